Background: an optimization exercise with open tools, aiming at small area. Do not read the settings as production practice.
RTL that was checked went through simulation tests only; none was proved equivalent to the original.
Order is by start time. A run may have started before the one above it ended, and the first run may already hold edits.
Some runs may be left out. An edit can pass the tests and still lose a function that they never use.
The RTL of runs 3 to 6 was laid out without a check of its function.

==> design/flow/design.v <==
module meter_b (
    input  wire        clk,
    input  wire        rst,
    input  wire        rx_valid,
    input  wire [7:0]  rx_data,
    input  wire        clr_minmax,
    input  wire        tick,
    input  wire        cond_reset,
    input  wire [3:0]  cond1_index,
    input  wire [2:0]  cond1_cmp,
    input  wire [24:0] cond1_threshold,
    input  wire [15:0] cond1_duration,
    input  wire [3:0]  cond2_index,
    input  wire [2:0]  cond2_cmp,
    input  wire [24:0] cond2_threshold,
    input  wire [15:0] cond2_duration,
    input  wire [2:0]  rd_idx,
    output wire [24:0] rd_last,
    output wire [24:0] rd_min,
    output wire [24:0] rd_max,
    output wire        cond1_result,
    output wire        cond2_result,
    output reg  [15:0] good_count,
    output reg  [15:0] bad_count
);
    localparam [7:0] HDR = 8'h55;
    localparam       PKT_LEN = 35;
    reg [7:0] pkt [0:PKT_LEN-1];
    reg [5:0] idx;
    reg [7:0] sum;
    integer k;
    always @(*) begin
        sum = 8'd0;
        for (k = 0; k < PKT_LEN - 1; k = k + 1)
            sum = sum + pkt[k];
    end
    wire last_byte = rx_valid && (idx == PKT_LEN - 1);
    wire cks_ok    = (rx_data == ~sum);
    wire commit    = last_byte && cks_ok;
    always @(posedge clk) begin
        if (rst) begin
            idx <= 6'd0;
        end else if (rx_valid) begin
            if (idx == 6'd0) begin
                if (rx_data == HDR) begin
                    pkt[0] <= rx_data;
                    idx    <= 6'd1;
                end
            end else begin
                pkt[idx] <= rx_data;
                if (idx == PKT_LEN - 1)
                    idx <= 6'd0;
                else
                    idx <= idx + 6'd1;
            end
        end
    end
    always @(posedge clk) begin
        if (rst) begin
            good_count <= 16'd0;
            bad_count  <= 16'd0;
        end else if (last_byte) begin
            if (cks_ok) good_count <= good_count + 16'd1;
            else        bad_count  <= bad_count + 16'd1;
        end
    end
    function [24:0] u24;
        input [7:0] b0, b1, b2;
        u24 = {1'b0, b0, b1, b2};
    endfunction
    function [24:0] s24;
        input [7:0] b0, b1, b2;
        s24 = {b0[7], b0, b1, b2};
    endfunction
    wire [24:0] new_val [0:7];
    assign new_val[0] = u24(pkt[1],  pkt[2],  pkt[3]);
    assign new_val[1] = u24(pkt[4],  pkt[5],  pkt[6]);
    assign new_val[2] = u24(pkt[7],  pkt[8],  pkt[9]);
    assign new_val[3] = s24(pkt[10], pkt[11], pkt[12]);
    assign new_val[4] = s24(pkt[13], pkt[14], pkt[15]);
    assign new_val[5] = s24(pkt[16], pkt[17], pkt[18]);
    assign new_val[6] = s24(pkt[19], pkt[20], pkt[21]);
    assign new_val[7] = new_val[5] + new_val[6];
    reg [24:0] d_last [0:7];
    reg [24:0] d_min  [0:7];
    reg [24:0] d_max  [0:7];
    integer i;
    always @(posedge clk) begin
        if (rst) begin
            for (i = 0; i < 8; i = i + 1) begin
                d_last[i] <= 25'd0;
                d_min[i]  <= 25'd0;
                d_max[i]  <= 25'd0;
            end
        end else begin
            if (commit) begin
                for (i = 0; i < 8; i = i + 1) begin
                    d_last[i] <= new_val[i];
                    if ($signed(new_val[i]) < $signed(d_min[i]))
                        d_min[i] <= new_val[i];
                    if ($signed(new_val[i]) > $signed(d_max[i]))
                        d_max[i] <= new_val[i];
                end
            end
            if (clr_minmax) begin
                for (i = 0; i < 8; i = i + 1) begin
                    d_min[i] <= 25'd0;
                    d_max[i] <= 25'd0;
                end
            end
        end
    end
    assign rd_last = d_last[rd_idx];
    assign rd_min  = d_min[rd_idx];
    assign rd_max  = d_max[rd_idx];
    reg [31:0] now;
    always @(posedge clk) begin
        if (rst)       now <= 32'd0;
        else if (tick) now <= now + 32'd1;
    end
    meter_b_cond u_cond1 (
        .clk         (clk),
        .rst         (rst),
        .tick        (tick),
        .cond_reset  (cond_reset),
        .now         (now),
        .index       (cond1_index),
        .cmp         (cond1_cmp),
        .threshold   (cond1_threshold),
        .duration    (cond1_duration),
        .v0(d_last[0]), .v1(d_last[1]), .v2(d_last[2]), .v3(d_last[3]),
        .v4(d_last[4]), .v5(d_last[5]), .v6(d_last[6]), .v7(d_last[7]),
        .result      (cond1_result)
    );
    meter_b_cond u_cond2 (
        .clk         (clk),
        .rst         (rst),
        .tick        (tick),
        .cond_reset  (cond_reset),
        .now         (now),
        .index       (cond2_index),
        .cmp         (cond2_cmp),
        .threshold   (cond2_threshold),
        .duration    (cond2_duration),
        .v0(d_last[0]), .v1(d_last[1]), .v2(d_last[2]), .v3(d_last[3]),
        .v4(d_last[4]), .v5(d_last[5]), .v6(d_last[6]), .v7(d_last[7]),
        .result      (cond2_result)
    );
endmodule
module meter_b_cond (
    input  wire        clk,
    input  wire        rst,
    input  wire        tick,
    input  wire        cond_reset,
    input  wire [31:0] now,
    input  wire [3:0]  index,
    input  wire [2:0]  cmp,
    input  wire [24:0] threshold,
    input  wire [15:0] duration,
    input  wire [24:0] v0, v1, v2, v3, v4, v5, v6, v7,
    output reg         result
);
    localparam [2:0] CMP_LT = 3'd0, CMP_LE = 3'd1, CMP_EQ = 3'd2,
                     CMP_GE = 3'd3, CMP_GT = 3'd4, CMP_NE = 3'd5;
    reg        last_outcome;
    reg        pending_reset;
    reg [31:0] streak_start;
    reg [24:0] value;
    always @(*) begin
        case (index[2:0])
            3'd0: value = v0;
            3'd1: value = v1;
            3'd2: value = v2;
            3'd3: value = v3;
            3'd4: value = v4;
            3'd5: value = v5;
            3'd6: value = v6;
            default: value = v7;
        endcase
    end
    wire signed [24:0] th = threshold;
    wire signed [24:0] v  = value;
    reg hit;
    always @(*) begin
        case (cmp)
            CMP_LT:  hit = th <  v;
            CMP_LE:  hit = th <= v;
            CMP_EQ:  hit = th == v;
            CMP_GE:  hit = th >= v;
            CMP_GT:  hit = th >  v;
            CMP_NE:  hit = th != v;
            default: hit = 1'b0;
        endcase
    end
    wire        c     = (index < 4'd8) && hit;
    wire [31:0] start = (c != last_outcome) ? now : streak_start;
    wire [31:0] held  = now - start;
    always @(posedge clk) begin
        if (rst) begin
            result        <= 1'b0;
            last_outcome  <= 1'b0;
            pending_reset <= 1'b0;
            streak_start  <= 32'd0;
        end else if (cond_reset) begin
            result        <= 1'b0;
            pending_reset <= 1'b1;
        end else if (tick) begin
            if (pending_reset) begin
                result        <= 1'b0;
                last_outcome  <= 1'b0;
                streak_start  <= now;
                pending_reset <= 1'b0;
            end else begin
                if (!c) begin
                    result       <= 1'b0;
                    streak_start <= now;
                end else begin
                    streak_start <= start;
                    if (held >= {16'd0, duration})
                        result <= 1'b1;
                end
                last_outcome <= c;
            end
        end
    end
endmodule
==> design/flow/run.sh <==
#!/bin/bash
# synth_recipe.tcl (not shown) runs the flow's synth.tcl, then flattens the netlist and writes it again
# the make line also repeats each setting of config.mk as NAME=value (left out here)
make -C /OpenROAD-flow-scripts/flow DESIGN_CONFIG=/design/flow/config.mk WORK_HOME=/design/flow/orfs CLKGATE_MAP_FILE= SYNTH_SCRIPT=/design/flow/synth_recipe.tcl finish
==> design/flow/config.mk <==
export PLATFORM = sky130hd
export DESIGN_NAME = meter_b
export DESIGN_NICKNAME = meter_b
export VERILOG_FILES = /design/flow/design.v
export SDC_FILE = /design/flow/constraint.sdc
export NUM_CORES = 4
export LEC_CHECK = 0
export CAP_MARGIN = 20
export CORE_MARGIN = 2
export CORE_UTILIZATION = 40
export PLACE_DENSITY = 0.6
export SLEW_MARGIN = 20
==> design/flow/constraint.sdc <==
create_clock -name core_clock -period 12.0 [get_ports {clk}]
set_input_delay 2.4000 -clock core_clock [delete_from_list [all_inputs] [get_ports {clk}]]
set_output_delay 2.4000 -clock core_clock [all_outputs]
set_load 0.01 [all_outputs]
==> summary.md, run 1 <==
| Metric | Value |
|---|---|
| Status | `finished clean` |
| Grt ovf | `0` |
| Total routed wirelength | `283.2 mm` |
| Post-layout instance count excluding filler cells | `9,353` |
| Highest cell delay on the worst timing path | `0.66 ns` |
| Residual DRC | `0` |
| Synth Area per Inst | `9.328 um2` |
| Multi-input combinational cell area | `38,170 um2` |
| Global-route wire length before repair | `393.2 mm` |
| Height of the chip | `405.2 um` |
| Leading register cell type out of synthesis | `sky130_fd_sc_hd__dfxtp_1` |
| Most common cell after layout, fill and taps aside | `sky130_fd_sc_hd__nor2_1` |
| Max Transition Viols Final | `0` |
| Most common cell type on the critical path | `sky130_fd_sc_hd__a2111oi_0` |
| Detailed Route Iter0 Violations | `5,533` |
| Syn-to-layout area delta | `14.24%` |
| TritonCTS clock tree | `done` |
| Overall via count from detail_route | `54,290` |
| Die outline width | `405.2 um` |
| CTS sink count | `990` |
| Hold Path Stages | `2` |
| Final period util | `93.24%` |
| DP Area | `69,530 um2` |
| Synthesized netlist net count | `7,766` |
| Post-synthesis instance area | `64,370 um2` |
| Capture instance of the worst register-to-register path | `d_last[5][8]` |
| Area of all sequential standard cells | `22,540 um2` |
| Vias per std cell | `5.805` |
| Number of iterations in the first detailed-routing pass | `6` |
| Setup violation total in the final timing report | `0` |
| Global placement routability congestion | `1.058` |
| Hold endpoint | `u_cond1.streak_start[19]` |
| Starting utilization of the core area | `40.18%` |
| Worst r2r path cells | `23` |
| Wire per inst | `30.28 um` |
| Total buffers and inverters traversed by the critical path | `3` |
| Ports placed on the boundary | `222` |
| Number of CTS-inserted buffers | `114` |
| Final critical path time including I/O delays and setup | `11.19 ns` |
| Number of filler instances in the final layout | `15,350` |
| Cell at the root of the clock tree | `sky130_fd_sc_hd__clkbuf_16` |
| CP max FO | `18` |
| Number of synthesized flops with an enable pin | `272` |
| Category of the critical setup timing path | `in2reg` |
| Worst path depth | `37` |
| Library cell contributing the largest single delay on the critical path | `sky130_fd_sc_hd__or4_2` |
| Number of hold violations in the final report | `0` |
| Count of port buffers added during placement | `221` |
| Pin count of the biggest net entering global routing | `113` |
| Relative slew margins | `20.76%` |
| Clock-pin slew on the worst setup and hold paths | `0.06 ns` |
| Proportion of register bits with asynchronous set or reset after synthesis | `0%` |
| Flip-flop and latch count after synthesis | `990` |
| Post-synthesis instance total | `6,901` |
| Unrepaired setup endpoints after global routing | `false` |
| Critical path launch point type | `input pin` |
| Resized cells post-CTS | `0` |
| Fraction of layout cells with a size suffix above 1 | `7.348%` |
| Hold-fix buffers, CTS | `0` |
| Sum of negative setup slack | `0 ns` |
| Core outline area | `160,200 um2` |
| Gr usage total | `33.92%` |
| Initial antenna violation count | `22` |
| Post-Route Utilization | `45.91%` |
| Placement row count | `147` |
| CTS H-tree depth | `3` |
| Highest achievable clock rate | `0.08938 GHz` |
| Type of element capturing the critical path | `flop` |
| Number of global-route vias before repair | `51,810` |
| Nets | `7,954` |
| Antenna-violating nets left | `0` |
| Largest buffer count on any clock path | `3` |
| Setup slack of the worst register-to-register path | `1.91 ns` |
| Worst endpoint data arrival time | `11.82 ns` |
| Post-layout instance area | `73,540 um2` |
| Critical path required time | `12.63 ns` |
| Max-cap violation count | `0` |
| Startpoint of the most critical hold path | `u_cond1.streak_start[19]` |
| HPWL after DPL | `219.9 mm` |
| Proportion of synthesized chip area in sequential cells | `35.02%` |
| Clock latency (worst-skew pair) | `0.77 ns` |
| Die footprint | `164,200 um2` |
| Buffers inserted by post-CTS timing repair | `0` |
| Startpoint of the lowest-slack register-to-register path | `pkt[14][3]` |
| Number of placed instances, taps included | `9,128` |
| Number of different library cells in the post-synthesis netlist | `100` |
| Pin slew with the least headroom to its limit | `1.184 ns` |
| Warnings from Yosys | `8` |
| Clock Skew | `0.07698 ns` |
| Commonest cells after routing, fill and taps aside | `sky130_fd_sc_hd__nor2_1, sky130_fd_sc_hd__dfxtp_1, sky130_fd_sc_hd__mux2i_1` |
| Hold/Removal Path Class | `reg2reg` |
| Delay-heaviest family, CP | `compound AO/OA/AOI/OAI gates` |
==> layout make-up <==
type	instances	area share, %
Multi-Input combinational cell	4901	51.91
Sequential cell	990	30.65
Timing Repair Buffer	410	5.053
Clock buffer	162	4.510
Tap cell	2160	3.675
Inverter	672	3.430
Clock inverter	51	0.7503
Antenna cell	7	0.02382
==> routing by layer <==
layer / up-vias / GRT usage (%) / share of wire (%)
li1: 24590 / - / -
met1: 26800 / 44.48 / 41
met2: 2278 / 52.19 / 44
met3: 604 / 4.774 / 6.9
met4: 20 / 22.30 / 7.8
met5: - / 0 / 0.055
==> stage by stage <==
step	worst slack (ns)	hold slack, ns
3_3_place_gp	0.2202	0.4418
6_report	0.8113	0.4522
4_1_cts	1.014	0.4553
2_1_floorplan	0.2574	0.4360
3_5_place_dp	0.2323	0.4477
5_1_grt	0.09489	0.4683
==> Yosys cell counts, types with 19 or more instances <==
cell type / number / area, um2
sky130_fd_sc_hd__nor3_1: 46 / 230.2
sky130_fd_sc_hd__a22oi_1: 21 / 157.7
sky130_fd_sc_hd__nand4_1: 95 / 594.3
sky130_fd_sc_hd__ha_1: 556 / 6957
sky130_fd_sc_hd__clkbuf_1: 242 / 908.4
sky130_fd_sc_hd__a2111oi_0: 19 / 166.4
sky130_fd_sc_hd__xnor2_1: 129 / 1130
sky130_fd_sc_hd__a211oi_1: 44 / 330.3
sky130_fd_sc_hd__fa_1: 196 / 3924
sky130_fd_sc_hd__o21a_1: 45 / 337.8
sky130_fd_sc_hd__a221oi_1: 76 / 665.6
sky130_fd_sc_hd__o21ai_0: 246 / 1231
sky130_fd_sc_hd__mux4_2: 51 / 1149
sky130_fd_sc_hd__a21oi_1: 369 / 1847
sky130_fd_sc_hd__o22ai_1: 69 / 431.7
sky130_fd_sc_hd__xor2_1: 62 / 543.0
sky130_fd_sc_hd__nand2_1: 373 / 1400
sky130_fd_sc_hd__nand2b_1: 97 / 606.8
sky130_fd_sc_hd__buf_1: 68 / 255.2
sky130_fd_sc_hd__inv_1: 671 / 2519
sky130_fd_sc_hd__and3_1: 22 / 137.6
sky130_fd_sc_hd__dfxtp_1: 718 / 14370
sky130_fd_sc_hd__mux2i_1: 706 / 7067
sky130_fd_sc_hd__nor2_1: 924 / 3468
sky130_fd_sc_hd__mux2_2: 31 / 349.1
sky130_fd_sc_hd__or3_1: 29 / 181.4
sky130_fd_sc_hd__a21o_1: 146 / 1096
sky130_fd_sc_hd__a22o_1: 21 / 183.9
sky130_fd_sc_hd__a31oi_1: 57 / 356.6
sky130_fd_sc_hd__nor2b_1: 106 / 663.1
sky130_fd_sc_hd__nand3_1: 78 / 390.4
sky130_fd_sc_hd__buf_2: 26 / 130.1
sky130_fd_sc_hd__edfxtp_1: 272 / 8168
==> kinds of logic after synthesis <==
| group | count (synthesis) | share of synthesized area, % |
|---|---|---|
| flops | 990 | 35.02 |
| buf+inv | 1010 | 5.953 |
| mux | 788 | 13.30 |
| fa+ha+maj | 761 | 17.04 |
| xor+xnor | 191 | 2.599 |
| simple gates | 1870 | 13.11 |
| compound gates | 1291 | 12.98 |
==> how the worst max path moves through the flow <==
stage / start / endpoint
after detailed placement: cond1_index[0] / u_cond1.result
after global placement: cond1_index[0] / u_cond1.result
final: cond2_index[1] / u_cond2.result
after global routing: cond2_index[1] / u_cond2.result
after CTS: cond1_index[0] / u_cond1.result
after floorplan: cond1_index[0] / u_cond1.result
==> flip-flops by register name, indices dropped and copies added, names as in the netlist, 32 cells and up <==
signal and count:
pkt 272, d_last 193, d_max 193, d_min 193, now 32, u_cond1.streak_start 32, u_cond2.streak_start 32
==> worst min-delay path: stages, from the launching register on <==
cell	delay, ns
sky130_fd_sc_hd__dfxtp_1	0.31
sky130_fd_sc_hd__nand2_1	0.05
sky130_fd_sc_hd__a21oi_1	0.05
Power of run 1 is not shown: the default activity estimate is doubtful for this run.
==> run 2, diff against run 1 <==
==> design/flow/design.v (replaced) <==
module meter_b (
    input  wire        clk,
    input  wire        rst,
    input  wire        rx_valid,
    input  wire [7:0]  rx_data,
    input  wire        clr_minmax,
    input  wire        tick,
    input  wire        cond_reset,
    input  wire [3:0]  cond1_index,
    input  wire [2:0]  cond1_cmp,
    input  wire [24:0] cond1_threshold,
    input  wire [15:0] cond1_duration,
    input  wire [3:0]  cond2_index,
    input  wire [2:0]  cond2_cmp,
    input  wire [24:0] cond2_threshold,
    input  wire [15:0] cond2_duration,
    input  wire [2:0]  rd_idx,
    output wire [24:0] rd_last,
    output wire [24:0] rd_min,
    output wire [24:0] rd_max,
    output reg         cond1_result,
    output reg         cond2_result,
    output reg  [15:0] good_count,
    output reg  [15:0] bad_count
);
    function slt;
        input [24:0] a, b;
        integer j;
        reg r;
        begin
            r = 1'b0;
            for (j = 0; j < 24; j = j + 1)
                r = (~a[j] & b[j]) | (~(a[j] ^ b[j]) & r);
            slt = (a[24] & ~b[24]) | (~(a[24] ^ b[24]) & r);
        end
    endfunction
    reg  [5:0] idx;      
    reg  [7:0] sum;      
    wire [7:0] sum_n  = sum + rx_data;
    wire       idle   = (idx == 6'd0);
    wire       store  = rx_valid & ~idle;
    wire       lastb  = store & (idx == 6'd34);
    wire       ok     = (sum_n == 8'hFF);       
    wire       commit = lastb & ok;
    always @(posedge clk) begin
        if (rst)
            idx <= 6'd0;
        else if (rx_valid) begin
            if (idle) begin
                if (rx_data == 8'h55) idx <= 6'd1;
            end else if (idx == 6'd34)
                idx <= 6'd0;
            else
                idx <= idx + 6'd1;
        end
    end
    always @(posedge clk)
        if (rx_valid) sum <= idle ? 8'h55 : sum_n;
    always @(posedge clk) begin
        if (rst) begin
            good_count <= 16'd0;
            bad_count  <= 16'd0;
        end else if (lastb) begin
            if (ok) good_count <= good_count + 16'd1;
            else    bad_count  <= bad_count + 16'd1;
        end
    end
    reg  [7:0] bb [1:21];
    wire [7:0] wbyte = rst ? 8'h00 : rx_data;
    integer k;
    always @(posedge clk)
        for (k = 1; k <= 21; k = k + 1)
            if (rst | (store & (idx == k)))
                bb[k] <= wbyte;
    reg        rst_d;
    always @(posedge clk) rst_d <= rst;
    reg [23:0] last [0:6];
    integer f;
    always @(posedge clk)
        if (commit | rst_d)
            for (f = 0; f < 7; f = f + 1)
                last[f] <= {bb[3*f+1], bb[3*f+2], bb[3*f+3]};
    wire [24:0] e_sum = {last[5][23], last[5]} + {last[6][23], last[6]};
    reg [23:0] max_u [0:2];    
    reg [22:0] max_s [3:6];    
    reg [23:0] max_e;          
    reg [23:0] min_s [3:6];    
    reg [24:0] min_e;          
    reg  [3:0] seq;
    wire       fr  = seq[3];
    always @(posedge clk) begin
        if (rst)              seq <= 4'd0;
        else if (commit)      seq <= 4'd8;
        else if (tick)        seq <= 4'd1;
        else if (seq == 4'd2) seq <= 4'd0;
        else if (seq != 4'd0) seq <= seq + 4'd1;
    end
    wire [2:0] sel = (seq == 4'd0) ? rd_idx :
                     fr            ? seq[2:0] :
                     seq[1]        ? cond2_index[2:0] : cond1_index[2:0];
    reg [24:0] L, MN, MX;
    always @(*) begin
        case (sel)
            3'd0: L = {1'b0, last[0]};
            3'd1: L = {1'b0, last[1]};
            3'd2: L = {1'b0, last[2]};
            3'd3: L = {last[3][23], last[3]};
            3'd4: L = {last[4][23], last[4]};
            3'd5: L = {last[5][23], last[5]};
            3'd6: L = {last[6][23], last[6]};
            default: L = e_sum;
        endcase
        case (sel)
            3'd0: MX = {1'b0, max_u[0]};
            3'd1: MX = {1'b0, max_u[1]};
            3'd2: MX = {1'b0, max_u[2]};
            3'd3: MX = {2'b00, max_s[3]};
            3'd4: MX = {2'b00, max_s[4]};
            3'd5: MX = {2'b00, max_s[5]};
            3'd6: MX = {2'b00, max_s[6]};
            default: MX = {1'b0, max_e};
        endcase
        case (sel)
            3'd3: MN = {min_s[3][23], min_s[3]};
            3'd4: MN = {min_s[4][23], min_s[4]};
            3'd5: MN = {min_s[5][23], min_s[5]};
            3'd6: MN = {min_s[6][23], min_s[6]};
            3'd7: MN = min_e;
            default: MN = 25'd0;
        endcase
    end
    assign rd_last = L;
    assign rd_min  = MN;
    assign rd_max  = MX;
    wire lt_min = slt(L, MN);
    wire gt_max = slt(MX, L);
    wire        clr = rst | clr_minmax;
    wire [24:0] W   = clr ? 25'd0 : L;
    wire [2:0]  d   = seq[2:0];
    always @(posedge clk) begin
        for (f = 0; f < 3; f = f + 1)
            if (clr | (fr & (d == f) & gt_max)) max_u[f] <= W[23:0];
        for (f = 3; f < 7; f = f + 1) begin
            if (clr | (fr & (d == f) & gt_max)) max_s[f] <= W[22:0];
            if (clr | (fr & (d == f) & lt_min)) min_s[f] <= W[23:0];
        end
        if (clr | (fr & (d == 3'd7) & gt_max)) max_e <= W[23:0];
        if (clr | (fr & (d == 3'd7) & lt_min)) min_e <= W;
    end
    wire        c2    = seq[1];
    wire [24:0] th    = c2 ? cond2_threshold : cond1_threshold;
    wire [2:0]  ccmp  = c2 ? cond2_cmp : cond1_cmp;
    wire        cbad  = c2 ? cond2_index[3] : cond1_index[3];
    wire        th_lt = slt(th, L);       
    wire        th_gt = slt(L, th);       
    reg         hit;
    always @(*) begin
        case (ccmp)
            3'd0:    hit = th_lt;
            3'd1:    hit = ~th_gt;
            3'd2:    hit = ~th_lt & ~th_gt;
            3'd3:    hit = ~th_lt;
            3'd4:    hit = th_gt;
            3'd5:    hit = th_lt | th_gt;
            default: hit = 1'b0;
        endcase
    end
    wire c = ~cbad & hit;
    reg [31:0] held1, held2;
    reg        lo1, lo2, pend1, pend2;
    wire [31:0] h1 = lo1 ? held1 : 32'd0;
    wire [31:0] h2 = lo2 ? held2 : 32'd0;
    wire        ge1 = (h1 >= {16'd0, cond1_duration});
    wire        ge2 = (h2 >= {16'd0, cond2_duration});
    always @(posedge clk) begin
        if (rst) begin
            cond1_result <= 1'b0; lo1 <= 1'b0; pend1 <= 1'b0;
        end else if (cond_reset) begin
            cond1_result <= 1'b0; pend1 <= 1'b1;
        end else if (seq == 4'd1) begin
            if (pend1 | ~c) begin
                cond1_result <= 1'b0;
                held1        <= 32'd1;
            end else begin
                if (ge1) cond1_result <= 1'b1;
                held1 <= h1 + 32'd1;
            end
            lo1   <= c & ~pend1;
            pend1 <= 1'b0;
        end
    end
    always @(posedge clk) begin
        if (rst) begin
            cond2_result <= 1'b0; lo2 <= 1'b0; pend2 <= 1'b0;
        end else if (cond_reset) begin
            cond2_result <= 1'b0; pend2 <= 1'b1;
        end else if (seq == 4'd2) begin
            if (pend2 | ~c) begin
                cond2_result <= 1'b0;
                held2        <= 32'd1;
            end else begin
                if (ge2) cond2_result <= 1'b1;
                held2 <= h2 + 32'd1;
            end
            lo2   <= c & ~pend2;
            pend2 <= 1'b0;
        end
    end
endmodule
--- a/design/flow/config.mk
+++ b/design/flow/config.mk
@@ -5,6 +5,7 @@
 export SDC_FILE = /design/flow/constraint.sdc
 export NUM_CORES = 4
 export LEC_CHECK = 0
+export ABC_AREA = 1
 export CAP_MARGIN = 20
 export CORE_MARGIN = 2
 export CORE_UTILIZATION = 40
==> summary.md, run 2 <==
| Metric | Value |
|---|---|
| Proportion of synthesized chip area in sequential cells | `64.70% (was 35.02%)` |
| Capture instance of the worst register-to-register path | `held1[3] (was d_last[5][8])` |
| Placement row count | `108 (was 147)` |
| Die footprint | `89,360 um2 (was 164,200 um2)` |
| Commonest cells after routing, fill and taps aside | `sky130_fd_sc_hd__edfxtp_1, sky130_fd_sc_hd__nand2_1, sky130_fd_sc_hd__inv_1 (was sky130_fd_sc_hd__nor2_1, sky130_fd_sc_hd__dfxtp_1, sky130_fd_sc_hd__mux2i_1)` |
| Height of the chip | `298.9 um (was 405.2 um)` |
| Post-Route Utilization | `47.59% (was 45.91%)` |
| Gr usage total | `19.98% (was 33.92%)` |
| Cell at the root of the clock tree | `sky130_fd_sc_hd__clkbuf_16 (unchanged)` |
| HPWL after DPL | `60.40 mm (was 219.9 mm)` |
| Worst endpoint data arrival time | `9.78 ns (was 11.82 ns)` |
| List of most frequent post-synthesis cells | `sky130_fd_sc_hd__edfxtp_1, sky130_fd_sc_hd__nand2_1, sky130_fd_sc_hd__inv_1 (was sky130_fd_sc_hd__nor2_1, sky130_fd_sc_hd__dfxtp_1, sky130_fd_sc_hd__mux2i_1)` |
| Share of the synthesized area in the top cell type | `61.88% (was 22.33%)` |
| Global placement routability congestion | `0.8382 (was 1.058)` |
| Hold-fix buffers, CTS | `0 (unchanged)` |
| Max Transition Viols Final | `0 (unchanged)` |
| Number of CTS-inserted buffers | `82 (was 114)` |
| Number of global-route vias before repair | `22,060 (was 51,810)` |
| Wire per inst | `19.84 um (was 30.28 um)` |
| Leading register cell type out of synthesis | `sky130_fd_sc_hd__edfxtp_1 (was sky130_fd_sc_hd__dfxtp_1)` |
| Initial antenna violation count | `3 (was 22)` |
| Post-synthesis instance area | `34,790 um2 (was 64,370 um2)` |
| Category of the critical setup timing path | `in2reg (unchanged)` |
| Number of iterations in the first detailed-routing pass | `5 (was 6)` |
| Proportion of register bits with asynchronous set or reset after synthesis | `0% (unchanged)` |
| Post-synthesis cell type with the largest combined area | `sky130_fd_sc_hd__edfxtp_1 (was sky130_fd_sc_hd__dfxtp_1)` |
| Total routed wirelength | `89.82 mm (was 283.2 mm)` |
| Worst r2r path cells | `56 (was 23)` |
| Critical path launch point type | `input pin (unchanged)` |
| Hold/Removal Path Class | `reg2reg (unchanged)` |
| Antenna-violating nets left | `0 (unchanged)` |
| Sum of negative setup slack | `0 ns (unchanged)` |
| Number of different library cells in the post-synthesis netlist | `59 (was 100)` |
| Startpoint of the lowest-slack register-to-register path | `seq[1] (was pkt[14][3])` |
| Hold endpoint | `last[5][4] (was u_cond1.streak_start[19])` |
| Clock Skew | `0.03087 ns (was 0.07698 ns)` |
| Post-placement setup slack | `2.092 ns (was 0.2323 ns)` |
| Largest buffer count on any clock path | `3 (unchanged)` |
| Starting utilization of the core area | `40.23% (was 40.18%)` |
| Most frequent cell after synthesis | `sky130_fd_sc_hd__edfxtp_1 (was sky130_fd_sc_hd__nor2_1)` |
| TritonCTS clock tree | `done (unchanged)` |
| Highest cell delay on the worst timing path | `0.77 ns (was 0.66 ns)` |
| Core outline area | `86,480 um2 (was 160,200 um2)` |
| Final critical path time including I/O delays and setup | `9.306 ns (was 11.19 ns)` |
| Setup slack of the worst register-to-register path | `3.90 ns (was 1.91 ns)` |
| Met1 layer usage reported by global route | `26.96% (was 44.48%)` |
| Number of synthesized flops with an enable pin | `717 (was 272)` |
| Die outline width | `298.9 um (was 405.2 um)` |
| Global-route track usage on met3 | `4.675% (was 4.774%)` |
| Library cell contributing the largest single delay on the critical path | `sky130_fd_sc_hd__a2111oi_0 (was sky130_fd_sc_hd__or4_2)` |
| Clock-pin slew on the worst setup and hold paths | `0.06 ns (about the same)` |
| Synth Area per Inst | `11.49 um2 (was 9.328 um2)` |
| Most common cell type on the critical path | `sky130_fd_sc_hd__nand2_1 (was sky130_fd_sc_hd__a2111oi_0)` |
| CP max FO | `33 (was 18)` |
| CTS H-tree depth | `3 (unchanged)` |
| Final setup margin | `2.694 ns (was 0.8113 ns)` |
| Clock latency (worst-skew pair) | `0.65 ns (was 0.77 ns)` |
| Buffers inserted by post-CTS timing repair | `0 (unchanged)` |
| Detailed Route Iter0 Violations | `2,007 (was 5,533)` |
| Largest registers | `bb: 168 flops, last: 168 flops, min_s: 96 flops` |
| Vias per std cell | `5.024 (was 5.805)` |
| Relative slew margins | `27.32% (was 20.76%)` |
| Overall via count from detail_route | `22,740 (was 54,290)` |
| Resized cells post-CTS | `0 (unchanged)` |
| Global-route wire length before repair | `134.8 mm (was 393.2 mm)` |
| Hold Path Stages | `0 (was 2)` |
| Nets | `3,590 (was 7,954)` |
| Startpoint of the most critical hold path | `bb[18][4] (was u_cond1.streak_start[19])` |
| Pin slew with the least headroom to its limit | `1.083 ns (was 1.184 ns)` |
| WHS | `0.4116 ns (was 0.4522 ns)` |
| Routing usage on met2 | `32.08% (was 52.19%)` |
| Busiest metal layer after global routing | `met2 (unchanged)` |
| Cells taking the most area after synthesis | `sky130_fd_sc_hd__edfxtp_1, sky130_fd_sc_hd__nand2_1, sky130_fd_sc_hd__ha_1 (was sky130_fd_sc_hd__dfxtp_1, sky130_fd_sc_hd__edfxtp_1, sky130_fd_sc_hd__mux2i_1)` |
| Type of element capturing the critical path | `flop (unchanged)` |
| Flip-flop and latch count after synthesis | `766 (was 990)` |
| Grt ovf | `0 (unchanged)` |
| Post-synthesis instance total | `3,028 (was 6,901)` |
| Fraction of layout cells with a size suffix above 1 | `8.457% (was 7.348%)` |
| Highest achievable clock rate | `0.1075 GHz (was 0.08938 GHz)` |
| Synthesized netlist net count | `3,315 (was 7,766)` |
| Ports placed on the boundary | `222 (unchanged)` |
| Final period util | `77.55% (was 93.24%)` |
| Residual DRC | `0 (unchanged)` |
| Unrepaired setup endpoints after global routing | `false (unchanged)` |
| Setup violation total in the final timing report | `0 (unchanged)` |
| Count of port buffers added during placement | `220 (was 221)` |
| Max-cap violation count | `0 (unchanged)` |
| Critical path required time | `12.48 ns (was 12.63 ns)` |
| Pin count of the biggest net entering global routing | `65 (was 113)` |
| Number of hold violations in the final report | `0 (unchanged)` |
| Syn-to-layout area delta | `18.29% (was 14.24%)` |
| Status | `finished clean (unchanged)` |
| Most common cell after layout, fill and taps aside | `sky130_fd_sc_hd__edfxtp_1 (was sky130_fd_sc_hd__nor2_1)` |
| CTS sink count | `766 (was 990)` |
| Warnings from Yosys | `6 (was 8)` |
run 2: critical path, delay by kind of cell:
| kind | cells | cell delay, ns |
|---|---|---|
| AOI/OAI and AO/OA | 3 | 1.25 |
| and+or+nand+nor | 48 | 4.55 |
| adders and majority gates | 1 | 0.27 |
| buffers and inverters | 4 | 1.27 |
run 2: stage by stage:
step	std cells	instance area, um2
after CTS	4525	41140
after global routing	4525	41150
after global placement	4374	38530
after floorplan	3028	34790
after detailed placement	4374	38540
final	4526	41160
run 2: cell families after synthesis:
kind of cell | synth area share [%]
AO/OA/AOI/OAI | 8.005
XOR/XNOR | 1.611
adder cells (fa/ha/maj) | 6.301
buffers and inverters | 5.977
flip-flops | 64.70
multiplexers | 0.05754
other | 0.01078
AND/OR/NAND/NOR | 13.33
run 2: area by class of cell:
cell class                 count  area [um2]
clock inverter                50       473.0
clock buffer                 101        2123
timing repair buffer         273        2600
multi-input combinational   1725       10290
sequential                   766       22510
antenna                        1       2.502
tap                         1155        1445
inverter                     455        1710
fill                        7833       45330
run 2: worst max-delay path by stage:
| stage | slack (ns) | start | endpoint |
|---|---|---|---|
| finish | 2.69 | cond2_index[0] | held1[3] |
| global route | 2.02 | cond2_index[0] | held1[3] |
| CTS | 2.75 | cond2_index[0] | max_e[6] |
| detailed placement | 2.09 | cond2_index[0] | max_e[8] |
| global placement | 2.24 | cond2_index[0] | max_e[8] |
| floorplan | 3.20 | cond2_index[2] | max_e[0] |
run 2: routing by layer:
layer / wire [um] / up-vias
met2: 41430 / 639
li1: - / 11060
met1: 39400 / 10900
met3: 6495 / 136
met4: 2470 / 4
met5: 26 / -
Power of run 2 is not shown: the default activity estimate is doubtful for this run.
==> run 3, diff against run 2 <==
--- a/design/flow/design.v
+++ b/design/flow/design.v
@@ -30,13 +30,33 @@
         begin
             r = 1'b0;
             for (j = 0; j < 24; j = j + 1)
-                r = (~a[j] & b[j]) | (~(a[j] ^ b[j]) & r);
-            slt = (a[24] & ~b[24]) | (~(a[24] ^ b[24]) & r);
+                r = (~a[j] & b[j]) | (~a[j] & r) | (b[j] & r);
+            slt = (a[24] & ~b[24]) | (a[24] & r) | (~b[24] & r);
+        end
+    endfunction
+    function uge16;
+        input [15:0] a, b;
+        integer j;
+        reg r;
+        begin
+            r = 1'b1;
+            for (j = 0; j < 16; j = j + 1)
+                r = (a[j] & ~b[j]) | (a[j] & r) | (~b[j] & r);
+            uge16 = r;
         end
     endfunction
     reg  [5:0] idx;      
     reg  [7:0] sum;      
-    wire [7:0] sum_n  = sum + rx_data;
+    reg  [7:0] sum_n;
+    reg  [8:0] sc;
+    integer j;
+    always @(*) begin
+        sc[0] = 1'b0;
+        for (j = 0; j < 8; j = j + 1) begin
+            sum_n[j]  = sum[j] ^ rx_data[j] ^ sc[j];
+            sc[j + 1] = (sum[j] & rx_data[j]) | (sum[j] & sc[j]) | (rx_data[j] & sc[j]);
+        end
+    end
     wire       idle   = (idx == 6'd0);
     wire       store  = rx_valid & ~idle;
     wire       lastb  = store & (idx == 6'd34);
@@ -56,15 +76,6 @@
     end
     always @(posedge clk)
         if (rx_valid) sum <= idle ? 8'h55 : sum_n;
-    always @(posedge clk) begin
-        if (rst) begin
-            good_count <= 16'd0;
-            bad_count  <= 16'd0;
-        end else if (lastb) begin
-            if (ok) good_count <= good_count + 16'd1;
-            else    bad_count  <= bad_count + 16'd1;
-        end
-    end
     reg  [7:0] bb [1:21];
     wire [7:0] wbyte = rst ? 8'h00 : rx_data;
     integer k;
@@ -72,32 +83,64 @@
         for (k = 1; k <= 21; k = k + 1)
             if (rst | (store & (idx == k)))
                 bb[k] <= wbyte;
-    reg        rst_d;
-    always @(posedge clk) rst_d <= rst;
+    reg       busy;
+    reg [4:0] t;
+    reg       ty_fr, ty_cnt, ty_tk, ty_rst;
+    always @(posedge clk) begin
+        if (rst | lastb | tick) begin
+            busy   <= 1'b1;
+            t      <= 5'd0;
+            ty_fr  <= ~rst & commit;
+            ty_cnt <= rst | lastb;
+            ty_tk  <= ~rst & tick;
+            ty_rst <= rst;
+        end else if (busy) begin
+            t    <= t + 5'd1;
+            if (t == 5'd31) busy <= 1'b0;
+        end
+    end
+    reg  cg, cb;       
+    wire rot_c = busy & ty_cnt & ~t[4];
+    always @(posedge clk) begin
+        if (rst | lastb) begin
+            cg <= ~rst & ok;
+            cb <= ~rst & ~ok;
+        end else if (rot_c) begin
+            good_count <= {~ty_rst & (good_count[0] ^ cg), good_count[15:1]};
+            bad_count  <= {~ty_rst & (bad_count[0] ^ cb), bad_count[15:1]};
+            cg <= cg & good_count[0];
+            cb <= cb & bad_count[0];
+        end
+    end
     reg [23:0] last [0:6];
+    integer q;
+    always @(posedge clk)
+        if (commit | (busy & ty_rst & (t == 5'd0)))
+            for (q = 0; q < 7; q = q + 1)
+                last[q] <= {bb[3*q+1], bb[3*q+2], bb[3*q+3]};
+    reg [24:0] e_sum;
+    reg [25:0] ec;
+    reg [24:0] ea, eb;
+    integer m;
+    always @(*) begin
+        ea = {last[5][23], last[5]};
+        eb = {last[6][23], last[6]};
+        ec[0] = 1'b0;
+        for (m = 0; m < 25; m = m + 1) begin
+            e_sum[m]  = ea[m] ^ eb[m] ^ ec[m];
+            ec[m + 1] = (ea[m] & eb[m]) | (ea[m] & ec[m]) | (eb[m] & ec[m]);
+        end
+    end
     integer f;
-    always @(posedge clk)
-        if (commit | rst_d)
-            for (f = 0; f < 7; f = f + 1)
-                last[f] <= {bb[3*f+1], bb[3*f+2], bb[3*f+3]};
-    wire [24:0] e_sum = {last[5][23], last[5]} + {last[6][23], last[6]};
     reg [23:0] max_u [0:2];    
     reg [22:0] max_s [3:6];    
     reg [23:0] max_e;          
     reg [23:0] min_s [3:6];    
     reg [24:0] min_e;          
-    reg  [3:0] seq;
-    wire       fr  = seq[3];
-    always @(posedge clk) begin
-        if (rst)              seq <= 4'd0;
-        else if (commit)      seq <= 4'd8;
-        else if (tick)        seq <= 4'd1;
-        else if (seq == 4'd2) seq <= 4'd0;
-        else if (seq != 4'd0) seq <= seq + 4'd1;
-    end
-    wire [2:0] sel = (seq == 4'd0) ? rd_idx :
-                     fr            ? seq[2:0] :
-                     seq[1]        ? cond2_index[2:0] : cond1_index[2:0];
+    wire       early = busy & (t[4:3] == 2'b00);
+    wire [2:0] sel = ~early ? rd_idx :
+                     ty_tk  ? (t[0] ? cond2_index[2:0] : cond1_index[2:0]) :
+                     t[2:0];
     reg [24:0] L, MN, MX;
     always @(*) begin
         case (sel)
@@ -134,20 +177,21 @@
     assign rd_max  = MX;
     wire lt_min = slt(L, MN);
     wire gt_max = slt(MX, L);
-    wire        clr = rst | clr_minmax;
-    wire [24:0] W   = clr ? 25'd0 : L;
-    wire [2:0]  d   = seq[2:0];
+    wire        clr  = rst | clr_minmax;
+    wire [24:0] W    = clr ? 25'd0 : L;
+    wire        mm   = early & ty_fr;
+    wire [2:0]  d    = t[2:0];
     always @(posedge clk) begin
         for (f = 0; f < 3; f = f + 1)
-            if (clr | (fr & (d == f) & gt_max)) max_u[f] <= W[23:0];
+            if (clr | (mm & (d == f) & gt_max)) max_u[f] <= W[23:0];
         for (f = 3; f < 7; f = f + 1) begin
-            if (clr | (fr & (d == f) & gt_max)) max_s[f] <= W[22:0];
-            if (clr | (fr & (d == f) & lt_min)) min_s[f] <= W[23:0];
-        end
-        if (clr | (fr & (d == 3'd7) & gt_max)) max_e <= W[23:0];
-        if (clr | (fr & (d == 3'd7) & lt_min)) min_e <= W;
-    end
-    wire        c2    = seq[1];
+            if (clr | (mm & (d == f) & gt_max)) max_s[f] <= W[22:0];
+            if (clr | (mm & (d == f) & lt_min)) min_s[f] <= W[23:0];
+        end
+        if (clr | (mm & (d == 3'd7) & gt_max)) max_e <= W[23:0];
+        if (clr | (mm & (d == 3'd7) & lt_min)) min_e <= W;
+    end
+    wire        c2    = t[0];
     wire [24:0] th    = c2 ? cond2_threshold : cond1_threshold;
     wire [2:0]  ccmp  = c2 ? cond2_cmp : cond1_cmp;
     wire        cbad  = c2 ? cond2_index[3] : cond1_index[3];
@@ -168,23 +212,25 @@
     wire c = ~cbad & hit;
     reg [31:0] held1, held2;
     reg        lo1, lo2, pend1, pend2;
-    wire [31:0] h1 = lo1 ? held1 : 32'd0;
-    wire [31:0] h2 = lo2 ? held2 : 32'd0;
-    wire        ge1 = (h1 >= {16'd0, cond1_duration});
-    wire        ge2 = (h2 >= {16'd0, cond2_duration});
+    reg        inc1, inc2, ch1, ch2;
+    wire ge1 = (lo1 & ((|held1[31:16]) | uge16(held1[15:0], cond1_duration))) |
+               (cond1_duration == 16'd0);
+    wire ge2 = (lo2 & ((|held2[31:16]) | uge16(held2[15:0], cond2_duration))) |
+               (cond2_duration == 16'd0);
+    wire step1 = busy & ty_tk & (t == 5'd0);
+    wire step2 = busy & ty_tk & (t == 5'd1);
+    wire rot_h = busy & ty_tk & (t[4] ^ t[3]);    
     always @(posedge clk) begin
         if (rst) begin
             cond1_result <= 1'b0; lo1 <= 1'b0; pend1 <= 1'b0;
         end else if (cond_reset) begin
             cond1_result <= 1'b0; pend1 <= 1'b1;
-        end else if (seq == 4'd1) begin
-            if (pend1 | ~c) begin
+        end else if (step1) begin
+            if (pend1 | ~c)
                 cond1_result <= 1'b0;
-                held1        <= 32'd1;
-            end else begin
-                if (ge1) cond1_result <= 1'b1;
-                held1 <= h1 + 32'd1;
-            end
+            else if (ge1)
+                cond1_result <= 1'b1;
+            inc1  <= lo1 & c & ~pend1;
             lo1   <= c & ~pend1;
             pend1 <= 1'b0;
         end
@@ -194,16 +240,29 @@
             cond2_result <= 1'b0; lo2 <= 1'b0; pend2 <= 1'b0;
         end else if (cond_reset) begin
             cond2_result <= 1'b0; pend2 <= 1'b1;
-        end else if (seq == 4'd2) begin
-            if (pend2 | ~c) begin
+        end else if (step2) begin
+            if (pend2 | ~c)
                 cond2_result <= 1'b0;
-                held2        <= 32'd1;
-            end else begin
-                if (ge2) cond2_result <= 1'b1;
-                held2 <= h2 + 32'd1;
-            end
+            else if (ge2)
+                cond2_result <= 1'b1;
+            inc2  <= lo2 & c & ~pend2;
             lo2   <= c & ~pend2;
             pend2 <= 1'b0;
         end
     end
+    wire [1:0] hb1 = inc1 ? held1[1:0] : 2'b00;
+    wire [1:0] hb2 = inc2 ? held2[1:0] : 2'b00;
+    wire [1:0] hs1 = {hb1[1] ^ (hb1[0] & ch1), hb1[0] ^ ch1};
+    wire [1:0] hs2 = {hb2[1] ^ (hb2[0] & ch2), hb2[0] ^ ch2};
+    always @(posedge clk) begin
+        if (step1 | step2) begin
+            ch1 <= 1'b1;
+            ch2 <= 1'b1;
+        end else if (rot_h) begin
+            held1 <= {hs1, held1[31:2]};
+            held2 <= {hs2, held2[31:2]};
+            ch1   <= ch1 & hb1[0] & hb1[1];
+            ch2   <= ch2 & hb2[0] & hb2[1];
+        end
+    end
 endmodule
--- a/design/flow/config.mk
+++ b/design/flow/config.mk
@@ -9,5 +9,6 @@
 export CAP_MARGIN = 20
 export CORE_MARGIN = 2
 export CORE_UTILIZATION = 40
+export CTS_BUF_LIST = sky130_fd_sc_hd__clkbuf_4
 export PLACE_DENSITY = 0.6
 export SLEW_MARGIN = 20
==> summary.md, run 3 <==
| Metric | Value |
|---|---|
| Post-synthesis instance total | `2,268 (was 3,028)` |
| Vias per std cell | `5.091 (was 5.024)` |
| Share of the synthesized area in the top cell type | `72.37% (was 61.88%)` |
| Grt ovf | `0 (unchanged)` |
| Startpoint of the lowest-slack register-to-register path | `last[5][0] (was seq[1])` |
| Final period util | `106.8% (was 77.55%)` |
| Antenna-violating nets left | `0 (unchanged)` |
| TritonCTS clock tree | `done (unchanged)` |
| Setup slack of the worst register-to-register path | `1.10 ns (was 3.90 ns)` |
| Max Transition Viols Final | `0 (unchanged)` |
| Final setup margin | `-0.8109 ns (was 2.694 ns)` |
| Initial antenna violation count | `2 (was 3)` |
| Highest achievable clock rate | `0.07806 GHz (was 0.1075 GHz)` |
| Destination of the critical timing path | `rd_last[23] (was held1[3])` |
| Unrepaired setup endpoints after global routing | `true (was false)` |
| Starting utilization of the core area | `40.48% (was 40.23%)` |
| Cells taking the most area after synthesis | `sky130_fd_sc_hd__edfxtp_1, sky130_fd_sc_hd__nand2_1, sky130_fd_sc_hd__inv_1 (was sky130_fd_sc_hd__edfxtp_1, sky130_fd_sc_hd__nand2_1, sky130_fd_sc_hd__ha_1)` |
| Global-route wire length before repair | `119.5 mm (was 134.8 mm)` |
| Flip-flop and latch count after synthesis | `777 (was 766)` |
| Syn-to-layout area delta | `19.38% (was 18.29%)` |
| Total routed wirelength | `80.30 mm (was 89.82 mm)` |
| Wire per inst | `20.79 um (was 19.84 um)` |
| CP max FO | `2 (was 33)` |
| Status | `failed layout checks (was finished clean)` |
| Number of different library cells in the post-synthesis netlist | `65 (was 59)` |
| Startpoint of the worst setup timing path | `last[5][0] (was cond2_index[0])` |
| Worst r2r path cells | `36 (was 56)` |
| Commonest cells after routing, fill and taps aside | `sky130_fd_sc_hd__edfxtp_1, sky130_fd_sc_hd__nand2_1, sky130_fd_sc_hd__clkbuf_4 (was sky130_fd_sc_hd__edfxtp_1, sky130_fd_sc_hd__nand2_1, sky130_fd_sc_hd__inv_1)` |
| Category of the critical setup timing path | `reg2out (was in2reg)` |
| Clock-pin slew on the worst setup and hold paths | `0.06 ns (about the same)` |
| Placement row count | `102 (was 108)` |
| Set of violated layout checks | `setup timing` |
| Post-synthesis cell type with the largest combined area | `sky130_fd_sc_hd__edfxtp_1 (unchanged)` |
| Max-cap violation count | `0 (unchanged)` |
| CTS H-tree depth | `4 (was 3)` |
| Synth Area per Inst | `13.85 um2 (was 11.49 um2)` |
| Number of CTS-inserted buffers | `193 (was 82)` |
| Largest registers | `bb: 168 flops, last: 168 flops, min_s: 96 flops (unchanged)` |
| Die footprint | `80,780 um2 (was 89,360 um2)` |
| Relative slew margins | `26.62% (was 27.32%)` |
| Warnings from Yosys | `6 (unchanged)` |
| Number of global-route vias before repair | `20,130 (was 22,060)` |
| Type of element capturing the critical path | `primary output (was flop)` |
| Synthesized netlist net count | `2,431 (was 3,315)` |
| Number of hold violations in the final report | `0 (unchanged)` |
| Final critical path time including I/O delays and setup | `12.81 ns (was 9.306 ns)` |
| Overall via count from detail_route | `19,660 (was 22,740)` |
| Hold/Removal Path Class | `reg2reg (unchanged)` |
| Fraction of layout cells with a size suffix above 1 | `16.99% (was 8.457%)` |
| HPWL after DPL | `52.56 mm (was 60.40 mm)` |
| Proportion of register bits with asynchronous set or reset after synthesis | `0% (unchanged)` |
| Pin slew with the least headroom to its limit | `1.093 ns (was 1.083 ns)` |
| Leading register cell type out of synthesis | `sky130_fd_sc_hd__edfxtp_1 (unchanged)` |
| Clock Skew | `0.05775 ns (was 0.03087 ns)` |
| Pin count of the biggest net entering global routing | `79 (was 65)` |
| Gr usage total | `19.74% (was 19.98%)` |
| Count of port buffers added during placement | `220 (unchanged)` |
| Number of iterations in the first detailed-routing pass | `5 (unchanged)` |
| Worst endpoint data arrival time | `10.41 ns (was 9.78 ns)` |
| CTS sink count | `777 (was 766)` |
| Hold-fix buffers, CTS | `0 (unchanged)` |
| Capture instance of the worst register-to-register path | `min_e[4] (was held1[3])` |
| Largest buffer count on any clock path | `3 (unchanged)` |
| Most common cell after layout, fill and taps aside | `sky130_fd_sc_hd__edfxtp_1 (unchanged)` |
| Proportion of synthesized chip area in sequential cells | `73.65% (was 64.70%)` |
| Global placement routability congestion | `0.8470 (was 0.8382)` |
| Height of the chip | `284.2 um (was 298.9 um)` |
| Core outline area | `77,590 um2 (was 86,480 um2)` |
| Sum of negative setup slack | `-1.914 ns (was 0 ns)` |
| Setup violation total in the final timing report | `3 (was 0)` |
| List of most frequent post-synthesis cells | `sky130_fd_sc_hd__edfxtp_1, sky130_fd_sc_hd__nand2_1, sky130_fd_sc_hd__inv_1 (unchanged)` |
| Nets | `2,836 (was 3,590)` |
| Ports placed on the boundary | `222 (unchanged)` |
| Clock latency (worst-skew pair) | `1.02 ns (was 0.65 ns)` |
| Critical path required time | `9.60 ns (was 12.48 ns)` |
| Post-synthesis instance area | `31,410 um2 (was 34,790 um2)` |
| Most frequent cell after synthesis | `sky130_fd_sc_hd__edfxtp_1 (unchanged)` |
| Die outline width | `284.2 um (was 298.9 um)` |
| Detailed Route Iter0 Violations | `1,654 (was 2,007)` |
| Number of synthesized flops with an enable pin | `757 (was 717)` |
| Critical path launch point type | `flop (was input pin)` |
| Residual DRC | `0 (unchanged)` |
| Cell at the root of the clock tree | `sky130_fd_sc_hd__clkbuf_4 (was sky130_fd_sc_hd__clkbuf_16)` |
-- run 3: changes by cell type after synthesis, sizes merged, moves of 28 or more --
cell and delta:
xor2 -58, nor2 -56, edfxtp +40, ha -152
clkbuf -46, o21ai -49, inv -195, o22ai +28
nand4 -41, buf +28, dfxtp -29, a21oi -56
nand2 -203, fa +28
-- run 3: kinds of logic after synthesis --
kind of cell,share of synthesized area (%)
xor gates and xnor gates,0.1116
buffers and inverters,4.509
other,0.01194
DFF,73.65
muxes,0.7329
and+or+nand+nor,10.66
adders and majority gates,2.709
AOI/OAI and AO/OA,7.624
-- run 3: what timing repair did --
item | CTS | global route
cloned | 0 | 0
setup buffers | 4 | 1
setup endpoints to repair | 7 | 6
pin swaps | 9 | 5
gates resized for setup | 44 | 4
-- run 3: cell type report --
class	instances	area, um2
Clock buffer	270	2027
Fill cell	6849	40100
Timing Repair Buffer	274	2618
Antenna cell	2	5.005
Sequential cell	777	23130
Tap cell	1040	1301
Inverter	260	984.7
Clock inverter	72	406.6
Multi-Input combinational cell	1167	7023
-- run 3: critical path: stages (launching register included) --
cell and delay [ns]:
sky130_fd_sc_hd__edfxtp_1 0.40, sky130_fd_sc_hd__ha_2 0.21, sky130_fd_sc_hd__fa_2 0.34, sky130_fd_sc_hd__fa_2 0.35
sky130_fd_sc_hd__fa_2 0.34, sky130_fd_sc_hd__fa_2 0.35, sky130_fd_sc_hd__fa_2 0.35, sky130_fd_sc_hd__fa_2 0.35
sky130_fd_sc_hd__fa_2 0.35, sky130_fd_sc_hd__fa_2 0.38, sky130_fd_sc_hd__fa_2 0.38, sky130_fd_sc_hd__fa_2 0.36
sky130_fd_sc_hd__fa_2 0.35, sky130_fd_sc_hd__fa_2 0.38, sky130_fd_sc_hd__fa_2 0.34, sky130_fd_sc_hd__fa_2 0.37
sky130_fd_sc_hd__fa_2 0.38, sky130_fd_sc_hd__fa_2 0.36, sky130_fd_sc_hd__fa_2 0.35, sky130_fd_sc_hd__fa_2 0.37
sky130_fd_sc_hd__fa_2 0.35, sky130_fd_sc_hd__fa_2 0.34, sky130_fd_sc_hd__fa_2 0.35, sky130_fd_sc_hd__fa_2 0.36
sky130_fd_sc_hd__fa_1 0.45, sky130_fd_sc_hd__a221oi_2 0.25, sky130_fd_sc_hd__nand2_1 0.12, sky130_fd_sc_hd__buf_6 0.15
-- run 3: stage by stage --
step / setup slack (ns) / instances / util (%) / hold WS [ns] / instance area (um2)
3_5_place_dp: -0.8865 / 3513 / 45.01 / 0.4045 / 34920
4_1_cts: -1.026 / 3859 / 48.26 / 0.4025 / 37450
3_3_place_gp: -0.8528 / 3512 / 44.97 / 0.4006 / 34900
6_report: -0.8109 / 3862 / 48.33 / 0.4016 / 37500
2_1_floorplan: 0.04016 / 2268 / - / 0.4003 / 31430
5_1_grt: -1.134 / 3862 / 48.33 / 0.4205 / 37500
-- run 3: worst min path at each step --
stage                    from     endpoint  slack, ns  depth (start not counted)
global route        bb[10][4]  last[3][20]       0.42                          0
CTS                 bb[17][6]  last[5][14]       0.40                          0
floorplan            bb[3][0]   last[0][0]       0.40                          0
detailed placement   bb[3][0]   last[0][0]       0.40                          0
finish              bb[14][1]   last[4][9]       0.40                          0
global placement     bb[1][0]  last[0][16]       0.40                          0
-- run 3: metal layers --
| metal | part of all wire (%) | vias to the layer above | GRT usage [%] |
|---|---|---|---|
| li1 | - | 9172 | - |
| met1 | 41 | 9730 | 24.78 |
| met2 | 50 | 646 | 33.34 |
| met3 | 6.4 | 115 | 4.061 |
| met4 | 2.8 | 0 | 8.132 |
| met5 | 0 | - | 0 |
Power of run 3 is not shown: the default activity estimate is doubtful for this run.
==> run 4, diff against run 3 <==
--- a/design/flow/config.mk
+++ b/design/flow/config.mk
@@ -9,6 +9,6 @@
 export CAP_MARGIN = 20
 export CORE_MARGIN = 2
 export CORE_UTILIZATION = 40
-export CTS_BUF_LIST = sky130_fd_sc_hd__clkbuf_4
+export CTS_BUF_LIST = sky130_fd_sc_hd__clkbuf_8
 export PLACE_DENSITY = 0.6
 export SLEW_MARGIN = 20
==> summary.md, run 4 <==
| Metric | Value |
|---|---|
| Status | `failed layout checks (unchanged)` |
| Set of violated layout checks | `setup timing (unchanged)` |
| Clock latency (worst-skew pair) | `0.75 ns (was 1.02 ns)` |
| Detailed Route Iter0 Violations | `1,660 (was 1,654)` |
| TritonCTS clock tree | `done (unchanged)` |
| Largest registers | `bb: 168 flops, last: 168 flops, min_s: 96 flops (unchanged)` |
| Residual DRC | `0 (unchanged)` |
| Syn-to-layout area delta | `18.44% (was 19.38%)` |
| Global-route wire length before repair | `118.3 mm (was 119.5 mm)` |
| Post-synthesis instance area | `31,410 um2 (unchanged)` |
| Post-synthesis instance total | `2,268 (unchanged)` |
| Nets | `2,762 (was 2,836)` |
| Number of different library cells in the post-synthesis netlist | `65 (unchanged)` |
| Gr usage total | `19.38% (was 19.74%)` |
| Type of element capturing the critical path | `primary output (unchanged)` |
| Most common cell type on the critical path | `sky130_fd_sc_hd__fa_2 (unchanged)` |
| Library cell contributing the largest single delay on the critical path | `sky130_fd_sc_hd__fa_1 (unchanged)` |
| Count of port buffers added during placement | `220 (unchanged)` |
| Number of synthesized flops with an enable pin | `757 (unchanged)` |
| Hold-fix buffers, CTS | `0 (unchanged)` |
| Cell at the root of the clock tree | `sky130_fd_sc_hd__clkbuf_8 (was sky130_fd_sc_hd__clkbuf_4)` |
| Starting utilization of the core area | `40.48% (unchanged)` |
| Vias per std cell | `5.161 (was 5.091)` |
| Antenna-violating nets left | `0 (unchanged)` |
| Overall via count from detail_route | `19,260 (was 19,660)` |
| CTS H-tree depth | `3 (was 4)` |
| CP max FO | `2 (unchanged)` |
| Final period util | `104.8% (was 106.8%)` |
| Final setup margin | `-0.5814 ns (was -0.8109 ns)` |
| Ports placed on the boundary | `222 (unchanged)` |
| Most common cell after layout, fill and taps aside | `sky130_fd_sc_hd__edfxtp_1 (unchanged)` |
| Grt ovf | `0 (unchanged)` |
| Clock Skew | `0.04461 ns (was 0.05775 ns)` |
| Pin count of the biggest net entering global routing | `79 (unchanged)` |
| Delay-heaviest family, CP | `adder cells (unchanged)` |
| Height of the chip | `284.2 um (unchanged)` |
| Most frequent cell after synthesis | `sky130_fd_sc_hd__edfxtp_1 (unchanged)` |
| Number of hold violations in the final report | `0 (unchanged)` |
| Number of CTS-inserted buffers | `118 (was 193)` |
| Proportion of register bits with asynchronous set or reset after synthesis | `0% (unchanged)` |
| Initial antenna violation count | `2 (unchanged)` |
| Final critical path time including I/O delays and setup | `12.58 ns (was 12.81 ns)` |
| Post-layout instance area | `37,200 um2 (was 37,500 um2)` |
| Max-cap violation count | `0 (unchanged)` |
| Largest buffer count on any clock path | `3 (unchanged)` |
| Post-placement setup slack | `-0.8865 ns (unchanged)` |
| Placement row count | `102 (unchanged)` |
| Relative slew margins | `26.97% (was 26.62%)` |
| List of most frequent post-synthesis cells | `sky130_fd_sc_hd__edfxtp_1, sky130_fd_sc_hd__nand2_1, sky130_fd_sc_hd__inv_1 (unchanged)` |
| Critical path required time | `9.60 ns (about the same)` |
| Number of global-route vias before repair | `19,390 (was 20,130)` |
| Total routed wirelength | `79.81 mm (was 80.30 mm)` |
| WHS | `0.3953 ns (was 0.4016 ns)` |
| Pin slew with the least headroom to its limit | `1.088 ns (was 1.093 ns)` |
| Global placement routability congestion | `0.8470 (unchanged)` |
| Total buffers and inverters traversed by the critical path | `1 (unchanged)` |
| Commonest cells after routing, fill and taps aside | `sky130_fd_sc_hd__edfxtp_1, sky130_fd_sc_hd__nand2_1, sky130_fd_sc_hd__inv_1 (was sky130_fd_sc_hd__edfxtp_1, sky130_fd_sc_hd__nand2_1, sky130_fd_sc_hd__clkbuf_4)` |
| Core outline area | `77,590 um2 (unchanged)` |
| Share of the synthesized area in the top cell type | `72.37% (unchanged)` |
| Wire per inst | `21.39 um (was 20.79 um)` |
| Setup violation total in the final timing report | `3 (unchanged)` |
| Fraction of layout cells with a size suffix above 1 | `11.93% (was 16.99%)` |
| Warnings from Yosys | `6 (unchanged)` |
| Max Transition Viols Final | `0 (unchanged)` |
| Flip-flop and latch count after synthesis | `777 (unchanged)` |
| Die outline width | `284.2 um (unchanged)` |
| Post-synthesis cell type with the largest combined area | `sky130_fd_sc_hd__edfxtp_1 (unchanged)` |
| Hold/Removal Path Class | `reg2reg (unchanged)` |
| Highest cell delay on the worst timing path | `0.45 ns (about the same)` |
| Clock-pin slew on the worst setup and hold paths | `0.07 ns (was 0.06 ns)` |
| HPWL after DPL | `52.56 mm (unchanged)` |
| Die footprint | `80,780 um2 (unchanged)` |
| CTS sink count | `777 (unchanged)` |
| Leading register cell type out of synthesis | `sky130_fd_sc_hd__edfxtp_1 (unchanged)` |
| DP Area | `34,920 um2 (unchanged)` |
| Synthesized netlist net count | `2,431 (unchanged)` |
| Category of the critical setup timing path | `reg2out (unchanged)` |
| Number of iterations in the first detailed-routing pass | `7 (was 5)` |
| Critical path launch point type | `flop (unchanged)` |
| Proportion of synthesized chip area in sequential cells | `73.65% (unchanged)` |
| Worst endpoint data arrival time | `10.18 ns (was 10.41 ns)` |
| Cells taking the most area after synthesis | `sky130_fd_sc_hd__edfxtp_1, sky130_fd_sc_hd__nand2_1, sky130_fd_sc_hd__inv_1 (unchanged)` |
| Unrepaired setup endpoints after global routing | `true (unchanged)` |
| Highest achievable clock rate | `0.07948 GHz (was 0.07806 GHz)` |
| Synth Area per Inst | `13.85 um2 (unchanged)` |
-- run 4: routing by layer --
layer  vias up  GRT usage [%]  part of all wire (%)
li1       8900              -                     -
met1      9612          25.26                    41
met2       637          32.95                    50
met3       110          3.058                   6.0
met4         0          6.829                   2.6
met5         -              0                     0
-- run 4: cells by family (layout without fill, tap and decap cells) --
family / after synthesis / in the layout / share of synthesized area [%]
flops: 777 / 777 / 73.65
simple gates: 767 / 767 / 10.66
buf+inv: 324 / 746 / 4.509
compound gates: 322 / 322 / 7.624
fa+ha+maj: 50 / 50 / 2.709
mux: 23 / 23 / 0.7329
xor+xnor: 4 / 4 / 0.1116
other cells: 1 / 3 / 0.01194
-- run 4: area by class of cell --
type	count	area, um2
Inverter	260	984.7
Tap cell	1040	1301
Sequential cell	777	23130
Clock buffer	118	1624
Antenna cell	2	5.005
Timing Repair Buffer	275	2620
Fill cell	6756	40390
Multi-Input combinational cell	1167	7020
Clock inverter	93	511.7
-- run 4: worst register-to-register path, delay by kind of cell, from the launching register on --
family | cells | cell delay [ns]
DFF | 1 | 0.40
AOI/OAI and AO/OA | 1 | 0.25
and+or+nand+nor | 11 | 1.17
adders and majority gates | 24 | 8.53
buffers and inverters | 4 | 0.47
-- run 4: final timing paths --
path | from | endpoint | slack (ns) | cells past startpoint
hold reg to reg | bb[13][7] | last[4][23] | 0.40 | 0
setup reg to reg | last[5][0] | inc1 | 0.98 | 40
setup / recovery | last[5][0] | rd_last[23] | -0.58 | 27
hold / removal | bb[13][7] | last[4][23] | 0.40 | 0
-- run 4: stage by stage --
stage	utilization, %	cells	setup TNS [ns]
2_1_floorplan	-	2268	0
3_3_place_gp	44.97	3512	-2.148
3_5_place_dp	45.01	3513	-2.260
4_1_cts	47.87	3727	-1.574
5_1_grt	47.94	3732	-1.861
6_report	47.94	3732	-1.200
-- run 4: repair_timing --
| action | 4_1_cts | 5_1_grt |
|---|---|---|
| setup buffers | 4 | 4 |
| setup endpoints to repair | 6 | 5 |
| gates resized for setup | 39 | 3 |
| pin swaps | 9 | 5 |
Power of run 4 is not shown: the default activity estimate is doubtful for this run.
==> run 5, diff against run 4 <==
==> design/flow/flow/run.sh (new file) <==
#!/bin/bash
# Layout flow: the standard ORFS flow, with three changes to how the
# layout is made:
#  - synthesis maps logic with an area-oriented ABC script (flow/abc_area.script);
#    the registers, their names and cells are those of the standard synthesis
#  - port buffers use the smallest buffer cell
#  - clock tree built from small clock buffers, without dummy loads
# Every tool's output goes to logs in this folder (make.log, orfs/logs/...).
set -euo pipefail
W=$PWD
rm -rf "$W/scripts_mod"
cp -r "$FLOW_HOME/scripts" "$W/scripts_mod"
cp "$W/flow/abc_area.script" "$W/scripts_mod/abc_area.script"

CTS="-sink_clustering_enable -repair_clock_nets -dont_use_dummy_load -buf_list sky130_fd_sc_hd__clkbuf_4"

make -C "$FLOW_HOME" DESIGN_CONFIG="$FLOW_CONFIG" WORK_HOME="$W/orfs" \
    CLKGATE_MAP_FILE= SYNTH_SCRIPT="$W/synth_recipe.tcl" \
    SCRIPTS_DIR="$W/scripts_mod" \
    BUFFER_PORTS_ARGS="-buffer_cell sky130_fd_sc_hd__buf_1" \
    CTS_ARGS="$CTS" \
    finish > "$W/make.log" 2>&1

R="$W/orfs/results/$FLOW_PLATFORM/meter_b/base"
: # left out here: write the final layout as DEF
==> design/flow/flow/abc_area.script (new file) <==
strash
&get -n
&dch -f
&nf -R 1000
&put
topo
==> design/flow/standard.sh (new file) <==
#!/bin/bash
# synth_recipe.tcl (not shown) runs the flow's synth.tcl, then flattens the netlist and writes it again
# the make line also repeats each setting of config.mk as NAME=value (left out here)
make -C /OpenROAD-flow-scripts/flow DESIGN_CONFIG=/design/flow/config.mk WORK_HOME=/design/flow/orfs CLKGATE_MAP_FILE= SYNTH_SCRIPT=/design/flow/synth_recipe.tcl "${@:-finish}"
--- a/design/flow/config.mk
+++ b/design/flow/config.mk
@@ -9,6 +9,5 @@
 export CAP_MARGIN = 20
 export CORE_MARGIN = 2
 export CORE_UTILIZATION = 40
-export CTS_BUF_LIST = sky130_fd_sc_hd__clkbuf_8
 export PLACE_DENSITY = 0.6
 export SLEW_MARGIN = 20
removed: design/flow/run.sh
==> summary.md, run 5 <==
| Metric | Value |
|---|---|
| Die footprint | `76,120 um2 (was 80,780 um2)` |
| Count of port buffers added during placement | `220 (unchanged)` |
| Number of placed instances, taps included | `2,948 (was 3,513)` |
| Largest registers | `bb: 168 flops, last: 168 flops, min_s: 96 flops (unchanged)` |
| Set of violated layout checks | `setup timing (unchanged)` |
| Post-synthesis instance total | `1,700 (was 2,268)` |
| Most common cell after layout, fill and taps aside | `sky130_fd_sc_hd__edfxtp_1 (unchanged)` |
| Type of element capturing the critical path | `primary output (unchanged)` |
| Detailed Route Iter0 Violations | `1,910 (was 1,660)` |
| Startpoint of the lowest-slack register-to-register path | `last[5][0] (unchanged)` |
| Leading register cell type out of synthesis | `sky130_fd_sc_hd__edfxtp_1 (unchanged)` |
| Overall via count from detail_route | `17,610 (was 19,260)` |
| Most frequent cell after synthesis | `sky130_fd_sc_hd__edfxtp_1 (unchanged)` |
| Setup slack of the worst register-to-register path | `0.69 ns (was 0.98 ns)` |
| Max-cap violation count | `0 (unchanged)` |
| CTS H-tree depth | `4 (was 3)` |
| Proportion of register bits with asynchronous set or reset after synthesis | `0% (unchanged)` |
| Critical path required time | `9.60 ns (about the same)` |
| Multi-input combinational cell area | `6396 um2 (was 7020 um2)` |
| Hold endpoint | `last[6][7] (was last[4][23])` |
| Grt ovf | `0 (unchanged)` |
| Flip-flop and latch count after synthesis | `777 (unchanged)` |
| Relative slew margins | `29.12% (was 26.97%)` |
| Commonest cells after routing, fill and taps aside | `sky130_fd_sc_hd__edfxtp_1, sky130_fd_sc_hd__buf_1, sky130_fd_sc_hd__clkbuf_4 (was sky130_fd_sc_hd__edfxtp_1, sky130_fd_sc_hd__nand2_1, sky130_fd_sc_hd__inv_1)` |
| Wire per inst | `23.46 um (was 21.39 um)` |
| List of most frequent post-synthesis cells | `sky130_fd_sc_hd__edfxtp_1, sky130_fd_sc_hd__nand2_1, sky130_fd_sc_hd__a22oi_1 (was sky130_fd_sc_hd__edfxtp_1, sky130_fd_sc_hd__nand2_1, sky130_fd_sc_hd__inv_1)` |
| Clock-pin slew on the worst setup and hold paths | `0.07 ns (about the same)` |
| Final period util | `107.0% (was 104.8%)` |
| Hold Path Stages | `0 (unchanged)` |
| Syn-to-layout area delta | `15.12% (was 18.44%)` |
| Number of iterations in the first detailed-routing pass | `22 (was 7)` |
| Synth Area per Inst | `17.39 um2 (was 13.85 um2)` |
| Hold/Removal Path Class | `reg2reg (unchanged)` |
| Ports placed on the boundary | `222 (unchanged)` |
| Number of CTS-inserted buffers | `190 (was 118)` |
| Global-route wire length before repair | `108.7 mm (was 118.3 mm)` |
| Number of global-route vias before repair | `17,930 (was 19,390)` |
| Total routed wirelength | `73.73 mm (was 79.81 mm)` |
| Placement row count | `99 (was 102)` |
| Share of the synthesized area in the top cell type | `76.88% (was 72.37%)` |
| Pin count of the biggest net entering global routing | `169 (was 79)` |
| Category of the critical setup timing path | `reg2out (unchanged)` |
| Cells taking the most area after synthesis | `sky130_fd_sc_hd__edfxtp_1, sky130_fd_sc_hd__a22oi_1, sky130_fd_sc_hd__fa_1 (was sky130_fd_sc_hd__edfxtp_1, sky130_fd_sc_hd__nand2_1, sky130_fd_sc_hd__inv_1)` |
| Synthesized netlist net count | `1,863 (was 2,431)` |
| Proportion of synthesized chip area in sequential cells | `78.23% (was 73.65%)` |
| Post-synthesis instance area | `29,570 um2 (was 31,410 um2)` |
| Residual DRC | `0 (unchanged)` |
| Largest buffer count on any clock path | `3 (unchanged)` |
| Highest achievable clock rate | `0.07789 GHz (was 0.07948 GHz)` |
| Max Transition Viols Final | `0 (unchanged)` |
| Final setup margin | `-0.8390 ns (was -0.5814 ns)` |
| HPWL after DPL | `46.43 mm (was 52.56 mm)` |
| TritonCTS clock tree | `done (unchanged)` |
| CP max FO | `2 (unchanged)` |
| Number of different library cells in the post-synthesis netlist | `53 (was 65)` |
| Vias per std cell | `5.604 (was 5.161)` |
| CTS sink count | `777 (unchanged)` |
| Post-synthesis cell type with the largest combined area | `sky130_fd_sc_hd__edfxtp_1 (unchanged)` |
| Fraction of layout cells with a size suffix above 1 | `15.22% (was 11.93%)` |
| Final critical path time including I/O delays and setup | `12.84 ns (was 12.58 ns)` |
| Unrepaired setup endpoints after global routing | `true (unchanged)` |
| Worst endpoint data arrival time | `10.44 ns (was 10.18 ns)` |
| Number of hold violations in the final report | `0 (unchanged)` |
| Number of filler instances in the final layout | `6,329 (was 6,756)` |
| Nets | `2,347 (was 2,762)` |
| Post-layout instance count excluding filler cells | `3,143 (was 3,732)` |
| Status | `failed layout checks (unchanged)` |
| Pin slew with the least headroom to its limit | `1.059 ns (was 1.088 ns)` |
| Die outline width | `275.9 um (was 284.2 um)` |
| Gr usage total | `19.42% (was 19.38%)` |
| Area of all sequential standard cells | `23,130 um2 (unchanged)` |
| Capture instance of the worst register-to-register path | `lo1 (was inc1)` |
| Startpoint of the most critical hold path | `bb[21][7] (was bb[13][7])` |
| Initial antenna violation count | `2 (unchanged)` |
| Antenna-violating nets left | `0 (unchanged)` |
| Starting utilization of the core area | `40.46% (was 40.48%)` |
| Cell at the root of the clock tree | `sky130_fd_sc_hd__clkbuf_4 (was sky130_fd_sc_hd__clkbuf_8)` |
| Global placement routability congestion | `0.8350 (was 0.8470)` |
| Number of synthesized flops with an enable pin | `757 (unchanged)` |
| Warnings from Yosys | `6 (unchanged)` |
| Core outline area | `73,080 um2 (was 77,590 um2)` |
| Clock latency (worst-skew pair) | `1.02 ns (was 0.75 ns)` |
| Setup violation total in the final timing report | `4 (was 3)` |
| Clock Skew | `0.1495 ns (was 0.04461 ns)` |
| Critical path launch point type | `flop (unchanged)` |
| Worst r2r path cells | `37 (was 40)` |
| Height of the chip | `275.9 um (was 284.2 um)` |
[run 5: changes by cell type after synthesis, moves of 20 or more]
cell,change
sky130_fd_sc_hd__nor2_1,-30
sky130_fd_sc_hd__a22oi_1,+96
sky130_fd_sc_hd__buf_6,-20
sky130_fd_sc_hd__a222oi_1,+55
sky130_fd_sc_hd__a221oi_1,-25
sky130_fd_sc_hd__buf_2,-24
sky130_fd_sc_hd__nand3_1,-53
sky130_fd_sc_hd__nand2_1,-337
sky130_fd_sc_hd__maj3_1,+44
sky130_fd_sc_hd__a22o_1,-35
sky130_fd_sc_hd__inv_1,-237
sky130_fd_sc_hd__clkinv_1,+80
[run 5: stage by stage]
step	TNS, ns	utilization, %	worst slack (ns)	hold WS, ns	instance area, um2
2_1_floorplan	-1.807	-	-0.06220	0.4003	29650
3_3_place_gp	-0.8476	44.48	-0.4847	0.4004	32500
3_5_place_dp	-1.011	44.48	-0.5483	0.4045	32500
4_1_cts	-3.014	46.54	-0.9696	0.3631	34010
5_1_grt	-3.815	46.58	-1.197	0.3657	34040
6_report	-2.242	46.58	-0.8390	0.3538	34040
[run 5: final cells by class]
type	count	share of cell area (%)
well taps	959	3.525
inverters	82	0.9115
diodes	2	0.01470
multi-input cells	840	18.79
clock buffers	190	4.190
repair buffers	293	4.613
flip-flops and latches	777	67.96
[run 5: what timing repair did]
item | 4_1_cts | 5_1_grt
resized for setup | 22 | 4
setup buffers | 3 | 0
hold buffers | 0 | 0
setup endpoints to repair | 7 | 5
pin swaps | 6 | 2
[run 5: worst max-delay path by stage]
stage	startpoint	endpoint	cells past startpoint
2_1_floorplan	cond1_index[2]	min_e[0]	32
3_3_place_gp	last[5][0]	rd_last[23]	27
3_5_place_dp	last[5][0]	rd_last[23]	27
4_1_cts	last[5][0]	rd_last[23]	27
5_1_grt	last[5][0]	rd_last[23]	27
6_report	last[5][0]	rd_last[23]	27
[run 5: worst max-delay path, stage by stage, from the launching register on]
cell and delay, ns:
sky130_fd_sc_hd__edfxtp_1 0.40, sky130_fd_sc_hd__ha_2 0.21, sky130_fd_sc_hd__fa_2 0.34, sky130_fd_sc_hd__fa_2 0.38
sky130_fd_sc_hd__fa_2 0.36, sky130_fd_sc_hd__fa_2 0.35, sky130_fd_sc_hd__fa_2 0.35, sky130_fd_sc_hd__fa_2 0.36
sky130_fd_sc_hd__fa_2 0.39, sky130_fd_sc_hd__fa_2 0.35, sky130_fd_sc_hd__fa_2 0.36, sky130_fd_sc_hd__fa_2 0.36
sky130_fd_sc_hd__fa_2 0.36, sky130_fd_sc_hd__fa_2 0.37, sky130_fd_sc_hd__fa_2 0.35, sky130_fd_sc_hd__fa_2 0.35
sky130_fd_sc_hd__fa_2 0.35, sky130_fd_sc_hd__fa_2 0.35, sky130_fd_sc_hd__fa_2 0.36, sky130_fd_sc_hd__fa_2 0.35
sky130_fd_sc_hd__fa_2 0.35, sky130_fd_sc_hd__fa_2 0.37, sky130_fd_sc_hd__fa_2 0.36, sky130_fd_sc_hd__fa_2 0.38
sky130_fd_sc_hd__fa_1 0.48, sky130_fd_sc_hd__a211oi_4 0.26, sky130_fd_sc_hd__clkinv_2 0.12, sky130_fd_sc_hd__buf_6 0.14
[run 5: routing by layer]
metal,part of all wire [%],GRT usage (%),vias up
li1,-,-,7949
met1,42,26.05,8876
met2,48,30.52,674
met3,7.4,4.379,114
met4,3.1,8.447,0
met5,0,0,-
[run 5: logic make-up after synthesis]
group | share of synthesized area, %
buf+inv | 1.066
fa+ha+maj | 4.367
compound gates | 9.779
flops | 78.23
mux | 1.168
simple gates | 5.230
xor+xnor | 0.1481
other cells | 0.01268
Power of run 5 is not shown: the default activity estimate is doubtful for this run.
==> run 6, diff against run 5 <==
--- a/design/flow/design.v
+++ b/design/flow/design.v
@@ -118,18 +118,26 @@
         if (commit | (busy & ty_rst & (t == 5'd0)))
             for (q = 0; q < 7; q = q + 1)
                 last[q] <= {bb[3*q+1], bb[3*q+2], bb[3*q+3]};
-    reg [24:0] e_sum;
-    reg [25:0] ec;
-    reg [24:0] ea, eb;
+    reg  [24:0] e_sum;
+    reg  [24:0] eci, eco;      
+    reg  [24:0] ea, eb;
+    reg         ec8_q, ec16_q;
     integer m;
     always @(*) begin
         ea = {last[5][23], last[5]};
         eb = {last[6][23], last[6]};
-        ec[0] = 1'b0;
         for (m = 0; m < 25; m = m + 1) begin
-            e_sum[m]  = ea[m] ^ eb[m] ^ ec[m];
-            ec[m + 1] = (ea[m] & eb[m]) | (ea[m] & ec[m]) | (eb[m] & ec[m]);
-        end
+            if (m == 0)       eci[m] = 1'b0;
+            else if (m == 8)  eci[m] = ec8_q;
+            else if (m == 16) eci[m] = ec16_q;
+            else              eci[m] = eco[m - 1];
+            e_sum[m] = ea[m] ^ eb[m] ^ eci[m];
+            eco[m]   = (ea[m] & eb[m]) | (ea[m] & eci[m]) | (eb[m] & eci[m]);
+        end
+    end
+    always @(posedge clk) begin
+        ec8_q  <= eco[7];
+        ec16_q <= eco[15];
     end
     integer f;
     reg [23:0] max_u [0:2];    
==> summary.md, run 6 <==
| Metric | Value |
|---|---|
| Ports placed on the boundary | `222 (unchanged)` |
| Die outline width | `276.0 um (was 275.9 um)` |
| Worst endpoint data arrival time | `11.55 ns (was 10.44 ns)` |
| Total routed wirelength | `74.87 mm (was 73.73 mm)` |
| Final period util | `90.26% (was 107.0%)` |
| Highest achievable clock rate | `0.09233 GHz (was 0.07789 GHz)` |
| Proportion of register bits with asynchronous set or reset after synthesis | `0% (unchanged)` |
| Post-synthesis instance total | `1,687 (was 1,700)` |
| CTS H-tree depth | `4 (unchanged)` |
| Busiest metal layer after global routing | `met2 (unchanged)` |
| Critical path launch point type | `input pin (was flop)` |
| List of most frequent post-synthesis cells | `sky130_fd_sc_hd__edfxtp_1, sky130_fd_sc_hd__a22oi_1, sky130_fd_sc_hd__clkinv_1 (was sky130_fd_sc_hd__edfxtp_1, sky130_fd_sc_hd__nand2_1, sky130_fd_sc_hd__a22oi_1)` |
| Syn-to-layout area delta | `14.90% (was 15.12%)` |
| Hold/Removal Path Class | `reg2reg (unchanged)` |
| Global placement routability congestion | `0.8130 (was 0.8350)` |
| Nets | `2,339 (was 2,347)` |
| Status | `finished clean (was failed layout checks)` |
| Largest buffer count on any clock path | `3 (unchanged)` |
| Met1 layer usage reported by global route | `25.97% (was 26.05%)` |
| Starting utilization of the core area | `40.48% (was 40.46%)` |
| Number of global-route vias before repair | `17,670 (was 17,930)` |
| HPWL after DPL | `49.19 mm (was 46.43 mm)` |
| Initial antenna violation count | `3 (was 2)` |
| Count of port buffers added during placement | `220 (unchanged)` |
| Pin slew with the least headroom to its limit | `1.038 ns (was 1.059 ns)` |
| Relative slew margins | `30.83% (was 29.12%)` |
| Most frequent cell after synthesis | `sky130_fd_sc_hd__edfxtp_1 (unchanged)` |
| Number of different library cells in the post-synthesis netlist | `47 (was 53)` |
| Global-route wire length before repair | `109.3 mm (was 108.7 mm)` |
| Final critical path time including I/O delays and setup | `10.83 ns (was 12.84 ns)` |
| Largest registers | `bb: 168 flops, last: 168 flops, min_s: 96 flops (unchanged)` |
| Setup violation total in the final timing report | `0 (was 4)` |
| Critical path required time | `12.72 ns (was 9.60 ns)` |
| Clock latency (worst-skew pair) | `1.05 ns (was 1.02 ns)` |
| Proportion of synthesized chip area in sequential cells | `78.33% (was 78.23%)` |
| Library cell contributing the largest single delay on the critical path | `sky130_fd_sc_hd__a222oi_1 (was sky130_fd_sc_hd__fa_1)` |
| Pin count of the biggest net entering global routing | `80 (was 169)` |
| Synthesized netlist net count | `1,850 (was 1,863)` |
| Number of CTS-inserted buffers | `192 (was 190)` |
| Hold-fix buffers, CTS | `0 (unchanged)` |
| Cell at the root of the clock tree | `sky130_fd_sc_hd__clkbuf_4 (unchanged)` |
| Number of synthesized flops with an enable pin | `757 (unchanged)` |
| Die footprint | `76,150 um2 (was 76,120 um2)` |
| WHS | `0.3511 ns (was 0.3538 ns)` |
| Most common cell after layout, fill and taps aside | `sky130_fd_sc_hd__edfxtp_1 (unchanged)` |
| Overall via count from detail_route | `17,540 (was 17,610)` |
| Max-cap violation count | `0 (unchanged)` |
| Most common cell type on the critical path | `sky130_fd_sc_hd__maj3_2 (was sky130_fd_sc_hd__fa_2)` |
| Warnings from Yosys | `6 (unchanged)` |
| Placement row count | `99 (unchanged)` |
| CP max FO | `24 (was 2)` |
| Resized cells post-CTS | `0 (was 22)` |
| Routing usage on met2 | `31.26% (was 30.52%)` |
| Buffers inserted by post-CTS timing repair | `0 (was 3)` |
| Unrepaired setup endpoints after global routing | `false (was true)` |
| Total buffers and inverters traversed by the critical path | `6 (was 2)` |
| Fraction of layout cells with a size suffix above 1 | `15.23% (was 15.22%)` |
| Core outline area | `73,080 um2 (unchanged)` |
| Highest cell delay on the worst timing path | `0.48 ns (about the same)` |
| Wire per inst | `23.87 um (was 23.46 um)` |
| Antenna-violating nets left | `0 (unchanged)` |
| Clock-pin slew on the worst setup and hold paths | `0.06 ns (was 0.07 ns)` |
| Flip-flop and latch count after synthesis | `779 (was 777)` |
| Type of element capturing the critical path | `flop (was primary output)` |
| Number of iterations in the first detailed-routing pass | `19 (was 22)` |
| Delay-heaviest family, CP | `adder cells (unchanged)` |
| Post-synthesis cell type with the largest combined area | `sky130_fd_sc_hd__edfxtp_1 (unchanged)` |
| TritonCTS clock tree | `done (unchanged)` |
| Leading register cell type out of synthesis | `sky130_fd_sc_hd__edfxtp_1 (unchanged)` |
| Grt ovf | `0 (unchanged)` |
| Post-synthesis instance area | `29,580 um2 (was 29,570 um2)` |
| Max Transition Viols Final | `0 (unchanged)` |
| Category of the critical setup timing path | `in2reg (was reg2out)` |
| Global-route track usage on met3 | `4.569% (was 4.379%)` |
| Height of the chip | `276.0 um (was 275.9 um)` |
| Gr usage total | `19.60% (was 19.42%)` |
| Detailed Route Iter0 Violations | `1,782 (was 1,910)` |
| Commonest cells after routing, fill and taps aside | `sky130_fd_sc_hd__edfxtp_1, sky130_fd_sc_hd__buf_1, sky130_fd_sc_hd__clkbuf_4 (unchanged)` |
| Share of the synthesized area in the top cell type | `76.84% (was 76.88%)` |
| Residual DRC | `0 (unchanged)` |
| Number of hold violations in the final report | `0 (unchanged)` |
| Vias per std cell | `5.591 (was 5.604)` |
| Clock Skew | `0.1377 ns (was 0.1495 ns)` |
| CTS sink count | `779 (was 777)` |
| Cells taking the most area after synthesis | `sky130_fd_sc_hd__edfxtp_1, sky130_fd_sc_hd__a22oi_1, sky130_fd_sc_hd__a222oi_1 (was sky130_fd_sc_hd__edfxtp_1, sky130_fd_sc_hd__a22oi_1, sky130_fd_sc_hd__fa_1)` |
| Synth Area per Inst | `17.54 um2 (was 17.39 um2)` |
## run 6: changes by cell type in the layout (fill, tap and decap cells not counted), moves of 21 or more
cell / change
sky130_fd_sc_hd__fa_2: -23
sky130_fd_sc_hd__fa_1: +23
sky130_fd_sc_hd__nand3_1: +21
sky130_fd_sc_hd__maj3_2: +21
sky130_fd_sc_hd__nand2_1: -32
## run 6: cell type report
cell class	count	area (um2)
antenna	4	10.01
clock buffer	192	1441
fill	6398	39090
inverter	96	365.4
multi-input combinational	811	6305
sequential	779	23170
tap	959	1200
timing repair buffer	296	1496
## run 6: cells by family (layout without fill, tap and decap cells)
kind of cell,Yosys count,count (layout),synth area share [%]
AOI/OAI and AO/OA,357,357,9.304
other,1,5,0.01268
buffers and inverters,97,584,1.243
xor gates and xnor gates,4,4,0.1184
adders and majority gates,113,113,5.007
DFF,779,779,78.33
and+or+nand+nor,302,302,4.749
muxes,34,34,1.239
## run 6: stage by stage
step	area [um2]	cells	util [%]	setup WS, ns	setup TNS [ns]
global route	33990	3137	46.51	0.9503	0
floorplan	29760	1687	-	-0.06919	-3.321
global placement	32490	2939	44.45	0.3191	0
CTS	33960	3132	46.47	1.223	0
finish	33990	3137	46.51	1.169	0
detailed placement	32520	2940	44.49	0.1912	0
## run 6: routing by layer
layer / vias up / wire length [um]
li1: 7882 / -
met1: 8844 / 31180
met2: 699 / 36420
met3: 113 / 4941
met4: 0 / 2329
met5: - / 0
## run 6: final timing paths
check / startpoint / slack, ns / to / cells past startpoint
setup reg to reg: t[4] / 1.81 / min_s[5][2] / 40
setup / recovery: cond1_index[1] / 1.17 / min_s[5][2] / 39
hold / removal: bb[7][6] / 0.35 / last[2][22] / 0
hold reg to reg: bb[7][6] / 0.35 / last[2][22] / 0
Power of run 6 is not shown: the default activity estimate is doubtful for this run.
==> run 7, diff against run 6 <==
--- a/design/flow/design.v
+++ b/design/flow/design.v
@@ -83,24 +83,20 @@
         for (k = 1; k <= 21; k = k + 1)
             if (rst | (store & (idx == k)))
                 bb[k] <= wbyte;
-    reg       busy;
-    reg [4:0] t;
+    reg [4:0] t;        
     reg       ty_fr, ty_cnt, ty_tk, ty_rst;
     always @(posedge clk) begin
         if (rst | lastb | tick) begin
-            busy   <= 1'b1;
             t      <= 5'd0;
             ty_fr  <= ~rst & commit;
             ty_cnt <= rst | lastb;
             ty_tk  <= ~rst & tick;
             ty_rst <= rst;
-        end else if (busy) begin
-            t    <= t + 5'd1;
-            if (t == 5'd31) busy <= 1'b0;
-        end
+        end else if (t != 5'd31)
+            t <= t + 5'd1;
     end
     reg  cg, cb;       
-    wire rot_c = busy & ty_cnt & ~t[4];
+    wire rot_c = ty_cnt & ~t[4];
     always @(posedge clk) begin
         if (rst | lastb) begin
             cg <= ~rst & ok;
@@ -115,7 +111,7 @@
     reg [23:0] last [0:6];
     integer q;
     always @(posedge clk)
-        if (commit | (busy & ty_rst & (t == 5'd0)))
+        if (commit | (ty_rst & (t == 5'd0)))
             for (q = 0; q < 7; q = q + 1)
                 last[q] <= {bb[3*q+1], bb[3*q+2], bb[3*q+3]};
     reg  [24:0] e_sum;
@@ -145,7 +141,7 @@
     reg [23:0] max_e;          
     reg [23:0] min_s [3:6];    
     reg [24:0] min_e;          
-    wire       early = busy & (t[4:3] == 2'b00);
+    wire       early = (t[4:3] == 2'b00);
     wire [2:0] sel = ~early ? rd_idx :
                      ty_tk  ? (t[0] ? cond2_index[2:0] : cond1_index[2:0]) :
                      t[2:0];
@@ -218,19 +214,17 @@
         endcase
     end
     wire c = ~cbad & hit;
-    reg [31:0] held1, held2;
-    reg        lo1, lo2, pend1, pend2;
-    reg        inc1, inc2, ch1, ch2;
-    wire ge1 = (lo1 & ((|held1[31:16]) | uge16(held1[15:0], cond1_duration))) |
-               (cond1_duration == 16'd0);
-    wire ge2 = (lo2 & ((|held2[31:16]) | uge16(held2[15:0], cond2_duration))) |
-               (cond2_duration == 16'd0);
-    wire step1 = busy & ty_tk & (t == 5'd0);
-    wire step2 = busy & ty_tk & (t == 5'd1);
-    wire rot_h = busy & ty_tk & (t[4] ^ t[3]);    
+    reg [15:0] held1, held2;
+    reg        pend1, pend2;
+    reg        keep1, keep2, ch1, ch2;
+    wire ge1 = uge16(held1, cond1_duration);
+    wire ge2 = uge16(held2, cond2_duration);
+    wire step1 = ty_tk & (t == 5'd0);
+    wire step2 = ty_tk & (t == 5'd1);
+    wire rot_h = (ty_tk | ty_rst) & (t[4] ^ t[3]);    
     always @(posedge clk) begin
         if (rst) begin
-            cond1_result <= 1'b0; lo1 <= 1'b0; pend1 <= 1'b0;
+            cond1_result <= 1'b0; pend1 <= 1'b0; keep1 <= 1'b0;
         end else if (cond_reset) begin
             cond1_result <= 1'b0; pend1 <= 1'b1;
         end else if (step1) begin
@@ -238,14 +232,13 @@
                 cond1_result <= 1'b0;
             else if (ge1)
                 cond1_result <= 1'b1;
-            inc1  <= lo1 & c & ~pend1;
-            lo1   <= c & ~pend1;
+            keep1 <= c & ~pend1;
             pend1 <= 1'b0;
         end
     end
     always @(posedge clk) begin
         if (rst) begin
-            cond2_result <= 1'b0; lo2 <= 1'b0; pend2 <= 1'b0;
+            cond2_result <= 1'b0; pend2 <= 1'b0; keep2 <= 1'b0;
         end else if (cond_reset) begin
             cond2_result <= 1'b0; pend2 <= 1'b1;
         end else if (step2) begin
@@ -253,24 +246,19 @@
                 cond2_result <= 1'b0;
             else if (ge2)
                 cond2_result <= 1'b1;
-            inc2  <= lo2 & c & ~pend2;
-            lo2   <= c & ~pend2;
+            keep2 <= c & ~pend2;
             pend2 <= 1'b0;
         end
     end
-    wire [1:0] hb1 = inc1 ? held1[1:0] : 2'b00;
-    wire [1:0] hb2 = inc2 ? held2[1:0] : 2'b00;
-    wire [1:0] hs1 = {hb1[1] ^ (hb1[0] & ch1), hb1[0] ^ ch1};
-    wire [1:0] hs2 = {hb2[1] ^ (hb2[0] & ch2), hb2[0] ^ ch2};
     always @(posedge clk) begin
         if (step1 | step2) begin
             ch1 <= 1'b1;
             ch2 <= 1'b1;
         end else if (rot_h) begin
-            held1 <= {hs1, held1[31:2]};
-            held2 <= {hs2, held2[31:2]};
-            ch1   <= ch1 & hb1[0] & hb1[1];
-            ch2   <= ch2 & hb2[0] & hb2[1];
+            held1 <= {keep1 & (held1[0] ^ ch1), held1[15:1]};
+            held2 <= {keep2 & (held2[0] ^ ch2), held2[15:1]};
+            ch1   <= ch1 & held1[0];
+            ch2   <= ch2 & held2[0];
         end
     end
 endmodule
--- a/design/flow/flow/run.sh
+++ b/design/flow/flow/run.sh
@@ -12,7 +12,7 @@
 cp -r "$FLOW_HOME/scripts" "$W/scripts_mod"
 cp "$W/flow/abc_area.script" "$W/scripts_mod/abc_area.script"
 
-CTS="-sink_clustering_enable -repair_clock_nets -dont_use_dummy_load -buf_list sky130_fd_sc_hd__clkbuf_4"
+CTS="-sink_clustering_enable -repair_clock_nets -dont_use_dummy_load -buf_list sky130_fd_sc_hd__clkbuf_4 -sink_clustering_size 10 -sink_clustering_max_diameter 50"
 
 make -C "$FLOW_HOME" DESIGN_CONFIG="$FLOW_CONFIG" WORK_HOME="$W/orfs" \
     CLKGATE_MAP_FILE= SYNTH_SCRIPT="$W/synth_recipe.tcl" \
--- a/design/flow/config.mk
+++ b/design/flow/config.mk
@@ -7,7 +7,7 @@
 export LEC_CHECK = 0
 export ABC_AREA = 1
 export CAP_MARGIN = 20
-export CORE_MARGIN = 2
-export CORE_UTILIZATION = 40
+export CORE_AREA = 2.3 2.72 253.3 253.2
+export DIE_AREA = 0 0 256 256
 export PLACE_DENSITY = 0.6
 export SLEW_MARGIN = 20
==> summary.md, run 7 <==
| Metric | Value |
|---|---|
| Highest achievable clock rate | `0.09189 GHz (was 0.09233 GHz)` |
| Number of global-route vias before repair | `16,620 (was 17,670)` |
| Nets | `2,159 (was 2,339)` |
| Critical path launch point type | `input pin (unchanged)` |
| Highest cell delay on the worst timing path | `0.45 ns (was 0.48 ns)` |
| Proportion of register bits with asynchronous set or reset after synthesis | `0% (unchanged)` |
| Most common cell type on the critical path | `sky130_fd_sc_hd__maj3_1 (was sky130_fd_sc_hd__maj3_2)` |
| Height of the chip | `256 um (was 276.0 um)` |
| Ports placed on the boundary | `222 (unchanged)` |
| Worst endpoint data arrival time | `11.34 ns (was 11.55 ns)` |
| Vias per std cell | `5.812 (was 5.591)` |
| Fraction of layout cells with a size suffix above 1 | `9.770% (was 15.23%)` |
| Detailed Route Iter0 Violations | `1,798 (was 1,782)` |
| Largest registers | `bb: 168 flops, last: 168 flops, min_s: 96 flops (unchanged)` |
| Clock latency (worst-skew pair) | `0.86 ns (was 1.05 ns)` |
| List of most frequent post-synthesis cells | `sky130_fd_sc_hd__edfxtp_1, sky130_fd_sc_hd__clkinv_1, sky130_fd_sc_hd__nand2_1 (was sky130_fd_sc_hd__edfxtp_1, sky130_fd_sc_hd__a22oi_1, sky130_fd_sc_hd__clkinv_1)` |
| Flip-flop and latch count after synthesis | `744 (was 779)` |
| Total buffers and inverters traversed by the critical path | `1 (was 6)` |
| Delay-heaviest family, CP | `adder cells (unchanged)` |
| Type of element capturing the critical path | `flop (unchanged)` |
| Most common cell after layout, fill and taps aside | `sky130_fd_sc_hd__edfxtp_1 (unchanged)` |
| Synth Area per Inst | `17.44 um2 (was 17.54 um2)` |
| Clock Skew | `0.08812 ns (was 0.1377 ns)` |
| Cells taking the most area after synthesis | `sky130_fd_sc_hd__edfxtp_1, sky130_fd_sc_hd__a222oi_1, sky130_fd_sc_hd__a22oi_1 (was sky130_fd_sc_hd__edfxtp_1, sky130_fd_sc_hd__a22oi_1, sky130_fd_sc_hd__a222oi_1)` |
| Setup violation total in the final timing report | `0 (unchanged)` |
| Resized cells post-CTS | `0 (unchanged)` |
| Max-cap violation count | `0 (unchanged)` |
| Global placement routability congestion | `0.8598 (was 0.8130)` |
| Post-placement setup slack | `0.3037 ns (was 0.1912 ns)` |
| Library cell contributing the largest single delay on the critical path | `sky130_fd_sc_hd__o21ai_1 (was sky130_fd_sc_hd__a222oi_1)` |
| Wire per inst | `24.99 um (was 23.87 um)` |
| CTS sink count | `744 (was 779)` |
| Residual DRC | `0 (unchanged)` |
| Critical path required time | `12.46 ns (was 12.72 ns)` |
| Number of hold violations in the final report | `0 (unchanged)` |
| Number of CTS-inserted buffers | `90 (was 192)` |
| Placement row count | `92 (was 99)` |
| Gr usage total | `21.66% (was 19.60%)` |
| Post-synthesis instance area | `28,310 um2 (was 29,580 um2)` |
| Final critical path time including I/O delays and setup | `10.88 ns (was 10.83 ns)` |
| Die outline width | `256 um (was 276.0 um)` |
| Commonest cells after routing, fill and taps aside | `sky130_fd_sc_hd__edfxtp_1, sky130_fd_sc_hd__buf_1, sky130_fd_sc_hd__clkinv_1 (was sky130_fd_sc_hd__edfxtp_1, sky130_fd_sc_hd__buf_1, sky130_fd_sc_hd__clkbuf_4)` |
| Clock-pin slew on the worst setup and hold paths | `0.10 ns (was 0.06 ns)` |
| Number of synthesized flops with an enable pin | `723 (was 757)` |
| WHS | `0.3816 ns (was 0.3511 ns)` |
| Pin count of the biggest net entering global routing | `85 (was 80)` |
| Total routed wirelength | `71.18 mm (was 74.87 mm)` |
| Initial antenna violation count | `3 (unchanged)` |
| Number of different library cells in the post-synthesis netlist | `46 (was 47)` |
| Unrepaired setup endpoints after global routing | `false (unchanged)` |
| HPWL after DPL | `46.34 mm (was 49.19 mm)` |
| Status | `finished clean (unchanged)` |
| Share of the synthesized area in the top cell type | `76.69% (was 76.84%)` |
| Category of the critical setup timing path | `in2reg (unchanged)` |
| Proportion of synthesized chip area in sequential cells | `78.18% (was 78.33%)` |
| Relative slew margins | `28.02% (was 30.83%)` |
| Hold-fix buffers, CTS | `0 (unchanged)` |
| CTS H-tree depth | `3 (was 4)` |
| Antenna-violating nets left | `0 (unchanged)` |
| Core outline area | `62,740 um2 (was 73,080 um2)` |
| Number of iterations in the first detailed-routing pass | `7 (was 19)` |
| Sum of negative setup slack | `0 ns (unchanged)` |
| Count of port buffers added during placement | `220 (unchanged)` |
| Post-synthesis instance total | `1,623 (was 1,687)` |
| Leading register cell type out of synthesis | `sky130_fd_sc_hd__edfxtp_1 (unchanged)` |
| Max Transition Viols Final | `0 (unchanged)` |
| Global-route wire length before repair | `105.8 mm (was 109.3 mm)` |
| Most frequent cell after synthesis | `sky130_fd_sc_hd__edfxtp_1 (unchanged)` |
| Warnings from Yosys | `6 (unchanged)` |
| Pin slew with the least headroom to its limit | `1.078 ns (was 1.038 ns)` |
| Starting utilization of the core area | `45.13% (was 40.48%)` |
| Hold/Removal Path Class | `reg2reg (unchanged)` |
| Largest buffer count on any clock path | `3 (unchanged)` |
| TritonCTS clock tree | `done (unchanged)` |
| Final period util | `90.69% (was 90.26%)` |
| Cell at the root of the clock tree | `sky130_fd_sc_hd__clkbuf_4 (unchanged)` |
| Final setup margin | `1.117 ns (was 1.169 ns)` |
| Synthesized netlist net count | `1,784 (was 1,850)` |
| Die footprint | `65,540 um2 (was 76,150 um2)` |
| CP max FO | `25 (was 24)` |
| Syn-to-layout area delta | `11.61% (was 14.90%)` |
| Grt ovf | `0 (unchanged)` |
| Overall via count from detail_route | `16,550 (was 17,540)` |
| Buffers inserted by post-CTS timing repair | `0 (unchanged)` |
| Post-synthesis cell type with the largest combined area | `sky130_fd_sc_hd__edfxtp_1 (unchanged)` |
| Post-Route Utilization | `50.37% (was 46.51%)` |
## run 7: cell types whose count changed in the layout (fill, tap and decap cells not counted), sizes merged, moves of 7 or more
cell    delta
clkbuf   -102
edfxtp    -34
nor4      -17
maj3      -16
a22oi     -12
buf       -12
o21ai     +10
a222oi     +7
nand4      -7
## run 7: worst register-to-register path, delay by kind of cell, from the launching register on
kind	cells	cell delay [ns]
adders and majority gates	18	6.43
AOI/OAI and AO/OA	12	2.04
and+or+nand+nor	3	0.62
DFF	1	0.42
buffers and inverters	1	0.12
## run 7: kinds of logic after synthesis
kind of cell	Yosys count	synth area share [%]
mux	34	1.313
other cells	1	0.01325
simple gates	276	4.451
flops	744	78.18
buf+inv	96	1.286
xor+xnor	5	0.1547
compound gates	372	10.03
fa+ha+maj	95	4.579
## run 7: final timing paths
kind / from / endpoint / slack [ns] / cells past startpoint
max reg2reg: t[4] / min_e[2] / 1.94 / 34
min: bb[2][5] / last[0][13] / 0.38 / 0
min reg2reg: bb[2][5] / last[0][13] / 0.38 / 0
max: cond1_index[0] / min_e[2] / 1.12 / 35
## run 7: layout make-up
type,instances,area [um2]
Sequential cell,744,22130
Timing Repair Buffer,284,1308
Multi-Input combinational cell,783,6046
Fill cell,5257,31140
Clock buffer,90,675.6
Antenna cell,6,15.01
Tap cell,846,1059
Inverter,95,361.6
## run 7: layer usage
metal  up-vias  global-route usage [%]  routed length [um]
met1      8412                   28.36               28910
met4         0                   8.561                2431
met2       632                   36.17               35270
met5         -                       0                   0
li1       7365                       -                   -
met3       143                   3.783                4569
## run 7: stage by stage
| step | std cells | cell area [um2] |
|---|---|---|
| 6_report | 2848 | 31600 |
| 5_1_grt | 2848 | 31600 |
| 4_1_cts | 2842 | 31560 |
| 3_5_place_dp | 2752 | 30890 |
| 3_3_place_gp | 2752 | 30870 |
| 2_1_floorplan | 1623 | 28460 |
Power of run 7 is not shown: the default activity estimate is doubtful for this run.
==> run 8, diff against run 7 <==
--- a/design/flow/flow/run.sh
+++ b/design/flow/flow/run.sh
@@ -12,7 +12,7 @@
 cp -r "$FLOW_HOME/scripts" "$W/scripts_mod"
 cp "$W/flow/abc_area.script" "$W/scripts_mod/abc_area.script"
 
-CTS="-sink_clustering_enable -repair_clock_nets -dont_use_dummy_load -buf_list sky130_fd_sc_hd__clkbuf_4 -sink_clustering_size 10 -sink_clustering_max_diameter 50"
+CTS="-sink_clustering_enable -repair_clock_nets -dont_use_dummy_load -buf_list sky130_fd_sc_hd__clkbuf_8 -sink_clustering_size 18 -sink_clustering_max_diameter 60"
 
 make -C "$FLOW_HOME" DESIGN_CONFIG="$FLOW_CONFIG" WORK_HOME="$W/orfs" \
     CLKGATE_MAP_FILE= SYNTH_SCRIPT="$W/synth_recipe.tcl" \
==> summary.md, run 8 <==
| Metric | Value |
|---|---|
| Gr usage total | `21.43% (was 21.66%)` |
| Fraction of layout cells with a size suffix above 1 | `8.065% (was 9.770%)` |
| Cell at the root of the clock tree | `sky130_fd_sc_hd__clkbuf_8 (was sky130_fd_sc_hd__clkbuf_4)` |
| Post-layout instance count excluding filler cells | `2,807 (was 2,848)` |
| Max-cap violation count | `0 (unchanged)` |
| TritonCTS clock tree | `done (unchanged)` |
| Die outline width | `256 um (unchanged)` |
| Commonest cells after routing, fill and taps aside | `sky130_fd_sc_hd__edfxtp_1, sky130_fd_sc_hd__buf_1, sky130_fd_sc_hd__clkinv_1 (unchanged)` |
| Compound-cell area share of the yosys netlist | `10.03% (unchanged)` |
| Number of synthesized flops with an enable pin | `723 (unchanged)` |
| Cells taking the most area after synthesis | `sky130_fd_sc_hd__edfxtp_1, sky130_fd_sc_hd__a222oi_1, sky130_fd_sc_hd__a22oi_1 (unchanged)` |
| Number of iterations in the first detailed-routing pass | `6 (was 7)` |
| Buffers inserted by post-CTS timing repair | `0 (unchanged)` |
| Global-route wire length before repair | `105.0 mm (was 105.8 mm)` |
| Die footprint | `65,540 um2 (unchanged)` |
| Relative slew margins | `28.04% (was 28.02%)` |
| Hold Path Stages | `0 (unchanged)` |
| Max Transition Viols Final | `0 (unchanged)` |
| Clock-pin slew on the worst setup and hold paths | `0.10 ns (about the same)` |
| Share of the synthesized area in the top cell type | `76.69% (unchanged)` |
| Hold-fix buffers, CTS | `0 (unchanged)` |
| Pin count of the biggest net entering global routing | `85 (unchanged)` |
| CTS H-tree depth | `2 (was 3)` |
| Post-Route Utilization | `50.43% (was 50.37%)` |
| CP max FO | `24 (was 25)` |
| Post-synthesis instance total | `1,623 (unchanged)` |
| Ports placed on the boundary | `222 (unchanged)` |
| Final critical path time including I/O delays and setup | `11.04 ns (was 10.88 ns)` |
| Flip-flop and latch count after synthesis | `744 (unchanged)` |
| Unrepaired setup endpoints after global routing | `false (unchanged)` |
| CTS sink count | `744 (unchanged)` |
| Most common cell after layout, fill and taps aside | `sky130_fd_sc_hd__edfxtp_1 (unchanged)` |
| Portion of netlist area occupied by mux cells | `1.313% (unchanged)` |
| Wire per inst | `25.25 um (was 24.99 um)` |
| Antenna-violating nets left | `0 (unchanged)` |
| Category of the critical setup timing path | `in2reg (unchanged)` |
| Count of port buffers added during placement | `220 (unchanged)` |
| Largest registers | `bb: 168 flops, last: 168 flops, min_s: 96 flops (unchanged)` |
| WHS | `0.3819 ns (was 0.3816 ns)` |
| Type of element capturing the critical path | `flop (unchanged)` |
| Hold/Removal Path Class | `reg2reg (unchanged)` |
| Placement row count | `92 (unchanged)` |
| Syn-to-layout area delta | `11.77% (was 11.61%)` |
| Synthesized netlist net count | `1,784 (unchanged)` |
| Global placement routability congestion | `0.8598 (unchanged)` |
| Clock Skew | `0.05593 ns (was 0.08812 ns)` |
| Worst r2r path cells | `34 (unchanged)` |
| Proportion of register bits with asynchronous set or reset after synthesis | `0% (unchanged)` |
| Largest family of logic cells by synthesized area | `compound AO/OA/AOI/OAI gates (unchanged)` |
| Clock latency (worst-skew pair) | `0.67 ns (was 0.86 ns)` |
| Highest cell delay on the worst timing path | `0.51 ns (was 0.45 ns)` |
| Warnings from Yosys | `6 (unchanged)` |
| Number of CTS-inserted buffers | `53 (was 90)` |
| Residual DRC | `0 (unchanged)` |
| Leading register cell type out of synthesis | `sky130_fd_sc_hd__edfxtp_1 (unchanged)` |
| Number of placed instances, taps included | `2,752 (unchanged)` |
| Final period util | `92.04% (was 90.69%)` |
| Synth Area per Inst | `17.44 um2 (unchanged)` |
| Initial antenna violation count | `2 (was 3)` |
| Number of global-route vias before repair | `16,310 (was 16,620)` |
| Overall via count from detail_route | `16,270 (was 16,550)` |
| Critical path required time | `12.33 ns (was 12.46 ns)` |
| Number of hold violations in the final report | `0 (unchanged)` |
| Sum of negative setup slack | `0 ns (unchanged)` |
| Nets | `2,122 (was 2,159)` |
| Number of different library cells in the post-synthesis netlist | `46 (unchanged)` |
| Synthesized-area fraction occupied by xor and xnor cells | `0.1547% (unchanged)` |
| Worst endpoint data arrival time | `11.37 ns (was 11.34 ns)` |
| Total routed wirelength | `70.88 mm (was 71.18 mm)` |
| Vias per std cell | `5.797 (was 5.812)` |
| List of most frequent post-synthesis cells | `sky130_fd_sc_hd__edfxtp_1, sky130_fd_sc_hd__clkinv_1, sky130_fd_sc_hd__nand2_1 (unchanged)` |
| Resized cells post-CTS | `0 (unchanged)` |
| Detailed Route Iter0 Violations | `1,882 (was 1,798)` |
| Height of the chip | `256 um (unchanged)` |
| Post-synthesis instance area | `28,310 um2 (unchanged)` |
| Setup violation total in the final timing report | `0 (unchanged)` |
| Proportion of synthesized chip area in sequential cells | `78.18% (unchanged)` |
| Post-synthesis cell type with the largest combined area | `sky130_fd_sc_hd__edfxtp_1 (unchanged)` |
| Core outline area | `62,740 um2 (unchanged)` |
| Library cell contributing the largest single delay on the critical path | `sky130_fd_sc_hd__o22ai_1 (was sky130_fd_sc_hd__o21ai_1)` |
| Grt ovf | `0 (unchanged)` |
| Number of filler instances in the final layout | `5,214 (was 5,257)` |
| HPWL after DPL | `46.34 mm (unchanged)` |
| Critical path launch point type | `input pin (unchanged)` |
| Status | `finished clean (unchanged)` |
| Pin slew with the least headroom to its limit | `1.077 ns (was 1.078 ns)` |
| Area fraction in and, or, nand and nor cells after synthesis | `4.451% (unchanged)` |
| Highest achievable clock rate | `0.09054 GHz (was 0.09189 GHz)` |
| Largest buffer count on any clock path | `3 (unchanged)` |
| Most common cell type on the critical path | `sky130_fd_sc_hd__maj3_1 (unchanged)` |
| Starting utilization of the core area | `45.13% (unchanged)` |
| Most frequent cell after synthesis | `sky130_fd_sc_hd__edfxtp_1 (unchanged)` |
| Area share of fa/ha/maj cells after synthesis | `4.579% (unchanged)` |
run 8: cell counts after synthesis:
Identical to the previous run, type by type.
run 8: worst paths after layout:
| path | start | endpoint | slack, ns |
|---|---|---|---|
| max reg2reg | t[4] | min_s[3][23] | 2.05 |
| min reg2reg | bb[11][6] | last[3][14] | 0.38 |
| min | bb[11][6] | last[3][14] | 0.38 |
| max | cond1_index[1] | min_s[3][23] | 0.96 |
run 8: area by class of cell:
| type | count | area (um2) | area share (%) |
|---|---|---|---|
| diodes | 2 | 5.005 | 0.01582 |
| clock buffers | 53 | 729.5 | 2.305 |
| inverters | 95 | 361.6 | 1.143 |
| multi-input cells | 783 | 6046 | 19.11 |
| flip-flops and latches | 744 | 22130 | 69.95 |
| well taps | 846 | 1059 | 3.345 |
| repair buffers | 284 | 1308 | 4.132 |
run 8: critical path: cells and delay by family:
kind                     cells  cell delay [ns]
adder cells (fa/ha/maj)     17             6.13
AO/OA/AOI/OAI               13             2.46
buffers and inverters        2             0.32
AND/OR/NAND/NOR              1             0.08
run 8: kinds of logic (layout without fill, tap and decap cells):
kind of cell | after synthesis | in the layout
DFF | 744 | 744
muxes | 34 | 34
other | 1 | 3
xor gates and xnor gates | 5 | 5
adders and majority gates | 95 | 95
and+or+nand+nor | 276 | 276
buffers and inverters | 96 | 432
AOI/OAI and AO/OA | 372 | 372
run 8: metrics by stage:
| step | area (um2) | setup slack [ns] |
|---|---|---|
| 6_report | 31640 | 0.9557 |
| 5_1_grt | 31640 | 0.4818 |
| 4_1_cts | 31620 | 1.029 |
| 3_5_place_dp | 30890 | 0.3037 |
| 3_3_place_gp | 30870 | 0.3573 |
| 2_1_floorplan | 28460 | 0.03491 |
run 8: layer usage:
metal	vias to the layer above	routed length [um]	part of all wire, %	GRT usage (%)
met5	-	0	0	0
met1	8312	28720	41	28.45
met3	121	4355	6.1	3.070
met2	597	35490	50	36.25
li1	7242	-	-	-
met4	0	2311	3.3	7.602
Power of run 8 is not shown: the default activity estimate is doubtful for this run.
==> run 9, diff against run 8 <==
--- a/design/flow/design.v
+++ b/design/flow/design.v
@@ -145,6 +145,8 @@
     wire [2:0] sel = ~early ? rd_idx :
                      ty_tk  ? (t[0] ? cond2_index[2:0] : cond1_index[2:0]) :
                      t[2:0];
+    wire        tks = early & ty_tk;           
+    wire [24:0] th  = t[0] ? cond2_threshold : cond1_threshold;
     reg [24:0] L, MN, MX;
     always @(*) begin
         case (sel)
@@ -175,12 +177,16 @@
             3'd7: MN = min_e;
             default: MN = 25'd0;
         endcase
+        if (tks) begin
+            MN = th;
+            MX = th;
+        end
     end
     assign rd_last = L;
     assign rd_min  = MN;
     assign rd_max  = MX;
-    wire lt_min = slt(L, MN);
-    wire gt_max = slt(MX, L);
+    wire lt_min = slt(L, MN);      
+    wire gt_max = slt(MX, L);      
     wire        clr  = rst | clr_minmax;
     wire [24:0] W    = clr ? 25'd0 : L;
     wire        mm   = early & ty_fr;
@@ -196,11 +202,10 @@
         if (clr | (mm & (d == 3'd7) & lt_min)) min_e <= W;
     end
     wire        c2    = t[0];
-    wire [24:0] th    = c2 ? cond2_threshold : cond1_threshold;
     wire [2:0]  ccmp  = c2 ? cond2_cmp : cond1_cmp;
     wire        cbad  = c2 ? cond2_index[3] : cond1_index[3];
-    wire        th_lt = slt(th, L);       
-    wire        th_gt = slt(L, th);       
+    wire        th_lt = gt_max;           
+    wire        th_gt = lt_min;           
     reg         hit;
     always @(*) begin
         case (ccmp)
--- a/design/flow/flow/run.sh
+++ b/design/flow/flow/run.sh
@@ -12,7 +12,7 @@
 cp -r "$FLOW_HOME/scripts" "$W/scripts_mod"
 cp "$W/flow/abc_area.script" "$W/scripts_mod/abc_area.script"
 
-CTS="-sink_clustering_enable -repair_clock_nets -dont_use_dummy_load -buf_list sky130_fd_sc_hd__clkbuf_8 -sink_clustering_size 18 -sink_clustering_max_diameter 60"
+CTS="-sink_clustering_enable -repair_clock_nets -dont_use_dummy_load -buf_list sky130_fd_sc_hd__clkbuf_4 -sink_clustering_size 9 -sink_clustering_max_diameter 45"
 
 make -C "$FLOW_HOME" DESIGN_CONFIG="$FLOW_CONFIG" WORK_HOME="$W/orfs" \
     CLKGATE_MAP_FILE= SYNTH_SCRIPT="$W/synth_recipe.tcl" \
==> design/flow/config.mk (replaced) <==
export PLATFORM = sky130hd
export DESIGN_NAME = meter_b
export DESIGN_NICKNAME = meter_b
export VERILOG_FILES = /design/flow/design.v
export SDC_FILE = /design/flow/constraint.sdc
export NUM_CORES = 4
export LEC_CHECK = 0
export ABC_AREA = 1
export CAP_MARGIN = 0
export CORE_AREA = 2.3 2.72 239.8 239.6
export DIE_AREA = 0 0 242 242
export PLACE_DENSITY = 0.65
export SLEW_MARGIN = 0
==> summary.md, run 9 <==
| Metric | Value |
|---|---|
| Warnings from Yosys | `6 (unchanged)` |
| Flip-flop and latch count after synthesis | `744 (unchanged)` |
| Antenna-violating nets left | `0 (unchanged)` |
| List of most frequent post-synthesis cells | `sky130_fd_sc_hd__edfxtp_1, sky130_fd_sc_hd__a22oi_1, sky130_fd_sc_hd__o21ai_0 (was sky130_fd_sc_hd__edfxtp_1, sky130_fd_sc_hd__clkinv_1, sky130_fd_sc_hd__nand2_1)` |
| Proportion of synthesized chip area in sequential cells | `78.37% (was 78.18%)` |
| Number of filler instances in the final layout | `4,475 (was 5,214)` |
| Critical path required time | `12.74 ns (was 12.33 ns)` |
| Ports placed on the boundary | `222 (unchanged)` |
| Grt ovf | `0 (unchanged)` |
| Resized cells post-CTS | `0 (unchanged)` |
| Pin slew with the least headroom to its limit | `1.181 ns (was 1.077 ns)` |
| Count of port buffers added during placement | `221 (was 220)` |
| Proportion of register bits with asynchronous set or reset after synthesis | `0% (unchanged)` |
| Max Transition Viols Final | `0 (unchanged)` |
| Pin count of the biggest net entering global routing | `75 (was 85)` |
| Fraction of layout cells with a size suffix above 1 | `11.47% (was 8.065%)` |
| Most common cell type on the critical path | `sky130_fd_sc_hd__maj3_2 (was sky130_fd_sc_hd__maj3_1)` |
| Unrepaired setup endpoints after global routing | `false (unchanged)` |
| Height of the chip | `242 um (was 256 um)` |
| HPWL after DPL | `45.04 mm (was 46.34 mm)` |
| Category of the critical setup timing path | `in2reg (unchanged)` |
| Post-synthesis instance area | `28,240 um2 (was 28,310 um2)` |
| Overall via count from detail_route | `16,720 (was 16,270)` |
| Starting utilization of the core area | `50.28% (was 45.13%)` |
| Die outline width | `242 um (was 256 um)` |
| Gr usage total | `23.45% (was 21.43%)` |
| Startpoint of the lowest-slack register-to-register path | `t[0] (was t[4])` |
| Wire per inst | `24.40 um (was 25.25 um)` |
| Delay-heaviest family, CP | `adder cells (unchanged)` |
| Synthesized-area fraction occupied by xor and xnor cells | `0.1861% (was 0.1547%)` |
| Clock Skew | `0.06901 ns (was 0.05593 ns)` |
| Library cell contributing the largest single delay on the critical path | `sky130_fd_sc_hd__a31oi_2 (was sky130_fd_sc_hd__o22ai_1)` |
| Syn-to-layout area delta | `11.99% (was 11.77%)` |
| Global-route wire length before repair | `102.6 mm (was 105.0 mm)` |
| Number of hold violations in the final report | `0 (unchanged)` |
| Nets | `2,229 (was 2,122)` |
| Number of synthesized flops with an enable pin | `723 (unchanged)` |
| TritonCTS clock tree | `done (unchanged)` |
| Core outline area | `56,170 um2 (was 62,740 um2)` |
| Cells taking the most area after synthesis | `sky130_fd_sc_hd__edfxtp_1, sky130_fd_sc_hd__a22oi_1, sky130_fd_sc_hd__fa_1 (was sky130_fd_sc_hd__edfxtp_1, sky130_fd_sc_hd__a222oi_1, sky130_fd_sc_hd__a22oi_1)` |
| Share of the synthesized area in the top cell type | `76.88% (was 76.69%)` |
| Setup slack of the worst register-to-register path | `1.35 ns (was 2.05 ns)` |
| Die footprint | `58,560 um2 (was 65,540 um2)` |
| Clock latency (worst-skew pair) | `0.85 ns (was 0.67 ns)` |
| Vias per std cell | `5.924 (was 5.797)` |
| Largest registers | `bb: 168 flops, last: 168 flops, min_s: 96 flops (unchanged)` |
| Type of element capturing the critical path | `flop (unchanged)` |
| Hold/Removal Path Class | `reg2reg (unchanged)` |
| Startpoint of the worst setup timing path | `cond1_index[1] (unchanged)` |
| Final critical path time including I/O delays and setup | `11.37 ns (was 11.04 ns)` |
| CTS H-tree depth | `3 (was 2)` |
| Residual DRC | `0 (unchanged)` |
| Number of global-route vias before repair | `16,550 (was 16,310)` |
| Critical path launch point type | `input pin (unchanged)` |
| Largest buffer count on any clock path | `3 (unchanged)` |
| Global placement routability congestion | `0.8646 (was 0.8598)` |
| Synth Area per Inst | `16.94 um2 (was 17.44 um2)` |
| Clock-pin slew on the worst setup and hold paths | `0.10 ns (about the same)` |
| Worst endpoint data arrival time | `12.11 ns (was 11.37 ns)` |
| Highest achievable clock rate | `0.08794 GHz (was 0.09054 GHz)` |
| DP Area | `30,910 um2 (was 30,890 um2)` |
| Leading register cell type out of synthesis | `sky130_fd_sc_hd__edfxtp_1 (unchanged)` |
| Highest cell delay on the worst timing path | `0.45 ns (was 0.51 ns)` |
| Post-synthesis instance total | `1,667 (was 1,623)` |
| CTS sink count | `744 (unchanged)` |
| Total buffers and inverters traversed by the critical path | `2 (unchanged)` |
| Most common cell after layout, fill and taps aside | `sky130_fd_sc_hd__edfxtp_1 (unchanged)` |
| Hold-fix buffers, CTS | `0 (unchanged)` |
| Post-synthesis cell type with the largest combined area | `sky130_fd_sc_hd__edfxtp_1 (unchanged)` |
| Status | `finished clean (unchanged)` |
| Compound-cell area share of the yosys netlist | `11.13% (was 10.03%)` |
| Sum of negative setup slack | `0 ns (unchanged)` |
| Initial antenna violation count | `3 (was 2)` |
| Area share of fa/ha/maj cells after synthesis | `4.661% (was 4.579%)` |
| Largest family of logic cells by synthesized area | `compound AO/OA/AOI/OAI gates (unchanged)` |
| Buffers inserted by post-CTS timing repair | `0 (unchanged)` |
| Max-cap violation count | `0 (unchanged)` |
| Setup violation total in the final timing report | `0 (unchanged)` |
| Post-layout instance area | `31,630 um2 (was 31,640 um2)` |
| Detailed Route Iter0 Violations | `1,979 (was 1,882)` |
| Startpoint of the most critical hold path | `bb[6][4] (was bb[11][6])` |
| Total routed wirelength | `68.88 mm (was 70.88 mm)` |
| Placement row count | `87 (was 92)` |
| Portion of netlist area occupied by mux cells | `0.2880% (was 1.313%)` |
| Number of different library cells in the post-synthesis netlist | `43 (was 46)` |
| Area fraction in and, or, nand and nor cells after synthesis | `4.050% (was 4.451%)` |
| Commonest cells after routing, fill and taps aside | `sky130_fd_sc_hd__edfxtp_1, sky130_fd_sc_hd__buf_1, sky130_fd_sc_hd__a22oi_1 (was sky130_fd_sc_hd__edfxtp_1, sky130_fd_sc_hd__buf_1, sky130_fd_sc_hd__clkinv_1)` |
| Synthesized netlist net count | `1,828 (was 1,784)` |
| Number of iterations in the first detailed-routing pass | `6 (unchanged)` |
| Number of CTS-inserted buffers | `95 (was 53)` |
| CP max FO | `9 (was 24)` |
| Cell at the root of the clock tree | `sky130_fd_sc_hd__clkbuf_4 (was sky130_fd_sc_hd__clkbuf_8)` |
| Final period util | `94.76% (was 92.04%)` |
| Post-Route Utilization | `56.30% (was 50.43%)` |
| Most frequent cell after synthesis | `sky130_fd_sc_hd__edfxtp_1 (unchanged)` |
| Relative slew margins | `21.21% (was 28.04%)` |
-- run 9: cell count changes after synthesis, sizes merged, moves of 12 or more --
cell / change
a21oi: +39
a221oi: -26
a222oi: -19
a22o: -15
a22oi: +40
mux2: -24
nand2: -29
nand3: +12
o21a: +23
o21ai: +64
-- run 9: cell families after synthesis --
group,Yosys count
AOI/OAI and AO/OA,459
buffers and inverters,99
muxes,8
xor gates and xnor gates,6
DFF,744
adders and majority gates,97
and+or+nand+nor,254
-- run 9: layout make-up --
| type | instances | area [um2] | share of cell area, % |
|---|---|---|---|
| multi-input combinational | 824 | 5924 | 18.73 |
| sequential | 744 | 22130 | 69.98 |
| inverter | 99 | 377.9 | 1.195 |
| clock buffer | 95 | 713.2 | 2.255 |
| tap | 756 | 945.9 | 2.991 |
| timing repair buffer | 304 | 1529 | 4.835 |
| antenna | 1 | 2.502 | 0.007913 |
-- run 9: worst paths after layout --
| kind | endpoint | cells after the start |
|---|---|---|
| worst min-delay path | last[1][4] | 0 |
| worst max-delay path | cond2_result | 40 |
| worst min register to register | last[1][4] | 0 |
| worst max register to register | cond2_result | 40 |
-- run 9: metal layers --
| layer | vias up | part of all wire [%] | track usage (%) |
|---|---|---|---|
| met1 | 8306 | 41 | 33.29 |
| met4 | 2 | 2.7 | 8.279 |
| li1 | 7495 | - | - |
| met3 | 123 | 8.7 | 4.475 |
| met5 | - | 0.026 | 0 |
| met2 | 797 | 47 | 36.65 |
-- run 9: metrics by stage --
stage / worst slack, ns / cells / hold slack (ns)
after floorplan: -0.4335 / 1667 / 0.4003
after global placement: -0.06741 / 2727 / 0.4001
after detailed placement: -0.1760 / 2727 / 0.4045
after CTS: 0.6890 / 2822 / 0.3838
after global routing: 0.2398 / 2823 / 0.3989
final: 0.6289 / 2823 / 0.3814
Power of run 9 is not shown: the default activity estimate is doubtful for this run.
==> run 10, diff against run 9 <==
--- a/design/flow/config.mk
+++ b/design/flow/config.mk
@@ -7,7 +7,7 @@
 export LEC_CHECK = 0
 export ABC_AREA = 1
 export CAP_MARGIN = 0
-export CORE_AREA = 2.3 2.72 239.8 239.6
-export DIE_AREA = 0 0 242 242
-export PLACE_DENSITY = 0.65
+export CORE_AREA = 2.3 2.72 253.3 253.2
+export DIE_AREA = 0 0 256 256
+export PLACE_DENSITY = 0.6
 export SLEW_MARGIN = 0
==> summary.md, run 10 <==
| Metric | Value |
|---|---|
| Status | `finished clean (unchanged)` |
| Core outline area | `62,740 um2 (was 56,170 um2)` |
| Hold/Removal Path Class | `reg2reg (unchanged)` |
| Starting utilization of the core area | `45.01% (was 50.28%)` |
| Post-synthesis cell type with the largest combined area | `sky130_fd_sc_hd__edfxtp_1 (unchanged)` |
| Number of hold violations in the final report | `0 (unchanged)` |
| Post-layout instance area | `31,730 um2 (was 31,630 um2)` |
| Routing usage on met2 | `35.33% (was 36.65%)` |
| Post-layout instance count excluding filler cells | `2,912 (was 2,823)` |
| Busiest metal layer after global routing | `met2 (unchanged)` |
| Number of synthesized flops with an enable pin | `723 (unchanged)` |
| Delay-heaviest family, CP | `adder cells (unchanged)` |
| TritonCTS clock tree | `done (unchanged)` |
| Pin slew with the least headroom to its limit | `1.203 ns (was 1.181 ns)` |
| List of most frequent post-synthesis cells | `sky130_fd_sc_hd__edfxtp_1, sky130_fd_sc_hd__a22oi_1, sky130_fd_sc_hd__o21ai_0 (unchanged)` |
| Number of CTS-inserted buffers | `97 (was 95)` |
| Antenna-violating nets left | `0 (unchanged)` |
| Clock-pin slew on the worst setup and hold paths | `0.09 ns (was 0.10 ns)` |
| Initial antenna violation count | `1 (was 3)` |
| Area of all sequential standard cells | `22,130 um2 (unchanged)` |
| Number of placed instances, taps included | `2,814 (was 2,727)` |
| Number of global-route vias before repair | `16,740 (was 16,550)` |
| Height of the chip | `256 um (was 242 um)` |
| Type of element capturing the critical path | `flop (unchanged)` |
| Proportion of register bits with asynchronous set or reset after synthesis | `0% (unchanged)` |
| Buffers inserted by post-CTS timing repair | `0 (unchanged)` |
| Highest achievable clock rate | `0.08763 GHz (was 0.08794 GHz)` |
| Startpoint of the lowest-slack register-to-register path | `t[4] (was t[0])` |
| Die footprint | `65,540 um2 (was 58,560 um2)` |
| CTS H-tree depth | `3 (unchanged)` |
| Post-synthesis instance total | `1,667 (unchanged)` |
| Global placement routability congestion | `0.8840 (was 0.8646)` |
| Total routed wirelength | `71.42 mm (was 68.88 mm)` |
| Relative slew margins | `19.60% (was 21.21%)` |
| CTS sink count | `744 (unchanged)` |
| Overall via count from detail_route | `16,580 (was 16,720)` |
| CP max FO | `10 (was 9)` |
| Placement row count | `92 (was 87)` |
| Number of iterations in the first detailed-routing pass | `6 (unchanged)` |
| Detailed Route Iter0 Violations | `1,847 (was 1,979)` |
| Proportion of synthesized chip area in sequential cells | `78.37% (unchanged)` |
| WHS | `0.3577 ns (was 0.3814 ns)` |
| Critical path required time | `12.70 ns (was 12.74 ns)` |
| Library cell contributing the largest single delay on the critical path | `sky130_fd_sc_hd__a31oi_2 (unchanged)` |
| Flip-flop and latch count after synthesis | `744 (unchanged)` |
| Hold Path Stages | `0 (unchanged)` |
| Global-route wire length before repair | `106.0 mm (was 102.6 mm)` |
| DP Area | `31,000 um2 (was 30,910 um2)` |
| Most common cell after layout, fill and taps aside | `sky130_fd_sc_hd__edfxtp_1 (unchanged)` |
| Post-synthesis instance area | `28,240 um2 (unchanged)` |
| Number of different library cells in the post-synthesis netlist | `43 (unchanged)` |
| Wire per inst | `24.53 um (was 24.40 um)` |
| Synth Area per Inst | `16.94 um2 (unchanged)` |
| Leading register cell type out of synthesis | `sky130_fd_sc_hd__edfxtp_1 (unchanged)` |
| Residual DRC | `0 (unchanged)` |
| Critical path launch point type | `input pin (unchanged)` |
| Startpoint of the worst setup timing path | `cond1_index[1] (unchanged)` |
| Largest registers | `bb: 168 flops, last: 168 flops, min_s: 96 flops (unchanged)` |
| Largest buffer count on any clock path | `3 (unchanged)` |
| Syn-to-layout area delta | `12.37% (was 11.99%)` |
| Setup violation total in the final timing report | `0 (unchanged)` |
| Multi-input combinational cell area | `5927 um2 (was 5924 um2)` |
| Highest cell delay on the worst timing path | `0.49 ns (was 0.45 ns)` |
| Category of the critical setup timing path | `in2reg (unchanged)` |
| Fraction of layout cells with a size suffix above 1 | `11.48% (was 11.47%)` |
| Synthesized netlist net count | `1,828 (unchanged)` |
| Number of filler instances in the final layout | `5,266 (was 4,475)` |
| Hold-fix buffers, CTS | `0 (unchanged)` |
| Clock latency (worst-skew pair) | `0.88 ns (was 0.85 ns)` |
| Final critical path time including I/O delays and setup | `11.41 ns (was 11.37 ns)` |
| Cells taking the most area after synthesis | `sky130_fd_sc_hd__edfxtp_1, sky130_fd_sc_hd__a22oi_1, sky130_fd_sc_hd__fa_1 (unchanged)` |
| Ports placed on the boundary | `222 (unchanged)` |
| Grt ovf | `0 (unchanged)` |
| Die outline width | `256 um (was 242 um)` |
| Pin count of the biggest net entering global routing | `64 (was 75)` |
| Share of the synthesized area in the top cell type | `76.88% (unchanged)` |
| HPWL after DPL | `46.83 mm (was 45.04 mm)` |
| Most common cell type on the critical path | `sky130_fd_sc_hd__maj3_2 (unchanged)` |
| Max-cap violation count | `0 (unchanged)` |
| Nets | `2,228 (was 2,229)` |
| Met1 layer usage reported by global route | `29.99% (was 33.29%)` |
| Commonest cells after routing, fill and taps aside | `sky130_fd_sc_hd__edfxtp_1, sky130_fd_sc_hd__buf_1, sky130_fd_sc_hd__a22oi_1 (unchanged)` |
| Final period util | `95.09% (was 94.76%)` |
| Global-route track usage on met3 | `2.931% (was 4.475%)` |
| Warnings from Yosys | `6 (unchanged)` |
| Worst r2r path cells | `40 (unchanged)` |
| Startpoint of the most critical hold path | `bb[13][4] (was bb[6][4])` |
| Worst path depth | `40 (unchanged)` |
| Clock Skew | `0.1157 ns (was 0.06901 ns)` |
| Cell at the root of the clock tree | `sky130_fd_sc_hd__clkbuf_4 (unchanged)` |
| Total buffers and inverters traversed by the critical path | `2 (unchanged)` |
| Most frequent cell after synthesis | `sky130_fd_sc_hd__edfxtp_1 (unchanged)` |
| Gr usage total | `21.68% (was 23.45%)` |
| Count of port buffers added during placement | `221 (unchanged)` |
| Vias per std cell | `5.694 (was 5.924)` |
| Max Transition Viols Final | `0 (unchanged)` |
| Unrepaired setup endpoints after global routing | `false (unchanged)` |
| Worst endpoint data arrival time | `12.11 ns (about the same)` |
| Resized cells post-CTS | `0 (unchanged)` |
| Sum of negative setup slack | `0 ns (unchanged)` |
[run 10: logic make-up (layout without fill, tap and decap cells)]
logic type                 after synthesis  in the layout  share of synthesized area (%)
buffers and inverters                   99            497                          1.316
AOI/OAI and AO/OA                      459            459                          11.13
xor gates and xnor gates                 6              6                         0.1861
adders and majority gates               97             97                          4.661
DFF                                    744            744                          78.37
muxes                                    8              8                         0.2880
and+or+nand+nor                        254            254                          4.050
other                                    0              1                              0
[run 10: worst paths after layout]
path         slack, ns            to
max               0.59  cond2_result
min               0.36   last[4][20]
max reg2reg       1.57  cond2_result
min reg2reg       0.36   last[4][20]
[run 10: layout make-up]
cell class	count	share of cell area (%)
Inverter	99	1.191
Clock buffer	97	2.295
Sequential cell	744	69.75
Antenna cell	1	0.007886
Tap cell	846	3.336
Multi-Input combinational cell	824	18.68
Timing Repair Buffer	301	4.747
[run 10: through the flow]
| stage | worst slack, ns | util [%] |
|---|---|---|
| floorplan | -0.4335 | - |
| global placement | -0.08432 | 49.42 |
| detailed placement | -0.1813 | 49.42 |
| CTS | 0.6801 | 50.58 |
| global route | 0.2340 | 50.58 |
| finish | 0.5888 | 50.58 |
[run 10: per-layer routing]
metal	up-vias	part of all wire (%)
met4	0	2.7
met2	633	49
met5	-	0
li1	7485	-
met1	8349	42
met3	113	6.1
[run 10: worst reg2reg max path: cells and delay by family, from the launching register on]
kind	cells	cell delay, ns
flops	1	0.37
buf+inv	2	0.29
simple gates	7	0.91
compound gates	9	1.82
fa+ha+maj	22	6.91
Power of run 10 is not shown: the default activity estimate is doubtful for this run.
==> run 11, diff against run 10 <==
==> design/flow/flow/run.sh (replaced) <==
#!/bin/bash
# Layout flow: the standard ORFS flow, with three changes to how the
# layout is made:
#  - synthesis maps logic with an area-oriented ABC script (flow/abc_area.script);
#    the registers, their names and cells are those of the standard synthesis
#  - port buffers use the smallest buffer cell
#  - clock tree built from small clock buffers, without dummy loads
#  - no pre-placement timing repair (REMOVE_ABC_BUFFERS=1): timing is repaired after placement
# Every tool's output goes to logs in this folder (make.log, orfs/logs/...).
set -euo pipefail
W=$PWD
rm -rf "$W/scripts_mod"
cp -r "$FLOW_HOME/scripts" "$W/scripts_mod"
cp "$W/flow/abc_area.script" "$W/scripts_mod/abc_area.script"

CTS="-sink_clustering_enable -repair_clock_nets -dont_use_dummy_load -buf_list sky130_fd_sc_hd__clkbuf_4 -sink_clustering_size 10 -sink_clustering_max_diameter 50"

make -C "$FLOW_HOME" DESIGN_CONFIG="$FLOW_CONFIG" WORK_HOME="$W/orfs" \
    CLKGATE_MAP_FILE= SYNTH_SCRIPT="$W/synth_recipe.tcl" \
    SCRIPTS_DIR="$W/scripts_mod" \
    BUFFER_PORTS_ARGS="-buffer_cell sky130_fd_sc_hd__buf_1" \
    CTS_ARGS="$CTS" REMOVE_ABC_BUFFERS=1 \
    finish > "$W/make.log" 2>&1

R="$W/orfs/results/$FLOW_PLATFORM/meter_b/base"
: # left out here: write the final layout as DEF
--- a/design/flow/config.mk
+++ b/design/flow/config.mk
@@ -6,8 +6,8 @@
 export NUM_CORES = 4
 export LEC_CHECK = 0
 export ABC_AREA = 1
-export CAP_MARGIN = 0
+export CAP_MARGIN = 20
 export CORE_AREA = 2.3 2.72 253.3 253.2
 export DIE_AREA = 0 0 256 256
 export PLACE_DENSITY = 0.6
-export SLEW_MARGIN = 0
+export SLEW_MARGIN = 20
==> summary.md, run 11 <==
| Metric | Value |
|---|---|
| Most frequent cell after synthesis | `sky130_fd_sc_hd__edfxtp_1 (unchanged)` |
| Max Transition Viols Final | `0 (unchanged)` |
| Commonest cells after routing, fill and taps aside | `sky130_fd_sc_hd__edfxtp_1, sky130_fd_sc_hd__buf_1, sky130_fd_sc_hd__a22oi_1 (unchanged)` |
| Die footprint | `65,540 um2 (unchanged)` |
| Gr usage total | `22.04% (was 21.68%)` |
| Number of placed instances, taps included | `2,832 (was 2,814)` |
| Proportion of synthesized chip area in sequential cells | `78.37% (unchanged)` |
| Height of the chip | `256 um (unchanged)` |
| Total routed wirelength | `72.46 mm (was 71.42 mm)` |
| Flip-flop and latch count after synthesis | `744 (unchanged)` |
| Hold Path Stages | `0 (unchanged)` |
| Hold/Removal Path Class | `reg2reg (unchanged)` |
| Ports placed on the boundary | `222 (unchanged)` |
| Largest registers | `bb: 168 flops, last: 168 flops, min_s: 96 flops (unchanged)` |
| Global-route wire length before repair | `107.9 mm (was 106.0 mm)` |
| Synth Area per Inst | `16.94 um2 (unchanged)` |
| Residual DRC | `0 (unchanged)` |
| Delay-heaviest family, CP | `adder cells (unchanged)` |
| Unrepaired setup endpoints after global routing | `false (unchanged)` |
| TritonCTS clock tree | `done (unchanged)` |
| Number of iterations in the first detailed-routing pass | `9 (was 6)` |
| Critical path required time | `12.76 ns (was 12.70 ns)` |
| Category of the critical setup timing path | `in2reg (unchanged)` |
| Final critical path time including I/O delays and setup | `11.71 ns (was 11.41 ns)` |
| Clock Skew | `0.09805 ns (was 0.1157 ns)` |
| Leading register cell type out of synthesis | `sky130_fd_sc_hd__edfxtp_1 (unchanged)` |
| Total buffers and inverters traversed by the critical path | `7 (was 2)` |
| Wire per inst | `24.76 um (was 24.53 um)` |
| Worst r2r path cells | `43 (was 40)` |
| Share of the synthesized area in the top cell type | `76.88% (unchanged)` |
| Detailed Route Iter0 Violations | `1,661 (was 1,847)` |
| HPWL after DPL | `47.11 mm (was 46.83 mm)` |
| Nets | `2,239 (was 2,228)` |
| Post-synthesis instance total | `1,667 (unchanged)` |
| Warnings from Yosys | `6 (unchanged)` |
| Post-layout instance count excluding filler cells | `2,926 (was 2,912)` |
| Type of element capturing the critical path | `flop (unchanged)` |
| Final period util | `97.56% (was 95.09%)` |
| Pin slew with the least headroom to its limit | `1.140 ns (was 1.203 ns)` |
| Clock-pin slew on the worst setup and hold paths | `0.10 ns (was 0.09 ns)` |
| CTS sink count | `744 (unchanged)` |
| Vias per std cell | `5.740 (was 5.694)` |
| List of most frequent post-synthesis cells | `sky130_fd_sc_hd__edfxtp_1, sky130_fd_sc_hd__a22oi_1, sky130_fd_sc_hd__o21ai_0 (unchanged)` |
| Worst endpoint data arrival time | `12.47 ns (was 12.11 ns)` |
| Number of different library cells in the post-synthesis netlist | `43 (unchanged)` |
| Die outline width | `256 um (unchanged)` |
| Setup violation total in the final timing report | `0 (unchanged)` |
| Cells taking the most area after synthesis | `sky130_fd_sc_hd__edfxtp_1, sky130_fd_sc_hd__a22oi_1, sky130_fd_sc_hd__fa_1 (unchanged)` |
| Starting utilization of the core area | `45.01% (unchanged)` |
| Worst path depth | `45 (was 40)` |
| Max-cap violation count | `0 (unchanged)` |
| Highest cell delay on the worst timing path | `0.37 ns (was 0.49 ns)` |
| Relative slew margins | `23.22% (was 19.60%)` |
| Global placement routability congestion | `0.8902 (was 0.8840)` |
| Proportion of register bits with asynchronous set or reset after synthesis | `0% (unchanged)` |
| Core outline area | `62,740 um2 (unchanged)` |
| Number of hold violations in the final report | `0 (unchanged)` |
| CTS H-tree depth | `3 (unchanged)` |
| Number of filler instances in the final layout | `5,262 (was 5,266)` |
| Fraction of layout cells with a size suffix above 1 | `11.32% (was 11.48%)` |
| Highest achievable clock rate | `0.08542 GHz (was 0.08763 GHz)` |
| Overall via count from detail_route | `16,800 (was 16,580)` |
| Library cell contributing the largest single delay on the critical path | `sky130_fd_sc_hd__maj3_1 (was sky130_fd_sc_hd__a31oi_2)` |
| Number of CTS-inserted buffers | `88 (was 97)` |
| Number of global-route vias before repair | `16,870 (was 16,740)` |
| Initial antenna violation count | `2 (was 1)` |
| Number of synthesized flops with an enable pin | `723 (unchanged)` |
| Most common cell type on the critical path | `sky130_fd_sc_hd__maj3_1 (was sky130_fd_sc_hd__maj3_2)` |
| Status | `finished clean (unchanged)` |
| Syn-to-layout area delta | `12.65% (was 12.37%)` |
| Critical path launch point type | `input pin (unchanged)` |
| Post-synthesis cell type with the largest combined area | `sky130_fd_sc_hd__edfxtp_1 (unchanged)` |
| Post-synthesis instance area | `28,240 um2 (unchanged)` |
| Largest buffer count on any clock path | `3 (unchanged)` |
| Antenna-violating nets left | `0 (unchanged)` |
| Area of all sequential standard cells | `22,130 um2 (unchanged)` |
| Count of port buffers added during placement | `221 (unchanged)` |
| Cell at the root of the clock tree | `sky130_fd_sc_hd__clkbuf_4 (unchanged)` |
| Clock latency (worst-skew pair) | `0.89 ns (was 0.88 ns)` |
| Grt ovf | `0 (unchanged)` |
| Placement row count | `92 (unchanged)` |
| Hold-fix buffers, CTS | `0 (unchanged)` |
| Pin count of the biggest net entering global routing | `87 (was 64)` |
| Multi-input combinational cell area | `5908 um2 (was 5927 um2)` |
| CP max FO | `10 (unchanged)` |
| Most common cell after layout, fill and taps aside | `sky130_fd_sc_hd__edfxtp_1 (unchanged)` |
run 11: cell counts after synthesis:
Identical to the previous run, type by type.
run 11: what timing repair did:
action                     4_1_cts  5_1_grt
setup buffers                    0        2
pin swaps                        7        8
resized for setup               12        9
setup endpoints to repair      125      125
run 11: logic make-up (layout without fill, tap and decap cells):
kind of cell,count (synthesis),in the layout,share of synthesized area (%)
buf+inv,99,508,1.316
other cells,0,4,0
flops,744,744,78.37
fa+ha+maj,97,97,4.661
compound gates,459,459,11.13
mux,8,8,0.2880
simple gates,254,254,4.050
xor+xnor,6,6,0.1861
run 11: final timing paths:
kind / slack (ns) / from / end
worst min register to register: 0.34 / bb[8][0] / last[2][8]
worst max-delay path: 0.29 / cond1_index[1] / keep2
worst max register to register: 1.12 / t[4] / keep2
worst min-delay path: 0.34 / bb[8][0] / last[2][8]
run 11: stage by stage:
step                setup TNS, ns  hold WS, ns  worst slack, ns  cell area, um2  util (%)
floorplan                 -601.87       0.4003           -4.911           28240         -
finish                          0       0.3385           0.2925           31810     50.71
CTS                             0       0.3420          0.02559           31750     50.61
global placement          -132.78       0.4005           -1.128           31080     49.54
global route                    0       0.3589          0.03581           31810     50.71
detailed placement        -140.81       0.4045           -1.298           31080     49.54
run 11: area by class of cell:
class	instances	area share (%)
multi-input combinational	824	18.57
inverter	99	1.168
timing repair buffer	321	5.247
tap	846	3.328
antenna	4	0.03147
sequential	744	69.58
clock buffer	88	2.077
run 11: routing by layer:
layer	vias up	global-route usage, %	part of all wire [%]
li1	7529	-	-
met1	8502	30.13	42
met2	645	36.56	48
met3	120	3.773	7.0
met4	0	6.254	2.5
met5	-	0	0
Power of run 11 is not shown: the default activity estimate is doubtful for this run.
==> run 12, diff against run 11 <==
--- a/design/flow/flow/run.sh
+++ b/design/flow/flow/run.sh
@@ -5,7 +5,6 @@
 #    the registers, their names and cells are those of the standard synthesis
 #  - port buffers use the smallest buffer cell
 #  - clock tree built from small clock buffers, without dummy loads
-#  - no pre-placement timing repair (REMOVE_ABC_BUFFERS=1): timing is repaired after placement
 # Every tool's output goes to logs in this folder (make.log, orfs/logs/...).
 set -euo pipefail
 W=$PWD
@@ -19,7 +18,7 @@
     CLKGATE_MAP_FILE= SYNTH_SCRIPT="$W/synth_recipe.tcl" \
     SCRIPTS_DIR="$W/scripts_mod" \
     BUFFER_PORTS_ARGS="-buffer_cell sky130_fd_sc_hd__buf_1" \
-    CTS_ARGS="$CTS" REMOVE_ABC_BUFFERS=1 \
+    CTS_ARGS="$CTS" \
     finish > "$W/make.log" 2>&1
 
 R="$W/orfs/results/$FLOW_PLATFORM/meter_b/base"
==> summary.md, run 12 <==
| Metric | Value |
|---|---|
| Number of global-route vias before repair | `16,510 (was 16,870)` |
| Vias per std cell | `5.689 (was 5.740)` |
| Number of synthesized flops with an enable pin | `723 (unchanged)` |
| Clock-pin slew on the worst setup and hold paths | `0.10 ns (about the same)` |
| Routing usage on met2 | `34.94% (was 36.56%)` |
| Post-synthesis instance area | `28,240 um2 (unchanged)` |
| Warnings from Yosys | `6 (unchanged)` |
| CTS H-tree depth | `3 (unchanged)` |
| Largest registers | `bb: 168 flops, last: 168 flops, min_s: 96 flops (unchanged)` |
| Pin slew with the least headroom to its limit | `1.087 ns (was 1.140 ns)` |
| Clock Skew | `0.07612 ns (was 0.09805 ns)` |
| Overall via count from detail_route | `16,510 (was 16,800)` |
| Cells taking the most area after synthesis | `sky130_fd_sc_hd__edfxtp_1, sky130_fd_sc_hd__a22oi_1, sky130_fd_sc_hd__fa_1 (unchanged)` |
| Startpoint of the most critical hold path | `bb[5][1] (was bb[8][0])` |
| Post-placement setup slack | `-0.1660 ns (was -1.298 ns)` |
| Met1 layer usage reported by global route | `30.43% (was 30.13%)` |
| Leading register cell type out of synthesis | `sky130_fd_sc_hd__edfxtp_1 (unchanged)` |
| Fraction of layout cells with a size suffix above 1 | `11.19% (was 11.32%)` |
| Highest achievable clock rate | `0.08836 GHz (was 0.08542 GHz)` |
| Highest cell delay on the worst timing path | `0.48 ns (was 0.37 ns)` |
| Total routed wirelength | `71.38 mm (was 72.46 mm)` |
| Detailed Route Iter0 Violations | `1,875 (was 1,661)` |
| Grt ovf | `0 (unchanged)` |
| Ports placed on the boundary | `222 (unchanged)` |
| Critical path launch point type | `input pin (unchanged)` |
| Global placement routability congestion | `0.8840 (was 0.8902)` |
| Wire per inst | `24.60 um (was 24.76 um)` |
| Height of the chip | `256 um (unchanged)` |
| Placement row count | `92 (unchanged)` |
| Initial antenna violation count | `1 (was 2)` |
| Final period util | `94.31% (was 97.56%)` |
| Antenna-violating nets left | `0 (unchanged)` |
| Post-synthesis instance total | `1,667 (unchanged)` |
| Library cell contributing the largest single delay on the critical path | `sky130_fd_sc_hd__a31oi_2 (was sky130_fd_sc_hd__maj3_1)` |
| Pin count of the biggest net entering global routing | `64 (was 87)` |
| Max-cap violation count | `0 (unchanged)` |
| List of most frequent post-synthesis cells | `sky130_fd_sc_hd__edfxtp_1, sky130_fd_sc_hd__a22oi_1, sky130_fd_sc_hd__o21ai_0 (unchanged)` |
| Starting utilization of the core area | `45.01% (unchanged)` |
| Hold-fix buffers, CTS | `0 (unchanged)` |
| Largest buffer count on any clock path | `3 (unchanged)` |
| Critical path required time | `12.74 ns (was 12.76 ns)` |
| Proportion of synthesized chip area in sequential cells | `78.37% (unchanged)` |
| Setup violation total in the final timing report | `0 (unchanged)` |
| Cell at the root of the clock tree | `sky130_fd_sc_hd__clkbuf_4 (unchanged)` |
| Most common cell after layout, fill and taps aside | `sky130_fd_sc_hd__edfxtp_1 (unchanged)` |
| Flip-flop and latch count after synthesis | `744 (unchanged)` |
| Post-synthesis cell type with the largest combined area | `sky130_fd_sc_hd__edfxtp_1 (unchanged)` |
| Commonest cells after routing, fill and taps aside | `sky130_fd_sc_hd__edfxtp_1, sky130_fd_sc_hd__buf_1, sky130_fd_sc_hd__a22oi_1 (unchanged)` |
| Max Transition Viols Final | `0 (unchanged)` |
| HPWL after DPL | `46.84 mm (was 47.11 mm)` |
| Die outline width | `256 um (unchanged)` |
| Category of the critical setup timing path | `in2reg (unchanged)` |
| Worst endpoint data arrival time | `12.06 ns (was 12.47 ns)` |
| Nets | `2,218 (was 2,239)` |
| Buffers inserted by post-CTS timing repair | `0 (unchanged)` |
| Unrepaired setup endpoints after global routing | `false (unchanged)` |
| Final critical path time including I/O delays and setup | `11.32 ns (was 11.71 ns)` |
| Relative slew margins | `27.38% (was 23.22%)` |
| Synthesized netlist net count | `1,828` |
| Resized cells post-CTS | `0 (was 12)` |
| Number of hold violations in the final report | `0 (unchanged)` |
| Final setup margin | `0.6829 ns (was 0.2925 ns)` |
| Residual DRC | `0 (unchanged)` |
| Startpoint of the lowest-slack register-to-register path | `t[4] (unchanged)` |
| Die footprint | `65,540 um2 (unchanged)` |
| Type of element capturing the critical path | `flop (unchanged)` |
| Most frequent cell after synthesis | `sky130_fd_sc_hd__edfxtp_1 (unchanged)` |
| Number of different library cells in the post-synthesis netlist | `43 (unchanged)` |
| Status | `finished clean (unchanged)` |
| Number of iterations in the first detailed-routing pass | `7 (was 9)` |
| Startpoint of the worst setup timing path | `cond1_index[1] (unchanged)` |
| TritonCTS clock tree | `done (unchanged)` |
| Post-Route Utilization | `50.49% (was 50.71%)` |
| Global-route track usage on met3 | `3.090% (was 3.773%)` |
| CP max FO | `10 (unchanged)` |
| Share of the synthesized area in the top cell type | `76.88% (unchanged)` |
| Most common cell type on the critical path | `sky130_fd_sc_hd__maj3_2 (was sky130_fd_sc_hd__maj3_1)` |
| Hold/Removal Path Class | `reg2reg (unchanged)` |
| Clock latency (worst-skew pair) | `0.86 ns (was 0.89 ns)` |
| CTS sink count | `744 (unchanged)` |
| Core outline area | `62,740 um2 (unchanged)` |
| Global-route wire length before repair | `106.0 mm (was 107.9 mm)` |
| Number of filler instances in the final layout | `5,292 (was 5,262)` |
| Count of port buffers added during placement | `221 (unchanged)` |
| Number of CTS-inserted buffers | `87 (was 88)` |
| Proportion of register bits with asynchronous set or reset after synthesis | `0% (unchanged)` |
| Busiest metal layer after global routing | `met2 (unchanged)` |
| Synth Area per Inst | `16.94 um2 (unchanged)` |
| Gr usage total | `21.63% (was 22.04%)` |
| Syn-to-layout area delta | `12.18% (was 12.65%)` |
[run 12: cell count changes in the layout (fill, tap and decap cells not counted), sizes merged]
cell	change
diode	-3
buf	-20
clkbuf	-1
[run 12: critical path, delay by kind of cell]
family / cells / cell delay [ns]
AOI/OAI and AO/OA: 11 / 1.98
buffers and inverters: 2 / 0.27
adders and majority gates: 21 / 6.60
and+or+nand+nor: 6 / 0.80
[run 12: per-stage QoR]
| step | TNS, ns | area [um2] | std cells | hold WS, ns |
|---|---|---|---|---|
| final | 0 | 31680 | 2902 | 0.3523 |
| after detailed placement | -12.79 | 31010 | 2814 | 0.4045 |
| after floorplan | -42.79 | 28370 | 1667 | 0.4003 |
| after CTS | 0 | 31660 | 2901 | 0.3528 |
| after global placement | -1.767 | 31000 | 2814 | 0.4005 |
| after global routing | 0 | 31680 | 2902 | 0.3612 |
[run 12: per-layer routing]
layer | vias up | share of wire [%]
met1 | 8344 | 43
li1 | 7458 | -
met3 | 103 | 6.4
met5 | - | 0
met2 | 605 | 48
met4 | 0 | 2.5
[run 12: final cells by class]
type                    instances  area, um2  share of cell area [%]
diodes                          1      2.502                0.007900
clock buffers                  87      653.1                   2.062
inverters                      99      377.9                   1.193
multi-input cells             824       5947                   18.77
flip-flops and latches        744      22130                   69.87
well taps                     846       1059                   3.342
repair buffers                301       1506                   4.755
[run 12: worst paths after layout]
kind	end	slack, ns	cells after the start
worst max-delay path	cond2_result	0.68	40
worst min-delay path	last[1][9]	0.35	0
worst max register to register	cond2_result	1.67	40
worst min register to register	last[1][9]	0.35	0
[run 12: cell families (layout without fill, tap and decap cells)]
kind of cell             count (synthesis)  after routing  share of synthesized area (%)
AND/OR/NAND/NOR                        254            254                          4.050
multiplexers                             8              8                         0.2880
other                                    0              1                              0
flip-flops                             744            744                          78.37
adder cells (fa/ha/maj)                 97             97                          4.661
XOR/XNOR                                 6              6                         0.1861
buffers and inverters                   99            487                          1.316
AO/OA/AOI/OAI                          459            459                          11.13
Power of run 12 is not shown: the default activity estimate is doubtful for this run.
==> run 13, diff against run 12 <==
--- a/design/flow/design.v
+++ b/design/flow/design.v
@@ -145,8 +145,6 @@
     wire [2:0] sel = ~early ? rd_idx :
                      ty_tk  ? (t[0] ? cond2_index[2:0] : cond1_index[2:0]) :
                      t[2:0];
-    wire        tks = early & ty_tk;           
-    wire [24:0] th  = t[0] ? cond2_threshold : cond1_threshold;
     reg [24:0] L, MN, MX;
     always @(*) begin
         case (sel)
@@ -177,16 +175,12 @@
             3'd7: MN = min_e;
             default: MN = 25'd0;
         endcase
-        if (tks) begin
-            MN = th;
-            MX = th;
-        end
     end
     assign rd_last = L;
     assign rd_min  = MN;
     assign rd_max  = MX;
-    wire lt_min = slt(L, MN);      
-    wire gt_max = slt(MX, L);      
+    wire lt_min = slt(L, MN);
+    wire gt_max = slt(MX, L);
     wire        clr  = rst | clr_minmax;
     wire [24:0] W    = clr ? 25'd0 : L;
     wire        mm   = early & ty_fr;
@@ -202,10 +196,11 @@
         if (clr | (mm & (d == 3'd7) & lt_min)) min_e <= W;
     end
     wire        c2    = t[0];
+    wire [24:0] th    = c2 ? cond2_threshold : cond1_threshold;
     wire [2:0]  ccmp  = c2 ? cond2_cmp : cond1_cmp;
     wire        cbad  = c2 ? cond2_index[3] : cond1_index[3];
-    wire        th_lt = gt_max;           
-    wire        th_gt = lt_min;           
+    wire        th_lt = slt(th, L);       
+    wire        th_gt = slt(L, th);       
     reg         hit;
     always @(*) begin
         case (ccmp)
--- a/design/flow/config.mk
+++ b/design/flow/config.mk
@@ -9,5 +9,5 @@
 export CAP_MARGIN = 20
 export CORE_AREA = 2.3 2.72 253.3 253.2
 export DIE_AREA = 0 0 256 256
-export PLACE_DENSITY = 0.6
+export PLACE_DENSITY = 0.75
 export SLEW_MARGIN = 20
==> summary.md, run 13 <==
| Metric | Value |
|---|---|
| Status | `finished clean (unchanged)` |
| Antenna-violating nets left | `0 (unchanged)` |
| Startpoint of the most critical hold path | `bb[19][6] (was bb[5][1])` |
| CTS H-tree depth | `3 (unchanged)` |
| Unrepaired setup endpoints after global routing | `false (unchanged)` |
| Startpoint of the lowest-slack register-to-register path | `t[4] (unchanged)` |
| Startpoint of the worst setup timing path | `cond1_index[0] (was cond1_index[1])` |
| Final critical path time including I/O delays and setup | `11.05 ns (was 11.32 ns)` |
| Post-layout instance count excluding filler cells | `2,835 (was 2,902)` |
| Global-route track usage on met3 | `3.753% (was 3.090%)` |
| Largest buffer count on any clock path | `3 (unchanged)` |
| Gr usage total | `21.03% (was 21.63%)` |
| Post-synthesis instance area | `28,310 um2 (was 28,240 um2)` |
| Overall via count from detail_route | `16,820 (was 16,510)` |
| Setup violation total in the final timing report | `0 (unchanged)` |
| Number of placed instances, taps included | `2,745 (was 2,814)` |
| Max-cap violation count | `0 (unchanged)` |
| Clock Skew | `0.1210 ns (was 0.07612 ns)` |
| Nets | `2,151 (was 2,218)` |
| Global placement routability congestion | `0.8473 (was 0.8840)` |
| Multi-input combinational cell area | `6062 um2 (was 5947 um2)` |
| Library cell contributing the largest single delay on the critical path | `sky130_fd_sc_hd__o21ai_1 (was sky130_fd_sc_hd__a31oi_2)` |
| Area of all sequential standard cells | `22,130 um2 (unchanged)` |
| Total routed wirelength | `69.96 mm (was 71.38 mm)` |
| Type of element capturing the critical path | `flop (unchanged)` |
| Busiest metal layer after global routing | `met2 (unchanged)` |
| Post-synthesis cell type with the largest combined area | `sky130_fd_sc_hd__edfxtp_1 (unchanged)` |
| Resized cells post-CTS | `0 (unchanged)` |
| Proportion of register bits with asynchronous set or reset after synthesis | `0% (unchanged)` |
| Warnings from Yosys | `6 (unchanged)` |
| Highest cell delay on the worst timing path | `0.47 ns (was 0.48 ns)` |
| Starting utilization of the core area | `45.13% (was 45.01%)` |
| Fraction of layout cells with a size suffix above 1 | `9.406% (was 11.19%)` |
| Worst endpoint data arrival time | `11.53 ns (was 12.06 ns)` |
| CTS sink count | `744 (unchanged)` |
| Leading register cell type out of synthesis | `sky130_fd_sc_hd__edfxtp_1 (unchanged)` |
| Synthesized netlist net count | `1,784 (was 1,828)` |
| Hold endpoint | `last[6][22] (was last[1][9])` |
| Height of the chip | `256 um (unchanged)` |
| Most common cell after layout, fill and taps aside | `sky130_fd_sc_hd__edfxtp_1 (unchanged)` |
| Proportion of synthesized chip area in sequential cells | `78.18% (was 78.37%)` |
| Setup slack of the worst register-to-register path | `1.78 ns (was 1.67 ns)` |
| Cell at the root of the clock tree | `sky130_fd_sc_hd__clkbuf_4 (unchanged)` |
| Highest achievable clock rate | `0.09050 GHz (was 0.08836 GHz)` |
| Die outline width | `256 um (unchanged)` |
| Clock-pin slew on the worst setup and hold paths | `0.11 ns (was 0.10 ns)` |
| Worst r2r path cells | `33 (was 40)` |
| Flip-flop and latch count after synthesis | `744 (unchanged)` |
| Number of hold violations in the final report | `0 (unchanged)` |
| Grt ovf | `0 (unchanged)` |
| Core outline area | `62,740 um2 (unchanged)` |
| Met1 layer usage reported by global route | `27.09% (was 30.43%)` |
| Critical path launch point type | `input pin (unchanged)` |
| Detailed Route Iter0 Violations | `2,273 (was 1,875)` |
| Cells taking the most area after synthesis | `sky130_fd_sc_hd__edfxtp_1, sky130_fd_sc_hd__a222oi_1, sky130_fd_sc_hd__a22oi_1 (was sky130_fd_sc_hd__edfxtp_1, sky130_fd_sc_hd__a22oi_1, sky130_fd_sc_hd__fa_1)` |
| Number of synthesized flops with an enable pin | `723 (unchanged)` |
| Hold/Removal Path Class | `reg2reg (unchanged)` |
| CP max FO | `26 (was 10)` |
| Syn-to-layout area delta | `11.54% (was 12.18%)` |
| Share of the synthesized area in the top cell type | `76.69% (was 76.88%)` |
| Hold-fix buffers, CTS | `0 (unchanged)` |
| Number of different library cells in the post-synthesis netlist | `46 (was 43)` |
| TritonCTS clock tree | `done (unchanged)` |
| Relative slew margins | `25.76% (was 27.38%)` |
| Hold Path Stages | `0 (unchanged)` |
| Wire per inst | `24.68 um (was 24.60 um)` |
| Placement row count | `92 (unchanged)` |
| Post-synthesis instance total | `1,623 (was 1,667)` |
| Residual DRC | `0 (unchanged)` |
| Routing usage on met2 | `34.93% (was 34.94%)` |
| HPWL after DPL | `46.16 mm (was 46.84 mm)` |
| Number of iterations in the first detailed-routing pass | `7 (unchanged)` |
| Commonest cells after routing, fill and taps aside | `sky130_fd_sc_hd__edfxtp_1, sky130_fd_sc_hd__buf_1, sky130_fd_sc_hd__clkinv_1 (was sky130_fd_sc_hd__edfxtp_1, sky130_fd_sc_hd__buf_1, sky130_fd_sc_hd__a22oi_1)` |
| Synth Area per Inst | `17.44 um2 (was 16.94 um2)` |
| List of most frequent post-synthesis cells | `sky130_fd_sc_hd__edfxtp_1, sky130_fd_sc_hd__clkinv_1, sky130_fd_sc_hd__nand2_1 (was sky130_fd_sc_hd__edfxtp_1, sky130_fd_sc_hd__a22oi_1, sky130_fd_sc_hd__o21ai_0)` |
| Buffers inserted by post-CTS timing repair | `0 (unchanged)` |
| Pin count of the biggest net entering global routing | `78 (was 64)` |
| Vias per std cell | `5.934 (was 5.689)` |
| Most frequent cell after synthesis | `sky130_fd_sc_hd__edfxtp_1 (unchanged)` |
| Global-route wire length before repair | `104.1 mm (was 106.0 mm)` |
| Number of filler instances in the final layout | `5,088 (was 5,292)` |
| Capture instance of the worst register-to-register path | `min_s[3][21] (was cond2_result)` |
| Final period util | `92.08% (was 94.31%)` |
| Number of CTS-inserted buffers | `89 (was 87)` |
| Count of port buffers added during placement | `220 (was 221)` |
| Sum of negative setup slack | `0 ns (unchanged)` |
| Ports placed on the boundary | `222 (unchanged)` |
| Critical path required time | `12.48 ns (was 12.74 ns)` |
| Largest registers | `bb: 168 flops, last: 168 flops, min_s: 96 flops (unchanged)` |
| Max Transition Viols Final | `0 (unchanged)` |
| Number of global-route vias before repair | `16,850 (was 16,510)` |
| Most common cell type on the critical path | `sky130_fd_sc_hd__maj3_1 (was sky130_fd_sc_hd__maj3_2)` |
| Category of the critical setup timing path | `in2reg (unchanged)` |
| WHS | `0.3782 ns (was 0.3523 ns)` |
| Clock latency (worst-skew pair) | `0.87 ns (was 0.86 ns)` |
| Die footprint | `65,540 um2 (unchanged)` |
| Initial antenna violation count | `1 (unchanged)` |
| Pin slew with the least headroom to its limit | `1.112 ns (was 1.087 ns)` |
[run 13: cell types whose count changed after synthesis, sizes merged, moves of 12 or more]
cell    before  now
o21ai      108   44
a22oi      126   86
a21oi       88   49
nand2       64   93
a221oi       4   30
mux2         1   25
o21a        25    2
a222oi      59   78
a22o         3   18
nand3       58   46
[run 13: critical path, delay by kind of cell]
family	cells	cell delay, ns
AOI/OAI and AO/OA	13	2.15
adders and majority gates	16	5.80
and+or+nand+nor	3	0.62
buffers and inverters	2	0.51
[run 13: kinds of logic after synthesis]
kind of cell / synth area share, %
compound gates: 10.03
xor+xnor: 0.1547
fa+ha+maj: 4.579
buf+inv: 1.286
flops: 78.18
mux: 1.313
other cells: 0.01325
simple gates: 4.451
[run 13: how the worst max path moves through the flow]
stage	slack, ns	end	cells past startpoint
2_1_floorplan	0.03	min_e[0]	33
3_3_place_gp	0.32	min_e[6]	34
3_5_place_dp	0.16	min_e[4]	34
4_1_cts	1.02	min_e[4]	34
5_1_grt	0.48	min_e[4]	34
6_report	0.95	min_s[3][21]	34
[run 13: final cells by class]
| cell class | count | share of cell area (%) |
|---|---|---|
| clock buffer | 89 | 2.116 |
| sequential | 744 | 70.09 |
| multi-input combinational | 783 | 19.20 |
| inverter | 95 | 1.145 |
| timing repair buffer | 277 | 4.093 |
| tap | 846 | 3.352 |
| antenna | 1 | 0.007925 |
[run 13: per-layer routing]
metal / up-vias / part of all wire (%)
met4: 0 / 4.2
met2: 955 / 49
met3: 159 / 9.1
met5: - / 0
li1: 7354 / -
met1: 8355 / 38
[run 13: stage by stage]
step | setup WS [ns] | area (um2) | utilization, %
2_1_floorplan | 0.03491 | 28460 | -
3_3_place_gp | 0.3170 | 30890 | 49.25
3_5_place_dp | 0.1647 | 30900 | 49.26
4_1_cts | 1.021 | 31570 | 50.32
5_1_grt | 0.4794 | 31580 | 50.34
6_report | 0.9508 | 31580 | 50.34
Power of run 13 is not shown: the default activity estimate is doubtful for this run.
==> run 14, diff against run 13 <==
--- a/design/flow/config.mk
+++ b/design/flow/config.mk
@@ -9,5 +9,6 @@
 export CAP_MARGIN = 20
 export CORE_AREA = 2.3 2.72 253.3 253.2
 export DIE_AREA = 0 0 256 256
-export PLACE_DENSITY = 0.75
+export GPL_TIMING_DRIVEN = 0
+export PLACE_DENSITY = 0.6
 export SLEW_MARGIN = 20
==> summary.md, run 14 <==
| Metric | Value |
|---|---|
| Category of the critical setup timing path | `in2reg (unchanged)` |
| Flip-flop and latch count after synthesis | `744 (unchanged)` |
| Library cell contributing the largest single delay on the critical path | `sky130_fd_sc_hd__nor2_4 (was sky130_fd_sc_hd__o21ai_1)` |
| Compound-cell area share of the yosys netlist | `10.03% (unchanged)` |
| Cells taking the most area after synthesis | `sky130_fd_sc_hd__edfxtp_1, sky130_fd_sc_hd__a222oi_1, sky130_fd_sc_hd__a22oi_1 (unchanged)` |
| Sum of negative setup slack | `0 ns (unchanged)` |
| Most frequent cell after synthesis | `sky130_fd_sc_hd__edfxtp_1 (unchanged)` |
| Core outline area | `62,740 um2 (unchanged)` |
| Clock Skew | `0.08820 ns (was 0.1210 ns)` |
| CTS sink count | `744 (unchanged)` |
| Met3 WL | `4.856 mm (was 6.374 mm)` |
| Post-synthesis cell type with the largest combined area | `sky130_fd_sc_hd__edfxtp_1 (unchanged)` |
| Count of port buffers added during placement | `220 (unchanged)` |
| Share of the synthesized area in the top cell type | `76.69% (unchanged)` |
| Overall via count from detail_route | `16,390 (was 16,820)` |
| Most common cell after layout, fill and taps aside | `sky130_fd_sc_hd__edfxtp_1 (unchanged)` |
| HPWL after DPL | `47.56 mm (was 46.16 mm)` |
| Max Transition Viols Final | `0 (unchanged)` |
| Vias per std cell | `5.765 (was 5.934)` |
| Largest family of logic cells by synthesized area | `compound AO/OA/AOI/OAI gates (unchanged)` |
| Post-synthesis instance total | `1,623 (unchanged)` |
| Total routed wirelength | `69.16 mm (was 69.96 mm)` |
| Relative slew margins | `28.90% (was 25.76%)` |
| Pin count of the biggest net entering global routing | `62 (was 78)` |
| Global-route wire length before repair | `103.0 mm (was 104.1 mm)` |
| Highest cell delay on the worst timing path | `0.51 ns (was 0.47 ns)` |
| Met1 wire length | `27.17 mm (was 26.45 mm)` |
| Worst endpoint data arrival time | `12.19 ns (was 11.53 ns)` |
| Area fraction in and, or, nand and nor cells after synthesis | `4.451% (unchanged)` |
| Number of CTS-inserted buffers | `87 (was 89)` |
| Cell at the root of the clock tree | `sky130_fd_sc_hd__clkbuf_4 (unchanged)` |
| Ports placed on the boundary | `222 (unchanged)` |
| Met2 wire length | `34.87 mm (was 34.17 mm)` |
| Unrepaired setup endpoints after global routing | `false (unchanged)` |
| Synthesized-area fraction occupied by xor and xnor cells | `0.1547% (unchanged)` |
| Die footprint | `65,540 um2 (unchanged)` |
| Clock latency (worst-skew pair) | `0.87 ns (about the same)` |
| Height of the chip | `256 um (unchanged)` |
| Number of iterations in the first detailed-routing pass | `7 (unchanged)` |
| Leading register cell type out of synthesis | `sky130_fd_sc_hd__edfxtp_1 (unchanged)` |
| Number of synthesized flops with an enable pin | `723 (unchanged)` |
| Portion of netlist area occupied by mux cells | `1.313% (unchanged)` |
| Wire per inst | `24.33 um (was 24.68 um)` |
| Hold/Removal Path Class | `reg2reg (unchanged)` |
| Post-layout instance count excluding filler cells | `2,843 (was 2,835)` |
| Die outline width | `256 um (unchanged)` |
| Initial antenna violation count | `3 (was 1)` |
| Fraction of layout cells with a size suffix above 1 | `10.18% (was 9.406%)` |
| Number of global-route vias before repair | `16,690 (was 16,850)` |
| Nets | `2,157 (was 2,151)` |
| Starting utilization of the core area | `45.13% (unchanged)` |
| CP max FO | `16 (was 26)` |
| Commonest cells after routing, fill and taps aside | `sky130_fd_sc_hd__edfxtp_1, sky130_fd_sc_hd__buf_1, sky130_fd_sc_hd__clkinv_1 (unchanged)` |
| Final period util | `96.72% (was 92.08%)` |
| Critical path launch point type | `input pin (unchanged)` |
| Placement row count | `92 (unchanged)` |
| Detailed Route Iter0 Violations | `1,416 (was 2,273)` |
| Warnings from Yosys | `6 (unchanged)` |
| Number of hold violations in the final report | `0 (unchanged)` |
| Uppermost routed layer | `met4 (unchanged)` |
| List of most frequent post-synthesis cells | `sky130_fd_sc_hd__edfxtp_1, sky130_fd_sc_hd__clkinv_1, sky130_fd_sc_hd__nand2_1 (unchanged)` |
| Max-cap violation count | `0 (unchanged)` |
| Final critical path time including I/O delays and setup | `11.61 ns (was 11.05 ns)` |
| Number of different library cells in the post-synthesis netlist | `46 (unchanged)` |
| Pin slew with the least headroom to its limit | `1.067 ns (was 1.112 ns)` |
| Setup violation total in the final timing report | `0 (unchanged)` |
| Antenna-violating nets left | `0 (unchanged)` |
| Most common cell type on the critical path | `sky130_fd_sc_hd__maj3_1 (unchanged)` |
| Type of element capturing the critical path | `flop (unchanged)` |
| Clock-pin slew on the worst setup and hold paths | `0.10 ns (was 0.11 ns)` |
| Gr usage total | `21.08% (was 21.03%)` |
| Syn-to-layout area delta | `14.65% (was 11.54%)` |
| Post-synthesis instance area | `28,310 um2 (unchanged)` |
| Largest registers | `bb: 168 flops, last: 168 flops, min_s: 96 flops (unchanged)` |
| Proportion of synthesized chip area in sequential cells | `78.18% (unchanged)` |
| WHS | `0.3687 ns (was 0.3782 ns)` |
| Number of placed instances, taps included | `2,750 (was 2,745)` |
| Highest achievable clock rate | `0.08616 GHz (was 0.09050 GHz)` |
| Area share of fa/ha/maj cells after synthesis | `4.579% (unchanged)` |
| Hold-fix buffers, CTS | `0 (unchanged)` |
| TritonCTS clock tree | `done (unchanged)` |
| CTS H-tree depth | `3 (unchanged)` |
| Residual DRC | `0 (unchanged)` |
| Critical path required time | `12.58 ns (was 12.48 ns)` |
| Proportion of register bits with asynchronous set or reset after synthesis | `0% (unchanged)` |
| Number of filler instances in the final layout | `5,122 (was 5,088)` |
| Synthesized netlist net count | `1,784 (unchanged)` |
| Synth Area per Inst | `17.44 um2 (unchanged)` |
| Global placement routability congestion | `0.7884 (was 0.8473)` |
| Status | `finished clean (unchanged)` |
| Largest buffer count on any clock path | `3 (unchanged)` |
| Grt ovf | `0 (unchanged)` |
run 14: cell count changes in the layout (fill, tap and decap cells not counted), moves of 3 or more:
cell	before	now
sky130_fd_sc_hd__buf_4	54	9
sky130_fd_sc_hd__a21oi_1	48	44
sky130_fd_sc_hd__buf_12	3	11
sky130_fd_sc_hd__nand2_1	92	89
sky130_fd_sc_hd__o21ai_1	4	10
sky130_fd_sc_hd__buf_16	0	28
sky130_fd_sc_hd__o21ai_0	29	23
sky130_fd_sc_hd__nand2_2	0	3
sky130_fd_sc_hd__a21oi_2	1	5
sky130_fd_sc_hd__buf_8	0	15
run 14: kinds of logic (layout without fill, tap and decap cells):
group,Yosys count,after routing
xor gates and xnor gates,5,5
adders and majority gates,95,95
other,1,4
AOI/OAI and AO/OA,372,372
and+or+nand+nor,276,276
DFF,744,744
muxes,34,34
buffers and inverters,96,467
run 14: routing by layer:
metal	vias to the layer above	global-route usage [%]
li1	7369	-
met1	8282	26.67
met2	614	36.07
met3	126	3.694
met4	0	8.609
met5	-	0
run 14: through the flow:
step,utilization [%],cell area (um2),setup WS (ns)
2_1_floorplan,-,28460,0.03491
3_3_place_gp,48.36,30340,-3.132
3_5_place_dp,50.63,31760,-0.9300
4_1_cts,51.68,32420,0.2150
5_1_grt,51.74,32460,0.04265
6_report,51.74,32460,0.3934
run 14: what timing repair did:
action | 4_1_cts | 5_1_grt
gates resized for setup | 1 | 0
endpoints found under the setup margin | 9 | 60
gates cloned | 0 | 0
setup buffers | 0 | 2
pin swaps | 0 | 2
run 14: worst paths after layout:
path / to / from / cells after the start / slack (ns)
worst min-delay path: last[0][22] / bb[1][6] / 0 / 0.37
worst min register to register: last[0][22] / bb[1][6] / 0 / 0.37
worst max-delay path: min_s[5][6] / cond1_index[0] / 38 / 0.39
worst max register to register: min_s[5][6] / t[0] / 37 / 1.23
run 14: critical path: cells and delay by family:
family | cells | cell delay [ns]
buffers and inverters | 4 | 0.72
adder cells (fa/ha/maj) | 17 | 6.19
AO/OA/AOI/OAI | 14 | 1.92
AND/OR/NAND/NOR | 3 | 0.92
run 14: final cells by class:
| type | count | area [um2] | area share (%) |
|---|---|---|---|
| Tap cell | 846 | 1059 | 3.261 |
| Clock buffer | 87 | 653.1 | 2.012 |
| Sequential cell | 744 | 22130 | 68.19 |
| Antenna cell | 3 | 7.507 | 0.02313 |
| Timing Repair Buffer | 284 | 2126 | 6.550 |
| Inverter | 95 | 361.6 | 1.114 |
| Multi-Input combinational cell | 783 | 6110 | 18.82 |
| Buffer | 1 | 7.507 | 0.02313 |
Power of run 14 is not shown: the default activity estimate is doubtful for this run.
==> run 15, diff against run 14 <==
--- a/design/flow/design.v
+++ b/design/flow/design.v
@@ -23,26 +23,37 @@
     output reg  [15:0] good_count,
     output reg  [15:0] bad_count
 );
-    function slt;
-        input [24:0] a, b;
+    function slt_an;
+        input [24:0] a, nb;
         integer j;
-        reg r;
+        reg q;           
+        begin
+            q = 1'b1;
+            for (j = 0; j < 24; j = j + 1)
+                q = (a[j] & nb[j]) | (a[j] & q) | (nb[j] & q);
+            slt_an = ~((~a[24] & ~nb[24]) | (~a[24] & q) | (~nb[24] & q));
+        end
+    endfunction
+    function slt_nb;
+        input [24:0] na, b;
+        integer j;
+        reg r;           
         begin
             r = 1'b0;
             for (j = 0; j < 24; j = j + 1)
-                r = (~a[j] & b[j]) | (~a[j] & r) | (b[j] & r);
-            slt = (a[24] & ~b[24]) | (a[24] & r) | (~b[24] & r);
+                r = (na[j] & b[j]) | (na[j] & r) | (b[j] & r);
+            slt_nb = (~na[24] & ~b[24]) | (~na[24] & r) | (~b[24] & r);
         end
     endfunction
-    function uge16;
-        input [15:0] a, b;
+    function uge16_n;
+        input [15:0] na, b;
         integer j;
-        reg r;
+        reg q;           
         begin
-            r = 1'b1;
+            q = 1'b0;
             for (j = 0; j < 16; j = j + 1)
-                r = (a[j] & ~b[j]) | (a[j] & r) | (~b[j] & r);
-            uge16 = r;
+                q = (na[j] & b[j]) | (na[j] & q) | (b[j] & q);
+            uge16_n = ~q;
         end
     endfunction
     reg  [5:0] idx;      
@@ -136,16 +147,16 @@
         ec16_q <= eco[15];
     end
     integer f;
-    reg [23:0] max_u [0:2];    
-    reg [22:0] max_s [3:6];    
-    reg [23:0] max_e;          
-    reg [23:0] min_s [3:6];    
-    reg [24:0] min_e;          
+    reg [23:0] nmax_u [0:2];   
+    reg [22:0] nmax_s [3:6];   
+    reg [23:0] nmax_e;         
+    reg [23:0] nmin_s [3:6];   
+    reg [24:0] nmin_e;         
     wire       early = (t[4:3] == 2'b00);
     wire [2:0] sel = ~early ? rd_idx :
                      ty_tk  ? (t[0] ? cond2_index[2:0] : cond1_index[2:0]) :
                      t[2:0];
-    reg [24:0] L, MN, MX;
+    reg [24:0] L, NMN, NMX;
     always @(*) begin
         case (sel)
             3'd0: L = {1'b0, last[0]};
@@ -158,49 +169,49 @@
             default: L = e_sum;
         endcase
         case (sel)
-            3'd0: MX = {1'b0, max_u[0]};
-            3'd1: MX = {1'b0, max_u[1]};
-            3'd2: MX = {1'b0, max_u[2]};
-            3'd3: MX = {2'b00, max_s[3]};
-            3'd4: MX = {2'b00, max_s[4]};
-            3'd5: MX = {2'b00, max_s[5]};
-            3'd6: MX = {2'b00, max_s[6]};
-            default: MX = {1'b0, max_e};
+            3'd0: NMX = {1'b1, nmax_u[0]};
+            3'd1: NMX = {1'b1, nmax_u[1]};
+            3'd2: NMX = {1'b1, nmax_u[2]};
+            3'd3: NMX = {2'b11, nmax_s[3]};
+            3'd4: NMX = {2'b11, nmax_s[4]};
+            3'd5: NMX = {2'b11, nmax_s[5]};
+            3'd6: NMX = {2'b11, nmax_s[6]};
+            default: NMX = {1'b1, nmax_e};
         endcase
         case (sel)
-            3'd3: MN = {min_s[3][23], min_s[3]};
-            3'd4: MN = {min_s[4][23], min_s[4]};
-            3'd5: MN = {min_s[5][23], min_s[5]};
-            3'd6: MN = {min_s[6][23], min_s[6]};
-            3'd7: MN = min_e;
-            default: MN = 25'd0;
+            3'd3: NMN = {nmin_s[3][23], nmin_s[3]};
+            3'd4: NMN = {nmin_s[4][23], nmin_s[4]};
+            3'd5: NMN = {nmin_s[5][23], nmin_s[5]};
+            3'd6: NMN = {nmin_s[6][23], nmin_s[6]};
+            3'd7: NMN = nmin_e;
+            default: NMN = {25{1'b1}};
         endcase
     end
     assign rd_last = L;
-    assign rd_min  = MN;
-    assign rd_max  = MX;
-    wire lt_min = slt(L, MN);
-    wire gt_max = slt(MX, L);
+    assign rd_min  = ~NMN;
+    assign rd_max  = ~NMX;
+    wire lt_min = slt_an(L, NMN);      
+    wire gt_max = slt_nb(NMX, L);      
     wire        clr  = rst | clr_minmax;
-    wire [24:0] W    = clr ? 25'd0 : L;
+    wire [24:0] NW   = ~L | {25{clr}};       
     wire        mm   = early & ty_fr;
     wire [2:0]  d    = t[2:0];
     always @(posedge clk) begin
         for (f = 0; f < 3; f = f + 1)
-            if (clr | (mm & (d == f) & gt_max)) max_u[f] <= W[23:0];
+            if (clr | (mm & (d == f) & gt_max)) nmax_u[f] <= NW[23:0];
         for (f = 3; f < 7; f = f + 1) begin
-            if (clr | (mm & (d == f) & gt_max)) max_s[f] <= W[22:0];
-            if (clr | (mm & (d == f) & lt_min)) min_s[f] <= W[23:0];
-        end
-        if (clr | (mm & (d == 3'd7) & gt_max)) max_e <= W[23:0];
-        if (clr | (mm & (d == 3'd7) & lt_min)) min_e <= W;
+            if (clr | (mm & (d == f) & gt_max)) nmax_s[f] <= NW[22:0];
+            if (clr | (mm & (d == f) & lt_min)) nmin_s[f] <= NW[23:0];
+        end
+        if (clr | (mm & (d == 3'd7) & gt_max)) nmax_e <= NW[23:0];
+        if (clr | (mm & (d == 3'd7) & lt_min)) nmin_e <= NW;
     end
     wire        c2    = t[0];
-    wire [24:0] th    = c2 ? cond2_threshold : cond1_threshold;
+    wire [24:0] nth   = ~(c2 ? cond2_threshold : cond1_threshold);
     wire [2:0]  ccmp  = c2 ? cond2_cmp : cond1_cmp;
     wire        cbad  = c2 ? cond2_index[3] : cond1_index[3];
-    wire        th_lt = slt(th, L);       
-    wire        th_gt = slt(L, th);       
+    wire        th_lt = slt_nb(nth, L);   
+    wire        th_gt = slt_an(L, nth);   
     reg         hit;
     always @(*) begin
         case (ccmp)
@@ -214,11 +225,11 @@
         endcase
     end
     wire c = ~cbad & hit;
-    reg [15:0] held1, held2;
+    reg [15:0] nheld1, nheld2;    
     reg        pend1, pend2;
     reg        keep1, keep2, ch1, ch2;
-    wire ge1 = uge16(held1, cond1_duration);
-    wire ge2 = uge16(held2, cond2_duration);
+    wire ge1 = uge16_n(nheld1, cond1_duration);
+    wire ge2 = uge16_n(nheld2, cond2_duration);
     wire step1 = ty_tk & (t == 5'd0);
     wire step2 = ty_tk & (t == 5'd1);
     wire rot_h = (ty_tk | ty_rst) & (t[4] ^ t[3]);    
@@ -255,10 +266,10 @@
             ch1 <= 1'b1;
             ch2 <= 1'b1;
         end else if (rot_h) begin
-            held1 <= {keep1 & (held1[0] ^ ch1), held1[15:1]};
-            held2 <= {keep2 & (held2[0] ^ ch2), held2[15:1]};
-            ch1   <= ch1 & held1[0];
-            ch2   <= ch2 & held2[0];
+            nheld1 <= {~keep1 | (nheld1[0] ^ ch1), nheld1[15:1]};
+            nheld2 <= {~keep2 | (nheld2[0] ^ ch2), nheld2[15:1]};
+            ch1    <= ch1 & ~nheld1[0];
+            ch2    <= ch2 & ~nheld2[0];
         end
     end
 endmodule
--- a/design/flow/config.mk
+++ b/design/flow/config.mk
@@ -9,6 +9,5 @@
 export CAP_MARGIN = 20
 export CORE_AREA = 2.3 2.72 253.3 253.2
 export DIE_AREA = 0 0 256 256
-export GPL_TIMING_DRIVEN = 0
-export PLACE_DENSITY = 0.6
+export PLACE_DENSITY = 0.75
 export SLEW_MARGIN = 20
==> summary.md, run 15 <==
| Metric | Value |
|---|---|
| Status | `finished clean (unchanged)` |
| Vias per std cell | `5.856 (was 5.765)` |
| Nets | `2,198 (was 2,157)` |
| Highest cell delay on the worst timing path | `0.35 ns (was 0.51 ns)` |
| Hold/Removal Path Class | `reg2reg (unchanged)` |
| Flip-flop and latch count after synthesis | `744 (unchanged)` |
| Antenna-violating nets left | `0 (unchanged)` |
| Total routed wirelength | `68.95 mm (was 69.16 mm)` |
| Category of the critical setup timing path | `in2reg (unchanged)` |
| Synthesized netlist net count | `1,777 (was 1,784)` |
| Initial antenna violation count | `1 (was 3)` |
| Pin count of the biggest net entering global routing | `80 (was 62)` |
| Worst endpoint data arrival time | `12.48 ns (was 12.19 ns)` |
| Post-layout instance count excluding filler cells | `2,883 (was 2,843)` |
| TritonCTS clock tree | `done (unchanged)` |
| Wire per inst | `23.92 um (was 24.33 um)` |
| Number of global-route vias before repair | `17,410 (was 16,690)` |
| List of most frequent post-synthesis cells | `sky130_fd_sc_hd__edfxtp_1, sky130_fd_sc_hd__nand2_1, sky130_fd_sc_hd__a22oi_1 (was sky130_fd_sc_hd__edfxtp_1, sky130_fd_sc_hd__clkinv_1, sky130_fd_sc_hd__nand2_1)` |
| Grt ovf | `0 (unchanged)` |
| CP max FO | `5 (was 16)` |
| Max-cap violation count | `0 (unchanged)` |
| Pin slew with the least headroom to its limit | `1.079 ns (was 1.067 ns)` |
| Global placement routability congestion | `0.8761 (was 0.7884)` |
| Highest achievable clock rate | `0.08472 GHz (was 0.08616 GHz)` |
| Die footprint | `65,540 um2 (unchanged)` |
| Share of the synthesized area in the top cell type | `76.50% (was 76.69%)` |
| Cells taking the most area after synthesis | `sky130_fd_sc_hd__edfxtp_1, sky130_fd_sc_hd__a222oi_1, sky130_fd_sc_hd__maj3_1 (was sky130_fd_sc_hd__edfxtp_1, sky130_fd_sc_hd__a222oi_1, sky130_fd_sc_hd__a22oi_1)` |
| Number of synthesized flops with an enable pin | `723 (unchanged)` |
| Type of element capturing the critical path | `flop (unchanged)` |
| Clock-pin slew on the worst setup and hold paths | `0.10 ns (about the same)` |
| Most common cell after layout, fill and taps aside | `sky130_fd_sc_hd__edfxtp_1 (unchanged)` |
| Number of placed instances, taps included | `2,788 (was 2,750)` |
| CTS H-tree depth | `3 (unchanged)` |
| Setup violation total in the final timing report | `0 (unchanged)` |
| Proportion of synthesized chip area in sequential cells | `77.98% (was 78.18%)` |
| Clock Skew | `0.1062 ns (was 0.08820 ns)` |
| Largest buffer count on any clock path | `3 (unchanged)` |
| Relative slew margins | `27.77% (was 28.90%)` |
| Cell at the root of the clock tree | `sky130_fd_sc_hd__clkbuf_4 (unchanged)` |
| Commonest cells after routing, fill and taps aside | `sky130_fd_sc_hd__edfxtp_1, sky130_fd_sc_hd__buf_1, sky130_fd_sc_hd__nand2_1 (was sky130_fd_sc_hd__edfxtp_1, sky130_fd_sc_hd__buf_1, sky130_fd_sc_hd__clkinv_1)` |
| Most frequent cell after synthesis | `sky130_fd_sc_hd__edfxtp_1 (unchanged)` |
| Proportion of register bits with asynchronous set or reset after synthesis | `0% (unchanged)` |
| Most common cell type on the critical path | `sky130_fd_sc_hd__maj3_2 (was sky130_fd_sc_hd__maj3_1)` |
| Gr usage total | `20.95% (was 21.08%)` |
| Core outline area | `62,740 um2 (unchanged)` |
| Residual DRC | `0 (unchanged)` |
| Unrepaired setup endpoints after global routing | `true (was false)` |
| Number of filler instances in the final layout | `5,062 (was 5,122)` |
| Syn-to-layout area delta | `13.84% (was 14.65%)` |
| Die outline width | `256 um (unchanged)` |
| Post-synthesis instance total | `1,617 (was 1,623)` |
| Max Transition Viols Final | `0 (unchanged)` |
| Overall via count from detail_route | `16,880 (was 16,390)` |
| HPWL after DPL | `45.84 mm (was 47.56 mm)` |
| Warnings from Yosys | `6 (unchanged)` |
| Critical path required time | `12.68 ns (was 12.58 ns)` |
| Detailed Route Iter0 Violations | `1,963 (was 1,416)` |
| Final critical path time including I/O delays and setup | `11.80 ns (was 11.61 ns)` |
| Number of hold violations in the final report | `0 (unchanged)` |
| Number of CTS-inserted buffers | `87 (unchanged)` |
| Synth Area per Inst | `17.55 um2 (was 17.44 um2)` |
| Library cell contributing the largest single delay on the critical path | `sky130_fd_sc_hd__maj3_2 (was sky130_fd_sc_hd__nor2_4)` |
| CTS sink count | `744 (unchanged)` |
| Height of the chip | `256 um (unchanged)` |
| Largest registers | `bb: 168 flops, last: 168 flops, nmin_s: 96 flops (was bb: 168 flops, last: 168 flops, min_s: 96 flops)` |
| Leading register cell type out of synthesis | `sky130_fd_sc_hd__edfxtp_1 (unchanged)` |
| Post-synthesis instance area | `28,380 um2 (was 28,310 um2)` |
| Placement row count | `92 (unchanged)` |
| Clock latency (worst-skew pair) | `0.85 ns (was 0.87 ns)` |
| Count of port buffers added during placement | `220 (unchanged)` |
| Final period util | `98.36% (was 96.72%)` |
| Ports placed on the boundary | `222 (unchanged)` |
| Hold-fix buffers, CTS | `0 (unchanged)` |
| Fraction of layout cells with a size suffix above 1 | `15.62% (was 10.18%)` |
| Post-synthesis cell type with the largest combined area | `sky130_fd_sc_hd__edfxtp_1 (unchanged)` |
| Number of iterations in the first detailed-routing pass | `6 (was 7)` |
| Critical path launch point type | `input pin (unchanged)` |
| Global-route wire length before repair | `103.8 mm (was 103.0 mm)` |
| Starting utilization of the core area | `45.24% (was 45.13%)` |
| Number of different library cells in the post-synthesis netlist | `47 (was 46)` |
## run 15: cell families (layout without fill, tap and decap cells)
family | Yosys count | count (layout) | share of synthesized area (%)
XOR/XNOR | 6 | 6 | 0.1852
AND/OR/NAND/NOR | 281 | 281 | 4.669
multiplexers | 36 | 36 | 1.287
flip-flops | 744 | 744 | 77.98
buffers and inverters | 67 | 486 | 0.8994
adder cells (fa/ha/maj) | 116 | 116 | 5.273
other | 1 | 2 | 0.01321
AO/OA/AOI/OAI | 366 | 366 | 9.695
## run 15: worst paths after layout
path	startpoint	to	slack, ns	depth (start not counted)
max reg2reg	last[5][0]	nmax_u[1][21]	0.93	33
min reg2reg	bb[17][4]	last[5][12]	0.38	0
min	bb[17][4]	last[5][12]	0.38	0
max	cond1_index[1]	cond2_result	0.20	42
## run 15: repair_timing
item,4_1_cts,5_1_grt
setup buffers,0,7
setup endpoints to repair,0,74
gates resized for setup,0,7
## run 15: cell type report
type                    count  area, um2  share of cell area [%]
clock buffers              87      653.1                   2.022
well taps                 846       1059                   3.276
multi-input cells         806       6321                   19.56
flip-flops and latches    744      22130                   68.50
repair buffers            333       1892                   5.855
diodes                      1      2.502                0.007745
inverters                  66      249.0                  0.7707
## run 15: layer usage
metal / GRT usage [%] / wire length, um / vias up
met1: 26.63 / 26570 / 8479
li1: - / - / 7466
met2: 35.65 / 34440 / 807
met5: 0 / 0 / -
met3: 3.238 / 5241 / 131
met4: 9.438 / 2691 / 0
## run 15: critical path: cells and delay by family
kind	cells	cell delay [ns]
adder cells (fa/ha/maj)	24	7.43
AO/OA/AOI/OAI	8	1.40
AND/OR/NAND/NOR	7	0.84
buffers and inverters	3	0.43
## run 15: metrics by stage
step	worst slack, ns	setup TNS, ns	utilization, %	hold slack (ns)	area [um2]
after detailed placement	-0.7430	-139.21	50.34	0.4045	31580
after global routing	-0.06735	-0.06735	51.50	0.3831	32310
after global placement	-0.5767	-114.66	50.34	0.4003	31580
after CTS	0.1217	0	51.38	0.3862	32230
final	0.1968	0	51.50	0.3751	32310
after floorplan	-1.610	-311.74	-	0.4003	28620
Power of run 15 is not shown: the default activity estimate is doubtful for this run.
==> run 16, diff against run 15 <==
--- a/design/flow/config.mk
+++ b/design/flow/config.mk
@@ -9,5 +9,5 @@
 export CAP_MARGIN = 20
 export CORE_AREA = 2.3 2.72 253.3 253.2
 export DIE_AREA = 0 0 256 256
-export PLACE_DENSITY = 0.75
+export PLACE_DENSITY = 0.6
 export SLEW_MARGIN = 20
==> summary.md, run 16 <==
| Metric | Value |
|---|---|
| Proportion of synthesized chip area in sequential cells | `77.98% (unchanged)` |
| CP max FO | `5 (unchanged)` |
| Overall via count from detail_route | `16,720 (was 16,880)` |
| Setup violation total in the final timing report | `0 (unchanged)` |
| Cells taking the most area after synthesis | `sky130_fd_sc_hd__edfxtp_1, sky130_fd_sc_hd__a222oi_1, sky130_fd_sc_hd__maj3_1 (unchanged)` |
| Height of the chip | `256 um (unchanged)` |
| Met2 wire length | `35.58 mm (was 34.44 mm)` |
| Count of port buffers added during placement | `220 (unchanged)` |
| Worst r2r path cells | `33 (unchanged)` |
| Die footprint | `65,540 um2 (unchanged)` |
| HPWL after DPL | `46.24 mm (was 45.84 mm)` |
| Flip-flop and latch count after synthesis | `744 (unchanged)` |
| Number of hold violations in the final report | `0 (unchanged)` |
| Compound-cell area share of the yosys netlist | `9.694% (unchanged)` |
| Detailed Route Iter0 Violations | `1,564 (was 1,963)` |
| Category of the critical setup timing path | `in2reg (unchanged)` |
| Synthesized-area fraction occupied by xor and xnor cells | `0.1852% (unchanged)` |
| Worst endpoint data arrival time | `12.38 ns (was 12.48 ns)` |
| Critical path launch point type | `input pin (unchanged)` |
| Number of CTS-inserted buffers | `91 (was 87)` |
| WHS | `0.3773 ns (was 0.3751 ns)` |
| Clock latency (worst-skew pair) | `0.88 ns (was 0.85 ns)` |
| Max Transition Viols Final | `0 (unchanged)` |
| CTS sink count | `744 (unchanged)` |
| Global-route wire length before repair | `106.6 mm (was 103.8 mm)` |
| Die outline width | `256 um (unchanged)` |
| Met1 wire length | `29.09 mm (was 26.57 mm)` |
| Number of global-route vias before repair | `17,410 (about the same)` |
| CTS H-tree depth | `3 (unchanged)` |
| Most common cell after layout, fill and taps aside | `sky130_fd_sc_hd__edfxtp_1 (unchanged)` |
| Cell at the root of the clock tree | `sky130_fd_sc_hd__clkbuf_4 (unchanged)` |
| Vias per std cell | `5.781 (was 5.856)` |
| DP Area | `31,620 um2 (was 31,580 um2)` |
| Commonest cells after routing, fill and taps aside | `sky130_fd_sc_hd__edfxtp_1, sky130_fd_sc_hd__buf_1, sky130_fd_sc_hd__nand2_1 (unchanged)` |
| Proportion of register bits with asynchronous set or reset after synthesis | `0% (unchanged)` |
| Hold/Removal Path Class | `reg2reg (unchanged)` |
| Most common cell type on the critical path | `sky130_fd_sc_hd__maj3_2 (unchanged)` |
| Pin count of the biggest net entering global routing | `78 (was 80)` |
| Largest registers | `bb: 168 flops, last: 168 flops, nmin_s: 96 flops (unchanged)` |
| Wire per inst | `24.62 um (was 23.92 um)` |
| Post-placement setup slack | `-0.6383 ns (was -0.7430 ns)` |
| Final critical path time including I/O delays and setup | `11.64 ns (was 11.80 ns)` |
| Initial antenna violation count | `2 (was 1)` |
| Status | `finished clean (unchanged)` |
| Portion of netlist area occupied by mux cells | `1.287% (unchanged)` |
| Placement row count | `92 (unchanged)` |
| Most frequent cell after synthesis | `sky130_fd_sc_hd__edfxtp_1 (unchanged)` |
| Library cell contributing the largest single delay on the critical path | `sky130_fd_sc_hd__maj3_1 (was sky130_fd_sc_hd__maj3_2)` |
| Met3 WL | `4.055 mm (was 5.241 mm)` |
| Area share of fa/ha/maj cells after synthesis | `5.273% (unchanged)` |
| Fraction of layout cells with a size suffix above 1 | `15.67% (was 15.62%)` |
| Residual DRC | `0 (unchanged)` |
| Number of different library cells in the post-synthesis netlist | `47 (unchanged)` |
| Post-synthesis cell type with the largest combined area | `sky130_fd_sc_hd__edfxtp_1 (unchanged)` |
| Clock-pin slew on the worst setup and hold paths | `0.10 ns (about the same)` |
| Area fraction in and, or, nand and nor cells after synthesis | `4.669% (unchanged)` |
| Largest family of logic cells by synthesized area | `compound AO/OA/AOI/OAI gates (unchanged)` |
| Share of the synthesized area in the top cell type | `76.50% (unchanged)` |
| Ports placed on the boundary | `222 (unchanged)` |
| Highest cell delay on the worst timing path | `0.36 ns (was 0.35 ns)` |
| Nets | `2,204 (was 2,198)` |
| Core outline area | `62,740 um2 (unchanged)` |
| Gr usage total | `21.70% (was 20.95%)` |
| Synth Area per Inst | `17.55 um2 (unchanged)` |
| Warnings from Yosys | `6 (unchanged)` |
| Unrepaired setup endpoints after global routing | `false (was true)` |
| Syn-to-layout area delta | `13.94% (was 13.84%)` |
| Post-synthesis instance total | `1,617 (unchanged)` |
| Uppermost routed layer | `met4 (unchanged)` |
| List of most frequent post-synthesis cells | `sky130_fd_sc_hd__edfxtp_1, sky130_fd_sc_hd__nand2_1, sky130_fd_sc_hd__a22oi_1 (unchanged)` |
| Clock Skew | `0.07272 ns (was 0.1062 ns)` |
| Starting utilization of the core area | `45.24% (unchanged)` |
| Type of element capturing the critical path | `flop (unchanged)` |
| Relative slew margins | `26.62% (was 27.77%)` |
| Post-layout instance area | `32,340 um2 (was 32,310 um2)` |
| Highest achievable clock rate | `0.08592 GHz (was 0.08472 GHz)` |
| Total routed wirelength | `71.23 mm (was 68.95 mm)` |
| Final period util | `96.98% (was 98.36%)` |
| Post-Route Utilization | `51.55% (was 51.50%)` |
| Hold Path Stages | `0 (unchanged)` |
| Number of synthesized flops with an enable pin | `723 (unchanged)` |
| Leading register cell type out of synthesis | `sky130_fd_sc_hd__edfxtp_1 (unchanged)` |
| Critical path required time | `12.74 ns (was 12.68 ns)` |
| Pin slew with the least headroom to its limit | `1.099 ns (was 1.079 ns)` |
| Largest buffer count on any clock path | `3 (unchanged)` |
| Post-synthesis instance area | `28,380 um2 (unchanged)` |
| Global placement routability congestion | `0.8529 (was 0.8761)` |
| Number of iterations in the first detailed-routing pass | `7 (was 6)` |
| Final setup margin | `0.3618 ns (was 0.1968 ns)` |
| Antenna-violating nets left | `0 (unchanged)` |
| Max-cap violation count | `0 (unchanged)` |
| Grt ovf | `0 (unchanged)` |
| Synthesized netlist net count | `1,777 (unchanged)` |
| TritonCTS clock tree | `done (unchanged)` |
==> run 16: what timing repair did <==
item	in CTS	in global routing
setup endpoints to repair	0	1
resized for setup	0	3
setup buffers	0	1
hold buffers	0	0
==> run 16: final timing paths <==
check / from / endpoint / slack [ns]
worst max-delay path: cond1_index[1] / cond2_result / 0.36
worst min-delay path: bb[14][4] / last[4][12] / 0.38
worst max register to register: last[5][0] / nmax_u[2][1] / 0.99
worst min register to register: bb[14][4] / last[4][12] / 0.38
==> run 16: cell families (layout without fill, tap and decap cells) <==
family	Yosys count	in the layout
mux	36	36
fa+ha+maj	116	116
simple gates	281	281
xor+xnor	6	6
other cells	1	6
buf+inv	67	492
flops	744	744
compound gates	366	366
==> run 16: worst max-delay path, delay by kind of cell <==
kind                       cells  cell delay [ns]
AOI/OAI and AO/OA              8             1.26
adders and majority gates     24             7.39
buffers and inverters          3             0.41
and+or+nand+nor                7             0.90
==> run 16: final cells by class <==
type	count	area [um2]
Tap cell	846	1059
Clock buffer	91	683.2
Fill cell	5215	30400
Multi-Input combinational cell	806	6312
Antenna cell	5	12.51
Sequential cell	744	22130
Inverter	66	249.0
Timing Repair Buffer	335	1891
==> run 16: routing by layer <==
layer / track usage (%) / vias to the layer above
li1: - / 7517
met4: 7.976 / 0
met3: 3.931 / 146
met5: 0 / -
met2: 37.24 / 537
met1: 27.66 / 8524
==> run 16: stage by stage <==
stage	TNS (ns)	cells
2_1_floorplan	-311.74	1617
3_3_place_gp	-91.72	2796
3_5_place_dp	-103.42	2796
4_1_cts	0	2887
5_1_grt	0	2893
6_report	0	2893
Power of run 16 is not shown: the default activity estimate is doubtful for this run.
==> run 17, diff against run 16 <==
==> design/flow/design.v: back to that of run 7 <==
==> design/flow/flow/abc_area.script (replaced) <==
strash
&get -n
&deepsyn -T 20
&dch -f
&nf -R 1000
&put
topo
--- a/design/flow/config.mk
+++ b/design/flow/config.mk
@@ -9,5 +9,5 @@
 export CAP_MARGIN = 20
 export CORE_AREA = 2.3 2.72 253.3 253.2
 export DIE_AREA = 0 0 256 256
-export PLACE_DENSITY = 0.6
+export PLACE_DENSITY = 0.75
 export SLEW_MARGIN = 20
==> summary.md, run 17 <==
| Metric | Value |
|---|---|
| Cells taking the most area after synthesis | `sky130_fd_sc_hd__edfxtp_1, sky130_fd_sc_hd__a222oi_1, sky130_fd_sc_hd__a22oi_1 (was sky130_fd_sc_hd__edfxtp_1, sky130_fd_sc_hd__a222oi_1, sky130_fd_sc_hd__maj3_1)` |
| Number of hold violations in the final report | `0 (unchanged)` |
| CTS sink count | `744 (unchanged)` |
| Startpoint of the worst setup timing path | `rd_idx[0] (was cond1_index[1])` |
| Count of port buffers added during placement | `220 (unchanged)` |
| Commonest cells after routing, fill and taps aside | `sky130_fd_sc_hd__edfxtp_1, sky130_fd_sc_hd__buf_1, sky130_fd_sc_hd__nand2_1 (unchanged)` |
| Clock Skew | `0.1160 ns (was 0.07272 ns)` |
| Proportion of synthesized chip area in sequential cells | `78.24% (was 77.98%)` |
| Initial antenna violation count | `1 (was 2)` |
| Synth Area per Inst | `16.98 um2 (was 17.55 um2)` |
| CTS H-tree depth | `3 (unchanged)` |
| Global placement routability congestion | `0.8834 (was 0.8529)` |
| TritonCTS clock tree | `done (unchanged)` |
| Highest achievable clock rate | `0.1084 GHz (was 0.08592 GHz)` |
| Setup slack of the worst register-to-register path | `3.53 ns (was 0.99 ns)` |
| Proportion of register bits with asynchronous set or reset after synthesis | `0% (unchanged)` |
| Post-layout instance count excluding filler cells | `2,848 (was 2,893)` |
| Hold Path Stages | `0 (unchanged)` |
| Worst endpoint data arrival time | `9.67 ns (was 12.38 ns)` |
| Capture instance of the worst register-to-register path | `max_u[0][7] (was nmax_u[2][1])` |
| Critical path launch point type | `input pin (unchanged)` |
| Compound-cell area share of the yosys netlist | `10.35% (was 9.694%)` |
| Hold/Removal Path Class | `reg2reg (unchanged)` |
| Final critical path time including I/O delays and setup | `9.226 ns (was 11.64 ns)` |
| Relative slew margins | `22.89% (was 26.62%)` |
| Worst r2r path cells | `31 (was 33)` |
| Fraction of layout cells with a size suffix above 1 | `7.696% (was 15.67%)` |
| Number of global-route vias before repair | `16,910 (was 17,410)` |
| Gr usage total | `21.63% (was 21.70%)` |
| Clock latency (worst-skew pair) | `0.87 ns (was 0.88 ns)` |
| Number of different library cells in the post-synthesis netlist | `56 (was 47)` |
| Flip-flop and latch count after synthesis | `744 (unchanged)` |
| Clock-pin slew on the worst setup and hold paths | `0.10 ns (about the same)` |
| Delay-heaviest family, CP | `compound AO/OA/AOI/OAI gates (was adder cells)` |
| List of most frequent post-synthesis cells | `sky130_fd_sc_hd__edfxtp_1, sky130_fd_sc_hd__nand2_1, sky130_fd_sc_hd__clkinv_1 (was sky130_fd_sc_hd__edfxtp_1, sky130_fd_sc_hd__nand2_1, sky130_fd_sc_hd__a22oi_1)` |
| Status | `finished clean (unchanged)` |
| Setup violation total in the final timing report | `0 (unchanged)` |
| Total buffers and inverters traversed by the critical path | `3 (unchanged)` |
| Post-synthesis instance total | `1,666 (was 1,617)` |
| Number of iterations in the first detailed-routing pass | `8 (was 7)` |
| Syn-to-layout area delta | `10.45% (was 13.94%)` |
| Height of the chip | `256 um (unchanged)` |
| Hold endpoint | `last[6][19] (was last[4][12])` |
| Number of synthesized flops with an enable pin | `723 (unchanged)` |
| Area of all sequential standard cells | `22,130 um2 (unchanged)` |
| CP max FO | `52 (was 5)` |
| Multi-input combinational cell area | `5887 um2 (was 6312 um2)` |
| Sum of negative setup slack | `0 ns (unchanged)` |
| Overall via count from detail_route | `16,930 (was 16,720)` |
| Pin slew with the least headroom to its limit | `1.145 ns (was 1.099 ns)` |
| Vias per std cell | `5.944 (was 5.781)` |
| Grt ovf | `0 (unchanged)` |
| Global-route wire length before repair | `105.7 mm (was 106.6 mm)` |
| Starting utilization of the core area | `45.09% (was 45.24%)` |
| Nets | `2,164 (was 2,204)` |
| Area share of fa/ha/maj cells after synthesis | `3.132% (was 5.273%)` |
| Residual DRC | `0 (unchanged)` |
| Category of the critical setup timing path | `in2reg (unchanged)` |
| Synthesized-area fraction occupied by xor and xnor cells | `0.09290% (was 0.1852%)` |
| Share of the synthesized area in the top cell type | `76.76% (was 76.50%)` |
| Max-cap violation count | `0 (unchanged)` |
| Cell at the root of the clock tree | `sky130_fd_sc_hd__clkbuf_4 (unchanged)` |
| Die outline width | `256 um (unchanged)` |
| Most common cell after layout, fill and taps aside | `sky130_fd_sc_hd__edfxtp_1 (unchanged)` |
| Buffers inserted by post-CTS timing repair | `0 (unchanged)` |
| Die footprint | `65,540 um2 (unchanged)` |
| Largest registers | `bb: 168 flops, last: 168 flops, min_s: 96 flops (was bb: 168 flops, last: 168 flops, nmin_s: 96 flops)` |
| Total routed wirelength | `71.61 mm (was 71.23 mm)` |
| Placement row count | `92 (unchanged)` |
| Largest buffer count on any clock path | `3 (unchanged)` |
| Library cell contributing the largest single delay on the critical path | `sky130_fd_sc_hd__o21ai_0 (was sky130_fd_sc_hd__maj3_1)` |
| Core outline area | `62,740 um2 (unchanged)` |
| Area fraction in and, or, nand and nor cells after synthesis | `5.428% (was 4.669%)` |
| Critical path required time | `12.44 ns (was 12.74 ns)` |
| Startpoint of the lowest-slack register-to-register path | `t[4] (was last[5][0])` |
| Post-synthesis cell type with the largest combined area | `sky130_fd_sc_hd__edfxtp_1 (unchanged)` |
| Post-synthesis instance area | `28,280 um2 (was 28,380 um2)` |
| Highest cell delay on the worst timing path | `0.87 ns (was 0.36 ns)` |
| Startpoint of the most critical hold path | `bb[19][3] (was bb[14][4])` |
| Warnings from Yosys | `6 (unchanged)` |
| Resized cells post-CTS | `0 (unchanged)` |
| Unrepaired setup endpoints after global routing | `false (unchanged)` |
| Ports placed on the boundary | `222 (unchanged)` |
| Antenna-violating nets left | `0 (unchanged)` |
| Pin count of the biggest net entering global routing | `79 (was 78)` |
| Number of placed instances, taps included | `2,760 (was 2,796)` |
| Portion of netlist area occupied by mux cells | `1.124% (was 1.287%)` |
| Detailed Route Iter0 Violations | `2,118 (was 1,564)` |
| Final period util | `76.88% (was 96.98%)` |
| Largest family of logic cells by synthesized area | `compound AO/OA/AOI/OAI gates (unchanged)` |
| Wire per inst | `25.15 um (was 24.62 um)` |
| Type of element capturing the critical path | `flop (unchanged)` |
| Synthesized netlist net count | `1,827 (was 1,777)` |
| Hold-fix buffers, CTS | `0 (unchanged)` |
| Number of CTS-inserted buffers | `87 (was 91)` |
| Leading register cell type out of synthesis | `sky130_fd_sc_hd__edfxtp_1 (unchanged)` |
| HPWL after DPL | `47.09 mm (was 46.24 mm)` |
| Max Transition Viols Final | `0 (unchanged)` |
| Number of filler instances in the final layout | `5,065 (was 5,215)` |
| Most frequent cell after synthesis | `sky130_fd_sc_hd__edfxtp_1 (unchanged)` |
[run 17: changes by cell type in the layout (fill, tap and decap cells not counted), sizes merged, moves of 11 or more]
cell / change
a221oi: +12
a22o: +16
a41o: -11
buf: -85
clkinv: +53
maj3: -63
mux2i: -16
nand2: +27
nand3: -20
nor2: +35
o21ai: -17
o22ai: +11
[run 17: kinds of logic (layout without fill, tap and decap cells)]
kind of cell               after synthesis  in the layout
adders and majority gates               54             54
muxes                                   30             30
buffers and inverters                  121            456
other                                    1              2
xor gates and xnor gates                 3              3
and+or+nand+nor                        333            333
AOI/OAI and AO/OA                      380            380
DFF                                    744            744
[run 17: worst max-delay path by stage]
stage                     slack, ns           end  cells past startpoint
final                          2.77   max_u[0][7]                     30
after global routing           2.46   max_u[0][7]                     30
after CTS                      3.01   max_u[0][7]                     30
after detailed placement       2.16   max_u[0][9]                     30
after global placement         2.44  max_u[1][11]                     30
after floorplan                1.90   max_u[1][0]                     29
[run 17: layer usage]
metal	vias to the layer above	share of wire (%)	track usage [%]
met5	-	0	0
met4	0	4.0	9.812
met3	185	11	3.922
met2	1074	48	35.45
met1	8287	37	28.27
li1	7382	-	-
[run 17: layout make-up]
cell class / count / area share, %
antenna: 1 / 0.008010
clock buffer: 87 / 2.091
inverter: 120 / 1.442
multi-input combinational: 801 / 18.84
sequential: 744 / 70.85
tap: 846 / 3.388
timing repair buffer: 249 / 3.380
[run 17: through the flow]
step	instance area (um2)	setup WS (ns)	util [%]	hold slack (ns)
5_1_grt	31240	2.461	49.80	0.3790
6_report	31240	2.774	49.80	0.3750
4_1_cts	31180	3.012	49.71	0.3654
3_3_place_gp	30530	2.445	48.66	0.4006
3_5_place_dp	30530	2.157	48.67	0.4045
2_1_floorplan	28280	1.904	-	0.4003
Power of run 17 is not shown: the default activity estimate is doubtful for this run.
==> run 18, diff against run 17 <==
--- a/design/flow/config.mk
+++ b/design/flow/config.mk
@@ -9,5 +9,5 @@
 export CAP_MARGIN = 20
 export CORE_AREA = 2.3 2.72 253.3 253.2
 export DIE_AREA = 0 0 256 256
-export PLACE_DENSITY = 0.75
+export PLACE_DENSITY = 0.6
 export SLEW_MARGIN = 20
==> summary.md, run 18 <==
| Metric | Value |
|---|---|
| Highest achievable clock rate | `0.1083 GHz (was 0.1084 GHz)` |
| Height of the chip | `256 um (unchanged)` |
| Clock-pin slew on the worst setup and hold paths | `0.10 ns (about the same)` |
| Syn-to-layout area delta | `10.56% (was 10.45%)` |
| Ports placed on the boundary | `222 (unchanged)` |
| Hold-fix buffers, CTS | `0 (unchanged)` |
| Max Transition Viols Final | `0 (unchanged)` |
| Resized cells post-CTS | `0 (unchanged)` |
| Startpoint of the worst setup timing path | `cond1_index[2] (was rd_idx[0])` |
| Post-synthesis instance total | `1,666 (unchanged)` |
| Setup violation total in the final timing report | `0 (unchanged)` |
| Gr usage total | `21.54% (was 21.63%)` |
| Largest registers | `bb: 168 flops, last: 168 flops, min_s: 96 flops (unchanged)` |
| Number of hold violations in the final report | `0 (unchanged)` |
| Flip-flop and latch count after synthesis | `744 (unchanged)` |
| Critical path required time | `12.55 ns (was 12.44 ns)` |
| Die footprint | `65,540 um2 (unchanged)` |
| Category of the critical setup timing path | `in2reg (unchanged)` |
| Status | `finished clean (unchanged)` |
| Number of different library cells in the post-synthesis netlist | `53 (was 56)` |
| Core outline area | `62,740 um2 (unchanged)` |
| Global-route wire length before repair | `105.5 mm (was 105.7 mm)` |
| Fraction of layout cells with a size suffix above 1 | `8.193% (was 7.696%)` |
| HPWL after DPL | `46.99 mm (was 47.09 mm)` |
| Type of element capturing the critical path | `flop (unchanged)` |
| Post-synthesis cell type with the largest combined area | `sky130_fd_sc_hd__edfxtp_1 (unchanged)` |
| Grt ovf | `0 (unchanged)` |
| Critical path launch point type | `input pin (unchanged)` |
| Startpoint of the most critical hold path | `bb[15][4] (was bb[19][3])` |
| Detailed Route Iter0 Violations | `1,916 (was 2,118)` |
| Final period util | `76.95% (was 76.88%)` |
| Nets | `2,177 (was 2,164)` |
| Setup slack of the worst register-to-register path | `3.50 ns (was 3.53 ns)` |
| Buffers inserted by post-CTS timing repair | `0 (unchanged)` |
| Leading register cell type out of synthesis | `sky130_fd_sc_hd__edfxtp_1 (unchanged)` |
| Commonest cells after routing, fill and taps aside | `sky130_fd_sc_hd__edfxtp_1, sky130_fd_sc_hd__buf_1, sky130_fd_sc_hd__clkinv_1 (was sky130_fd_sc_hd__edfxtp_1, sky130_fd_sc_hd__buf_1, sky130_fd_sc_hd__nand2_1)` |
| CTS sink count | `744 (unchanged)` |
| Proportion of register bits with asynchronous set or reset after synthesis | `0% (unchanged)` |
| Overall via count from detail_route | `16,580 (was 16,930)` |
| TritonCTS clock tree | `done (unchanged)` |
| Vias per std cell | `5.797 (was 5.944)` |
| Clock Skew | `0.1220 ns (was 0.1160 ns)` |
| Proportion of synthesized chip area in sequential cells | `78.20% (was 78.24%)` |
| Number of synthesized flops with an enable pin | `723 (unchanged)` |
| Clock latency (worst-skew pair) | `0.88 ns (was 0.87 ns)` |
| CP max FO | `43 (was 52)` |
| Wire per inst | `24.85 um (was 25.15 um)` |
| Met1 wire length | `29.48 mm (was 26.66 mm)` |
| Antenna-violating nets left | `0 (unchanged)` |
| Cell at the root of the clock tree | `sky130_fd_sc_hd__clkbuf_4 (unchanged)` |
| Cells taking the most area after synthesis | `sky130_fd_sc_hd__edfxtp_1, sky130_fd_sc_hd__a222oi_1, sky130_fd_sc_hd__fa_1 (was sky130_fd_sc_hd__edfxtp_1, sky130_fd_sc_hd__a222oi_1, sky130_fd_sc_hd__a22oi_1)` |
| Largest buffer count on any clock path | `3 (unchanged)` |
| Global placement routability congestion | `0.8888 (was 0.8834)` |
| Startpoint of the lowest-slack register-to-register path | `last[5][0] (was t[4])` |
| Most common cell type on the critical path | `sky130_fd_sc_hd__a21oi_1` |
| Unrepaired setup endpoints after global routing | `false (unchanged)` |
| Number of CTS-inserted buffers | `88 (was 87)` |
| Share of the synthesized area in the top cell type | `76.71% (was 76.76%)` |
| Placement row count | `92 (unchanged)` |
| Pin slew with the least headroom to its limit | `1.117 ns (was 1.145 ns)` |
| Warnings from Yosys | `6 (unchanged)` |
| Most common cell after layout, fill and taps aside | `sky130_fd_sc_hd__edfxtp_1 (unchanged)` |
| Final critical path time including I/O delays and setup | `9.235 ns (was 9.226 ns)` |
| Post-synthesis instance area | `28,300 um2 (was 28,280 um2)` |
| CTS H-tree depth | `3 (unchanged)` |
| Starting utilization of the core area | `45.11% (was 45.09%)` |
| Highest cell delay on the worst timing path | `0.56 ns (was 0.87 ns)` |
| List of most frequent post-synthesis cells | `sky130_fd_sc_hd__edfxtp_1, sky130_fd_sc_hd__clkinv_1, sky130_fd_sc_hd__nand2_1 (was sky130_fd_sc_hd__edfxtp_1, sky130_fd_sc_hd__nand2_1, sky130_fd_sc_hd__clkinv_1)` |
| Relative slew margins | `25.52% (was 22.89%)` |
| Most frequent cell after synthesis | `sky130_fd_sc_hd__edfxtp_1 (unchanged)` |
| Hold/Removal Path Class | `reg2reg (unchanged)` |
| Synthesized netlist net count | `1,827 (unchanged)` |
| Sum of negative setup slack | `0 ns (unchanged)` |
| Met2 wire length | `33.56 mm (was 34.49 mm)` |
| Die outline width | `256 um (unchanged)` |
| Number of global-route vias before repair | `16,480 (was 16,910)` |
| Total routed wirelength | `71.10 mm (was 71.61 mm)` |
| Uppermost routed layer | `met4 (unchanged)` |
| Number of iterations in the first detailed-routing pass | `9 (was 8)` |
| Synth Area per Inst | `16.99 um2 (was 16.98 um2)` |
| Initial antenna violation count | `2 (was 1)` |
| Count of port buffers added during placement | `220 (unchanged)` |
| Worst endpoint data arrival time | `9.78 ns (was 9.67 ns)` |
| Residual DRC | `0 (unchanged)` |
| Library cell contributing the largest single delay on the critical path | `sky130_fd_sc_hd__o21ai_0 (unchanged)` |
| Max-cap violation count | `0 (unchanged)` |
| Met3 WL | `5.779 mm (was 7.580 mm)` |
| Pin count of the biggest net entering global routing | `77 (was 79)` |
[run 18: cell types whose count changed after synthesis, moves of 7 or more]
cell | previous run | this run
sky130_fd_sc_hd__a222oi_1 | 67 | 106
sky130_fd_sc_hd__a22oi_1 | 87 | 57
sky130_fd_sc_hd__a21o_1 | 2 | 25
sky130_fd_sc_hd__a22o_1 | 33 | 12
sky130_fd_sc_hd__a221oi_1 | 38 | 18
sky130_fd_sc_hd__a21oi_1 | 46 | 59
sky130_fd_sc_hd__and3_1 | 31 | 42
sky130_fd_sc_hd__nand2_1 | 134 | 123
sky130_fd_sc_hd__nor3_1 | 9 | 18
sky130_fd_sc_hd__nand3_1 | 20 | 13
[run 18: area by class of cell]
type | count | area, um2
multi-input cells | 796 | 5832
diodes | 1 | 2.502
well taps | 846 | 1059
flip-flops and latches | 744 | 22130
inverters | 125 | 469.2
fillers | 5266 | 31450
repair buffers | 261 | 1135
clock buffers | 88 | 660.6
[run 18: stage by stage]
stage / utilization, % / hold WS, ns / area [um2] / setup slack [ns] / cells
global route: 49.88 / 0.4018 / 31290 / 2.308 / 2861
detailed placement: 48.78 / 0.4045 / 30600 / 1.905 / 2772
floorplan: - / 0.4003 / 28300 / 1.435 / 1666
global placement: 48.75 / 0.4008 / 30580 / 1.892 / 2772
CTS: 49.83 / 0.3786 / 31260 / 2.788 / 2860
finish: 49.88 / 0.3804 / 31290 / 2.765 / 2861
[run 18: final timing paths]
| kind | to | cells after the start |
|---|---|---|
| hold / removal | last[4][4] | 0 |
| setup / recovery | min_s[5][0] | 33 |
| setup reg to reg | max_s[4][14] | 29 |
| hold reg to reg | last[4][4] | 0 |
[run 18: per-layer routing]
metal,up-vias,global-route usage [%]
li1,7411,-
met1,8319,29.80
met2,741,33.96
met3,113,4.139
met4,0,8.398
met5,-,0
[run 18: cell families after synthesis]
kind of cell,Yosys count,share of synthesized area (%)
buf+inv,126,1.684
other cells,1,0.01325
fa+ha+maj,58,3.272
flops,744,78.20
xor+xnor,4,0.1238
simple gates,328,5.354
compound gates,378,10.35
mux,27,1.004
[run 18: critical path, delay by kind of cell]
family	cells	cell delay [ns]
AOI/OAI and AO/OA	23	5.05
buffers and inverters	4	1.07
and+or+nand+nor	6	1.24
Power of run 18 is not shown: the default activity estimate is doubtful for this run.
==> run 19, diff against run 18 <==
--- a/design/flow/design.v
+++ b/design/flow/design.v
@@ -145,6 +145,8 @@
     wire [2:0] sel = ~early ? rd_idx :
                      ty_tk  ? (t[0] ? cond2_index[2:0] : cond1_index[2:0]) :
                      t[2:0];
+    wire        tks = early & ty_tk;           
+    wire [24:0] th  = t[0] ? cond2_threshold : cond1_threshold;
     reg [24:0] L, MN, MX;
     always @(*) begin
         case (sel)
@@ -175,12 +177,16 @@
             3'd7: MN = min_e;
             default: MN = 25'd0;
         endcase
+        if (tks) begin
+            MN = th;
+            MX = th;
+        end
     end
     assign rd_last = L;
     assign rd_min  = MN;
     assign rd_max  = MX;
-    wire lt_min = slt(L, MN);
-    wire gt_max = slt(MX, L);
+    wire lt_min = slt(L, MN);      
+    wire gt_max = slt(MX, L);      
     wire        clr  = rst | clr_minmax;
     wire [24:0] W    = clr ? 25'd0 : L;
     wire        mm   = early & ty_fr;
@@ -196,11 +202,10 @@
         if (clr | (mm & (d == 3'd7) & lt_min)) min_e <= W;
     end
     wire        c2    = t[0];
-    wire [24:0] th    = c2 ? cond2_threshold : cond1_threshold;
     wire [2:0]  ccmp  = c2 ? cond2_cmp : cond1_cmp;
     wire        cbad  = c2 ? cond2_index[3] : cond1_index[3];
-    wire        th_lt = slt(th, L);       
-    wire        th_gt = slt(L, th);       
+    wire        th_lt = gt_max;           
+    wire        th_gt = lt_min;           
     reg         hit;
     always @(*) begin
         case (ccmp)
==> summary.md, run 19 <==
| Metric | Value |
|---|---|
| Status | `finished clean (unchanged)` |
| List of most frequent post-synthesis cells | `sky130_fd_sc_hd__edfxtp_1, sky130_fd_sc_hd__clkinv_1, sky130_fd_sc_hd__nor2_1 (was sky130_fd_sc_hd__edfxtp_1, sky130_fd_sc_hd__clkinv_1, sky130_fd_sc_hd__nand2_1)` |
| Proportion of synthesized chip area in sequential cells | `79.02% (was 78.20%)` |
| Hold endpoint | `last[1][15] (was last[4][4])` |
| Wire per inst | `25.19 um (was 24.85 um)` |
| Resized cells post-CTS | `0 (unchanged)` |
| Synth Area per Inst | `17.25 um2 (was 16.99 um2)` |
| Share of the synthesized area in the top cell type | `77.52% (was 76.71%)` |
| Residual DRC | `0 (unchanged)` |
| Hold Path Stages | `0 (unchanged)` |
| Flip-flop and latch count after synthesis | `744 (unchanged)` |
| Fraction of layout cells with a size suffix above 1 | `8.397% (was 8.193%)` |
| Number of synthesized flops with an enable pin | `723 (unchanged)` |
| Setup slack of the worst register-to-register path | `2.48 ns (was 3.50 ns)` |
| Die footprint | `65,540 um2 (unchanged)` |
| Pin slew with the least headroom to its limit | `1.074 ns (was 1.117 ns)` |
| Largest registers | `bb: 168 flops, last: 168 flops, min_s: 96 flops (unchanged)` |
| Largest buffer count on any clock path | `3 (unchanged)` |
| Capture instance of the worst register-to-register path | `max_u[1][22] (was max_s[4][14])` |
| Total routed wirelength | `71.14 mm (was 71.10 mm)` |
| Cell at the root of the clock tree | `sky130_fd_sc_hd__clkbuf_4 (unchanged)` |
| CTS H-tree depth | `3 (unchanged)` |
| Post-synthesis cell type with the largest combined area | `sky130_fd_sc_hd__edfxtp_1 (unchanged)` |
| Initial antenna violation count | `2 (unchanged)` |
| Type of element capturing the critical path | `flop (unchanged)` |
| Antenna-violating nets left | `0 (unchanged)` |
| Final period util | `82.56% (was 76.95%)` |
| Clock Skew | `0.1113 ns (was 0.1220 ns)` |
| CTS sink count | `744 (unchanged)` |
| Max Transition Viols Final | `0 (unchanged)` |
| Number of hold violations in the final report | `0 (unchanged)` |
| Warnings from Yosys | `6 (unchanged)` |
| Count of port buffers added during placement | `221 (was 220)` |
| Clock latency (worst-skew pair) | `0.89 ns (was 0.88 ns)` |
| Final critical path time including I/O delays and setup | `9.908 ns (was 9.235 ns)` |
| Highest cell delay on the worst timing path | `0.71 ns (was 0.56 ns)` |
| Startpoint of the lowest-slack register-to-register path | `t[4] (was last[5][0])` |
| Delay-heaviest family, CP | `compound AO/OA/AOI/OAI gates (unchanged)` |
| Startpoint of the most critical hold path | `bb[5][7] (was bb[15][4])` |
| Unrepaired setup endpoints after global routing | `false (unchanged)` |
| HPWL after DPL | `45.77 mm (was 46.99 mm)` |
| Most frequent cell after synthesis | `sky130_fd_sc_hd__edfxtp_1 (unchanged)` |
| Worst r2r path cells | `36 (was 29)` |
| Number of global-route vias before repair | `16,670 (was 16,480)` |
| Proportion of register bits with asynchronous set or reset after synthesis | `0% (unchanged)` |
| CP max FO | `24 (was 43)` |
| Vias per std cell | `5.841 (was 5.797)` |
| Total buffers and inverters traversed by the critical path | `4 (unchanged)` |
| Buffers inserted by post-CTS timing repair | `0 (unchanged)` |
| Number of different library cells in the post-synthesis netlist | `46 (was 53)` |
| Post-synthesis instance total | `1,624 (was 1,666)` |
| Syn-to-layout area delta | `10.81% (was 10.56%)` |
| Hold/Removal Path Class | `reg2reg (unchanged)` |
| Most common cell type on the critical path | `sky130_fd_sc_hd__o21ai_0 (was sky130_fd_sc_hd__a21oi_1)` |
| Global placement routability congestion | `0.8300 (was 0.8888)` |
| Relative slew margins | `28.08% (was 25.52%)` |
| Number of CTS-inserted buffers | `87 (was 88)` |
| Worst path depth | `35 (was 33)` |
| Gr usage total | `21.72% (was 21.54%)` |
| Post-placement setup slack | `1.254 ns (was 1.905 ns)` |
| Final setup margin | `2.092 ns (was 2.765 ns)` |
| Placement row count | `92 (unchanged)` |
| Grt ovf | `0 (unchanged)` |
| Category of the critical setup timing path | `in2reg (unchanged)` |
| Critical path launch point type | `input pin (unchanged)` |
| Detailed Route Iter0 Violations | `1,790 (was 1,916)` |
| Height of the chip | `256 um (unchanged)` |
| Die outline width | `256 um (unchanged)` |
| Global-route wire length before repair | `106.3 mm (was 105.5 mm)` |
| Cells taking the most area after synthesis | `sky130_fd_sc_hd__edfxtp_1, sky130_fd_sc_hd__a222oi_1, sky130_fd_sc_hd__fa_1 (unchanged)` |
| Hold-fix buffers, CTS | `0 (unchanged)` |
| Critical path required time | `12.48 ns (was 12.55 ns)` |
| Core outline area | `62,740 um2 (unchanged)` |
| Most common cell after layout, fill and taps aside | `sky130_fd_sc_hd__edfxtp_1 (unchanged)` |
| Number of iterations in the first detailed-routing pass | `9 (unchanged)` |
| Clock-pin slew on the worst setup and hold paths | `0.11 ns (was 0.10 ns)` |
| Pin count of the biggest net entering global routing | `78 (was 77)` |
| Highest achievable clock rate | `0.1009 GHz (was 0.1083 GHz)` |
| Post-synthesis instance area | `28,010 um2 (was 28,300 um2)` |
| Ports placed on the boundary | `222 (unchanged)` |
| Max-cap violation count | `0 (unchanged)` |
| Sum of negative setup slack | `0 ns (unchanged)` |
| Post-Route Utilization | `49.47% (was 49.88%)` |
| Overall via count from detail_route | `16,490 (was 16,580)` |
| Nets | `2,140 (was 2,177)` |
| Leading register cell type out of synthesis | `sky130_fd_sc_hd__edfxtp_1 (unchanged)` |
| Synthesized netlist net count | `1,785 (was 1,827)` |
| Setup violation total in the final timing report | `0 (unchanged)` |
| Library cell contributing the largest single delay on the critical path | `sky130_fd_sc_hd__a221oi_1 (was sky130_fd_sc_hd__o21ai_0)` |
| Starting utilization of the core area | `44.64% (was 45.11%)` |
| Worst endpoint data arrival time | `10.39 ns (was 9.78 ns)` |
| TritonCTS clock tree | `done (unchanged)` |
| Commonest cells after routing, fill and taps aside | `sky130_fd_sc_hd__edfxtp_1, sky130_fd_sc_hd__buf_1, sky130_fd_sc_hd__clkinv_1 (unchanged)` |
[run 19: stage by stage]
stage / hold WS, ns / cells / instance area [um2]
floorplan: 0.4003 / 1624 / 28010
global placement: 0.4006 / 2736 / 30360
detailed placement: 0.4045 / 2736 / 30360
CTS: 0.3846 / 2823 / 31010
global route: 0.3912 / 2824 / 31030
finish: 0.3698 / 2824 / 31030
[run 19: cell families after synthesis]
logic type | count (synthesis) | share of synthesized area (%)
compound gates | 415 | 11.17
xor+xnor | 5 | 0.1564
fa+ha+maj | 59 | 3.342
buf+inv | 108 | 1.447
flops | 744 | 79.02
mux | 4 | 0.1474
simple gates | 289 | 4.722
[run 19: layout make-up]
class | instances | area, um2
clock buffers | 87 | 653.1
flip-flops and latches | 744 | 22130
repair buffers | 266 | 1169
well taps | 846 | 1059
multi-input cells | 772 | 5615
fillers | 5277 | 31700
inverters | 108 | 405.4
diodes | 1 | 2.502
[run 19: how the worst max path moves through the flow]
stage	start	end
2_1_floorplan	t[4]	max_u[1][0]
3_3_place_gp	rd_idx[1]	max_u[2][10]
3_5_place_dp	rd_idx[0]	max_s[4][11]
4_1_cts	rd_idx[1]	max_u[1][22]
5_1_grt	rd_idx[1]	max_u[1][22]
6_report	rd_idx[1]	max_u[1][22]
[run 19: per-layer routing]
metal	up-vias	global-route usage (%)	share of wire, %	wire, um
met1	8321	29.17	41	29110
li1	7329	-	-	-
met5	-	0	0.015	11
met2	726	35.78	49	34540
met4	2	7.001	2.4	1732
met3	116	4.298	8.1	5746
Power of run 19 is not shown: the default activity estimate is doubtful for this run.
==> run 20, diff against run 19 <==
--- a/design/flow/config.mk
+++ b/design/flow/config.mk
@@ -9,5 +9,5 @@
 export CAP_MARGIN = 20
 export CORE_AREA = 2.3 2.72 253.3 253.2
 export DIE_AREA = 0 0 256 256
-export PLACE_DENSITY = 0.6
+export PLACE_DENSITY = 0.75
 export SLEW_MARGIN = 20
==> summary.md, run 20 <==
| Metric | Value |
|---|---|
| Status | `finished clean (unchanged)` |
| Synth Area per Inst | `17.25 um2 (unchanged)` |
| Gr usage total | `21.13% (was 21.72%)` |
| Post-synthesis cell type with the largest combined area | `sky130_fd_sc_hd__edfxtp_1 (unchanged)` |
| Setup violation total in the final timing report | `0 (unchanged)` |
| Highest cell delay on the worst timing path | `0.88 ns (was 0.71 ns)` |
| CTS sink count | `744 (unchanged)` |
| Category of the critical setup timing path | `in2reg (unchanged)` |
| Global placement routability congestion | `0.8676 (was 0.8300)` |
| Critical path launch point type | `input pin (unchanged)` |
| Max Transition Viols Final | `0 (unchanged)` |
| Buffers inserted by post-CTS timing repair | `0 (unchanged)` |
| List of most frequent post-synthesis cells | `sky130_fd_sc_hd__edfxtp_1, sky130_fd_sc_hd__clkinv_1, sky130_fd_sc_hd__nor2_1 (unchanged)` |
| Detailed Route Iter0 Violations | `2,271 (was 1,790)` |
| CP max FO | `30 (was 24)` |
| Proportion of synthesized chip area in sequential cells | `79.02% (unchanged)` |
| Core outline area | `62,740 um2 (unchanged)` |
| Library cell contributing the largest single delay on the critical path | `sky130_fd_sc_hd__a221oi_1 (unchanged)` |
| Number of global-route vias before repair | `17,090 (was 16,670)` |
| Post-synthesis instance total | `1,624 (unchanged)` |
| Max-cap violation count | `0 (unchanged)` |
| Hold/Removal Path Class | `reg2reg (unchanged)` |
| Unrepaired setup endpoints after global routing | `false (unchanged)` |
| Vias per std cell | `5.935 (was 5.841)` |
| CTS H-tree depth | `3 (unchanged)` |
| Number of different library cells in the post-synthesis netlist | `46 (unchanged)` |
| Clock Skew | `0.08061 ns (was 0.1113 ns)` |
| Leading register cell type out of synthesis | `sky130_fd_sc_hd__edfxtp_1 (unchanged)` |
| Capture instance of the worst register-to-register path | `max_u[2][20] (was max_u[1][22])` |
| Post-layout instance count excluding filler cells | `2,813 (was 2,824)` |
| Count of port buffers added during placement | `221 (unchanged)` |
| TritonCTS clock tree | `done (unchanged)` |
| Syn-to-layout area delta | `10.60% (was 10.81%)` |
| Number of hold violations in the final report | `0 (unchanged)` |
| HPWL after DPL | `45.67 mm (was 45.77 mm)` |
| Relative slew margins | `25.20% (was 28.08%)` |
| Number of placed instances, taps included | `2,727 (was 2,736)` |
| Highest achievable clock rate | `0.09619 GHz (was 0.1009 GHz)` |
| Pin count of the biggest net entering global routing | `83 (was 78)` |
| Worst r2r path cells | `37 (was 36)` |
| Largest buffer count on any clock path | `3 (unchanged)` |
| Antenna-violating nets left | `0 (unchanged)` |
| Proportion of register bits with asynchronous set or reset after synthesis | `0% (unchanged)` |
| Final period util | `86.64% (was 82.56%)` |
| Grt ovf | `0 (unchanged)` |
| Initial antenna violation count | `1 (was 2)` |
| Type of element capturing the critical path | `flop (unchanged)` |
| Wire per inst | `24.86 um (was 25.19 um)` |
| Final critical path time including I/O delays and setup | `10.40 ns (was 9.908 ns)` |
| Hold endpoint | `last[3][22] (was last[1][15])` |
| Placement row count | `92 (unchanged)` |
| Ports placed on the boundary | `222 (unchanged)` |
| Flip-flop and latch count after synthesis | `744 (unchanged)` |
| Die footprint | `65,540 um2 (unchanged)` |
| Commonest cells after routing, fill and taps aside | `sky130_fd_sc_hd__edfxtp_1, sky130_fd_sc_hd__buf_1, sky130_fd_sc_hd__clkinv_1 (unchanged)` |
| Nets | `2,129 (was 2,140)` |
| Sum of negative setup slack | `0 ns (unchanged)` |
| Startpoint of the most critical hold path | `bb[10][6] (was bb[5][7])` |
| Most common cell type on the critical path | `sky130_fd_sc_hd__o21ai_0 (unchanged)` |
| Pin slew with the least headroom to its limit | `1.122 ns (was 1.074 ns)` |
| Hold-fix buffers, CTS | `0 (unchanged)` |
| Number of synthesized flops with an enable pin | `723 (unchanged)` |
| Most frequent cell after synthesis | `sky130_fd_sc_hd__edfxtp_1 (unchanged)` |
| Resized cells post-CTS | `0 (unchanged)` |
| Setup slack of the worst register-to-register path | `2.04 ns (was 2.48 ns)` |
| Clock latency (worst-skew pair) | `0.84 ns (was 0.89 ns)` |
| Clock-pin slew on the worst setup and hold paths | `0.10 ns (was 0.11 ns)` |
| Number of CTS-inserted buffers | `85 (was 87)` |
| Warnings from Yosys | `6 (unchanged)` |
| Critical path required time | `12.44 ns (was 12.48 ns)` |
| Height of the chip | `256 um (unchanged)` |
| Cell at the root of the clock tree | `sky130_fd_sc_hd__clkbuf_4 (unchanged)` |
| Global-route wire length before repair | `104.9 mm (was 106.3 mm)` |
| Number of iterations in the first detailed-routing pass | `9 (unchanged)` |
| Total routed wirelength | `69.93 mm (was 71.14 mm)` |
| Starting utilization of the core area | `44.64% (unchanged)` |
| Die outline width | `256 um (unchanged)` |
| Post-synthesis instance area | `28,010 um2 (unchanged)` |
| Worst endpoint data arrival time | `10.84 ns (was 10.39 ns)` |
| Most common cell after layout, fill and taps aside | `sky130_fd_sc_hd__edfxtp_1 (unchanged)` |
| Hold Path Stages | `0 (unchanged)` |
| Residual DRC | `0 (unchanged)` |
| Number of filler instances in the final layout | `5,105 (was 5,277)` |
| Cells taking the most area after synthesis | `sky130_fd_sc_hd__edfxtp_1, sky130_fd_sc_hd__a222oi_1, sky130_fd_sc_hd__fa_1 (unchanged)` |
| Share of the synthesized area in the top cell type | `77.52% (unchanged)` |
| Largest registers | `bb: 168 flops, last: 168 flops, min_s: 96 flops (unchanged)` |
| Startpoint of the lowest-slack register-to-register path | `t[3] (was t[4])` |
| Overall via count from detail_route | `16,700 (was 16,490)` |
| Synthesized netlist net count | `1,785 (unchanged)` |
| Fraction of layout cells with a size suffix above 1 | `7.884% (was 8.397%)` |
==> run 20: cell counts after synthesis <==
Identical to the previous run, type by type.
==> run 20: area by class of cell <==
cell class	instances	area, um2	share of cell area, %
timing repair buffer	257	1126	3.635
clock buffer	85	638.1	2.060
antenna	1	2.502	0.008078
inverter	108	405.4	1.309
sequential	744	22130	71.44
tap	846	1059	3.417
multi-input combinational	772	5615	18.13
==> run 20: how the worst max path moves through the flow <==
stage               startpoint           end  slack (ns)  cells past startpoint
finish               rd_idx[1]  max_u[2][20]        1.60                     36
global placement     rd_idx[1]  max_u[2][11]        1.25                     36
detailed placement   rd_idx[1]  max_u[2][11]        0.99                     36
CTS                  rd_idx[1]  max_u[2][20]        1.82                     36
floorplan                 t[4]   max_u[1][0]        0.18                     36
global route         rd_idx[1]  max_u[2][20]        1.23                     36
==> run 20: stage by stage <==
step                setup WS (ns)  util [%]  area [um2]  hold WS, ns
finish                      1.604     49.38       30980       0.3886
global route                1.226     49.38       30980       0.3958
CTS                         1.817     49.34       30950       0.3921
detailed placement         0.9925     48.32       30320       0.4045
global placement            1.246     48.32       30320       0.4000
floorplan                  0.1803         -       28010       0.4003
==> run 20: cell families after synthesis <==
group	synth area share, %
muxes	0.1474
DFF	79.02
and+or+nand+nor	4.722
xor gates and xnor gates	0.1564
adders and majority gates	3.342
AOI/OAI and AO/OA	11.17
buffers and inverters	1.447
==> run 20: per-layer routing <==
| layer | GRT usage [%] | share of wire [%] | up-vias |
|---|---|---|---|
| met3 | 4.050 | 9.4 | 152 |
| met5 | 0 | 0 | - |
| li1 | - | - | 7294 |
| met1 | 27.35 | 38 | 8299 |
| met4 | 9.259 | 3.8 | 0 |
| met2 | 34.94 | 49 | 950 |
==> run 20: critical path: cells and delay by family <==
family                     cells  cell delay (ns)
adders and majority gates      4             1.49
buffers and inverters          4             0.64
AOI/OAI and AO/OA             21             4.34
and+or+nand+nor                7             1.94
Power of run 20 is not shown: the default activity estimate is doubtful for this run.
==> run 21, diff against run 20 <==
--- a/design/flow/design.v
+++ b/design/flow/design.v
@@ -84,13 +84,14 @@
             if (rst | (store & (idx == k)))
                 bb[k] <= wbyte;
     reg [4:0] t;        
-    reg       ty_fr, ty_cnt, ty_tk, ty_rst;
+    reg       ty_fr, ty_mm, ty_cnt, ty_tk, ty_rst;
     always @(posedge clk) begin
         if (rst | lastb | tick) begin
             t      <= 5'd0;
             ty_fr  <= ~rst & commit;
+            ty_mm  <= ~rst & commit & ~clr_minmax;    
             ty_cnt <= rst | lastb;
-            ty_tk  <= ~rst & tick;
+            ty_tk  <= ~rst & tick & ~cond_reset;      
             ty_rst <= rst;
         end else if (t != 5'd31)
             t <= t + 5'd1;
@@ -111,7 +112,7 @@
     reg [23:0] last [0:6];
     integer q;
     always @(posedge clk)
-        if (commit | (ty_rst & (t == 5'd0)))
+        if ((ty_fr | ty_rst) & (t == 5'd1))
             for (q = 0; q < 7; q = q + 1)
                 last[q] <= {bb[3*q+1], bb[3*q+2], bb[3*q+3]};
     reg  [24:0] e_sum;
@@ -141,11 +142,10 @@
     reg [23:0] max_e;          
     reg [23:0] min_s [3:6];    
     reg [24:0] min_e;          
-    wire       early = (t[4:3] == 2'b00);
-    wire [2:0] sel = ~early ? rd_idx :
-                     ty_tk  ? (t[0] ? cond2_index[2:0] : cond1_index[2:0]) :
-                     t[2:0];
-    wire        tks = early & ty_tk;           
+    wire        tks = ty_tk & (t[4:1] == 4'd0);      
+    wire        mm  = ty_mm & (t[4:3] == 2'b01);     
+    wire [2:0]  sel = tks ? (t[0] ? cond2_index[2:0] : cond1_index[2:0]) :
+                      mm  ? t[2:0] : rd_idx;
     wire [24:0] th  = t[0] ? cond2_threshold : cond1_threshold;
     reg [24:0] L, MN, MX;
     always @(*) begin
@@ -189,7 +189,6 @@
     wire gt_max = slt(MX, L);      
     wire        clr  = rst | clr_minmax;
     wire [24:0] W    = clr ? 25'd0 : L;
-    wire        mm   = early & ty_fr;
     wire [2:0]  d    = t[2:0];
     always @(posedge clk) begin
         for (f = 0; f < 3; f = f + 1)
@@ -224,8 +223,8 @@
     reg        keep1, keep2, ch1, ch2;
     wire ge1 = uge16(held1, cond1_duration);
     wire ge2 = uge16(held2, cond2_duration);
-    wire step1 = ty_tk & (t == 5'd0);
-    wire step2 = ty_tk & (t == 5'd1);
+    wire step1 = tks & ~t[0];
+    wire step2 = tks & t[0];
     wire rot_h = (ty_tk | ty_rst) & (t[4] ^ t[3]);    
     always @(posedge clk) begin
         if (rst) begin
--- a/design/flow/config.mk
+++ b/design/flow/config.mk
@@ -9,5 +9,5 @@
 export CAP_MARGIN = 20
 export CORE_AREA = 2.3 2.72 253.3 253.2
 export DIE_AREA = 0 0 256 256
-export PLACE_DENSITY = 0.75
+export PLACE_DENSITY = 0.6
 export SLEW_MARGIN = 20
==> summary.md, run 21 <==
| Metric | Value |
|---|---|
| Leading register cell type out of synthesis | `sky130_fd_sc_hd__edfxtp_1 (unchanged)` |
| Library cell contributing the largest single delay on the critical path | `sky130_fd_sc_hd__o21ai_0 (was sky130_fd_sc_hd__a221oi_1)` |
| Number of hold violations in the final report | `0 (unchanged)` |
| Number of synthesized flops with an enable pin | `724 (was 723)` |
| Post-synthesis instance area | `28,060 um2 (was 28,010 um2)` |
| Share of the synthesized area in the top cell type | `77.49% (was 77.52%)` |
| Grt ovf | `0 (unchanged)` |
| Highest cell delay on the worst timing path | `0.66 ns (was 0.88 ns)` |
| CTS sink count | `745 (was 744)` |
| Most common cell type on the critical path | `sky130_fd_sc_hd__maj3_1 (was sky130_fd_sc_hd__o21ai_0)` |
| Synthesized netlist net count | `1,774 (was 1,785)` |
| Largest buffer count on any clock path | `3 (unchanged)` |
| CTS H-tree depth | `3 (unchanged)` |
| Vias per std cell | `5.885 (was 5.935)` |
| Type of element capturing the critical path | `flop (unchanged)` |
| Clock latency (worst-skew pair) | `0.85 ns (was 0.84 ns)` |
| Setup violation total in the final timing report | `0 (unchanged)` |
| Post-synthesis cell type with the largest combined area | `sky130_fd_sc_hd__edfxtp_1 (unchanged)` |
| Unrepaired setup endpoints after global routing | `false (unchanged)` |
| Cell at the root of the clock tree | `sky130_fd_sc_hd__clkbuf_4 (unchanged)` |
| DP Area | `30,710 um2 (was 30,320 um2)` |
| Max Transition Viols Final | `0 (unchanged)` |
| Cells taking the most area after synthesis | `sky130_fd_sc_hd__edfxtp_1, sky130_fd_sc_hd__a222oi_1, sky130_fd_sc_hd__fa_1 (unchanged)` |
| Number of different library cells in the post-synthesis netlist | `53 (was 46)` |
| Ports placed on the boundary | `222 (unchanged)` |
| Area of all sequential standard cells | `22,160 um2 (was 22,130 um2)` |
| TritonCTS clock tree | `done (unchanged)` |
| Number of global-route vias before repair | `16,850 (was 17,090)` |
| Delay-heaviest family, CP | `adder cells (was compound AO/OA/AOI/OAI gates)` |
| Resized cells post-CTS | `0 (unchanged)` |
| Overall via count from detail_route | `16,690 (was 16,700)` |
| CP max FO | `17 (was 30)` |
| Starting utilization of the core area | `44.72% (was 44.64%)` |
| Worst endpoint data arrival time | `11.64 ns (was 10.84 ns)` |
| Commonest cells after routing, fill and taps aside | `sky130_fd_sc_hd__edfxtp_1, sky130_fd_sc_hd__buf_1, sky130_fd_sc_hd__clkinv_1 (unchanged)` |
| Warnings from Yosys | `6 (unchanged)` |
| Synth Area per Inst | `17.40 um2 (was 17.25 um2)` |
| Die outline width | `256 um (unchanged)` |
| Startpoint of the worst setup timing path | `rd_idx[2] (was rd_idx[1])` |
| Global placement routability congestion | `0.8894 (was 0.8676)` |
| Relative slew margins | `25.42% (was 25.20%)` |
| Placement row count | `92 (unchanged)` |
| Fraction of layout cells with a size suffix above 1 | `9.557% (was 7.884%)` |
| Clock-pin slew on the worst setup and hold paths | `0.11 ns (was 0.10 ns)` |
| Startpoint of the lowest-slack register-to-register path | `last[6][0] (was t[3])` |
| Flip-flop and latch count after synthesis | `745 (was 744)` |
| Nets | `2,152 (was 2,129)` |
| Post-synthesis instance total | `1,612 (was 1,624)` |
| Highest achievable clock rate | `0.09192 GHz (was 0.09619 GHz)` |
| Wire per inst | `25.50 um (was 24.86 um)` |
| Syn-to-layout area delta | `11.86% (was 10.60%)` |
| Category of the critical setup timing path | `in2reg (unchanged)` |
| Critical path required time | `12.76 ns (was 12.44 ns)` |
| Total routed wirelength | `72.32 mm (was 69.93 mm)` |
| Count of port buffers added during placement | `221 (unchanged)` |
| Multi-input combinational cell area | `5653 um2 (was 5615 um2)` |
| Final period util | `90.66% (was 86.64%)` |
| Most common cell after layout, fill and taps aside | `sky130_fd_sc_hd__edfxtp_1 (unchanged)` |
| Antenna-violating nets left | `0 (unchanged)` |
| Sum of negative setup slack | `0 ns (unchanged)` |
| Hold/Removal Path Class | `reg2reg (unchanged)` |
| Detailed Route Iter0 Violations | `1,910 (was 2,271)` |
| Largest registers | `bb: 168 flops, last: 168 flops, min_s: 96 flops (unchanged)` |
| Hold-fix buffers, CTS | `0 (unchanged)` |
| Post-layout instance area | `31,380 um2 (was 30,980 um2)` |
| Proportion of synthesized chip area in sequential cells | `78.99% (was 79.02%)` |
| Core outline area | `62,740 um2 (unchanged)` |
| Number of filler instances in the final layout | `5,246 (was 5,105)` |
| Critical path launch point type | `input pin (unchanged)` |
| Startpoint of the most critical hold path | `bb[21][6] (was bb[10][6])` |
| Height of the chip | `256 um (unchanged)` |
| Die footprint | `65,540 um2 (unchanged)` |
| Number of iterations in the first detailed-routing pass | `5 (was 9)` |
| Initial antenna violation count | `3 (was 1)` |
| Max-cap violation count | `0 (unchanged)` |
| Pin count of the biggest net entering global routing | `73 (was 83)` |
| Most frequent cell after synthesis | `sky130_fd_sc_hd__edfxtp_1 (unchanged)` |
| Total buffers and inverters traversed by the critical path | `1 (was 4)` |
| Proportion of register bits with asynchronous set or reset after synthesis | `0% (unchanged)` |
| Number of CTS-inserted buffers | `87 (was 85)` |
| Status | `finished clean (unchanged)` |
| Global-route wire length before repair | `108.0 mm (was 104.9 mm)` |
| Pin slew with the least headroom to its limit | `1.118 ns (was 1.122 ns)` |
| Final critical path time including I/O delays and setup | `10.88 ns (was 10.40 ns)` |
| Residual DRC | `0 (unchanged)` |
| Clock Skew | `0.09758 ns (was 0.08061 ns)` |
| List of most frequent post-synthesis cells | `sky130_fd_sc_hd__edfxtp_1, sky130_fd_sc_hd__nor2_1, sky130_fd_sc_hd__clkinv_1 (was sky130_fd_sc_hd__edfxtp_1, sky130_fd_sc_hd__clkinv_1, sky130_fd_sc_hd__nor2_1)` |
| HPWL after DPL | `46.47 mm (was 45.67 mm)` |
| Gr usage total | `22.06% (was 21.13%)` |
| Buffers inserted by post-CTS timing repair | `0 (unchanged)` |
==> run 21: cell count changes in the layout (fill, tap and decap cells not counted), moves of 7 or more <==
cell,delta
sky130_fd_sc_hd__buf_4,+25
sky130_fd_sc_hd__maj3_1,+17
sky130_fd_sc_hd__a22oi_1,+13
sky130_fd_sc_hd__nor2_1,+13
sky130_fd_sc_hd__a222oi_1,-9
sky130_fd_sc_hd__nand3_1,-9
sky130_fd_sc_hd__a221oi_1,-8
sky130_fd_sc_hd__nand2_1,-8
sky130_fd_sc_hd__o21ai_0,-8
sky130_fd_sc_hd__and3_1,-7
sky130_fd_sc_hd__buf_12,+7
==> run 21: logic make-up (layout without fill, tap and decap cells) <==
family / Yosys count / in the layout / share of synthesized area [%]
XOR/XNOR: 4 / 4 / 0.1249
other: 0 / 2 / 0
flip-flops: 745 / 745 / 78.99
AND/OR/NAND/NOR: 272 / 272 / 4.406
multiplexers: 3 / 3 / 0.1115
adder cells (fa/ha/maj): 77 / 77 / 3.987
AO/OA/AOI/OAI: 405 / 405 / 10.96
buffers and inverters: 106 / 482 / 1.418
==> run 21: cell type report <==
type,instances,share of cell area [%]
Multi-Input combinational cell,761,18.01
Timing Repair Buffer,289,4.633
Inverter,106,1.268
Antenna cell,2,0.01595
Tap cell,846,3.373
Clock buffer,87,2.081
Sequential cell,745,70.62
==> run 21: per-layer routing <==
layer  wire length (um)  global-route usage [%]  up-vias  share of wire [%]
met4               1696                   6.953        0                2.3
met5                  0                       0        -                  0
met3               5753                   3.367      111                8.0
met1              30200                   30.96     8498                 42
met2              34670                   35.71      767                 48
li1                   -                       -     7313                  -
==> run 21: worst paths after layout <==
check / endpoint / slack, ns / depth (start not counted)
max: cond2_result / 1.12 / 34
max reg2reg: cond2_result / 1.36 / 36
min reg2reg: last[6][6] / 0.38 / 0
min: last[6][6] / 0.38 / 0
==> run 21: stage by stage <==
stage | util, % | setup slack (ns) | cells | hold WS, ns
finish | 50.02 | 1.121 | 2836 | 0.3795
global route | 50.02 | 0.6458 | 2836 | 0.3799
CTS | 49.99 | 1.131 | 2834 | 0.3731
detailed placement | 48.95 | 0.2083 | 2747 | 0.4045
global placement | 48.94 | 0.2942 | 2747 | 0.4008
floorplan | - | 0.2692 | 1612 | 0.4003
Power of run 21 is not shown: the default activity estimate is doubtful for this run.
==> run 22, diff against run 21 <==
--- a/design/flow/config.mk
+++ b/design/flow/config.mk
@@ -9,5 +9,5 @@
 export CAP_MARGIN = 20
 export CORE_AREA = 2.3 2.72 253.3 253.2
 export DIE_AREA = 0 0 256 256
-export PLACE_DENSITY = 0.6
+export PLACE_DENSITY = 0.75
 export SLEW_MARGIN = 20
==> summary.md, run 22 <==
| Metric | Value |
|---|---|
| Post-synthesis instance area | `28,060 um2 (unchanged)` |
| HPWL after DPL | `45.67 mm (was 46.47 mm)` |
| Detailed Route Iter0 Violations | `1,871 (was 1,910)` |
| Buffers inserted by post-CTS timing repair | `0 (unchanged)` |
| Most common cell type on the critical path | `sky130_fd_sc_hd__maj3_1 (unchanged)` |
| Category of the critical setup timing path | `in2reg (unchanged)` |
| Placement row count | `92 (unchanged)` |
| Critical path required time | `12.75 ns (was 12.76 ns)` |
| Largest registers | `bb: 168 flops, last: 168 flops, min_s: 96 flops (unchanged)` |
| Flip-flop and latch count after synthesis | `745 (unchanged)` |
| Cells taking the most area after synthesis | `sky130_fd_sc_hd__edfxtp_1, sky130_fd_sc_hd__a222oi_1, sky130_fd_sc_hd__fa_1 (unchanged)` |
| Hold/Removal Path Class | `reg2reg (unchanged)` |
| CTS H-tree depth | `3 (unchanged)` |
| Final critical path time including I/O delays and setup | `11.06 ns (was 10.88 ns)` |
| Wire per inst | `24.82 um (was 25.50 um)` |
| Core outline area | `62,740 um2 (unchanged)` |
| Setup violation total in the final timing report | `0 (unchanged)` |
| Area share of fa/ha/maj cells after synthesis | `3.987% (unchanged)` |
| Residual DRC | `0 (unchanged)` |
| Final period util | `92.13% (was 90.66%)` |
| Warnings from Yosys | `6 (unchanged)` |
| Most common cell after layout, fill and taps aside | `sky130_fd_sc_hd__edfxtp_1 (unchanged)` |
| Synthesized-area fraction occupied by xor and xnor cells | `0.1249% (unchanged)` |
| Ports placed on the boundary | `222 (unchanged)` |
| Global-route wire length before repair | `104.8 mm (was 108.0 mm)` |
| Clock latency (worst-skew pair) | `0.87 ns (was 0.85 ns)` |
| Destination of the critical timing path | `cond2_result (unchanged)` |
| Capture instance of the worst register-to-register path | `cond2_result (unchanged)` |
| Number of hold violations in the final report | `0 (unchanged)` |
| Startpoint of the lowest-slack register-to-register path | `last[5][0] (was last[6][0])` |
| Cell at the root of the clock tree | `sky130_fd_sc_hd__clkbuf_4 (unchanged)` |
| Portion of netlist area occupied by mux cells | `0.1115% (unchanged)` |
| Global placement routability congestion | `0.9367 (was 0.8894)` |
| Compound-cell area share of the yosys netlist | `10.96% (unchanged)` |
| Worst r2r path cells | `36 (unchanged)` |
| Status | `finished clean (unchanged)` |
| Most frequent cell after synthesis | `sky130_fd_sc_hd__edfxtp_1 (unchanged)` |
| Area fraction in and, or, nand and nor cells after synthesis | `4.406% (unchanged)` |
| Overall via count from detail_route | `16,680 (was 16,690)` |
| Total routed wirelength | `70.20 mm (was 72.32 mm)` |
| Antenna-violating nets left | `0 (unchanged)` |
| Proportion of register bits with asynchronous set or reset after synthesis | `0% (unchanged)` |
| Resized cells post-CTS | `0 (unchanged)` |
| Post-synthesis instance total | `1,612 (unchanged)` |
| Setup slack of the worst register-to-register path | `1.10 ns (was 1.36 ns)` |
| Startpoint of the worst setup timing path | `rd_idx[1] (was rd_idx[2])` |
| Synth Area per Inst | `17.40 um2 (unchanged)` |
| Die outline width | `256 um (unchanged)` |
| Clock Skew | `0.1228 ns (was 0.09758 ns)` |
| Pin count of the biggest net entering global routing | `85 (was 73)` |
| CTS sink count | `745 (unchanged)` |
| Grt ovf | `0 (unchanged)` |
| Count of port buffers added during placement | `221 (unchanged)` |
| Highest cell delay on the worst timing path | `0.59 ns (was 0.66 ns)` |
| Nets | `2,146 (was 2,152)` |
| Starting utilization of the core area | `44.72% (unchanged)` |
| Relative slew margins | `27.82% (was 25.42%)` |
| Library cell contributing the largest single delay on the critical path | `sky130_fd_sc_hd__a21oi_1 (was sky130_fd_sc_hd__o21ai_0)` |
| Type of element capturing the critical path | `flop (unchanged)` |
| Largest buffer count on any clock path | `3 (unchanged)` |
| Post-synthesis cell type with the largest combined area | `sky130_fd_sc_hd__edfxtp_1 (unchanged)` |
| List of most frequent post-synthesis cells | `sky130_fd_sc_hd__edfxtp_1, sky130_fd_sc_hd__nor2_1, sky130_fd_sc_hd__clkinv_1 (unchanged)` |
| TritonCTS clock tree | `done (unchanged)` |
| Largest family of logic cells by synthesized area | `compound AO/OA/AOI/OAI gates (unchanged)` |
| Highest achievable clock rate | `0.09045 GHz (was 0.09192 GHz)` |
| CP max FO | `13 (was 17)` |
| Fraction of layout cells with a size suffix above 1 | `9.233% (was 9.557%)` |
| Number of synthesized flops with an enable pin | `724 (unchanged)` |
| Leading register cell type out of synthesis | `sky130_fd_sc_hd__edfxtp_1 (unchanged)` |
| Synthesized netlist net count | `1,774 (unchanged)` |
| Max-cap violation count | `0 (unchanged)` |
| Sum of negative setup slack | `0 ns (unchanged)` |
| Worst endpoint data arrival time | `11.80 ns (was 11.64 ns)` |
| Commonest cells after routing, fill and taps aside | `sky130_fd_sc_hd__edfxtp_1, sky130_fd_sc_hd__buf_1, sky130_fd_sc_hd__clkinv_1 (unchanged)` |
| Number of global-route vias before repair | `16,870 (was 16,850)` |
| Number of different library cells in the post-synthesis netlist | `53 (unchanged)` |
| Initial antenna violation count | `1 (was 3)` |
| Syn-to-layout area delta | `11.34% (was 11.86%)` |
| Vias per std cell | `5.896 (was 5.885)` |
| Unrepaired setup endpoints after global routing | `false (unchanged)` |
| Proportion of synthesized chip area in sequential cells | `78.99% (unchanged)` |
| Gr usage total | `21.29% (was 22.06%)` |
| Die footprint | `65,540 um2 (unchanged)` |
| Pin slew with the least headroom to its limit | `1.082 ns (was 1.118 ns)` |
| Number of iterations in the first detailed-routing pass | `9 (was 5)` |
| Height of the chip | `256 um (unchanged)` |
| Clock-pin slew on the worst setup and hold paths | `0.10 ns (was 0.11 ns)` |
| Hold-fix buffers, CTS | `0 (unchanged)` |
| Number of CTS-inserted buffers | `86 (was 87)` |
| Share of the synthesized area in the top cell type | `77.49% (unchanged)` |
| Critical path launch point type | `input pin (unchanged)` |
| Max Transition Viols Final | `0 (unchanged)` |
## run 22: cell count changes in the layout (fill, tap and decap cells not counted), sizes merged
cell	previous run	this run
diode	2	1
buf	288	283
clkbuf	88	87
## run 22: cell families (layout without fill, tap and decap cells)
logic type               count (synthesis)  count (layout)
AO/OA/AOI/OAI                          405             405
XOR/XNOR                                 4               4
other                                    0               1
AND/OR/NAND/NOR                        272             272
multiplexers                             3               3
flip-flops                             745             745
buffers and inverters                  106             476
adder cells (fa/ha/maj)                 77              77
## run 22: area by class of cell
cell class	instances	area, um2
fillers	5082	31500
flip-flops and latches	745	22160
multi-input cells	761	5643
repair buffers	284	1329
well taps	846	1059
clock buffers	86	645.6
inverters	106	397.9
diodes	1	2.502
## run 22: worst min-delay path by stage
stage / start / endpoint / slack (ns) / cells after the start
2_1_floorplan: bb[3][0] / last[0][0] / 0.40 / 0
3_3_place_gp: bb[20][2] / last[6][10] / 0.40 / 0
3_5_place_dp: bb[2][6] / last[0][14] / 0.40 / 0
4_1_cts: bad_count[7] / bad_count[6] / 0.38 / 0
5_1_grt: bad_count[7] / bad_count[6] / 0.39 / 0
6_report: bb[2][3] / last[0][11] / 0.38 / 0
## run 22: per-stage QoR
step / utilization [%] / hold slack, ns / std cells / area [um2] / setup slack, ns
final: 49.79 / 0.3816 / 2829 / 31240 / 0.9443
after global routing: 49.79 / 0.3864 / 2829 / 31240 / 0.6280
after CTS: 49.78 / 0.3789 / 2828 / 31230 / 1.052
after detailed placement: 48.75 / 0.4045 / 2742 / 30580 / 0.1794
after global placement: 48.74 / 0.4006 / 2742 / 30580 / 0.4175
after floorplan: - / 0.4003 / 1612 / 28080 / 0.2692
## run 22: worst max-delay path, delay by kind of cell
family          cells  cell delay [ns]
fa+ha+maj          12             4.43
simple gates        7             1.73
compound gates     14             2.89
buf+inv             2             0.37
## run 22: routing by layer
metal	part of all wire [%]	GRT usage, %
met1	39	28.14
met2	48	34.08
met3	9.8	4.298
met4	4.0	9.990
met5	0	0
Power of run 22 is not shown: the default activity estimate is doubtful for this run.
==> run 23, diff against run 22 <==
--- a/design/flow/config.mk
+++ b/design/flow/config.mk
@@ -9,5 +9,5 @@
 export CAP_MARGIN = 20
 export CORE_AREA = 2.3 2.72 253.3 253.2
 export DIE_AREA = 0 0 256 256
-export PLACE_DENSITY = 0.75
+export PLACE_DENSITY = 0.85
 export SLEW_MARGIN = 20
==> summary.md, run 23 <==
| Metric | Value |
|---|---|
| Status | `finished clean (unchanged)` |
| Critical path required time | `12.50 ns (was 12.75 ns)` |
| Number of hold violations in the final report | `0 (unchanged)` |
| Setup slack of the worst register-to-register path | `1.11 ns (was 1.10 ns)` |
| Largest registers | `bb: 168 flops, last: 168 flops, min_s: 96 flops (unchanged)` |
| Pin slew with the least headroom to its limit | `1.155 ns (was 1.082 ns)` |
| Relative slew margins | `22.80% (was 27.82%)` |
| Setup violation total in the final timing report | `0 (unchanged)` |
| Gr usage total | `21.27% (was 21.29%)` |
| Synthesized netlist net count | `1,759 (was 1,774)` |
| Clock latency (worst-skew pair) | `0.84 ns (was 0.87 ns)` |
| Pin count of the biggest net entering global routing | `75 (was 85)` |
| Die outline width | `256 um (unchanged)` |
| List of most frequent post-synthesis cells | `sky130_fd_sc_hd__edfxtp_1, sky130_fd_sc_hd__clkinv_1, sky130_fd_sc_hd__nor2_1 (was sky130_fd_sc_hd__edfxtp_1, sky130_fd_sc_hd__nor2_1, sky130_fd_sc_hd__clkinv_1)` |
| Hold-fix buffers, CTS | `0 (unchanged)` |
| Max-cap violation count | `0 (unchanged)` |
| Resized cells post-CTS | `0 (unchanged)` |
| Highest cell delay on the worst timing path | `0.40 ns (was 0.59 ns)` |
| Proportion of register bits with asynchronous set or reset after synthesis | `0% (unchanged)` |
| Commonest cells after routing, fill and taps aside | `sky130_fd_sc_hd__edfxtp_1, sky130_fd_sc_hd__buf_1, sky130_fd_sc_hd__clkinv_1 (unchanged)` |
| CP max FO | `23 (was 13)` |
| Die footprint | `65,540 um2 (unchanged)` |
| Number of global-route vias before repair | `17,020 (was 16,870)` |
| Number of iterations in the first detailed-routing pass | `9 (unchanged)` |
| Share of the synthesized area in the top cell type | `77.48% (was 77.49%)` |
| Detailed Route Iter0 Violations | `2,468 (was 1,871)` |
| Worst path depth | `34 (was 35)` |
| Synth Area per Inst | `17.57 um2 (was 17.40 um2)` |
| Critical path launch point type | `input pin (unchanged)` |
| Antenna-violating nets left | `0 (unchanged)` |
| Area of all sequential standard cells | `22,160 um2 (unchanged)` |
| Post-synthesis cell type with the largest combined area | `sky130_fd_sc_hd__edfxtp_1 (unchanged)` |
| Fraction of layout cells with a size suffix above 1 | `10.81% (was 9.233%)` |
| Number of different library cells in the post-synthesis netlist | `49 (was 53)` |
| Number of synthesized flops with an enable pin | `724 (unchanged)` |
| Nets | `2,143 (was 2,146)` |
| Initial antenna violation count | `2 (was 1)` |
| Worst endpoint data arrival time | `11.69 ns (was 11.80 ns)` |
| Delay-heaviest family, CP | `adder cells (unchanged)` |
| Leading register cell type out of synthesis | `sky130_fd_sc_hd__edfxtp_1 (unchanged)` |
| Proportion of synthesized chip area in sequential cells | `78.98% (was 78.99%)` |
| Height of the chip | `256 um (unchanged)` |
| Total buffers and inverters traversed by the critical path | `3 (was 2)` |
| Cells taking the most area after synthesis | `sky130_fd_sc_hd__edfxtp_1, sky130_fd_sc_hd__a222oi_1, sky130_fd_sc_hd__fa_1 (unchanged)` |
| Core outline area | `62,740 um2 (unchanged)` |
| Global-route wire length before repair | `104.9 mm (was 104.8 mm)` |
| Startpoint of the lowest-slack register-to-register path | `t[4] (was last[5][0])` |
| Highest achievable clock rate | `0.08930 GHz (was 0.09045 GHz)` |
| Unrepaired setup endpoints after global routing | `false (unchanged)` |
| HPWL after DPL | `48.91 mm (was 45.67 mm)` |
| Clock-pin slew on the worst setup and hold paths | `0.09 ns (was 0.10 ns)` |
| Sum of negative setup slack | `0 ns (unchanged)` |
| Largest buffer count on any clock path | `3 (unchanged)` |
| Most frequent cell after synthesis | `sky130_fd_sc_hd__edfxtp_1 (unchanged)` |
| Wire per inst | `25.01 um (was 24.82 um)` |
| Post-Route Utilization | `50.32% (was 49.79%)` |
| CTS sink count | `745 (unchanged)` |
| Final critical path time including I/O delays and setup | `11.20 ns (was 11.06 ns)` |
| Global placement routability congestion | `0.9339 (was 0.9367)` |
| Cell at the root of the clock tree | `sky130_fd_sc_hd__clkbuf_4 (unchanged)` |
| Number of filler instances in the final layout | `4,908 (was 5,082)` |
| Most common cell type on the critical path | `sky130_fd_sc_hd__maj3_2 (was sky130_fd_sc_hd__maj3_1)` |
| Capture instance of the worst register-to-register path | `max_s[3][13] (was cond2_result)` |
| Category of the critical setup timing path | `in2reg (unchanged)` |
| Grt ovf | `0 (unchanged)` |
| Hold/Removal Path Class | `reg2reg (unchanged)` |
| Overall via count from detail_route | `16,900 (was 16,680)` |
| Placement row count | `92 (unchanged)` |
| Final period util | `93.31% (was 92.13%)` |
| Warnings from Yosys | `6 (unchanged)` |
| Library cell contributing the largest single delay on the critical path | `sky130_fd_sc_hd__o21bai_1 (was sky130_fd_sc_hd__a21oi_1)` |
| Worst r2r path cells | `37 (was 36)` |
| Most common cell after layout, fill and taps aside | `sky130_fd_sc_hd__edfxtp_1 (unchanged)` |
| Destination of the critical timing path | `max_s[3][13] (was cond2_result)` |
| Total routed wirelength | `70.67 mm (was 70.20 mm)` |
| Flip-flop and latch count after synthesis | `745 (unchanged)` |
| Ports placed on the boundary | `222 (unchanged)` |
| Startpoint of the worst setup timing path | `rd_idx[1] (unchanged)` |
| Post-synthesis instance total | `1,597 (was 1,612)` |
| Multi-input combinational cell area | `5752 um2 (was 5643 um2)` |
| CTS H-tree depth | `3 (unchanged)` |
| Type of element capturing the critical path | `flop (unchanged)` |
| Clock Skew | `0.09215 ns (was 0.1228 ns)` |
| Count of port buffers added during placement | `221 (unchanged)` |
| Post-synthesis instance area | `28,060 um2 (about the same)` |
| Buffers inserted by post-CTS timing repair | `0 (unchanged)` |
| Max Transition Viols Final | `0 (unchanged)` |
| Syn-to-layout area delta | `12.52% (was 11.34%)` |
| Starting utilization of the core area | `44.72% (about the same)` |
| TritonCTS clock tree | `done (unchanged)` |
| Vias per std cell | `5.980 (was 5.896)` |
| Number of CTS-inserted buffers | `86 (unchanged)` |
| Residual DRC | `0 (unchanged)` |
-- run 23: cell type report --
type,count,area share (%)
Antenna cell,1,0.007926
Clock buffer,86,2.045
Inverter,105,1.248
Multi-Input combinational cell,747,18.22
Sequential cell,745,70.20
Tap cell,846,3.353
Timing Repair Buffer,296,4.930
-- run 23: worst min-delay path by stage --
stage,from,end,slack [ns],cells after the start
2_1_floorplan,bb[3][0],last[0][0],0.40,0
3_3_place_gp,bb[14][3],last[4][11],0.40,0
3_5_place_dp,bb[5][2],last[1][10],0.40,0
4_1_cts,bb[3][1],last[0][1],0.37,0
5_1_grt,bb[3][1],last[0][1],0.38,0
6_report,bb[9][1],last[2][1],0.35,0
-- run 23: metrics by stage --
stage	cells	instance area, um2	worst slack (ns)	hold slack [ns]
after floorplan	1597	28260	0.02117	0.4003
final	2826	31570	0.8024	0.3513
after global routing	2826	31570	0.5502	0.3776
after detailed placement	2739	30920	0.07531	0.4045
after CTS	2825	31560	0.9367	0.3716
after global placement	2739	30910	0.3222	0.4005
-- run 23: kinds of logic (layout without fill, tap and decap cells) --
| kind of cell | Yosys count | after routing | share of synthesized area, % |
|---|---|---|---|
| and+or+nand+nor | 268 | 268 | 4.392 |
| adders and majority gates | 91 | 91 | 4.486 |
| buffers and inverters | 105 | 487 | 1.405 |
| DFF | 745 | 745 | 78.98 |
| muxes | 6 | 6 | 0.2230 |
| AOI/OAI and AO/OA | 379 | 379 | 10.42 |
| xor gates and xnor gates | 3 | 3 | 0.09366 |
| other | 0 | 1 | 0 |
-- run 23: worst reg2reg max path, delay by kind of cell (launching register included) --
kind,cells,cell delay [ns]
simple gates,4,0.97
buf+inv,3,0.58
fa+ha+maj,19,5.99
compound gates,11,2.61
flops,1,0.38
-- run 23: routing by layer --
metal  GRT usage (%)  vias up  part of all wire [%]
met5               0        -                 0.011
met4           10.77        2                   4.8
met3           4.605      220                    10
met2           35.18     1146                    49
met1           26.54     8261                    36
li1                -     7271                     -
Power of run 23 is not shown: the default activity estimate is doubtful for this run.
==> run 24, diff against run 23 <==
--- a/design/flow/design.v
+++ b/design/flow/design.v
@@ -142,11 +142,10 @@
     reg [23:0] max_e;          
     reg [23:0] min_s [3:6];    
     reg [24:0] min_e;          
-    wire        tks = ty_tk & (t[4:1] == 4'd0);      
-    wire        mm  = ty_mm & (t[4:3] == 2'b01);     
-    wire [2:0]  sel = tks ? (t[0] ? cond2_index[2:0] : cond1_index[2:0]) :
-                      mm  ? t[2:0] : rd_idx;
-    wire [24:0] th  = t[0] ? cond2_threshold : cond1_threshold;
+    wire       tks = ty_tk & (t[4:1] == 4'd0);      
+    wire       mm  = ty_mm & (t[4:3] == 2'b01);     
+    wire [2:0] sel = tks ? (t[0] ? cond2_index[2:0] : cond1_index[2:0]) :
+                     mm  ? t[2:0] : rd_idx;
     reg [24:0] L, MN, MX;
     always @(*) begin
         case (sel)
@@ -177,16 +176,12 @@
             3'd7: MN = min_e;
             default: MN = 25'd0;
         endcase
-        if (tks) begin
-            MN = th;
-            MX = th;
-        end
     end
     assign rd_last = L;
     assign rd_min  = MN;
     assign rd_max  = MX;
-    wire lt_min = slt(L, MN);      
-    wire gt_max = slt(MX, L);      
+    wire lt_min = slt(L, MN);
+    wire gt_max = slt(MX, L);
     wire        clr  = rst | clr_minmax;
     wire [24:0] W    = clr ? 25'd0 : L;
     wire [2:0]  d    = t[2:0];
@@ -201,10 +196,11 @@
         if (clr | (mm & (d == 3'd7) & lt_min)) min_e <= W;
     end
     wire        c2    = t[0];
+    wire [24:0] th    = c2 ? cond2_threshold : cond1_threshold;
     wire [2:0]  ccmp  = c2 ? cond2_cmp : cond1_cmp;
     wire        cbad  = c2 ? cond2_index[3] : cond1_index[3];
-    wire        th_lt = gt_max;           
-    wire        th_gt = lt_min;           
+    wire        th_lt = slt(th, L);       
+    wire        th_gt = slt(L, th);       
     reg         hit;
     always @(*) begin
         case (ccmp)
--- a/design/flow/config.mk
+++ b/design/flow/config.mk
@@ -9,5 +9,5 @@
 export CAP_MARGIN = 20
 export CORE_AREA = 2.3 2.72 253.3 253.2
 export DIE_AREA = 0 0 256 256
-export PLACE_DENSITY = 0.85
+export PLACE_DENSITY = 0.75
 export SLEW_MARGIN = 20
==> summary.md, run 24 <==
| Metric | Value |
|---|---|
| Die outline width | `256 um (unchanged)` |
| Pin slew with the least headroom to its limit | `1.127 ns (was 1.155 ns)` |
| Number of hold violations in the final report | `0 (unchanged)` |
| WHS | `0.3857 ns (was 0.3513 ns)` |
| Library cell contributing the largest single delay on the critical path | `sky130_fd_sc_hd__o221ai_1 (was sky130_fd_sc_hd__o21bai_1)` |
| Delay-heaviest family, CP | `adder cells (unchanged)` |
| Height of the chip | `256 um (unchanged)` |
| Total routed wirelength | `70.74 mm (was 70.67 mm)` |
| Relative slew margins | `24.16% (was 22.80%)` |
| Fraction of layout cells with a size suffix above 1 | `8.996% (was 10.81%)` |
| Post-synthesis cell type with the largest combined area | `sky130_fd_sc_hd__edfxtp_1 (unchanged)` |
| Critical path required time | `12.56 ns (was 12.50 ns)` |
| Nets | `2,165 (was 2,143)` |
| Pin count of the biggest net entering global routing | `89 (was 75)` |
| List of most frequent post-synthesis cells | `sky130_fd_sc_hd__edfxtp_1, sky130_fd_sc_hd__clkinv_1, sky130_fd_sc_hd__nand2_1 (was sky130_fd_sc_hd__edfxtp_1, sky130_fd_sc_hd__clkinv_1, sky130_fd_sc_hd__nor2_1)` |
| Final critical path time including I/O delays and setup | `10.63 ns (was 11.20 ns)` |
| Final period util | `88.60% (was 93.31%)` |
| Synthesized netlist net count | `1,801 (was 1,759)` |
| Largest registers | `bb: 168 flops, last: 168 flops, min_s: 96 flops (unchanged)` |
| Placement row count | `92 (unchanged)` |
| Hold/Removal Path Class | `reg2reg (unchanged)` |
| Clock latency (worst-skew pair) | `0.87 ns (was 0.84 ns)` |
| Global-route wire length before repair | `105.7 mm (was 104.9 mm)` |
| DP Area | `30,830 um2 (was 30,920 um2)` |
| Highest achievable clock rate | `0.09405 GHz (was 0.08930 GHz)` |
| Highest cell delay on the worst timing path | `0.53 ns (was 0.40 ns)` |
| Antenna-violating nets left | `0 (unchanged)` |
| Clock-pin slew on the worst setup and hold paths | `0.10 ns (was 0.09 ns)` |
| Number of filler instances in the final layout | `5,099 (was 4,908)` |
| Critical path launch point type | `input pin (unchanged)` |
| Most frequent cell after synthesis | `sky130_fd_sc_hd__edfxtp_1 (unchanged)` |
| Overall via count from detail_route | `16,790 (was 16,900)` |
| Most common cell type on the critical path | `sky130_fd_sc_hd__maj3_1 (was sky130_fd_sc_hd__maj3_2)` |
| Number of iterations in the first detailed-routing pass | `8 (was 9)` |
| Detailed Route Iter0 Violations | `1,993 (was 2,468)` |
| Sum of negative setup slack | `0 ns (unchanged)` |
| Core outline area | `62,740 um2 (unchanged)` |
| Category of the critical setup timing path | `in2reg (unchanged)` |
| Die footprint | `65,540 um2 (unchanged)` |
| Number of CTS-inserted buffers | `87 (was 86)` |
| Hold-fix buffers, CTS | `0 (unchanged)` |
| Initial antenna violation count | `1 (was 2)` |
| Worst endpoint data arrival time | `11.19 ns (was 11.69 ns)` |
| CP max FO | `18 (was 23)` |
| Resized cells post-CTS | `0 (unchanged)` |
| Synth Area per Inst | `17.29 um2 (was 17.57 um2)` |
| Number of synthesized flops with an enable pin | `724 (unchanged)` |
| Max-cap violation count | `0 (unchanged)` |
| Count of port buffers added during placement | `220 (was 221)` |
| Type of element capturing the critical path | `flop (unchanged)` |
| Status | `finished clean (unchanged)` |
| HPWL after DPL | `47.94 mm (was 48.91 mm)` |
| Max Transition Viols Final | `0 (unchanged)` |
| Wire per inst | `24.84 um (was 25.01 um)` |
| Warnings from Yosys | `6 (unchanged)` |
| Commonest cells after routing, fill and taps aside | `sky130_fd_sc_hd__edfxtp_1, sky130_fd_sc_hd__buf_1, sky130_fd_sc_hd__clkinv_1 (unchanged)` |
| Proportion of synthesized chip area in sequential cells | `78.18% (was 78.98%)` |
| Ports placed on the boundary | `222 (unchanged)` |
| Post-layout instance area | `31,520 um2 (was 31,570 um2)` |
| CTS sink count | `745 (unchanged)` |
| Unrepaired setup endpoints after global routing | `false (unchanged)` |
| Number of different library cells in the post-synthesis netlist | `51 (was 49)` |
| Post-synthesis instance total | `1,639 (was 1,597)` |
| Post-synthesis instance area | `28,350 um2 (was 28,060 um2)` |
| Clock Skew | `0.1039 ns (was 0.09215 ns)` |
| Largest buffer count on any clock path | `3 (unchanged)` |
| Residual DRC | `0 (unchanged)` |
| Cells taking the most area after synthesis | `sky130_fd_sc_hd__edfxtp_1, sky130_fd_sc_hd__a222oi_1, sky130_fd_sc_hd__a22oi_1 (was sky130_fd_sc_hd__edfxtp_1, sky130_fd_sc_hd__a222oi_1, sky130_fd_sc_hd__fa_1)` |
| Gr usage total | `21.51% (was 21.27%)` |
| CTS H-tree depth | `3 (unchanged)` |
| Cell at the root of the clock tree | `sky130_fd_sc_hd__clkbuf_4 (unchanged)` |
| Buffers inserted by post-CTS timing repair | `0 (unchanged)` |
| TritonCTS clock tree | `done (unchanged)` |
| Flip-flop and latch count after synthesis | `745 (unchanged)` |
| Proportion of register bits with asynchronous set or reset after synthesis | `0% (unchanged)` |
| Grt ovf | `0 (unchanged)` |
| Share of the synthesized area in the top cell type | `76.70% (was 77.48%)` |
| Vias per std cell | `5.897 (was 5.980)` |
| Most common cell after layout, fill and taps aside | `sky130_fd_sc_hd__edfxtp_1 (unchanged)` |
| Global placement routability congestion | `0.9148 (was 0.9339)` |
| Syn-to-layout area delta | `11.19% (was 12.52%)` |
| Total buffers and inverters traversed by the critical path | `3 (unchanged)` |
| Leading register cell type out of synthesis | `sky130_fd_sc_hd__edfxtp_1 (unchanged)` |
| Number of global-route vias before repair | `16,950 (was 17,020)` |
| Starting utilization of the core area | `45.18% (was 44.72%)` |
| Setup violation total in the final timing report | `0 (unchanged)` |
-- run 24: changes by cell type after synthesis, sizes merged, moves of 10 or more --
cell	delta
nand2	+22
mux2	+10
maj3	-15
o22ai	-10
a31oi	-26
a21oi	-22
a22oi	+48
a221oi	-13
clkinv	+14
mux2i	+12
o21ai	+10
nor2	-17
-- run 24: kinds of logic (layout without fill, tap and decap cells) --
group,count (synthesis),in the layout,share of synthesized area (%)
AO/OA/AOI/OAI,370,370,10.20
adder cells (fa/ha/maj),76,76,3.911
buffers and inverters,120,482,1.602
multiplexers,28,28,1.042
other,1,2,0.01323
AND/OR/NAND/NOR,295,295,4.926
XOR/XNOR,4,4,0.1236
flip-flops,745,745,78.18
-- run 24: cell type report --
type / count / area (um2) / area share, %
inverter: 119 / 446.7 / 1.417
sequential: 745 / 22160 / 70.32
timing repair buffer: 276 / 1289 / 4.089
multi-input combinational: 774 / 5906 / 18.74
antenna: 1 / 2.502 / 0.007940
tap: 846 / 1059 / 3.358
clock buffer: 87 / 653.1 / 2.072
-- run 24: stage by stage --
stage / utilization (%) / setup slack, ns / instances
2_1_floorplan: - / 0.03050 / 1639
3_3_place_gp: 49.13 / 0.8338 / 2760
3_5_place_dp: 49.14 / 0.6014 / 2760
4_1_cts: 50.18 / 1.470 / 2847
5_1_grt: 50.24 / 0.8472 / 2848
6_report: 50.24 / 1.368 / 2848
-- run 24: path summary, 6_finish.rpt --
kind                      end  cells after the start       start  slack (ns)
hold / removal     last[0][0]                      0    bb[3][0]        0.39
setup reg to reg  min_s[5][6]                     33  last[6][0]        1.68
setup / recovery  min_s[5][6]                     34   rd_idx[2]        1.37
hold reg to reg    last[0][0]                      0    bb[3][0]        0.39
-- run 24: layer usage --
layer	up-vias	GRT usage, %	routed length, um	share of wire [%]
met5	-	0	0	0
met4	0	9.877	2898	4.1
met3	136	4.456	6702	9.5
met1	8368	28.04	27130	38
met2	965	34.86	34010	48
li1	7325	-	-	-
Power of run 24 is not shown: the default activity estimate is doubtful for this run.
==> run 25, diff against run 24 <==
--- a/design/flow/design.v
+++ b/design/flow/design.v
@@ -142,10 +142,11 @@
     reg [23:0] max_e;          
     reg [23:0] min_s [3:6];    
     reg [24:0] min_e;          
-    wire       tks = ty_tk & (t[4:1] == 4'd0);      
-    wire       mm  = ty_mm & (t[4:3] == 2'b01);     
-    wire [2:0] sel = tks ? (t[0] ? cond2_index[2:0] : cond1_index[2:0]) :
-                     mm  ? t[2:0] : rd_idx;
+    wire        tks = ty_tk & (t[4:1] == 4'd0);      
+    wire        mm  = ty_mm & (t[4:3] == 2'b01);     
+    wire [2:0]  sel = tks ? (t[0] ? cond2_index[2:0] : cond1_index[2:0]) :
+                      mm  ? t[2:0] : rd_idx;
+    wire [24:0] th  = t[0] ? cond2_threshold : cond1_threshold;
     reg [24:0] L, MN, MX;
     always @(*) begin
         case (sel)
@@ -176,12 +177,16 @@
             3'd7: MN = min_e;
             default: MN = 25'd0;
         endcase
+        if (tks) begin
+            MN = th;
+            MX = th;
+        end
     end
     assign rd_last = L;
     assign rd_min  = MN;
     assign rd_max  = MX;
-    wire lt_min = slt(L, MN);
-    wire gt_max = slt(MX, L);
+    wire lt_min = slt(L, MN);      
+    wire gt_max = slt(MX, L);      
     wire        clr  = rst | clr_minmax;
     wire [24:0] W    = clr ? 25'd0 : L;
     wire [2:0]  d    = t[2:0];
@@ -196,11 +201,10 @@
         if (clr | (mm & (d == 3'd7) & lt_min)) min_e <= W;
     end
     wire        c2    = t[0];
-    wire [24:0] th    = c2 ? cond2_threshold : cond1_threshold;
     wire [2:0]  ccmp  = c2 ? cond2_cmp : cond1_cmp;
     wire        cbad  = c2 ? cond2_index[3] : cond1_index[3];
-    wire        th_lt = slt(th, L);       
-    wire        th_gt = slt(L, th);       
+    wire        th_lt = gt_max;           
+    wire        th_gt = lt_min;           
     reg         hit;
     always @(*) begin
         case (ccmp)
--- a/design/flow/config.mk
+++ b/design/flow/config.mk
@@ -9,5 +9,5 @@
 export CAP_MARGIN = 20
 export CORE_AREA = 2.3 2.72 253.3 253.2
 export DIE_AREA = 0 0 256 256
-export PLACE_DENSITY = 0.75
+export PLACE_DENSITY = 0.65
 export SLEW_MARGIN = 20
==> summary.md, run 25 <==
| Metric | Value |
|---|---|
| Startpoint of the lowest-slack register-to-register path | `last[5][0] (was last[6][0])` |
| Cell at the root of the clock tree | `sky130_fd_sc_hd__clkbuf_4 (unchanged)` |
| Number of iterations in the first detailed-routing pass | `6 (was 8)` |
| Status | `finished clean (unchanged)` |
| Startpoint of the most critical hold path | `bb[17][3] (was bb[3][0])` |
| Number of different library cells in the post-synthesis netlist | `53 (was 51)` |
| Max Transition Viols Final | `0 (unchanged)` |
| Setup violation total in the final timing report | `0 (unchanged)` |
| Gr usage total | `21.74% (was 21.51%)` |
| CTS H-tree depth | `3 (unchanged)` |
| Share of the synthesized area in the top cell type | `77.49% (was 76.70%)` |
| Proportion of register bits with asynchronous set or reset after synthesis | `0% (unchanged)` |
| Max-cap violation count | `0 (unchanged)` |
| Nets | `2,149 (was 2,165)` |
| Core outline area | `62,740 um2 (unchanged)` |
| Overall via count from detail_route | `16,600 (was 16,790)` |
| Number of CTS-inserted buffers | `86 (was 87)` |
| Type of element capturing the critical path | `flop (unchanged)` |
| Commonest cells after routing, fill and taps aside | `sky130_fd_sc_hd__edfxtp_1, sky130_fd_sc_hd__buf_1, sky130_fd_sc_hd__clkinv_1 (unchanged)` |
| Flip-flop and latch count after synthesis | `745 (unchanged)` |
| Library cell contributing the largest single delay on the critical path | `sky130_fd_sc_hd__o21ai_0 (was sky130_fd_sc_hd__o221ai_1)` |
| TritonCTS clock tree | `done (unchanged)` |
| Worst endpoint data arrival time | `11.59 ns (was 11.19 ns)` |
| List of most frequent post-synthesis cells | `sky130_fd_sc_hd__edfxtp_1, sky130_fd_sc_hd__nor2_1, sky130_fd_sc_hd__clkinv_1 (was sky130_fd_sc_hd__edfxtp_1, sky130_fd_sc_hd__clkinv_1, sky130_fd_sc_hd__nand2_1)` |
| Wire per inst | `25.17 um (was 24.84 um)` |
| Worst r2r path cells | `36 (was 33)` |
| Post-synthesis cell type with the largest combined area | `sky130_fd_sc_hd__edfxtp_1 (unchanged)` |
| Relative slew margins | `25.77% (was 24.16%)` |
| Number of global-route vias before repair | `17,130 (was 16,950)` |
| Synth Area per Inst | `17.40 um2 (was 17.29 um2)` |
| Largest registers | `bb: 168 flops, last: 168 flops, min_s: 96 flops (unchanged)` |
| Final period util | `90.28% (was 88.60%)` |
| Syn-to-layout area delta | `11.80% (was 11.19%)` |
| Most frequent cell after synthesis | `sky130_fd_sc_hd__edfxtp_1 (unchanged)` |
| Resized cells post-CTS | `0 (unchanged)` |
| Starting utilization of the core area | `44.72% (was 45.18%)` |
| Total buffers and inverters traversed by the critical path | `1 (was 3)` |
| Placement row count | `92 (unchanged)` |
| Critical path required time | `12.75 ns (was 12.56 ns)` |
| Fraction of layout cells with a size suffix above 1 | `9.421% (was 8.996%)` |
| Global-route wire length before repair | `106.9 mm (was 105.7 mm)` |
| Hold/Removal Path Class | `reg2reg (unchanged)` |
| Pin count of the biggest net entering global routing | `71 (was 89)` |
| Residual DRC | `0 (unchanged)` |
| Die outline width | `256 um (unchanged)` |
| Most common cell type on the critical path | `sky130_fd_sc_hd__maj3_1 (unchanged)` |
| Highest cell delay on the worst timing path | `0.59 ns (was 0.53 ns)` |
| Warnings from Yosys | `6 (unchanged)` |
| Number of synthesized flops with an enable pin | `724 (unchanged)` |
| Delay-heaviest family, CP | `adder cells (unchanged)` |
| Synthesized netlist net count | `1,774 (was 1,801)` |
| Setup slack of the worst register-to-register path | `1.28 ns (was 1.68 ns)` |
| Buffers inserted by post-CTS timing repair | `0 (unchanged)` |
| Die footprint | `65,540 um2 (unchanged)` |
| Category of the critical setup timing path | `in2reg (unchanged)` |
| Post-layout instance area | `31,370 um2 (was 31,520 um2)` |
| Grt ovf | `0 (unchanged)` |
| Count of port buffers added during placement | `221 (was 220)` |
| Number of hold violations in the final report | `0 (unchanged)` |
| Clock Skew | `0.09672 ns (was 0.1039 ns)` |
| Hold-fix buffers, CTS | `0 (unchanged)` |
| Capture instance of the worst register-to-register path | `cond2_result (was min_s[5][6])` |
| Post-synthesis instance total | `1,612 (was 1,639)` |
| Pin slew with the least headroom to its limit | `1.108 ns (was 1.127 ns)` |
| Critical path launch point type | `input pin (unchanged)` |
| Height of the chip | `256 um (unchanged)` |
| DP Area | `30,680 um2 (was 30,830 um2)` |
| Proportion of synthesized chip area in sequential cells | `78.99% (was 78.18%)` |
| Unrepaired setup endpoints after global routing | `false (unchanged)` |
| Post-Route Utilization | `50.00% (was 50.24%)` |
| Clock-pin slew on the worst setup and hold paths | `0.11 ns (was 0.10 ns)` |
| Total routed wirelength | `71.30 mm (was 70.74 mm)` |
| Global placement routability congestion | `0.8803 (was 0.9148)` |
| Cells taking the most area after synthesis | `sky130_fd_sc_hd__edfxtp_1, sky130_fd_sc_hd__a222oi_1, sky130_fd_sc_hd__fa_1 (was sky130_fd_sc_hd__edfxtp_1, sky130_fd_sc_hd__a222oi_1, sky130_fd_sc_hd__a22oi_1)` |
| Antenna-violating nets left | `0 (unchanged)` |
| Final critical path time including I/O delays and setup | `10.83 ns (was 10.63 ns)` |
| Highest achievable clock rate | `0.09230 GHz (was 0.09405 GHz)` |
| Hold Path Stages | `0 (unchanged)` |
| CTS sink count | `745 (unchanged)` |
| Leading register cell type out of synthesis | `sky130_fd_sc_hd__edfxtp_1 (unchanged)` |
| Clock latency (worst-skew pair) | `0.87 ns (about the same)` |
| HPWL after DPL | `46.38 mm (was 47.94 mm)` |
| CP max FO | `18 (unchanged)` |
| Vias per std cell | `5.859 (was 5.897)` |
| Hold endpoint | `last[5][11] (was last[0][0])` |
| Post-synthesis instance area | `28,060 um2 (was 28,350 um2)` |
| Ports placed on the boundary | `222 (unchanged)` |
| Most common cell after layout, fill and taps aside | `sky130_fd_sc_hd__edfxtp_1 (unchanged)` |
| Initial antenna violation count | `1 (unchanged)` |
| Largest buffer count on any clock path | `3 (unchanged)` |
| Sum of negative setup slack | `0 ns (unchanged)` |
| Detailed Route Iter0 Violations | `2,079 (was 1,993)` |
-- run 25: cell count changes after synthesis, moves of 13 or more --
cell | previous run | this run
sky130_fd_sc_hd__a21oi_1 | 40 | 67
sky130_fd_sc_hd__a221oi_1 | 17 | 32
sky130_fd_sc_hd__a22oi_1 | 82 | 46
sky130_fd_sc_hd__a31oi_1 | 6 | 31
sky130_fd_sc_hd__clkinv_1 | 119 | 106
sky130_fd_sc_hd__mux2i_1 | 16 | 2
sky130_fd_sc_hd__nand2_1 | 94 | 76
sky130_fd_sc_hd__nor2_1 | 88 | 109
sky130_fd_sc_hd__o22ai_1 | 26 | 40
-- run 25: layer usage --
layer / wire length [um] / part of all wire [%] / GRT usage (%) / vias to the layer above
li1: - / - / - / 7305
met1: 28720 / 40 / 29.37 / 8368
met2: 34240 / 48 / 35.21 / 810
met3: 6278 / 8.8 / 4.070 / 116
met4: 2058 / 2.9 / 8.317 / 0
met5: 0 / 0 / 0 / -
-- run 25: logic make-up after synthesis --
logic type | synth area share (%)
adder cells (fa/ha/maj) | 3.987
multiplexers | 0.1115
AO/OA/AOI/OAI | 10.96
flip-flops | 78.99
AND/OR/NAND/NOR | 4.406
XOR/XNOR | 0.1249
buffers and inverters | 1.418
-- run 25: worst max path at each step --
stage | start | end | slack, ns | depth (start not counted)
floorplan | rd_idx[2] | cond2_result | 0.27 | 33
global placement | rd_idx[2] | cond2_result | 0.47 | 34
detailed placement | rd_idx[2] | cond2_result | 0.36 | 34
CTS | rd_idx[2] | cond2_result | 1.27 | 34
global route | last[5][0] | cond2_result | 0.84 | 36
finish | rd_idx[2] | cond2_result | 1.17 | 34
-- run 25: final cells by class --
| cell class | instances | area [um2] |
|---|---|---|
| antenna | 2 | 5.005 |
| clock buffer | 86 | 645.6 |
| fill | 5188 | 31370 |
| inverter | 106 | 397.9 |
| multi-input combinational | 761 | 5653 |
| sequential | 745 | 22160 |
| tap | 846 | 1059 |
| timing repair buffer | 287 | 1446 |
-- run 25: through the flow --
step                      instances  setup WS [ns]  hold slack (ns)
after floorplan                1612         0.2692           0.4003
after global placement         2744         0.4747           0.4000
after detailed placement       2744         0.3636           0.4045
after CTS                      2830          1.273           0.3910
after global routing           2832         0.8407           0.3793
final                          2833          1.166           0.3958
Power of run 25 is not shown: the default activity estimate is doubtful for this run.

==> separate check: timing with driven ports <==
In the flow no input, the clock included, has a driving cell. The finished layouts below were timed again as built, in two steps.
Step 1 (the two cells are an assumption about what drives the block):
set clk [get_ports {clk}]
set_driving_cell -lib_cell sky130_fd_sc_hd__clkbuf_16 $clk
set_driving_cell -lib_cell sky130_fd_sc_hd__buf_2 [delete_from_list [all_inputs] $clk]
Step 2 also shifts input and output timing later by t, the mid clock arrival at the registers, as if the neighbouring blocks saw the same clock.
Slacks: ideal ports / drivers / drivers and shift; pairs: ideal ports / drivers.
| run | t (ns) | slack for setup (ns) | slew at the worst register clock pin (ns) | worst data-port slew with drivers (ns) | pins driven straight from the clock port |
|---|---|---|---|---|---|
| run 1 | 0.817 | 0.811 / 0.863 / 0.047 | 0.07 / 0.07 | 0.07 | 1 |
| run 2 | 0.704 | 2.694 / 2.741 / 2.037 | 0.07 / 0.07 | 0.09 | 1 |
| run 3 | 1.047 | -0.811 / -0.868 / 0.179 | 0.08 / 0.08 | 0.08 | 1 |
| run 4 | 0.786 | -0.581 / -0.638 / 0.147 | 0.07 / 0.07 | 0.08 | 1 |
| run 5 | 0.999 | -0.839 / -0.897 / 0.102 | 0.07 / 0.07 | 0.11 | 1 |
| run 6 | 1.032 | 1.169 / 1.200 / 0.168 | 0.07 / 0.07 | 0.06 | 1 |
| run 7 | 0.867 | 1.117 / 1.151 / 0.284 | 0.12 / 0.12 | 0.09 | 1 |
| run 8 | 0.715 | 0.956 / 0.991 / 0.276 | 0.11 / 0.11 | 0.09 | 1 |
| run 9 | 0.872 | 0.629 / 0.668 / -0.204 | 0.12 / 0.12 | 0.05 | 1 |
| run 10 | 0.888 | 0.589 / 0.625 / -0.263 | 0.10 / 0.10 | 0.05 | 1 |
| run 11 | 0.900 | 0.293 / 0.326 / -0.574 | 0.11 / 0.11 | 0.06 | 1 |
| run 12 | 0.883 | 0.683 / 0.713 / -0.170 | 0.12 / 0.12 | 0.05 | 1 |
| run 13 | 0.860 | 0.951 / 0.986 / 0.126 | 0.12 / 0.12 | 0.07 | 1 |
| run 14 | 0.869 | 0.393 / 0.417 / -0.451 | 0.12 / 0.12 | 0.09 | 1 |
| run 15 | 0.855 | 0.197 / 0.227 / -0.628 | 0.11 / 0.11 | 0.06 | 1 |
| run 16 | 0.906 | 0.362 / 0.396 / -0.510 | 0.11 / 0.11 | 0.04 | 1 |
| run 17 | 0.860 | 2.774 / 2.805 / 1.946 | 0.12 / 0.12 | 0.05 | 1 |
| run 18 | 0.872 | 2.765 / 2.801 / 1.929 | 0.11 / 0.11 | 0.05 | 1 |
| run 19 | 0.891 | 2.092 / 2.127 / 1.236 | 0.12 / 0.12 | 0.06 | 1 |
| run 20 | 0.857 | 1.604 / 1.634 / 0.776 | 0.12 / 0.12 | 0.05 | 1 |
| run 21 | 0.859 | 1.121 / 1.142 / 0.283 | 0.12 / 0.12 | 0.05 | 1 |
| run 22 | 0.861 | 0.944 / 0.967 / 0.106 | 0.12 / 0.12 | 0.05 | 1 |
| run 23 | 0.852 | 0.802 / 0.829 / -0.023 | 0.12 / 0.12 | 0.04 | 1 |
| run 24 | 0.871 | 1.368 / 1.399 / 0.528 | 0.11 / 0.11 | 0.05 | 1 |
| run 25 | 0.870 | 1.166 / 1.192 / 0.322 | 0.12 / 0.12 | 0.06 | 1 |
Met with ideal ports but missed after step 2: setup timing in 8 of these runs. The setup slack of run 6, which loses most, moves by +0.031 ns with the drivers and by -1.001 ns with both steps.
